Context: an optimization exercise on an open-source flow, tuned for small area, a short achievable clock period and few clock cycles. The choices shown serve that exercise and are no tape-out recipe.
Where RTL was checked, it was by simulation tests only, not by an equivalence proof against the original.
The runs stand in the order in which they began. Some may have run side by side, so a run need not build on the results above it, and the first need not be the original design.
Not every run is shown, and edits may drop behaviour that the tests do not exercise.
Only the layout flow was run in runs 2, 3, 6, 9, 10, 12, 13, 16 to 18 and 22 to 25; the RTL was not checked for function there.
The clock port is modelled as an ideal driver; clocking choices that lean on that would not hold on a real chip.
Power is estimated from default activity; no workload was simulated.

--- run.sh ---
#!/bin/bash
# synth_recipe.tcl (not shown) runs the flow's synth.tcl, then flattens the netlist and writes it again
# the make line also repeats each setting of config.mk as NAME=value (left out here)
make -C /OpenROAD-flow-scripts/flow DESIGN_CONFIG=/design/flow/config.mk WORK_HOME=/design/flow/orfs CLKGATE_MAP_FILE= SYNTH_SCRIPT=/design/flow/synth_recipe.tcl finish
--- config.mk ---
export PLATFORM = sky130hd
export DESIGN_NAME = sc_codec
export DESIGN_NICKNAME = sc_codec
export VERILOG_FILES = /design/flow/design.v
export SDC_FILE = /design/flow/constraint.sdc
export NUM_CORES = 4
export LEC_CHECK = 0
export CAP_MARGIN = 20
export CORE_MARGIN = 2
export CORE_UTILIZATION = 40
export SLEW_MARGIN = 20
--- constraint.sdc ---
create_clock -name core_clock -period 8.0 [get_ports {clk}]
set_input_delay 1.6000 -clock core_clock [delete_from_list [all_inputs] [get_ports {clk}]]
set_output_delay 1.6000 -clock core_clock [all_outputs]
set_load 0.01 [all_outputs]
--- design.v ---
module sc_crc_byte (
    input  wire [15:0] crc_in,
    input  wire [7:0]  data,
    output reg  [15:0] crc_out
);
    integer i;
    always @* begin
        crc_out = crc_in ^ {8'h00, data};
        for (i = 0; i < 8; i = i + 1) begin
            if (crc_out[0])
                crc_out = (crc_out >> 1) ^ 16'h8005;
            else
                crc_out = crc_out >> 1;
        end
    end
endmodule
module sc_hex_digit (
    input  wire [3:0] nib,
    output wire [7:0] ch
);
    assign ch = (nib <= 4'd9) ? (8'h30 + {4'h0, nib}) : (8'h37 + {4'h0, nib});
endmodule
module sc_hex_value (
    input  wire [7:0] ch,
    output reg        ok,
    output reg  [3:0] val
);
    always @* begin
        ok  = 1'b1;
        val = 4'h0;
        if (ch >= 8'h30 && ch <= 8'h39)
            val = ch[3:0];
        else if (ch >= 8'h41 && ch <= 8'h46)
            val = ch[3:0] + 4'd9;
        else if (ch >= 8'h61 && ch <= 8'h66)
            val = ch[3:0] + 4'd9;
        else
            ok = 1'b0;
    end
endmodule
module sc_codec (
    input  wire        clk,
    input  wire        rst,
    input  wire        req_valid,
    output wire        req_ready,
    input  wire [63:0] req_word,
    input  wire [9:0]  req_len,
    input  wire        in_valid,
    output wire        in_ready,
    input  wire [7:0]  in_data,
    output wire        out_valid,
    input  wire        out_ready,
    output wire [7:0]  out_data,
    output wire        rsp_valid,
    input  wire        rsp_ready,
    output wire [63:0] rsp_word
);
    localparam OP_CRC16    = 4'h0;
    localparam OP_CRCSTEP  = 4'h1;
    localparam OP_PACK     = 4'h2;
    localparam OP_UNPACK   = 4'h3;
    localparam OP_HEXENC_B = 4'h4;
    localparam OP_HEXDEC_T = 4'h5;
    localparam OP_HEXENC_L = 4'h6;
    localparam OP_HEXDEC_L = 4'h7;
    localparam OP_FRAME    = 4'h8;
    localparam OP_DEFRAME  = 4'h9;
    localparam OP_ENCODE   = 4'hA;
    localparam OP_DECODE   = 4'hB;
    localparam ST_OK       = 4'd0;
    localparam ST_LENOVF   = 4'd1;
    localparam ST_MALFORM  = 4'd2;
    localparam ST_SHORT    = 4'd3;
    localparam ST_SENTINEL = 4'd4;
    localparam ST_LENMIS   = 4'd5;
    localparam ST_CRC      = 4'd6;
    localparam ST_ILLEGAL  = 4'd7;
    localparam S_IDLE = 2'd0;
    localparam S_RUN  = 2'd1;
    localparam S_RESP = 2'd2;
    localparam F_START = 4'd0;
    localparam F_LEN   = 4'd1;
    localparam F_TYPE  = 4'd2;
    localparam F_COMB  = 4'd3;
    localparam F_DATA  = 4'd4;
    localparam F_CRCH  = 4'd5;
    localparam F_CRCL  = 4'd6;
    localparam F_STOP  = 4'd7;
    localparam F_DONE  = 4'd8;
    reg [1:0]  state;
    reg [3:0]  op;
    reg        illegal;
    reg [7:0]  a0;
    reg [7:0]  a1;
    reg        dir;
    reg [15:0] a16;
    reg [9:0]  plen;
    reg [9:0]  rem;           
    reg [15:0] crc;           
    reg [3:0]  fph;
    reg        em_busy;
    reg [7:0]  em_byte;
    reg [1:0]  em_pos;        
    reg        em_first;
    reg        oc_valid;
    reg [7:0]  oc_data;
    reg [1:0]  tk_len;        
    reg [3:0]  tk_hi;
    reg [3:0]  tk_lo;
    reg        tk_bad;
    reg        malformed;
    reg [9:0]  df_n;
    reg [7:0]  df_b0;
    reg [7:0]  df_len;
    reg [7:0]  df_type;
    reg [7:0]  df_comb;
    reg [7:0]  df_sh0;        
    reg [7:0]  df_sh1;        
    reg [7:0]  df_sh2;        
    wire is_framer  = (op == OP_FRAME) || (op == OP_ENCODE);
    wire overflow   = is_framer && (plen >= 10'd253);
    wire hexmode    = (op == OP_HEXENC_L) || (op == OP_ENCODE);
    wire textin     = (op == OP_HEXDEC_L) || (op == OP_DECODE);
    wire use_df     = (op == OP_DEFRAME) || (op == OP_DECODE);
    wire cls_emit   = !illegal && ((op == OP_HEXENC_L) || (is_framer && !overflow));
    wire cls_parse  = !illegal && ((op == OP_HEXDEC_L) || use_df);
    wire cls_sink   = !cls_emit && !cls_parse;
    wire [7:0] comb_byte = {dir, a1[6:0]};
    wire [7:0] frame_len = plen[7:0] + 8'd3;
    reg  [7:0] pb;
    reg        pv;
    always @* begin
        pb = 8'h00;
        pv = 1'b1;
        case (fph)
            F_START: pb = 8'hAA;
            F_LEN:   pb = frame_len;
            F_TYPE:  pb = a0;
            F_COMB:  pb = comb_byte;
            F_DATA:  begin pb = in_data; pv = in_valid && (rem != 10'd0); end
            F_CRCH:  pb = crc[15:8];
            F_CRCL:  pb = crc[7:0];
            F_STOP:  pb = 8'hFF;
            default: pv = 1'b0;
        endcase
    end
    wire       em_last_char = !hexmode || (em_pos == 2'd2);
    wire       em_can_load  = !em_busy || (out_ready && em_last_char);
    wire       run_emit     = (state == S_RUN) && cls_emit;
    wire       em_load      = run_emit && pv && em_can_load;
    wire [7:0] dig_hi, dig_lo;
    sc_hex_digit u_dig_hi (.nib(em_byte[7:4]), .ch(dig_hi));
    sc_hex_digit u_dig_lo (.nib(em_byte[3:0]), .ch(dig_lo));
    reg  [7:0] em_char;
    always @* begin
        if (!hexmode)
            em_char = em_byte;
        else if (em_pos == 2'd0)
            em_char = 8'h20;
        else if (em_pos == 2'd1)
            em_char = dig_hi;
        else
            em_char = dig_lo;
    end
    wire run_parse  = (state == S_RUN) && cls_parse;
    wire oc_free    = !oc_valid || out_ready;
    wire in_is_ws   = (in_data >= 8'h09 && in_data <= 8'h0D) || (in_data == 8'h20);
    wire       in_dig_ok;
    wire [3:0] in_dig_val;
    sc_hex_value u_hexval (.ch(in_data), .ok(in_dig_ok), .val(in_dig_val));
    wire tok_ok     = (tk_len == 2'd2) && !tk_bad;
    wire [7:0] tok_byte = {tk_hi, tk_lo};
    assign in_ready = (state == S_RUN) && (rem != 10'd0) &&
                      ((cls_sink) ||
                       (cls_parse && oc_free) ||
                       (cls_emit && fph == F_DATA && em_can_load));
    wire in_take = in_valid && in_ready;
    wire tok_end_ws    = run_parse && textin && in_take && in_is_ws && (tk_len != 2'd0);
    wire tok_end_flush = run_parse && textin && (rem == 10'd0) && (tk_len != 2'd0) && oc_free;
    wire tok_end       = tok_end_ws || tok_end_flush;
    wire       bf   = textin ? (tok_end && tok_ok) : (run_parse && in_take);
    wire [7:0] bval = textin ? tok_byte : in_data;
    wire df_in_crc  = (df_n >= 10'd1 && df_n <= 10'd3) ||
                      (df_n >= 10'd4 && df_n <= {2'b00, df_len});
    wire df_is_data = (df_n >= 10'd4) && (df_n <= {2'b00, df_len});
    reg  [7:0]  crc_d;
    always @* begin
        if (cls_emit)
            crc_d = pb;
        else if (cls_parse)
            crc_d = bval;
        else
            crc_d = in_data;
    end
    wire [15:0] crc_nx;
    sc_crc_byte u_crc (.crc_in(crc), .data(crc_d), .crc_out(crc_nx));
    wire [15:0] crc_step;
    sc_crc_byte u_crc_step (.crc_in(a16), .data(a0), .crc_out(crc_step));
    wire run_done = (state == S_RUN) &&
                    ((cls_sink  && rem == 10'd0) ||
                     (cls_emit  && fph == F_DONE && !em_busy) ||
                     (cls_parse && rem == 10'd0 && tk_len == 2'd0 && !oc_valid));
    always @(posedge clk) begin
        if (rst) begin
            state    <= S_IDLE;
            em_busy  <= 1'b0;
            oc_valid <= 1'b0;
        end else begin
            case (state)
                S_IDLE: begin
                    if (req_valid) begin
                        op        <= req_word[3:0];
                        illegal   <= ((req_word & 64'hFFFF0000FE0000F0) != 64'd0) ||
                                     (req_word[3:0] >= 4'hC);
                        a0        <= req_word[15:8];
                        a1        <= req_word[23:16];
                        dir       <= req_word[24];
                        a16       <= req_word[47:32];
                        plen      <= req_len;
                        rem       <= req_len;
                        crc       <= 16'hFFFF;
                        fph       <= (req_word[3:0] == OP_HEXENC_L) ? F_DATA : F_START;
                        em_busy   <= 1'b0;
                        em_first  <= 1'b1;
                        oc_valid  <= 1'b0;
                        tk_len    <= 2'd0;
                        tk_bad    <= 1'b0;
                        malformed <= 1'b0;
                        df_n      <= 10'd0;
                        state     <= S_RUN;
                    end
                end
                S_RUN: begin
                    if (in_take)
                        rem <= rem - 10'd1;
                    if (cls_sink && in_take) begin
                        crc <= crc_nx;
                        tk_len <= (tk_len == 2'd3) ? 2'd3 : tk_len + 2'd1;
                        if (tk_len == 2'd0) tk_hi <= in_dig_val;
                        if (tk_len == 2'd1) tk_lo <= in_dig_val;
                        if (!in_dig_ok) tk_bad <= 1'b1;
                    end
                    if (cls_emit) begin
                        if (em_busy && out_ready) begin
                            if (em_last_char)
                                em_busy <= 1'b0;
                            else
                                em_pos <= em_pos + 2'd1;
                        end
                        if (em_load) begin
                            em_busy  <= 1'b1;
                            em_byte  <= pb;
                            em_pos   <= (hexmode && !em_first) ? 2'd0 : 2'd1;
                            em_first <= 1'b0;
                            if (fph >= F_LEN && fph <= F_DATA)
                                crc <= crc_nx;
                            if (fph != F_DATA)
                                fph <= fph + 4'd1;
                        end
                        if (fph == F_DATA && rem == 10'd0)
                            fph <= (op == OP_HEXENC_L) ? F_DONE : F_CRCH;
                    end
                    if (cls_parse) begin
                        if (oc_valid && out_ready)
                            oc_valid <= 1'b0;
                        if (textin) begin
                            if (in_take && !in_is_ws) begin
                                tk_len <= (tk_len == 2'd3) ? 2'd3 : tk_len + 2'd1;
                                if (tk_len == 2'd0) tk_hi <= in_dig_val;
                                if (tk_len == 2'd1) tk_lo <= in_dig_val;
                                if (!in_dig_ok) tk_bad <= 1'b1;
                            end
                            if (tok_end) begin
                                tk_len <= 2'd0;
                                tk_bad <= 1'b0;
                                if (!tok_ok) malformed <= 1'b1;
                            end
                        end
                        if (bf) begin
                            if (op == OP_HEXDEC_L) begin
                                oc_valid <= 1'b1;
                                oc_data  <= bval;
                            end else begin
                                df_n <= df_n + 10'd1;
                                if (df_n == 10'd0) df_b0   <= bval;
                                if (df_n == 10'd1) df_len  <= bval;
                                if (df_n == 10'd2) df_type <= bval;
                                if (df_n == 10'd3) df_comb <= bval;
                                df_sh0 <= bval;
                                df_sh1 <= df_sh0;
                                df_sh2 <= df_sh1;
                                if (df_in_crc)
                                    crc <= crc_nx;
                                if (df_is_data) begin
                                    oc_valid <= 1'b1;
                                    oc_data  <= bval;
                                end
                            end
                        end
                    end
                    if (run_done)
                        state <= S_RESP;
                end
                S_RESP: begin
                    if (rsp_ready)
                        state <= S_IDLE;
                end
                default: state <= S_IDLE;
            endcase
        end
    end
    wire [7:0] bdig_hi, bdig_lo;
    sc_hex_digit u_bdig_hi (.nib(a0[7:4]), .ch(bdig_hi));
    sc_hex_digit u_bdig_lo (.nib(a0[3:0]), .ch(bdig_lo));
    reg [3:0]  r_status;
    reg [7:0]  r_y0, r_y1, r_yc;
    reg [15:0] r_y16;
    reg        r_pk;            
    always @* begin
        r_status = ST_OK;
        r_y0 = 8'h00; r_y1 = 8'h00; r_yc = 8'h00; r_y16 = 16'h0000; r_pk = 1'b0;
        if (illegal) begin
            r_status = ST_ILLEGAL;
        end else begin
            case (op)
                OP_CRC16:    r_y16 = crc;
                OP_CRCSTEP:  r_y16 = crc_step;
                OP_PACK:     begin r_yc = comb_byte; r_pk = 1'b1; end
                OP_UNPACK:   begin r_yc = a0; r_pk = 1'b1; end
                OP_HEXENC_B: begin r_y0 = bdig_hi; r_y1 = bdig_lo; end
                OP_HEXDEC_T: begin
                    if (tk_len == 2'd2 && !tk_bad) r_y0 = tok_byte;
                    else r_status = ST_MALFORM;
                end
                OP_HEXENC_L: ;
                OP_HEXDEC_L: if (malformed) r_status = ST_MALFORM;
                OP_FRAME, OP_ENCODE: begin
                    if (overflow) r_status = ST_LENOVF;
                    else begin
                        r_y0 = frame_len; r_y1 = a0; r_yc = comb_byte;
                        r_y16 = crc; r_pk = 1'b1;
                    end
                end
                OP_DEFRAME, OP_DECODE: begin
                    if (op == OP_DECODE && malformed)                 r_status = ST_MALFORM;
                    else if (df_n < 10'd7)                           r_status = ST_SHORT;
                    else if (df_b0 != 8'hAA || df_sh0 != 8'hFF)      r_status = ST_SENTINEL;
                    else if (df_len < 8'd3)                          r_status = ST_LENMIS;
                    else if ({2'b00, df_len} + 10'd4 > df_n)         r_status = ST_LENMIS;
                    else if (crc != {df_sh2, df_sh1})                r_status = ST_CRC;
                    else begin
                        r_y0 = df_len; r_y1 = df_type; r_yc = df_comb;
                        r_y16 = {df_sh2, df_sh1}; r_pk = 1'b1;
                    end
                end
                default: r_status = ST_ILLEGAL;
            endcase
        end
    end
    assign rsp_word = (r_status != ST_OK) ? {60'd0, r_status} :
                      {6'd0, r_pk & r_yc[0], r_pk & r_yc[7], 1'b0,
                       r_pk ? r_yc[6:0] : 7'd0, r_y16, r_yc, r_y1, r_y0, 8'd0};
    assign req_ready = (state == S_IDLE);
    assign rsp_valid = (state == S_RESP);
    assign out_valid = em_busy || oc_valid;
    assign out_data  = em_busy ? em_char : oc_data;
endmodule
==> results.toml, run 1 <==
[final_layout]
final_common_cell = "edfxtp_1"
mostFrequentLayoutCells = "edfxtp_1, clkdlybuf4s50_1, nor2_1"
nFillCells = 2481
antenna_cells = 0
final_cell_area_mm2 = 0.0134
multi_input_area_mm2 = 0.00525
seqCellArea_mm2 = 0.00531
final_nets = 1312
utilization = 0.497
drive_gt1_frac = 0.0781
syn_to_final_growth_pct = 22.0

[pwr]
ir_worst_vdd_mv = 0.144
finalPower_mw = 2.39
power_leakage_nw = 4.64
power_per_cell_area_mw_per_mm2 = 178

[floorplan]
die_area_mm2 = 0.0289
die_w_um = 170
core_area_mm2 = 0.0270
start_util = 0.407
row_count = 60
die_y_um = 170
ios = 164

[cts]
cts_tree = "built"
cts_max_path_buffers = 2
htreeDepth = 4
clk_latency_ps = 450
holdBufCountCts = 0
cts_setup_buffers = 0
cts.sinks = 178
cts_resized = 0
cts_made_buffers = 17
root_buffer = "clkbuf_16"
clk_pin_slew_worst_paths_ps = 70

[route]
wl_met1_um = 14600
first_iter_violations = 1184
wl_met3_um = 2510
wl_met2_um = 14500
wirelength_um = 32000
ant_nets = 0
via_per_inst = 5.75
dr.pass1.iters = 8
vias = 8814
wire_per_inst_um = 20.9
drc_errors = 0
top_layer = "met4"

[timing]
clock_skew_ps = 13.6
period_share = 0.762
maxSlewViolCount = 0
setup_viol = 0
tns_ps = 0
fmax_mhz = 164
relSlewSlack = 0.297
worst_hold_slack_ps = 457
hold_viol = 0
tightest_slew_ps = 1050
period_needed_ps = 6100
rsz0062_at_grt = "no"

[grt]
antenna_found_initial = 0
grt_first_pass_wirelength_um = 48600
grt-ovfl-total = 0
grt_util_all_layers = 0.224
first_global_vias = 8373
grt_start_max_net_pins = 49

[placed_design]
placed_area_mm2 = 0.0128
portBuffers = 150
dp_hpwl_um = 24200
place.gp.congestion = 0.911

[run]
maxCapViolations = 0

[setup_path]
crit_cells = 15
cp_common_cell = "a21oi_1"
cp_top_family = "compound AO/OA/AOI/OAI gates"
start_kind = "flop"
path_cells = "inv_1 > nor3_1 > nand3_1 > xnor2_1 > ha_1 > a21o_1 > a21oi_1 > o22ai_1 > o211ai_1 > nand4_1 > a221oi_1 > nand3_2 > buf_12 > a21oi_1 > clkdlybuf4s50_1"
cp_max_fo = 39
slowest_delay_ps = 590
path_class = "flop to output port"
rrSetupSlack_ps = 4110
slowest_stage = "clkdlybuf4s50_1"
crit_path_end_kind = "output port"
cp.arrival_ps = 4500
r2r_cells = 7
path_buf_inv = 3
cp.required_ps = 6400

[yosys]
yosys_warnings = 3
async_reset_ff_frac = 0
netlist_area_mm2 = 0.0110
yosys_register_bits = 178
synth_cells = 1048
synth_flop_cell = "edfxtp_1"
yosysSeqAreaShare = 0.482
synth-edff-count = 174
syn_area_per_cell_um2 = 10.5
synth_cell_type_count = 83

[status]
status = "no timing/DRC/antenna violations"

[worst_hold_path]
worstHoldPathType = "flop to flop"
min_path_cells = 0
[synth_stat cells, types with 4 or more instances]
master	instances	share of area
ha_1	46	0.052
xor2_1	22	0.018
nor4_1	9	0.0051
a21oi_1	59	0.027
buf_2	8	0.0036
buf_4	15	0.010
a22oi_1	15	0.010
o21ai_1	5	0.0023
nand4_1	10	0.0057
nor3_1	26	0.012
and2_1	8	0.0045
or3_1	5	0.0028
mux2_2	21	0.021
xnor2_1	67	0.053
nand2b_1	8	0.0045
and3_1	7	0.0040
o22ai_1	4	0.0023
nand2_1	82	0.028
nor2_1	121	0.041
dfxtp_1	4	0.0073
o211ai_1	5	0.0034
nor2b_1	10	0.0057
o21ai_0	49	0.022
mux2i_1	19	0.017
a221oi_1	10	0.0080
a222oi_1	28	0.025
nand3_1	27	0.012
buf_1	7	0.0024
a31oi_1	6	0.0034
nor4b_1	4	0.0032
inv_1	58	0.020
edfxtp_1	174	0.47
clkbuf_1	31	0.011
o21bai_1	4	0.0027
[worst paths after layout]
| path | end | from |
|---|---|---|
| worst max-delay path | rsp_word[18] | df_len[5]$_DFFE_PP_ |
| worst min-delay path | df_sh1[7]$_DFFE_PP_ | df_sh0[7]$_DFFE_PP_ |
| worst max register to register | df_comb[4]$_DFFE_PP_ | op[3]$_DFFE_PP_ |
| worst min register to register | df_sh1[7]$_DFFE_PP_ | df_sh0[7]$_DFFE_PP_ |
[registers in the layout, indices dropped and copies added (netlist names), 4 cells and up]
name / cells
df_b0: 8
tk_lo: 4
df_sh2: 8
df_sh1: 8
oc_data: 8
crc: 16
a1: 7
plen: 10
a16: 16
fph: 4
df_type: 8
a0: 8
em_byte: 8
rem: 10
df_sh0: 8
df_n: 10
df_len: 8
tk_hi: 4
op: 4
df_comb: 8
[metal layers]
layer,track usage,up-vias
met5,0,-
met4,0.0587,0
met3,0.0319,35
met2,0.353,436
met1,0.324,4242
li1,-,4101
[cell type report]
cell class,count,share of cell area
Sequential cell,178,0.395
Clock buffer,17,0.0317
Tap cell,341,0.0318
Inverter,59,0.0165
Clock inverter,15,0.0149
Multi-Input combinational cell,760,0.391
Timing Repair Buffer,162,0.119
[power breakdown]
part | switching [mW] | total (mW) | internal, mW
Sequential | 0.0500 | 1.12 | 1.07
Clock | 0.436 | 0.867 | 0.431
Combinational | 0.228 | 0.404 | 0.176
[logic make-up (layout without fill, tap and decap cells)]
kind of cell,after synthesis,after routing,synth area share
xor+xnor,98,98,0.0873
mux,43,43,0.0427
flops,178,178,0.482
simple gates,337,337,0.145
buf+inv,121,253,0.0480
compound gates,224,224,0.143
fa+ha+maj,46,46,0.0523
other cells,1,12,0.000341
[per-stage QoR]
stage,setup WS (ps),instances
finish,1900,1532
global route,1540,1532
CTS,1260,1531
detailed placement,1740,1499
global placement,1790,1499
floorplan,3200,1059
Testbench counts, summed over its fixed seeds: cycles 127,147.
==> run 2, diff against run 1 <==
==> design.v (replaced) <==
module sc_crc_byte (
    input  wire [15:0] crc_in,
    input  wire [7:0]  data,
    output reg  [15:0] crc_out
);
    integer i;
    always @* begin
        crc_out = crc_in ^ {8'h00, data};
        for (i = 0; i < 8; i = i + 1) begin
            if (crc_out[0])
                crc_out = (crc_out >> 1) ^ 16'h8005;
            else
                crc_out = crc_out >> 1;
        end
    end
endmodule
module sc_hex_digit (
    input  wire [3:0] nib,
    output wire [7:0] ch
);
    assign ch = (nib <= 4'd9) ? (8'h30 + {4'h0, nib}) : (8'h37 + {4'h0, nib});
endmodule
module sc_hex_value (
    input  wire [7:0] ch,
    output reg        ok,
    output reg  [3:0] val
);
    always @* begin
        ok  = 1'b1;
        val = 4'h0;
        if (ch >= 8'h30 && ch <= 8'h39)
            val = ch[3:0];
        else if (ch >= 8'h41 && ch <= 8'h46)
            val = ch[3:0] + 4'd9;
        else if (ch >= 8'h61 && ch <= 8'h66)
            val = ch[3:0] + 4'd9;
        else
            ok = 1'b0;
    end
endmodule
module sc_codec (
    input  wire        clk,
    input  wire        rst,
    input  wire        req_valid,
    output wire        req_ready,
    input  wire [63:0] req_word,
    input  wire [9:0]  req_len,
    input  wire        in_valid,
    output wire        in_ready,
    input  wire [7:0]  in_data,
    output wire        out_valid,
    input  wire        out_ready,
    output wire [7:0]  out_data,
    output wire        rsp_valid,
    input  wire        rsp_ready,
    output wire [63:0] rsp_word
);
    localparam F_LEN  = 4'd1;
    localparam F_DATA = 4'd4;
    localparam F_CRCH = 4'd5;
    localparam F_STOP = 4'd7;
    localparam F_DONE = 4'd8;
    reg        rq_rdy;        
    reg        in_rdy;
    reg        rsp_v;
    reg        su;            
    reg        run;           
    reg        dn;            
    reg [3:0]  op;            
    reg [9:0]  rem;           
    reg [7:0]  y0, y1, yc;
    reg [15:0] y16;
    reg [2:0]  st;
    reg [7:0]  T;
    reg        tf;
    reg [7:0]  O;
    reg        ov;
    reg [7:0]  S;
    reg        sv;
    reg [3:0]  fph;           
    reg [1:0]  cp;            
    reg        tkb;           
    reg        mal;           
    reg        b0ok;          
    reg [7:0]  k;             
    reg [1:0]  tr;            
    reg        ma, mb, mc;    
    wire o_crc  = (op == 4'h0);
    wire o_step = (op == 4'h1);
    wire o_pack = (op == 4'h2);
    wire o_unpk = (op == 4'h3);
    wire o_hexb = (op == 4'h4);
    wire o_tok  = (op == 4'h5);
    wire o_hexl = (op == 4'h6);
    wire o_hdl  = (op == 4'h7);
    wire o_fr   = (op == 4'h8) || (op == 4'hA);
    wire o_df   = (op == 4'h9) || (op == 4'hB);
    wire hexm   = (op == 4'h6) || (op == 4'hA);
    wire textin = (op == 4'h7) || (op == 4'hB);
    wire ill    = op[3] & op[2];
    wire bin_in = !textin && !o_tok;
    wire ovf     = (st == 3'd1);
    wire c_emit  = (o_hexl || o_fr) && !ovf;
    wire c_parse = o_hdl || o_df;
    wire c_sink  = !c_emit && !c_parse;
    wire space   = !sv;
    wire rem_z   = (rem == 10'd0);
    wire rem_1   = (rem == 10'd1);
    wire req_take = req_valid && rq_rdy;
    wire in_take  = in_valid && in_rdy;
    reg [7:0] eb;
    always @* begin
        case (fph)
            4'd0:    eb = 8'hAA;
            4'd1:    eb = y0;
            4'd2:    eb = y1;
            4'd3:    eb = yc;
            4'd5:    eb = y16[15:8];
            4'd6:    eb = y16[7:0];
            4'd7:    eb = 8'hFF;
            default: eb = T;
        endcase
    end
    wire [3:0] nib = (cp == 2'd0) ? eb[7:4] : eb[3:0];
    wire [7:0] dig;
    sc_hex_digit u_dig (.nib(nib), .ch(dig));
    wire [7:0] ech = !hexm ? eb : (cp == 2'd2) ? 8'h20 : dig;
    wire e_dat    = (fph == F_DATA);
    wire e_need   = e_dat && (!hexm || cp != 2'd2);
    wire e_push   = run && c_emit && (fph != F_DONE) && space && (!e_need || tf);
    wire e_first  = !hexm || (cp == 2'd0);
    wire e_end    = !hexm || (cp == 2'd1);
    wire e_more   = !rem_z || (tf && !e_dat);
    wire e_crc    = e_push && o_fr && e_first && (fph >= F_LEN) && (fph <= F_DATA);
    reg  [3:0] nph;
    always @* begin
        if (fph == 4'd3)
            nph = e_more ? F_DATA : F_CRCH;
        else if (e_dat)
            nph = e_more ? F_DATA : (o_hexl ? F_DONE : F_CRCH);
        else if (fph == F_STOP)
            nph = F_DONE;
        else
            nph = fph + 4'd1;
    end
    wire [3:0] fph_e = (e_push && e_end) ? nph : fph;
    wire [2:0] pos    = fph[2:0];
    wire       d_cons = run && c_parse && tf && space;
    wire       d_df   = d_cons && o_df;
    wire       inreg  = (pos == 3'd1) || ((pos >= 3'd2) && (k[7:1] != 7'd0));
    wire       d_push = d_cons && (o_hdl || (inreg && pos[2]));
    wire [15:0] crc_nx;
    sc_crc_byte u_crc (.crc_in(y16), .data(eb), .crc_out(crc_nx));
    wire crc_en = (run && o_crc && tf) || e_crc || (d_df && inreg);
    wire       push  = e_push || d_push;
    wire       pop   = ov && out_ready;
    wire       oload = !ov || pop;
    wire       ov_n  = oload ? (sv || push) : 1'b1;
    wire       sv_n  = (sv || (push && ov)) && !pop;
    wire t_cons = (c_sink && tf) ||
                  (e_push && e_end && e_dat) ||
                  d_cons;
    wire       in_ws = (in_data >= 8'h09 && in_data <= 8'h0D) || (in_data == 8'h20);
    wire       hok;
    wire [3:0] hv;
    sc_hex_value u_hv (.ch(in_data), .ok(hok), .val(hv));
    wire [1:0] cp_inc = (cp == 2'd3) ? 2'd3 : cp + 2'd1;
    wire       tkb_n  = tkb || !hok;
    wire tx_take  = in_take && textin;
    wire tok_ws   = tx_take && in_ws && (cp != 2'd0);
    wire tok_last = tx_take && !in_ws && rem_1;
    wire tok_good = tok_ws ? (cp == 2'd2 && !tkb) : (cp_inc == 2'd2 && !tkb_n);
    wire tok_end  = tok_ws || tok_last;
    wire tk_chr   = (in_take && o_tok) || (tx_take && !in_ws);
    wire tf_set = (in_take && bin_in) || (tok_end && tok_good);
    wire tf_n   = tf_set || (tf && !t_cons);
    wire [9:0] rem_n = in_take ? rem - 10'd1 : rem;
    wire cpred = c_sink ||
                 (!sv_n && (c_parse || (o_fr && !hexm && fph_e == F_DATA)));
    wire fin = run && !su && (c_emit ? (fph == F_DONE) : (rem_z && !tf));
    reg  [2:0] d_st;
    always @* begin
        if (textin && mal)                  d_st = 3'd2;
        else if (pos != 3'd7)               d_st = 3'd3;
        else if (!b0ok || T != 8'hFF)       d_st = 3'd4;
        else if (y0 < 8'd3 || tr != 2'd3)   d_st = 3'd5;
        else if (!mc)                       d_st = 3'd6;
        else                                d_st = 3'd0;
    end
    wire d_err  = fin && o_df && (d_st != 3'd0);
    wire tok_ok = (cp == 2'd2) && !tkb;
    wire fr_ovf = o_fr && (rem >= 10'd253);
    wire su_fr  = o_fr && !fr_ovf;
    wire rsp_v_n = rsp_v ? !rsp_ready : ((dn || fin) && !ov_n);
    always @(posedge clk) begin
        if (rst) begin
            rq_rdy <= 1'b1;
            in_rdy <= 1'b0;
            rsp_v  <= 1'b0;
            su     <= 1'b0;
            run    <= 1'b0;
            dn     <= 1'b0;
            tf     <= 1'b0;
            ov     <= 1'b0;
            sv     <= 1'b0;
        end else begin
            if (oload) O <= sv ? S : ech;
            if (push && ov && !pop) S <= ech;
            ov <= ov_n;
            sv <= sv_n;
            rsp_v  <= rsp_v_n;
            rq_rdy <= rq_rdy ? !req_valid : (rsp_v && rsp_ready);
            dn     <= rsp_v ? 1'b0 : ((dn || fin) && ov_n);
            su     <= req_take;
            if (fin) run <= 1'b0;
            if (req_take) run <= 1'b1;
            in_rdy <= req_take ? (req_len != 10'd0)
                               : (run && !fin && rem_n != 10'd0 && (!tf_n || cpred));
            tf     <= req_take ? 1'b0 : tf_n;
            rem    <= req_take ? req_len : rem_n;
        end
        if (req_take) begin
            op <= (((req_word & 64'hFFFF0000FE0000F0) != 64'd0) ||
                   (req_word[3:0] >= 4'hC)) ? 4'hF : req_word[3:0];
            case (req_word[3:0])
                4'h1, 4'h4:       fph <= 4'd1;
                4'h6:             fph <= (req_len == 10'd0) ? F_DONE : F_DATA;
                4'h8, 4'hA:       fph <= 4'd0;
                default:          fph <= 4'd8;
            endcase
            cp   <= (req_word[3:0] == 4'h4) ? 2'd1 : 2'd0;
            tkb  <= 1'b0;
            mal  <= 1'b0;
            tr   <= 2'd0;
        end
        if (req_take)
            y0 <= req_word[15:8];
        else if (su)
            y0 <= su_fr ? rem[7:0] + 8'd3 : (o_hexb ? y0 : 8'd0);
        else if ((d_df && pos == 3'd1) || (fin && o_tok && tok_ok))
            y0 <= T;
        else if (fin && o_hexb)
            y0 <= dig;
        else if (d_err)
            y0 <= 8'd0;
        if (su)
            y1 <= o_hexb ? dig : (su_fr ? y0 : 8'd0);
        else if (d_df && pos == 3'd2)
            y1 <= T;
        else if (d_err)
            y1 <= 8'd0;
        if (req_take)
            yc <= {req_word[24], req_word[22:16]};
        else if (su)
            yc <= o_unpk ? y0 : ((o_pack || su_fr) ? yc : 8'd0);
        else if (d_df && pos == 3'd3)
            yc <= T;
        else if (d_err)
            yc <= 8'd0;
        if (req_take)
            y16 <= req_word[47:32];
        else if (su)
            y16 <= o_step ? crc_nx : ((o_crc || su_fr || o_df) ? 16'hFFFF : 16'h0000);
        else if (crc_en)
            y16 <= crc_nx;
        else if (d_err)
            y16 <= 16'h0000;
        if (req_take)
            st <= 3'd0;
        else if (su)
            st <= ill ? 3'd7 : (fr_ovf ? 3'd1 : 3'd0);
        else if (fin && o_tok && !tok_ok)
            st <= 3'd2;
        else if (fin && o_hdl)
            st <= mal ? 3'd2 : 3'd0;
        else if (fin && o_df)
            st <= d_st;
        if (in_take && bin_in)
            T <= in_data;
        if (tk_chr && cp == 2'd0) T[7:4] <= hv;
        if (tk_chr && cp == 2'd1) T[3:0] <= hv;
        if (su && o_hexb)
            cp <= 2'd0;
        else if (in_take && o_tok)
            cp <= cp_inc;
        else if (tx_take)
            cp <= (in_ws || rem_1) ? 2'd0 : cp_inc;
        else if (e_push && hexm)
            cp <= (cp == 2'd0) ? 2'd1 : ((cp == 2'd1) ? 2'd2 : 2'd0);
        if (in_take && o_tok && !hok)
            tkb <= 1'b1;
        else if (tx_take)
            tkb <= (in_ws || rem_1) ? 1'b0 : tkb_n;
        if (tok_end && !tok_good)
            mal <= 1'b1;
        if (e_push)
            fph <= fph_e;
        else if (d_cons && fph != 4'd15)
            fph <= fph + 4'd1;
        if (d_df) begin
            if (pos == 3'd0) b0ok <= (T == 8'hAA);
            if (pos == 3'd1) k <= T;
            if (inreg && pos >= 3'd2) k <= k - 8'd1;
            if (!inreg && pos >= 3'd2 && tr != 2'd3) tr <= tr + 2'd1;
            ma <= (T == y16[15:8]);
            mb <= ma && (T == y16[7:0]);
            mc <= mb;
        end
    end
    assign req_ready = rq_rdy;
    assign in_ready  = in_rdy;
    assign rsp_valid = rsp_v;
    assign out_valid = ov;
    assign out_data  = O;
    assign rsp_word  = {6'd0, yc[0], yc[7], 1'b0, yc[6:0], y16, yc, y1, y0, 5'd0, st};
endmodule
--- a/config.mk
+++ b/config.mk
@@ -8,4 +8,5 @@
 export CAP_MARGIN = 20
 export CORE_MARGIN = 2
 export CORE_UTILIZATION = 40
+export SETUP_SLACK_MARGIN = 5
 export SLEW_MARGIN = 20
==> run 2 against run 1 <==
Still clean on timing, DRC and antenna. Register-to-register slack better by 300 ps. Worst hold slack worse by 27 ps. Utilization is 14 points higher. Final cell count is 7.7% lower. Final area is 7.9% lower. Flip-flop and latch count is 66 lower. Wire length is 2.9% lower. Sequential share of layout area is 14 points lower.
==> results.toml, run 2 <==
[placed_design]
dp.cells = 1226
dp_hpwl_um = 19500
place.gp.congestion = 0.915
portBuffers = 150

[grt]
first_global_vias = 7808
antenna_found_initial = 0
grt-ovfl-total = 0
grt_start_max_net_pins = 32
grt_first_pass_wirelength_um = 45400
grt_util_all_layers = 0.277

[setup_path]
cp_max_fo = 6
crit_cells = 15
path_cells = "buf_6 > ha_4 > buf_6 > a22oi_2 > o22ai_2 > o32ai_4 > mux2i_4 > ha_2 > or2_4 > a211oi_4 > buf_4 > o22ai_4 > nand2_2 > o22ai_4 > mux2_4"
path_buf_inv = 3
start_kind = "flop"
r2r_cells = 15
slowest_delay_ps = 500
slowest_stage = "edfxtp_1"
cp.required_ps = 8140
path_class = "flop to flop"
cp.arrival_ps = 3730
crit_path_end_kind = "flop"
cp_top_family = "compound AO/OA/AOI/OAI gates"

[timing]
maxSlewViolCount = 0
period_share = 0.449
relSlewSlack = 0.336
hold_viol = 0
tns_ps = 0
tightest_slew_ps = 992
fmax_mhz = 278
worst_hold_slack_ps = 430
period_needed_ps = 3590
clock_skew_ps = 18.4
rsz0062_at_grt = "yes"
setup_viol = 0

[cts]
cts_max_path_buffers = 2
clk_latency_ps = 380
cts_made_buffers = 9
clk_pin_slew_worst_paths_ps = 90
root_buffer = "clkbuf_16"
htreeDepth = 3
cts_tree = "built"
cts.sinks = 112

[worst_hold_path]
min_path_cells = 0
worstHoldPathType = "flop to flop"

[route]
dr.pass1.iters = 6
wire_per_inst_um = 22.0
ant_nets = 0
vias = 8559
via_per_inst = 6.05
drc_errors = 0
wirelength_um = 31100
first_iter_violations = 1096

[yosys]
yosys-top-cells-area = "edfxtp_1, xnor2_1, dfxtp_1"
yosys_register_bits = 112
synth_cell_type_count = 78
yosysSeqAreaShare = 0.399
netlist_area_mm2 = 0.00797
synth.most_common_cell = "edfxtp_1"
synth_flop_cell = "edfxtp_1"
netlist.area_leader.share = 0.354
synth_top_area_cell = "edfxtp_1"
synth_cells = 866
synth-edff-count = 94
syn_area_per_cell_um2 = 9.20
yosys_warnings = 3
async_reset_ff_frac = 0
synth_common_cells = "edfxtp_1, nand2_1, nor2_1, o21ai_0, xnor2_1"

[final_layout]
nFillCells = 1588
top_register = "y16"
largest_reg_flops = 16
syn_to_final_growth_pct = 55.3
utilization = 0.634
mostFrequentLayoutCells = "buf_4, clkdlybuf4s50_1, edfxtp_1"
antenna_cells = 0
final_common_cell = "buf_4"
drive_gt1_frac = 0.308
final_nets = 1249
top_regs = "y16 x16, rem x10"
layout.cells.non_filler = 1414

[pwr]
power_leakage_nw = 4.74
ir_worst_vdd_mv = 0.103
power_per_cell_area_mw_per_mm2 = 164

[floorplan]
start_util = 0.408
ios = 164
die_area_mm2 = 0.0211
row_count = 51
core_area_mm2 = 0.0195
die_w_um = 145
die_y_um = 145

[run]
maxCapViolations = 0

[status]
status = "no timing/DRC/antenna violations"
[run 2: cell count changes after synthesis, sizes merged, moves of 13 or more]
cell,before,now
edfxtp,174,94
nor2,121,75
inv,58,26
ha,46,17
a222oi,28,1
a21oi,59,35
xnor2,70,49
a221o,0,16
o21ai,54,69
dfxtp,4,18
mux2,23,10
[run 2: report_power, final]
group	total (mW)	switching [mW]	internal (mW)
clock	0.480	0.255	0.226
combinational	0.813	0.387	0.426
sequential	0.732	0.0507	0.681
total	2.03	0.692	1.33
[run 2: final cells by class]
class / count / area (um^2) / share of cell area
flip-flops and latches: 112 / 3180 / 0.257
clock inverters: 7 / 83.8 / 0.00677
inverters: 29 / 141 / 0.0114
well taps: 265 / 332 / 0.0268
clock buffers: 9 / 225 / 0.0182
multi-input cells: 666 / 5320 / 0.430
repair buffers: 326 / 3090 / 0.249
[run 2: worst reg2reg max path: stages, from the launching register on]
cell and delay (ps):
edfxtp_1 500, buf_6 170, ha_4 190, buf_6 130
a22oi_2 150, o22ai_2 130, o32ai_4 350, mux2i_4 140
ha_2 210, or2_4 280, a211oi_4 330, buf_4 180
o22ai_4 80, nand2_2 140, o22ai_4 110, mux2_4 290
[run 2: through the flow]
stage               worst slack [ps]  power, mW  instance area, um^2
CTS                             4470       1.92                11500
floorplan                       4410       1.06                 8300
finish                          4410       2.03                12400
global route                    4300       2.10                12400
global placement                3430       1.25                 9780
detailed placement              3410       1.26                 9780
[run 2: final timing paths]
path | startpoint | to | slack [ps]
max | fph[0]$_DFFE_PP_ | O[3]$_DFFE_PP_ | 4410
min | mb$_DFFE_PP_ | mc$_DFFE_PP_ | 430
max reg2reg | fph[0]$_DFFE_PP_ | O[3]$_DFFE_PP_ | 4410
min reg2reg | mb$_DFFE_PP_ | mc$_DFFE_PP_ | 430
[run 2: repair_timing]
item / in CTS / in global routing
cloned: 5 / 0
endpoints found under the setup margin: 158 / 142
resized for setup: 146 / 100
setup buffers: 113 / 54
hold buffers: 0 / 0
pin swaps: 48 / 42
[run 2: metal layers]
layer | global-route usage | part of all wire | vias to the layer above
met4 | 0.109 | 0.045 | 0
met5 | 0 | 0 | -
met3 | 0.0563 | 0.11 | 124
met1 | 0.379 | 0.40 | 4048
li1 | - | - | 3808
met2 | 0.432 | 0.45 | 579
[run 2: kinds of logic after synthesis]
family                   share of synthesized area
multiplexers                                0.0305
adder cells (fa/ha/maj)                     0.0267
AO/OA/AOI/OAI                                0.219
buffers and inverters                       0.0593
other                                     0.000470
AND/OR/NAND/NOR                              0.188
XOR/XNOR                                    0.0764
flip-flops                                   0.399
==> run 3, diff against run 2 <==
--- a/config.mk
+++ b/config.mk
@@ -5,6 +5,7 @@
 export SDC_FILE = /design/flow/constraint.sdc
 export NUM_CORES = 4
 export LEC_CHECK = 0
+export ABC_CLOCK_PERIOD_IN_PS = 2500
 export CAP_MARGIN = 20
 export CORE_MARGIN = 2
 export CORE_UTILIZATION = 40
==> run 3 against run 2 <==
Still clean. Non-clock buffer count unchanged. Via count did not move. Synthesized cell count is the same. Area after synthesis stayed put. Fmax unchanged. Utilization stayed put. First-iteration DRC count is the same. Global-route usage stayed put. Critical path type unchanged.
==> results.toml, run 3 <==
[grt]
grt_util_all_layers = 0.277
antenna_found_initial = 0
grt_start_max_net_pins = 32
first_global_vias = 7808
grt-ovfl-total = 0
grt_first_pass_wirelength_um = 45400

[route]
ant_nets = 0
wire_per_inst_um = 22.0
dr.pass1.iters = 6
vias = 8559
wirelength_um = 31100
via_per_inst = 6.05
drc_errors = 0
first_iter_violations = 1096

[pwr]
power_frac_comb = 0.401
pwr-share-seq = 0.361
finalPower_mw = 2.03
power_per_cell_area_mw_per_mm2 = 164
swShare = 0.342
p_int_mw = 1.33
power.switching_mw = 0.692
ir_worst_vdd_mv = 0.103
power_leakage_nw = 4.74
pwr-share-clk = 0.237

[final_layout]
final_cell_area_mm2 = 0.0124
final_common_cell = "buf_4"
final_nets = 1249
multi_input_area_mm2 = 0.00532
top_register = "y16"
mostFrequentLayoutCells = "buf_4, clkdlybuf4s50_1, edfxtp_1"
top_regs = "y16 x16, rem x10"
seqCellArea_mm2 = 0.00318
largest_reg_flops = 16
layout.cells.non_filler = 1414
syn_to_final_growth_pct = 55.3
drive_gt1_frac = 0.308
antenna_cells = 0
nFillCells = 1588
utilization = 0.634

[cts]
cts_max_path_buffers = 2
cts_made_buffers = 9
cts.sinks = 112
root_buffer = "clkbuf_16"
clk_latency_ps = 380
clk_pin_slew_worst_paths_ps = 90
htreeDepth = 3
cts_tree = "built"

[yosys]
netlist.area_leader.share = 0.354
yosys-top-cells-area = "edfxtp_1, xnor2_1, dfxtp_1"
yosys_register_bits = 112
yosysSeqAreaShare = 0.399
synth_cells = 866
async_reset_ff_frac = 0
synth_top_area_cell = "edfxtp_1"
syn_area_per_cell_um2 = 9.20
synth_common_cells = "edfxtp_1, nand2_1, nor2_1, o21ai_0, xnor2_1"
synth_cell_type_count = 78
synth_flop_cell = "edfxtp_1"
netlist_area_mm2 = 0.00797
synth-edff-count = 94
synth.most_common_cell = "edfxtp_1"
yosys_warnings = 3

[status]
status = "no timing/DRC/antenna violations"

[placed_design]
dp_hpwl_um = 19500
dp.cells = 1226
placed_area_mm2 = 0.00978
portBuffers = 150
pre_cts_ws_ps = 3410
place.gp.congestion = 0.915

[setup_path]
cp.required_ps = 8140
crit_path_end_kind = "flop"
cp_max_fo = 6
start_kind = "flop"
cp.arrival_ps = 3730
path_class = "flop to flop"

[timing]
period_needed_ps = 3590
maxSlewViolCount = 0
rsz0062_at_grt = "yes"
clock_skew_ps = 18.4
tightest_slew_ps = 992
period_share = 0.449
setup_viol = 0
relSlewSlack = 0.336
worst_hold_slack_ps = 430
hold_viol = 0
fmax_mhz = 278
tns_ps = 0
postLayoutSetupSlackWorst_ps = 4410

[floorplan]
die_y_um = 145
row_count = 51
die_w_um = 145
die_area_mm2 = 0.0211
ios = 164
core_area_mm2 = 0.0195
start_util = 0.408

[worst_hold_path]
worstHoldPathType = "flop to flop"

[run]
maxCapViolations = 0
[run 3: logic make-up (layout without fill, tap and decap cells)]
logic type      Yosys count  after routing  share of synthesized area
other cells               1             12                   0.000470
flops                   112            112                      0.399
xor+xnor                 67             67                     0.0764
buf+inv                 100            371                     0.0593
simple gates            300            301                      0.188
compound gates          246            246                      0.219
fa+ha+maj                17             17                     0.0267
mux                      23             23                     0.0305
[run 3: what timing repair did]
item | CTS | global route
pin swaps | 48 | 42
endpoints found under the setup margin | 158 | 142
resized for setup | 146 | 100
gates cloned | 5 | 0
setup buffers | 113 | 54
hold buffers | 0 | 0
[run 3: worst paths after layout]
kind	start	endpoint	slack, ps	depth (start not counted)
worst max-delay path	fph[0]$_DFFE_PP_	O[3]$_DFFE_PP_	4410	15
worst min-delay path	mb$_DFFE_PP_	mc$_DFFE_PP_	430	0
worst max register to register	fph[0]$_DFFE_PP_	O[3]$_DFFE_PP_	4410	15
worst min register to register	mb$_DFFE_PP_	mc$_DFFE_PP_	430	0
[run 3: per-layer routing]
| metal | track usage | vias up | wire length [um] |
|---|---|---|---|
| met2 | 0.432 | 579 | 13900 |
| met4 | 0.109 | 0 | 1410 |
| li1 | - | 3808 | - |
| met1 | 0.379 | 4048 | 12500 |
| met5 | 0 | - | 0 |
| met3 | 0.0563 | 124 | 3280 |
[run 3: critical path, stage by stage, from the launching register on]
cell and delay (ps):
edfxtp_1 500, buf_6 170, ha_4 190, buf_6 130, a22oi_2 150, o22ai_2 130
o32ai_4 350, mux2i_4 140, ha_2 210, or2_4 270, a211oi_4 330, buf_4 180
o22ai_4 80, nand2_2 140, o22ai_4 110, mux2_4 290
[run 3: power groups by stage]
stage          sequential [mW]  combinational [mW]  clock, mW
6_report                 0.732               0.813      0.480
5_1_grt                  0.736               0.856      0.504
4_1_cts                  0.729               0.705      0.481
3_5_place_dp             0.759               0.498          0
3_3_place_gp             0.758               0.496          0
2_1_floorplan            0.737               0.328          0
[run 3: layout make-up]
type / instances / share of cell area
Multi-Input combinational cell: 666 / 0.430
Inverter: 29 / 0.0114
Timing Repair Buffer: 326 / 0.249
Clock inverter: 7 / 0.00677
Clock buffer: 9 / 0.0182
Tap cell: 265 / 0.0268
Sequential cell: 112 / 0.257
==> run 4, diff against run 3 <==
--- a/design.v
+++ b/design.v
@@ -18,25 +18,21 @@
     input  wire [3:0] nib,
     output wire [7:0] ch
 );
-    assign ch = (nib <= 4'd9) ? (8'h30 + {4'h0, nib}) : (8'h37 + {4'h0, nib});
+    wire       letter = nib[3] & (nib[2] | nib[1]);
+    wire [2:0] lo     = nib[2:0] - 3'd1;
+    assign ch = letter ? {5'b01000, lo} : {4'b0011, nib};
 endmodule
 module sc_hex_value (
     input  wire [7:0] ch,
-    output reg        ok,
-    output reg  [3:0] val
+    output wire       ok,
+    output wire [3:0] val
 );
-    always @* begin
-        ok  = 1'b1;
-        val = 4'h0;
-        if (ch >= 8'h30 && ch <= 8'h39)
-            val = ch[3:0];
-        else if (ch >= 8'h41 && ch <= 8'h46)
-            val = ch[3:0] + 4'd9;
-        else if (ch >= 8'h61 && ch <= 8'h66)
-            val = ch[3:0] + 4'd9;
-        else
-            ok = 1'b0;
-    end
+    wire digit  = (ch[7:4] == 4'h3) && (!ch[3] || ch[2:1] == 2'b00);
+    wire letter = (ch[7:5] == 3'b010 || ch[7:5] == 3'b011) && (ch[4:3] == 2'b00) &&
+                  (ch[2:0] != 3'd0) && (ch[2:0] != 3'd7);
+    wire [2:0] lv = ch[2:0] + 3'd1;
+    assign ok  = digit || letter;
+    assign val = digit ? ch[3:0] : {1'b1, lv};
 endmodule
 module sc_codec (
     input  wire        clk,
@@ -82,6 +78,7 @@
     reg        tkb;           
     reg        mal;           
     reg        b0ok;          
+    reg        lff;           
     reg [7:0]  k;             
     reg [1:0]  tr;            
     reg        ma, mb, mc;    
@@ -160,7 +157,8 @@
     wire t_cons = (c_sink && tf) ||
                   (e_push && e_end && e_dat) ||
                   d_cons;
-    wire       in_ws = (in_data >= 8'h09 && in_data <= 8'h0D) || (in_data == 8'h20);
+    wire       in_ws = (in_data == 8'h20) ||
+                       (in_data[7:3] == 5'b00001 && in_data[2:0] != 3'd0 && in_data[2:0] <= 3'd5);
     wire       hok;
     wire [3:0] hv;
     sc_hex_value u_hv (.ch(in_data), .ok(hok), .val(hv));
@@ -171,10 +169,13 @@
     wire tok_last = tx_take && !in_ws && rem_1;
     wire tok_good = tok_ws ? (cp == 2'd2 && !tkb) : (cp_inc == 2'd2 && !tkb_n);
     wire tok_end  = tok_ws || tok_last;
-    wire tk_chr   = (in_take && o_tok) || (tx_take && !in_ws);
+    wire tk_chr   = in_take && !bin_in;
     wire tf_set = (in_take && bin_in) || (tok_end && tok_good);
     wire tf_n   = tf_set || (tf && !t_cons);
     wire [9:0] rem_n = in_take ? rem - 10'd1 : rem;
+    wire       rem_nz_n = in_take ? !rem_1 : !rem_z;
+    wire tf_nc  = (in_take && (bin_in || (textin && (cp != 2'd0 || rem_1)))) ||
+                  (tf && !t_cons);
     wire cpred = c_sink ||
                  (!sv_n && (c_parse || (o_fr && !hexm && fph_e == F_DATA)));
     wire fin = run && !su && (c_emit ? (fph == F_DONE) : (rem_z && !tf));
@@ -182,7 +183,7 @@
     always @* begin
         if (textin && mal)                  d_st = 3'd2;
         else if (pos != 3'd7)               d_st = 3'd3;
-        else if (!b0ok || T != 8'hFF)       d_st = 3'd4;
+        else if (!b0ok || !lff)             d_st = 3'd4;
         else if (y0 < 8'd3 || tr != 2'd3)   d_st = 3'd5;
         else if (!mc)                       d_st = 3'd6;
         else                                d_st = 3'd0;
@@ -215,7 +216,7 @@
             if (fin) run <= 1'b0;
             if (req_take) run <= 1'b1;
             in_rdy <= req_take ? (req_len != 10'd0)
-                               : (run && !fin && rem_n != 10'd0 && (!tf_n || cpred));
+                               : (run && !fin && rem_nz_n && (!tf_nc || cpred));
             tf     <= req_take ? 1'b0 : tf_n;
             rem    <= req_take ? req_len : rem_n;
         end
@@ -299,6 +300,7 @@
             fph <= fph + 4'd1;
         if (d_df) begin
             if (pos == 3'd0) b0ok <= (T == 8'hAA);
+            lff <= (T == 8'hFF);
             if (pos == 3'd1) k <= T;
             if (inreg && pos >= 3'd2) k <= k - 8'd1;
             if (!inreg && pos >= 3'd2 && tr != 2'd3) tr <= tr + 2'd1;
--- a/config.mk
+++ b/config.mk
@@ -5,9 +5,8 @@
 export SDC_FILE = /design/flow/constraint.sdc
 export NUM_CORES = 4
 export LEC_CHECK = 0
-export ABC_CLOCK_PERIOD_IN_PS = 2500
 export CAP_MARGIN = 20
 export CORE_MARGIN = 2
 export CORE_UTILIZATION = 40
-export SETUP_SLACK_MARGIN = 5
+export SETUP_SLACK_MARGIN = 5.0
 export SLEW_MARGIN = 20
==> run 4 against run 3 <==
Combinational power shrank 16%. Worst hold slack got worse by 12 ps. Largest cell class unchanged. Sequential share of layout area grew 1.6 points. Wire length fell by 2.0%. Die area fell by 1.1%. Final cell count fell by 4.8%. Total power is 7.3% higher. Synthesized cell count is 1.8% lower. Area after synthesis is 1.1% lower.
==> results.toml, run 4 <==
[yosys]
yosys_register_bits = 113
netlist.area_leader.share = 0.362
synth_cells = 850
netlist_area_mm2 = 0.00788
synth.most_common_cell = "edfxtp_1"
synth_common_cells = "edfxtp_1, nand2_1, nor2_1, o21ai_0, a21oi_1"
syn_area_per_cell_um2 = 9.27
synth_top_area_cell = "edfxtp_1"
yosysSeqAreaShare = 0.408
yosys-top-cells-area = "edfxtp_1, dfxtp_1, nand2_1"
synth-edff-count = 95
yosys_warnings = 2
synth_flop_cell = "edfxtp_1"
synth_cell_type_count = 76
async_reset_ff_frac = 0

[pwr]
p_int_mw = 1.52
power_leakage_nw = 4.56
power.switching_mw = 0.654
power_per_cell_area_mw_per_mm2 = 185
ir_worst_vdd_mv = 0.164
pwr-share-seq = 0.332
power_frac_comb = 0.315
pwr-share-clk = 0.353
swShare = 0.301

[timing]
rsz0062_at_grt = "yes"
fmax_mhz = 293
period_needed_ps = 3410
clock_skew_ps = 10.9
tns_ps = 0
period_share = 0.426
hold_viol = 0
worst_hold_slack_ps = 418
tightest_slew_ps = 984
maxSlewViolCount = 0
relSlewSlack = 0.343
setup_viol = 0

[setup_path]
path_cells = "buf_6 > inv_6 > ha_4 > buf_6 > buf_6 > a21oi_2 > o22ai_2 > a211oi_4 > xnor2_2 > xnor2_2 > xnor3_2 > xor3_1 > a221o_1"
cp_top_family = "XOR/XNOR gates"
cp_common_cell = "buf_6"
crit_path_end_kind = "flop"
path_buf_inv = 4
path_class = "flop to flop"
cp_max_fo = 6
start_kind = "flop"
slowest_delay_ps = 520
cp.required_ps = 8180
cp.arrival_ps = 3590
slowest_stage = "xnor3_2"

[status]
status = "no timing/DRC/antenna violations"

[floorplan]
die_y_um = 144
row_count = 51
die_w_um = 144
die_area_mm2 = 0.0208
core_area_mm2 = 0.0194
ios = 164
start_util = 0.406

[placed_design]
portBuffers = 150
dp_hpwl_um = 19600
placed_area_mm2 = 0.00956
place.gp.congestion = 0.919

[final_layout]
seqCellArea_mm2 = 0.00321
top_regs = "y16 x16, rem x10"
antenna_cells = 0
nFillCells = 1695
final_nets = 1172
drive_gt1_frac = 0.253
mostFrequentLayoutCells = "clkdlybuf4s50_1, edfxtp_1, buf_4"
top_register = "y16"
multi_input_area_mm2 = 0.00501
largest_reg_flops = 16
final_cell_area_mm2 = 0.0118
syn_to_final_growth_pct = 49.1
final_common_cell = "clkdlybuf4s50_1"

[grt]
grt_use_met1 = 0.382
grt_most_used_layer = "met2"
grt_use_met2 = 0.439
grt-ovfl-total = 0
use_met3 = 0.0500
grt_first_pass_wirelength_um = 42300
grt_start_max_net_pins = 34
first_global_vias = 7165
antenna_found_initial = 0
grt_util_all_layers = 0.278

[route]
vias = 8071
via_per_inst = 6.00
wire_per_inst_um = 22.6
drc_errors = 0
dr.pass1.iters = 6
first_iter_violations = 968
wirelength_um = 30500
ant_nets = 0

[cts]
htreeDepth = 4
cts.sinks = 113
cts_made_buffers = 17
root_buffer = "clkbuf_16"
cts_tree = "built"
clk_latency_ps = 430
holdBufCountCts = 0
clk_pin_slew_worst_paths_ps = 60
cts_max_path_buffers = 2

[worst_hold_path]
worstHoldPathType = "flop to flop"

[run]
maxCapViolations = 0
-- run 4: cell count changes in the layout (fill, tap and decap cells not counted), moves of 7 or more --
cell             delta
a21oi_1             +7
buf_4              -45
buf_6              -17
clkbuf_16           +8
clkdlybuf4s50_1    -16
dlygate4sd2_1      +12
dlymetal6s2s_1     +12
mux2_2             +10
nand2_1            +14
nand3_1             +7
nand4_1             -7
xnor2_1            -12
xor2_1              +8
-- run 4: final cells by class --
cell class,count,area share
Multi-Input combinational cell,656,0.427
Sequential cell,113,0.273
Timing Repair Buffer,261,0.214
Clock buffer,19,0.0368
Tap cell,265,0.0282
Clock inverter,13,0.0122
Inverter,19,0.00852
-- run 4: worst register-to-register path: stages (launching register included) --
cell and delay [ps]:
edfxtp_1 430, buf_6 150, inv_6 50, ha_4 180, buf_6 130, buf_6 130
a21oi_2 180, o22ai_2 110, a211oi_4 300, xnor2_2 180, xnor2_2 150, xnor3_2 520
xor3_1 370, a221o_1 290
-- run 4: power groups by stage --
stage,sequential [mW],clock (mW),combinational (mW)
6_report,0.721,0.767,0.684
5_1_grt,0.724,0.793,0.716
4_1_cts,0.719,0.763,0.568
3_5_place_dp,0.751,0,0.452
3_3_place_gp,0.750,0,0.450
2_1_floorplan,0.730,0,0.292
-- run 4: kinds of logic after synthesis --
group,after synthesis,share of synthesized area
other,1,0.000476
muxes,25,0.0351
DFF,113,0.408
AOI/OAI and AO/OA,231,0.201
adders and majority gates,16,0.0254
and+or+nand+nor,306,0.190
xor gates and xnor gates,65,0.0814
buffers and inverters,93,0.0583
-- run 4: worst paths after layout --
check                     end  depth (start not counted)              from  slack, ps
max          y16[2]$_DFFE_PP_                         13  fph[0]$_DFFE_PP_       4590
min              mc$_DFFE_PP_                          0      mb$_DFFE_PP_        420
max reg2reg  y16[2]$_DFFE_PP_                         13  fph[0]$_DFFE_PP_       4590
min reg2reg      mc$_DFFE_PP_                          0      mb$_DFFE_PP_        420
-- run 4: through the flow --
step                      setup WS (ps)  cells  total power, mW   util
after global placement             3450   1208             1.20  0.493
after detailed placement           3460   1208             1.20  0.493
after floorplan                    4570    861             1.02      -
after global routing               4550   1346             2.23  0.606
final                              4590   1346             2.17  0.606
after CTS                          4760   1307             2.05  0.570
-- run 4: per-layer routing --
| layer | share of wire | up-vias |
|---|---|---|
| met4 | 0.032 | 0 |
| met5 | 0 | - |
| li1 | - | 3598 |
| met3 | 0.097 | 86 |
| met1 | 0.40 | 3887 |
| met2 | 0.47 | 500 |
-- run 4: what timing repair did --
item,in CTS,in global routing
resized for setup,116,90
setup endpoints to repair,163,121
setup buffers,63,39
gates cloned,4,0
pin swaps,30,35
Testbench counts for the RTL of run 4, summed over its fixed seeds: cycles 126,808.
==> run 5, diff against run 4 <==
--- a/config.mk
+++ b/config.mk
@@ -8,5 +8,5 @@
 export CAP_MARGIN = 20
 export CORE_MARGIN = 2
 export CORE_UTILIZATION = 40
-export SETUP_SLACK_MARGIN = 5.0
+export SETUP_SLACK_MARGIN = 4.5
 export SLEW_MARGIN = 20
==> run 5 against run 4 <==
First-iteration DRC count fell by 12%. Area after synthesis is the same. Fmax shrank 2.4%. Die area unchanged. Critical path depth is 2 lower. Register-to-register slack worse by 90 ps. Utilization decreased by 6.4 points. Sequential share of layout area rose by 3.2 points. Clock skew shrank 0.58 ps.
==> results.toml, run 5 <==
[status]
status = "no timing/DRC/antenna violations"

[yosys]
netlist_area_mm2 = 0.00788
synth_cell_type_count = 76
syn_area_per_cell_um2 = 9.27
async_reset_ff_frac = 0
yosys_register_bits = 113
netlist.area_leader.share = 0.362
synth-edff-count = 95
synth_common_cells = "edfxtp_1, nand2_1, nor2_1, o21ai_0, a21oi_1"
synth.most_common_cell = "edfxtp_1"
yosysSeqAreaShare = 0.408
synth_cells = 850
synth_flop_cell = "edfxtp_1"
yosys_warnings = 2
synth_top_area_cell = "edfxtp_1"
yosys-top-cells-area = "edfxtp_1, dfxtp_1, nand2_1"

[grt]
grt-ovfl-total = 0
grt_first_pass_wirelength_um = 38200
grt_use_met1 = 0.321
antenna_found_initial = 0
use_met3 = 0.0427
grt_start_max_net_pins = 60
grt_most_used_layer = "met2"
first_global_vias = 6866
grt_util_all_layers = 0.243
grt_use_met2 = 0.401

[floorplan]
core_area_mm2 = 0.0194
start_util = 0.406
row_count = 51
die_w_um = 144
die_y_um = 144
die_area_mm2 = 0.0208
ios = 164

[final_layout]
antenna_cells = 0
final_nets = 1091
nFillCells = 1798
drive_gt1_frac = 0.131
top_register = "y16"
multi_input_area_mm2 = 0.00451
mostFrequentLayoutCells = "clkdlybuf4s50_1, edfxtp_1, nand2_1"
top_regs = "y16 x16, rem x10"
largest_reg_flops = 16
final_common_cell = "clkdlybuf4s50_1"
syn_to_final_growth_pct = 33.4
seqCellArea_mm2 = 0.00321

[route]
vias = 7413
via_per_inst = 5.86
drc_errors = 0
dr.pass1.iters = 6
wirelength_um = 25500
ant_nets = 0
wire_per_inst_um = 20.2
first_iter_violations = 852

[cts]
clk_pin_slew_worst_paths_ps = 60
clk_latency_ps = 430
cts_made_buffers = 17
cts.sinks = 113
cts_max_path_buffers = 2
cts_tree = "built"
root_buffer = "clkbuf_16"
htreeDepth = 4

[worst_hold_path]
worstHoldPathType = "flop to flop"
min_path_cells = 0

[timing]
tns_ps = 0
setup_viol = 0
period_share = 0.437
maxSlewViolCount = 0
worst_hold_slack_ps = 444
period_needed_ps = 3490
relSlewSlack = 0.312
rsz0062_at_grt = "yes"
tightest_slew_ps = 1030
fmax_mhz = 286
hold_viol = 0
clock_skew_ps = 10.3

[pwr]
power_per_cell_area_mw_per_mm2 = 199
power_leakage_nw = 3.76
ir_worst_vdd_mv = 0.146

[placed_design]
place.gp.congestion = 0.902
dp_hpwl_um = 18600
portBuffers = 150

[setup_path]
cp_common_cell = "buf_4"
slowest_stage = "o311ai_0"
r2r_cells = 11
path_class = "flop to flop"
cp.arrival_ps = 3670
start_kind = "flop"
path_cells = "buf_4 > ha_4 > buf_4 > a22oi_1 > nor2_1 > o311ai_0 > o211a_4 > xor2_4 > xnor3_2 > xor3_1 > a221o_1"
crit_path_end_kind = "flop"
cp_max_fo = 10
slowest_delay_ps = 480
cp.required_ps = 8170

[run]
maxCapViolations = 0
## run 5: timing repair
action,4_1_cts,5_1_grt
hold buffers,0,0
setup buffers,10,14
setup endpoints to repair,59,65
hold endpoints to repair,0,0
pin swaps,7,9
resized for setup,32,22
## run 5: routing by layer
metal  wire (um)  up-vias
met3        2030       64
met1       10600     3511
met4         686        0
met2       12200      397
met5           0        -
li1            -     3441
## run 5: cells by family after synthesis
| kind of cell | count (synthesis) | share of synthesized area |
|---|---|---|
| flip-flops | 113 | 0.408 |
| adder cells (fa/ha/maj) | 16 | 0.0254 |
| multiplexers | 25 | 0.0351 |
| AND/OR/NAND/NOR | 306 | 0.190 |
| other | 1 | 0.000476 |
| AO/OA/AOI/OAI | 231 | 0.201 |
| XOR/XNOR | 65 | 0.0814 |
| buffers and inverters | 93 | 0.0583 |
## run 5: final cells by class
class                   count  area share
multi-input cells         655       0.429
flip-flops and latches    113       0.306
repair buffers            181       0.164
clock buffers              17      0.0405
well taps                 265      0.0315
clock inverters            15      0.0227
inverters                  19     0.00678
## run 5: critical path: cells and delay by family (launching register included)
family,cells,cell delay [ps]
compound gates,4,1250
buf+inv,2,360
fa+ha+maj,1,200
simple gates,1,80
xor+xnor,3,920
flops,1,420
## run 5: worst paths after layout
path / startpoint / end / slack, ps
setup / recovery: fph[0]$_DFFE_PP_ / y16[0]$_DFFE_PP_ / 4510
hold / removal: mb$_DFFE_PP_ / mc$_DFFE_PP_ / 440
setup reg to reg: fph[0]$_DFFE_PP_ / y16[0]$_DFFE_PP_ / 4510
hold reg to reg: mb$_DFFE_PP_ / mc$_DFFE_PP_ / 440
## run 5: per-stage QoR
step	area [um^2]	util	setup slack, ps	std cells	power, mW
global placement	9450	0.487	3620	1209	1.18
global route	10500	0.542	4470	1265	2.16
CTS	10300	0.530	4430	1251	2.07
floorplan	7940	-	4520	861	1.01
detailed placement	9450	0.487	3600	1209	1.18
finish	10500	0.542	4510	1265	2.09
## run 5: report_power, final
group / leakage, nW / switching, mW / total, mW / internal, mW
logic: 2.40 / 0.233 / 0.486 / 0.253
clock network: 0.317 / 0.287 / 0.868 / 0.581
registers: 1.04 / 0.0533 / 0.735 / 0.682
total: 3.76 / 0.573 / 2.09 / 1.52
==> run 6, diff against run 5 <==
--- a/design.v
+++ b/design.v
@@ -16,23 +16,42 @@
 endmodule
 module sc_hex_digit (
     input  wire [3:0] nib,
-    output wire [7:0] ch
+    output reg  [7:0] ch
 );
-    wire       letter = nib[3] & (nib[2] | nib[1]);
-    wire [2:0] lo     = nib[2:0] - 3'd1;
-    assign ch = letter ? {5'b01000, lo} : {4'b0011, nib};
+    always @* begin
+        case (nib)
+            4'hA:    ch = 8'h41;
+            4'hB:    ch = 8'h42;
+            4'hC:    ch = 8'h43;
+            4'hD:    ch = 8'h44;
+            4'hE:    ch = 8'h45;
+            4'hF:    ch = 8'h46;
+            default: ch = {4'h3, nib};
+        endcase
+    end
 endmodule
 module sc_hex_value (
     input  wire [7:0] ch,
     output wire       ok,
-    output wire [3:0] val
+    output reg  [3:0] val
 );
     wire digit  = (ch[7:4] == 4'h3) && (!ch[3] || ch[2:1] == 2'b00);
-    wire letter = (ch[7:5] == 3'b010 || ch[7:5] == 3'b011) && (ch[4:3] == 2'b00) &&
+    wire letter = (ch[7:6] == 2'b01) && (ch[4:3] == 2'b00) &&
                   (ch[2:0] != 3'd0) && (ch[2:0] != 3'd7);
-    wire [2:0] lv = ch[2:0] + 3'd1;
-    assign ok  = digit || letter;
-    assign val = digit ? ch[3:0] : {1'b1, lv};
+    assign ok = digit || letter;
+    always @* begin
+        if (digit)
+            val = ch[3:0];
+        else
+            case (ch[2:0])
+                3'd1:    val = 4'hA;
+                3'd2:    val = 4'hB;
+                3'd3:    val = 4'hC;
+                3'd4:    val = 4'hD;
+                3'd5:    val = 4'hE;
+                default: val = 4'hF;
+            endcase
+    end
 endmodule
 module sc_codec (
     input  wire        clk,
@@ -51,11 +70,15 @@
     input  wire        rsp_ready,
     output wire [63:0] rsp_word
 );
+    localparam F_AA   = 4'd0;
     localparam F_LEN  = 4'd1;
-    localparam F_DATA = 4'd4;
+    localparam F_TYPE = 4'd2;
+    localparam F_COMB = 4'd3;
+    localparam F_DONE = 4'd4;
     localparam F_CRCH = 4'd5;
+    localparam F_CRCL = 4'd6;
     localparam F_STOP = 4'd7;
-    localparam F_DONE = 4'd8;
+    localparam F_DATA = 4'd8;
     reg        rq_rdy;        
     reg        in_rdy;
     reg        rsp_v;
@@ -64,6 +87,7 @@
     reg        dn;            
     reg [3:0]  op;            
     reg [9:0]  rem;           
+    reg        rz, r1;        
     reg [7:0]  y0, y1, yc;
     reg [15:0] y16;
     reg [2:0]  st;
@@ -74,6 +98,7 @@
     reg [7:0]  S;
     reg        sv;
     reg [3:0]  fph;           
+    reg [7:0]  nb;            
     reg [1:0]  cp;            
     reg        tkb;           
     reg        mal;           
@@ -101,47 +126,55 @@
     wire c_parse = o_hdl || o_df;
     wire c_sink  = !c_emit && !c_parse;
     wire space   = !sv;
-    wire rem_z   = (rem == 10'd0);
-    wire rem_1   = (rem == 10'd1);
+    wire rem_z   = rz;
+    wire rem_1   = r1;
     wire req_take = req_valid && rq_rdy;
     wire in_take  = in_valid && in_rdy;
-    reg [7:0] eb;
-    always @* begin
-        case (fph)
-            4'd0:    eb = 8'hAA;
-            4'd1:    eb = y0;
-            4'd2:    eb = y1;
-            4'd3:    eb = yc;
-            4'd5:    eb = y16[15:8];
-            4'd6:    eb = y16[7:0];
-            4'd7:    eb = 8'hFF;
-            default: eb = T;
-        endcase
-    end
+    wire [7:0] eb  = fph[3] ? T : nb;
     wire [3:0] nib = (cp == 2'd0) ? eb[7:4] : eb[3:0];
     wire [7:0] dig;
     sc_hex_digit u_dig (.nib(nib), .ch(dig));
     wire [7:0] ech = !hexm ? eb : (cp == 2'd2) ? 8'h20 : dig;
-    wire e_dat    = (fph == F_DATA);
+    wire e_dat    = fph[3];
     wire e_need   = e_dat && (!hexm || cp != 2'd2);
     wire e_push   = run && c_emit && (fph != F_DONE) && space && (!e_need || tf);
     wire e_first  = !hexm || (cp == 2'd0);
     wire e_end    = !hexm || (cp == 2'd1);
     wire e_more   = !rem_z || (tf && !e_dat);
-    wire e_crc    = e_push && o_fr && e_first && (fph >= F_LEN) && (fph <= F_DATA);
+    wire e_hdr    = fph[3] || (!fph[2] && fph[1:0] != 2'd0);    
+    wire e_crc    = e_push && o_fr && e_first && e_hdr;
+    wire e_adv    = e_push && e_end;
     reg  [3:0] nph;
     always @* begin
-        if (fph == 4'd3)
+        if (fph == F_COMB)
             nph = e_more ? F_DATA : F_CRCH;
         else if (e_dat)
             nph = e_more ? F_DATA : (o_hexl ? F_DONE : F_CRCH);
         else if (fph == F_STOP)
             nph = F_DONE;
         else
-            nph = fph + 4'd1;
+            case (fph)
+                F_AA:    nph = F_LEN;
+                F_LEN:   nph = F_TYPE;
+                F_TYPE:  nph = F_COMB;
+                F_CRCH:  nph = F_CRCL;
+                default: nph = F_STOP;
+            endcase
     end
-    wire [3:0] fph_e = (e_push && e_end) ? nph : fph;
+    wire [3:0] fph_e = e_adv ? nph : fph;
     wire [2:0] pos    = fph[2:0];
+    reg  [2:0] pos_inc;
+    always @* begin
+        case (pos)
+            3'd0: pos_inc = 3'd1;
+            3'd1: pos_inc = 3'd2;
+            3'd2: pos_inc = 3'd3;
+            3'd3: pos_inc = 3'd4;
+            3'd4: pos_inc = 3'd5;
+            3'd5: pos_inc = 3'd6;
+            default: pos_inc = 3'd7;
+        endcase
+    end
     wire       d_cons = run && c_parse && tf && space;
     wire       d_df   = d_cons && o_df;
     wire       inreg  = (pos == 3'd1) || ((pos >= 3'd2) && (k[7:1] != 7'd0));
@@ -163,21 +196,19 @@
     wire [3:0] hv;
     sc_hex_value u_hv (.ch(in_data), .ok(hok), .val(hv));
     wire [1:0] cp_inc = (cp == 2'd3) ? 2'd3 : cp + 2'd1;
-    wire       tkb_n  = tkb || !hok;
-    wire tx_take  = in_take && textin;
-    wire tok_ws   = tx_take && in_ws && (cp != 2'd0);
-    wire tok_last = tx_take && !in_ws && rem_1;
-    wire tok_good = tok_ws ? (cp == 2'd2 && !tkb) : (cp_inc == 2'd2 && !tkb_n);
-    wire tok_end  = tok_ws || tok_last;
-    wire tk_chr   = in_take && !bin_in;
-    wire tf_set = (in_take && bin_in) || (tok_end && tok_good);
-    wire tf_n   = tf_set || (tf && !t_cons);
-    wire [9:0] rem_n = in_take ? rem - 10'd1 : rem;
+    wire       tok_ok = (cp == 2'd2) && !tkb;
+    wire       tok_l1 = (cp == 2'd1) && !tkb;    
+    wire tx_take = in_take && textin;
+    wire tf_set  = (in_take && bin_in) ||
+                   (tx_take && (in_ws ? tok_ok : (hok && rem_1 && tok_l1)));
+    wire mal_set = tx_take && (in_ws ? (cp != 2'd0 && !tok_ok)
+                                     : (rem_1 && !(hok && tok_l1)));
+    wire tf_n    = tf_set || (tf && !t_cons);
     wire       rem_nz_n = in_take ? !rem_1 : !rem_z;
     wire tf_nc  = (in_take && (bin_in || (textin && (cp != 2'd0 || rem_1)))) ||
                   (tf && !t_cons);
-    wire cpred = c_sink ||
-                 (!sv_n && (c_parse || (o_fr && !hexm && fph_e == F_DATA)));
+    wire cpred  = c_sink ||
+                  (!sv_n && (c_parse || (o_fr && !hexm && fph_e == F_DATA)));
     wire fin = run && !su && (c_emit ? (fph == F_DONE) : (rem_z && !tf));
     reg  [2:0] d_st;
     always @* begin
@@ -189,10 +220,11 @@
         else                                d_st = 3'd0;
     end
     wire d_err  = fin && o_df && (d_st != 3'd0);
-    wire tok_ok = (cp == 2'd2) && !tkb;
     wire fr_ovf = o_fr && (rem >= 10'd253);
     wire su_fr  = o_fr && !fr_ovf;
     wire rsp_v_n = rsp_v ? !rsp_ready : ((dn || fin) && !ov_n);
+    wire [3:0] rop  = req_word[3:0];
+    wire       r_fr = (rop == 4'h8) || (rop == 4'hA);
     always @(posedge clk) begin
         if (rst) begin
             rq_rdy <= 1'b1;
@@ -218,34 +250,57 @@
             in_rdy <= req_take ? (req_len != 10'd0)
                                : (run && !fin && rem_nz_n && (!tf_nc || cpred));
             tf     <= req_take ? 1'b0 : tf_n;
-            rem    <= req_take ? req_len : rem_n;
         end
         if (req_take) begin
-            op <= (((req_word & 64'hFFFF0000FE0000F0) != 64'd0) ||
-                   (req_word[3:0] >= 4'hC)) ? 4'hF : req_word[3:0];
-            case (req_word[3:0])
-                4'h1, 4'h4:       fph <= 4'd1;
-                4'h6:             fph <= (req_len == 10'd0) ? F_DONE : F_DATA;
-                4'h8, 4'hA:       fph <= 4'd0;
-                default:          fph <= 4'd8;
+            rem <= req_len;
+            rz  <= (req_len == 10'd0);
+            r1  <= (req_len == 10'd1);
+        end else if (in_take) begin
+            rem <= rem - 10'd1;
+            rz  <= r1;
+            r1  <= (rem == 10'd2);
+        end
+        if (req_take) begin
+            op <= (((req_word & 64'hFFFF0000FE0000F0) != 64'd0) || (rop >= 4'hC)) ?
+                  4'hF : rop;
+            case (rop)
+                4'h1, 4'h4: fph <= F_LEN;
+                4'h6:       fph <= (req_len == 10'd0) ? F_DONE : F_DATA;
+                4'h8, 4'hA: fph <= F_AA;
+                default:    fph <= F_DATA;
             endcase
-            cp   <= (req_word[3:0] == 4'h4) ? 2'd1 : 2'd0;
+            cp   <= (rop == 4'h4) ? 2'd1 : 2'd0;
             tkb  <= 1'b0;
             mal  <= 1'b0;
             tr   <= 2'd0;
         end
         if (req_take)
-            y0 <= req_word[15:8];
+            nb <= r_fr ? 8'hAA : req_word[15:8];
+        else if (e_adv) begin
+            case (nph)
+                F_LEN:   nb <= y0;
+                F_TYPE:  nb <= y1;
+                F_COMB:  nb <= yc;
+                F_CRCH:  nb <= e_crc ? crc_nx[15:8] : y16[15:8];
+                F_CRCL:  nb <= y16[7:0];
+                F_STOP:  nb <= 8'hFF;
+                default: nb <= nb;
+            endcase
+        end
+        if (req_take)
+            y0 <= req_len[7:0] + 8'd3;
         else if (su)
-            y0 <= su_fr ? rem[7:0] + 8'd3 : (o_hexb ? y0 : 8'd0);
+            y0 <= su_fr ? y0 : 8'd0;
         else if ((d_df && pos == 3'd1) || (fin && o_tok && tok_ok))
             y0 <= T;
         else if (fin && o_hexb)
             y0 <= dig;
         else if (d_err)
             y0 <= 8'd0;
-        if (su)
-            y1 <= o_hexb ? dig : (su_fr ? y0 : 8'd0);
+        if (req_take)
+            y1 <= req_word[15:8];
+        else if (su)
+            y1 <= o_hexb ? dig : (su_fr ? y1 : 8'd0);
         else if (d_df && pos == 3'd2)
             y1 <= T;
         else if (d_err)
@@ -253,7 +308,7 @@
         if (req_take)
             yc <= {req_word[24], req_word[22:16]};
         else if (su)
-            yc <= o_unpk ? y0 : ((o_pack || su_fr) ? yc : 8'd0);
+            yc <= o_unpk ? nb : ((o_pack || su_fr) ? yc : 8'd0);
         else if (d_df && pos == 3'd3)
             yc <= T;
         else if (d_err)
@@ -278,8 +333,8 @@
             st <= d_st;
         if (in_take && bin_in)
             T <= in_data;
-        if (tk_chr && cp == 2'd0) T[7:4] <= hv;
-        if (tk_chr && cp == 2'd1) T[3:0] <= hv;
+        if (in_take && !bin_in && cp == 2'd0) T[7:4] <= hv;
+        if (in_take && !bin_in && cp == 2'd1) T[3:0] <= hv;
         if (su && o_hexb)
             cp <= 2'd0;
         else if (in_take && o_tok)
@@ -291,22 +346,22 @@
         if (in_take && o_tok && !hok)
             tkb <= 1'b1;
         else if (tx_take)
-            tkb <= (in_ws || rem_1) ? 1'b0 : tkb_n;
-        if (tok_end && !tok_good)
+            tkb <= (in_ws || rem_1) ? 1'b0 : (tkb || !hok);
+        if (mal_set)
             mal <= 1'b1;
         if (e_push)
             fph <= fph_e;
         else if (d_cons && fph != 4'd15)
-            fph <= fph + 4'd1;
+            fph <= {fph[3], pos_inc};
         if (d_df) begin
             if (pos == 3'd0) b0ok <= (T == 8'hAA);
-            lff <= (T == 8'hFF);
             if (pos == 3'd1) k <= T;
             if (inreg && pos >= 3'd2) k <= k - 8'd1;
             if (!inreg && pos >= 3'd2 && tr != 2'd3) tr <= tr + 2'd1;
-            ma <= (T == y16[15:8]);
-            mb <= ma && (T == y16[7:0]);
-            mc <= mb;
+            lff <= (T == 8'hFF);
+            ma  <= (T == y16[15:8]);
+            mb  <= ma && (T == y16[7:0]);
+            mc  <= mb;
         end
     end
     assign req_ready = rq_rdy;
--- a/config.mk
+++ b/config.mk
@@ -8,5 +8,5 @@
 export CAP_MARGIN = 20
 export CORE_MARGIN = 2
 export CORE_UTILIZATION = 40
-export SETUP_SLACK_MARGIN = 4.5
+export SETUP_SLACK_MARGIN = 5.0
 export SLEW_MARGIN = 20
==> run 6 against run 5 <==
Largest cell class unchanged. Setup slack gained 400 ps. Count of clock-buffer cells in the layout is the same. Worst hold slack lost 9.3 ps. Non-clock buffer count grew 62. Register-to-register slack gained 400 ps. Sequential share of layout area grew 0.16 points. Global-route usage grew 2.0 points.
==> results.toml, run 6 <==
[status]
status = "no timing/DRC/antenna violations"

[placed_design]
placed_area_mm2 = 0.00975
dp_hpwl_um = 19500
pre_cts_ws_ps = 3530
portBuffers = 150
dp.cells = 1212
place.gp.congestion = 0.890

[run]
maxCapViolations = 0

[route]
via_per_inst = 5.96
dr.pass1.iters = 6
wire_per_inst_um = 21.6
drc_errors = 0
first_iter_violations = 949
wirelength_um = 28700
ant_nets = 0
vias = 7915

[yosys]
synth_top_area_cell = "edfxtp_1"
yosysSeqAreaShare = 0.434
async_reset_ff_frac = 0
synth.most_common_cell = "edfxtp_1"
synth_flop_cell = "edfxtp_1"
synth_cells = 838
netlist_area_mm2 = 0.00810
synth-edff-count = 105
synth_common_cells = "edfxtp_1, nor2_1, nand2_1, a21oi_1, o21ai_0"
synth_cell_type_count = 81
syn_area_per_cell_um2 = 9.66
yosys_warnings = 4
netlist.area_leader.share = 0.389
yosys-top-cells-area = "edfxtp_1, dfxtp_1, xnor2_1"
yosys_register_bits = 123

[timing]
worst_hold_slack_ps = 434
setup_viol = 0
rsz0062_at_grt = "yes"
period_share = 0.386
relSlewSlack = 0.497
period_needed_ps = 3090
clock_skew_ps = 10.6
tns_ps = 0
tightest_slew_ps = 752
hold_viol = 0
postLayoutSetupSlackWorst_ps = 4910
fmax_mhz = 324
maxSlewViolCount = 0

[grt]
grt_first_pass_wirelength_um = 43000
grt-ovfl-total = 0
antenna_found_initial = 0
first_global_vias = 7389
grt_util_all_layers = 0.263
grt_start_max_net_pins = 47

[cts]
cts_tree = "built"
clk_latency_ps = 440
cts_max_path_buffers = 2
root_buffer = "clkbuf_16"
holdBufCountCts = 0
htreeDepth = 4
cts_made_buffers = 17
clk_pin_slew_worst_paths_ps = 70
cts.sinks = 123

[floorplan]
die_area_mm2 = 0.0214
row_count = 52
start_util = 0.404
core_area_mm2 = 0.0200
die_w_um = 146
die_y_um = 146
ios = 164

[setup_path]
cp.required_ps = 8180
worstSetupStartpoint = "fph[3]$_DFFE_PP_"
path_class = "flop to flop"
start_kind = "flop"
r2r_start = "fph[3]$_DFFE_PP_"
crit_path_end_kind = "flop"
cp_max_fo = 29
r2r_cells = 7
cp.arrival_ps = 3270

[worst_hold_path]
min_path_cells = 0
min-delay-start = "mb$_DFFE_PP_"
worstHoldPathType = "flop to flop"

[pwr]
pwr-share-seq = 0.369
ir_worst_vdd_mv = 0.144
pwr-share-clk = 0.347
finalPower_mw = 2.16
power_leakage_nw = 4.43
swShare = 0.313
p_int_mw = 1.49
power_per_cell_area_mw_per_mm2 = 189
power.switching_mw = 0.677
power_frac_comb = 0.283

[final_layout]
drive_gt1_frac = 0.200
utilization = 0.571
final_nets = 1139
top_regs = "y16 x16, rem x10"
final_cell_area_mm2 = 0.0114
layout.cells.non_filler = 1327
mostFrequentLayoutCells = "clkdlybuf4s50_1, edfxtp_1, buf_4"
antenna_cells = 0
final_common_cell = "clkdlybuf4s50_1"
largest_reg_flops = 16
top_register = "y16"
syn_to_final_growth_pct = 41.3
==> run 6: changes by cell type after synthesis, sizes merged, moves of 10 or more <==
cell / change
o21ai: -13
a222oi: +14
nand3: -11
nand2: -32
inv: +10
o21a: +11
edfxtp: +10
==> run 6: cells by family (layout without fill, tap and decap cells) <==
family / count (synthesis) / after routing / synth area share
adders and majority gates: 7 / 7 / 0.0108
DFF: 123 / 123 / 0.434
AOI/OAI and AO/OA: 237 / 238 / 0.209
xor gates and xnor gates: 59 / 59 / 0.0702
muxes: 27 / 27 / 0.0369
buffers and inverters: 98 / 305 / 0.0584
and+or+nand+nor: 286 / 286 / 0.181
other: 1 / 12 / 0.000463
==> run 6: path summary, 6_finish.rpt <==
path                                          to  slack (ps)
worst max-delay path            y16[0]$_DFFE_PP_        4910
worst min-delay path                mc$_DFFE_PP_         430
worst max register to register  y16[0]$_DFFE_PP_        4910
worst min register to register      mc$_DFFE_PP_         430
==> run 6: per-layer routing <==
| layer | share of wire | vias up | track usage |
|---|---|---|---|
| met1 | 0.40 | 3826 | 0.347 |
| met3 | 0.096 | 60 | 0.0538 |
| met5 | 0 | - | 0 |
| met4 | 0.027 | 0 | 0.101 |
| met2 | 0.48 | 444 | 0.426 |
| li1 | - | 3585 | - |
==> run 6: worst max-delay path, stage by stage, from the launching register on <==
cell and delay [ps]:
edfxtp_1 410, buf_12 200, or4b_1 620, and4_4 290
and2_2 280, a211o_4 370, a32o_4 330, a221o_1 330
==> run 6: power by group through the flow <==
stage / clock (mW) / combinational, mW / sequential [mW]
after floorplan: 0 / 0.299 / 0.811
after global placement: 0 / 0.489 / 0.826
after detailed placement: 0 / 0.492 / 0.825
after CTS: 0.754 / 0.566 / 0.801
after global routing: 0.783 / 0.647 / 0.805
final: 0.752 / 0.613 / 0.799
==> run 6: what timing repair did <==
action                                  in CTS  in global routing
setup buffers                               46                 33
pin swaps                                   17                 18
gates cloned                                 3                  1
endpoints found under the setup margin     158                113
resized for setup                          101                 45
==> run 6: cell type report <==
class                   instances  area, um^2
repair inverters                1        8.76
clock buffers                  17         425
repair buffers                243        2360
multi-input cells             629        4530
well taps                     270         338
inverters                      29         125
clock inverters                15         141
flip-flops and latches        123        3510
fillers                      1776        8600
==> run 7, diff against run 6 <==
--- a/design.v
+++ b/design.v
@@ -249,9 +249,9 @@
             if (req_take) run <= 1'b1;
             in_rdy <= req_take ? (req_len != 10'd0)
                                : (run && !fin && rem_nz_n && (!tf_nc || cpred));
-            tf     <= req_take ? 1'b0 : tf_n;
+            tf     <= rq_rdy ? 1'b0 : tf_n;
         end
-        if (req_take) begin
+        if (rq_rdy) begin
             rem <= req_len;
             rz  <= (req_len == 10'd0);
             r1  <= (req_len == 10'd1);
@@ -260,7 +260,7 @@
             rz  <= r1;
             r1  <= (rem == 10'd2);
         end
-        if (req_take) begin
+        if (rq_rdy) begin
             op <= (((req_word & 64'hFFFF0000FE0000F0) != 64'd0) || (rop >= 4'hC)) ?
                   4'hF : rop;
             case (rop)
@@ -274,7 +274,7 @@
             mal  <= 1'b0;
             tr   <= 2'd0;
         end
-        if (req_take)
+        if (rq_rdy)
             nb <= r_fr ? 8'hAA : req_word[15:8];
         else if (e_adv) begin
             case (nph)
@@ -287,7 +287,7 @@
                 default: nb <= nb;
             endcase
         end
-        if (req_take)
+        if (rq_rdy)
             y0 <= req_len[7:0] + 8'd3;
         else if (su)
             y0 <= su_fr ? y0 : 8'd0;
@@ -297,7 +297,7 @@
             y0 <= dig;
         else if (d_err)
             y0 <= 8'd0;
-        if (req_take)
+        if (rq_rdy)
             y1 <= req_word[15:8];
         else if (su)
             y1 <= o_hexb ? dig : (su_fr ? y1 : 8'd0);
@@ -305,7 +305,7 @@
             y1 <= T;
         else if (d_err)
             y1 <= 8'd0;
-        if (req_take)
+        if (rq_rdy)
             yc <= {req_word[24], req_word[22:16]};
         else if (su)
             yc <= o_unpk ? nb : ((o_pack || su_fr) ? yc : 8'd0);
@@ -313,7 +313,7 @@
             yc <= T;
         else if (d_err)
             yc <= 8'd0;
-        if (req_take)
+        if (rq_rdy)
             y16 <= req_word[47:32];
         else if (su)
             y16 <= o_step ? crc_nx : ((o_crc || su_fr || o_df) ? 16'hFFFF : 16'h0000);
@@ -321,7 +321,7 @@
             y16 <= crc_nx;
         else if (d_err)
             y16 <= 16'h0000;
-        if (req_take)
+        if (rq_rdy)
             st <= 3'd0;
         else if (su)
             st <= ill ? 3'd7 : (fr_ovf ? 3'd1 : 3'd0);
--- a/config.mk
+++ b/config.mk
@@ -8,5 +8,8 @@
 export CAP_MARGIN = 20
 export CORE_MARGIN = 2
 export CORE_UTILIZATION = 40
+export CTS_BUF_LIST = sky130_fd_sc_hd__clkbuf_8
+export CTS_CLUSTER_DIAMETER = 100
+export CTS_CLUSTER_SIZE = 30
 export SETUP_SLACK_MARGIN = 5.0
 export SLEW_MARGIN = 20
==> run 7 against run 6 <==
Via count down 2.6%. Combinational power up 7.7%. Sequential share of layout area is 1.5 points higher. Count of clock-buffer cells in the layout unchanged. First-iteration DRC count fell by 15%. Die area is essentially flat. Final cell count decreased by 0.90%. Largest cell class unchanged.
==> results.toml, run 7 <==
[yosys]
synth.most_common_cell = "edfxtp_1"
synth_common_cells = "edfxtp_1, nand2_1, nor2_1, o21ai_0, clkbuf_1"
netlist.area_leader.share = 0.390
synth_cells = 852
synth_cell_type_count = 77
synth-edff-count = 105
yosys-top-cells-area = "edfxtp_1, dfxtp_1, xnor2_1"
yosys_warnings = 4
synth_flop_cell = "edfxtp_1"
syn_area_per_cell_um2 = 9.50
netlist_area_mm2 = 0.00809
yosys_register_bits = 123
async_reset_ff_frac = 0
synth_top_area_cell = "edfxtp_1"
yosysSeqAreaShare = 0.434

[grt]
first_global_vias = 7147
antenna_found_initial = 0
grt_start_max_net_pins = 57
grt_first_pass_wirelength_um = 42200
grt_util_all_layers = 0.257
grt-ovfl-total = 0

[cts]
htreeDepth = 4
clk_latency_ps = 450
cts_max_path_buffers = 2
clk_pin_slew_worst_paths_ps = 80
cts_tree = "built"
holdBufCountCts = 0
root_buffer = "clkbuf_8"
cts.sinks = 123
cts_made_buffers = 17

[route]
via_per_inst = 5.86
wire_per_inst_um = 21.3
wl_met2_um = 12900
drc_errors = 0
wirelength_um = 28000
ant_nets = 0
wl_met1_um = 12000
first_iter_violations = 806
vias = 7707
dr.pass1.iters = 6
wl_met3_um = 2600
top_layer = "met4"

[timing]
period_needed_ps = 2970
postLayoutSetupSlackWorst_ps = 5030
period_share = 0.371
tns_ps = 0
clock_skew_ps = 16.4
hold_viol = 0
fmax_mhz = 337
rsz0062_at_grt = "yes"
tightest_slew_ps = 913
relSlewSlack = 0.386
setup_viol = 0
maxSlewViolCount = 0

[floorplan]
row_count = 52
start_util = 0.404
die_area_mm2 = 0.0214
die_w_um = 146
die_y_um = 146
ios = 164
core_area_mm2 = 0.0200

[final_layout]
final_common_cell = "edfxtp_1"
top_regs = "y16 x16, rem x10"
syn_to_final_growth_pct = 34.8
nFillCells = 1882
top_register = "y16"
largest_reg_flops = 16
final_nets = 1127
antenna_cells = 0
mostFrequentLayoutCells = "edfxtp_1, nand2_1, clkdlybuf4s50_1"
drive_gt1_frac = 0.162

[setup_path]
cp.required_ps = 8190
slowest_stage = "xor3_2"
path_cells = "buf_4 > buf_4 > xnor2_2 > xor3_2 > xnor3_2 > xnor2_2 > xnor2_1 > o21ai_1"
path_buf_inv = 2
cp.arrival_ps = 3160
crit_path_end_kind = "flop"
worstSetupStartpoint = "y16[2]$_DFFE_PP_"
r2r_start = "y16[2]$_DFFE_PP_"
cp_max_fo = 4
path_class = "flop to flop"
cp_top_family = "XOR/XNOR gates"
start_kind = "flop"
slowest_delay_ps = 550

[placed_design]
pre_cts_ws_ps = 4010
place.gp.congestion = 0.938
dp_hpwl_um = 20300
portBuffers = 150

[pwr]
ir_worst_vdd_mv = 0.134
power_leakage_nw = 4.44
power_per_cell_area_mw_per_mm2 = 193

[run]
maxCapViolations = 0

[worst_hold_path]
worstHoldPathType = "flop to flop"
min-delay-start = "mb$_DFFE_PP_"

[status]
status = "no timing/DRC/antenna violations"
run 7: cell count changes after synthesis, sizes merged, moves of 5 or more:
| cell | delta |
|---|---|
| nor4 | +5 |
| and2 | -5 |
| o21a | -9 |
| xor2 | +6 |
| nor3 | -5 |
| o21ai | +20 |
| a31oi | +7 |
| nand3 | +6 |
| a21boi | -7 |
| a21oi | -8 |
| mux2i | +5 |
| nand2 | +24 |
| a211oi | -7 |
| nor2 | -12 |
run 7: layout make-up:
class,instances,area [um^2],share of cell area
Clock buffer,17,234,0.0215
Clock inverter,15,205,0.0188
Sequential cell,123,3520,0.322
Timing Repair Buffer,221,2100,0.192
Multi-Input combinational cell,640,4400,0.404
Tap cell,270,338,0.0310
Inverter,29,109,0.00998
run 7: kinds of logic after synthesis:
kind of cell    share of synthesized area
mux                                0.0421
compound gates                      0.193
simple gates                        0.181
buf+inv                            0.0577
flops                               0.434
xor+xnor                           0.0812
fa+ha+maj                          0.0108
other cells                      0.000464
run 7: power breakdown:
part / total, mW / switching [mW] / leakage (nW) / internal [mW]
clock: 0.627 / 0.261 / 0.221 / 0.365
combinational: 0.660 / 0.355 / 3.03 / 0.305
sequential: 0.815 / 0.0518 / 1.19 / 0.763
total: 2.10 / 0.668 / 4.44 / 1.43
run 7: path summary, 6_finish.rpt:
path | endpoint | slack [ps] | cells after the start
setup / recovery | y16[2]$_DFFE_PP_ | 5030 | 8
hold / removal | mc$_DFFE_PP_ | 450 | 0
setup reg to reg | y16[2]$_DFFE_PP_ | 5030 | 8
hold reg to reg | mc$_DFFE_PP_ | 450 | 0
run 7: per-stage QoR:
stage               instance area, um^2  cells  power, mW  hold slack, ps  utilization
detailed placement                 9720   1223       1.42             442        0.485
CTS                               10600   1301       2.07             453        0.530
finish                            10900   1315       2.10             446        0.544
floorplan                          8170    863       1.18             400            -
global route                      10900   1315       2.18             462        0.544
global placement                   9710   1222       1.42             408        0.484
run 7: what timing repair did:
| action | CTS | global route |
|---|---|---|
| resized for setup | 73 | 56 |
| setup buffers | 46 | 14 |
| setup endpoints to repair | 156 | 92 |
| cloned | 0 | 0 |
| pin swaps | 3 | 13 |
run 7: per-layer routing:
layer / vias up / global-route usage
li1: 3549 / -
met1: 3696 / 0.366
met2: 409 / 0.402
met3: 53 / 0.0528
met4: 0 / 0.0660
met5: - / 0
Testbench counts for the RTL of run 7, summed over its fixed seeds: cycles 126,808.
==> run 8, diff against run 7 <==
==> flow/run.sh (new file) <==
#!/bin/bash
# Own layout flow: the standard layout, with plain buffers on the ports
# (buffer_ports picks a slow clock-delay cell) and a firmer setup repair
# after clock tree synthesis. Each tool's output goes to a log file here.
set -euo pipefail
W=$(pwd)
export POST_GLOBAL_PLACE_TCL=$W/flow/post_gp.tcl
export POST_CTS_TCL=$W/flow/post_cts.tcl
export FLOW_OWN_MARGIN=5.4
bash standard.sh synth > log_synth.txt 2>&1
bash standard.sh floorplan > log_floorplan.txt 2>&1
bash standard.sh place > log_place.txt 2>&1
bash standard.sh cts > log_cts.txt 2>&1
bash standard.sh route > log_route.txt 2>&1
bash standard.sh finish > log_finish.txt 2>&1
==> flow/post_cts.tcl (new file) <==
# A second setup repair, aiming past the standard margin.
estimate_parasitics -placement
repair_timing -setup -setup_margin $::env(FLOW_OWN_MARGIN) -verbose
set result [catch { detailed_placement } msg]
if { $result != 0 } { error "Detailed placement failed after the extra repair: $msg" }
check_placement -verbose
==> flow/post_gp.tcl (new file) <==
# Replace the port buffers that buffer_ports inserted with plain buffers.
set nport 0
foreach inst [[ord::get_db_block] getInsts] {
  set name [$inst getName]
  if {[regexp {^(input|output)[0-9]+$} $name]} {
    set m [[$inst getMaster] getName]
    if {$m ne "sky130_fd_sc_hd__buf_2"} {
      replace_cell [get_cells $name] sky130_fd_sc_hd__buf_2
      incr nport
    }
  }
}
puts "post_gp: $nport port buffers replaced by sky130_fd_sc_hd__buf_2"
==> standard.sh (new file) <==
#!/bin/bash
# synth_recipe.tcl (not shown) runs the flow's synth.tcl, then flattens the netlist and writes it again
# the make line also repeats each setting of config.mk as NAME=value (left out here)
make -C /OpenROAD-flow-scripts/flow DESIGN_CONFIG=/design/flow/config.mk WORK_HOME=/design/flow/orfs CLKGATE_MAP_FILE= SYNTH_SCRIPT=/design/flow/synth_recipe.tcl "${@:-finish}"
--- a/config.mk
+++ b/config.mk
@@ -8,8 +8,5 @@
 export CAP_MARGIN = 20
 export CORE_MARGIN = 2
 export CORE_UTILIZATION = 40
-export CTS_BUF_LIST = sky130_fd_sc_hd__clkbuf_8
-export CTS_CLUSTER_DIAMETER = 100
-export CTS_CLUSTER_SIZE = 30
 export SETUP_SLACK_MARGIN = 5.0
 export SLEW_MARGIN = 20
removed: run.sh
==> run 8 against run 7 <==
Still clean. Global-route usage is 1.5 points higher. Final cell count is 2.2% higher. Combinational power is 9.8% higher. Clock power is 39% higher. Utilization is 0.35 points lower. Clock skew is 7.8 ps lower. Setup slack better by 150 ps. Worst hold slack better by 15 ps. Critical path depth stayed put. Wire length is 3.9% higher. Sequential share of layout area is 0.20 points higher. Critical endpoint unchanged. Highest routed layer is now met5.
==> results.toml, run 8 <==
[status]
status = "no timing/DRC/antenna violations"

[cts]
cts_tree = "built"
cts.sinks = 123
clk_pin_slew_worst_paths_ps = 60
clk_latency_ps = 430

[grt]
grt_start_max_net_pins = 57
first_global_vias = 7578
grt_util_all_layers = 0.272
antenna_found_initial = 1
grt_first_pass_wirelength_um = 44300
grt-ovfl-total = 0

[route]
drc_errors = 0
wirelength_um = 29100
dr.pass1.iters = 6
ant_nets = 0
wire_per_inst_um = 21.7
vias = 7801
first_iter_violations = 777
via_per_inst = 5.80

[yosys]
synthSimpleGateAreaFrac = 0.181
synth-edff-count = 105
yosysSeqAreaShare = 0.434
synth_comb_area_leader = "compound AO/OA/AOI/OAI gates"
synth_compound_area_frac = 0.193
synth_cells = 852
netlist_area_mm2 = 0.00809
synth_mux_area_frac = 0.0421
synth_xor_area_frac = 0.0812
synth_flop_cell = "edfxtp_1"
syn_area_per_cell_um2 = 9.50
yosys_register_bits = 123
synth.most_common_cell = "edfxtp_1"
yosys_warnings = 4
synth_common_cells = "edfxtp_1, nand2_1, nor2_1, o21ai_0, clkbuf_1"
synth_fa_ha_area_frac = 0.0108
synth_top_area_cell = "edfxtp_1"
yosys-top-cells-area = "edfxtp_1, dfxtp_1, xnor2_1"
synth_cell_type_count = 77
netlist.area_leader.share = 0.390
async_reset_ff_frac = 0

[timing]
hold_viol = 0
tns_ps = 0
maxSlewViolCount = 0
rsz0062_at_grt = "no"
fmax_mhz = 355
period_needed_ps = 2820
period_share = 0.352
relSlewSlack = 0.400
setup_viol = 0
clock_skew_ps = 8.65
tightest_slew_ps = 891

[setup_path]
slowest_delay_ps = 460
crit_path_end_kind = "flop"
start_kind = "flop"
cp.required_ps = 8160
cp_common_cell = "xnor2_4"
cp.arrival_ps = 2980
cp_max_fo = 8
slowest_stage = "xnor3_2"
path_class = "flop to flop"
path_cells = "buf_12 > mux2i_4 > xnor2_4 > xor3_1 > xnor3_2 > xnor2_4 > xnor2_1 > o21ai_1"

[placed_design]
dp.cells = 1223
dp_hpwl_um = 20300
portBuffers = 150

[run]
maxCapViolations = 0

[final_layout]
multi_input_area_mm2 = 0.00461
mostFrequentLayoutCells = "buf_2, edfxtp_1, buf_4"
final_common_cell = "buf_2"
layout.cells.non_filler = 1344
antenna_cells = 0
seqCellArea_mm2 = 0.00352
nFillCells = 1883
largest_reg_flops = 16
syn_to_final_growth_pct = 33.9
top_register = "y16"
final_nets = 1156
drive_gt1_frac = 0.338
top_regs = "y16 x16, rem x10"

[floorplan]
start_util = 0.404
core_area_mm2 = 0.0200
ios = 164
row_count = 52
die_y_um = 146
die_area_mm2 = 0.0214
die_w_um = 146

[pwr]
ir_worst_vdd_mv = 0.152
power_per_cell_area_mw_per_mm2 = 222
power_leakage_nw = 4.38

[worst_hold_path]
worstHoldPathType = "flop to flop"
==> run 8: cell counts after synthesis <==
Identical to the previous run, type by type.
==> run 8: cell families after synthesis <==
| group | after synthesis |
|---|---|
| simple gates | 295 |
| compound gates | 228 |
| other cells | 1 |
| fa+ha+maj | 7 |
| flops | 123 |
| xor+xnor | 66 |
| buf+inv | 100 |
| mux | 32 |
==> run 8: area by class of cell <==
cell class,count,share of cell area
multi-input cells,641,0.426
inverters,29,0.0100
clock buffers,18,0.0396
clock inverters,14,0.0208
repair buffers,249,0.148
well taps,270,0.0312
flip-flops and latches,123,0.324
==> run 8: report_power, final <==
part / leakage (nW) / internal (mW) / switching, mW
registers: 1.19 / 0.765 / 0.0487
logic: 2.88 / 0.327 / 0.398
clock network: 0.312 / 0.579 / 0.289
==> run 8: worst max-delay path, delay by kind of cell (launching register included) <==
kind / cells / cell delay [ps]
compound gates: 1 / 80
xor+xnor: 5 / 1650
flops: 1 / 410
buf+inv: 1 / 180
mux: 1 / 210
==> run 8: worst paths after layout <==
path	from	to	slack (ps)	cells past startpoint
max reg2reg	fph[3]$_DFFE_PP_	y16[2]$_DFFE_PP_	5180	8
min	mb$_DFFE_PP_	mc$_DFFE_PP_	460	0
min reg2reg	mb$_DFFE_PP_	mc$_DFFE_PP_	460	0
max	fph[3]$_DFFE_PP_	y16[2]$_DFFE_PP_	5180	8
==> run 8: layer usage <==
metal / track usage / vias up / routed length (um)
met5: 0 / - / 11
met1: 0.364 / 3673 / 11900
li1: - / 3597 / -
met3: 0.0688 / 100 / 3000
met4: 0.116 / 2 / 1230
met2: 0.421 / 429 / 13000
==> run 8: metrics by stage <==
| step | util | power, mW | setup slack, ps | area (um^2) | hold slack, ps |
|---|---|---|---|---|---|
| after floorplan | - | 1.18 | 4930 | 8170 | 400 |
| after global placement | 0.484 | 1.42 | 4010 | 9710 | 408 |
| after detailed placement | 0.447 | 1.36 | 4200 | 8960 | 427 |
| after global routing | 0.541 | 2.48 | 5060 | 10800 | 457 |
| final | 0.541 | 2.41 | 5180 | 10800 | 460 |
==> run 9, diff against run 8 <==
--- a/design.v
+++ b/design.v
@@ -98,13 +98,13 @@
     reg [7:0]  S;
     reg        sv;
     reg [3:0]  fph;           
-    reg [7:0]  nb;            
     reg [1:0]  cp;            
     reg        tkb;           
     reg        mal;           
     reg        b0ok;          
     reg        lff;           
     reg [7:0]  k;             
+    reg        kin;           
     reg [1:0]  tr;            
     reg        ma, mb, mc;    
     wire o_crc  = (op == 4'h0);
@@ -120,7 +120,7 @@
     wire hexm   = (op == 4'h6) || (op == 4'hA);
     wire textin = (op == 4'h7) || (op == 4'hB);
     wire ill    = op[3] & op[2];
-    wire bin_in = !textin && !o_tok;
+    wire bin_in = o_crc || o_hexl || o_fr || (op == 4'h9);    
     wire ovf     = (st == 3'd1);
     wire c_emit  = (o_hexl || o_fr) && !ovf;
     wire c_parse = o_hdl || o_df;
@@ -130,17 +130,16 @@
     wire rem_1   = r1;
     wire req_take = req_valid && rq_rdy;
     wire in_take  = in_valid && in_rdy;
-    wire [7:0] eb  = fph[3] ? T : nb;
-    wire [3:0] nib = (cp == 2'd0) ? eb[7:4] : eb[3:0];
+    wire [3:0] nib = (cp == 2'd0) ? T[7:4] : T[3:0];
     wire [7:0] dig;
     sc_hex_digit u_dig (.nib(nib), .ch(dig));
-    wire [7:0] ech = !hexm ? eb : (cp == 2'd2) ? 8'h20 : dig;
+    wire [7:0] ech = !hexm ? T : (cp == 2'd2) ? 8'h20 : dig;
     wire e_dat    = fph[3];
-    wire e_need   = e_dat && (!hexm || cp != 2'd2);
-    wire e_push   = run && c_emit && (fph != F_DONE) && space && (!e_need || tf);
+    wire e_sp     = hexm && (cp == 2'd2);
+    wire e_push   = run && c_emit && (fph != F_DONE) && space && (tf || e_sp);
     wire e_first  = !hexm || (cp == 2'd0);
     wire e_end    = !hexm || (cp == 2'd1);
-    wire e_more   = !rem_z || (tf && !e_dat);
+    wire e_more   = !rem_z;
     wire e_hdr    = fph[3] || (!fph[2] && fph[1:0] != 2'd0);    
     wire e_crc    = e_push && o_fr && e_first && e_hdr;
     wire e_adv    = e_push && e_end;
@@ -162,6 +161,9 @@
             endcase
     end
     wire [3:0] fph_e = e_adv ? nph : fph;
+    wire e_ld     = e_adv && (nph == F_LEN || nph == F_TYPE || nph == F_COMB ||
+                              nph == F_CRCL || nph == F_STOP);
+    wire e_refill = run && c_emit && (fph == F_CRCH) && !tf;
     wire [2:0] pos    = fph[2:0];
     reg  [2:0] pos_inc;
     always @* begin
@@ -177,10 +179,10 @@
     end
     wire       d_cons = run && c_parse && tf && space;
     wire       d_df   = d_cons && o_df;
-    wire       inreg  = (pos == 3'd1) || ((pos >= 3'd2) && (k[7:1] != 7'd0));
+    wire       inreg  = (pos == 3'd1) || ((pos >= 3'd2) && kin);
     wire       d_push = d_cons && (o_hdl || (inreg && pos[2]));
     wire [15:0] crc_nx;
-    sc_crc_byte u_crc (.crc_in(y16), .data(eb), .crc_out(crc_nx));
+    sc_crc_byte u_crc (.crc_in(y16), .data(T), .crc_out(crc_nx));
     wire crc_en = (run && o_crc && tf) || e_crc || (d_df && inreg);
     wire       push  = e_push || d_push;
     wire       pop   = ov && out_ready;
@@ -188,7 +190,7 @@
     wire       ov_n  = oload ? (sv || push) : 1'b1;
     wire       sv_n  = (sv || (push && ov)) && !pop;
     wire t_cons = (c_sink && tf) ||
-                  (e_push && e_end && e_dat) ||
+                  e_adv ||
                   d_cons;
     wire       in_ws = (in_data == 8'h20) ||
                        (in_data[7:3] == 5'b00001 && in_data[2:0] != 3'd0 && in_data[2:0] <= 3'd5);
@@ -199,14 +201,14 @@
     wire       tok_ok = (cp == 2'd2) && !tkb;
     wire       tok_l1 = (cp == 2'd1) && !tkb;    
     wire tx_take = in_take && textin;
-    wire tf_set  = (in_take && bin_in) ||
+    wire tf_set  = (in_take && bin_in) || e_ld || e_refill ||
                    (tx_take && (in_ws ? tok_ok : (hok && rem_1 && tok_l1)));
     wire mal_set = tx_take && (in_ws ? (cp != 2'd0 && !tok_ok)
                                      : (rem_1 && !(hok && tok_l1)));
     wire tf_n    = tf_set || (tf && !t_cons);
     wire       rem_nz_n = in_take ? !rem_1 : !rem_z;
     wire tf_nc  = (in_take && (bin_in || (textin && (cp != 2'd0 || rem_1)))) ||
-                  (tf && !t_cons);
+                  e_ld || e_refill || (tf && !t_cons);
     wire cpred  = c_sink ||
                   (!sv_n && (c_parse || (o_fr && !hexm && fph_e == F_DATA)));
     wire fin = run && !su && (c_emit ? (fph == F_DONE) : (rem_z && !tf));
@@ -247,9 +249,9 @@
             su     <= req_take;
             if (fin) run <= 1'b0;
             if (req_take) run <= 1'b1;
-            in_rdy <= req_take ? (req_len != 10'd0)
+            in_rdy <= req_take ? (req_len != 10'd0 && !r_fr)
                                : (run && !fin && rem_nz_n && (!tf_nc || cpred));
-            tf     <= rq_rdy ? 1'b0 : tf_n;
+            tf     <= rq_rdy ? r_fr : tf_n;
         end
         if (rq_rdy) begin
             rem <= req_len;
@@ -264,7 +266,6 @@
             op <= (((req_word & 64'hFFFF0000FE0000F0) != 64'd0) || (rop >= 4'hC)) ?
                   4'hF : rop;
             case (rop)
-                4'h1, 4'h4: fph <= F_LEN;
                 4'h6:       fph <= (req_len == 10'd0) ? F_DONE : F_DATA;
                 4'h8, 4'hA: fph <= F_AA;
                 default:    fph <= F_DATA;
@@ -275,19 +276,6 @@
             tr   <= 2'd0;
         end
         if (rq_rdy)
-            nb <= r_fr ? 8'hAA : req_word[15:8];
-        else if (e_adv) begin
-            case (nph)
-                F_LEN:   nb <= y0;
-                F_TYPE:  nb <= y1;
-                F_COMB:  nb <= yc;
-                F_CRCH:  nb <= e_crc ? crc_nx[15:8] : y16[15:8];
-                F_CRCL:  nb <= y16[7:0];
-                F_STOP:  nb <= 8'hFF;
-                default: nb <= nb;
-            endcase
-        end
-        if (rq_rdy)
             y0 <= req_len[7:0] + 8'd3;
         else if (su)
             y0 <= su_fr ? y0 : 8'd0;
@@ -308,7 +296,7 @@
         if (rq_rdy)
             yc <= {req_word[24], req_word[22:16]};
         else if (su)
-            yc <= o_unpk ? nb : ((o_pack || su_fr) ? yc : 8'd0);
+            yc <= o_unpk ? T : ((o_pack || su_fr) ? yc : 8'd0);
         else if (d_df && pos == 3'd3)
             yc <= T;
         else if (d_err)
@@ -331,10 +319,23 @@
             st <= mal ? 3'd2 : 3'd0;
         else if (fin && o_df)
             st <= d_st;
-        if (in_take && bin_in)
+        if (rq_rdy)
+            T <= r_fr ? 8'hAA : req_word[15:8];
+        else if (in_take && bin_in)
             T <= in_data;
-        if (in_take && !bin_in && cp == 2'd0) T[7:4] <= hv;
-        if (in_take && !bin_in && cp == 2'd1) T[3:0] <= hv;
+        else if (e_refill)
+            T <= y16[15:8];
+        else if (e_ld) begin
+            case (nph)
+                F_LEN:   T <= y0;
+                F_TYPE:  T <= y1;
+                F_COMB:  T <= yc;
+                F_CRCL:  T <= y16[7:0];
+                default: T <= 8'hFF;
+            endcase
+        end
+        if (in_take && (textin || o_tok) && cp == 2'd0) T[7:4] <= hv;
+        if (in_take && (textin || o_tok) && cp == 2'd1) T[3:0] <= hv;
         if (su && o_hexb)
             cp <= 2'd0;
         else if (in_take && o_tok)
@@ -355,8 +356,14 @@
             fph <= {fph[3], pos_inc};
         if (d_df) begin
             if (pos == 3'd0) b0ok <= (T == 8'hAA);
-            if (pos == 3'd1) k <= T;
-            if (inreg && pos >= 3'd2) k <= k - 8'd1;
+            if (pos == 3'd1) begin
+                k   <= T;
+                kin <= (T[7:1] != 7'd0);
+            end
+            if (inreg && pos >= 3'd2) begin
+                k   <= k - 8'd1;
+                kin <= (k[7:2] != 6'd0) || (k[1:0] == 2'd3);
+            end
             if (!inreg && pos >= 3'd2 && tr != 2'd3) tr <= tr + 2'd1;
             lff <= (T == 8'hFF);
             ma  <= (T == y16[15:8]);
==> flow/run.sh (replaced) <==
#!/bin/bash
# Own layout flow: the standard layout (standard.sh, step by step) with
#  - plain buffers on the ports instead of the slow clock-delay cell that
#    buffer_ports picks (flow/post_gp.tcl, after global placement);
#  - a clock tree of clkbuf_8 without dummy loads;
#  - a second, firmer setup repair after clock tree synthesis (flow/post_cts.tcl).
# Each step's output goes to a log file here (ORFS's own logs are in orfs/logs).
set -euo pipefail
W=$(pwd)
export POST_GLOBAL_PLACE_TCL=$W/flow/post_gp.tcl
export POST_CTS_TCL=$W/flow/post_cts.tcl
export FLOW_OWN_MARGIN=5.3
export CTS_ARGS="-sink_clustering_enable -repair_clock_nets -dont_use_dummy_load -buf_list sky130_fd_sc_hd__clkbuf_8"
bash standard.sh synth > log_synth.txt 2>&1
bash standard.sh floorplan > log_floorplan.txt 2>&1
bash standard.sh place > log_place.txt 2>&1
bash standard.sh cts > log_cts.txt 2>&1
bash standard.sh route > log_route.txt 2>&1
bash standard.sh finish > log_finish.txt 2>&1
==> flow/post_cts.tcl (replaced) <==
# A second setup repair after clock tree synthesis, aiming past the standard
# margin but working on the worst path only, so that it adds little area.
estimate_parasitics -placement
repair_timing -setup -setup_margin $::env(FLOW_OWN_MARGIN) -repair_tns 0 -verbose
set result [catch { detailed_placement } msg]
if { $result != 0 } { error "Detailed placement failed after the extra repair: $msg" }
check_placement -verbose
==> run 9 against run 8 <==
Area after synthesis down 1.2%. Non-clock buffer count down 67. First-iteration DRC count up 29%. Flip-flop and latch count down 7. Combinational power down 13%. Fmax down 8.1%. Wire length down 7.4%. Utilization down 5.2 points. Clock power down 54%. Largest cell class unchanged.
==> results.toml, run 9 <==
[final_layout]
largest_reg_flops = 16
mostFrequentLayoutCells = "buf_2, edfxtp_1, nand2_1"
utilization = 0.489
nFillCells = 1926
final_nets = 1087
layout.cells.non_filler = 1253
final_common_cell = "buf_2"
drive_gt1_frac = 0.262
top_register = "y16"
seqCellArea_mm2 = 0.00331
syn_to_final_growth_pct = 19.3
top_regs = "y16 x16, rem x10"
final_cell_area_mm2 = 0.00954
multi_input_area_mm2 = 0.00448
antenna_cells = 0

[route]
drc_errors = 0
wire_per_inst_um = 21.5
ant_nets = 0
dr.pass1.iters = 7
wirelength_um = 27000
first_iter_violations = 1000
via_per_inst = 6.00
vias = 7520

[pwr]
power_leakage_nw = 3.58
power_per_cell_area_mw_per_mm2 = 190
ir_worst_vdd_mv = 0.115

[timing]
tns_ps = 0
period_needed_ps = 3060
maxSlewViolCount = 0
postLayoutSetupSlackWorst_ps = 4940
hold_viol = 0
period_share = 0.383
setup_viol = 0
tightest_slew_ps = 924
rsz0062_at_grt = "yes"
clock_skew_ps = 31.0
fmax_mhz = 326
relSlewSlack = 0.381

[cts]
clk_latency_ps = 460
cts_tree = "built"
clk_pin_slew_worst_paths_ps = 70
cts.sinks = 116

[setup_path]
start_kind = "input port"
path_class = "input port to flop"
worstSetupStartpoint = "in_data[1]"
cp.required_ps = 8340
cp_max_fo = 4
cp.arrival_ps = 3410
r2r_start = "fph[0]$_DFFE_PP_"
crit_path_end_kind = "flop"

[yosys]
yosysSeqAreaShare = 0.413
synth_comb_area_leader = "compound AO/OA/AOI/OAI gates"
synthSimpleGateAreaFrac = 0.182
synth_xor_area_frac = 0.0626
synth.most_common_cell = "edfxtp_1"
synth_top_area_cell = "edfxtp_1"
netlist_area_mm2 = 0.00800
synth_fa_ha_area_frac = 0.0141
synth-edff-count = 98
netlist.area_leader.share = 0.368
yosys_warnings = 4
synth_cell_type_count = 77
syn_area_per_cell_um2 = 9.35
synth_flop_cell = "edfxtp_1"
synth_compound_area_frac = 0.233
yosys-top-cells-area = "edfxtp_1, dfxtp_1, nand2_1"
synth_cells = 855
synth_mux_area_frac = 0.0347
synth_common_cells = "edfxtp_1, nand2_1, nor2_1, o21ai_0, a21oi_1"
yosys_register_bits = 116
async_reset_ff_frac = 0

[grt]
grt_start_max_net_pins = 43
grt_first_pass_wirelength_um = 41400
grt_util_all_layers = 0.253
antenna_found_initial = 0
grt-ovfl-total = 0
first_global_vias = 7082

[status]
status = "no timing/DRC/antenna violations"

[worst_hold_path]
worstHoldPathType = "flop to flop"
min-delay-start = "mb$_DFFE_PP_"

[floorplan]
die_area_mm2 = 0.0211
die_y_um = 145
die_w_um = 145
ios = 164
start_util = 0.409
row_count = 51
core_area_mm2 = 0.0195

[placed_design]
placed_area_mm2 = 0.00885
portBuffers = 150
dp_hpwl_um = 20000
dp.cells = 1215
pre_cts_ws_ps = 4170

[run]
maxCapViolations = 0
-- run 9: cell count changes after synthesis, sizes merged, moves of 7 or more --
cell / change
a21oi: +12
a222oi: -13
a22o: +8
edfxtp: -7
mux2i: -7
nand2: -14
nor3: +9
o21a: +9
o21ai: -14
xnor2: -9
xor2: -7
-- run 9: through the flow --
step	power (mW)	hold WS (ps)
3_5_place_dp	1.34	417
2_1_floorplan	1.17	400
3_3_place_gp	1.41	402
6_report	1.82	427
5_1_grt	1.90	434
-- run 9: final timing paths --
check                       endpoint  slack [ps]  depth (start not counted)
hold reg to reg         mc$_DFFE_PP_         430                          0
setup reg to reg     y0[0]$_DFFE_PP_        5020                          5
setup / recovery  cp[1]$_SDFFE_PP0P_        4940                          8
hold / removal          mc$_DFFE_PP_         430                          0
-- run 9: cell type report --
class | count | share of cell area
sequential | 116 | 0.347
multi-input combinational | 647 | 0.469
timing repair buffer | 182 | 0.115
clock buffer | 17 | 0.0245
inverter | 26 | 0.0102
tap | 265 | 0.0347
-- run 9: worst max-delay path, cell delays in order --
cell,delay [ps]
buf_12,100
or4b_4,510
a21o_1,200
a2111oi_4,330
buf_4,190
o32a_1,220
a21oi_1,90
o21a_1,180
-- run 9: layer usage --
metal  track usage  vias up  wire, um
li1              -     3492         -
met1         0.358     3567     11700
met2         0.377      408     11800
met3        0.0665       53      2690
met4        0.0887        0       708
met5             0        -         0
-- run 9: kinds of logic after synthesis --
family	Yosys count
buffers and inverters	103
multiplexers	26
other	1
adder cells (fa/ha/maj)	9
XOR/XNOR	50
flip-flops	116
AND/OR/NAND/NOR	285
AO/OA/AOI/OAI	265
-- run 9: where the power goes --
part           internal, mW  leakage [nW]  total, mW  switching (mW)
sequential            0.721          1.12      0.787          0.0655
clock                 0.186         0.122      0.397           0.211
combinational         0.291          2.34      0.633           0.342
total                  1.20          3.58       1.82           0.619
==> run 10, diff against run 9 <==
==> flow/run.sh (replaced) <==
#!/bin/bash
# Own layout flow: the standard layout (standard.sh, step by step) with
#  - plain buffers on the ports instead of the slow clock-delay cell that
#    buffer_ports picks (flow/post_gp.tcl, after global placement);
#  - a clock tree of clkbuf_8 without dummy loads.
# Each step's output goes to a log file here (ORFS's own logs are in orfs/logs).
set -euo pipefail
W=$(pwd)
export POST_GLOBAL_PLACE_TCL=$W/flow/post_gp.tcl
export CTS_ARGS="-sink_clustering_enable -repair_clock_nets -dont_use_dummy_load -buf_list sky130_fd_sc_hd__clkbuf_8"
bash standard.sh synth > log_synth.txt 2>&1
bash standard.sh floorplan > log_floorplan.txt 2>&1
bash standard.sh place > log_place.txt 2>&1
bash standard.sh cts > log_cts.txt 2>&1
bash standard.sh route > log_route.txt 2>&1
bash standard.sh finish > log_finish.txt 2>&1
removed: flow/post_cts.tcl
==> run 10 against run 9 <==
Via count shrank 1.1%. Clock skew is essentially flat. Largest cell class unchanged. Non-clock buffer count is the same. Global-route usage shrank 0.087 points. Clock power is essentially flat. Utilization is essentially flat.
==> results.toml, run 10 <==
[floorplan]
row_count = 51
die_y_um = 145
die_area_mm2 = 0.0211
ios = 164
start_util = 0.409
die_w_um = 145
core_area_mm2 = 0.0195

[setup_path]
slowest_stage = "or4b_4"
cp.arrival_ps = 3410
start_kind = "input port"
crit_path_end_kind = "flop"
r2r_start = "fph[0]$_DFFE_PP_"
cp.required_ps = 8340
cp_max_fo = 4
worstSetupStartpoint = "in_data[1]"
path_class = "input port to flop"
cp_top_family = "compound AO/OA/AOI/OAI gates"
slowest_delay_ps = 510
path_cells = "buf_12 > or4b_4 > a21o_1 > a2111oi_4 > buf_4 > o32a_1 > o221ai_1 > o211a_1"
path_buf_inv = 2

[timing]
hold_viol = 0
relSlewSlack = 0.394
period_share = 0.383
period_needed_ps = 3060
tns_ps = 0
setup_viol = 0
tightest_slew_ps = 905
rsz0062_at_grt = "yes"
maxSlewViolCount = 0
clock_skew_ps = 31.2
fmax_mhz = 327

[placed_design]
portBuffers = 150
placed_area_mm2 = 0.00885
dp_hpwl_um = 20000

[status]
status = "no timing/DRC/antenna violations"

[final_layout]
final_nets = 1087
drive_gt1_frac = 0.263
top_regs = "y16 x16, rem x10"
final_cell_area_mm2 = 0.00954
top_register = "y16"
syn_to_final_growth_pct = 19.4
mostFrequentLayoutCells = "buf_2, edfxtp_1, nand2_1"
largest_reg_flops = 16
nFillCells = 1924
final_common_cell = "buf_2"
antenna_cells = 0

[yosys]
async_reset_ff_frac = 0
synth_cell_type_count = 77
yosysSeqAreaShare = 0.413
netlist.area_leader.share = 0.368
yosys_warnings = 4
synth-edff-count = 98
syn_area_per_cell_um2 = 9.35
synth_top_area_cell = "edfxtp_1"
synth_cells = 855
netlist_area_mm2 = 0.00800
yosys-top-cells-area = "edfxtp_1, dfxtp_1, nand2_1"
synth_flop_cell = "edfxtp_1"
synth_common_cells = "edfxtp_1, nand2_1, nor2_1, o21ai_0, a21oi_1"
synth.most_common_cell = "edfxtp_1"
yosys_register_bits = 116

[grt]
grt-ovfl-total = 0
grt_util_all_layers = 0.253
grt_start_max_net_pins = 43
first_global_vias = 7093
grt_first_pass_wirelength_um = 41300
antenna_found_initial = 0

[cts]
htreeDepth = 4
cts.sinks = 116
cts_made_buffers = 17
cts_tree = "built"
root_buffer = "clkbuf_8"
clk_pin_slew_worst_paths_ps = 70
cts_max_path_buffers = 2
holdBufCountCts = 0
clk_latency_ps = 460

[route]
drc_errors = 0
wirelength_um = 27000
wire_per_inst_um = 21.6
ant_nets = 0
dr.pass1.iters = 6
via_per_inst = 5.94
vias = 7437
first_iter_violations = 852

[pwr]
power_per_cell_area_mw_per_mm2 = 191
ir_worst_vdd_mv = 0.115
power_leakage_nw = 3.58
finalPower_mw = 1.82

[worst_hold_path]
min-delay-start = "mb$_DFFE_PP_"
worstHoldPathType = "flop to flop"

[run]
maxCapViolations = 0
run 10: changes by cell type in the layout (fill, tap and decap cells not counted):
cell | before | now
o21ai_1 | 2 | 1
o21ai_0 | 50 | 51
buf_6 | 2 | 3
clkbuf_8 | 18 | 17
a21oi_2 | 0 | 1
a21oi_1 | 45 | 44
run 10: path summary, 6_finish.rpt:
kind,end,slack [ps],cells past startpoint
setup reg to reg,y0[0]$_DFFE_PP_,5030,5
hold / removal,mc$_DFFE_PP_,430,0
hold reg to reg,mc$_DFFE_PP_,430,0
setup / recovery,cp[0]$_SDFFE_PP0P_,4940,8
run 10: stage by stage:
step	utilization	hold slack [ps]	setup slack (ps)	std cells
final	0.489	430	4940	1253
after global routing	0.489	434	4890	1253
after CTS	0.482	421	4950	1246
after detailed placement	0.453	417	4170	1215
after global placement	0.492	402	3760	1215
after floorplan	-	400	4650	866
run 10: where the power goes:
part	switching, mW	internal [mW]
registers	0.0653	0.721
logic	0.344	0.291
clock network	0.213	0.186
total	0.622	1.20
run 10: layout make-up:
class	count	area [um^2]	area share
Clock buffer	17	234	0.0245
Inverter	26	97.6	0.0102
Multi-Input combinational cell	647	4480	0.470
Sequential cell	116	3310	0.347
Tap cell	265	332	0.0347
Timing Repair Buffer	182	1090	0.114
run 10: logic make-up (layout without fill, tap and decap cells):
logic type | count (synthesis) | count (layout) | share of synthesized area
other | 1 | 12 | 0.000469
adders and majority gates | 9 | 9 | 0.0141
and+or+nand+nor | 285 | 285 | 0.182
buffers and inverters | 103 | 225 | 0.0604
AOI/OAI and AO/OA | 265 | 265 | 0.233
xor gates and xnor gates | 50 | 50 | 0.0626
muxes | 26 | 26 | 0.0347
DFF | 116 | 116 | 0.413
run 10: per-layer routing:
metal,up-vias,part of all wire,track usage
li1,3484,-,-
met1,3519,0.44,0.357
met2,378,0.44,0.372
met3,56,0.098,0.0683
met4,0,0.029,0.0931
met5,-,0,0
run 10: worst register-to-register path, cell delays in order (launching register included):
cell and delay [ps]:
edfxtp_1 440, buf_4 240, or4b_2 750, mux2_2 400, or3_1 450, o41ai_2 480
run 10: what timing repair did:
action / 4_1_cts / 5_1_grt
pin swaps: 12 / 5
gates cloned: 0 / 0
setup buffers: 14 / 7
gates resized for setup: 39 / 17
setup endpoints to repair: 66 / 66
endpoints found under the hold margin: 0 / 0
==> run 11, diff against run 10 <==
--- a/design.v
+++ b/design.v
@@ -104,7 +104,6 @@
     reg        b0ok;          
     reg        lff;           
     reg [7:0]  k;             
-    reg        kin;           
     reg [1:0]  tr;            
     reg        ma, mb, mc;    
     wire o_crc  = (op == 4'h0);
@@ -179,7 +178,7 @@
     end
     wire       d_cons = run && c_parse && tf && space;
     wire       d_df   = d_cons && o_df;
-    wire       inreg  = (pos == 3'd1) || ((pos >= 3'd2) && kin);
+    wire       inreg  = (pos == 3'd1) || ((pos >= 3'd2) && (k[7:1] != 7'd0));
     wire       d_push = d_cons && (o_hdl || (inreg && pos[2]));
     wire [15:0] crc_nx;
     sc_crc_byte u_crc (.crc_in(y16), .data(T), .crc_out(crc_nx));
@@ -356,14 +355,8 @@
             fph <= {fph[3], pos_inc};
         if (d_df) begin
             if (pos == 3'd0) b0ok <= (T == 8'hAA);
-            if (pos == 3'd1) begin
-                k   <= T;
-                kin <= (T[7:1] != 7'd0);
-            end
-            if (inreg && pos >= 3'd2) begin
-                k   <= k - 8'd1;
-                kin <= (k[7:2] != 6'd0) || (k[1:0] == 2'd3);
-            end
+            if (pos == 3'd1) k <= T;
+            if (inreg && pos >= 3'd2) k <= k - 8'd1;
             if (!inreg && pos >= 3'd2 && tr != 2'd3) tr <= tr + 2'd1;
             lff <= (T == 8'hFF);
             ma  <= (T == y16[15:8]);
--- a/flow/run.sh
+++ b/flow/run.sh
@@ -2,11 +2,14 @@
 # Own layout flow: the standard layout (standard.sh, step by step) with
 #  - plain buffers on the ports instead of the slow clock-delay cell that
 #    buffer_ports picks (flow/post_gp.tcl, after global placement);
-#  - a clock tree of clkbuf_8 without dummy loads.
+#  - a clock tree of clkbuf_8 without dummy loads;
+#  - a second, firmer setup repair after clock tree synthesis (flow/post_cts.tcl).
 # Each step's output goes to a log file here (ORFS's own logs are in orfs/logs).
 set -euo pipefail
 W=$(pwd)
 export POST_GLOBAL_PLACE_TCL=$W/flow/post_gp.tcl
+export POST_CTS_TCL=$W/flow/post_cts.tcl
+export FLOW_OWN_MARGIN=5.4
 export CTS_ARGS="-sink_clustering_enable -repair_clock_nets -dont_use_dummy_load -buf_list sky130_fd_sc_hd__clkbuf_8"
 bash standard.sh synth > log_synth.txt 2>&1
 bash standard.sh floorplan > log_floorplan.txt 2>&1
==> flow/post_cts.tcl (new file) <==
# A second setup repair, aiming past the standard margin.
estimate_parasitics -placement
repair_timing -setup -setup_margin $::env(FLOW_OWN_MARGIN) -verbose
set result [catch { detailed_placement } msg]
if { $result != 0 } { error "Detailed placement failed after the extra repair: $msg" }
check_placement -verbose
==> run 11 against run 10 <==
Still clean. Die area fell by 2.3%. First-iteration DRC count fell by 1.8%. Total power fell by 8.0%. Global-route usage rose by 2.1 points. Clock power rose by 1%. Critical path type is now flop to flop. Critical endpoint is now y16[7]$_DFFE_PP_.
==> results.toml, run 11 <==
[setup_path]
cp.arrival_ps = 3130
cp.required_ps = 8200
rrSetupSlack_ps = 5080
slowest_delay_ps = 550
slowest_stage = "or4_4"
cp_max_fo = 8
path_cells = "or4_4 > or4_4 > o21a_4 > o21a_4 > o41a_4 > a221o_1"
crit_path_end_kind = "flop"
start_kind = "flop"
path_class = "flop to flop"

[grt]
grt_start_max_net_pins = 62
grt-ovfl-total = 0
first_global_vias = 7318
grt_first_pass_wirelength_um = 42400
grt_util_all_layers = 0.273
antenna_found_initial = 0

[final_layout]
largest_reg_flops = 16
drive_gt1_frac = 0.313
final_nets = 1127
antenna_cells = 0
final_common_cell = "buf_2"
mostFrequentLayoutCells = "buf_2, edfxtp_1, nand2_1"
top_register = "y16"
syn_to_final_growth_pct = 26.4
top_regs = "y16 x16, rem x10"

[timing]
tns_ps = 0
maxSlewViolCount = 0
setup_viol = 0
tightest_slew_ps = 1010
period_share = 0.366
fmax_mhz = 342
hold_viol = 0
clock_skew_ps = 29.7
rsz0062_at_grt = "no"
relSlewSlack = 0.322
period_needed_ps = 2920

[placed_design]
portBuffers = 150
dp_hpwl_um = 19500

[status]
status = "no timing/DRC/antenna violations"

[route]
via_per_inst = 6.03
ant_nets = 0
dr.pass1.iters = 5
drc_errors = 0
wire_per_inst_um = 21.7
vias = 7800
first_iter_violations = 837
wirelength_um = 28100

[yosys]
synth_top_area_cell = "edfxtp_1"
synth-edff-count = 97
yosys_warnings = 4
synth_common_cells = "edfxtp_1, nand2_1, nor2_1, a21oi_1, o21ai_0"
yosys_register_bits = 115
yosysSeqAreaShare = 0.419
async_reset_ff_frac = 0
synth.most_common_cell = "edfxtp_1"
netlist.area_leader.share = 0.373
synth_cells = 837
syn_area_per_cell_um2 = 9.32
synth_flop_cell = "edfxtp_1"
netlist_area_mm2 = 0.00780
yosys-top-cells-area = "edfxtp_1, dfxtp_1, xnor2_1"
synth_cell_type_count = 79

[cts]
cts.sinks = 115
cts_tree = "built"
clk_latency_ps = 460
clk_pin_slew_worst_paths_ps = 70

[pwr]
power_per_cell_area_mw_per_mm2 = 170
power_leakage_nw = 3.80
finalPower_mw = 1.67
ir_worst_vdd_mv = 0.110

[floorplan]
die_w_um = 144
die_area_mm2 = 0.0206
core_area_mm2 = 0.0193
start_util = 0.405
die_y_um = 144
row_count = 51
ios = 164

[run]
maxCapViolations = 0

[worst_hold_path]
worstHoldPathType = "flop to flop"
[run 11: cell types whose count changed after synthesis, sizes merged, moves of 8 or more]
cell    previous run  this run
o221ai             4        13
nand2             70        84
xnor2             30        40
a221o             16        24
o21a              13         5
a22o              12        25
[run 11: cells by family after synthesis]
| logic type | Yosys count | synth area share |
|---|---|---|
| compound gates | 255 | 0.237 |
| fa+ha+maj | 8 | 0.0128 |
| flops | 115 | 0.419 |
| other cells | 1 | 0.000481 |
| buf+inv | 99 | 0.0588 |
| simple gates | 288 | 0.188 |
| xor+xnor | 55 | 0.0617 |
| mux | 16 | 0.0218 |
[run 11: worst paths after layout]
path	start	to	cells past startpoint
max	k[5]$_DFFE_PP_	y16[7]$_DFFE_PP_	6
min	mb$_DFFE_PP_	mc$_DFFE_PP_	0
max reg2reg	k[5]$_DFFE_PP_	y16[7]$_DFFE_PP_	6
min reg2reg	mb$_DFFE_PP_	mc$_DFFE_PP_	0
[run 11: power breakdown]
| part | switching (mW) | internal [mW] |
|---|---|---|
| registers | 0.0615 | 0.714 |
| clock network | 0.217 | 0.186 |
| logic | 0.276 | 0.219 |
[run 11: per-stage QoR]
stage	setup WS, ps	instances	utilization	cell area (um^2)	hold WS (ps)
after floorplan	4830	848	-	7890	400
after global placement	4150	1200	0.488	9400	420
after detailed placement	4210	1200	0.450	8660	414
after global routing	5010	1294	0.512	9860	434
final	5080	1294	0.512	9860	431
[run 11: routing by layer]
layer	vias to the layer above	part of all wire	track usage
li1	3564	-	-
met1	3690	0.41	0.371
met2	476	0.46	0.421
met3	70	0.097	0.0603
met4	0	0.035	0.116
met5	-	0	0
[run 11: area by class of cell]
cell class / count / area [um^2]
clock buffers: 17 / 234
fillers: 1859 / 9410
inverters: 28 / 105
multi-input cells: 636 / 4430
flip-flops and latches: 115 / 3280
well taps: 265 / 332
repair buffers: 233 / 1480
[run 11: critical path: cells and delay by family (launching register included)]
family,cells,cell delay (ps)
AO/OA/AOI/OAI,4,1220
AND/OR/NAND/NOR,2,1060
flip-flops,1,400
Testbench counts for the RTL of run 11, summed over its fixed seeds: cycles 127,029.
==> run 12, diff against run 11 <==
--- a/design.v
+++ b/design.v
@@ -81,11 +81,18 @@
     localparam F_DATA = 4'd8;
     reg        rq_rdy;        
     reg        in_rdy;
+    reg        rq_rdy_o, in_rdy_o, ov_o;
     reg        rsp_v;
     reg        su;            
     reg        run;           
     reg        dn;            
     reg [3:0]  op;            
+    reg        k_emit;        
+    reg        k_parse;       
+    reg        k_fr;          
+    reg        k_df;          
+    reg        k_hexm;        
+    reg        k_text;        
     reg [9:0]  rem;           
     reg        rz, r1;        
     reg [7:0]  y0, y1, yc;
@@ -104,6 +111,7 @@
     reg        b0ok;          
     reg        lff;           
     reg [7:0]  k;             
+    reg        kin;           
     reg [1:0]  tr;            
     reg        ma, mb, mc;    
     wire o_crc  = (op == 4'h0);
@@ -114,15 +122,15 @@
     wire o_tok  = (op == 4'h5);
     wire o_hexl = (op == 4'h6);
     wire o_hdl  = (op == 4'h7);
-    wire o_fr   = (op == 4'h8) || (op == 4'hA);
-    wire o_df   = (op == 4'h9) || (op == 4'hB);
-    wire hexm   = (op == 4'h6) || (op == 4'hA);
-    wire textin = (op == 4'h7) || (op == 4'hB);
+    wire o_fr   = k_fr;
+    wire o_df   = k_df;
+    wire hexm   = k_hexm;
+    wire textin = k_text;
     wire ill    = op[3] & op[2];
     wire bin_in = o_crc || o_hexl || o_fr || (op == 4'h9);    
     wire ovf     = (st == 3'd1);
-    wire c_emit  = (o_hexl || o_fr) && !ovf;
-    wire c_parse = o_hdl || o_df;
+    wire c_emit  = k_emit;
+    wire c_parse = k_parse;
     wire c_sink  = !c_emit && !c_parse;
     wire space   = !sv;
     wire rem_z   = rz;
@@ -178,7 +186,7 @@
     end
     wire       d_cons = run && c_parse && tf && space;
     wire       d_df   = d_cons && o_df;
-    wire       inreg  = (pos == 3'd1) || ((pos >= 3'd2) && (k[7:1] != 7'd0));
+    wire       inreg  = (pos == 3'd1) || ((pos >= 3'd2) && kin);
     wire       d_push = d_cons && (o_hdl || (inreg && pos[2]));
     wire [15:0] crc_nx;
     sc_crc_byte u_crc (.crc_in(y16), .data(T), .crc_out(crc_nx));
@@ -201,7 +209,7 @@
     wire       tok_l1 = (cp == 2'd1) && !tkb;    
     wire tx_take = in_take && textin;
     wire tf_set  = (in_take && bin_in) || e_ld || e_refill ||
-                   (tx_take && (in_ws ? tok_ok : (hok && rem_1 && tok_l1)));
+                   (tx_take && (in_ws ? (cp != 2'd0) : rem_1));
     wire mal_set = tx_take && (in_ws ? (cp != 2'd0 && !tok_ok)
                                      : (rem_1 && !(hok && tok_l1)));
     wire tf_n    = tf_set || (tf && !t_cons);
@@ -225,11 +233,15 @@
     wire su_fr  = o_fr && !fr_ovf;
     wire rsp_v_n = rsp_v ? !rsp_ready : ((dn || fin) && !ov_n);
     wire [3:0] rop  = req_word[3:0];
+    wire       r_ill = ((req_word & 64'hFFFF0000FE0000F0) != 64'd0) || (rop >= 4'hC);
     wire       r_fr = (rop == 4'h8) || (rop == 4'hA);
     always @(posedge clk) begin
         if (rst) begin
             rq_rdy <= 1'b1;
             in_rdy <= 1'b0;
+            rq_rdy_o <= 1'b1;
+            in_rdy_o <= 1'b0;
+            ov_o     <= 1'b0;
             rsp_v  <= 1'b0;
             su     <= 1'b0;
             run    <= 1'b0;
@@ -242,14 +254,18 @@
             if (push && ov && !pop) S <= ech;
             ov <= ov_n;
             sv <= sv_n;
+            ov_o <= push || sv || (ov && !out_ready);
             rsp_v  <= rsp_v_n;
             rq_rdy <= rq_rdy ? !req_valid : (rsp_v && rsp_ready);
+            rq_rdy_o <= (rq_rdy && !req_valid) || (rsp_v && rsp_ready);
             dn     <= rsp_v ? 1'b0 : ((dn || fin) && ov_n);
             su     <= req_take;
             if (fin) run <= 1'b0;
             if (req_take) run <= 1'b1;
             in_rdy <= req_take ? (req_len != 10'd0 && !r_fr)
                                : (run && !fin && rem_nz_n && (!tf_nc || cpred));
+            in_rdy_o <= (req_take && req_len != 10'd0 && !r_fr) ||
+                        (!rq_rdy && run && !fin && rem_nz_n && (!tf_nc || cpred));
             tf     <= rq_rdy ? r_fr : tf_n;
         end
         if (rq_rdy) begin
@@ -262,8 +278,13 @@
             r1  <= (rem == 10'd2);
         end
         if (rq_rdy) begin
-            op <= (((req_word & 64'hFFFF0000FE0000F0) != 64'd0) || (rop >= 4'hC)) ?
-                  4'hF : rop;
+            op <= r_ill ? 4'hF : rop;
+            k_emit  <= !r_ill && (rop == 4'h6 || rop == 4'h8 || rop == 4'hA);
+            k_parse <= !r_ill && (rop == 4'h7 || rop == 4'h9 || rop == 4'hB);
+            k_fr    <= !r_ill && (rop == 4'h8 || rop == 4'hA);
+            k_df    <= !r_ill && (rop == 4'h9 || rop == 4'hB);
+            k_hexm  <= !r_ill && (rop == 4'h6 || rop == 4'hA);
+            k_text  <= !r_ill && (rop == 4'h7 || rop == 4'hB);
             case (rop)
                 4'h6:       fph <= (req_len == 10'd0) ? F_DONE : F_DATA;
                 4'h8, 4'hA: fph <= F_AA;
@@ -335,6 +356,8 @@
         end
         if (in_take && (textin || o_tok) && cp == 2'd0) T[7:4] <= hv;
         if (in_take && (textin || o_tok) && cp == 2'd1) T[3:0] <= hv;
+        if (su && fr_ovf)
+            k_emit <= 1'b0;
         if (su && o_hexb)
             cp <= 2'd0;
         else if (in_take && o_tok)
@@ -355,8 +378,14 @@
             fph <= {fph[3], pos_inc};
         if (d_df) begin
             if (pos == 3'd0) b0ok <= (T == 8'hAA);
-            if (pos == 3'd1) k <= T;
-            if (inreg && pos >= 3'd2) k <= k - 8'd1;
+            if (pos == 3'd1) begin
+                k   <= T;
+                kin <= (T[7:1] != 7'd0);
+            end
+            if (inreg && pos >= 3'd2) begin
+                k   <= k - 8'd1;
+                kin <= (k[7:2] != 6'd0) || (k[1:0] == 2'd3);
+            end
             if (!inreg && pos >= 3'd2 && tr != 2'd3) tr <= tr + 2'd1;
             lff <= (T == 8'hFF);
             ma  <= (T == y16[15:8]);
@@ -364,10 +393,10 @@
             mc  <= mb;
         end
     end
-    assign req_ready = rq_rdy;
-    assign in_ready  = in_rdy;
+    assign req_ready = rq_rdy_o;
+    assign in_ready  = in_rdy_o;
     assign rsp_valid = rsp_v;
-    assign out_valid = ov;
+    assign out_valid = ov_o;
     assign out_data  = O;
     assign rsp_word  = {6'd0, yc[0], yc[7], 1'b0, yc[6:0], y16, yc, y1, y0, 5'd0, st};
 endmodule
==> flow/run.sh (replaced) <==
#!/bin/bash
# Own layout flow: the standard layout (standard.sh, step by step) with
#  - plain buffers on the ports instead of the slow clock-delay cell that
#    buffer_ports picks (flow/post_gp.tcl, after global placement);
#  - a clock tree of clkbuf_8 without dummy loads.
# Each step's output goes to a log file here (ORFS's own logs are in orfs/logs).
set -euo pipefail
W=$(pwd)
export POST_GLOBAL_PLACE_TCL=$W/flow/post_gp.tcl
export CTS_ARGS="-sink_clustering_enable -repair_clock_nets -dont_use_dummy_load -buf_list sky130_fd_sc_hd__clkbuf_8"
bash standard.sh synth > log_synth.txt 2>&1
bash standard.sh floorplan > log_floorplan.txt 2>&1
bash standard.sh place > log_place.txt 2>&1
bash standard.sh cts > log_cts.txt 2>&1
bash standard.sh route > log_route.txt 2>&1
bash standard.sh finish > log_finish.txt 2>&1
removed: flow/post_cts.tcl
==> run 12 against run 11 <==
Final cell count decreased by 3.7%. Flip-flop and latch count increased by 9. Setup slack got worse by 34 ps. Worst hold slack improved by 13 ps. First-iteration DRC count decreased by 5.7%. Critical path depth decreased by 3. Die area increased by 3.0%. Non-clock buffer count decreased by 67. Utilization decreased by 3.9 points. Fmax decreased by 1.1%. Critical endpoint is now rsp_word[32].
==> results.toml, run 12 <==
[pwr]
pwr-share-clk = 0.220
power_leakage_nw = 3.64
swShare = 0.345
p_int_mw = 1.24
power_per_cell_area_mw_per_mm2 = 205
ir_worst_vdd_mv = 0.101
pwr-share-seq = 0.455
power.switching_mw = 0.655
power_frac_comb = 0.326

[timing]
setup_viol = 0
relSlewSlack = 0.366
tns_ps = 0
clock_skew_ps = 23.4
period_needed_ps = 2960
period_share = 0.370
rsz0062_at_grt = "no"
tightest_slew_ps = 950
fmax_mhz = 338
worst_hold_slack_ps = 444
maxSlewViolCount = 0
hold_viol = 0

[final_layout]
mostFrequentLayoutCells = "buf_2, edfxtp_1, nand2_1"
seqCellArea_mm2 = 0.00351
antenna_cells = 0
multi_input_area_mm2 = 0.00421
top_register = "y16"
top_regs = "y16 x16, rem x10"
nFillCells = 1928
largest_reg_flops = 16
final_cell_area_mm2 = 0.00927
final_nets = 1083
syn_to_final_growth_pct = 15.3
drive_gt1_frac = 0.230
final_common_cell = "buf_2"

[route]
wire_per_inst_um = 20.6
first_iter_violations = 789
drc_errors = 0
vias = 7242
wirelength_um = 25600
dr.pass1.iters = 6
via_per_inst = 5.81
ant_nets = 0

[setup_path]
slowest_stage = "edfxtp_1"
crit_path_end_kind = "output port"
cp_common_cell = "buf_4"
cp_max_fo = 2
cp.required_ps = 6400
path_cells = "buf_4 > buf_4 > buf_2"
cp.arrival_ps = 1360
start_kind = "flop"
r2r_start = "y16[0]$_DFFE_PP_"
slowest_delay_ps = 470
path_class = "flop to output port"
worstSetupStartpoint = "y16[0]$_DFFE_PP_"

[cts]
cts_made_buffers = 17
holdBufCountCts = 0
cts_max_path_buffers = 2
clk_pin_slew_worst_paths_ps = 80
cts.sinks = 124
root_buffer = "clkbuf_8"
cts_tree = "built"
clk_latency_ps = 450
htreeDepth = 4

[yosys]
synth_top_area_cell = "edfxtp_1"
synth_common_cells = "edfxtp_1, nand2_1, nor2_1, o21ai_0, clkbuf_1"
netlist.area_leader.share = 0.385
synth.most_common_cell = "edfxtp_1"
yosys_register_bits = 124
synth_flop_cell = "edfxtp_1"
yosys_warnings = 4
async_reset_ff_frac = 0
synth_cell_type_count = 76
yosys-top-cells-area = "edfxtp_1, dfxtp_1, nand2_1"
yosysSeqAreaShare = 0.437
synth-edff-count = 103
syn_area_per_cell_um2 = 9.35
synth_cells = 860
netlist_area_mm2 = 0.00804

[grt]
antenna_found_initial = 0
grt_first_pass_wirelength_um = 38900
grt-ovfl-total = 0
first_global_vias = 6644
grt_util_all_layers = 0.238
grt_start_max_net_pins = 50

[floorplan]
die_w_um = 146
die_area_mm2 = 0.0213
core_area_mm2 = 0.0196
start_util = 0.411
ios = 164
row_count = 51
die_y_um = 146

[placed_design]
placed_area_mm2 = 0.00889
dp_hpwl_um = 18900
portBuffers = 150

[run]
maxCapViolations = 0

[worst_hold_path]
min-delay-start = "mb$_DFFE_PP_"
worstHoldPathType = "flop to flop"

[status]
status = "no timing/DRC/antenna violations"
[run 12: layer usage]
| layer | track usage | vias up | part of all wire |
|---|---|---|---|
| met2 | 0.380 | 388 | 0.47 |
| li1 | - | 3406 | - |
| met1 | 0.325 | 3424 | 0.43 |
| met3 | 0.0561 | 24 | 0.090 |
| met4 | 0.0588 | 0 | 0.012 |
| met5 | 0 | - | 0 |
[run 12: cells by family after synthesis]
family / after synthesis / synth area share
buffers and inverters: 101 / 0.0585
multiplexers: 27 / 0.0350
flip-flops: 124 / 0.437
XOR/XNOR: 50 / 0.0610
AO/OA/AOI/OAI: 221 / 0.190
AND/OR/NAND/NOR: 324 / 0.199
adder cells (fa/ha/maj): 12 / 0.0187
other: 1 / 0.000466
[run 12: path summary, 6_finish.rpt]
kind / endpoint / slack [ps] / cells past startpoint
max: rsp_word[32] / 5040 / 3
min: mc$_DFFE_PP_ / 440 / 0
max reg2reg: y16[2]$_DFFE_PP_ / 5120 / 9
min reg2reg: mc$_DFFE_PP_ / 440 / 0
[run 12: what timing repair did]
action                                  CTS  global route
hold endpoints to repair                  0             0
resized for setup                         7            10
pin swaps                                 2             2
setup buffers                             6             3
cloned                                    0             0
endpoints found under the setup margin   63            66
[run 12: stage by stage]
step | instances | utilization | power [mW] | setup slack [ps]
detailed placement | 1220 | 0.454 | 1.47 | 4090
floorplan | 871 | - | 1.28 | 4980
global route | 1246 | 0.473 | 1.98 | 4990
global placement | 1220 | 0.492 | 1.53 | 4090
finish | 1246 | 0.473 | 1.90 | 5040
CTS | 1243 | 0.470 | 1.89 | 5010
[run 12: layout make-up]
type | instances | area share
tap | 265 | 0.0358
sequential | 124 | 0.379
inverter | 28 | 0.0113
clock buffer | 17 | 0.0252
multi-input combinational | 646 | 0.454
timing repair buffer | 166 | 0.0943
[run 12: power by group through the flow]
stage / clock, mW / combinational [mW] / sequential [mW]
3_3_place_gp: 0 / 0.643 / 0.883
5_1_grt: 0.448 / 0.665 / 0.871
2_1_floorplan: 0 / 0.432 / 0.851
4_1_cts: 0.422 / 0.606 / 0.862
3_5_place_dp: 0 / 0.587 / 0.882
6_report: 0.417 / 0.618 / 0.864
[run 12: worst max-delay path: cells and delay by family, from the launching register on]
family | cells | cell delay, ps
buffers and inverters | 3 | 440
DFF | 1 | 470
==> run 13, diff against run 12 <==
==> flow/run.sh (replaced) <==
#!/bin/bash
# Own layout flow: the standard layout (standard.sh, step by step) with
#  - plain buffers on the ports instead of the slow clock-delay cell that
#    buffer_ports picks (flow/post_gp.tcl, after global placement);
#  - a clock tree of clkbuf_8 without dummy loads;
#  - setup repair aiming at a slack of FLOW_MARGIN ns (standard.sh's make
#    command, with only SETUP_SLACK_MARGIN changed).
# Each step's output goes to a log file here (ORFS's own logs are in orfs/logs).
set -euo pipefail
W=$(pwd)
FLOW_MARGIN=5.3
export POST_GLOBAL_PLACE_TCL=$W/flow/post_gp.tcl
export CTS_ARGS="-sink_clustering_enable -repair_clock_nets -dont_use_dummy_load -buf_list sky130_fd_sc_hd__clkbuf_8"
sed "s/SETUP_SLACK_MARGIN=[0-9.]*/SETUP_SLACK_MARGIN=$FLOW_MARGIN/" standard.sh > own_standard.sh
grep -q "SETUP_SLACK_MARGIN=$FLOW_MARGIN" own_standard.sh
bash own_standard.sh synth > log_synth.txt 2>&1
bash own_standard.sh floorplan > log_floorplan.txt 2>&1
bash own_standard.sh place > log_place.txt 2>&1
bash own_standard.sh cts > log_cts.txt 2>&1
bash own_standard.sh route > log_route.txt 2>&1
bash own_standard.sh finish > log_finish.txt 2>&1
==> run 13 against run 12 <==
Clock skew is 11 ps higher. Global-route usage is 0.16 points higher. Die area stayed put. Final cell count is 2.7% higher. Final area is 5.1% higher. Clock power is 2% lower. Critical endpoint is now tf$_SDFF_PP0_. Largest cell class unchanged. Largest power group unchanged.
==> results.toml, run 13 <==
[pwr]
pwr-share-seq = 0.432
ir_worst_vdd_mv = 0.123
power.switching_mw = 0.662
pwr-share-clk = 0.210
power_frac_comb = 0.358
p_int_mw = 1.28
power_leakage_nw = 3.88
power_per_cell_area_mw_per_mm2 = 199
swShare = 0.341

[run]
maxCapViolations = 0

[route]
via_per_inst = 5.74
ant_nets = 0
vias = 7350
drc_errors = 0
first_iter_violations = 798
dr.pass1.iters = 7
wire_per_inst_um = 20.3
wirelength_um = 26000

[timing]
period_needed_ps = 2790
hold_viol = 0
fmax_mhz = 358
clock_skew_ps = 33.9
worst_hold_slack_ps = 422
period_share = 0.349
rsz0062_at_grt = "yes"
maxSlewViolCount = 0
tightest_slew_ps = 946
relSlewSlack = 0.365
setup_viol = 0
tns_ps = 0

[final_layout]
syn_to_final_growth_pct = 21.2
mostFrequentLayoutCells = "buf_2, edfxtp_1, nand2_1"
final_common_cell = "buf_2"
top_regs = "y16 x16, rem x10"
drive_gt1_frac = 0.287
final_nets = 1117
nFillCells = 1890
largest_reg_flops = 16
antenna_cells = 0
top_register = "y16"
multi_input_area_mm2 = 0.00440
seqCellArea_mm2 = 0.00352

[yosys]
netlist.area_leader.share = 0.385
netlist_area_mm2 = 0.00804
yosys_warnings = 4
yosys_register_bits = 124
synth_fa_ha_area_frac = 0.0187
synth_xor_area_frac = 0.0610
synthSimpleGateAreaFrac = 0.199
synth.most_common_cell = "edfxtp_1"
synth_compound_area_frac = 0.190
async_reset_ff_frac = 0
yosysSeqAreaShare = 0.437
synth_cells = 860
synth_cell_type_count = 76
yosys-top-cells-area = "edfxtp_1, dfxtp_1, nand2_1"
synth_comb_area_leader = "simple AND/OR/NAND/NOR gates"
synth-edff-count = 103
syn_area_per_cell_um2 = 9.35
synth_mux_area_frac = 0.0350
synth_top_area_cell = "edfxtp_1"
synth_flop_cell = "edfxtp_1"
synth_common_cells = "edfxtp_1, nand2_1, nor2_1, o21ai_0, clkbuf_1"

[floorplan]
core_area_mm2 = 0.0196
ios = 164
die_area_mm2 = 0.0213
die_y_um = 146
die_w_um = 146
start_util = 0.411
row_count = 51

[worst_hold_path]
min-delay-start = "mb$_DFFE_PP_"
worstHoldPathType = "flop to flop"
min_path_cells = 0
min_to = "mc$_DFFE_PP_"

[setup_path]
path_buf_inv = 1
slowest_stage = "o41a_1"
cp_max_fo = 5
slowest_delay_ps = 380
path_cells = "buf_12 > ha_4 > nor3b_2 > mux2i_2 > o41a_1 > a211o_1 > nand3_1 > o21ai_1 > nor2_1"
cp_top_family = "compound AO/OA/AOI/OAI gates"
r2r_cells = 6
cp.arrival_ps = 3170
rrSetupSlack_ps = 5390
crit_path_end_kind = "flop"
path_class = "input port to flop"
r2r_start = "T[7]$_DFFE_PP_"
rr_endpoint = "O[0]$_DFFE_PP_"
start_kind = "input port"
cp.required_ps = 8380

[grt]
grt_util_all_layers = 0.239
grt_start_max_net_pins = 54
antenna_found_initial = 0
first_global_vias = 6712
grt_first_pass_wirelength_um = 39100
grt-ovfl-total = 0

[cts]
cts_made_buffers = 17
clk_latency_ps = 460
cts_max_path_buffers = 2
htreeDepth = 4
cts_tree = "built"
cts.sinks = 124
root_buffer = "clkbuf_8"
clk_pin_slew_worst_paths_ps = 70

[placed_design]
dp_hpwl_um = 19100
portBuffers = 150

[status]
status = "no timing/DRC/antenna violations"
run 13: cell counts after synthesis:
Identical to the previous run, type by type.
run 13: area by class of cell:
type	instances	area share
Tap cell	265	0.0340
Multi-Input combinational cell	646	0.451
Clock buffer	17	0.0240
Sequential cell	124	0.361
Inverter	28	0.0110
Timing Repair Buffer	200	0.119
run 13: kinds of logic (layout without fill, tap and decap cells):
kind of cell    after synthesis  count (layout)
compound gates              221             221
simple gates                324             324
other cells                   1              12
mux                          27              27
buf+inv                     101             245
flops                       124             124
fa+ha+maj                    12              12
xor+xnor                     50              50
run 13: worst max-delay path by stage:
stage | start | endpoint | cells after the start
after floorplan | in_data[2] | tf$_SDFF_PP0_ | 8
after global placement | in_data[2] | tf$_SDFF_PP0_ | 9
after detailed placement | fph[3]$_DFFE_PP_ | yc[2]$_DFFE_PP_ | 7
after CTS | in_data[1] | tf$_SDFF_PP0_ | 9
after global routing | in_data[2] | tf$_SDFF_PP0_ | 9
final | in_data[1] | tf$_SDFF_PP0_ | 9
run 13: repair_timing:
action	CTS	global route
endpoints found under the setup margin	93	77
setup buffers	27	15
pin swaps	12	10
hold buffers	0	0
gates resized for setup	34	18
run 13: stage by stage:
step            util  area (um^2)  cells  worst slack, ps  power (mW)
2_1_floorplan      -         8240    871             5070        1.29
3_3_place_gp   0.496         9710   1221             4110        1.53
3_5_place_dp   0.457         8960   1221             4380        1.47
4_1_cts        0.487         9540   1265             5210        1.92
5_1_grt        0.498         9750   1280             5140        2.03
6_report       0.498         9750   1280             5210        1.94
run 13: layer usage:
metal	vias up	share of wire	track usage	routed length (um)
li1	3476	-	-	-
met1	3480	0.44	0.335	11400
met3	31	0.083	0.0476	2150
met4	0	0.017	0.0657	433
met2	363	0.46	0.377	12100
met5	-	0	0	0
run 13: power by group through the flow:
stage | Clock (mW) | Combinational (mW) | Sequential (mW)
final | 0.408 | 0.696 | 0.839
after global routing | 0.432 | 0.750 | 0.847
after CTS | 0.415 | 0.657 | 0.844
after detailed placement | 0 | 0.594 | 0.876
after global placement | 0 | 0.650 | 0.876
after floorplan | 0 | 0.434 | 0.851
==> run 14, diff against run 13 <==
--- a/design.v
+++ b/design.v
@@ -87,12 +87,6 @@
     reg        run;           
     reg        dn;            
     reg [3:0]  op;            
-    reg        k_emit;        
-    reg        k_parse;       
-    reg        k_fr;          
-    reg        k_df;          
-    reg        k_hexm;        
-    reg        k_text;        
     reg [9:0]  rem;           
     reg        rz, r1;        
     reg [7:0]  y0, y1, yc;
@@ -122,15 +116,15 @@
     wire o_tok  = (op == 4'h5);
     wire o_hexl = (op == 4'h6);
     wire o_hdl  = (op == 4'h7);
-    wire o_fr   = k_fr;
-    wire o_df   = k_df;
-    wire hexm   = k_hexm;
-    wire textin = k_text;
+    wire o_fr   = (op == 4'h8) || (op == 4'hA);
+    wire o_df   = (op == 4'h9) || (op == 4'hB);
+    wire hexm   = (op == 4'h6) || (op == 4'hA);
+    wire textin = (op == 4'h7) || (op == 4'hB);
     wire ill    = op[3] & op[2];
     wire bin_in = o_crc || o_hexl || o_fr || (op == 4'h9);    
     wire ovf     = (st == 3'd1);
-    wire c_emit  = k_emit;
-    wire c_parse = k_parse;
+    wire c_emit  = (o_hexl || o_fr) && !ovf;
+    wire c_parse = o_hdl || o_df;
     wire c_sink  = !c_emit && !c_parse;
     wire space   = !sv;
     wire rem_z   = rz;
@@ -233,7 +227,6 @@
     wire su_fr  = o_fr && !fr_ovf;
     wire rsp_v_n = rsp_v ? !rsp_ready : ((dn || fin) && !ov_n);
     wire [3:0] rop  = req_word[3:0];
-    wire       r_ill = ((req_word & 64'hFFFF0000FE0000F0) != 64'd0) || (rop >= 4'hC);
     wire       r_fr = (rop == 4'h8) || (rop == 4'hA);
     always @(posedge clk) begin
         if (rst) begin
@@ -278,13 +271,8 @@
             r1  <= (rem == 10'd2);
         end
         if (rq_rdy) begin
-            op <= r_ill ? 4'hF : rop;
-            k_emit  <= !r_ill && (rop == 4'h6 || rop == 4'h8 || rop == 4'hA);
-            k_parse <= !r_ill && (rop == 4'h7 || rop == 4'h9 || rop == 4'hB);
-            k_fr    <= !r_ill && (rop == 4'h8 || rop == 4'hA);
-            k_df    <= !r_ill && (rop == 4'h9 || rop == 4'hB);
-            k_hexm  <= !r_ill && (rop == 4'h6 || rop == 4'hA);
-            k_text  <= !r_ill && (rop == 4'h7 || rop == 4'hB);
+            op <= (((req_word & 64'hFFFF0000FE0000F0) != 64'd0) || (rop >= 4'hC)) ?
+                  4'hF : rop;
             case (rop)
                 4'h6:       fph <= (req_len == 10'd0) ? F_DONE : F_DATA;
                 4'h8, 4'hA: fph <= F_AA;
@@ -356,8 +344,6 @@
         end
         if (in_take && (textin || o_tok) && cp == 2'd0) T[7:4] <= hv;
         if (in_take && (textin || o_tok) && cp == 2'd1) T[3:0] <= hv;
-        if (su && fr_ovf)
-            k_emit <= 1'b0;
         if (su && o_hexb)
             cp <= 2'd0;
         else if (in_take && o_tok)
==> flow/run.sh (replaced) <==
#!/bin/bash
# Own layout flow: the standard layout (standard.sh, step by step) with
#  - plain buffers on the ports instead of the slow clock-delay cell that
#    buffer_ports picks (flow/post_gp.tcl, after global placement);
#  - a clock tree of clkbuf_8 without dummy loads.
# Each step's output goes to a log file here (ORFS's own logs are in orfs/logs).
set -euo pipefail
W=$(pwd)
export POST_GLOBAL_PLACE_TCL=$W/flow/post_gp.tcl
export CTS_ARGS="-sink_clustering_enable -repair_clock_nets -dont_use_dummy_load -buf_list sky130_fd_sc_hd__clkbuf_8"
bash standard.sh synth > log_synth.txt 2>&1
bash standard.sh floorplan > log_floorplan.txt 2>&1
bash standard.sh place > log_place.txt 2>&1
bash standard.sh cts > log_cts.txt 2>&1
bash standard.sh route > log_route.txt 2>&1
bash standard.sh finish > log_finish.txt 2>&1
==> run 14 against run 13 <==
Still clean on timing, DRC and antenna. Non-clock buffer count fell by 33. Final cell count fell by 3.5%. Register-to-register slack got worse by 350 ps. Flip-flop and latch count fell by 6. Final area fell by 6.7%. Clock power barely moved. Global-route usage rose by 1.5 points. Via count rose by 0.94%. Highest routed layer unchanged.
==> results.toml, run 14 <==
[status]
status = "no timing/DRC/antenna violations"

[floorplan]
die_area_mm2 = 0.0210
core_area_mm2 = 0.0195
ios = 164
die_w_um = 145
row_count = 51
start_util = 0.409
die_y_um = 145

[grt]
antenna_found_initial = 0
grt_use_met2 = 0.392
grt-ovfl-total = 0
grt_most_used_layer = "met2"
grt_start_max_net_pins = 86
grt_use_met1 = 0.360
use_met3 = 0.0538
grt_util_all_layers = 0.254
grt_first_pass_wirelength_um = 41300
first_global_vias = 7040

[route]
drc_errors = 0
wire_per_inst_um = 21.8
ant_nets = 0
dr.pass1.iters = 5
via_per_inst = 6.01
first_iter_violations = 881
wirelength_um = 26900
vias = 7419

[setup_path]
cp_max_fo = 16
slowest_stage = "edfxtp_1"
path_cells = "buf_4 > or4b_1 > or3_1 > o21ai_2 > nand2b_2"
crit_path_end_kind = "flop"
cp.required_ps = 8090
path_buf_inv = 1
r2r_cells = 5
path_class = "flop to flop"
start_kind = "flop"
slowest_delay_ps = 600
cp.arrival_ps = 3060
crit_cells = 5
cp_top_family = "simple AND/OR/NAND/NOR gates"

[yosys]
synth_compound_area_frac = 0.229
synth_cell_type_count = 80
synth_flop_cell = "edfxtp_1"
yosys_register_bits = 118
syn_area_per_cell_um2 = 9.35
synth-edff-count = 98
yosys_warnings = 4
synth_xor_area_frac = 0.0605
netlist.area_leader.share = 0.370
netlist_area_mm2 = 0.00796
synth_fa_ha_area_frac = 0.0142
synth_cells = 851
yosys-top-cells-area = "edfxtp_1, dfxtp_1, xnor2_1"
synth_top_area_cell = "edfxtp_1"
async_reset_ff_frac = 0
yosysSeqAreaShare = 0.420
synthSimpleGateAreaFrac = 0.186
synth_mux_area_frac = 0.0281
synth_comb_area_leader = "compound AO/OA/AOI/OAI gates"
synth_common_cells = "edfxtp_1, nand2_1, o21ai_0, nor2_1, a21oi_1"
synth.most_common_cell = "edfxtp_1"

[final_layout]
utilization = 0.467
largest_reg_flops = 16
top_regs = "y16 x16, rem x10"
top_register = "y16"
drive_gt1_frac = 0.226
syn_to_final_growth_pct = 14.3
final_nets = 1069
antenna_cells = 0
final_common_cell = "buf_2"
mostFrequentLayoutCells = "buf_2, edfxtp_1, nand2_1"

[cts]
htreeDepth = 4
holdBufCountCts = 0
cts.sinks = 118
cts_tree = "built"
clk_pin_slew_worst_paths_ps = 70
cts_made_buffers = 17
clk_latency_ps = 460
root_buffer = "clkbuf_8"
cts_max_path_buffers = 2

[pwr]
p_int_mw = 1.11
ir_worst_vdd_mv = 0.105
pwr-share-clk = 0.240
pwr-share-seq = 0.485
finalPower_mw = 1.69
power.switching_mw = 0.579
power_frac_comb = 0.275
power_leakage_nw = 3.48
power_per_cell_area_mw_per_mm2 = 186
swShare = 0.342

[timing]
relSlewSlack = 0.386
maxSlewViolCount = 0
setup_viol = 0
period_share = 0.370
period_needed_ps = 2960
hold_viol = 0
tns_ps = 0
clock_skew_ps = 25.8
rsz0062_at_grt = "yes"
tightest_slew_ps = 920
fmax_mhz = 338

[placed_design]
portBuffers = 150
dp_hpwl_um = 19900

[run]
maxCapViolations = 0

[worst_hold_path]
worstHoldPathType = "flop to flop"
min_path_cells = 0
-- run 14: path summary, 6_finish.rpt --
check / to / startpoint / slack (ps)
max reg2reg: y16[14]$_DFFE_PP_ / op[0]$_SDFFCE_PP1P_ / 5040
max: y16[14]$_DFFE_PP_ / op[0]$_SDFFCE_PP1P_ / 5040
min reg2reg: mc$_DFFE_PP_ / mb$_DFFE_PP_ / 450
min: mc$_DFFE_PP_ / mb$_DFFE_PP_ / 450
-- run 14: routing by layer --
layer | routed length (um) | part of all wire
met4 | 605 | 0.023
met1 | 12000 | 0.45
met3 | 2240 | 0.083
met2 | 12000 | 0.45
met5 | 0 | 0
-- run 14: worst register-to-register path: cells and delay by family (launching register included) --
family          cells  cell delay, ps
buf+inv             1             280
simple gates        3            1490
compound gates      1             230
flops               1             600
-- run 14: through the flow --
stage                     hold slack (ps)  cell area (um^2)  cells  setup WS [ps]
after detailed placement              428              8740   1208           4490
after global routing                  455              9090   1235           4900
after global placement                417              9490   1208           4150
final                                 449              9090   1235           5040
after floorplan                       400              8000    862           5110
after CTS                             449              9030   1229           5010
-- run 14: kinds of logic after synthesis --
logic type,Yosys count
flops,118
xor+xnor,55
other cells,1
compound gates,257
fa+ha+maj,9
mux,21
buf+inv,101
simple gates,289
-- run 14: layout make-up --
type	instances	area (um^2)
Tap cell	265	332
Clock buffer	17	234
Sequential cell	118	3340
Inverter	25	93.8
Fill cell	1980	10400
Multi-Input combinational cell	643	4210
Timing Repair Buffer	167	878
-- run 14: power groups by stage --
stage / clock [mW] / combinational (mW) / sequential, mW
after floorplan: 0 / 0.306 / 0.807
after global placement: 0 / 0.506 / 0.833
after detailed placement: 0 / 0.449 / 0.832
after CTS: 0.407 / 0.455 / 0.818
after global routing: 0.430 / 0.500 / 0.827
final: 0.406 / 0.465 / 0.820
-- run 14: repair_timing --
action | 4_1_cts | 5_1_grt
endpoints found under the setup margin | 68 | 76
resized for setup | 7 | 2
hold endpoints to repair | 0 | 0
pin swaps | 0 | 1
setup buffers | 4 | 6
gates cloned | 0 | 0
Testbench counts for the RTL of run 14, summed over its fixed seeds: cycles 127,029.
==> run 15, diff against run 14 <==
--- a/flow/run.sh
+++ b/flow/run.sh
@@ -1,6 +1,7 @@
 #!/bin/bash
 # Own layout flow: the standard layout (standard.sh, step by step) with
-#  - plain buffers on the ports instead of the slow clock-delay cell that
+#  - plain buffers on the ports (buf_1 on req_word and req_len, buf_2 elsewhere)
+#    instead of the slow clock-delay cell that
 #    buffer_ports picks (flow/post_gp.tcl, after global placement);
 #  - a clock tree of clkbuf_8 without dummy loads.
 # Each step's output goes to a log file here (ORFS's own logs are in orfs/logs).
==> flow/post_gp.tcl (replaced) <==
# Replace the port buffers that buffer_ports inserted (a slow clock-delay
# cell) with plain buffers: buf_1 on the request word and length inputs,
# which only load registers, and buf_2 on every other port.
set n1 0
set n2 0
foreach inst [[ord::get_db_block] getInsts] {
  set name [$inst getName]
  if {![regexp {^(input|output)[0-9]+$} $name]} { continue }
  set cell sky130_fd_sc_hd__buf_2
  set a [$inst findITerm A]
  if {$a ne "NULL" && [$a getNet] ne "NULL"} {
    set net [[$a getNet] getName]
    if {[string match {req_word*} $net] || [string match {req_len*} $net]} {
      set cell sky130_fd_sc_hd__buf_1
    }
  }
  if {[[$inst getMaster] getName] ne $cell} {
    replace_cell [get_cells $name] $cell
    if {$cell eq "sky130_fd_sc_hd__buf_1"} { incr n1 } else { incr n2 }
  }
}
puts "post_gp: port buffers replaced, $n1 by buf_1 and $n2 by buf_2"
==> run 15 against run 14 <==
Critical endpoint is now y16[2]$_DFFE_PP_. Worst hold slack better by 6.3 ps. Final area down 0.70%. Wire length up 0.58%. Global-route usage about the same. Clock skew down 3.2 ps. Highest routed layer unchanged. Register-to-register slack better by 30 ps.
==> results.toml, run 15 <==
[setup_path]
cp.required_ps = 8200
slowest_delay_ps = 820
cp_common_cell = "xnor2_1"
rr_endpoint = "y16[2]$_DFFE_PP_"
rrSetupSlack_ps = 5070
r2r_cells = 6
path_buf_inv = 0
crit_path_end_kind = "flop"
path_cells = "xnor2_1 > xnor2_1 > xnor2_1 > xnor2_1 > xor2_1 > a221o_1"
path_class = "flop to flop"
slowest_stage = "edfxtp_1"
start_kind = "flop"
cp_top_family = "XOR/XNOR gates"
cp.arrival_ps = 3130
r2r_start = "T[0]$_DFFE_PP_"
cp_max_fo = 15

[pwr]
pwr-share-clk = 0.241
power_frac_comb = 0.273
p_int_mw = 1.11
ir_worst_vdd_mv = 0.107
swShare = 0.343
pwr-share-seq = 0.486
power.switching_mw = 0.579
power_leakage_nw = 3.29
power_per_cell_area_mw_per_mm2 = 187

[final_layout]
top_register = "y16"
drive_gt1_frac = 0.153
syn_to_final_growth_pct = 13.5
final_nets = 1072
final_common_cell = "edfxtp_1"
antenna_cells = 0
final_cell_area_mm2 = 0.00903
mostFrequentLayoutCells = "edfxtp_1, nand2_1, buf_2"
largest_reg_flops = 16
top_regs = "y16 x16, rem x10"

[route]
dr.pass1.iters = 6
vias = 7441
wire_per_inst_um = 21.8
drc_errors = 0
via_per_inst = 6.01
first_iter_violations = 854
wirelength_um = 27000
ant_nets = 0

[yosys]
synth_cell_type_count = 80
synth_cells = 851
synth.most_common_cell = "edfxtp_1"
yosysSeqAreaShare = 0.420
async_reset_ff_frac = 0
netlist_area_mm2 = 0.00796
yosys-top-cells-area = "edfxtp_1, dfxtp_1, xnor2_1"
synth_top_area_cell = "edfxtp_1"
syn_area_per_cell_um2 = 9.35
synth-edff-count = 98
yosys_register_bits = 118
yosys_warnings = 4
synth_common_cells = "edfxtp_1, nand2_1, o21ai_0, nor2_1, a21oi_1"
synth_flop_cell = "edfxtp_1"
netlist.area_leader.share = 0.370

[placed_design]
dp_hpwl_um = 19900
placed_area_mm2 = 0.00865
portBuffers = 150

[worst_hold_path]
min_path_cells = 0
worstHoldPathType = "flop to flop"
min-delay-start = "mb$_DFFE_PP_"
min_to = "mc$_DFFE_PP_"

[cts]
cts_max_path_buffers = 2
clk_latency_ps = 450
clk_pin_slew_worst_paths_ps = 70
root_buffer = "clkbuf_8"
cts_tree = "built"
cts.sinks = 118
htreeDepth = 4
cts_made_buffers = 17

[timing]
tns_ps = 0
fmax_mhz = 341
period_share = 0.366
hold_viol = 0
maxSlewViolCount = 0
tightest_slew_ps = 925
rsz0062_at_grt = "no"
worst_hold_slack_ps = 455
period_needed_ps = 2930
setup_viol = 0
relSlewSlack = 0.383
clock_skew_ps = 22.6

[floorplan]
core_area_mm2 = 0.0195
die_y_um = 145
row_count = 51
ios = 164
die_area_mm2 = 0.0210
start_util = 0.409
die_w_um = 145

[grt]
grt-ovfl-total = 0
first_global_vias = 7024
grt_use_met1 = 0.365
antenna_found_initial = 0
grt_start_max_net_pins = 86
grt_first_pass_wirelength_um = 41200
grt_use_met2 = 0.388
use_met3 = 0.0443
grt_util_all_layers = 0.254
grt_most_used_layer = "met2"

[run]
maxCapViolations = 0

[status]
status = "no timing/DRC/antenna violations"
==> run 15: cell counts after synthesis <==
Identical to the previous run, type by type.
==> run 15: how the worst max path moves through the flow <==
stage	startpoint	end	slack [ps]	cells after the start
global placement	in_valid	T[4]$_DFFE_PP_	4150	7
CTS	op[2]$_SDFFCE_PP1P_	y16[14]$_DFFE_PP_	5030	5
floorplan	in_data[3]	mal$_SDFFE_PP1P_	5110	6
detailed placement	op[3]$_SDFFCE_PP1P_	y16[7]$_DFFE_PP_	4480	5
finish	T[0]$_DFFE_PP_	y16[2]$_DFFE_PP_	5070	6
global route	tr[0]$_DFF_P_	y0[7]$_DFFE_PP_	5020	6
==> run 15: area by class of cell <==
| class | instances | area (um^2) |
|---|---|---|
| Timing Repair Buffer | 170 | 810 |
| Fill cell | 1977 | 10400 |
| Multi-Input combinational cell | 643 | 4220 |
| Tap cell | 265 | 332 |
| Clock buffer | 17 | 234 |
| Inverter | 25 | 93.8 |
| Sequential cell | 118 | 3340 |
==> run 15: per-layer routing <==
| metal | wire, um | vias to the layer above |
|---|---|---|
| li1 | - | 3436 |
| met1 | 12300 | 3547 |
| met2 | 12000 | 401 |
| met3 | 2100 | 57 |
| met4 | 627 | 0 |
| met5 | 0 | - |
==> run 15: cell families (layout without fill, tap and decap cells) <==
group / count (synthesis) / after routing / synth area share
DFF: 118 / 118 / 0.420
muxes: 21 / 21 / 0.0281
adders and majority gates: 9 / 9 / 0.0142
other: 1 / 12 / 0.000471
buffers and inverters: 101 / 212 / 0.0618
and+or+nand+nor: 289 / 289 / 0.186
xor gates and xnor gates: 55 / 55 / 0.0605
AOI/OAI and AO/OA: 257 / 257 / 0.229
==> run 15: per-stage QoR <==
stage	total power [mW]	std cells	setup slack [ps]	utilization
floorplan	1.11	862	5110	-
global placement	1.34	1208	4150	0.488
detailed placement	1.28	1208	4480	0.444
finish	1.69	1238	5070	0.464
CTS	1.68	1229	5030	0.459
global route	1.76	1238	5020	0.464
==> run 15: repair_timing <==
action | CTS | global route
setup buffers | 4 | 9
resized for setup | 7 | 3
setup endpoints to repair | 58 | 74
hold buffers | 0 | 0
pin swaps | 0 | 1
==> run 15: power by group through the flow <==
stage	clock [mW]	sequential, mW	combinational [mW]
finish	0.406	0.820	0.460
global route	0.434	0.828	0.499
CTS	0.412	0.818	0.452
detailed placement	0	0.832	0.446
global placement	0	0.833	0.506
floorplan	0	0.807	0.306
==> run 16, diff against run 15 <==
--- a/design.v
+++ b/design.v
@@ -87,6 +87,12 @@
     reg        run;           
     reg        dn;            
     reg [3:0]  op;            
+    reg        k_emit;        
+    reg        k_parse;       
+    reg        k_fr;          
+    reg        k_df;          
+    reg        k_hexm;        
+    reg        k_text;        
     reg [9:0]  rem;           
     reg        rz, r1;        
     reg [7:0]  y0, y1, yc;
@@ -94,6 +100,7 @@
     reg [2:0]  st;
     reg [7:0]  T;
     reg        tf;
+    reg        td;            
     reg [7:0]  O;
     reg        ov;
     reg [7:0]  S;
@@ -104,6 +111,7 @@
     reg        mal;           
     reg        b0ok;          
     reg        lff;           
+    reg        lsm;           
     reg [7:0]  k;             
     reg        kin;           
     reg [1:0]  tr;            
@@ -116,15 +124,15 @@
     wire o_tok  = (op == 4'h5);
     wire o_hexl = (op == 4'h6);
     wire o_hdl  = (op == 4'h7);
-    wire o_fr   = (op == 4'h8) || (op == 4'hA);
-    wire o_df   = (op == 4'h9) || (op == 4'hB);
-    wire hexm   = (op == 4'h6) || (op == 4'hA);
-    wire textin = (op == 4'h7) || (op == 4'hB);
+    wire o_fr   = k_fr;
+    wire o_df   = k_df;
+    wire hexm   = k_hexm;
+    wire textin = k_text;
     wire ill    = op[3] & op[2];
     wire bin_in = o_crc || o_hexl || o_fr || (op == 4'h9);    
     wire ovf     = (st == 3'd1);
-    wire c_emit  = (o_hexl || o_fr) && !ovf;
-    wire c_parse = o_hdl || o_df;
+    wire c_emit  = k_emit;
+    wire c_parse = k_parse;
     wire c_sink  = !c_emit && !c_parse;
     wire space   = !sv;
     wire rem_z   = rz;
@@ -178,7 +186,8 @@
             default: pos_inc = 3'd7;
         endcase
     end
-    wire       d_cons = run && c_parse && tf && space;
+    wire       tv     = tf || td;           
+    wire       d_cons = run && c_parse && tv && space;
     wire       d_df   = d_cons && o_df;
     wire       inreg  = (pos == 3'd1) || ((pos >= 3'd2) && kin);
     wire       d_push = d_cons && (o_hdl || (inreg && pos[2]));
@@ -194,7 +203,8 @@
                   e_adv ||
                   d_cons;
     wire       in_ws = (in_data == 8'h20) ||
-                       (in_data[7:3] == 5'b00001 && in_data[2:0] != 3'd0 && in_data[2:0] <= 3'd5);
+                       (in_data[7:3] == 5'b00001 &&
+                        ((!in_data[2] && in_data[1:0] != 2'b00) || (in_data[2] && !in_data[1])));
     wire       hok;
     wire [3:0] hv;
     sc_hex_value u_hv (.ch(in_data), .ok(hok), .val(hv));
@@ -202,23 +212,23 @@
     wire       tok_ok = (cp == 2'd2) && !tkb;
     wire       tok_l1 = (cp == 2'd1) && !tkb;    
     wire tx_take = in_take && textin;
-    wire tf_set  = (in_take && bin_in) || e_ld || e_refill ||
-                   (tx_take && (in_ws ? (cp != 2'd0) : rem_1));
+    wire tf_set  = (in_take && bin_in) || e_ld || e_refill;
+    wire td_set  = tx_take && (in_ws ? (cp != 2'd0) : rem_1);
     wire mal_set = tx_take && (in_ws ? (cp != 2'd0 && !tok_ok)
                                      : (rem_1 && !(hok && tok_l1)));
-    wire tf_n    = tf_set || (tf && !t_cons);
+    wire tf_n    = tf_set || (tv && !t_cons);
     wire       rem_nz_n = in_take ? !rem_1 : !rem_z;
     wire tf_nc  = (in_take && (bin_in || (textin && (cp != 2'd0 || rem_1)))) ||
-                  e_ld || e_refill || (tf && !t_cons);
+                  e_ld || e_refill || (tv && !t_cons);
     wire cpred  = c_sink ||
                   (!sv_n && (c_parse || (o_fr && !hexm && fph_e == F_DATA)));
-    wire fin = run && !su && (c_emit ? (fph == F_DONE) : (rem_z && !tf));
+    wire fin = run && !su && (c_emit ? (fph == F_DONE) : (rem_z && !tv));
     reg  [2:0] d_st;
     always @* begin
         if (textin && mal)                  d_st = 3'd2;
         else if (pos != 3'd7)               d_st = 3'd3;
         else if (!b0ok || !lff)             d_st = 3'd4;
-        else if (y0 < 8'd3 || tr != 2'd3)   d_st = 3'd5;
+        else if (lsm || tr != 2'd3)         d_st = 3'd5;
         else if (!mc)                       d_st = 3'd6;
         else                                d_st = 3'd0;
     end
@@ -227,6 +237,7 @@
     wire su_fr  = o_fr && !fr_ovf;
     wire rsp_v_n = rsp_v ? !rsp_ready : ((dn || fin) && !ov_n);
     wire [3:0] rop  = req_word[3:0];
+    wire       r_ill = ((req_word & 64'hFFFF0000FE0000F0) != 64'd0) || (rop >= 4'hC);
     wire       r_fr = (rop == 4'h8) || (rop == 4'hA);
     always @(posedge clk) begin
         if (rst) begin
@@ -240,6 +251,7 @@
             run    <= 1'b0;
             dn     <= 1'b0;
             tf     <= 1'b0;
+            td     <= 1'b0;
             ov     <= 1'b0;
             sv     <= 1'b0;
         end else begin
@@ -260,6 +272,7 @@
             in_rdy_o <= (req_take && req_len != 10'd0 && !r_fr) ||
                         (!rq_rdy && run && !fin && rem_nz_n && (!tf_nc || cpred));
             tf     <= rq_rdy ? r_fr : tf_n;
+            td     <= td_set;
         end
         if (rq_rdy) begin
             rem <= req_len;
@@ -271,8 +284,13 @@
             r1  <= (rem == 10'd2);
         end
         if (rq_rdy) begin
-            op <= (((req_word & 64'hFFFF0000FE0000F0) != 64'd0) || (rop >= 4'hC)) ?
-                  4'hF : rop;
+            op <= r_ill ? 4'hF : rop;
+            k_emit  <= !r_ill && (rop == 4'h6 || rop == 4'h8 || rop == 4'hA);
+            k_parse <= !r_ill && (rop == 4'h7 || rop == 4'h9 || rop == 4'hB);
+            k_fr    <= !r_ill && (rop == 4'h8 || rop == 4'hA);
+            k_df    <= !r_ill && (rop == 4'h9 || rop == 4'hB);
+            k_hexm  <= !r_ill && (rop == 4'h6 || rop == 4'hA);
+            k_text  <= !r_ill && (rop == 4'h7 || rop == 4'hB);
             case (rop)
                 4'h6:       fph <= (req_len == 10'd0) ? F_DONE : F_DATA;
                 4'h8, 4'hA: fph <= F_AA;
@@ -344,6 +362,8 @@
         end
         if (in_take && (textin || o_tok) && cp == 2'd0) T[7:4] <= hv;
         if (in_take && (textin || o_tok) && cp == 2'd1) T[3:0] <= hv;
+        if (su && fr_ovf)
+            k_emit <= 1'b0;
         if (su && o_hexb)
             cp <= 2'd0;
         else if (in_take && o_tok)
@@ -364,6 +384,7 @@
             fph <= {fph[3], pos_inc};
         if (d_df) begin
             if (pos == 3'd0) b0ok <= (T == 8'hAA);
+            if (pos == 3'd1) lsm  <= (T[7:2] == 6'd0) && (T[1:0] != 2'b11);
             if (pos == 3'd1) begin
                 k   <= T;
                 kin <= (T[7:1] != 7'd0);
==> run 16 against run 15 <==
First-iteration DRC count down 14%. Clock skew up 19 ps. Non-clock buffer count down 4. Worst hold slack worse by 49 ps. Sequential power up 7.3%. Synthesized cell count up 2.8%. Critical endpoint is now yc[7]$_DFFE_PP_. Largest power group unchanged. Fmax up 0.53%. Global-route usage down 1.3 points.
==> results.toml, run 16 <==
[setup_path]
path_buf_inv = 1
cp_max_fo = 12
cp_top_family = "compound AO/OA/AOI/OAI gates"
slowest_stage = "or4b_4"
start_kind = "flop"
cp.arrival_ps = 3080
path_class = "flop to flop"
rrSetupSlack_ps = 5090
path_cells = "or4b_4 > or2_4 > a21oi_4 > a31oi_1 > a22oi_2 > buf_12"
r2r_cells = 6
r2r_start = "fph[0]$_DFFE_PP_"
slowest_delay_ps = 640
rr_endpoint = "yc[7]$_DFFE_PP_"
cp.required_ps = 8170
crit_path_end_kind = "flop"

[grt]
grt_first_pass_wirelength_um = 39900
grt_start_max_net_pins = 49
grt-ovfl-total = 0
grt_util_all_layers = 0.241
antenna_found_initial = 0
first_global_vias = 6763

[floorplan]
start_util = 0.407
die_w_um = 147
die_y_um = 147
die_area_mm2 = 0.0217
core_area_mm2 = 0.0202
row_count = 52
ios = 164

[yosys]
synth.most_common_cell = "nand2_1"
synth_cells = 875
synth_cell_type_count = 91
netlist_area_mm2 = 0.00823
yosys-top-cells-area = "edfxtp_1, dfxtp_1, nand2_1"
netlist.area_leader.share = 0.379
synth_top_area_cell = "edfxtp_1"
synth_common_cells = "nand2_1, edfxtp_1, nor2_1, o21ai_0"
syn_area_per_cell_um2 = 9.41
yosys_register_bits = 126
yosys_warnings = 4
synth-edff-count = 104
synth_flop_cell = "edfxtp_1"
async_reset_ff_frac = 0
yosysSeqAreaShare = 0.433

[worst_hold_path]
min_to = "mc$_DFFE_PP_"
min-delay-start = "mb$_DFFE_PP_"
min_path_cells = 0
worstHoldPathType = "flop to flop"

[cts]
cts.sinks = 126
cts_max_path_buffers = 2
root_buffer = "clkbuf_8"
clk_pin_slew_worst_paths_ps = 90
cts_tree = "built"
holdBufCountCts = 0
cts_made_buffers = 17
htreeDepth = 4
clk_latency_ps = 460

[final_layout]
largest_reg_flops = 16
antenna_cells = 0
top_register = "y16"
syn_to_final_growth_pct = 13.5
top_regs = "y16 x16, rem x10"
nFillCells = 2048
final_nets = 1098
final_cell_area_mm2 = 0.00934
drive_gt1_frac = 0.162
final_common_cell = "nand2_1"
mostFrequentLayoutCells = "nand2_1, edfxtp_1, buf_2"

[status]
status = "no timing/DRC/antenna violations"

[placed_design]
dp_hpwl_um = 19700
portBuffers = 150
placed_area_mm2 = 0.00898

[timing]
clock_skew_ps = 41.7
hold_viol = 0
period_needed_ps = 2910
rsz0062_at_grt = "no"
setup_viol = 0
tightest_slew_ps = 1080
relSlewSlack = 0.280
fmax_mhz = 343
tns_ps = 0
maxSlewViolCount = 0
period_share = 0.364

[route]
ant_nets = 0
drc_errors = 0
dr.pass1.iters = 5
wirelength_um = 26400
first_iter_violations = 733
wire_per_inst_um = 20.8
via_per_inst = 5.88
vias = 7449

[pwr]
power_leakage_nw = 3.48
power_per_cell_area_mw_per_mm2 = 193
ir_worst_vdd_mv = 0.101

[run]
maxCapViolations = 0
==> run 16: changes by cell type after synthesis, sizes merged, moves of 9 or more <==
| cell | previous run | this run |
|---|---|---|
| nand2 | 84 | 110 |
| a221o | 24 | 3 |
| a22oi | 9 | 23 |
| nand3 | 16 | 29 |
| o21ai | 68 | 55 |
| a21oi | 42 | 32 |
| a221oi | 11 | 1 |
| o22ai | 8 | 17 |
==> run 16: worst max path at each step <==
stage	startpoint	endpoint	slack, ps	cells after the start
detailed placement	in_valid	T[2]$_DFFE_PP_	4550	6
global placement	in_data[1]	T[6]$_DFFE_PP_	4100	8
floorplan	in_data[0]	cp[1]$_SDFFE_PP0P_	4920	7
global route	in_data[2]	tkb$_SDFFE_PP1P_	5020	7
finish	fph[0]$_DFFE_PP_	yc[7]$_DFFE_PP_	5090	6
CTS	fph[0]$_DFFE_PP_	y1[7]$_DFFE_PP_	5010	5
==> run 16: area by class of cell <==
| cell class | instances | area, um^2 | share of cell area |
|---|---|---|---|
| multi-input cells | 661 | 4310 | 0.462 |
| flip-flops and latches | 126 | 3560 | 0.382 |
| repair buffers | 166 | 792 | 0.0848 |
| well taps | 270 | 338 | 0.0362 |
| clock buffers | 17 | 234 | 0.0250 |
| inverters | 27 | 101 | 0.0108 |
==> run 16: kinds of logic after synthesis <==
kind of cell	synth area share
DFF	0.433
xor gates and xnor gates	0.0579
adders and majority gates	0.0167
and+or+nand+nor	0.201
muxes	0.0357
other	0.000455
buffers and inverters	0.0582
AOI/OAI and AO/OA	0.198
==> run 16: routing by layer <==
metal	part of all wire	track usage	wire length (um)	up-vias
met1	0.45	0.344	11900	3638
li1	-	-	-	3472
met2	0.45	0.362	11800	315
met4	0.014	0.0644	372	0
met5	0	0	0	-
met3	0.087	0.0642	2310	24
==> run 16: metrics by stage <==
step / utilization / total power [mW] / setup WS [ps] / hold slack, ps / std cells
global route: 0.462 / 1.88 / 5020 / 418 / 1267
detailed placement: 0.444 / 1.39 / 4550 / 405 / 1240
CTS: 0.458 / 1.80 / 5010 / 404 / 1259
finish: 0.462 / 1.80 / 5090 / 406 / 1267
floorplan: - / 1.22 / 4920 / 400 / 886
global placement: 0.486 / 1.45 / 4100 / 404 / 1240
==> run 16: repair_timing <==
action	4_1_cts	5_1_grt
setup endpoints to repair	40	43
setup buffers	2	8
pin swaps	1	2
cloned	0	0
resized for setup	5	4
hold endpoints to repair	0	0
==> run 16: power by group <==
part | switching (mW) | internal, mW | leakage, nW
sequential | 0.0875 | 0.793 | 1.20
combinational | 0.299 | 0.212 | 2.16
clock | 0.224 | 0.186 | 0.122
total | 0.610 | 1.19 | 3.48
==> run 17, diff against run 16 <==
==> flow/run.sh (replaced) <==
#!/bin/bash
# Own layout flow: the standard layout (standard.sh, step by step) with
#  - plain buffers on the ports (buf_1 on req_word and req_len, buf_2 elsewhere)
#    instead of the slow clock-delay cell that
#    buffer_ports picks (flow/post_gp.tcl, after global placement);
#  - a clock tree of clkbuf_8 without dummy loads;
#  - setup repair aiming at a slack of FLOW_MARGIN ns (standard.sh's make
#    command, with only SETUP_SLACK_MARGIN changed).
# Each step's output goes to a log file here (ORFS's own logs are in orfs/logs).
set -euo pipefail
W=$(pwd)
FLOW_MARGIN=5.3
export POST_GLOBAL_PLACE_TCL=$W/flow/post_gp.tcl
export CTS_ARGS="-sink_clustering_enable -repair_clock_nets -dont_use_dummy_load -buf_list sky130_fd_sc_hd__clkbuf_8"
sed "s/SETUP_SLACK_MARGIN=[0-9.]*/SETUP_SLACK_MARGIN=$FLOW_MARGIN/" standard.sh > own_standard.sh
grep -q "SETUP_SLACK_MARGIN=$FLOW_MARGIN" own_standard.sh
bash own_standard.sh synth > log_synth.txt 2>&1
bash own_standard.sh floorplan > log_floorplan.txt 2>&1
bash own_standard.sh place > log_place.txt 2>&1
bash own_standard.sh cts > log_cts.txt 2>&1
bash own_standard.sh route > log_route.txt 2>&1
bash own_standard.sh finish > log_finish.txt 2>&1
==> run 17 against run 16 <==
Still clean. Clock skew is 12 ps lower. Flip-flop and latch count is the same. Count of clock-buffer cells in the layout is the same. Final cell count is 1.9% higher. Register-to-register slack improved by 300 ps. Clock power is 1% higher. Wire length grew 2.7%. First-iteration DRC count fell by 7.9%. Critical endpoint is now cp[1]$_SDFFE_PP0P_.
==> results.toml, run 17 <==
[pwr]
ir_worst_vdd_mv = 0.101
power_per_cell_area_mw_per_mm2 = 190
power_leakage_nw = 3.65
finalPower_mw = 1.85

[yosys]
synth_cells = 875
synth_flop_cell = "edfxtp_1"
syn_area_per_cell_um2 = 9.41
synth_fa_ha_area_frac = 0.0167
synth_comb_area_leader = "simple AND/OR/NAND/NOR gates"
synth_top_area_cell = "edfxtp_1"
yosysSeqAreaShare = 0.433
synth.most_common_cell = "nand2_1"
netlist.area_leader.share = 0.379
synth_common_cells = "nand2_1, edfxtp_1, nor2_1, o21ai_0"
synth_compound_area_frac = 0.198
yosys-top-cells-area = "edfxtp_1, dfxtp_1, nand2_1"
synth_mux_area_frac = 0.0357
synth-edff-count = 104
netlist_area_mm2 = 0.00823
synthSimpleGateAreaFrac = 0.201
synth_xor_area_frac = 0.0579
yosys_register_bits = 126
yosys_warnings = 4
synth_cell_type_count = 91
async_reset_ff_frac = 0

[timing]
clock_skew_ps = 29.9
setup_viol = 0
hold_viol = 0
period_needed_ps = 2740
tns_ps = 0
maxSlewViolCount = 0
worst_hold_slack_ps = 425
period_share = 0.343
relSlewSlack = 0.504
rsz0062_at_grt = "yes"
fmax_mhz = 364
tightest_slew_ps = 739

[final_layout]
antenna_cells = 0
final_cell_area_mm2 = 0.00973
largest_reg_flops = 16
final_common_cell = "nand2_1"
syn_to_final_growth_pct = 18.1
final_nets = 1122
top_register = "y16"
drive_gt1_frac = 0.202
top_regs = "y16 x16, rem x10"
mostFrequentLayoutCells = "nand2_1, edfxtp_1, buf_2"
layout.cells.non_filler = 1291

[grt]
grt_most_used_layer = "met1"
grt_first_pass_wirelength_um = 40900
grt_use_met2 = 0.356
first_global_vias = 6916
grt-ovfl-total = 0
antenna_found_initial = 0
grt_use_met1 = 0.363
use_met3 = 0.0627
grt_util_all_layers = 0.245
grt_start_max_net_pins = 48

[floorplan]
die_area_mm2 = 0.0217
start_util = 0.407
die_y_um = 147
die_w_um = 147
row_count = 52
ios = 164
core_area_mm2 = 0.0202

[route]
dr.pass1.iters = 5
wirelength_um = 27100
ant_nets = 0
via_per_inst = 5.89
first_iter_violations = 675
vias = 7603
drc_errors = 0
wire_per_inst_um = 21.0

[setup_path]
cp_top_family = "compound AO/OA/AOI/OAI gates"
path_class = "input port to flop"
cp.required_ps = 8330
slowest_stage = "or4b_4"
cp_max_fo = 2
path_cells = "buf_8 > or4b_4 > a21oi_2 > o21ai_2 > a31oi_2 > nor2_1 > o221a_2"
path_buf_inv = 1
cp.arrival_ps = 3070
crit_path_end_kind = "flop"
slowest_delay_ps = 520
start_kind = "input port"

[worst_hold_path]
worstHoldPathType = "flop to flop"

[run]
maxCapViolations = 0

[placed_design]
dp_hpwl_um = 19700
dp.cells = 1239
portBuffers = 150
placed_area_mm2 = 0.00900

[cts]
cts.sinks = 126
root_buffer = "clkbuf_8"
clk_latency_ps = 460
cts_made_buffers = 17
cts_max_path_buffers = 2
cts_tree = "built"
clk_pin_slew_worst_paths_ps = 70
htreeDepth = 4

[status]
status = "no timing/DRC/antenna violations"
==> run 17: cell types whose count changed in the layout (fill, tap and decap cells not counted), moves of 2 or more <==
cell and change:
a31oi_1 -2, nor2_1 -2, buf_4 +23, buf_8 +4
buf_1 -4, buf_6 +3, buf_2 -4, nor2_4 +2
==> run 17: repair_timing <==
item | in CTS | in global routing
pin swaps | 12 | 7
hold buffers | 0 | 0
setup buffers | 25 | 10
resized for setup | 31 | 29
endpoints found under the setup margin | 94 | 69
hold endpoints to repair | 0 | 0
==> run 17: stage by stage <==
step | util | setup slack [ps]
6_report | 0.481 | 5260
5_1_grt | 0.481 | 5210
4_1_cts | 0.472 | 5250
3_5_place_dp | 0.445 | 4560
3_3_place_gp | 0.486 | 4080
2_1_floorplan | - | 4920
==> run 17: path summary, 6_finish.rpt <==
kind	startpoint	to	slack, ps	cells past startpoint
worst max register to register	fph[2]$_DFFE_PP_	y0[4]$_DFFE_PP_	5390	7
worst max-delay path	in_data[3]	cp[1]$_SDFFE_PP0P_	5260	7
worst min-delay path	mb$_DFFE_PP_	mc$_DFFE_PP_	420	0
worst min register to register	mb$_DFFE_PP_	mc$_DFFE_PP_	420	0
==> run 17: layout make-up <==
class / count / area, um^2
Fill cell: 2006 / 10500
Multi-Input combinational cell: 661 / 4420
Sequential cell: 126 / 3570
Timing Repair Buffer: 190 / 1060
Tap cell: 270 / 338
Clock buffer: 17 / 234
Inverter: 27 / 109
==> run 17: worst reg2reg max path: stages, from the launching register on <==
cell      delay [ps]
edfxtp_1         360
buf_8            230
or4b_4           550
or2_4            270
a21oi_4          240
a31o_4           260
nor2_1            90
a21oi_4          280
==> run 17: logic make-up after synthesis <==
logic type               count (synthesis)
buffers and inverters                   99
AO/OA/AOI/OAI                          228
XOR/XNOR                                52
adder cells (fa/ha/maj)                 11
flip-flops                             126
other                                    1
multiplexers                            28
AND/OR/NAND/NOR                        330
==> run 17: routing by layer <==
metal	part of all wire	vias to the layer above
met5	0	-
met4	0.016	0
met3	0.088	32
met2	0.44	370
met1	0.46	3680
li1	-	3521
==> run 17: power breakdown <==
| part | total, mW | switching (mW) | internal (mW) |
|---|---|---|---|
| Clock | 0.414 | 0.228 | 0.186 |
| Sequential | 0.880 | 0.0876 | 0.792 |
| Combinational | 0.552 | 0.314 | 0.238 |
| Total | 1.85 | 0.630 | 1.22 |
==> run 18, diff against run 17 <==
==> flow/run.sh (replaced) <==
#!/bin/bash
# Own layout flow: the standard layout (standard.sh, step by step) with
#  - plain buffers on the ports (buf_1 on req_word and req_len, buf_2 elsewhere)
#    instead of the slow clock-delay cell that
#    buffer_ports picks (flow/post_gp.tcl, after global placement);
#  - a clock tree of clkbuf_8 without dummy loads.
# Each step's output goes to a log file here (ORFS's own logs are in orfs/logs).
set -euo pipefail
W=$(pwd)
export POST_GLOBAL_PLACE_TCL=$W/flow/post_gp.tcl
export CTS_ARGS="-sink_clustering_enable -repair_clock_nets -dont_use_dummy_load -buf_list sky130_fd_sc_hd__clkbuf_8"
bash standard.sh synth > log_synth.txt 2>&1
bash standard.sh floorplan > log_floorplan.txt 2>&1
bash standard.sh place > log_place.txt 2>&1
bash standard.sh cts > log_cts.txt 2>&1
bash standard.sh route > log_route.txt 2>&1
bash standard.sh finish > log_finish.txt 2>&1
--- a/config.mk
+++ b/config.mk
@@ -5,6 +5,7 @@
 export SDC_FILE = /design/flow/constraint.sdc
 export NUM_CORES = 4
 export LEC_CHECK = 0
+export ABC_AREA = 1
 export CAP_MARGIN = 20
 export CORE_MARGIN = 2
 export CORE_UTILIZATION = 40
==> run 18 against run 17 <==
First-iteration DRC count rose by 4.4%. Combinational power fell by 14%. Setup slack got worse by 51 ps. Worst hold slack improved by 41 ps. Flip-flop and latch count did not move.
==> results.toml, run 18 <==
[setup_path]
path_cells = "buf_2"
path_buf_inv = 1
crit_path_end_kind = "output port"
path_class = "flop to output port"
rrSetupSlack_ps = 5250
cp.arrival_ps = 1200
cp.required_ps = 6400
r2r_start = "T[0]$_DFFE_PP_"
cp_max_fo = 3
slowest_delay_ps = 530
r2r_cells = 16
rr_endpoint = "y16[2]$_DFFE_PP_"
cp_top_family = "flip-flops"
slowest_stage = "edfxtp_1"
start_kind = "flop"

[cts]
root_buffer = "clkbuf_8"
holdBufCountCts = 0
clk_latency_ps = 460
clk_pin_slew_worst_paths_ps = 70
cts_max_path_buffers = 2
cts.sinks = 126
htreeDepth = 4
cts_tree = "built"
cts_made_buffers = 17

[grt]
grt_start_max_net_pins = 57
first_global_vias = 7367
grt_first_pass_wirelength_um = 41100
antenna_found_initial = 0
grt_util_all_layers = 0.246
grt-ovfl-total = 0

[placed_design]
dp.cells = 1464
dp_hpwl_um = 21100
portBuffers = 150

[pwr]
pwr-share-clk = 0.238
power_leakage_nw = 4.02
pwr-share-seq = 0.487
swShare = 0.352
power.switching_mw = 0.609
power_frac_comb = 0.275
p_int_mw = 1.12
power_per_cell_area_mw_per_mm2 = 184
ir_worst_vdd_mv = 0.104

[yosys]
yosys-top-cells-area = "edfxtp_1, nand2_1, inv_1"
synth_cell_type_count = 57
netlist_area_mm2 = 0.00831
synth_common_cells = "nand2_1, inv_1, edfxtp_1, nor2_1, nand3_1"
netlist.area_leader.share = 0.376
synth_flop_cell = "edfxtp_1"
synth_top_area_cell = "edfxtp_1"
async_reset_ff_frac = 0
syn_area_per_cell_um2 = 7.70
synth-edff-count = 104
yosys_register_bits = 126
synth.most_common_cell = "nand2_1"
yosys_warnings = 4
yosysSeqAreaShare = 0.429
synth_cells = 1080

[timing]
tns_ps = 0
tightest_slew_ps = 748
rsz0062_at_grt = "no"
fmax_mhz = 358
clock_skew_ps = 26.8
period_needed_ps = 2800
maxSlewViolCount = 0
relSlewSlack = 0.499
hold_viol = 0
setup_viol = 0
period_share = 0.349

[floorplan]
die_area_mm2 = 0.0220
die_y_um = 148
start_util = 0.410
row_count = 52
die_w_um = 148
core_area_mm2 = 0.0203
ios = 164

[route]
wire_per_inst_um = 18.0
vias = 7933
dr.pass1.iters = 5
drc_errors = 0
wirelength_um = 26700
ant_nets = 0
via_per_inst = 5.34
first_iter_violations = 705

[worst_hold_path]
min_path_cells = 0
worstHoldPathType = "flop to flop"
min-delay-start = "mb$_DFFE_PP_"
min_to = "mc$_DFFE_PP_"

[final_layout]
antenna_cells = 0
largest_reg_flops = 16
top_register = "y16"
layout.cells.non_filler = 1486
drive_gt1_frac = 0.140
mostFrequentLayoutCells = "nand2_1, inv_1, edfxtp_1"
nFillCells = 2116
syn_to_final_growth_pct = 13.3
final_common_cell = "nand2_1"
top_regs = "y16 x16, rem x10"
final_nets = 1317
multi_input_area_mm2 = 0.00404
seqCellArea_mm2 = 0.00356

[status]
status = "no timing/DRC/antenna violations"

[run]
maxCapViolations = 0
==> run 18: layout make-up <==
cell class                      instances  share of cell area
Multi-Input combinational cell        776               0.429
Sequential cell                       126               0.379
Timing Repair Buffer                  157              0.0757
Inverter                              140              0.0558
Tap cell                              270              0.0359
Clock buffer                           17              0.0248
==> run 18: worst max-delay path by stage <==
stage / depth (start not counted) / endpoint / startpoint
floorplan: 6 / T[5]$_DFFE_PP_ / in_data[1]
global placement: 7 / T[1]$_DFFE_PP_ / in_data[2]
detailed placement: 7 / y16[3]$_DFFE_PP_ / sv$_SDFF_PP0_
CTS: 7 / y16[5]$_DFFE_PP_ / sv$_SDFF_PP0_
global route: 16 / y16[0]$_DFFE_PP_ / T[0]$_DFFE_PP_
finish: 1 / rsp_word[36] / y16[4]$_DFFE_PP_
==> run 18: worst register-to-register path, stage by stage (launching register included) <==
cell	delay [ps]
edfxtp_1	620
xnor2_4	320
ha_1	280
inv_1	150
nand3_1	110
nand2_2	110
inv_1	60
nand2_1	60
nand2_1	80
nand2_1	150
nand3_1	130
nand2_4	110
inv_2	40
nand2_2	80
nand3_1	70
nand3_1	90
nand2_1	50
==> run 18: metal layers <==
layer	track usage	part of all wire	vias to the layer above
li1	-	-	3920
met1	0.339	0.45	3668
met2	0.390	0.46	312
met3	0.0448	0.068	33
met4	0.0843	0.024	0
met5	0	0	-
==> run 18: cells by family after synthesis <==
| logic type | after synthesis | share of synthesized area |
|---|---|---|
| AOI/OAI and AO/OA | 204 | 0.143 |
| xor gates and xnor gates | 27 | 0.0348 |
| buffers and inverters | 189 | 0.0972 |
| adders and majority gates | 11 | 0.0166 |
| DFF | 126 | 0.429 |
| other | 1 | 0.000451 |
| and+or+nand+nor | 522 | 0.279 |
==> run 18: power groups by stage <==
| stage | combinational [mW] | clock [mW] | sequential [mW] |
|---|---|---|---|
| 6_report | 0.475 | 0.412 | 0.843 |
| 3_3_place_gp | 0.517 | 0 | 0.856 |
| 3_5_place_dp | 0.465 | 0 | 0.854 |
| 5_1_grt | 0.530 | 0.441 | 0.848 |
| 4_1_cts | 0.468 | 0.419 | 0.841 |
| 2_1_floorplan | 0.340 | 0 | 0.830 |
==> run 18: repair_timing <==
| item | CTS | global route |
|---|---|---|
| setup buffers | 0 | 5 |
| gates resized for setup | 4 | 9 |
| setup endpoints to repair | 54 | 63 |
| pin swaps | 0 | 1 |
==> run 18: per-stage QoR <==
step | setup slack, ps | hold WS [ps] | util | power [mW] | cell area (um^2)
finish | 5200 | 466 | 0.464 | 1.73 | 9420
global route | 5010 | 480 | 0.464 | 1.82 | 9420
CTS | 4800 | 481 | 0.460 | 1.73 | 9340
detailed placement | 4520 | 471 | 0.448 | 1.32 | 9080
global placement | 4150 | 458 | 0.489 | 1.37 | 9930
floorplan | 5090 | 400 | - | 1.17 | 8350
==> run 19, diff against run 18 <==
==> design.v: back to that of run 14 <==
==> run 19 against run 18 <==
Final cell count shrank 3.2%. Final area down 4.0%. Clock power shrank 1%. Die area is 5.3% lower. Via count down 3.2%. Clock skew fell by 6.9 ps. Synthesized cell count down 4.4%. Wire length shrank 1.0%. Count of clock-buffer cells in the layout is the same. Sequential share of layout area is 0.85 points lower. Critical path type is now flop to flop.
==> results.toml, run 19 <==
[status]
status = "no timing/DRC/antenna violations"

[final_layout]
top_regs = "y16 x16, rem x10"
mostFrequentLayoutCells = "nand2_1, inv_1, edfxtp_1"
syn_to_final_growth_pct = 15.0
utilization = 0.466
final_cell_area_mm2 = 0.00904
largest_reg_flops = 16
antenna_cells = 0
top_register = "y16"
layout.cells.non_filler = 1438
nFillCells = 2086
final_common_cell = "nand2_1"
final_nets = 1272
drive_gt1_frac = 0.132

[grt]
grt_start_max_net_pins = 72
grt_util_all_layers = 0.256
grt_first_pass_wirelength_um = 39600
grt-ovfl-total = 0
first_global_vias = 7011
antenna_found_initial = 0

[timing]
rsz0062_at_grt = "yes"
maxSlewViolCount = 0
hold_viol = 0
tns_ps = 0
setup_viol = 0
period_needed_ps = 2850
clock_skew_ps = 19.8
fmax_mhz = 351
tightest_slew_ps = 1070
relSlewSlack = 0.284
period_share = 0.356

[pwr]
ir_worst_vdd_mv = 0.100
pwr-share-clk = 0.236
p_int_mw = 1.09
finalPower_mw = 1.73
pwr-share-seq = 0.455
power_per_cell_area_mw_per_mm2 = 191
power.switching_mw = 0.640
swShare = 0.371
power_frac_comb = 0.309
power_leakage_nw = 3.75

[run]
maxCapViolations = 0

[floorplan]
die_w_um = 144
ios = 164
core_area_mm2 = 0.0194
die_y_um = 144
start_util = 0.405
die_area_mm2 = 0.0208
row_count = 51

[route]
ant_nets = 0
dr.pass1.iters = 5
wirelength_um = 26500
drc_errors = 0
first_iter_violations = 766
wire_per_inst_um = 18.4
vias = 7678
via_per_inst = 5.34

[setup_path]
crit_path_end_kind = "flop"
path_class = "flop to flop"
start_kind = "flop"
cp.arrival_ps = 3050
cp.required_ps = 8200
cp_max_fo = 5

[yosys]
yosysSeqAreaShare = 0.425
netlist.area_leader.share = 0.374
async_reset_ff_frac = 0
synth_cell_type_count = 49
yosys_register_bits = 118
synth_common_cells = "nand2_1, inv_1, nor2_1, edfxtp_1, o21ai_0"
syn_area_per_cell_um2 = 7.61
yosys-top-cells-area = "edfxtp_1, nand2_1, inv_1"
synth_flop_cell = "edfxtp_1"
synth_cells = 1033
synth_top_area_cell = "edfxtp_1"
synth-edff-count = 98
netlist_area_mm2 = 0.00786
yosys_warnings = 4
synth.most_common_cell = "nand2_1"

[cts]
clk_latency_ps = 460
cts_tree = "built"
cts_made_buffers = 17
htreeDepth = 4
cts.sinks = 118
root_buffer = "clkbuf_8"
cts_max_path_buffers = 2
clk_pin_slew_worst_paths_ps = 70
holdBufCountCts = 0

[placed_design]
dp_hpwl_um = 20400
portBuffers = 150
dp.cells = 1411
placed_area_mm2 = 0.00864

[worst_hold_path]
worstHoldPathType = "flop to flop"
-- run 19: path summary, 6_finish.rpt --
path | slack (ps) | to | cells after the start | start
min reg2reg | 430 | mc$_DFFE_PP_ | 0 | mb$_DFFE_PP_
min | 430 | mc$_DFFE_PP_ | 0 | mb$_DFFE_PP_
max | 5150 | y16[1]$_DFFE_PP_ | 18 | y16[0]$_DFFE_PP_
max reg2reg | 5150 | y16[1]$_DFFE_PP_ | 18 | y16[0]$_DFFE_PP_
-- run 19: power groups by stage --
stage | clock network (mW) | registers, mW | logic [mW]
CTS | 0.414 | 0.785 | 0.516
finish | 0.408 | 0.786 | 0.535
global placement | 0 | 0.799 | 0.563
detailed placement | 0 | 0.798 | 0.511
floorplan | 0 | 0.777 | 0.376
global route | 0.438 | 0.789 | 0.597
-- run 19: kinds of logic (layout without fill, tap and decap cells) --
logic type,count (synthesis),count (layout),share of synthesized area
xor gates and xnor gates,34,34,0.0398
and+or+nand+nor,482,482,0.266
AOI/OAI and AO/OA,203,203,0.153
adders and majority gates,9,9,0.0143
DFF,118,118,0.425
buffers and inverters,186,315,0.101
other,1,12,0.000477
-- run 19: layer usage --
layer | vias to the layer above | track usage | part of all wire
met5 | - | 0 | 0
met4 | 0 | 0.0853 | 0.022
met3 | 38 | 0.0540 | 0.077
met2 | 322 | 0.397 | 0.45
met1 | 3558 | 0.357 | 0.45
li1 | 3760 | - | -
-- run 19: cell type report --
| cell class | instances | area [um^2] | share of cell area |
|---|---|---|---|
| clock buffers | 17 | 234 | 0.0259 |
| inverters | 136 | 514 | 0.0569 |
| multi-input cells | 740 | 3850 | 0.426 |
| flip-flops and latches | 118 | 3340 | 0.370 |
| well taps | 265 | 332 | 0.0367 |
| repair buffers | 162 | 762 | 0.0843 |
-- run 19: stage by stage --
step	setup WS [ps]	hold slack (ps)
2_1_floorplan	5200	400
5_1_grt	5000	420
4_1_cts	5020	425
3_3_place_gp	4130	430
3_5_place_dp	4250	431
6_report	5150	429
-- run 19: timing repair --
item,4_1_cts,5_1_grt
resized for setup,7,12
setup endpoints to repair,58,66
pin swaps,1,2
setup buffers,1,9
-- run 19: worst max-delay path, cell delays in order, from the launching register on --
cell and delay [ps]:
edfxtp_1 480, xor2_2 210, inv_1 80, ha_1 360, inv_1 170, nand2_1 80, nand2_2 140, inv_1 70
nand2_1 70, nand2_2 90, nand2_2 70, nand2_2 80, nand2_2 100, nand3_1 120, nand2_2 110, inv_2 40
or2_1 200, nand3_1 80, nand2_1 50
Testbench counts for the RTL of run 19, summed over its fixed seeds: cycles 127,029.
==> run 20, diff against run 19 <==
--- a/config.mk
+++ b/config.mk
@@ -8,6 +8,7 @@
 export ABC_AREA = 1
 export CAP_MARGIN = 20
 export CORE_MARGIN = 2
-export CORE_UTILIZATION = 40
+export CORE_UTILIZATION = 55
+export PLACE_DENSITY = 0.75
 export SETUP_SLACK_MARGIN = 5.0
 export SLEW_MARGIN = 20
==> run 20 against run 19 <==
Still clean. Sequential power about the same. Wire length is 6.6% lower. Area after synthesis did not move. Final cell count shrank 5.2%. Sequential share of layout area up 0.30 points. Critical path type unchanged.
==> results.toml, run 20 <==
[run]
maxCapViolations = 0

[route]
first_iter_violations = 1048
dr.pass1.iters = 10
wire_per_inst_um = 18.1
drc_errors = 0
via_per_inst = 5.90
wirelength_um = 24700
ant_nets = 0
vias = 8047

[yosys]
synth.most_common_cell = "nand2_1"
async_reset_ff_frac = 0
netlist_area_mm2 = 0.00786
synth_cells = 1033
yosys-top-cells-area = "edfxtp_1, nand2_1, inv_1"
synth-edff-count = 98
yosys_register_bits = 118
netlist.area_leader.share = 0.374
synth_cell_type_count = 49
yosysSeqAreaShare = 0.425
synth_top_area_cell = "edfxtp_1"
synth_flop_cell = "edfxtp_1"
synth_common_cells = "nand2_1, inv_1, nor2_1, edfxtp_1, o21ai_0"
syn_area_per_cell_um2 = 7.61
yosys_warnings = 4

[setup_path]
crit_path_end_kind = "flop"
cp.arrival_ps = 2960
cp_max_fo = 12
cp.required_ps = 8100
path_class = "flop to flop"
start_kind = "flop"

[floorplan]
die_w_um = 124
die_y_um = 124
row_count = 43
die_area_mm2 = 0.0153
ios = 164
core_area_mm2 = 0.0139
start_util = 0.564

[cts]
clk_latency_ps = 460
clk_pin_slew_worst_paths_ps = 70
cts_max_path_buffers = 2
cts_made_buffers = 17
cts.sinks = 118
holdBufCountCts = 0
root_buffer = "clkbuf_8"
htreeDepth = 4
cts_tree = "built"

[final_layout]
drive_gt1_frac = 0.136
final_common_cell = "nand2_1"
largest_reg_flops = 16
multi_input_area_mm2 = 0.00382
final_nets = 1282
layout.cells.non_filler = 1363
utilization = 0.643
mostFrequentLayoutCells = "nand2_1, inv_1, edfxtp_1"
top_register = "y16"
final_cell_area_mm2 = 0.00897
nFillCells = 1335
top_regs = "y16 x16, rem x10"
syn_to_final_growth_pct = 14.1
seqCellArea_mm2 = 0.00334
antenna_cells = 0

[placed_design]
portBuffers = 150
dp.cells = 1328
dp_hpwl_um = 19000
placed_area_mm2 = 0.00854
pre_cts_ws_ps = 4370

[timing]
hold_viol = 0
relSlewSlack = 0.391
postLayoutSetupSlackWorst_ps = 5140
worst_hold_slack_ps = 459
maxSlewViolCount = 0
tns_ps = 0
period_share = 0.358
clock_skew_ps = 28.9
setup_viol = 0
rsz0062_at_grt = "no"
tightest_slew_ps = 911
fmax_mhz = 349
period_needed_ps = 2860

[pwr]
finalPower_mw = 1.72
ir_worst_vdd_mv = 0.140
power_per_cell_area_mw_per_mm2 = 191
power_leakage_nw = 3.79

[status]
status = "no timing/DRC/antenna violations"

[grt]
grt-ovfl-total = 0
first_global_vias = 7118
grt_util_all_layers = 0.332
grt_first_pass_wirelength_um = 37800
antenna_found_initial = 0
grt_start_max_net_pins = 71

[worst_hold_path]
worstHoldPathType = "flop to flop"
[run 20: critical path, stage by stage, from the launching register on]
cell	delay [ps]
edfxtp_1	490
nor2_2	480
nand3_1	180
nand2_1	110
nand3_1	170
inv_1	190
nand3_1	90
nand2_1	210
inv_1	220
a31oi_4	360
[run 20: kinds of logic after synthesis]
| group | after synthesis | synth area share |
|---|---|---|
| flip-flops | 118 | 0.425 |
| buffers and inverters | 186 | 0.101 |
| AND/OR/NAND/NOR | 482 | 0.266 |
| other | 1 | 0.000477 |
| adder cells (fa/ha/maj) | 9 | 0.0143 |
| XOR/XNOR | 34 | 0.0398 |
| AO/OA/AOI/OAI | 203 | 0.153 |
[run 20: repair_timing]
item,CTS,global route
gates resized for setup,7,8
setup buffers,1,17
endpoints found under the setup margin,45,58
pin swaps,1,3
[run 20: worst paths after layout]
path              cells past startpoint              from               to  slack, ps
setup / recovery                      9  fph[0]$_DFFE_PP_  y0[5]$_DFFE_PP_       5140
hold / removal                        0      mb$_DFFE_PP_     mc$_DFFE_PP_        460
setup reg to reg                      9  fph[0]$_DFFE_PP_  y0[5]$_DFFE_PP_       5140
hold reg to reg                       0      mb$_DFFE_PP_     mc$_DFFE_PP_        460
[run 20: per-layer routing]
layer | vias up | share of wire | track usage
met1 | 3660 | 0.41 | 0.472
met3 | 73 | 0.11 | 0.0572
met4 | 0 | 0.033 | 0.119
met2 | 529 | 0.45 | 0.511
li1 | 3785 | - | -
met5 | - | 0 | 0
[run 20: cell type report]
type                       count  area share
clock buffer                  17      0.0261
tap                          180      0.0251
timing repair buffer         172      0.0920
multi-input combinational    740       0.426
sequential                   118       0.373
inverter                     136      0.0578
[run 20: where the power goes]
part | switching (mW) | internal (mW)
logic | 0.357 | 0.176
registers | 0.0601 | 0.724
clock network | 0.214 | 0.186
total | 0.631 | 1.09
==> run 21, diff against run 20 <==
==> flow/run.sh (replaced) <==
#!/bin/bash
# Own layout flow: the standard layout (standard.sh, step by step) with
#  - plain buffers on the ports (buf_1 on req_word and req_len, buf_2 elsewhere)
#    instead of the slow clock-delay cell that
#    buffer_ports picks (flow/post_gp.tcl, after global placement);
#  - a clock tree of clkbuf_4 under a clkbuf_8 root, without dummy loads.
# Each step's output goes to a log file here (ORFS's own logs are in orfs/logs).
set -euo pipefail
W=$(pwd)
export POST_GLOBAL_PLACE_TCL=$W/flow/post_gp.tcl
export CTS_ARGS="-sink_clustering_enable -repair_clock_nets -dont_use_dummy_load -root_buf sky130_fd_sc_hd__clkbuf_8 -buf_list sky130_fd_sc_hd__clkbuf_4"
bash standard.sh synth > log_synth.txt 2>&1
bash standard.sh floorplan > log_floorplan.txt 2>&1
bash standard.sh place > log_place.txt 2>&1
bash standard.sh cts > log_cts.txt 2>&1
bash standard.sh route > log_route.txt 2>&1
bash standard.sh finish > log_finish.txt 2>&1
--- a/config.mk
+++ b/config.mk
@@ -8,7 +8,6 @@
 export ABC_AREA = 1
 export CAP_MARGIN = 20
 export CORE_MARGIN = 2
-export CORE_UTILIZATION = 55
-export PLACE_DENSITY = 0.75
+export CORE_UTILIZATION = 40
 export SETUP_SLACK_MARGIN = 5.0
 export SLEW_MARGIN = 20
==> run 21 against run 20 <==
Clock skew grew 2.3 ps. Setup slack got worse by 5.5 ps. Die area rose by 36%. Via count shrank 4.7%. Count of clock-buffer cells in the layout stayed put. Flip-flop and latch count did not move. Non-clock buffer count is 8 lower. Critical path type is now input port to flop. Largest power group unchanged. Highest routed layer unchanged. Global-route usage shrank 7.6 points.
==> results.toml, run 21 <==
[cts]
cts_made_buffers = 17
clk_pin_slew_worst_paths_ps = 110
clk_latency_ps = 440
htreeDepth = 4
cts.sinks = 118
root_buffer = "clkbuf_8"
cts_tree = "built"
cts_max_path_buffers = 2

[yosys]
async_reset_ff_frac = 0
netlist_area_mm2 = 0.00786
yosys-top-cells-area = "edfxtp_1, nand2_1, inv_1"
synth_cells = 1033
synth_common_cells = "nand2_1, inv_1, nor2_1, edfxtp_1, o21ai_0"
synth_top_area_cell = "edfxtp_1"
yosys_register_bits = 118
synth-edff-count = 98
synth_cell_type_count = 49
yosysSeqAreaShare = 0.425
synth_flop_cell = "edfxtp_1"
yosys_warnings = 4
netlist.area_leader.share = 0.374
syn_area_per_cell_um2 = 7.61
synth.most_common_cell = "nand2_1"

[floorplan]
die_y_um = 144
start_util = 0.405
die_w_um = 144
die_area_mm2 = 0.0208
ios = 164
core_area_mm2 = 0.0194
row_count = 51

[placed_design]
portBuffers = 150
dp_hpwl_um = 20400
dp.cells = 1411

[worst_hold_path]
worstHoldPathType = "flop to flop"
min_path_cells = 0

[route]
wirelength_um = 26300
wire_per_inst_um = 18.2
first_iter_violations = 758
via_per_inst = 5.33
vias = 7670
ant_nets = 0
drc_errors = 0
dr.pass1.iters = 5

[timing]
worst_hold_slack_ps = 415
setup_viol = 0
period_share = 0.358
relSlewSlack = 0.298
rsz0062_at_grt = "no"
tightest_slew_ps = 1050
hold_viol = 0
fmax_mhz = 349
period_needed_ps = 2870
clock_skew_ps = 31.2
maxSlewViolCount = 0
tns_ps = 0

[final_layout]
antenna_cells = 0
final_common_cell = "nand2_1"
layout.cells.non_filler = 1440
drive_gt1_frac = 0.134
nFillCells = 2095
largest_reg_flops = 16
syn_to_final_growth_pct = 13.9
top_regs = "y16 x16, rem x10"
final_nets = 1274
top_register = "y16"
mostFrequentLayoutCells = "nand2_1, inv_1, edfxtp_1"

[pwr]
pwr-share-seq = 0.481
power_leakage_nw = 3.72
power.switching_mw = 0.622
power_frac_comb = 0.329
swShare = 0.382
power_per_cell_area_mw_per_mm2 = 182
ir_worst_vdd_mv = 0.0814
p_int_mw = 1.01
pwr-share-clk = 0.190

[setup_path]
crit_path_end_kind = "flop"
r2r_cells = 18
path_class = "input port to flop"
cp_max_fo = 3
cp.arrival_ps = 3060
cp.required_ps = 8190
start_kind = "input port"

[run]
maxCapViolations = 0

[grt]
grt_first_pass_wirelength_um = 39500
grt-ovfl-total = 0
antenna_found_initial = 0
grt_start_max_net_pins = 72
first_global_vias = 6982
grt_util_all_layers = 0.256

[status]
status = "no timing/DRC/antenna violations"
-- run 21: layout make-up --
| class | count | area [um^2] | share of cell area |
|---|---|---|---|
| Clock buffer | 17 | 134 | 0.0150 |
| Tap cell | 265 | 332 | 0.0370 |
| Inverter | 136 | 514 | 0.0574 |
| Timing Repair Buffer | 164 | 777 | 0.0868 |
| Sequential cell | 118 | 3340 | 0.373 |
| Multi-Input combinational cell | 740 | 3850 | 0.430 |
-- run 21: final timing paths --
| kind | startpoint | end | slack (ps) |
|---|---|---|---|
| worst max-delay path | req_len[5] | fph[3]$_DFFE_PP_ | 5130 |
| worst min-delay path | mb$_DFFE_PP_ | mc$_DFFE_PP_ | 420 |
| worst max register to register | y16[0]$_DFFE_PP_ | y16[1]$_DFFE_PP_ | 5190 |
| worst min register to register | mb$_DFFE_PP_ | mc$_DFFE_PP_ | 420 |
-- run 21: power groups by stage --
stage                     combinational [mW]  clock (mW)  sequential (mW)
after global placement                 0.563           0            0.799
final                                  0.536       0.309            0.783
after CTS                              0.516       0.317            0.784
after detailed placement               0.511           0            0.798
after global routing                   0.600       0.341            0.787
after floorplan                        0.376           0            0.777
-- run 21: metrics by stage --
stage	power (mW)	util	cell area, um^2	worst slack, ps
3_3_place_gp	1.36	0.489	9480	4130
6_report	1.63	0.462	8950	5130
5_1_grt	1.73	0.462	8950	5000
4_1_cts	1.62	0.454	8810	5000
2_1_floorplan	1.15	-	7910	5200
3_5_place_dp	1.31	0.445	8640	4250
-- run 21: what timing repair did --
| action | 4_1_cts | 5_1_grt |
|---|---|---|
| setup buffers | 1 | 11 |
| resized for setup | 7 | 13 |
| pin swaps | 1 | 2 |
| endpoints found under the hold margin | 0 | 0 |
| endpoints found under the setup margin | 60 | 66 |
| hold buffers | 0 | 0 |
-- run 21: cells by family after synthesis --
kind of cell / after synthesis / synth area share
simple gates: 482 / 0.266
flops: 118 / 0.425
fa+ha+maj: 9 / 0.0143
xor+xnor: 34 / 0.0398
other cells: 1 / 0.000477
compound gates: 203 / 0.153
buf+inv: 186 / 0.101
-- run 21: critical path, stage by stage --
cell and delay (ps):
buf_1 110, inv_1 100, nand4_1 120, nor4_1 360, nand3_1 290, o21ai_1 270
nor2_1 60, nand2_1 70, o21ai_0 80
-- run 21: metal layers --
metal / vias to the layer above / GRT usage / share of wire
met5: - / 0 / 0
met4: 0 / 0.0930 / 0.027
met3: 40 / 0.0520 / 0.081
met2: 349 / 0.394 / 0.44
met1: 3513 / 0.357 / 0.45
li1: 3768 / - / -
==> run 22, diff against run 21 <==
--- a/design.v
+++ b/design.v
@@ -163,8 +163,7 @@
     end
     wire [3:0] fph_e = e_adv ? nph : fph;
     wire e_ld     = e_adv && (nph == F_LEN || nph == F_TYPE || nph == F_COMB ||
-                              nph == F_CRCL || nph == F_STOP);
-    wire e_refill = run && c_emit && (fph == F_CRCH) && !tf;
+                              nph == F_CRCH || nph == F_CRCL || nph == F_STOP);
     wire [2:0] pos    = fph[2:0];
     reg  [2:0] pos_inc;
     always @* begin
@@ -202,16 +201,17 @@
     wire       tok_ok = (cp == 2'd2) && !tkb;
     wire       tok_l1 = (cp == 2'd1) && !tkb;    
     wire tx_take = in_take && textin;
-    wire tf_set  = (in_take && bin_in) || e_ld || e_refill ||
+    wire tf_set  = (in_take && bin_in) || e_ld ||
                    (tx_take && (in_ws ? (cp != 2'd0) : rem_1));
     wire mal_set = tx_take && (in_ws ? (cp != 2'd0 && !tok_ok)
                                      : (rem_1 && !(hok && tok_l1)));
     wire tf_n    = tf_set || (tf && !t_cons);
     wire       rem_nz_n = in_take ? !rem_1 : !rem_z;
     wire tf_nc  = (in_take && (bin_in || (textin && (cp != 2'd0 || rem_1)))) ||
-                  e_ld || e_refill || (tf && !t_cons);
+                  e_ld || (tf && !t_cons);
     wire cpred  = c_sink ||
-                  (!sv_n && (c_parse || (o_fr && !hexm && fph_e == F_DATA)));
+                  (!sv_n && (c_parse ||
+                             (o_fr && !hexm && (fph_e == F_DATA || (fph_e == F_COMB && !rem_z)))));
     wire fin = run && !su && (c_emit ? (fph == F_DONE) : (rem_z && !tf));
     reg  [2:0] d_st;
     always @* begin
@@ -331,13 +331,12 @@
             T <= r_fr ? 8'hAA : req_word[15:8];
         else if (in_take && bin_in)
             T <= in_data;
-        else if (e_refill)
-            T <= y16[15:8];
         else if (e_ld) begin
             case (nph)
                 F_LEN:   T <= y0;
                 F_TYPE:  T <= y1;
                 F_COMB:  T <= yc;
+                F_CRCH:  T <= e_crc ? crc_nx[15:8] : y16[15:8];
                 F_CRCL:  T <= y16[7:0];
                 default: T <= 8'hFF;
             endcase
==> flow/run.sh (replaced) <==
#!/bin/bash
# Own layout flow: the standard layout (standard.sh, step by step) with
#  - plain buffers on the ports (buf_1 on req_word and req_len, buf_2 elsewhere)
#    instead of the slow clock-delay cell that
#    buffer_ports picks (flow/post_gp.tcl, after global placement);
#  - a clock tree of clkbuf_8 without dummy loads;
#  - setup repair aiming at a slack of FLOW_MARGIN ns (standard.sh's make
#    command, with only SETUP_SLACK_MARGIN changed).
# Each step's output goes to a log file here (ORFS's own logs are in orfs/logs).
set -euo pipefail
W=$(pwd)
FLOW_MARGIN=5.3
export POST_GLOBAL_PLACE_TCL=$W/flow/post_gp.tcl
export CTS_ARGS="-sink_clustering_enable -repair_clock_nets -dont_use_dummy_load -buf_list sky130_fd_sc_hd__clkbuf_8"
sed "s/SETUP_SLACK_MARGIN=[0-9.]*/SETUP_SLACK_MARGIN=$FLOW_MARGIN/" standard.sh > own_standard.sh
grep -q "SETUP_SLACK_MARGIN=$FLOW_MARGIN" own_standard.sh
bash own_standard.sh synth > log_synth.txt 2>&1
bash own_standard.sh floorplan > log_floorplan.txt 2>&1
bash own_standard.sh place > log_place.txt 2>&1
bash own_standard.sh cts > log_cts.txt 2>&1
bash own_standard.sh route > log_route.txt 2>&1
bash own_standard.sh finish > log_finish.txt 2>&1
==> run 22 against run 21 <==
Still clean. Global-route usage decreased by 0.74 points. Wire length up 3.1%. Count of clock-buffer cells in the layout unchanged. Fmax is 4.0% higher. Total power increased by 19%. Sequential share of layout area shrank 3.7 points. Sequential power down 2%. Highest routed layer unchanged.
==> results.toml, run 22 <==
[status]
status = "no timing/DRC/antenna violations"

[floorplan]
core_area_mm2 = 0.0196
die_area_mm2 = 0.0213
ios = 164
start_util = 0.411
die_y_um = 146
row_count = 51
die_w_um = 146

[yosys]
yosys_warnings = 4
synth_top_area_cell = "edfxtp_1"
synth_xor_area_frac = 0.0375
synth-edff-count = 98
synth_fa_ha_area_frac = 0.0187
synth.most_common_cell = "nand2_1"
synth_mux_area_frac = 0
synth_cell_type_count = 56
synth_compound_area_frac = 0.159
syn_area_per_cell_um2 = 7.64
yosysSeqAreaShare = 0.416
synth_flop_cell = "edfxtp_1"
yosys_register_bits = 118
netlist_area_mm2 = 0.00804
synth_common_cells = "nand2_1, inv_1, nor2_1, edfxtp_1, o21ai_0"
synthSimpleGateAreaFrac = 0.257
yosys-top-cells-area = "edfxtp_1, nand2_1, inv_1"
synth_cells = 1053
synth_comb_area_leader = "simple AND/OR/NAND/NOR gates"
netlist.area_leader.share = 0.366
async_reset_ff_frac = 0

[cts]
root_buffer = "clkbuf_8"
cts_tree = "built"
cts_max_path_buffers = 2
clk_pin_slew_worst_paths_ps = 70
clk_latency_ps = 460
cts.sinks = 118
htreeDepth = 4
holdBufCountCts = 0
cts_made_buffers = 17

[route]
wire_per_inst_um = 17.9
ant_nets = 0
dr.pass1.iters = 5
first_iter_violations = 809
drc_errors = 0
wirelength_um = 27100
via_per_inst = 5.42
vias = 8219

[timing]
relSlewSlack = 0.473
tightest_slew_ps = 790
clock_skew_ps = 18.6
setup_viol = 0
tns_ps = 0
period_share = 0.345
period_needed_ps = 2760
fmax_mhz = 363
rsz0062_at_grt = "yes"
maxSlewViolCount = 0
hold_viol = 0

[grt]
grt_util_all_layers = 0.248
grt-ovfl-total = 0
grt_use_met2 = 0.394
grt_use_met1 = 0.338
antenna_found_initial = 0
first_global_vias = 7566
grt_start_max_net_pins = 75
grt_first_pass_wirelength_um = 41100
grt_most_used_layer = "met2"
use_met3 = 0.0480

[setup_path]
crit_path_end_kind = "output port"
slowest_delay_ps = 440
slowest_stage = "edfxtp_1"
cp.required_ps = 6400
path_class = "flop to output port"
path_cells = "buf_6 > buf_6"
cp_max_fo = 2
cp.arrival_ps = 1160
path_buf_inv = 2
cp_top_family = "flip-flops"
start_kind = "flop"
cp_common_cell = "buf_6"

[final_layout]
top_register = "y16"
mostFrequentLayoutCells = "nand2_1, inv_1, edfxtp_1"
final_nets = 1354
largest_reg_flops = 16
final_common_cell = "nand2_1"
nFillCells = 1969
antenna_cells = 0
top_regs = "y16 x16, rem x10"
drive_gt1_frac = 0.220
syn_to_final_growth_pct = 23.6

[pwr]
ir_worst_vdd_mv = 0.112
finalPower_mw = 1.94
power_leakage_nw = 4.20
power_per_cell_area_mw_per_mm2 = 195

[placed_design]
portBuffers = 150
dp_hpwl_um = 20400

[run]
maxCapViolations = 0

[worst_hold_path]
worstHoldPathType = "flop to flop"
[run 22: layer usage]
metal  vias up  share of wire
li1       3952              -
met5         -              0
met1      3832           0.42
met2       385           0.46
met3        50          0.082
met4         0          0.029
[run 22: final cells by class]
class | instances | area (um^2) | share of cell area
clock buffers | 17 | 234 | 0.0235
inverters | 159 | 608 | 0.0612
repair inverters | 1 | 5.00 | 0.000503
repair buffers | 219 | 1200 | 0.121
flip-flops and latches | 118 | 3340 | 0.336
well taps | 265 | 332 | 0.0334
multi-input cells | 738 | 4220 | 0.424
[run 22: power by group]
part | switching, mW | internal, mW | total [mW]
logic | 0.448 | 0.312 | 0.760
clock network | 0.222 | 0.186 | 0.408
registers | 0.0464 | 0.723 | 0.769
total | 0.716 | 1.22 | 1.94
[run 22: logic make-up (layout without fill, tap and decap cells)]
| logic type | after synthesis | after routing |
|---|---|---|
| other | 1 | 12 |
| xor gates and xnor gates | 31 | 31 |
| DFF | 118 | 118 |
| AOI/OAI and AO/OA | 212 | 212 |
| buffers and inverters | 208 | 396 |
| and+or+nand+nor | 471 | 471 |
| adders and majority gates | 12 | 12 |
[run 22: what timing repair did]
action                                  in CTS  in global routing
pin swaps                                    8                 28
endpoints found under the setup margin      85                114
gates resized for setup                     31                 84
setup buffers                               31                 36
gates cloned                                 0                  1
hold endpoints to repair                     0                  0
[run 22: per-stage QoR]
stage / hold WS (ps) / setup slack [ps] / instance area [um^2] / util / cells
2_1_floorplan: 400 / 5290 / 8100 / - / 1064
3_3_place_gp: 410 / 4340 / 9650 / 0.492 / 1432
3_5_place_dp: 413 / 4640 / 8810 / 0.450 / 1432
4_1_cts: 443 / 5250 / 9410 / 0.481 / 1480
5_1_grt: 453 / 5220 / 9940 / 0.507 / 1517
6_report: 437 / 5240 / 9940 / 0.507 / 1517
[run 22: final timing paths]
kind                            slack, ps        startpoint        endpoint  cells past startpoint
worst max-delay path                 5240  y16[0]$_DFFE_PP_    rsp_word[32]                      2
worst min-delay path                  440      mb$_DFFE_PP_    mc$_DFFE_PP_                      0
worst max register to register       5350  y16[0]$_DFFE_PP_  T[7]$_DFFE_PP_                     17
worst min register to register        440      mb$_DFFE_PP_    mc$_DFFE_PP_                      0
==> run 23, diff against run 22 <==
==> flow/run.sh (replaced) <==
#!/bin/bash
# Own layout flow: the standard layout (standard.sh, step by step) with
#  - plain buffers on the ports (buf_1 on req_word and req_len, buf_2 elsewhere)
#    instead of the slow clock-delay cell that
#    buffer_ports picks (flow/post_gp.tcl, after global placement);
#  - a clock tree of clkbuf_4 under a clkbuf_8 root, without dummy loads.
# Each step's output goes to a log file here (ORFS's own logs are in orfs/logs).
set -euo pipefail
W=$(pwd)
export POST_GLOBAL_PLACE_TCL=$W/flow/post_gp.tcl
export CTS_ARGS="-sink_clustering_enable -repair_clock_nets -dont_use_dummy_load -root_buf sky130_fd_sc_hd__clkbuf_8 -buf_list sky130_fd_sc_hd__clkbuf_4"
bash standard.sh synth > log_synth.txt 2>&1
bash standard.sh floorplan > log_floorplan.txt 2>&1
bash standard.sh place > log_place.txt 2>&1
bash standard.sh cts > log_cts.txt 2>&1
bash standard.sh route > log_route.txt 2>&1
bash standard.sh finish > log_finish.txt 2>&1
==> run 23 against run 22 <==
Still clean on timing, DRC and antenna. Critical path depth rose by 5. Utilization down 4.5 points. Area after synthesis did not move. Flip-flop and latch count is the same. Sequential power is 2% higher. Wire length decreased by 0.47%. Clock power shrank 26%. Count of clock-buffer cells in the layout stayed put. First-iteration DRC count fell by 9.8%. Synthesized cell count unchanged. Combinational power shrank 32%. Largest power group unchanged.
==> results.toml, run 23 <==
[status]
status = "no timing/DRC/antenna violations"

[yosys]
synth_cell_type_count = 56
syn_area_per_cell_um2 = 7.64
synth_top_area_cell = "edfxtp_1"
synth_flop_cell = "edfxtp_1"
yosys-top-cells-area = "edfxtp_1, nand2_1, inv_1"
yosys_register_bits = 118
synth_xor_area_frac = 0.0375
async_reset_ff_frac = 0
netlist_area_mm2 = 0.00804
synthSimpleGateAreaFrac = 0.257
synth_mux_area_frac = 0
synth.most_common_cell = "nand2_1"
netlist.area_leader.share = 0.366
synth_compound_area_frac = 0.159
yosysSeqAreaShare = 0.416
synth_fa_ha_area_frac = 0.0187
synth_common_cells = "nand2_1, inv_1, nor2_1, edfxtp_1, o21ai_0"
synth_cells = 1053
synth_comb_area_leader = "simple AND/OR/NAND/NOR gates"
yosys_warnings = 4
synth-edff-count = 98

[timing]
clock_skew_ps = 43.5
setup_viol = 0
period_share = 0.367
hold_viol = 0
tightest_slew_ps = 861
maxSlewViolCount = 0
rsz0062_at_grt = "yes"
tns_ps = 0
fmax_mhz = 340
relSlewSlack = 0.424
period_needed_ps = 2940

[grt]
grt-ovfl-total = 0
grt_util_all_layers = 0.249
grt_start_max_net_pins = 75
grt_first_pass_wirelength_um = 40800
first_global_vias = 7335
antenna_found_initial = 1

[setup_path]
slowest_stage = "o21ai_0"
crit_cells = 7
crit_path_end_kind = "flop"
start_kind = "flop"
path_buf_inv = 0
path_cells = "nor2_2 > nand3_1 > o21ai_0 > nor4_1 > nand2_1 > o211ai_1 > a22oi_1"
cp_max_fo = 12
cp.arrival_ps = 3190
rr_endpoint = "T[4]$_DFFE_PP_"
worstSetupStartpoint = "fph[2]$_DFFE_PP_"
rrSetupSlack_ps = 5060
slowest_delay_ps = 690
r2r_start = "fph[2]$_DFFE_PP_"
cp_top_family = "simple AND/OR/NAND/NOR gates"
path_class = "flop to flop"
r2r_cells = 7
cp.required_ps = 8250

[pwr]
ir_worst_vdd_mv = 0.0832
power_leakage_nw = 3.79
power_per_cell_area_mw_per_mm2 = 176

[cts]
root_buffer = "clkbuf_8"
clk_latency_ps = 450
cts_tree = "built"
clk_pin_slew_worst_paths_ps = 100
cts_made_buffers = 17
cts_max_path_buffers = 2
cts.sinks = 118
htreeDepth = 4

[final_layout]
drive_gt1_frac = 0.126
top_register = "y16"
final_common_cell = "nand2_1"
layout.cells.non_filler = 1456
mostFrequentLayoutCells = "nand2_1, inv_1, nor2_1"
final_nets = 1292
largest_reg_flops = 16
top_regs = "y16 x16, rem x10"
syn_to_final_growth_pct = 12.6

[route]
drc_errors = 0
wl_met1_um = 12000
dr.pass1.iters = 5
ant_nets = 0
top_layer = "met4"
wire_per_inst_um = 18.5
vias = 7850
wl_met2_um = 11800
wl_met3_um = 2530
wirelength_um = 27000
via_per_inst = 5.39
first_iter_violations = 730

[floorplan]
ios = 164
die_area_mm2 = 0.0213
die_w_um = 146
start_util = 0.411
row_count = 51
core_area_mm2 = 0.0196
die_y_um = 146

[placed_design]
portBuffers = 150
dp_hpwl_um = 21300
dp.cells = 1432

[run]
maxCapViolations = 0

[worst_hold_path]
min_path_cells = 0
min_to = "mc$_DFFE_PP_"
worstHoldPathType = "flop to flop"
min-delay-start = "mb$_DFFE_PP_"
==> run 23: cell types whose count changed in the layout (fill, tap and decap cells not counted), moves of 9 or more <==
cell | before | now
inv_1 | 140 | 149
buf_4 | 67 | 8
nand2_1 | 186 | 211
clkbuf_8 | 17 | 1
clkbuf_4 | 1 | 16
nand2_2 | 29 | 10
nor2_1 | 96 | 110
==> run 23: kinds of logic after synthesis <==
logic type,count (synthesis)
AOI/OAI and AO/OA,212
xor gates and xnor gates,31
adders and majority gates,12
buffers and inverters,208
DFF,118
other,1
and+or+nand+nor,471
==> run 23: worst max path at each step <==
stage,end
global placement,mal$_SDFFE_PP1P_
finish,T[4]$_DFFE_PP_
CTS,T[5]$_DFFE_PP_
global route,T[0]$_DFFE_PP_
detailed placement,mal$_SDFFE_PP1P_
floorplan,S[0]$_DFFE_PP_
==> run 23: per-stage QoR <==
| step | area [um^2] | utilization | hold WS (ps) | setup slack [ps] | power (mW) |
|---|---|---|---|---|---|
| after floorplan | 8080 | - | 400 | 5170 | 1.12 |
| after global placement | 9630 | 0.492 | 408 | 4090 | 1.33 |
| after detailed placement | 8790 | 0.449 | 415 | 4560 | 1.28 |
| after CTS | 8960 | 0.457 | 404 | 5020 | 1.58 |
| after global routing | 9060 | 0.462 | 430 | 4880 | 1.68 |
| final | 9060 | 0.462 | 399 | 5060 | 1.60 |
==> run 23: where the power goes <==
group | internal, mW | switching (mW)
sequential | 0.722 | 0.0593
clock | 0.104 | 0.199
combinational | 0.168 | 0.345
==> run 23: per-layer routing <==
metal,global-route usage,up-vias
li1,-,3818
met1,0.351,3602
met2,0.370,383
met3,0.0630,47
met4,0.0863,0
met5,0,-
==> run 23: layout make-up <==
class,instances,area (um^2)
fillers,2051,10500
multi-input cells,738,3930
flip-flops and latches,118,3340
repair buffers,158,719
inverters,159,597
well taps,265,332
clock buffers,17,134
diodes,1,2.50
==> run 23: what timing repair did <==
action | CTS | global route
resized for setup | 8 | 12
endpoints found under the setup margin | 51 | 37
pin swaps | 0 | 2
hold buffers | 0 | 0
setup buffers | 0 | 6
==> run 24, diff against run 23 <==
--- a/design.v
+++ b/design.v
@@ -85,7 +85,6 @@
     reg        rsp_v;
     reg        su;            
     reg        run;           
-    reg        dn;            
     reg [3:0]  op;            
     reg [9:0]  rem;           
     reg        rz, r1;        
@@ -163,7 +162,8 @@
     end
     wire [3:0] fph_e = e_adv ? nph : fph;
     wire e_ld     = e_adv && (nph == F_LEN || nph == F_TYPE || nph == F_COMB ||
-                              nph == F_CRCH || nph == F_CRCL || nph == F_STOP);
+                              nph == F_CRCL || nph == F_STOP);
+    wire e_refill = run && c_emit && (fph == F_CRCH) && !tf;
     wire [2:0] pos    = fph[2:0];
     reg  [2:0] pos_inc;
     always @* begin
@@ -201,18 +201,19 @@
     wire       tok_ok = (cp == 2'd2) && !tkb;
     wire       tok_l1 = (cp == 2'd1) && !tkb;    
     wire tx_take = in_take && textin;
-    wire tf_set  = (in_take && bin_in) || e_ld ||
+    wire tf_set  = (in_take && bin_in) || e_ld || e_refill ||
                    (tx_take && (in_ws ? (cp != 2'd0) : rem_1));
     wire mal_set = tx_take && (in_ws ? (cp != 2'd0 && !tok_ok)
                                      : (rem_1 && !(hok && tok_l1)));
     wire tf_n    = tf_set || (tf && !t_cons);
     wire       rem_nz_n = in_take ? !rem_1 : !rem_z;
     wire tf_nc  = (in_take && (bin_in || (textin && (cp != 2'd0 || rem_1)))) ||
-                  e_ld || (tf && !t_cons);
+                  e_ld || e_refill || (tf && !t_cons);
     wire cpred  = c_sink ||
                   (!sv_n && (c_parse ||
                              (o_fr && !hexm && (fph_e == F_DATA || (fph_e == F_COMB && !rem_z)))));
-    wire fin = run && !su && (c_emit ? (fph == F_DONE) : (rem_z && !tf));
+    wire fin_e = run && c_emit && (fph == F_DONE) && !ov_n;
+    wire fin   = run && !su && !c_emit && rem_z && !tf && !ov;
     reg  [2:0] d_st;
     always @* begin
         if (textin && mal)                  d_st = 3'd2;
@@ -225,7 +226,7 @@
     wire d_err  = fin && o_df && (d_st != 3'd0);
     wire fr_ovf = o_fr && (rem >= 10'd253);
     wire su_fr  = o_fr && !fr_ovf;
-    wire rsp_v_n = rsp_v ? !rsp_ready : ((dn || fin) && !ov_n);
+    wire rsp_v_n = rsp_v ? !rsp_ready : (fin || fin_e);
     wire [3:0] rop  = req_word[3:0];
     wire       r_fr = (rop == 4'h8) || (rop == 4'hA);
     always @(posedge clk) begin
@@ -238,7 +239,6 @@
             rsp_v  <= 1'b0;
             su     <= 1'b0;
             run    <= 1'b0;
-            dn     <= 1'b0;
             tf     <= 1'b0;
             ov     <= 1'b0;
             sv     <= 1'b0;
@@ -251,9 +251,8 @@
             rsp_v  <= rsp_v_n;
             rq_rdy <= rq_rdy ? !req_valid : (rsp_v && rsp_ready);
             rq_rdy_o <= (rq_rdy && !req_valid) || (rsp_v && rsp_ready);
-            dn     <= rsp_v ? 1'b0 : ((dn || fin) && ov_n);
             su     <= req_take;
-            if (fin) run <= 1'b0;
+            if (fin || fin_e) run <= 1'b0;
             if (req_take) run <= 1'b1;
             in_rdy <= req_take ? (req_len != 10'd0 && !r_fr)
                                : (run && !fin && rem_nz_n && (!tf_nc || cpred));
@@ -331,12 +330,13 @@
             T <= r_fr ? 8'hAA : req_word[15:8];
         else if (in_take && bin_in)
             T <= in_data;
+        else if (e_refill)
+            T <= y16[15:8];
         else if (e_ld) begin
             case (nph)
                 F_LEN:   T <= y0;
                 F_TYPE:  T <= y1;
                 F_COMB:  T <= yc;
-                F_CRCH:  T <= e_crc ? crc_nx[15:8] : y16[15:8];
                 F_CRCL:  T <= y16[7:0];
                 default: T <= 8'hFF;
             endcase
==> run 24 against run 23 <==
Fmax is 2.4% higher. Flip-flop and latch count fell by 1. Worst hold slack improved by 53 ps. Non-clock buffer count increased by 2. Critical path type unchanged. Sequential share of layout area is 0.57 points higher. Critical endpoint is now T[2]$_DFFE_PP_. Still clean.
==> results.toml, run 24 <==
[route]
wirelength_um = 25300
ant_nets = 0
wire_per_inst_um = 18.0
first_iter_violations = 726
via_per_inst = 5.40
dr.pass1.iters = 5
vias = 7597
drc_errors = 0

[yosys]
yosysSeqAreaShare = 0.423
netlist_area_mm2 = 0.00785
synth_common_cells = "nand2_1, inv_1, nor2_1, edfxtp_1, o21ai_0"
yosys_warnings = 4
synth_flop_cell = "edfxtp_1"
yosys_register_bits = 117
synth_cells = 1003
synth_cell_type_count = 57
synth.most_common_cell = "nand2_1"
yosys-top-cells-area = "edfxtp_1, nand2_1, inv_1"
async_reset_ff_frac = 0
synth_top_area_cell = "edfxtp_1"
syn_area_per_cell_um2 = 7.83
netlist.area_leader.share = 0.375
synth-edff-count = 98

[floorplan]
start_util = 0.406
ios = 164
die_w_um = 144
core_area_mm2 = 0.0193
die_y_um = 144
die_area_mm2 = 0.0208
row_count = 51

[final_layout]
final_common_cell = "nand2_1"
antenna_cells = 0
mostFrequentLayoutCells = "nand2_1, inv_1, nor2_1"
final_cell_area_mm2 = 0.00887
top_regs = "y16 x16, rem x10"
layout.cells.non_filler = 1408
final_nets = 1242
syn_to_final_growth_pct = 13.0
largest_reg_flops = 16
drive_gt1_frac = 0.133
top_register = "y16"

[setup_path]
slowest_stage = "edfxtp_1"
cp.required_ps = 8160
slowest_delay_ps = 470
path_cells = "inv_1 > nor2_2 > nand2_1 > inv_1 > nand3_2 > o22ai_1 > nand2_1 > o211ai_1 > o21ai_0 > nand2_1 > o21ai_0"
cp_max_fo = 12
path_class = "flop to flop"
cp_common_cell = "nand2_1"
crit_path_end_kind = "flop"
start_kind = "flop"
cp.arrival_ps = 3030

[timing]
maxSlewViolCount = 0
tns_ps = 0
relSlewSlack = 0.271
fmax_mhz = 348
period_needed_ps = 2870
rsz0062_at_grt = "yes"
tightest_slew_ps = 1090
hold_viol = 0
setup_viol = 0
period_share = 0.359
worst_hold_slack_ps = 452
clock_skew_ps = 36.3

[run]
maxCapViolations = 0

[cts]
clk_latency_ps = 430
cts_made_buffers = 17
clk_pin_slew_worst_paths_ps = 110
cts_tree = "built"
cts_max_path_buffers = 2
root_buffer = "clkbuf_8"
holdBufCountCts = 0
cts.sinks = 117
htreeDepth = 4

[placed_design]
placed_area_mm2 = 0.00861
portBuffers = 150
dp.cells = 1384
dp_hpwl_um = 19800

[pwr]
power_leakage_nw = 3.62
finalPower_mw = 1.76
power_per_cell_area_mw_per_mm2 = 199
ir_worst_vdd_mv = 0.152

[grt]
grt_start_max_net_pins = 62
first_global_vias = 6959
grt_first_pass_wirelength_um = 38600
grt_util_all_layers = 0.249
grt-ovfl-total = 0
antenna_found_initial = 0

[status]
status = "no timing/DRC/antenna violations"

[worst_hold_path]
worstHoldPathType = "flop to flop"
==> run 24: changes by cell type in the layout (fill, tap and decap cells not counted), moves of 4 or more <==
cell      delta
a31oi_1      -7
inv_1       -14
nand2_4      -4
nor2_1       -9
nor2_2       +4
nor3_1       -7
o211ai_1     -7
o21ai_0      -9
o21ai_1      -5
o22ai_1     +10
==> run 24: cell families (layout without fill, tap and decap cells) <==
| kind of cell | after synthesis | after routing | synth area share |
|---|---|---|---|
| adders and majority gates | 9 | 9 | 0.0143 |
| xor gates and xnor gates | 38 | 38 | 0.0548 |
| AOI/OAI and AO/OA | 195 | 195 | 0.153 |
| buffers and inverters | 190 | 319 | 0.106 |
| DFF | 117 | 117 | 0.423 |
| other | 1 | 12 | 0.000478 |
| and+or+nand+nor | 453 | 453 | 0.248 |
==> run 24: worst paths after layout <==
kind,start,end,slack (ps),depth (start not counted)
setup / recovery,fph[0]$_DFFE_PP_,T[2]$_DFFE_PP_,5130,11
hold / removal,mb$_DFFE_PP_,mc$_DFFE_PP_,450,0
setup reg to reg,fph[0]$_DFFE_PP_,T[2]$_DFFE_PP_,5130,11
hold reg to reg,mb$_DFFE_PP_,mc$_DFFE_PP_,450,0
==> run 24: cell type report <==
type	instances	area [um^2]
Clock buffer	17	134
Fill cell	2023	10500
Inverter	142	533
Multi-Input combinational cell	707	3810
Sequential cell	117	3320
Tap cell	265	332
Timing Repair Buffer	160	736
==> run 24: metal layers <==
| layer | part of all wire | GRT usage | up-vias |
|---|---|---|---|
| met1 | 0.44 | 0.351 | 3537 |
| li1 | - | - | 3664 |
| met5 | 0 | 0 | - |
| met2 | 0.45 | 0.385 | 348 |
| met4 | 0.029 | 0.0877 | 0 |
| met3 | 0.084 | 0.0437 | 48 |
==> run 24: metrics by stage <==
stage / utilization / setup WS (ps)
after global placement: 0.489 / 4000
final: 0.459 / 5130
after global routing: 0.459 / 4950
after floorplan: - / 5000
after detailed placement: 0.445 / 4370
after CTS: 0.454 / 5000
==> run 24: worst max-delay path: cells and delay by family, from the launching register on <==
family                 cells  cell delay [ps]
and+or+nand+nor            5             1030
DFF                        1              470
buffers and inverters      2              450
AOI/OAI and AO/OA          4              680
==> run 24: repair_timing <==
action,4_1_cts,5_1_grt
gates resized for setup,5,15
setup buffers,1,6
pin swaps,0,8
setup endpoints to repair,19,54
==> run 24: report_power, final <==
| part | internal [mW] | leakage (nW) | switching [mW] |
|---|---|---|---|
| clock network | 0.104 | 0.0808 | 0.199 |
| registers | 0.735 | 1.11 | 0.0783 |
| logic | 0.237 | 2.43 | 0.408 |
==> run 25, diff against run 24 <==
==> flow/run.sh (replaced) <==
#!/bin/bash
# Own layout flow: the standard layout (standard.sh, step by step) with
#  - plain buffers on the ports (buf_1 on req_word and req_len, buf_2 elsewhere)
#    instead of the slow clock-delay cell that
#    buffer_ports picks (flow/post_gp.tcl, after global placement);
#  - a clock tree of clkbuf_8 without dummy loads;
#  - setup repair aiming at a slack of FLOW_MARGIN ns (standard.sh's make
#    command, with only SETUP_SLACK_MARGIN changed).
# Each step's output goes to a log file here (ORFS's own logs are in orfs/logs).
set -euo pipefail
W=$(pwd)
FLOW_MARGIN=5.3
export POST_GLOBAL_PLACE_TCL=$W/flow/post_gp.tcl
export CTS_ARGS="-sink_clustering_enable -repair_clock_nets -dont_use_dummy_load -buf_list sky130_fd_sc_hd__clkbuf_8"
sed "s/SETUP_SLACK_MARGIN=[0-9.]*/SETUP_SLACK_MARGIN=$FLOW_MARGIN/" standard.sh > own_standard.sh
grep -q "SETUP_SLACK_MARGIN=$FLOW_MARGIN" own_standard.sh
bash own_standard.sh synth > log_synth.txt 2>&1
bash own_standard.sh floorplan > log_floorplan.txt 2>&1
bash own_standard.sh place > log_place.txt 2>&1
bash own_standard.sh cts > log_cts.txt 2>&1
bash own_standard.sh route > log_route.txt 2>&1
bash own_standard.sh finish > log_finish.txt 2>&1
==> run 25 against run 24 <==
Fmax grew 1.1%. Global-route usage grew 0.53 points. Final area grew 8.4%. Setup slack gained 31 ps. Critical path depth shrank 8. Synthesized cell count is the same. Largest power group is now combinational logic. Still clean. Non-clock buffer count grew 49. Highest routed layer unchanged.
==> results.toml, run 25 <==
[final_layout]
drive_gt1_frac = 0.198
final_cell_area_mm2 = 0.00962
final_nets = 1291
mostFrequentLayoutCells = "nand2_1, inv_1, edfxtp_1"
antenna_cells = 0
syn_to_final_growth_pct = 22.5
top_register = "y16"
largest_reg_flops = 16
final_common_cell = "nand2_1"
top_regs = "y16 x16, rem x10"

[timing]
relSlewSlack = 0.433
fmax_mhz = 352
period_needed_ps = 2840
maxSlewViolCount = 0
hold_viol = 0
tns_ps = 0
setup_viol = 0
worst_hold_slack_ps = 441
postLayoutSetupSlackWorst_ps = 5160
period_share = 0.355
tightest_slew_ps = 850
rsz0062_at_grt = "yes"
clock_skew_ps = 24.5

[yosys]
syn_area_per_cell_um2 = 7.83
yosys-top-cells-area = "edfxtp_1, nand2_1, inv_1"
synth_top_area_cell = "edfxtp_1"
yosys_register_bits = 117
yosysSeqAreaShare = 0.423
synth_cells = 1003
synth-edff-count = 98
synth_cell_type_count = 57
netlist.area_leader.share = 0.375
yosys_warnings = 4
synth.most_common_cell = "nand2_1"
synth_flop_cell = "edfxtp_1"
async_reset_ff_frac = 0
netlist_area_mm2 = 0.00785
synth_common_cells = "nand2_1, inv_1, nor2_1, edfxtp_1, o21ai_0"

[pwr]
power_per_cell_area_mw_per_mm2 = 210
power_leakage_nw = 3.94
ir_worst_vdd_mv = 0.127

[cts]
root_buffer = "clkbuf_8"
cts_tree = "built"
cts.sinks = 117
cts_max_path_buffers = 2
clk_latency_ps = 450
cts_made_buffers = 17
clk_pin_slew_worst_paths_ps = 70
holdBufCountCts = 0
htreeDepth = 4

[setup_path]
path_cells = "buf_4 > buf_6 > buf_6"
cp_common_cell = "buf_6"
start_kind = "flop"
cp.arrival_ps = 1240
crit_path_end_kind = "output port"
cp_top_family = "flip-flops"
slowest_delay_ps = 420
path_buf_inv = 3
path_class = "flop to output port"
cp_max_fo = 2
slowest_stage = "edfxtp_1"
cp.required_ps = 6400

[route]
wirelength_um = 26400
top_layer = "met4"
drc_errors = 0
dr.pass1.iters = 5
first_iter_violations = 811
vias = 7899
wl_met1_um = 11500
wl_met2_um = 12100
wl_met3_um = 2150
ant_nets = 0
wire_per_inst_um = 18.1
via_per_inst = 5.42

[status]
status = "no timing/DRC/antenna violations"

[placed_design]
portBuffers = 150
dp_hpwl_um = 19900
placed_area_mm2 = 0.00870
pre_cts_ws_ps = 4570

[floorplan]
ios = 164
die_area_mm2 = 0.0208
die_w_um = 144
start_util = 0.406
die_y_um = 144
core_area_mm2 = 0.0193
row_count = 51

[worst_hold_path]
worstHoldPathType = "flop to flop"

[grt]
antenna_found_initial = 0
grt_util_all_layers = 0.254
first_global_vias = 7206
grt_start_max_net_pins = 62
grt_first_pass_wirelength_um = 39500
grt-ovfl-total = 0

[run]
maxCapViolations = 0
## run 25: cell counts after synthesis
No cell type changed its count.
## run 25: what timing repair did
item / CTS / global route
gates cloned: 0 / 0
setup buffers: 25 / 30
endpoints found under the setup margin: 78 / 105
pin swaps: 5 / 13
gates resized for setup: 25 / 35
## run 25: final timing paths
| kind | startpoint | end | slack [ps] | cells after the start |
|---|---|---|---|---|
| worst max-delay path | y16[0]$_DFFE_PP_ | rsp_word[32] | 5160 | 3 |
| worst min-delay path | mb$_DFFE_PP_ | mc$_DFFE_PP_ | 440 | 0 |
| worst max register to register | y16[0]$_DFFE_PP_ | y16[2]$_DFFE_PP_ | 5300 | 17 |
| worst min register to register | mb$_DFFE_PP_ | mc$_DFFE_PP_ | 440 | 0 |
## run 25: logic make-up after synthesis
family / share of synthesized area
simple gates: 0.248
compound gates: 0.153
buf+inv: 0.106
flops: 0.423
xor+xnor: 0.0548
fa+ha+maj: 0.0143
other cells: 0.000478
## run 25: cell type report
cell class	instances	area (um^2)
repair buffers	209	1150
multi-input cells	707	4020
fillers	1961	9720
well taps	265	332
inverters	142	561
flip-flops and latches	117	3320
clock buffers	17	234
## run 25: worst reg2reg max path, cell delays in order, from the launching register on
cell,delay [ps]
edfxtp_1,420
buf_6,160
xor2_4,180
inv_2,80
ha_4,320
inv_4,40
xor2_2,150
xor2_1,180
xor2_1,260
inv_1,90
nand2_1,80
nand2_2,110
inv_2,80
nand2_2,50
nand2_2,100
nand2_1,50
nand3_1,60
nand2_1,50
## run 25: metrics by stage
step	instances	power [mW]	utilization
after detailed placement	1385	1.44	0.450
after floorplan	1014	1.26	-
after CTS	1427	1.91	0.478
after global routing	1457	2.12	0.497
after global placement	1385	1.50	0.494
final	1457	2.02	0.497
## run 25: routing by layer
| metal | vias up | track usage |
|---|---|---|
| met4 | 0 | 0.0820 |
| met3 | 50 | 0.0483 |
| met1 | 3722 | 0.344 |
| met2 | 361 | 0.411 |
| met5 | - | 0 |
| li1 | 3766 | - |
## run 25: where the power goes
part	switching [mW]	total [mW]	internal, mW	leakage, nW
Sequential	0.0607	0.796	0.736	1.11
Combinational	0.481	0.819	0.338	2.71
Clock	0.222	0.408	0.186	0.122
==> run 26, diff against run 25 <==
--- a/design.v
+++ b/design.v
@@ -85,6 +85,7 @@
     reg        rsp_v;
     reg        su;            
     reg        run;           
+    reg        dn;            
     reg [3:0]  op;            
     reg [9:0]  rem;           
     reg        rz, r1;        
@@ -210,10 +211,8 @@
     wire tf_nc  = (in_take && (bin_in || (textin && (cp != 2'd0 || rem_1)))) ||
                   e_ld || e_refill || (tf && !t_cons);
     wire cpred  = c_sink ||
-                  (!sv_n && (c_parse ||
-                             (o_fr && !hexm && (fph_e == F_DATA || (fph_e == F_COMB && !rem_z)))));
-    wire fin_e = run && c_emit && (fph == F_DONE) && !ov_n;
-    wire fin   = run && !su && !c_emit && rem_z && !tf && !ov;
+                  (!sv_n && (c_parse || (o_fr && !hexm && fph_e == F_DATA)));
+    wire fin = run && !su && (c_emit ? (fph == F_DONE) : (rem_z && !tf));
     reg  [2:0] d_st;
     always @* begin
         if (textin && mal)                  d_st = 3'd2;
@@ -226,7 +225,7 @@
     wire d_err  = fin && o_df && (d_st != 3'd0);
     wire fr_ovf = o_fr && (rem >= 10'd253);
     wire su_fr  = o_fr && !fr_ovf;
-    wire rsp_v_n = rsp_v ? !rsp_ready : (fin || fin_e);
+    wire rsp_v_n = rsp_v ? !rsp_ready : ((dn || fin) && !ov_n);
     wire [3:0] rop  = req_word[3:0];
     wire       r_fr = (rop == 4'h8) || (rop == 4'hA);
     always @(posedge clk) begin
@@ -239,6 +238,7 @@
             rsp_v  <= 1'b0;
             su     <= 1'b0;
             run    <= 1'b0;
+            dn     <= 1'b0;
             tf     <= 1'b0;
             ov     <= 1'b0;
             sv     <= 1'b0;
@@ -251,8 +251,9 @@
             rsp_v  <= rsp_v_n;
             rq_rdy <= rq_rdy ? !req_valid : (rsp_v && rsp_ready);
             rq_rdy_o <= (rq_rdy && !req_valid) || (rsp_v && rsp_ready);
+            dn     <= rsp_v ? 1'b0 : ((dn || fin) && ov_n);
             su     <= req_take;
-            if (fin || fin_e) run <= 1'b0;
+            if (fin) run <= 1'b0;
             if (req_take) run <= 1'b1;
             in_rdy <= req_take ? (req_len != 10'd0 && !r_fr)
                                : (run && !fin && rem_nz_n && (!tf_nc || cpred));
==> run 26 against run 25 <==
Synthesized cell count rose by 3.0%. Still clean. Area after synthesis rose by 0.11%. Register-to-register slack better by 80 ps. Highest routed layer unchanged. Sequential share of layout area rose by 0.20 points. Combinational power is 23% lower. First-iteration DRC count is 6.9% lower. Fmax is 3.9% higher. Sequential power fell by 2.6%. Critical path depth is 2 lower. Via count up 2.3%. Wire length grew 3.7%.
==> results.toml, run 26 <==
[setup_path]
path_class = "flop to output port"
cp_max_fo = 3
cp.required_ps = 6400
r2r_cells = 18
path_cells = "buf_2"
cp_top_family = "flip-flops"
rr_endpoint = "y16[0]$_DFFE_PP_"
path_buf_inv = 1
r2r_start = "y16[0]$_DFFE_PP_"
cp.arrival_ps = 1130
slowest_delay_ps = 490
crit_path_end_kind = "output port"
slowest_stage = "edfxtp_1"
crit_cells = 1
rrSetupSlack_ps = 5380
start_kind = "flop"

[floorplan]
core_area_mm2 = 0.0194
die_w_um = 144
die_area_mm2 = 0.0208
ios = 164
row_count = 51
start_util = 0.405
die_y_um = 144

[route]
via_per_inst = 5.45
wire_per_inst_um = 18.5
first_iter_violations = 755
dr.pass1.iters = 6
drc_errors = 0
wirelength_um = 27400
ant_nets = 0
vias = 8077

[final_layout]
antenna_cells = 0
mostFrequentLayoutCells = "nand2_1, inv_1, edfxtp_1"
seqCellArea_mm2 = 0.00334
final_nets = 1315
top_regs = "y16 x16, rem x10"
final_common_cell = "nand2_1"
largest_reg_flops = 16
syn_to_final_growth_pct = 22.4
nFillCells = 2021
final_cell_area_mm2 = 0.00962
top_register = "y16"
drive_gt1_frac = 0.198
multi_input_area_mm2 = 0.00408

[yosys]
netlist.area_leader.share = 0.374
yosys_warnings = 4
async_reset_ff_frac = 0
yosys-top-cells-area = "edfxtp_1, nand2_1, inv_1"
syn_area_per_cell_um2 = 7.61
netlist_area_mm2 = 0.00786
synth_cell_type_count = 49
synth_common_cells = "nand2_1, inv_1, nor2_1, edfxtp_1, o21ai_0"
synth_cells = 1033
synth.most_common_cell = "nand2_1"
synth_top_area_cell = "edfxtp_1"
yosysSeqAreaShare = 0.425
yosys_register_bits = 118
synth-edff-count = 98
synth_flop_cell = "edfxtp_1"

[cts]
htreeDepth = 4
clk_latency_ps = 460
holdBufCountCts = 0
clk_pin_slew_worst_paths_ps = 60
cts_max_path_buffers = 2
cts.sinks = 118
cts_made_buffers = 17
cts_tree = "built"
root_buffer = "clkbuf_8"

[worst_hold_path]
min_path_cells = 0
worstHoldPathType = "flop to flop"
min_to = "mc$_DFFE_PP_"
min-delay-start = "mb$_DFFE_PP_"

[placed_design]
placed_area_mm2 = 0.00866
portBuffers = 150
dp_hpwl_um = 20900

[timing]
tns_ps = 0
setup_viol = 0
fmax_mhz = 366
relSlewSlack = 0.287
period_needed_ps = 2730
rsz0062_at_grt = "yes"
period_share = 0.342
clock_skew_ps = 35.2
hold_viol = 0
tightest_slew_ps = 1060
maxSlewViolCount = 0

[grt]
antenna_found_initial = 0
grt_start_max_net_pins = 72
grt-ovfl-total = 0
grt_first_pass_wirelength_um = 40600
first_global_vias = 7238
grt_util_all_layers = 0.262

[status]
status = "no timing/DRC/antenna violations"

[pwr]
power_leakage_nw = 4.01
power_per_cell_area_mw_per_mm2 = 189
finalPower_mw = 1.82
ir_worst_vdd_mv = 0.115

[run]
maxCapViolations = 0
[run 26: cell count changes in the layout (fill, tap and decap cells not counted), sizes merged, moves of 7 or more]
cell and change:
o21ai +7, inv -8, nand2 +37, nor2 -7
a31oi +9
[run 26: power breakdown]
part           switching [mW]  total, mW  internal, mW
registers              0.0519      0.775         0.723
clock network           0.225      0.411         0.186
logic                   0.406      0.634         0.228
total                   0.682       1.82          1.14
[run 26: area by class of cell]
| type | count | area share |
|---|---|---|
| multi-input combinational | 740 | 0.424 |
| sequential | 118 | 0.348 |
| timing repair buffer | 205 | 0.114 |
| inverter | 136 | 0.0548 |
| tap | 265 | 0.0345 |
| clock buffer | 17 | 0.0243 |
[run 26: per-layer routing]
| layer | up-vias | GRT usage | wire [um] |
|---|---|---|---|
| met5 | - | 0 | 0 |
| met4 | 0 | 0.102 | 861 |
| met3 | 56 | 0.0450 | 2150 |
| met2 | 383 | 0.402 | 12300 |
| met1 | 3786 | 0.370 | 12100 |
| li1 | 3852 | - | - |
[run 26: worst max-delay path by stage]
| stage | startpoint | endpoint | slack [ps] |
|---|---|---|---|
| 6_report | y0[4]$_DFFE_PP_ | rsp_word[12] | 5270 |
| 3_5_place_dp | fph[0]$_DFFE_PP_ | y0[7]$_DFFE_PP_ | 4370 |
| 4_1_cts | y16[0]$_DFFE_PP_ | rsp_word[32] | 5280 |
| 2_1_floorplan | in_valid | T[0]$_DFFE_PP_ | 5260 |
| 3_3_place_gp | req_word[3] | T[6]$_DFFE_PP_ | 4140 |
| 5_1_grt | y16[0]$_DFFE_PP_ | y16[0]$_DFFE_PP_ | 5180 |
[run 26: repair_timing]
item,in CTS,in global routing
gates resized for setup,23,63
pin swaps,3,15
endpoints found under the setup margin,109,121
setup buffers,28,24
[run 26: kinds of logic (layout without fill, tap and decap cells)]
family                   Yosys count  count (layout)  share of synthesized area
buffers and inverters            186             358                      0.101
XOR/XNOR                          34              34                     0.0398
flip-flops                       118             118                      0.425
adder cells (fa/ha/maj)            9               9                     0.0143
AND/OR/NAND/NOR                  482             482                      0.266
AO/OA/AOI/OAI                    203             203                      0.153
other                              1              12                   0.000477
[run 26: metrics by stage]
| stage | util | instances | hold slack, ps | setup slack [ps] |
|---|---|---|---|---|
| floorplan | - | 1044 | 400 | 5260 |
| global placement | 0.490 | 1412 | 427 | 4140 |
| detailed placement | 0.447 | 1412 | 421 | 4370 |
| CTS | 0.475 | 1457 | 446 | 5280 |
| global route | 0.496 | 1481 | 466 | 5180 |
| finish | 0.496 | 1481 | 450 | 5270 |
Testbench counts for the RTL of run 26, summed over its fixed seeds: cycles 127,029.
==> run 27, diff against run 26 <==
--- a/flow/run.sh
+++ b/flow/run.sh
@@ -3,7 +3,7 @@
 #  - plain buffers on the ports (buf_1 on req_word and req_len, buf_2 elsewhere)
 #    instead of the slow clock-delay cell that
 #    buffer_ports picks (flow/post_gp.tcl, after global placement);
-#  - a clock tree of clkbuf_8 without dummy loads;
+#  - a clock tree of clkbuf_4 under a clkbuf_8 root, without dummy loads;
 #  - setup repair aiming at a slack of FLOW_MARGIN ns (standard.sh's make
 #    command, with only SETUP_SLACK_MARGIN changed).
 # Each step's output goes to a log file here (ORFS's own logs are in orfs/logs).
@@ -11,7 +11,7 @@
 W=$(pwd)
 FLOW_MARGIN=5.3
 export POST_GLOBAL_PLACE_TCL=$W/flow/post_gp.tcl
-export CTS_ARGS="-sink_clustering_enable -repair_clock_nets -dont_use_dummy_load -buf_list sky130_fd_sc_hd__clkbuf_8"
+export CTS_ARGS="-sink_clustering_enable -repair_clock_nets -dont_use_dummy_load -root_buf sky130_fd_sc_hd__clkbuf_8 -buf_list sky130_fd_sc_hd__clkbuf_4"
 sed "s/SETUP_SLACK_MARGIN=[0-9.]*/SETUP_SLACK_MARGIN=$FLOW_MARGIN/" standard.sh > own_standard.sh
 grep -q "SETUP_SLACK_MARGIN=$FLOW_MARGIN" own_standard.sh
 bash own_standard.sh synth > log_synth.txt 2>&1
==> run 27 against run 26 <==
Still clean. Combinational power is 8.0% higher. Register-to-register slack hardly changed. Sequential share of layout area up 0.10 points. Worst hold slack got worse by 8.4 ps. Synthesized cell count did not move. Final cell count fell by 0.47%. Setup slack better by 44 ps. Count of clock-buffer cells in the layout unchanged. Total power shrank 2.8%.
==> results.toml, run 27 <==
[final_layout]
mostFrequentLayoutCells = "nand2_1, inv_1, edfxtp_1"
final_nets = 1308
largest_reg_flops = 16
drive_gt1_frac = 0.208
layout.cells.non_filler = 1474
top_regs = "y16 x16, rem x10"
syn_to_final_growth_pct = 22.0
top_register = "y16"
antenna_cells = 0
nFillCells = 2021
final_common_cell = "nand2_1"
final_cell_area_mm2 = 0.00959

[timing]
tightest_slew_ps = 1020
hold_viol = 0
setup_viol = 0
rsz0062_at_grt = "yes"
clock_skew_ps = 54.9
fmax_mhz = 372
tns_ps = 0
period_needed_ps = 2690
relSlewSlack = 0.315
maxSlewViolCount = 0
period_share = 0.336

[yosys]
synth_top_area_cell = "edfxtp_1"
yosysSeqAreaShare = 0.425
yosys_warnings = 4
synth_cell_type_count = 49
synth.most_common_cell = "nand2_1"
netlist.area_leader.share = 0.374
netlist_area_mm2 = 0.00786
synth_flop_cell = "edfxtp_1"
synth_common_cells = "nand2_1, inv_1, nor2_1, edfxtp_1, o21ai_0"
syn_area_per_cell_um2 = 7.61
yosys_register_bits = 118
synth-edff-count = 98
async_reset_ff_frac = 0
yosys-top-cells-area = "edfxtp_1, nand2_1, inv_1"
synth_cells = 1033

[pwr]
ir_worst_vdd_mv = 0.0931
power_per_cell_area_mw_per_mm2 = 184
power_leakage_nw = 3.97

[route]
wirelength_um = 27100
ant_nets = 0
via_per_inst = 5.44
drc_errors = 0
vias = 8016
wire_per_inst_um = 18.4
first_iter_violations = 717
dr.pass1.iters = 6

[cts]
cts_max_path_buffers = 2
holdBufCountCts = 0
clk_pin_slew_worst_paths_ps = 90
cts_made_buffers = 17
cts.sinks = 118
cts_tree = "built"
root_buffer = "clkbuf_8"
clk_latency_ps = 430
htreeDepth = 4

[floorplan]
start_util = 0.405
core_area_mm2 = 0.0194
die_y_um = 144
ios = 164
die_w_um = 144
die_area_mm2 = 0.0208
row_count = 51

[run]
maxCapViolations = 0

[setup_path]
path_class = "input port to flop"
crit_path_end_kind = "flop"
cp.arrival_ps = 2820
cp_max_fo = 9
start_kind = "input port"
cp.required_ps = 8130

[placed_design]
portBuffers = 150
placed_area_mm2 = 0.00866
dp_hpwl_um = 20900
dp.cells = 1412

[grt]
grt_first_pass_wirelength_um = 40700
grt_util_all_layers = 0.261
grt_start_max_net_pins = 72
first_global_vias = 7229
antenna_found_initial = 0
grt-ovfl-total = 0

[worst_hold_path]
worstHoldPathType = "flop to flop"

[status]
status = "no timing/DRC/antenna violations"
## run 27: cell counts after synthesis
Identical to the previous run, type by type.
## run 27: cell families after synthesis
logic type / Yosys count / synth area share
AOI/OAI and AO/OA: 203 / 0.153
and+or+nand+nor: 482 / 0.266
buffers and inverters: 186 / 0.101
adders and majority gates: 9 / 0.0143
other: 1 / 0.000477
DFF: 118 / 0.425
xor gates and xnor gates: 34 / 0.0398
## run 27: area by class of cell
| type | instances | area (um^2) | area share |
|---|---|---|---|
| clock buffer | 17 | 134 | 0.0140 |
| inverter | 136 | 531 | 0.0553 |
| multi-input combinational | 740 | 4150 | 0.433 |
| sequential | 118 | 3340 | 0.349 |
| tap | 265 | 332 | 0.0346 |
| timing repair buffer | 198 | 1100 | 0.114 |
## run 27: path summary, 6_finish.rpt
check	from	endpoint	slack (ps)	cells past startpoint
min reg2reg	mb$_DFFE_PP_	mc$_DFFE_PP_	440	0
max reg2reg	y16[0]$_DFFE_PP_	y16[1]$_DFFE_PP_	5380	20
max	in_valid	T[0]$_DFFE_PP_	5310	7
min	mb$_DFFE_PP_	mc$_DFFE_PP_	440	0
## run 27: per-layer routing
layer,wire length (um),track usage,part of all wire,vias up
met1,12100,0.369,0.45,3751
li1,-,-,-,3846
met4,753,0.0838,0.028,0
met5,0,0,0,-
met2,12200,0.408,0.45,372
met3,2020,0.0457,0.074,47
## run 27: critical path: stages
cell,delay (ps)
buf_2,100
nand2_1,160
inv_1,110
nand2_1,140
inv_1,100
o21ai_2,360
nand2_1,230
## run 27: per-stage QoR
step            util  hold slack, ps  setup slack, ps  power [mW]
3_5_place_dp   0.447             421             4370        1.31
5_1_grt        0.494             474             5220        1.87
2_1_floorplan      -             400             5260        1.15
3_3_place_gp   0.490             427             4140        1.36
6_report       0.494             441             5310        1.77
4_1_cts        0.467             449             5250        1.64
## run 27: power by group
group | switching, mW | internal [mW]
Sequential | 0.0531 | 0.722
Clock | 0.204 | 0.104
Combinational | 0.432 | 0.253
Total | 0.689 | 1.08
## run 27: timing repair
item / in CTS / in global routing
resized for setup: 24 / 91
setup buffers: 19 / 26
pin swaps: 5 / 31
setup endpoints to repair: 98 / 120
==> run 28, diff against run 27 <==
--- a/flow/run.sh
+++ b/flow/run.sh
@@ -9,7 +9,7 @@
 # Each step's output goes to a log file here (ORFS's own logs are in orfs/logs).
 set -euo pipefail
 W=$(pwd)
-FLOW_MARGIN=5.3
+FLOW_MARGIN=5.5
 export POST_GLOBAL_PLACE_TCL=$W/flow/post_gp.tcl
 export CTS_ARGS="-sink_clustering_enable -repair_clock_nets -dont_use_dummy_load -root_buf sky130_fd_sc_hd__clkbuf_8 -buf_list sky130_fd_sc_hd__clkbuf_4"
 sed "s/SETUP_SLACK_MARGIN=[0-9.]*/SETUP_SLACK_MARGIN=$FLOW_MARGIN/" standard.sh > own_standard.sh
==> run 28 against run 27 <==
Global-route usage up 0.69 points. Die area unchanged. Register-to-register slack worse by 50 ps. Wire length is 3.9% higher. Fmax is essentially flat. Critical endpoint is now rsp_word[12]. Worst hold slack improved by 39 ps. Combinational power rose by 38%. Critical path type is now flop to output port. Still clean. Non-clock buffer count rose by 61. Sequential power decreased by 0.5%. Utilization is 5.2 points higher. Clock skew is 0.82 ps lower. Via count rose by 4.5%. Highest routed layer unchanged.
==> results.toml, run 28 <==
[grt]
grt_start_max_net_pins = 67
grt_first_pass_wirelength_um = 41600
grt-ovfl-total = 0
grt_util_all_layers = 0.268
first_global_vias = 7674
antenna_found_initial = 0

[timing]
maxSlewViolCount = 0
clock_skew_ps = 54.1
fmax_mhz = 372
rsz0062_at_grt = "yes"
worst_hold_slack_ps = 480
relSlewSlack = 0.563
period_needed_ps = 2690
hold_viol = 0
tns_ps = 0
period_share = 0.336
tightest_slew_ps = 652
postLayoutSetupSlackWorst_ps = 5310
setup_viol = 0

[status]
status = "no timing/DRC/antenna violations"

[final_layout]
top_regs = "y16 x16, rem x10"
antenna_cells = 0
final_cell_area_mm2 = 0.0106
final_common_cell = "nand2_1"
nFillCells = 1887
utilization = 0.546
mostFrequentLayoutCells = "nand2_1, buf_4, inv_1"
syn_to_final_growth_pct = 34.8
top_register = "y16"
layout.cells.non_filler = 1537
largest_reg_flops = 16
drive_gt1_frac = 0.301
final_nets = 1371

[floorplan]
core_area_mm2 = 0.0194
start_util = 0.405
die_area_mm2 = 0.0208
die_w_um = 144
ios = 164
die_y_um = 144
row_count = 51

[setup_path]
path_class = "flop to output port"
r2r_cells = 16
slowest_stage = "edfxtp_1"
r2r_start = "y16[0]$_DFFE_PP_"
setup.worst_path.end = "rsp_word[12]"
cp_max_fo = 3
worstSetupStartpoint = "y0[4]$_DFFE_PP_"
path_buf_inv = 1
slowest_delay_ps = 490
rrSetupSlack_ps = 5330
path_cells = "buf_2"
crit_path_end_kind = "output port"
cp.arrival_ps = 1090
rr_endpoint = "y16[1]$_DFFE_PP_"
crit_cells = 1
cp.required_ps = 6400
cp_top_family = "flip-flops"
start_kind = "flop"

[route]
drc_errors = 0
ant_nets = 0
via_per_inst = 5.45
wire_per_inst_um = 18.3
wirelength_um = 28200
first_iter_violations = 767
vias = 8377
dr.pass1.iters = 5

[yosys]
yosys_register_bits = 118
synth.most_common_cell = "nand2_1"
synth_common_cells = "nand2_1, inv_1, nor2_1, edfxtp_1, o21ai_0"
synth_cell_type_count = 49
syn_area_per_cell_um2 = 7.61
synth_top_area_cell = "edfxtp_1"
yosys-top-cells-area = "edfxtp_1, nand2_1, inv_1"
synth-edff-count = 98
netlist_area_mm2 = 0.00786
async_reset_ff_frac = 0
netlist.area_leader.share = 0.374
yosys_warnings = 4
synth_flop_cell = "edfxtp_1"
synth_cells = 1033
yosysSeqAreaShare = 0.425

[cts]
root_buffer = "clkbuf_8"
clk_latency_ps = 440
cts_made_buffers = 17
cts_max_path_buffers = 2
htreeDepth = 4
holdBufCountCts = 0
clk_pin_slew_worst_paths_ps = 100
cts.sinks = 118
cts_tree = "built"

[placed_design]
portBuffers = 150
pre_cts_ws_ps = 4550
dp_hpwl_um = 20800
placed_area_mm2 = 0.00885
dp.cells = 1412

[pwr]
ir_worst_vdd_mv = 0.131
power_leakage_nw = 4.41
finalPower_mw = 2.02
power_per_cell_area_mw_per_mm2 = 190

[run]
maxCapViolations = 0

[worst_hold_path]
worstHoldPathType = "flop to flop"
==> run 28: changes by cell type in the layout (fill, tap and decap cells not counted), sizes merged <==
| cell | previous run | this run |
|---|---|---|
| buf | 196 | 258 |
| clkbuf | 19 | 18 |
| clkinv | 1 | 2 |
| nand2 | 257 | 258 |
==> run 28: per-layer routing <==
| metal | GRT usage | wire length, um | part of all wire |
|---|---|---|---|
| met1 | 0.362 | 11800 | 0.42 |
| met2 | 0.433 | 13100 | 0.47 |
| met3 | 0.0563 | 2470 | 0.088 |
| met4 | 0.0828 | 777 | 0.028 |
| met5 | 0 | 0 | 0 |
==> run 28: worst min-delay path by stage <==
stage,startpoint,end,slack (ps),cells past startpoint
5_1_grt,mb$_DFFE_PP_,mc$_DFFE_PP_,490,0
4_1_cts,mb$_DFFE_PP_,mc$_DFFE_PP_,470,0
6_report,mb$_DFFE_PP_,mc$_DFFE_PP_,480,0
3_3_place_gp,mb$_DFFE_PP_,mc$_DFFE_PP_,430,0
3_5_place_dp,mb$_DFFE_PP_,mc$_DFFE_PP_,430,0
2_1_floorplan,mb$_DFFE_PP_,mc$_DFFE_PP_,400,0
==> run 28: power by group <==
part	internal, mW	leakage [nW]	switching, mW
clock	0.104	0.0808	0.201
combinational	0.386	3.19	0.555
sequential	0.722	1.14	0.0495
total	1.21	4.41	0.806
==> run 28: timing repair <==
item	in CTS	in global routing
pin swaps	31	34
gates resized for setup	106	98
setup buffers	74	32
gates cloned	0	2
hold endpoints to repair	0	0
setup endpoints to repair	191	171
==> run 28: cells by family (layout without fill, tap and decap cells) <==
family / Yosys count / in the layout / synth area share
and+or+nand+nor: 482 / 483 / 0.266
AOI/OAI and AO/OA: 203 / 203 / 0.153
buffers and inverters: 186 / 413 / 0.101
DFF: 118 / 118 / 0.425
xor gates and xnor gates: 34 / 34 / 0.0398
adders and majority gates: 9 / 9 / 0.0143
other: 1 / 12 / 0.000477
==> run 28: area by class of cell <==
cell class,instances,area (um^2),area share
repair buffers,259,1670,0.158
well taps,265,332,0.0313
repair inverters,1,5.00,0.000472
clock buffers,17,134,0.0126
multi-input cells,741,4530,0.427
flip-flops and latches,118,3350,0.316
inverters,136,576,0.0543
==> run 29, diff against run 28 <==
--- a/flow/run.sh
+++ b/flow/run.sh
@@ -9,7 +9,7 @@
 # Each step's output goes to a log file here (ORFS's own logs are in orfs/logs).
 set -euo pipefail
 W=$(pwd)
-FLOW_MARGIN=5.5
+FLOW_MARGIN=5.3
 export POST_GLOBAL_PLACE_TCL=$W/flow/post_gp.tcl
 export CTS_ARGS="-sink_clustering_enable -repair_clock_nets -dont_use_dummy_load -root_buf sky130_fd_sc_hd__clkbuf_8 -buf_list sky130_fd_sc_hd__clkbuf_4"
 sed "s/SETUP_SLACK_MARGIN=[0-9.]*/SETUP_SLACK_MARGIN=$FLOW_MARGIN/" standard.sh > own_standard.sh
--- a/config.mk
+++ b/config.mk
@@ -11,3 +11,4 @@
 export CORE_UTILIZATION = 40
 export SETUP_SLACK_MARGIN = 5.0
 export SLEW_MARGIN = 20
+export TNS_END_PERCENT = 30
==> run 29 against run 28 <==
Still clean. Total power shrank 11%. Flip-flop and latch count is the same. Critical path depth grew 1. Final cell count shrank 4.9%. Clock power grew 2%. Area after synthesis is the same. Fmax shrank 3.5%. Worst hold slack lost 36 ps. Die area is the same. Critical path type unchanged.
==> results.toml, run 29 <==
[grt]
first_global_vias = 7090
grt_start_max_net_pins = 52
grt_first_pass_wirelength_um = 39400
grt_util_all_layers = 0.254
grt-ovfl-total = 0
antenna_found_initial = 0

[yosys]
synth_cell_type_count = 49
synth_top_area_cell = "edfxtp_1"
async_reset_ff_frac = 0
netlist.area_leader.share = 0.374
synth_flop_cell = "edfxtp_1"
syn_area_per_cell_um2 = 7.61
yosys_warnings = 4
synth-edff-count = 98
yosys_register_bits = 118
yosys-top-cells-area = "edfxtp_1, nand2_1, inv_1"
synth_cells = 1033
netlist_area_mm2 = 0.00786
yosysSeqAreaShare = 0.425
synth_common_cells = "nand2_1, inv_1, nor2_1, edfxtp_1, o21ai_0"
synth.most_common_cell = "nand2_1"

[setup_path]
path_class = "flop to output port"
cp.arrival_ps = 1180
cp_max_fo = 3
cp.required_ps = 6400
path_buf_inv = 2
cp_top_family = "flip-flops"
path_cells = "buf_6 > buf_6"
start_kind = "flop"
cp_common_cell = "buf_6"
slowest_stage = "edfxtp_1"
slowest_delay_ps = 490
crit_path_end_kind = "output port"

[timing]
setup_viol = 0
postLayoutSetupSlackWorst_ps = 5220
period_needed_ps = 2780
maxSlewViolCount = 0
tns_ps = 0
rsz0062_at_grt = "yes"
tightest_slew_ps = 781
hold_viol = 0
relSlewSlack = 0.480
period_share = 0.348
clock_skew_ps = 28.8
fmax_mhz = 359

[cts]
cts.sinks = 118
cts_max_path_buffers = 2
holdBufCountCts = 0
root_buffer = "clkbuf_8"
clk_pin_slew_worst_paths_ps = 110
clk_latency_ps = 430
cts_tree = "built"
htreeDepth = 4
cts_made_buffers = 17

[final_layout]
utilization = 0.484
nFillCells = 2037
top_register = "y16"
final_common_cell = "nand2_1"
antenna_cells = 0
top_regs = "y16 x16, rem x10"
largest_reg_flops = 16
syn_to_final_growth_pct = 19.6
drive_gt1_frac = 0.182
mostFrequentLayoutCells = "nand2_1, inv_1, edfxtp_1"
final_nets = 1295

[route]
vias = 7878
first_iter_violations = 847
ant_nets = 0
wire_per_inst_um = 18.4
via_per_inst = 5.39
wirelength_um = 26800
drc_errors = 0
dr.pass1.iters = 7

[pwr]
power_per_cell_area_mw_per_mm2 = 191
pwr-share-seq = 0.437
pwr-share-clk = 0.173
swShare = 0.394
power_leakage_nw = 3.89
ir_worst_vdd_mv = 0.118
power.switching_mw = 0.709
power_frac_comb = 0.389
p_int_mw = 1.09

[floorplan]
die_area_mm2 = 0.0208
ios = 164
die_w_um = 144
core_area_mm2 = 0.0194
start_util = 0.405
row_count = 51
die_y_um = 144

[placed_design]
pre_cts_ws_ps = 4360
portBuffers = 150
dp_hpwl_um = 20500

[run]
maxCapViolations = 0

[status]
status = "no timing/DRC/antenna violations"

[worst_hold_path]
worstHoldPathType = "flop to flop"
[run 29: cell type report]
type	instances	area [um^2]	share of cell area
multi-input combinational	740	4100	0.437
sequential	118	3350	0.356
timing repair buffer	185	958	0.102
inverter	136	523	0.0557
tap	265	332	0.0353
clock buffer	17	134	0.0142
[run 29: worst register-to-register path, delay by kind of cell (launching register included)]
family | cells | cell delay (ps)
simple gates | 1 | 360
buf+inv | 1 | 550
flops | 1 | 580
compound gates | 2 | 860
[run 29: through the flow]
stage / std cells / power, mW / cell area [um^2] / hold WS (ps)
floorplan: 1044 / 1.15 / 7920 / 400
global placement: 1411 / 1.36 / 9490 / 423
CTS: 1443 / 1.63 / 9000 / 448
finish: 1461 / 1.80 / 9400 / 443
global route: 1461 / 1.89 / 9400 / 456
detailed placement: 1411 / 1.31 / 8650 / 426
[run 29: per-layer routing]
layer / vias up / GRT usage / routed length (um)
li1: 3820 / - / -
met1: 3671 / 0.355 / 11900
met2: 343 / 0.394 / 12300
met3: 44 / 0.0500 / 1950
met4: 0 / 0.0894 / 703
met5: - / 0 / 0
[run 29: logic make-up (layout without fill, tap and decap cells)]
group                    count (synthesis)  after routing  share of synthesized area
XOR/XNOR                                34             34                     0.0398
other                                    1             12                   0.000477
flip-flops                             118            118                      0.425
buffers and inverters                  186            338                      0.101
adder cells (fa/ha/maj)                  9              9                     0.0143
AO/OA/AOI/OAI                          203            203                      0.153
AND/OR/NAND/NOR                        482            482                      0.266
[run 29: path summary, 6_finish.rpt]
check                          from              end  slack (ps)  depth (start not counted)
setup / recovery   y16[0]$_DFFE_PP_     rsp_word[32]        5220                          2
hold / removal         mb$_DFFE_PP_     mc$_DFFE_PP_         440                          0
setup reg to reg  rq_rdy$_SDFF_PP1_  yc[0]$_DFFE_PP_        5370                          4
hold reg to reg        mb$_DFFE_PP_     mc$_DFFE_PP_         440                          0
[run 29: power groups by stage]
| stage | logic [mW] | clock network (mW) | registers [mW] |
|---|---|---|---|
| after floorplan | 0.376 | 0 | 0.777 |
| after global placement | 0.560 | 0 | 0.801 |
| after detailed placement | 0.511 | 0 | 0.800 |
| after CTS | 0.534 | 0.315 | 0.783 |
| after global routing | 0.765 | 0.340 | 0.790 |
| final | 0.700 | 0.312 | 0.786 |
[run 29: timing repair]
action	4_1_cts	5_1_grt
gates resized for setup	24	64
endpoints found under the setup margin	109	140
pin swaps	4	19
setup buffers	15	18
==> run 30, diff against run 29 <==
--- a/flow/run.sh
+++ b/flow/run.sh
@@ -4,13 +4,15 @@
 #    instead of the slow clock-delay cell that
 #    buffer_ports picks (flow/post_gp.tcl, after global placement);
 #  - a clock tree of clkbuf_4 under a clkbuf_8 root, without dummy loads;
-#  - setup repair aiming at a slack of FLOW_MARGIN ns (standard.sh's make
+#  - setup repair by resizing only (no buffering or cloning), aiming at a
+#    slack of FLOW_MARGIN ns (standard.sh's make
 #    command, with only SETUP_SLACK_MARGIN changed).
 # Each step's output goes to a log file here (ORFS's own logs are in orfs/logs).
 set -euo pipefail
 W=$(pwd)
 FLOW_MARGIN=5.3
 export POST_GLOBAL_PLACE_TCL=$W/flow/post_gp.tcl
+export SETUP_MOVE_SEQUENCE="unbuffer,sizeup,swap"
 export CTS_ARGS="-sink_clustering_enable -repair_clock_nets -dont_use_dummy_load -root_buf sky130_fd_sc_hd__clkbuf_8 -buf_list sky130_fd_sc_hd__clkbuf_4"
 sed "s/SETUP_SLACK_MARGIN=[0-9.]*/SETUP_SLACK_MARGIN=$FLOW_MARGIN/" standard.sh > own_standard.sh
 grep -q "SETUP_SLACK_MARGIN=$FLOW_MARGIN" own_standard.sh
--- a/config.mk
+++ b/config.mk
@@ -11,4 +11,3 @@
 export CORE_UTILIZATION = 40
 export SETUP_SLACK_MARGIN = 5.0
 export SLEW_MARGIN = 20
-export TNS_END_PERCENT = 30
==> run 30 against run 29 <==
Global-route usage increased by 0.62 points. Total power down 5.0%. Setup slack got worse by 160 ps. Final area shrank 1.7%. Flip-flop and latch count unchanged. Critical path type is now flop to flop.
==> results.toml, run 30 <==
[status]
status = "no timing/DRC/antenna violations"

[timing]
tightest_slew_ps = 1040
postLayoutSetupSlackWorst_ps = 5050
hold_viol = 0
setup_viol = 0
period_share = 0.368
period_needed_ps = 2950
tns_ps = 0
relSlewSlack = 0.301
fmax_mhz = 339
clock_skew_ps = 54.8
worst_hold_slack_ps = 444
rsz0062_at_grt = "yes"
maxSlewViolCount = 0

[cts]
clk_pin_slew_worst_paths_ps = 110
cts.sinks = 118
cts_setup_buffers = 0
cts_made_buffers = 17
cts_tree = "built"
clk_latency_ps = 430
holdBufCountCts = 0
htreeDepth = 4
root_buffer = "clkbuf_8"
cts_max_path_buffers = 2

[floorplan]
die_w_um = 144
row_count = 51
die_y_um = 144
die_area_mm2 = 0.0208
core_area_mm2 = 0.0194
start_util = 0.405
ios = 164

[final_layout]
mostFrequentLayoutCells = "nand2_1, inv_1, edfxtp_1"
syn_to_final_growth_pct = 17.5
multi_input_area_mm2 = 0.00419
nFillCells = 2051
final_nets = 1263
largest_reg_flops = 16
final_common_cell = "nand2_1"
top_regs = "y16 x16, rem x10"
top_register = "y16"
antenna_cells = 0
drive_gt1_frac = 0.182
layout.cells.non_filler = 1429
seqCellArea_mm2 = 0.00334

[route]
wirelength_um = 26800
drc_errors = 0
dr.pass1.iters = 9
first_iter_violations = 669
vias = 7799
ant_nets = 0
via_per_inst = 5.46
wire_per_inst_um = 18.8

[yosys]
synth_flop_cell = "edfxtp_1"
yosysSeqAreaShare = 0.425
yosys_register_bits = 118
async_reset_ff_frac = 0
syn_area_per_cell_um2 = 7.61
synth_top_area_cell = "edfxtp_1"
synth.most_common_cell = "nand2_1"
yosys_warnings = 4
synth-edff-count = 98
synth_cell_type_count = 49
netlist.area_leader.share = 0.374
synth_cells = 1033
netlist_area_mm2 = 0.00786
yosys-top-cells-area = "edfxtp_1, nand2_1, inv_1"
synth_common_cells = "nand2_1, inv_1, nor2_1, edfxtp_1, o21ai_0"

[placed_design]
portBuffers = 150
pre_cts_ws_ps = 4370
dp.cells = 1412
dp_hpwl_um = 20900

[setup_path]
crit_path_end_kind = "flop"
path_class = "flop to flop"
slowest_delay_ps = 630
path_cells = "inv_2 > nor2_4 > inv_2 > nor2_4 > nand4_1 > o22ai_1 > nand2_1 > o211ai_1 > a21oi_1"
cp_max_fo = 11
cp.arrival_ps = 3130
start_kind = "flop"
slowest_stage = "nand4_1"
rrSetupSlack_ps = 5050
cp.required_ps = 8190

[grt]
use_met3 = 0.0427
grt_most_used_layer = "met2"
grt-ovfl-total = 0
grt_use_met2 = 0.410
antenna_found_initial = 0
grt_start_max_net_pins = 72
grt_first_pass_wirelength_um = 40600
grt_use_met1 = 0.368
first_global_vias = 7166
grt_util_all_layers = 0.260

[pwr]
p_int_mw = 1.03
power_frac_comb = 0.357
swShare = 0.396
ir_worst_vdd_mv = 0.0922
power_leakage_nw = 3.77
pwr-share-clk = 0.182
finalPower_mw = 1.71
power_per_cell_area_mw_per_mm2 = 185
pwr-share-seq = 0.461
power.switching_mw = 0.677

[run]
maxCapViolations = 0

[worst_hold_path]
worstHoldPathType = "flop to flop"
==> run 30: cell types whose count changed in the layout (fill, tap and decap cells not counted), moves of 6 or more <==
| cell | before | now |
|---|---|---|
| nand2_1 | 229 | 223 |
| buf_4 | 32 | 4 |
| inv_1 | 116 | 110 |
| nand3_2 | 4 | 10 |
==> run 30: cell families after synthesis <==
group | after synthesis | share of synthesized area
other cells | 1 | 0.000477
fa+ha+maj | 9 | 0.0143
xor+xnor | 34 | 0.0398
buf+inv | 186 | 0.101
simple gates | 482 | 0.266
flops | 118 | 0.425
compound gates | 203 | 0.153
==> run 30: through the flow <==
step	instance area (um^2)	util
final	9240	0.476
after global routing	9240	0.476
after CTS	9060	0.467
after detailed placement	8660	0.447
after global placement	9500	0.490
after floorplan	7920	-
==> run 30: final cells by class <==
cell class / instances / share of cell area
multi-input combinational: 740 / 0.454
sequential: 118 / 0.362
timing repair buffer: 153 / 0.0768
inverter: 136 / 0.0566
tap: 265 / 0.0359
clock buffer: 17 / 0.0145
==> run 30: metal layers <==
metal,vias up,share of wire
li1,3761,-
met1,3676,0.46
met2,322,0.46
met3,40,0.065
met4,0,0.023
met5,-,0
==> run 30: what timing repair did <==
action / in CTS / in global routing
pin swaps: 18 / 18
gates resized for setup: 66 / 60
cloned: 0 / 0
endpoints found under the setup margin: 98 / 119
==> run 30: path summary, 6_finish.rpt <==
| path | from | to | cells past startpoint |
|---|---|---|---|
| max | fph[0]$_DFFE_PP_ | T[4]$_DFFE_PP_ | 9 |
| min | mb$_DFFE_PP_ | mc$_DFFE_PP_ | 0 |
| max reg2reg | fph[0]$_DFFE_PP_ | T[4]$_DFFE_PP_ | 9 |
| min reg2reg | mb$_DFFE_PP_ | mc$_DFFE_PP_ | 0 |
==> run 30: power by group through the flow <==
stage | combinational, mW | clock (mW) | sequential, mW
detailed placement | 0.513 | 0 | 0.798
global route | 0.678 | 0.338 | 0.791
finish | 0.610 | 0.311 | 0.788
global placement | 0.562 | 0 | 0.799
floorplan | 0.376 | 0 | 0.777
CTS | 0.594 | 0.316 | 0.786
==> run 30: worst max-delay path, delay by kind of cell, from the launching register on <==
kind	cells	cell delay, ps
simple gates	4	1210
buf+inv	2	180
flops	1	530
compound gates	3	760

[what the ideal ports hide]
In the flow no input, the clock included, has a driving cell. The finished layouts below were timed again as built, in two steps. Step 1 assumes that a clkbuf_16 drives the clock port and a buf_2 every other input. Step 2 also shifts input and output timing later by t, the mid clock arrival at the registers, as if the neighbouring blocks saw the same clock. Slacks: no drivers / after step 1 / after step 2; pairs: no drivers / after step 1.
run | shift t [ns] | slack for setup (ns) | worst setup path at the end | worst register clock-pin slew, ns | worst data-port slew with drivers (ns)
run 1 | 0.491 | 1.901 / 1.850 / 2.341 | register to output | 0.08 / 0.08 | 0.06
run 2 | 0.416 | 4.409 / 4.409 / 4.065 | input to register | 0.09 / 0.09 | 0.06
run 3 | 0.416 | 4.409 / 4.409 / 4.065 | input to register | 0.09 / 0.09 | 0.06
run 4 | 0.476 | 4.593 / 4.593 / 4.298 | input to register | 0.06 / 0.06 | 0.06
run 5 | 0.470 | 4.508 / 4.508 / 4.171 | input to register | 0.06 / 0.06 | 0.05
run 6 | 0.477 | 4.909 / 4.909 / 4.508 | input to register | 0.07 / 0.07 | 0.05
run 7 | 0.481 | 5.029 / 5.016 / 4.626 | input to register | 0.08 / 0.08 | 0.05
run 8 | 0.470 | 5.184 / 5.184 / 4.862 | input to register | 0.06 / 0.06 | 0.06
run 9 | 0.481 | 4.936 / 4.929 / 4.449 | input to register | 0.08 / 0.08 | 0.06
run 10 | 0.484 | 4.940 / 4.933 / 4.448 | input to register | 0.08 / 0.08 | 0.06
run 11 | 0.485 | 5.075 / 5.075 / 4.779 | input to register | 0.08 / 0.08 | 0.07
run 12 | 0.484 | 5.042 / 4.997 / 4.597 | input to register | 0.08 / 0.08 | 0.04
run 13 | 0.478 | 5.209 / 5.201 / 4.723 | input to register | 0.09 / 0.09 | 0.06
run 14 | 0.490 | 5.039 / 5.039 / 4.649 | input to register | 0.08 / 0.08 | 0.06
run 15 | 0.481 | 5.070 / 5.070 / 4.641 | input to register | 0.08 / 0.08 | 0.06
run 16 | 0.486 | 5.085 / 5.085 / 4.637 | input to register | 0.09 / 0.09 | 0.06
run 17 | 0.488 | 5.256 / 5.244 / 4.768 | input to register | 0.09 / 0.09 | 0.06
run 18 | 0.493 | 5.204 / 5.161 / 4.744 | input to register | 0.08 / 0.08 | 0.04
run 19 | 0.490 | 5.150 / 5.150 / 4.686 | input to register | 0.08 / 0.08 | 0.04
run 20 | 0.481 | 5.139 / 5.139 / 4.689 | input to register | 0.08 / 0.08 | 0.05
run 21 | 0.465 | 5.133 / 5.153 / 4.688 | input to register | 0.11 / 0.11 | 0.04
run 22 | 0.485 | 5.242 / 5.203 / 4.913 | input to register | 0.07 / 0.07 | 0.04
run 23 | 0.466 | 5.060 / 5.060 / 4.679 | input to register | 0.12 / 0.12 | 0.05
run 24 | 0.453 | 5.129 / 5.129 / 4.723 | input to register | 0.11 / 0.11 | 0.04
run 25 | 0.485 | 5.160 / 5.117 / 4.897 | input to register | 0.08 / 0.08 | 0.04
run 26 | 0.487 | 5.268 / 5.228 / 4.867 | input to register | 0.08 / 0.08 | 0.05
run 27 | 0.448 | 5.312 / 5.271 / 4.887 | input to register | 0.11 / 0.11 | 0.04
run 28 | 0.456 | 5.314 / 5.273 / 4.982 | input to register | 0.12 / 0.12 | 0.06
run 29 | 0.459 | 5.216 / 5.173 / 4.809 | input to register | 0.11 / 0.11 | 0.04
run 30 | 0.449 | 5.053 / 5.053 / 4.846 | input to register | 0.11 / 0.11 | 0.04
After both steps every run listed still meets setup and hold. The setup slack of run 10, which loses most, moves by -0.007 ns with the drivers and by -0.492 ns with both steps.
